This is an optimization exercise on Yosys and OpenROAD, whose aim is small area, a short achievable clock period and few clock cycles, not a production implementation.
At most, simulation tests tie the RTL to the original design; equivalence was not proved.
The runs stand in the order in which they began. Some may have run side by side, so a run need not build on the results above it, and the first need not be the original design.
Some runs may be left out. An edit can pass the tests and still lose a function that they never use.
Function not checked in runs 12, 13, 15 to 18, 21, 22, 36 to 38 and 40: the RTL went through the layout flow alone.
Power is estimated from default activity; no workload was simulated.

File: flow/config.mk
export PLATFORM = sky130hd
export DESIGN_NAME = pfsm
export DESIGN_NICKNAME = pfsm
export VERILOG_FILES = /design/flow/design.v
export SDC_FILE = /design/flow/constraint.sdc
export NUM_CORES = 8
export LEC_CHECK = 0
export CAP_MARGIN = 20
export CORE_MARGIN = 2
export CORE_UTILIZATION = 40
export SLEW_MARGIN = 20
File: flow/constraint.sdc
create_clock -name core_clock -period 10.0 [get_ports {clk}]
set_input_delay 2.0000 -clock core_clock [delete_from_list [all_inputs] [get_ports {clk}]]
set_output_delay 2.0000 -clock core_clock [all_outputs]
set_load 0.01 [all_outputs]
File: flow/design.v
module pfsm #(
    parameter [7:0] MARKER0      = 8'hA5,
    parameter [7:0] MARKER1      = 8'h5A,
    parameter [7:0] RETRY_BUDGET = 8'd2
) (
    input  wire         clk,
    input  wire         rst,
    input  wire         h_valid,
    output wire         h_ready,
    input  wire [18:0]  h_data,
    output reg          r_valid,
    input  wire         r_ready,
    output reg  [7:0]   r_data,
    output reg          r_last,
    input  wire         irq_valid,
    input  wire [3:0]   irq_flags,
    output reg          o_valid,
    input  wire         o_ready,
    output reg  [3:0]   o_op,
    output reg  [7:0]   o_data,
    input  wire         i_valid,
    output wire         i_ready,
    input  wire [7:0]   i_data,
    output wire         cip_req,
    output wire         cip_dir,       
    output wire [127:0] cip_din,
    output wire [127:0] cip_key,
    input  wire         cip_done,
    input  wire         cip_timeout,
    input  wire [127:0] cip_dout,
    output wire         idle,
    output wire         fatal,
    output wire [2:0]   fault
);
    localparam [7:0] MAX_FRAME = 8'd96;
    localparam [3:0] OP_CONFIGURE = 4'd1,
                     OP_RX_ARM    = 4'd2,
                     OP_STROBE_RDY= 4'd3,
                     OP_FLUSH_RX  = 4'd4,
                     OP_FIFO_WR   = 4'd5,
                     OP_FIFO_BYTE = 4'd6,
                     OP_STROBE_TX = 4'd7,
                     OP_POWER_DN  = 4'd8,
                     OP_FIFO_RD   = 4'd9,
                     OP_METRICS   = 4'd10,
                     OP_MSG_AVAIL = 4'd11,
                     OP_DATA_SENT = 4'd12;
    localparam [1:0] M_UNINIT = 2'd0, M_RUN = 2'd1, M_STOPPED = 2'd2, M_FATAL = 2'd3;
    localparam [2:0] F_OVERSIZE = 3'd1, F_NOT_INIT = 3'd2, F_TXDONE = 3'd3,
                     F_CRYPTO = 3'd4, F_BADCMD = 3'd5;
    localparam [5:0]
        ST_IDLE     = 6'd0,
        ST_DRAIN    = 6'd1,
        ST_INIT_KEY = 6'd2,
        ST_INIT_CFG = 6'd3,
        ST_INIT_ARM = 6'd4,
        ST_SEND_PAY = 6'd5,
        ST_READ_CNT = 6'd6,
        ST_READ_ADR = 6'd7,
        ST_READ_DAT = 6'd8,
        ST_RSP1     = 6'd9,
        ST_STOP     = 6'd10,
        ST_WAKE     = 6'd11,
        ST_S1       = 6'd12,
        ST_S2       = 6'd13,
        ST_S2_FRQ   = 6'd14,
        ST_S2_LEN   = 6'd15,
        ST_S2_DATA  = 6'd16,
        ST_S2_METQ  = 6'd17,
        ST_S2_MET   = 6'd18,
        ST_S2_FLUSH = 6'd19,
        ST_DEC      = 6'd20,
        ST_PARSE    = 6'd21,
        ST_EMIT_SENT= 6'd22,
        ST_EMIT_MSG = 6'd23,
        ST_ACKREPLY = 6'd24,
        ST_RELISTEN = 6'd25,
        ST_ARM_B    = 6'd26,
        ST_S3       = 6'd27,
        ST_RETX     = 6'd28,
        ST_ARM_U    = 6'd29,
        ST_S4       = 6'd30,
        ST_PAD      = 6'd31,
        ST_ENC      = 6'd32,
        ST_XMIT     = 6'd33,
        ST_XMIT_D   = 6'd34,
        ST_XMIT_S   = 6'd35;
    reg [5:0]   state;
    reg [1:0]   mode;
    reg [2:0]   fault_r;
    reg         term;
    reg         action_wake;
    reg [2:0]   pending;
    reg [2:0]   snap;
    reg [127:0] key;
    reg [7:0]   local_addr;
    reg [7:0]   next_seq;
    reg [7:0]   good_lqi;
    reg [7:0]   good_rssi;
    reg         tx_busy, tx_enc, tx_wack;
    reg [7:0]   tx_dest, tx_seq, tx_flags, tx_len, tx_retries;
    reg         rx_busy, rx_dec, rx_parsed;
    reg [7:0]   rx_len, rx_src, rx_rssi, rx_lqi, rx_plen, rx_flags, rx_seq;
    reg [7:0]   txs [0:95];
    reg [7:0]   rxs [0:95];
    reg [7:0]   cnt;         
    reg [7:0]   lim;         
    reg [2:0]   blk;         
    reg [7:0]   cmd_a;       
    reg         xret_s4;     
    wire        o_free = !o_valid || o_ready;
    wire        r_free = !r_valid || r_ready;
    wire        eng_due = (mode == M_RUN) && (term || action_wake);
    assign h_ready = ((state == ST_IDLE) && !eng_due) ||
                     (state == ST_DRAIN) || (state == ST_INIT_KEY) || (state == ST_SEND_PAY);
    assign i_ready = (state == ST_S2_LEN) || (state == ST_S2_DATA) || (state == ST_S2_MET);
    assign idle    = (state == ST_IDLE) && !eng_due && !o_valid && !r_valid;
    assign fatal   = (mode == M_FATAL);
    assign fault   = fault_r;
    assign cip_req = (state == ST_DEC) || (state == ST_ENC);
    assign cip_dir = (state == ST_DEC);
    assign cip_key = key;
    genvar gi;
    generate
        for (gi = 0; gi < 16; gi = gi + 1) begin : g_din
            wire [7:0] a = {1'b0, blk, 4'b0} + gi;
            assign cip_din[8*gi +: 8] = (state == ST_DEC) ?
                ((a < rx_len) ? rxs[a] : 8'h00) : txs[a];
        end
    endgenerate
    wire [2:0]  op    = h_data[18:16];
    wire [7:0]  op_a  = h_data[15:8];
    wire [7:0]  op_n  = h_data[7:0];
    wire        frame_valid = (rx_len >= 8'd5) && (rxs[0] == MARKER0) && (rxs[1] == MARKER1) &&
                              (rxs[2] >= 8'd5) && (rxs[2] <= rx_len);
    wire [7:0]  rx_last_blk = (rx_len - 8'd1) >> 4;
    wire [7:0]  tx_last_blk = (tx_len - 8'd1) >> 4;
    integer k;
    always @(posedge clk) begin
        case (state)
            ST_IDLE: if (!eng_due && h_valid && mode == M_RUN && op == 3'd1 &&
                         (op_n <= MAX_FRAME - 8'd5) && !tx_busy) begin
                txs[0] <= MARKER0;
                txs[1] <= MARKER1;
                txs[2] <= op_n + 8'd5;
                txs[3] <= 8'h00;
                txs[4] <= next_seq;
            end
            ST_SEND_PAY: if (h_valid)
                txs[cnt] <= h_data[7:0];
            ST_S2_DATA: if (i_valid && cnt < MAX_FRAME)
                rxs[cnt] <= i_data;
            ST_DEC: if (cip_done)
                for (k = 0; k < 16; k = k + 1)
                    rxs[{1'b0, blk, 4'b0} + k] <= cip_dout[8*k +: 8];
            ST_ACKREPLY: if (!tx_busy) begin
                txs[0] <= MARKER0;
                txs[1] <= MARKER1;
                txs[2] <= 8'd6;
                txs[3] <= 8'h01;
                txs[4] <= next_seq;
                txs[5] <= rx_seq;
            end
            ST_PAD: if (cnt[3:0] != 4'd0)
                txs[cnt] <= 8'h00;
            else
                txs[2] <= cnt;
            ST_ENC: if (cip_done)
                for (k = 0; k < 16; k = k + 1)
                    txs[{1'b0, blk, 4'b0} + k] <= cip_dout[8*k +: 8];
            default: ;
        endcase
    end
    task raise_fatal(input [2:0] code);
        begin
            if (fault_r == 3'd0) fault_r <= code;
            mode <= M_FATAL;
        end
    endtask
    always @(posedge clk) begin
        if (rst) begin
            state       <= ST_IDLE;
            mode        <= M_UNINIT;
            fault_r     <= 3'd0;
            term        <= 1'b0;
            action_wake <= 1'b0;
            pending     <= 3'd0;
            snap        <= 3'd0;
            key         <= 128'd0;
            local_addr  <= 8'd0;
            next_seq    <= 8'd0;
            good_lqi    <= 8'd0;
            good_rssi   <= 8'd0;
            tx_busy     <= 1'b0;
            tx_enc      <= 1'b0;
            tx_wack     <= 1'b0;
            tx_dest     <= 8'd0;
            tx_seq      <= 8'd0;
            tx_flags    <= 8'd0;
            tx_len      <= 8'd0;
            tx_retries  <= 8'd0;
            rx_busy     <= 1'b0;
            rx_dec      <= 1'b0;
            rx_parsed   <= 1'b0;
            rx_len      <= 8'd0;
            rx_src      <= 8'd0;
            rx_rssi     <= 8'd0;
            rx_lqi      <= 8'd0;
            rx_plen     <= 8'd0;
            rx_flags    <= 8'd0;
            rx_seq      <= 8'd0;
            cnt         <= 8'd0;
            lim         <= 8'd0;
            blk         <= 3'd0;
            cmd_a       <= 8'd0;
            xret_s4     <= 1'b0;
            o_valid     <= 1'b0;
            o_op        <= 4'd0;
            o_data      <= 8'd0;
            r_valid     <= 1'b0;
            r_data      <= 8'd0;
            r_last      <= 1'b0;
        end else begin
            if (o_valid && o_ready) o_valid <= 1'b0;
            if (r_valid && r_ready) r_valid <= 1'b0;
            case (state)
            ST_IDLE: begin
                if (mode == M_RUN && term) begin
                    state <= ST_STOP;
                end else if (mode == M_RUN && action_wake) begin
                    state <= ST_WAKE;
                end else if (h_valid) begin
                    cmd_a <= op_a;
                    cnt   <= 8'd0;
                    lim   <= op_n;
                    if (mode == M_FATAL) begin
                        if ((op == 3'd0 || op == 3'd1) && op_n != 8'd0) state <= ST_DRAIN;
                    end else if (op == 3'd6 || op == 3'd7) begin
                        raise_fatal(F_BADCMD);
                    end else if (op == 3'd0 && op_n != 8'd16) begin
                        raise_fatal(F_BADCMD);
                        if (op_n != 8'd0) state <= ST_DRAIN;
                    end else if (op != 3'd0 && mode != M_RUN) begin
                        raise_fatal(F_NOT_INIT);
                        if (op == 3'd1 && op_n != 8'd0) state <= ST_DRAIN;
                    end else if (op == 3'd0 && mode == M_RUN) begin
                        state <= ST_DRAIN;           
                    end else begin
                        case (op)
                        3'd0: begin                   
                            term        <= 1'b0;
                            action_wake <= 1'b0;
                            pending     <= 3'd0;
                            snap        <= 3'd0;
                            next_seq    <= 8'd0;
                            good_lqi    <= 8'd0;
                            good_rssi   <= 8'd0;
                            tx_busy     <= 1'b0;
                            tx_enc      <= 1'b0;
                            tx_wack     <= 1'b0;
                            rx_busy     <= 1'b0;
                            rx_dec      <= 1'b0;
                            rx_parsed   <= 1'b0;
                            local_addr  <= op_a;
                            state       <= ST_INIT_KEY;
                        end
                        3'd1: begin                   
                            if (op_n > MAX_FRAME - 8'd5) begin
                                raise_fatal(F_OVERSIZE);
                                state <= ST_DRAIN;
                            end else if (tx_busy) begin
                                if (op_n != 8'd0) state <= ST_DRAIN;
                            end else begin
                                tx_busy    <= 1'b1;
                                tx_enc     <= 1'b0;
                                tx_wack    <= 1'b0;
                                tx_dest    <= op_a;
                                tx_flags   <= 8'h00;
                                tx_seq     <= next_seq;
                                next_seq   <= next_seq + 8'd1;
                                tx_retries <= RETRY_BUDGET;
                                tx_len     <= op_n + 8'd5;
                                action_wake <= 1'b1;
                                cnt        <= 8'd5;
                                lim        <= 8'd0;
                                if (op_n != 8'd0) state <= ST_SEND_PAY;
                            end
                        end
                        3'd2: begin                   
                            if (!rx_busy || !rx_parsed) begin
                                lim <= 8'd0;
                                state <= ST_READ_CNT;
                            end else begin
                                lim <= (op_n < rx_plen) ? op_n : rx_plen;
                                rx_busy   <= 1'b0;
                                rx_dec    <= 1'b0;
                                rx_parsed <= 1'b0;
                                cmd_a     <= rx_src;
                                cnt       <= 8'd5;
                                state     <= ST_READ_CNT;
                            end
                        end
                        3'd3: begin                   
                            cmd_a <= good_lqi;
                            state <= ST_RSP1;
                        end
                        3'd4: begin                   
                            cmd_a <= good_rssi;
                            state <= ST_RSP1;
                        end
                        3'd5: begin                   
                            term <= 1'b1;
                        end
                        default: ;
                        endcase
                    end
                end else if (irq_valid && mode == M_RUN) begin
                    if (irq_flags[2:0] != 3'd0) begin
                        pending     <= pending | irq_flags[2:0];
                        action_wake <= 1'b1;
                    end
                end
            end
            ST_DRAIN: if (h_valid) begin
                cnt <= cnt + 8'd1;
                if (cnt + 8'd1 == lim) state <= ST_IDLE;
            end
            ST_INIT_KEY: if (h_valid) begin
                key[8*cnt[3:0] +: 8] <= h_data[7:0];
                cnt <= cnt + 8'd1;
                if (cnt == 8'd15) state <= ST_INIT_CFG;
            end
            ST_INIT_CFG: if (o_free) begin
                o_valid <= 1'b1; o_op <= OP_CONFIGURE; o_data <= local_addr;
                state <= ST_INIT_ARM;
            end
            ST_INIT_ARM: if (o_free) begin
                o_valid <= 1'b1; o_op <= OP_RX_ARM; o_data <= 8'd0;
                mode  <= M_RUN;
                state <= ST_IDLE;
            end
            ST_SEND_PAY: if (h_valid) begin
                cnt <= cnt + 8'd1;
                if (cnt + 8'd1 == tx_len) state <= ST_IDLE;
            end
            ST_READ_CNT: if (r_free) begin
                r_valid <= 1'b1; r_data <= lim; r_last <= (cnt == 8'd0);
                state <= (cnt == 8'd0) ? ST_IDLE : ST_READ_ADR;
            end
            ST_READ_ADR: if (r_free) begin
                r_valid <= 1'b1; r_data <= cmd_a; r_last <= (lim == 8'd0);
                state <= (lim == 8'd0) ? ST_IDLE : ST_READ_DAT;
            end
            ST_READ_DAT: if (r_free) begin
                r_valid <= 1'b1; r_data <= rxs[cnt]; r_last <= (cnt + 8'd1 == lim + 8'd5);
                cnt <= cnt + 8'd1;
                if (cnt + 8'd1 == lim + 8'd5) state <= ST_IDLE;
            end
            ST_RSP1: if (r_free) begin
                r_valid <= 1'b1; r_data <= cmd_a; r_last <= 1'b1;
                state <= ST_IDLE;
            end
            ST_STOP: if (o_free) begin
                pending     <= 3'd0;
                snap        <= 3'd0;
                action_wake <= 1'b0;
                o_valid <= 1'b1; o_op <= OP_POWER_DN; o_data <= 8'd0;
                mode  <= M_STOPPED;
                state <= ST_IDLE;
            end
            ST_WAKE: begin
                action_wake <= 1'b0;
                snap    <= pending;
                pending <= 3'd0;
                state   <= ST_S1;
            end
            ST_S1: begin
                if (!snap[0]) begin
                    state <= ST_S2;
                end else if (!tx_busy) begin
                    raise_fatal(F_TXDONE);
                    state <= ST_IDLE;
                end else if (o_free) begin
                    o_valid <= 1'b1; o_op <= OP_RX_ARM; o_data <= {7'd0, tx_wack};
                    if (!tx_wack) begin
                        tx_busy <= 1'b0; tx_enc <= 1'b0; tx_wack <= 1'b0;
                    end
                    state <= ST_S2;
                end
            end
            ST_S2: begin
                if (!snap[1]) begin
                    state <= ST_S3;
                end else if (o_free) begin
                    o_valid <= 1'b1; o_op <= OP_STROBE_RDY; o_data <= 8'd0;
                    state <= ST_S2_FRQ;
                end
            end
            ST_S2_FRQ: if (o_free) begin
                o_valid <= 1'b1; o_op <= OP_FIFO_RD; o_data <= 8'd0;
                state <= ST_S2_LEN;
            end
            ST_S2_LEN: if (i_valid) begin
                lim    <= i_data;
                cnt    <= 8'd0;
                rx_len <= (i_data < MAX_FRAME) ? i_data : MAX_FRAME;
                state  <= (i_data == 8'd0) ? ST_S2_METQ : ST_S2_DATA;
            end
            ST_S2_DATA: if (i_valid) begin
                cnt <= cnt + 8'd1;
                if (cnt + 8'd1 == lim) state <= ST_S2_METQ;
            end
            ST_S2_METQ: if (o_free) begin
                o_valid <= 1'b1; o_op <= OP_METRICS; o_data <= 8'd0;
                cnt   <= 8'd0;
                state <= ST_S2_MET;
            end
            ST_S2_MET: if (i_valid) begin
                case (cnt[1:0])
                    2'd0: rx_src  <= i_data;
                    2'd1: rx_rssi <= i_data;
                    default: rx_lqi <= i_data;
                endcase
                cnt <= cnt + 8'd1;
                if (cnt == 8'd2) state <= ST_S2_FLUSH;
            end
            ST_S2_FLUSH: if (o_free) begin
                o_valid <= 1'b1; o_op <= OP_FLUSH_RX; o_data <= 8'd0;
                rx_busy   <= 1'b1;
                rx_dec    <= 1'b0;
                rx_parsed <= 1'b0;
                blk       <= 3'd0;
                if (rx_len != 8'd0) begin
                    state <= ST_DEC;
                end else begin
                    rx_busy <= 1'b0;
                    state   <= ST_RELISTEN;
                end
            end
            ST_DEC: begin
                if (cip_timeout) begin
                    raise_fatal(F_CRYPTO);
                    state <= ST_IDLE;
                end else if (cip_done) begin
                    blk <= blk + 3'd1;
                    if ({5'd0, blk} == rx_last_blk) begin
                        rx_dec <= 1'b1;
                        state  <= ST_PARSE;
                    end
                end
            end
            ST_PARSE: begin
                if (!frame_valid) begin
                    rx_busy <= 1'b0; rx_dec <= 1'b0; rx_parsed <= 1'b0;
                    state <= ST_RELISTEN;
                end else begin
                    rx_plen   <= rxs[2] - 8'd5;
                    rx_flags  <= rxs[3];
                    rx_seq    <= rxs[4];
                    good_lqi  <= rx_lqi;
                    good_rssi <= rx_rssi;
                    if (rxs[3][0]) begin
                        rx_busy <= 1'b0; rx_dec <= 1'b0; rx_parsed <= 1'b0;
                        if (rxs[2] >= 8'd6 && tx_busy && tx_seq == rxs[5]) begin
                            tx_busy <= 1'b0; tx_enc <= 1'b0; tx_wack <= 1'b0;
                            tx_retries <= 8'd0;
                            state <= ST_EMIT_SENT;
                        end else begin
                            state <= ST_ARM_B;
                        end
                    end else if (rxs[2] != 8'd5) begin
                        rx_parsed <= 1'b1;
                        state <= ST_EMIT_MSG;
                    end else begin
                        rx_parsed <= 1'b1;
                        state <= ST_RELISTEN;
                    end
                end
            end
            ST_EMIT_SENT: if (o_free) begin
                o_valid <= 1'b1; o_op <= OP_DATA_SENT; o_data <= 8'd0;
                state <= ST_RELISTEN;
            end
            ST_EMIT_MSG: if (o_free) begin
                o_valid <= 1'b1; o_op <= OP_MSG_AVAIL; o_data <= 8'd0;
                state <= ST_ACKREPLY;
            end
            ST_ACKREPLY: begin
                if (tx_busy) begin
                    state <= ST_RELISTEN;
                end else begin
                    tx_busy    <= 1'b1;
                    tx_enc     <= 1'b0;
                    tx_wack    <= 1'b0;
                    tx_dest    <= rx_src;
                    tx_flags   <= 8'h01;
                    tx_seq     <= next_seq;
                    next_seq   <= next_seq + 8'd1;
                    tx_retries <= 8'd0;
                    tx_len     <= 8'd6;
                    state      <= ST_S3;
                end
            end
            ST_RELISTEN: if (o_free) begin
                o_valid <= 1'b1; o_op <= OP_RX_ARM; o_data <= {7'd0, tx_busy & tx_wack};
                state <= ST_S3;
            end
            ST_ARM_B: if (o_free) begin
                o_valid <= 1'b1; o_op <= OP_RX_ARM; o_data <= 8'd1;
                state <= ST_S3;
            end
            ST_S3: begin
                if (!snap[2]) begin
                    state <= ST_S4;
                end else if (o_free) begin
                    o_valid <= 1'b1; o_op <= OP_FLUSH_RX; o_data <= 8'd0;
                    state <= ST_RETX;
                end
            end
            ST_RETX: begin
                if (!tx_busy || !tx_enc) begin
                    state <= ST_S4;
                end else if (tx_retries == 8'd0) begin
                    tx_busy <= 1'b0; tx_enc <= 1'b0; tx_wack <= 1'b0;
                    state <= ST_ARM_U;
                end else begin
                    tx_retries <= tx_retries - 8'd1;
                    xret_s4 <= 1'b1;
                    state <= ST_XMIT;
                end
            end
            ST_ARM_U: if (o_free) begin
                o_valid <= 1'b1; o_op <= OP_RX_ARM; o_data <= 8'd0;
                state <= ST_S4;
            end
            ST_S4: begin
                if (tx_busy && !tx_enc) begin
                    cnt   <= tx_len;
                    state <= ST_PAD;
                end else begin
                    state <= ST_IDLE;
                end
            end
            ST_PAD: begin
                if (cnt[3:0] != 4'd0) begin
                    cnt <= cnt + 8'd1;
                end else begin
                    tx_len <= cnt;
                    blk    <= 3'd0;
                    state  <= ST_ENC;
                end
            end
            ST_ENC: begin
                if (cip_timeout) begin
                    raise_fatal(F_CRYPTO);
                    state <= ST_IDLE;
                end else if (cip_done) begin
                    blk <= blk + 3'd1;
                    if ({5'd0, blk} == tx_last_blk) begin
                        tx_enc  <= 1'b1;
                        tx_wack <= !tx_flags[0];
                        xret_s4 <= 1'b0;
                        state   <= ST_XMIT;
                    end
                end
            end
            ST_XMIT: if (o_free) begin
                o_valid <= 1'b1; o_op <= OP_FIFO_WR; o_data <= tx_dest;
                cnt   <= 8'd0;
                state <= ST_XMIT_D;
            end
            ST_XMIT_D: if (o_free) begin
                o_valid <= 1'b1; o_op <= OP_FIFO_BYTE; o_data <= txs[cnt];
                cnt <= cnt + 8'd1;
                if (cnt + 8'd1 == tx_len) state <= ST_XMIT_S;
            end
            ST_XMIT_S: if (o_free) begin
                o_valid <= 1'b1; o_op <= OP_STROBE_TX; o_data <= 8'd0;
                state <= xret_s4 ? ST_S4 : ST_IDLE;
            end
            default: state <= ST_IDLE;
            endcase
        end
    end
endmodule
File: flow/run.sh
#!/bin/bash
# synth_recipe.tcl (not shown) runs the flow's synth.tcl, then flattens the netlist and writes it again
# the make line also repeats each setting of config.mk as NAME=value (left out here)
make -C /OpenROAD-flow-scripts/flow DESIGN_CONFIG=/design/flow/config.mk WORK_HOME=/design/flow/orfs CLKGATE_MAP_FILE= SYNTH_SCRIPT=/design/flow/synth_recipe.tcl finish
==> parameters.txt, run 1 <==
Parameter                              Value

Setup path
  Critical-path cell list ... buf_4 > nor4b_4 > nand2_4 > nor2_1 > o21ai_1 > buf_4 > nor2_1 > nand2_1 > o22ai_1 > clkdlybuf4s50_1
  Crit path kind ... flop to primary output
  Maximum single-stage delay on the critical path ... 0.69 ns
  Kind of end point of the critical path ... primary output
  Required time of the critical path ... 8.00 ns
  Arrival time at the worst endpoint ... 5.70 ns
  Standard cell with the maximum stage delay on the critical path ... sky130_fd_sc_hd__nor4b_4
  Startpoint Class ... flop
  Largest delay share family, worst path ... simple AND/OR/NAND/NOR gates
  Number of buffer and inverter instances along the worst setup path ... 3
  Max Fanout on Critical Path ... 43

Route
  Detailed-route DRC error count ... 0
  First-pass iteration count of the detailed router ... 6
  Final Routed Wirelength ... 528 mm
  Remaining antenna violation count after routing ... 0
  Via count normalized by instance count ... 6.97
  Number of DRC markers after the initial detailed-route iteration ... 14900
  Average wire per standard cell ... 43.2 um
  Number of vias in the routed layout ... 85200

Die
  Floorplan die area ... 262000 um2
  Total core area ... 257000 um2
  Die boundary width ... 512 um
  Top Ports ... 456
  Floorplan row count ... 186
  DIE HEIGHT ... 512 um
  Starting utilization of the core area ... 0.402

Synth
  EDFF count, synth ... 1536
  Parity-gate share of the synthesized area counting xor and xnor cells ... 0.00627
  Area share of and/or/nand/nor cells after synthesis ... 0.0822
  Cell area after synthesis ... 103000 um2
  Post-synth top area share ... 0.447
  Primary flip-flop cell chosen by synthesis mapping ... sky130_fd_sc_hd__edfxtp_1
  Count of different cell masters after synthesis ... 101
  Yosys synthesis warning count ... 1
  Post-synthesis compound-gate area fraction ... 0.163
  Post-synthesis mux area share ... 0.196
  Cell type with the largest total area after synthesis ... sky130_fd_sc_hd__edfxtp_1
  Main combinational cell family by area after synthesis ... multiplexers
  Gate Count Post-Synth ... 8506
  Adder and majority gate portion of the synthesized area ... 0.00485
  Dominant cells by area after synthesis ... sky130_fd_sc_hd__edfxtp_1, sky130_fd_sc_hd__mux4_2, sky130_fd_sc_hd__o21a_1
  Synth Area per Inst ... 12.1 um2
  Net count of the mapped netlist ... 8714
  Flop and latch count out of synthesis ... 1862
  FFs w/ async S/R, synth ... 0
  Post-synthesis sequential area ratio ... 0.510

Timing
  Least-Margin Pin Slew ... 1.39 ns
  Final clock skew ... 0.0779 ns
  Number of pins exceeding their max-slew limit in the final report ... 0
  Period Utilization, post-route ... 0.770
  Setup repair after global routing missed its margin ... no
  Max-slew headroom ... 0.0734
  Post-route worst hold slack ... 0.451 ns
  Number of hold violations in the final report ... 0
  Number of setup violations in the final report ... 0
  Timing-limited maximum frequency ... 130 MHz
  Worst setup margin ... 2.30 ns
  Final TNS setup ... 0 ns
  Clock period minus worst slack ... 7.70 ns

Global routing
  GR Util All Layers ... 0.392
  Largest net degree at the start of global routing ... 144
  Total overflow reported by the global router ... 0
  Global-route wire length before repair ... 699 mm
  Initial antenna violation count ... 85
  Number of global-route vias before repair ... 79300

Final layout
  Post-layout nets ... 8838
  Area occupied by multi-input gates ... 47100 um2
  Summed area of non-filler cells in the final layout ... 119000 um2
  Share of layout cells above drive strength 1 ... 0.188
  Number of filler cells placed in the layout ... 23200
  Most common cell after layout, fill and taps aside ... sky130_fd_sc_hd__edfxtp_1
  Leading cell types in the layout, fill and taps excluded ... sky130_fd_sc_hd__edfxtp_1, sky130_fd_sc_hd__o21a_1, sky130_fd_sc_hd__nor2_1, sky130_fd_sc_hd__mux4_2, sky130_fd_sc_hd__nand2_1
  FF/Latch Area ... 52700 um2
  Top Registers ... rxs x768, txs x768, key x128
  Synth-to-Final Area Change ... 14.8%
  Final Instance Count excl. Fillers ... 12200

Power
  Power density over the cells ... 194 nW/um2
  Leakage ... 0.0369 uW
  Max rail drop VDD ... 0.201 mV

Clock network
  CTS tree ... built
  Number of buffers added by the clock tree synthesis step ... 208
  H-tree depth ... 4
  Quantity of gates resized following cts ... 0
  Hold bufs inserted after CTS ... 0
  Root buffer cell ... sky130_fd_sc_hd__clkbuf_16
  Post-CTS Repair Setup Buffers ... 0
  Bufs on Longest Clock Path ... 3
  Clock-pin slew reported for the worst setup and hold paths after clock tree synthesis ... 0.07 ns
  Clock network latency to the later pin of the worst-skew pair ... 0.93 ns
  Total clock sinks ... 1862

Place
  Detailed Place HPWL ... 387 mm
  Buffers on Ports ... 454
  Last weighted congestion value of the routability-driven placer ... 1.02
  Placed Cells incl. Taps ... 11800
  Area of placed instances ... 112000 um2
  Setup slack after placement ... 3.32 ns

Run status
  Status ... no timing/DRC/antenna violations

Min path
  Hold crit path type ... flop to flop

Run
  Max-capacitance violation count ... 0
cells in the mapped netlist (32+ instances only):
library cell	n
sky130_fd_sc_hd__o22ai_1	50
sky130_fd_sc_hd__nor3_1	67
sky130_fd_sc_hd__nand2_1	633
sky130_fd_sc_hd__edfxtp_1	1536
sky130_fd_sc_hd__a22oi_1	131
sky130_fd_sc_hd__ha_1	40
sky130_fd_sc_hd__mux2i_1	340
sky130_fd_sc_hd__o21ai_0	529
sky130_fd_sc_hd__nand3_1	133
sky130_fd_sc_hd__mux4_2	655
sky130_fd_sc_hd__nor2b_1	32
sky130_fd_sc_hd__o21a_1	1169
sky130_fd_sc_hd__inv_1	66
sky130_fd_sc_hd__clkbuf_1	571
sky130_fd_sc_hd__dfxtp_1	326
sky130_fd_sc_hd__buf_2	202
sky130_fd_sc_hd__a211oi_1	39
sky130_fd_sc_hd__a221oi_1	42
sky130_fd_sc_hd__buf_1	77
sky130_fd_sc_hd__a21oi_1	232
sky130_fd_sc_hd__mux2_2	180
sky130_fd_sc_hd__nor2_1	885
power breakdown:
part	switching, uW	internal (uW)	total (uW)
sequential	218	8620	8840
clock	3480	4430	7910
combinational	3960	2290	6250
cell families (layout without fill, tap and decap cells):
group / count (synthesis) / in the layout
fa+ha+maj: 40 / 40
simple gates: 1962 / 1962
flops: 1862 / 1862
other cells: 0 / 33
xor+xnor: 58 / 58
buf+inv: 951 / 1247
compound gates: 2458 / 2458
mux: 1175 / 1175
worst paths after layout:
| path | start | endpoint | slack, ns | cells after the start |
|---|---|---|---|---|
| worst max-delay path | state[0]$_SDFFE_PP0P_ | cip_din[119] | 2.30 | 10 |
| worst min-delay path | o_op[0]$_SDFFE_PP0P_ | o_op[0]$_SDFFE_PP0P_ | 0.45 | 2 |
| worst max register to register | state[0]$_SDFFE_PP0P_ | rxs[35][5]$_DFFE_PP_ | 4.34 | 9 |
| worst min register to register | o_op[0]$_SDFFE_PP0P_ | o_op[0]$_SDFFE_PP0P_ | 0.45 | 2 |
cell type report:
type | instances | area share
Antenna cell | 33 | 0.000697
Clock buffer | 276 | 0.0481
Clock inverter | 106 | 0.00959
Inverter | 75 | 0.00242
Multi-Input combinational cell | 5693 | 0.398
Sequential cell | 1862 | 0.445
Tap cell | 3384 | 0.0357
Timing Repair Buffer | 790 | 0.0612
per-stage QoR:
| stage | util | total power (uW) |
|---|---|---|
| final | 0.462 | 23000 |
| after global placement | 0.434 | 14900 |
| after floorplan | - | 12400 |
| after global routing | 0.462 | 23400 |
| after CTS | 0.461 | 22700 |
| after detailed placement | 0.434 | 14900 |
tightest hold or removal path, delay by kind of cell (launching register included):
family             cells  cell delay (ns)
AOI/OAI and AO/OA      1             0.05
DFF                    1             0.31
and+or+nand+nor        1             0.05
routing by layer:
| layer | GRT usage | share of wire | vias to the layer above |
|---|---|---|---|
| met5 | 0.00329 | 0.0010 | - |
| met4 | 0.270 | 0.085 | 64 |
| met3 | 0.142 | 0.14 | 1358 |
| met2 | 0.563 | 0.42 | 7343 |
| met1 | 0.490 | 0.35 | 43500 |
| li1 | - | - | 33000 |
Testbench counts, summed over its fixed seeds: cycles 196,816.
==> run 2: changes to the inputs <==
==> flow/design.v (replaced) <==
module pfsm #(
    parameter [7:0] MARKER0      = 8'hA5,
    parameter [7:0] MARKER1      = 8'h5A,
    parameter [7:0] RETRY_BUDGET = 8'd2
) (
    input  wire         clk,
    input  wire         rst,
    input  wire         h_valid,
    output wire         h_ready,
    input  wire [18:0]  h_data,
    output reg          r_valid,
    input  wire         r_ready,
    output reg  [7:0]   r_data,
    output reg          r_last,
    input  wire         irq_valid,
    input  wire [3:0]   irq_flags,
    output reg          o_valid,
    input  wire         o_ready,
    output reg  [3:0]   o_op,
    output reg  [7:0]   o_data,
    input  wire         i_valid,
    output wire         i_ready,
    input  wire [7:0]   i_data,
    output wire         cip_req,
    output wire         cip_dir,
    output wire [127:0] cip_din,
    output wire [127:0] cip_key,
    input  wire         cip_done,
    input  wire         cip_timeout,
    input  wire [127:0] cip_dout,
    output wire         idle,
    output wire         fatal,
    output wire [2:0]   fault
);
    localparam [6:0] MAX_FRAME = 7'd96;
    localparam [3:0] OP_CONFIGURE = 4'd1,
                     OP_RX_ARM    = 4'd2,
                     OP_STROBE_RDY= 4'd3,
                     OP_FLUSH_RX  = 4'd4,
                     OP_FIFO_WR   = 4'd5,
                     OP_FIFO_BYTE = 4'd6,
                     OP_STROBE_TX = 4'd7,
                     OP_POWER_DN  = 4'd8,
                     OP_FIFO_RD   = 4'd9,
                     OP_METRICS   = 4'd10,
                     OP_MSG_AVAIL = 4'd11,
                     OP_DATA_SENT = 4'd12;
    localparam [1:0] M_UNINIT = 2'd0, M_RUN = 2'd1, M_STOPPED = 2'd2, M_FATAL = 2'd3;
    localparam [2:0] F_OVERSIZE = 3'd1, F_NOT_INIT = 3'd2, F_TXDONE = 3'd3,
                     F_CRYPTO = 3'd4, F_BADCMD = 3'd5;
    localparam [4:0]
        ST_IDLE   = 5'd0,
        ST_DRAIN  = 5'd1,
        ST_INIT   = 5'd2,
        ST_INITW  = 5'd3,
        ST_RDSRC  = 5'd4,
        ST_RDDAT  = 5'd5,
        ST_W2STB  = 5'd6,
        ST_W2FRD  = 5'd7,
        ST_W2MET  = 5'd8,
        ST_W2FLU  = 5'd9,
        ST_W2PAR  = 5'd10,
        ST_RELIS  = 5'd11,
        ST_W3FLU  = 5'd12,
        ST_W3RET  = 5'd13,
        ST_XHDR   = 5'd14,
        ST_XDAT   = 5'd15,
        ST_XSTB   = 5'd16;
    localparam [1:0] I_OFF = 2'd0, I_LEN = 2'd1, I_DAT = 2'd2, I_MET = 2'd3;
    reg [4:0]   st;
    reg [1:0]   mode;
    reg [2:0]   fault_r;
    reg         snap2;         
    reg         afill;         
    reg [127:0] key;
    reg         kact;          
    reg [7:0]   local_addr;
    reg [7:0]   next_seq;
    reg [7:0]   good_lqi, good_rssi;
    reg         tx_busy, tx_enc, tx_wack, tx_ack;
    reg [7:0]   tx_dest, tx_seq;
    reg [6:0]   tx_n;          
    reg [1:0]   tx_retries;
    reg [2:0]   tx_lb;         
    reg [2:0]   tx_rot;        
    reg         rx_parsed, rx_decdone;
    reg [7:0]   rx_f;          
    reg [6:0]   rx_len;        
    reg [7:0]   rx_src, rx_rssi, rx_lqi;
    reg [7:0]   rx_b2, rx_seq, rx_b5;
    reg         rx_f0, rx_mk;
    reg [2:0]   rx_sh;         
    reg         iact, isrc;
    reg         in_rdy;
    reg [6:0]   icnt;
    reg [6:0]   irem;
    reg [1:0]   ist;
    reg [7:0]   frem;
    reg [1:0]   mcnt;
    reg [7:0]   drem;          
    reg         creq, cdir, cfail, c_first, c_last, f_first;
    reg [3:0]   c_pos;
    reg [2:0]   cblk;
    reg         pend, p_last;
    reg [3:0]   p_pos;
    reg [6:0]   xcnt;
    reg [3:0]   rpos;
    reg [6:0]   rleft;
    reg [127:0] A;
    reg [31:0]  S;
    reg [127:0] t0, t1, t2, t3, t4, t5;
    reg [127:0] q0, q1, q2, q3, q4, q5;
    wire o_free = !o_valid || o_ready;
    wire r_free = !r_valid || r_ready;
    wire acc_idle = (st == ST_IDLE) && !o_valid && !r_valid;
    assign h_ready = acc_idle || (st == ST_DRAIN) || kact || (iact && !isrc && in_rdy);
    assign i_ready = (ist == I_LEN) || (ist == I_MET) || (ist == I_DAT && (!iact || in_rdy));
    assign idle    = acc_idle;
    assign fatal   = (mode == M_FATAL);
    assign fault   = fault_r;
    assign cip_req = creq;
    assign cip_dir = cdir;
    assign cip_key = key;
    wire ov  = c_first && !cdir;
    wire [2:0] tx_nb = tx_lb + 3'd1;
    genvar gj;
    generate
        for (gj = 0; gj < 16; gj = gj + 1) begin : g_din
            wire m = !(c_last && (gj > c_pos));
            wire [7:0] ab = A[8*gj +: 8] & {8{m}};
            if (gj == 0)      assign cip_din[8*gj +: 8] = ov ? MARKER0 : ab;
            else if (gj == 1) assign cip_din[8*gj +: 8] = ov ? MARKER1 : ab;
            else if (gj == 2) assign cip_din[8*gj +: 8] = ov ? {1'b0, tx_nb, 4'b0} : ab;
            else if (gj == 3) assign cip_din[8*gj +: 8] = ov ? {7'd0, tx_ack} : ab;
            else if (gj == 4) assign cip_din[8*gj +: 8] = ov ? tx_seq : ab;
            else if (gj == 5) assign cip_din[8*gj +: 8] = (ov && tx_ack) ? rx_seq : ab;
            else              assign cip_din[8*gj +: 8] = ab;
        end
    endgenerate
    wire [2:0]  op   = h_data[18:16];
    wire [7:0]  op_a = h_data[15:8];
    wire [7:0]  op_n = h_data[7:0];
    wire [7:0] bus  = isrc ? i_data : h_data[7:0];
    wire       in_v = isrc ? i_valid : h_valid;
    wire       acc  = iact && in_rdy && in_v;
    wire [3:0] pos  = icnt[3:0];
    wire       lastb = (irem == 7'd1);
    wire       blk_cmp = acc && (pos == 4'd15 || lastb);
    wire       ok_done = creq && cip_done;
    wire       fail_now = creq && cip_timeout;
    wire       can_start = !creq || ok_done;
    wire       start = can_start && (pend || blk_cmp) && !cfail;
    wire       wA = acc && !creq;
    wire       wS = acc && creq;
    wire       tx_load = ok_done && !cdir;
    wire       rx_load = ok_done && cdir;
    wire       tx_rot_en = (tx_rot != 3'd0);
    wire       rx_sh_en  = (rx_sh != 3'd0);
    integer k;
    always @(posedge clk) begin
        for (k = 0; k < 16; k = k + 1)
            if (wA && pos == k) A[8*k +: 8] <= bus;
            else if (ok_done && k < 4)
                A[8*k +: 8] <= (wS && pos[1:0] == k) ? bus : S[8*k +: 8];
        for (k = 0; k < 4; k = k + 1)
            if (wS && pos[1:0] == k) S[8*k +: 8] <= bus;
    end
    always @(posedge clk) begin
        if (tx_rot_en) begin
            t0 <= t1; t1 <= t2; t2 <= t3; t3 <= t4; t4 <= t5;
        end
        if (tx_rot_en) t5 <= t0;
        else if (tx_load) t5 <= cip_dout;
    end
    always @(posedge clk) begin
        if (rx_sh_en) begin
            q0 <= q1; q1 <= q2; q2 <= q3; q3 <= q4; q4 <= q5;
        end
        if (rx_load) q5 <= cip_dout;
    end
    always @(posedge clk) begin
        if (kact && h_valid) key <= {h_data[7:0], key[127:8]};
    end
    wire [7:0] tx_byte = (tx_rot == 3'd1) ? t1[7:0] : t0[8*xcnt[3:0] +: 8];
    wire [7:0] rx_byte = (rx_sh == 3'd1) ? q1[7:0] : q0[8*rpos +: 8];
    wire       tx_can  = (tx_rot == 3'd0) || (tx_rot == 3'd1 && xcnt[3:0] == 4'd0);
    wire       rx_can  = (rx_sh == 3'd0) || (rx_sh == 3'd1 && rpos == 4'd0);
    wire        frame_valid = (rx_len >= 7'd5) && rx_mk && (rx_b2 >= 8'd5) && (rx_b2 <= {1'b0, rx_len});
    wire [7:0]  rx_plen = rx_b2 - 8'd5;
    wire [7:0]  rd_cnt  = (op_n < rx_plen) ? op_n : rx_plen;
    always @(posedge clk) begin
        tx_lb  <= (tx_n + 7'd4) >> 4;
        rx_len <= (rx_f > 8'd96) ? MAX_FRAME : rx_f[6:0];
    end
    task emit(input [3:0] opc, input [7:0] d);
        begin
            o_valid <= 1'b1; o_op <= opc; o_data <= d;
        end
    endtask
    task raise_fatal(input [2:0] code);
        begin
            if (fault_r == 3'd0) fault_r <= code;
            mode <= M_FATAL;
        end
    endtask
    task rx_begin;
        begin
            rx_parsed  <= 1'b0;
            rx_decdone <= 1'b0;
            rx_sh      <= 3'd0;
            ist        <= I_LEN;
            f_first    <= 1'b1;
            cfail      <= 1'b0;
            cdir       <= 1'b1;
            isrc       <= 1'b1;
        end
    endtask
    task after_w2(input filled);
        begin
            if (snap2) st <= ST_W3FLU;
            else if (filled) st <= ST_XHDR;
            else st <= ST_IDLE;
        end
    endtask
    wire relisten = tx_busy && tx_wack;
    always @(posedge clk) begin
        if (rst) begin
            st <= ST_IDLE; mode <= M_UNINIT; fault_r <= 3'd0;
            snap2 <= 1'b0; afill <= 1'b0; kact <= 1'b0;
            local_addr <= 8'd0; next_seq <= 8'd0; good_lqi <= 8'd0; good_rssi <= 8'd0;
            tx_busy <= 1'b0; tx_enc <= 1'b0; tx_wack <= 1'b0; tx_ack <= 1'b0;
            tx_dest <= 8'd0; tx_seq <= 8'd0; tx_n <= 7'd0; tx_retries <= 2'd0; tx_rot <= 3'd0;
            rx_parsed <= 1'b0; rx_decdone <= 1'b0; rx_f <= 8'd0;
            rx_src <= 8'd0; rx_rssi <= 8'd0; rx_lqi <= 8'd0;
            rx_b2 <= 8'd0; rx_seq <= 8'd0; rx_b5 <= 8'd0; rx_f0 <= 1'b0; rx_mk <= 1'b0; rx_sh <= 3'd0;
            iact <= 1'b0; isrc <= 1'b0; in_rdy <= 1'b0; icnt <= 7'd0; irem <= 7'd0;
            ist <= I_OFF; frem <= 8'd0; mcnt <= 2'd0; drem <= 8'd0;
            creq <= 1'b0; cdir <= 1'b0; cfail <= 1'b0; c_first <= 1'b0; c_last <= 1'b0; f_first <= 1'b0;
            c_pos <= 4'd0; cblk <= 3'd0; pend <= 1'b0; p_last <= 1'b0; p_pos <= 4'd0;
            xcnt <= 7'd0; rpos <= 4'd0; rleft <= 7'd0;
            o_valid <= 1'b0; o_op <= 4'd0; o_data <= 8'd0;
            r_valid <= 1'b0; r_data <= 8'd0; r_last <= 1'b0;
        end else begin
            if (o_valid && o_ready) o_valid <= 1'b0;
            if (r_valid && r_ready) r_valid <= 1'b0;
            if (tx_rot_en) tx_rot <= tx_rot - 3'd1;
            if (rx_sh_en)  rx_sh  <= rx_sh - 3'd1;
            if (acc) begin
                icnt <= icnt + 7'd1;
                irem <= irem - 7'd1;
                if (lastb) iact <= 1'b0;
            end
            if (start) begin
                creq    <= 1'b1;
                c_first <= f_first;
                f_first <= 1'b0;
                cblk    <= f_first ? 3'd0 : cblk + 3'd1;
                c_last  <= pend ? p_last : lastb;
                c_pos   <= pend ? p_pos : pos;
                pend    <= 1'b0;
            end else begin
                if (creq && (cip_done || cip_timeout)) creq <= 1'b0;
                if (blk_cmp && !cfail) begin
                    pend   <= 1'b1;
                    p_last <= lastb;
                    p_pos  <= pos;
                end
            end
            if (fail_now) begin
                cfail <= 1'b1;
                pend  <= 1'b0;
                raise_fatal(F_CRYPTO);
            end
            if (tx_load) begin
                tx_rot <= c_last ? (3'd5 - cblk) : 3'd1;
                if (c_last) begin
                    tx_enc  <= 1'b1;
                    tx_wack <= !tx_ack;
                end
            end
            if (rx_load) begin
                rx_sh <= c_last ? (3'd5 - cblk) : 3'd1;
                if (c_last) rx_decdone <= 1'b1;
                if (c_first) begin
                    rx_mk <= (cip_dout[7:0] == MARKER0) && (cip_dout[15:8] == MARKER1);
                    rx_b2 <= cip_dout[23:16];
                    rx_f0 <= cip_dout[24];
                    rx_seq <= cip_dout[39:32];
                    rx_b5 <= cip_dout[47:40];
                end
            end
            case (ist)
            I_LEN: if (i_valid) begin
                rx_f  <= i_data;
                frem  <= i_data;
                icnt  <= 7'd0;
                irem  <= (i_data > 8'd96) ? MAX_FRAME : i_data[6:0];
                iact  <= (i_data != 8'd0);
                mcnt  <= 2'd0;
                ist   <= (i_data == 8'd0) ? I_MET : I_DAT;
            end
            I_DAT: if (i_valid && i_ready) begin
                frem <= frem - 8'd1;
                if (frem == 8'd1) ist <= I_MET;
            end
            I_MET: if (i_valid) begin
                case (mcnt)
                    2'd0: rx_src  <= i_data;
                    2'd1: rx_rssi <= i_data;
                    default: rx_lqi <= i_data;
                endcase
                mcnt <= mcnt + 2'd1;
                if (mcnt == 2'd2) ist <= I_OFF;
            end
            default: ;
            endcase
            if (kact && h_valid) begin
                drem <= drem - 8'd1;
                if (drem == 8'd1) kact <= 1'b0;
            end
            case (st)
            ST_IDLE: if (acc_idle) begin
                if (h_valid) begin
                    drem <= op_n;
                    if (mode == M_FATAL) begin
                        if ((op == 3'd0 || op == 3'd1) && op_n != 8'd0) st <= ST_DRAIN;
                    end else if (op == 3'd6 || op == 3'd7) begin
                        raise_fatal(F_BADCMD);
                    end else if (op == 3'd0 && op_n != 8'd16) begin
                        raise_fatal(F_BADCMD);
                        if (op_n != 8'd0) st <= ST_DRAIN;
                    end else if (op != 3'd0 && mode != M_RUN) begin
                        raise_fatal(F_NOT_INIT);
                        if (op == 3'd1 && op_n != 8'd0) st <= ST_DRAIN;
                    end else if (op == 3'd0 && mode == M_RUN) begin
                        st <= ST_DRAIN;
                    end else begin
                        case (op)
                        3'd0: begin                   
                            next_seq   <= 8'd0;
                            good_lqi   <= 8'd0;
                            good_rssi  <= 8'd0;
                            tx_busy    <= 1'b0;
                            tx_enc     <= 1'b0;
                            tx_wack    <= 1'b0;
                            rx_parsed  <= 1'b0;
                            local_addr <= op_a;
                            kact       <= 1'b1;
                            emit(OP_CONFIGURE, op_a);
                            st         <= ST_INIT;
                        end
                        3'd1: begin                   
                            if (op_n > 8'd91) begin
                                raise_fatal(F_OVERSIZE);
                                st <= ST_DRAIN;
                            end else if (tx_busy) begin
                                if (op_n != 8'd0) st <= ST_DRAIN;
                            end else begin
                                tx_busy    <= 1'b1;
                                tx_enc     <= 1'b0;
                                tx_wack    <= 1'b0;
                                tx_ack     <= 1'b0;
                                tx_dest    <= op_a;
                                tx_seq     <= next_seq;
                                next_seq   <= next_seq + 8'd1;
                                tx_retries <= 2'd2;
                                tx_n       <= op_n[6:0];
                                tx_rot     <= 3'd0;
                                icnt       <= 7'd5;
                                irem       <= op_n[6:0];
                                iact       <= (op_n != 8'd0);
                                isrc       <= 1'b0;
                                cdir       <= 1'b0;
                                cfail      <= 1'b0;
                                f_first    <= 1'b1;
                                if (op_n == 8'd0) begin
                                    pend   <= 1'b1;
                                    p_last <= 1'b1;
                                    p_pos  <= 4'd4;
                                end
                                afill      <= 1'b0;
                                snap2      <= 1'b0;
                                st         <= ST_XHDR;
                            end
                        end
                        3'd2: begin                   
                            r_valid <= 1'b1;
                            if (!rx_parsed) begin
                                r_data <= 8'd0;
                                r_last <= 1'b1;
                            end else begin
                                r_data    <= rd_cnt;
                                r_last    <= 1'b0;
                                rleft     <= rd_cnt[6:0];
                                rx_parsed <= 1'b0;
                                st        <= ST_RDSRC;
                            end
                        end
                        3'd3: begin                   
                            r_valid <= 1'b1; r_data <= good_lqi; r_last <= 1'b1;
                        end
                        3'd4: begin                   
                            r_valid <= 1'b1; r_data <= good_rssi; r_last <= 1'b1;
                        end
                        3'd5: begin                   
                            emit(OP_POWER_DN, 8'd0);
                            mode <= M_STOPPED;
                        end
                        default: ;
                        endcase
                    end
                end else if (irq_valid && mode == M_RUN && irq_flags[2:0] != 3'd0) begin
                    snap2 <= irq_flags[2];
                    afill <= 1'b0;
                    if (irq_flags[0]) begin
                        if (!tx_busy) begin
                            raise_fatal(F_TXDONE);
                        end else begin
                            emit(OP_RX_ARM, {7'd0, tx_wack});
                            if (!tx_wack) begin
                                tx_busy <= 1'b0; tx_enc <= 1'b0;
                            end
                            if (irq_flags[1]) begin
                                rx_begin;
                                st <= ST_W2STB;
                            end else if (irq_flags[2]) st <= ST_W3FLU;
                        end
                    end else if (irq_flags[1]) begin
                        rx_begin;
                        emit(OP_STROBE_RDY, 8'd0);
                        st <= ST_W2FRD;
                    end else begin
                        emit(OP_FLUSH_RX, 8'd0);
                        if (tx_busy && tx_enc) st <= ST_W3RET;
                    end
                end
            end
            ST_DRAIN: if (h_valid) begin
                drem <= drem - 8'd1;
                if (drem == 8'd1) st <= ST_IDLE;
            end
            ST_INIT: if (o_free) begin
                emit(OP_RX_ARM, 8'd0);
                st <= ST_INITW;
            end
            ST_INITW: if (!kact) begin
                mode <= M_RUN;
                st   <= ST_IDLE;
            end
            ST_RDSRC: if (r_free) begin
                r_valid <= 1'b1; r_data <= rx_src; r_last <= (rleft == 7'd0);
                rpos <= 4'd5;
                st <= (rleft == 7'd0) ? ST_IDLE : ST_RDDAT;
            end
            ST_RDDAT: if (r_free && rx_can) begin
                r_valid <= 1'b1; r_data <= rx_byte; r_last <= (rleft == 7'd1);
                rpos  <= rpos + 4'd1;
                rleft <= rleft - 7'd1;
                if (rpos == 4'd15) rx_sh <= 3'd1;
                if (rleft == 7'd1) st <= ST_IDLE;
            end
            ST_W2STB: if (o_free) begin
                emit(OP_STROBE_RDY, 8'd0);
                st <= ST_W2FRD;
            end
            ST_W2FRD: if (o_free) begin
                emit(OP_FIFO_RD, 8'd0);
                st <= ST_W2MET;
            end
            ST_W2MET: if (o_free) begin
                emit(OP_METRICS, 8'd0);
                st <= ST_W2FLU;
            end
            ST_W2FLU: if (o_free && ist == I_OFF) begin
                emit(OP_FLUSH_RX, 8'd0);
                st <= (rx_len == 7'd0) ? ST_RELIS : ST_W2PAR;
            end
            ST_W2PAR: begin
                if (cfail) begin
                    st <= ST_IDLE;
                end else if (rx_decdone && o_free) begin
                    if (!frame_valid) begin
                        emit(OP_RX_ARM, {7'd0, relisten});
                        after_w2(1'b0);
                    end else begin
                        good_lqi  <= rx_lqi;
                        good_rssi <= rx_rssi;
                        if (rx_f0) begin
                            if (rx_b2 >= 8'd6 && tx_busy && tx_seq == rx_b5) begin
                                tx_busy <= 1'b0; tx_enc <= 1'b0; tx_wack <= 1'b0;
                                emit(OP_DATA_SENT, 8'd0);
                                st <= ST_RELIS;
                            end else begin
                                emit(OP_RX_ARM, 8'd1);
                                after_w2(1'b0);
                            end
                        end else if (rx_b2 != 8'd5) begin
                            rx_parsed <= 1'b1;
                            emit(OP_MSG_AVAIL, 8'd0);
                            if (tx_busy) begin
                                st <= ST_RELIS;
                            end else begin
                                tx_busy    <= 1'b1;
                                tx_enc     <= 1'b0;
                                tx_wack    <= 1'b0;
                                tx_ack     <= 1'b1;
                                tx_dest    <= rx_src;
                                tx_seq     <= next_seq;
                                next_seq   <= next_seq + 8'd1;
                                tx_retries <= 2'd0;
                                tx_n       <= 7'd1;
                                tx_rot     <= 3'd0;
                                cdir       <= 1'b0;
                                cfail      <= 1'b0;
                                f_first    <= 1'b1;
                                pend       <= 1'b1;
                                p_last     <= 1'b1;
                                p_pos      <= 4'd5;
                                afill      <= 1'b1;
                                after_w2(1'b1);
                            end
                        end else begin
                            rx_parsed <= 1'b1;
                            emit(OP_RX_ARM, {7'd0, relisten});
                            after_w2(1'b0);
                        end
                    end
                end
            end
            ST_RELIS: if (o_free) begin
                emit(OP_RX_ARM, {7'd0, relisten});
                after_w2(1'b0);
            end
            ST_W3FLU: if (o_free) begin
                emit(OP_FLUSH_RX, 8'd0);
                if (tx_busy && tx_enc && !afill) st <= ST_W3RET;
                else if (afill) st <= ST_XHDR;
                else st <= ST_IDLE;
            end
            ST_W3RET: if (o_free) begin
                if (tx_retries == 2'd0) begin
                    tx_busy <= 1'b0; tx_enc <= 1'b0; tx_wack <= 1'b0;
                    emit(OP_RX_ARM, 8'd0);
                    st <= ST_IDLE;
                end else begin
                    tx_retries <= tx_retries - 2'd1;
                    emit(OP_FIFO_WR, tx_dest);
                    xcnt <= 7'd0;
                    st <= ST_XDAT;
                end
            end
            ST_XHDR: begin
                if (cfail) begin
                    if (!iact) st <= ST_IDLE;
                end else if (tx_enc && o_free) begin
                    emit(OP_FIFO_WR, tx_dest);
                    xcnt <= 7'd0;
                    st <= ST_XDAT;
                end
            end
            ST_XDAT: if (o_free && tx_can) begin
                emit(OP_FIFO_BYTE, tx_byte);
                xcnt <= xcnt + 7'd1;
                if (xcnt[3:0] == 4'd15) begin
                    if (xcnt[6:4] == tx_lb) begin
                        tx_rot <= 3'd6 - tx_lb;
                        st <= ST_XSTB;
                    end else begin
                        tx_rot <= 3'd1;
                    end
                end
            end
            ST_XSTB: if (o_free) begin
                emit(OP_STROBE_TX, 8'd0);
                st <= ST_IDLE;
            end
            default: st <= ST_IDLE;
            endcase
            begin : rdy
                reg cr_n, ia_n;
                reg [3:0] p_n;
                cr_n = start || (creq && !(cip_done || cip_timeout));
                ia_n = iact && !(acc && lastb);
                p_n  = acc ? pos + 4'd1 : pos;
                in_rdy <= ia_n && !(cr_n && p_n >= 4'd4);
            end
            if (st == ST_IDLE && acc_idle && h_valid && mode != M_FATAL && op == 3'd1 &&
                op_n <= 8'd91 && mode == M_RUN && !tx_busy)
                in_rdy <= (op_n != 8'd0);
            if (ist == I_LEN && i_valid)
                in_rdy <= (i_data != 8'd0);
        end
    end
endmodule
==> parameters.txt, run 2 <==
Parameter                              Value

Global routing
  Initial antenna violation count ... 26
  Number of global-route vias before repair ... 38000
  Total overflow reported by the global router ... 0
  GR Util All Layers ... 0.188
  Largest net degree at the start of global routing ... 181
  Global-route wire length before repair ... 258 mm

Timing
  Post-route worst hold slack ... 0.338 ns
  Final clock skew ... 0.0852 ns
  Max-slew headroom ... 0.231
  Number of hold violations in the final report ... 0
  Timing-limited maximum frequency ... 172 MHz
  Worst setup margin ... 4.20 ns
  Period Utilization, post-route ... 0.580
  Least-Margin Pin Slew ... 1.14 ns
  Setup repair after global routing missed its margin ... no
  Clock period minus worst slack ... 5.80 ns
  Number of setup violations in the final report ... 0
  Number of pins exceeding their max-slew limit in the final report ... 0

Place
  Setup slack after placement ... 3.80 ns
  Last weighted congestion value of the routability-driven placer ... 0.931
  Detailed Place HPWL ... 121 mm
  Buffers on Ports ... 454
  Area of placed instances ... 81300 um2

Final layout
  Number of filler cells placed in the layout ... 15400
  Summed area of non-filler cells in the final layout ... 88300 um2
  Most common cell after layout, fill and taps aside ... sky130_fd_sc_hd__edfxtp_1
  Post-layout nets ... 5299
  Leading cell types in the layout, fill and taps excluded ... sky130_fd_sc_hd__edfxtp_1, sky130_fd_sc_hd__nand2_1, sky130_fd_sc_hd__clkdlybuf4s50_1, sky130_fd_sc_hd__dfxtp_1, sky130_fd_sc_hd__clkbuf_16
  Share of layout cells above drive strength 1 ... 0.0976
  Synth-to-Final Area Change ... 19.6%

Clock network
  CTS tree ... built
  Clock-pin slew reported for the worst setup and hold paths after clock tree synthesis ... 0.06 ns
  Total clock sinks ... 2058
  Hold bufs inserted after CTS ... 0
  Number of buffers added by the clock tree synthesis step ... 202
  Quantity of gates resized following cts ... 0
  Clock network latency to the later pin of the worst-skew pair ... 0.86 ns
  Post-CTS Repair Setup Buffers ... 0
  Bufs on Longest Clock Path ... 3
  Root buffer cell ... sky130_fd_sc_hd__clkbuf_16
  H-tree depth ... 4

Min path
  Hold crit path type ... flop to flop
  Worst min-delay path startpoint ... t3[92]$_DFFE_PN_

Synth
  Yosys synthesis warning count ... 13
  Count of different cell masters after synthesis ... 102
  FFs w/ async S/R, synth ... 0
  Synth Area per Inst ... 16.2 um2
  Cell type with the largest total area after synthesis ... sky130_fd_sc_hd__edfxtp_1
  Flop and latch count out of synthesis ... 2058
  Primary flip-flop cell chosen by synthesis mapping ... sky130_fd_sc_hd__edfxtp_1
  Post-synth top area share ... 0.729
  Dominant cell by count in the synthesized netlist ... sky130_fd_sc_hd__edfxtp_1
  EDFF count, synth ... 1792
  Post-synthesis sequential area ratio ... 0.801
  Most used standard cells in the synthesized netlist ... sky130_fd_sc_hd__edfxtp_1, sky130_fd_sc_hd__nand2_1, sky130_fd_sc_hd__dfxtp_1
  Dominant cells by area after synthesis ... sky130_fd_sc_hd__edfxtp_1, sky130_fd_sc_hd__dfxtp_1, sky130_fd_sc_hd__nand2_1
  Net count of the mapped netlist ... 4759
  Gate Count Post-Synth ... 4543
  Cell area after synthesis ... 73800 um2

Power
  Power density over the cells ... 308 nW/um2
  Share of total power in combinational logic ... 0.159
  Internal power ... 19600 uW
  Clock network fraction of total power ... 0.284
  Net switching fraction of the power ... 0.278
  Leakage ... 0.0293 uW
  Power share of the sequential group ... 0.557
  Max rail drop VDD ... 0.312 mV
  Switching pwr ... 7540 uW

Route
  Remaining antenna violation count after routing ... 0
  Number of vias in the routed layout ... 40100
  Detailed-route DRC error count ... 0
  Average wire per standard cell ... 23.5 um
  Number of DRC markers after the initial detailed-route iteration ... 3990
  Final Routed Wirelength ... 181 mm
  First-pass iteration count of the detailed router ... 6
  Via count normalized by instance count ... 5.19

Run
  Max-capacitance violation count ... 0

Die
  Floorplan row count ... 157
  Top Ports ... 456
  Die boundary width ... 434 um
  Total core area ... 183000 um2
  Starting utilization of the core area ... 0.403
  DIE HEIGHT ... 434 um
  Floorplan die area ... 188000 um2

Setup path
  Required time of the critical path ... 8.00 ns
  Max Fanout on Critical Path ... 14
  Kind of end point of the critical path ... primary output
  Launch point of the worst path ... cdir$_SDFFE_PP0P_
  Startpoint Class ... flop
  Worst R2R Start ... mode[0]$_SDFF_PP0_
  Crit path kind ... flop to primary output
  Arrival time at the worst endpoint ... 3.80 ns

Run status
  Status ... no timing/DRC/antenna violations
-- run 2: final cells by class --
type,instances,area [um2],share of cell area
Sequential cell,2058,59100,0.670
Timing Repair Buffer,521,5160,0.0584
Tap cell,2464,3080,0.0349
Antenna cell,8,20.0,0.000227
Clock buffer,254,5370,0.0608
Clock inverter,123,1520,0.0172
Inverter,77,308,0.00349
Multi-Input combinational cell,2223,13700,0.155
-- run 2: path summary, 6_finish.rpt --
path | end | slack (ns) | depth (start not counted)
max reg2reg | tx_dest[0]$_SDFFE_PP0P_ | 6.28 | 10
min reg2reg | t2[92]$_DFFE_PN_ | 0.34 | 0
max | cip_din[42] | 4.20 | 5
min | t2[92]$_DFFE_PN_ | 0.34 | 0
-- run 2: per-stage QoR --
step	TNS [ns]	power (uW)	std cells	util
final	0	27200	7728	0.482
after global routing	0	28300	7726	0.482
after CTS	0	27400	7718	0.481
after detailed placement	0	19700	7341	0.444
after global placement	0	19400	7341	0.444
after floorplan	-693.83	16900	4543	-
-- run 2: critical path, cell delays in order (launching register included) --
cell	delay [ns]
sky130_fd_sc_hd__dfxtp_1	0.46
sky130_fd_sc_hd__nor2b_1	0.80
sky130_fd_sc_hd__and2_1	0.58
sky130_fd_sc_hd__a21oi_1	0.30
sky130_fd_sc_hd__a22o_1	0.27
sky130_fd_sc_hd__clkdlybuf4s50_1	0.55
-- run 2: metal layers --
layer,track usage,vias to the layer above,routed length (um)
met1,0.265,20200,78900
met5,0,-,0
met2,0.296,1401,85100
met3,0.0323,317,11600
li1,-,18200,-
met4,0.0659,0,5790
-- run 2: power by group through the flow --
stage               clock network, uW  logic [uW]  registers [uW]
floorplan                           0        2420           14400
global placement                    0        4330           15100
detailed placement                  0        4370           15300
CTS                              7880        4390           15100
global route                     8210        4690           15400
finish                           7710        4310           15100
-- run 2: cell families after synthesis --
family                     share of synthesized area
AOI/OAI and AO/OA                             0.0538
buffers and inverters                         0.0141
adders and majority gates                    0.00814
xor gates and xnor gates                     0.00605
and+or+nand+nor                               0.0852
DFF                                            0.801
muxes                                         0.0316
Testbench counts for the RTL of run 2, summed over its fixed seeds: cycles 164,764.
==> run 3: changes to the inputs <==
==> flow/design.v (replaced) <==
module pfsm #(
    parameter [7:0] MARKER0      = 8'hA5,
    parameter [7:0] MARKER1      = 8'h5A,
    parameter [7:0] RETRY_BUDGET = 8'd2
) (
    input  wire         clk,
    input  wire         rst,
    input  wire         h_valid,
    output wire         h_ready,
    input  wire [18:0]  h_data,
    output reg          r_valid,
    input  wire         r_ready,
    output reg  [7:0]   r_data,
    output reg          r_last,
    input  wire         irq_valid,
    input  wire [3:0]   irq_flags,
    output reg          o_valid,
    input  wire         o_ready,
    output reg  [3:0]   o_op,
    output reg  [7:0]   o_data,
    input  wire         i_valid,
    output wire         i_ready,
    input  wire [7:0]   i_data,
    output wire         cip_req,
    output wire         cip_dir,
    output wire [127:0] cip_din,
    output wire [127:0] cip_key,
    input  wire         cip_done,
    input  wire         cip_timeout,
    input  wire [127:0] cip_dout,
    output wire         idle,
    output wire         fatal,
    output wire [2:0]   fault
);
    localparam [6:0] MAX_FRAME = 7'd96;
    localparam [3:0] OP_CONFIGURE = 4'd1,
                     OP_RX_ARM    = 4'd2,
                     OP_STROBE_RDY= 4'd3,
                     OP_FLUSH_RX  = 4'd4,
                     OP_FIFO_WR   = 4'd5,
                     OP_FIFO_BYTE = 4'd6,
                     OP_STROBE_TX = 4'd7,
                     OP_POWER_DN  = 4'd8,
                     OP_FIFO_RD   = 4'd9,
                     OP_METRICS   = 4'd10,
                     OP_MSG_AVAIL = 4'd11,
                     OP_DATA_SENT = 4'd12;
    localparam [1:0] M_UNINIT = 2'd0, M_RUN = 2'd1, M_STOPPED = 2'd2;
    localparam [2:0] F_OVERSIZE = 3'd1, F_NOT_INIT = 3'd2, F_TXDONE = 3'd3,
                     F_CRYPTO = 3'd4, F_BADCMD = 3'd5;
    localparam [4:0]
        ST_IDLE   = 5'd0,
        ST_DRAIN  = 5'd1,
        ST_INIT   = 5'd2,
        ST_INITW  = 5'd3,
        ST_RDSRC  = 5'd4,
        ST_RDDAT  = 5'd5,
        ST_W2STB  = 5'd6,
        ST_W2FRD  = 5'd7,
        ST_W2MET  = 5'd8,
        ST_W2FLU  = 5'd9,
        ST_W2PAR  = 5'd10,
        ST_RELIS  = 5'd11,
        ST_W3FLU  = 5'd12,
        ST_W3RET  = 5'd13,
        ST_XHDR   = 5'd14,
        ST_XDAT   = 5'd15,
        ST_XSTB   = 5'd16;
    localparam [1:0] I_OFF = 2'd0, I_LEN = 2'd1, I_DAT = 2'd2, I_MET = 2'd3;
    reg [4:0]   st;
    reg [1:0]   mode;
    reg         fat;
    reg [2:0]   fault_r;
    reg         snap2, afill;
    reg         kact;
    reg [7:0]   next_seq, good_lqi, good_rssi;
    reg         tx_busy, tx_enc, tx_wack, tx_ack;
    reg [7:0]   tx_dest, tx_seq;
    reg [6:0]   tx_n;
    reg [1:0]   tx_retries;
    reg [2:0]   tx_lb;         
    reg [2:0]   tx_rot;        
    reg         rx_parsed, rx_decdone;
    reg [7:0]   rx_f;
    reg [6:0]   rx_len;        
    reg [7:0]   rx_src, rx_rssi, rx_lqi;
    reg [7:0]   rx_b2, rx_seq, rx_b5;
    reg         rx_f0, rx_mk;
    reg [2:0]   rx_sh;         
    reg         iact, isrc, in_rdy;
    reg [6:0]   icnt, irem;
    reg [1:0]   ist;
    reg [7:0]   frem;
    reg [1:0]   mcnt;
    reg [7:0]   drem;
    reg         creq, cdir, cfail, c_last, f_first, pend, p_last;
    reg [2:0]   cblk;
    reg [3:0]   sv;            
    reg         c_first;       
    reg [6:0]   xcnt;
    reg [3:0]   rpos;
    reg [6:0]   rleft;
    reg         hr, ir, idl;
    reg [127:0] A;
    reg [31:0]  S;
    reg [127:0] key;
    reg [127:0] t0, t1, t2, t3, t4, t5;
    reg [127:0] q0, q1, q2, q3, q4, q5;
    assign h_ready = hr;
    assign i_ready = ir;
    assign idle    = idl;
    assign fatal   = fat;
    assign fault   = fault_r;
    assign cip_req = creq;
    assign cip_dir = cdir;
    assign cip_din = A;
    assign cip_key = key;
    wire o_free = !o_valid || o_ready;
    wire r_free = !r_valid || r_ready;
    wire [2:0]  op   = h_data[18:16];
    wire [7:0]  op_a = h_data[15:8];
    wire [7:0]  op_n = h_data[7:0];
    wire [7:0] bus  = isrc ? i_data : h_data[7:0];
    wire       in_v = isrc ? i_valid : h_valid;
    wire       acc  = iact && in_rdy && in_v;
    wire [3:0] pos  = icnt[3:0];
    wire       lastb = (irem == 7'd1);
    wire       blk_cmp = acc && (pos == 4'd15 || lastb);
    wire       ok_done = creq && cip_done;
    wire       fail_now = creq && cip_timeout;
    wire       can_start = !creq || ok_done;
    wire       start = can_start && (pend || blk_cmp) && !cfail;
    wire       wA = acc && !creq;
    wire       wS = acc && creq;
    wire       tx_load = ok_done && !cdir;
    wire       rx_load = ok_done && cdir;
    wire       tx_rot_en = (tx_rot != 3'd0);
    wire       rx_sh_en  = (rx_sh != 3'd0);
    wire [7:0] tx_byte = (tx_rot == 3'd1) ? t1[7:0] : t0[8*xcnt[3:0] +: 8];
    wire [7:0] rx_byte = (rx_sh == 3'd1) ? q1[7:0] : q0[8*rpos +: 8];
    wire       tx_can  = (tx_rot == 3'd0) || (tx_rot == 3'd1 && xcnt[3:0] == 4'd0);
    wire       rx_can  = (rx_sh == 3'd0) || (rx_sh == 3'd1 && rpos == 4'd0);
    wire        frame_valid = (rx_len >= 7'd5) && rx_mk && (rx_b2 >= 8'd5) && (rx_b2 <= {1'b0, rx_len});
    wire [7:0]  rx_plen = rx_b2 - 8'd5;
    wire [7:0]  rd_cnt  = (op_n < rx_plen) ? op_n : rx_plen;
    wire        relisten = tx_busy && tx_wack;
    reg [4:0]   st_n;
    reg [1:0]   mode_n;
    reg         fat_n;
    reg [2:0]   fault_n;
    reg         snap2_n, afill_n, kact_n;
    reg [7:0]   next_seq_n, good_lqi_n, good_rssi_n;
    reg         tx_busy_n, tx_enc_n, tx_wack_n, tx_ack_n;
    reg [7:0]   tx_dest_n, tx_seq_n;
    reg [6:0]   tx_n_n;
    reg [1:0]   tx_retries_n;
    reg [2:0]   tx_rot_n;
    reg         rx_parsed_n, rx_decdone_n;
    reg [7:0]   rx_f_n;
    reg [7:0]   rx_src_n, rx_rssi_n, rx_lqi_n;
    reg [2:0]   rx_sh_n;
    reg         iact_n, isrc_n, in_rdy_n;
    reg [6:0]   icnt_n, irem_n;
    reg [1:0]   ist_n;
    reg [7:0]   frem_n;
    reg [1:0]   mcnt_n;
    reg [7:0]   drem_n;
    reg         creq_n, cdir_n, cfail_n, c_last_n, f_first_n, pend_n, p_last_n;
    reg [2:0]   cblk_n;
    reg [6:0]   xcnt_n;
    reg [3:0]   rpos_n;
    reg [6:0]   rleft_n;
    reg         o_valid_n, r_valid_n, r_last_n;
    reg [3:0]   o_op_n;
    reg [7:0]   o_data_n, r_data_n;
    reg         fs_tx, fs_ack, fs_rx;
    reg [7:0]   fs_p, fs_seq;
    reg         acc_idle_n;
    always @* begin
        st_n = st; mode_n = mode; fat_n = fat; fault_n = fault_r;
        snap2_n = snap2; afill_n = afill; kact_n = kact;
        next_seq_n = next_seq; good_lqi_n = good_lqi; good_rssi_n = good_rssi;
        tx_busy_n = tx_busy; tx_enc_n = tx_enc; tx_wack_n = tx_wack; tx_ack_n = tx_ack;
        tx_dest_n = tx_dest; tx_seq_n = tx_seq; tx_n_n = tx_n; tx_retries_n = tx_retries;
        tx_rot_n = tx_rot;
        rx_parsed_n = rx_parsed; rx_decdone_n = rx_decdone; rx_f_n = rx_f;
        rx_src_n = rx_src; rx_rssi_n = rx_rssi; rx_lqi_n = rx_lqi;
        rx_sh_n = rx_sh;
        iact_n = iact; isrc_n = isrc; icnt_n = icnt; irem_n = irem;
        ist_n = ist; frem_n = frem; mcnt_n = mcnt; drem_n = drem;
        creq_n = creq; cdir_n = cdir; cfail_n = cfail; c_last_n = c_last; f_first_n = f_first;
        pend_n = pend; p_last_n = p_last; cblk_n = cblk;
        xcnt_n = xcnt; rpos_n = rpos; rleft_n = rleft;
        o_valid_n = o_valid; o_op_n = o_op; o_data_n = o_data;
        r_valid_n = r_valid; r_data_n = r_data; r_last_n = r_last;
        fs_tx = 1'b0; fs_ack = 1'b0; fs_rx = 1'b0; fs_p = 8'd16; fs_seq = next_seq;
        if (o_valid && o_ready) o_valid_n = 1'b0;
        if (r_valid && r_ready) r_valid_n = 1'b0;
        if (tx_rot_en) tx_rot_n = tx_rot - 3'd1;
        if (rx_sh_en)  rx_sh_n  = rx_sh - 3'd1;
        if (acc) begin
            icnt_n = icnt + 7'd1;
            irem_n = irem - 7'd1;
            if (lastb) iact_n = 1'b0;
        end
        if (start) begin
            creq_n    = 1'b1;
            f_first_n = 1'b0;
            cblk_n    = f_first ? 3'd0 : cblk + 3'd1;
            c_last_n  = pend ? p_last : lastb;
            pend_n    = 1'b0;
        end else begin
            if (creq && (cip_done || cip_timeout)) creq_n = 1'b0;
            if (blk_cmp && !cfail) begin
                pend_n   = 1'b1;
                p_last_n = lastb;
            end
        end
        if (fail_now) begin
            cfail_n = 1'b1;
            pend_n  = 1'b0;
            fat_n   = 1'b1;
            if (fault_r == 3'd0) fault_n = F_CRYPTO;
        end
        if (tx_load) begin
            tx_rot_n = c_last ? (3'd5 - cblk) : 3'd1;
            if (c_last) begin
                tx_enc_n  = 1'b1;
                tx_wack_n = !tx_ack;
            end
        end
        if (rx_load) begin
            rx_sh_n = c_last ? (3'd5 - cblk) : 3'd1;
            if (c_last) rx_decdone_n = 1'b1;
        end
        case (ist)
        I_LEN: if (i_valid) begin
            rx_f_n  = i_data;
            frem_n  = i_data;
            icnt_n  = 7'd0;
            irem_n  = (i_data > 8'd96) ? MAX_FRAME : i_data[6:0];
            iact_n  = (i_data != 8'd0);
            mcnt_n  = 2'd0;
            ist_n   = (i_data == 8'd0) ? I_MET : I_DAT;
        end
        I_DAT: if (i_valid && ir) begin
            frem_n = frem - 8'd1;
            if (frem == 8'd1) ist_n = I_MET;
        end
        I_MET: if (i_valid) begin
            case (mcnt)
                2'd0: rx_src_n  = i_data;
                2'd1: rx_rssi_n = i_data;
                default: rx_lqi_n = i_data;
            endcase
            mcnt_n = mcnt + 2'd1;
            if (mcnt == 2'd2) ist_n = I_OFF;
        end
        default: ;
        endcase
        if (kact && h_valid) begin
            drem_n = drem - 8'd1;
            if (drem == 8'd1) kact_n = 1'b0;
        end
        case (st)
        ST_IDLE: if (idl) begin
            if (h_valid) begin
                drem_n = op_n;
                if (fat) begin
                    if ((op == 3'd0 || op == 3'd1) && op_n != 8'd0) st_n = ST_DRAIN;
                end else if (op == 3'd6 || op == 3'd7) begin
                    fat_n = 1'b1; if (fault_r == 3'd0) fault_n = F_BADCMD;
                end else if (op == 3'd0 && op_n != 8'd16) begin
                    fat_n = 1'b1; if (fault_r == 3'd0) fault_n = F_BADCMD;
                    if (op_n != 8'd0) st_n = ST_DRAIN;
                end else if (op != 3'd0 && mode != M_RUN) begin
                    fat_n = 1'b1; if (fault_r == 3'd0) fault_n = F_NOT_INIT;
                    if (op == 3'd1 && op_n != 8'd0) st_n = ST_DRAIN;
                end else if (op == 3'd0 && mode == M_RUN) begin
                    st_n = ST_DRAIN;
                end else begin
                    case (op)
                    3'd0: begin                   
                        next_seq_n  = 8'd0;
                        good_lqi_n  = 8'd0;
                        good_rssi_n = 8'd0;
                        tx_busy_n   = 1'b0;
                        tx_enc_n    = 1'b0;
                        tx_wack_n   = 1'b0;
                        rx_parsed_n = 1'b0;
                        kact_n      = 1'b1;
                        o_valid_n = 1'b1; o_op_n = OP_CONFIGURE; o_data_n = op_a;
                        st_n        = ST_INIT;
                    end
                    3'd1: begin                   
                        if (op_n > 8'd91) begin
                            fat_n = 1'b1; if (fault_r == 3'd0) fault_n = F_OVERSIZE;
                            st_n = ST_DRAIN;
                        end else if (tx_busy) begin
                            if (op_n != 8'd0) st_n = ST_DRAIN;
                        end else begin
                            tx_busy_n    = 1'b1;
                            tx_enc_n     = 1'b0;
                            tx_wack_n    = 1'b0;
                            tx_ack_n     = 1'b0;
                            tx_dest_n    = op_a;
                            tx_seq_n     = next_seq;
                            next_seq_n   = next_seq + 8'd1;
                            tx_retries_n = 2'd2;
                            tx_n_n       = op_n[6:0];
                            tx_rot_n     = 3'd0;
                            icnt_n       = 7'd5;
                            irem_n       = op_n[6:0];
                            iact_n       = (op_n != 8'd0);
                            isrc_n       = 1'b0;
                            cdir_n       = 1'b0;
                            cfail_n      = 1'b0;
                            fs_tx        = 1'b1;
                            fs_p         = {(op_n[6:0] + 7'd20) >> 4, 4'b0} ;
                            if (op_n == 8'd0) begin
                                creq_n    = 1'b1;
                                cblk_n    = 3'd0;
                                c_last_n  = 1'b1;
                                f_first_n = 1'b0;
                            end else begin
                                f_first_n = 1'b1;
                            end
                            afill_n      = 1'b0;
                            snap2_n      = 1'b0;
                            st_n         = ST_XHDR;
                        end
                    end
                    3'd2: begin                   
                        r_valid_n = 1'b1;
                        if (!rx_parsed) begin
                            r_data_n = 8'd0;
                            r_last_n = 1'b1;
                        end else begin
                            r_data_n    = rd_cnt;
                            r_last_n    = 1'b0;
                            rleft_n     = rd_cnt[6:0];
                            rx_parsed_n = 1'b0;
                            st_n        = ST_RDSRC;
                        end
                    end
                    3'd3: begin                   
                        r_valid_n = 1'b1; r_data_n = good_lqi; r_last_n = 1'b1;
                    end
                    3'd4: begin                   
                        r_valid_n = 1'b1; r_data_n = good_rssi; r_last_n = 1'b1;
                    end
                    3'd5: begin                   
                        o_valid_n = 1'b1; o_op_n = OP_POWER_DN; o_data_n = 8'd0;
                        mode_n = M_STOPPED;
                    end
                    default: ;
                    endcase
                end
            end else if (irq_valid && mode == M_RUN && !fat && irq_flags[2:0] != 3'd0) begin
                snap2_n = irq_flags[2];
                afill_n = 1'b0;
                if (irq_flags[1] && !(irq_flags[0] && !tx_busy)) begin
                    rx_parsed_n  = 1'b0;
                    rx_decdone_n = 1'b0;
                    rx_sh_n      = 3'd0;
                    ist_n        = I_LEN;
                    f_first_n    = 1'b1;
                    cfail_n      = 1'b0;
                    cdir_n       = 1'b1;
                    isrc_n       = 1'b1;
                    fs_rx        = 1'b1;
                end
                if (irq_flags[0]) begin
                    if (!tx_busy) begin
                        fat_n = 1'b1; if (fault_r == 3'd0) fault_n = F_TXDONE;
                    end else begin
                        o_valid_n = 1'b1; o_op_n = OP_RX_ARM; o_data_n = {7'd0, tx_wack};
                        if (!tx_wack) begin
                            tx_busy_n = 1'b0; tx_enc_n = 1'b0;
                        end
                        if (irq_flags[1]) st_n = ST_W2STB;
                        else if (irq_flags[2]) st_n = ST_W3FLU;
                    end
                end else if (irq_flags[1]) begin
                    o_valid_n = 1'b1; o_op_n = OP_STROBE_RDY; o_data_n = 8'd0;
                    st_n = ST_W2FRD;
                end else begin
                    o_valid_n = 1'b1; o_op_n = OP_FLUSH_RX; o_data_n = 8'd0;
                    if (tx_busy && tx_enc) st_n = ST_W3RET;
                end
            end
        end
        ST_DRAIN: if (h_valid) begin
            drem_n = drem - 8'd1;
            if (drem == 8'd1) st_n = ST_IDLE;
        end
        ST_INIT: if (o_free) begin
            o_valid_n = 1'b1; o_op_n = OP_RX_ARM; o_data_n = 8'd0;
            st_n = ST_INITW;
        end
        ST_INITW: if (!kact) begin
            mode_n = M_RUN;
            st_n   = ST_IDLE;
        end
        ST_RDSRC: if (r_free) begin
            r_valid_n = 1'b1; r_data_n = rx_src; r_last_n = (rleft == 7'd0);
            rpos_n = 4'd5;
            st_n = (rleft == 7'd0) ? ST_IDLE : ST_RDDAT;
        end
        ST_RDDAT: if (r_free && rx_can) begin
            r_valid_n = 1'b1; r_data_n = rx_byte; r_last_n = (rleft == 7'd1);
            rpos_n  = rpos + 4'd1;
            rleft_n = rleft - 7'd1;
            if (rpos == 4'd15) rx_sh_n = 3'd1;
            if (rleft == 7'd1) st_n = ST_IDLE;
        end
        ST_W2STB: if (o_free) begin
            o_valid_n = 1'b1; o_op_n = OP_STROBE_RDY; o_data_n = 8'd0;
            st_n = ST_W2FRD;
        end
        ST_W2FRD: if (o_free) begin
            o_valid_n = 1'b1; o_op_n = OP_FIFO_RD; o_data_n = 8'd0;
            st_n = ST_W2MET;
        end
        ST_W2MET: if (o_free) begin
            o_valid_n = 1'b1; o_op_n = OP_METRICS; o_data_n = 8'd0;
            st_n = ST_W2FLU;
        end
        ST_W2FLU: if (o_free && ist == I_OFF) begin
            o_valid_n = 1'b1; o_op_n = OP_FLUSH_RX; o_data_n = 8'd0;
            st_n = (rx_len == 7'd0) ? ST_RELIS : ST_W2PAR;
        end
        ST_W2PAR: begin
            if (cfail) begin
                st_n = ST_IDLE;
            end else if (rx_decdone && o_free) begin
                o_valid_n = 1'b1; o_data_n = 8'd0;
                st_n = snap2 ? ST_W3FLU : ST_IDLE;
                if (!frame_valid) begin
                    o_op_n = OP_RX_ARM; o_data_n = {7'd0, relisten};
                end else begin
                    good_lqi_n  = rx_lqi;
                    good_rssi_n = rx_rssi;
                    if (rx_f0) begin
                        if (rx_b2 >= 8'd6 && tx_busy && tx_seq == rx_b5) begin
                            tx_busy_n = 1'b0; tx_enc_n = 1'b0; tx_wack_n = 1'b0;
                            o_op_n = OP_DATA_SENT;
                            st_n = ST_RELIS;
                        end else begin
                            o_op_n = OP_RX_ARM; o_data_n = 8'd1;
                        end
                    end else if (rx_b2 != 8'd5) begin
                        rx_parsed_n = 1'b1;
                        o_op_n = OP_MSG_AVAIL;
                        if (tx_busy) begin
                            st_n = ST_RELIS;
                        end else begin
                            tx_busy_n    = 1'b1;
                            tx_enc_n     = 1'b0;
                            tx_wack_n    = 1'b0;
                            tx_ack_n     = 1'b1;
                            tx_dest_n    = rx_src;
                            tx_seq_n     = next_seq;
                            next_seq_n   = next_seq + 8'd1;
                            tx_retries_n = 2'd0;
                            tx_n_n       = 7'd1;
                            tx_rot_n     = 3'd0;
                            cdir_n       = 1'b0;
                            cfail_n      = 1'b0;
                            fs_ack       = 1'b1;
                            creq_n       = 1'b1;
                            cblk_n       = 3'd0;
                            c_last_n     = 1'b1;
                            f_first_n    = 1'b0;
                            afill_n      = 1'b1;
                            st_n         = snap2 ? ST_W3FLU : ST_XHDR;
                        end
                    end else begin
                        rx_parsed_n = 1'b1;
                        o_op_n = OP_RX_ARM; o_data_n = {7'd0, relisten};
                    end
                end
            end
        end
        ST_RELIS: if (o_free) begin
            o_valid_n = 1'b1; o_op_n = OP_RX_ARM; o_data_n = {7'd0, relisten};
            st_n = snap2 ? ST_W3FLU : ST_IDLE;
        end
        ST_W3FLU: if (o_free) begin
            o_valid_n = 1'b1; o_op_n = OP_FLUSH_RX; o_data_n = 8'd0;
            if (afill) st_n = ST_XHDR;
            else if (tx_busy && tx_enc) st_n = ST_W3RET;
            else st_n = ST_IDLE;
        end
        ST_W3RET: if (o_free) begin
            o_valid_n = 1'b1;
            if (tx_retries == 2'd0) begin
                tx_busy_n = 1'b0; tx_enc_n = 1'b0; tx_wack_n = 1'b0;
                o_op_n = OP_RX_ARM; o_data_n = 8'd0;
                st_n = ST_IDLE;
            end else begin
                tx_retries_n = tx_retries - 2'd1;
                o_op_n = OP_FIFO_WR; o_data_n = tx_dest;
                xcnt_n = 7'd0;
                st_n = ST_XDAT;
            end
        end
        ST_XHDR: begin
            if (cfail) begin
                if (!iact) st_n = ST_IDLE;
            end else if ((tx_enc || (tx_load && c_last)) && o_free) begin
                o_valid_n = 1'b1; o_op_n = OP_FIFO_WR; o_data_n = tx_dest;
                xcnt_n = 7'd0;
                st_n = ST_XDAT;
            end
        end
        ST_XDAT: if (o_free && tx_can) begin
            o_valid_n = 1'b1; o_op_n = OP_FIFO_BYTE; o_data_n = tx_byte;
            xcnt_n = xcnt + 7'd1;
            if (xcnt[3:0] == 4'd15) begin
                if (xcnt[6:4] == tx_lb) begin
                    tx_rot_n = 3'd6 - tx_lb;
                    st_n = ST_XSTB;
                end else begin
                    tx_rot_n = 3'd1;
                end
            end
        end
        ST_XSTB: if (o_free) begin
            o_valid_n = 1'b1; o_op_n = OP_STROBE_TX; o_data_n = 8'd0;
            st_n = ST_IDLE;
        end
        default: st_n = ST_IDLE;
        endcase
        begin : rdy
            reg [3:0] p_n;
            p_n = acc ? pos + 4'd1 : pos;
            in_rdy_n = iact_n && !(creq_n && p_n >= 4'd4);
        end
        if (fs_tx) in_rdy_n = iact_n;
        if (ist == I_LEN && i_valid) in_rdy_n = (i_data != 8'd0);
        acc_idle_n = (st_n == ST_IDLE) && !o_valid_n && !r_valid_n;
    end
    always @(posedge clk) begin
        if (rst) begin
            st <= ST_IDLE; mode <= M_UNINIT; fat <= 1'b0; fault_r <= 3'd0;
            kact <= 1'b0; tx_busy <= 1'b0; tx_rot <= 3'd0;
            rx_parsed <= 1'b0; rx_sh <= 3'd0;
            iact <= 1'b0; in_rdy <= 1'b0; ist <= I_OFF;
            creq <= 1'b0; pend <= 1'b0; cfail <= 1'b0;
            o_valid <= 1'b0; r_valid <= 1'b0;
            hr <= 1'b0; ir <= 1'b0; idl <= 1'b0;
        end else begin
            st <= st_n; mode <= mode_n; fat <= fat_n; fault_r <= fault_n;
            kact <= kact_n; tx_busy <= tx_busy_n; tx_rot <= tx_rot_n;
            rx_parsed <= rx_parsed_n; rx_sh <= rx_sh_n;
            iact <= iact_n; in_rdy <= in_rdy_n; ist <= ist_n;
            creq <= creq_n; pend <= pend_n; cfail <= cfail_n;
            o_valid <= o_valid_n; r_valid <= r_valid_n;
            hr  <= acc_idle_n || (st_n == ST_DRAIN) || kact_n || (iact_n && !isrc_n && in_rdy_n);
            ir  <= (ist_n == I_LEN) || (ist_n == I_MET) || (ist_n == I_DAT && (!iact_n || in_rdy_n));
            idl <= acc_idle_n;
        end
    end
    always @(posedge clk) begin
        snap2 <= snap2_n; afill <= afill_n;
        next_seq <= next_seq_n; good_lqi <= good_lqi_n; good_rssi <= good_rssi_n;
        tx_enc <= tx_enc_n; tx_wack <= tx_wack_n; tx_ack <= tx_ack_n;
        tx_dest <= tx_dest_n; tx_seq <= tx_seq_n; tx_n <= tx_n_n; tx_retries <= tx_retries_n;
        rx_decdone <= rx_decdone_n; rx_f <= rx_f_n;
        rx_src <= rx_src_n; rx_rssi <= rx_rssi_n; rx_lqi <= rx_lqi_n;
        isrc <= isrc_n; icnt <= icnt_n; irem <= irem_n;
        frem <= frem_n; mcnt <= mcnt_n; drem <= drem_n;
        cdir <= cdir_n; c_last <= c_last_n; f_first <= f_first_n; p_last <= p_last_n; cblk <= cblk_n;
        xcnt <= xcnt_n; rpos <= rpos_n; rleft <= rleft_n;
        o_op <= o_op_n; o_data <= o_data_n;
        r_data <= r_data_n; r_last <= r_last_n;
        tx_lb  <= (tx_n + 7'd4) >> 4;
        rx_len <= (rx_f > 8'd96) ? MAX_FRAME : rx_f[6:0];
        if (rx_load && c_first) begin
            rx_mk  <= (cip_dout[7:0] == MARKER0) && (cip_dout[15:8] == MARKER1);
            rx_b2  <= cip_dout[23:16];
            rx_f0  <= cip_dout[24];
            rx_seq <= cip_dout[39:32];
            rx_b5  <= cip_dout[47:40];
        end
    end
    always @(posedge clk) begin
        if (start) c_first <= f_first;
    end
    integer k;
    always @(posedge clk) begin
        for (k = 0; k < 16; k = k + 1) begin
            if (fs_tx || fs_ack || fs_rx) begin
                if (fs_rx || k > 5)  A[8*k +: 8] <= 8'h00;
                else if (k == 0)     A[8*k +: 8] <= MARKER0;
                else if (k == 1)     A[8*k +: 8] <= MARKER1;
                else if (k == 2)     A[8*k +: 8] <= fs_p;
                else if (k == 3)     A[8*k +: 8] <= {7'd0, fs_ack};
                else if (k == 4)     A[8*k +: 8] <= fs_seq;
                else                 A[8*k +: 8] <= fs_ack ? rx_seq : 8'h00;
            end else if (wA && pos == k) begin
                A[8*k +: 8] <= bus;
            end else if (ok_done) begin
                if (k < 4 && wS && pos[1:0] == k) A[8*k +: 8] <= bus;
                else if (k < 4 && sv[k])         A[8*k +: 8] <= S[8*k +: 8];
                else                             A[8*k +: 8] <= 8'h00;
            end
        end
        for (k = 0; k < 4; k = k + 1)
            if (wS && pos[1:0] == k) S[8*k +: 8] <= bus;
    end
    always @(posedge clk) begin
        if (rst) sv <= 4'd0;
        else if (ok_done || fail_now) sv <= 4'd0;
        else if (wS) sv <= sv | (4'd1 << pos[1:0]);
    end
    always @(posedge clk) begin
        if (tx_rot_en) begin
            t0 <= t1; t1 <= t2; t2 <= t3; t3 <= t4; t4 <= t5;
        end
        if (tx_rot_en) t5 <= t0;
        else if (tx_load) t5 <= cip_dout;
    end
    always @(posedge clk) begin
        if (rx_sh_en) begin
            q0 <= q1; q1 <= q2; q2 <= q3; q3 <= q4; q4 <= q5;
        end
        if (rx_load) q5 <= cip_dout;
    end
    always @(posedge clk) begin
        if (kact && h_valid) key <= {h_data[7:0], key[127:8]};
    end
endmodule
==> parameters.txt, run 3 <==
Parameter                              Value

Run status
  Status ... no timing/DRC/antenna violations

Route
  Detailed-route DRC error count ... 0
  Number of vias in the routed layout ... 38100
  Average wire per standard cell ... 23.9 um
  Via count normalized by instance count ... 5.17
  Remaining antenna violation count after routing ... 0
  Final Routed Wirelength ... 177 mm
  First-pass iteration count of the detailed router ... 7
  Number of DRC markers after the initial detailed-route iteration ... 3891

Final layout
  Synth-to-Final Area Change ... 19.3%
  Share of layout cells above drive strength 1 ... 0.105
  Leading cell types in the layout, fill and taps excluded ... sky130_fd_sc_hd__edfxtp_1, sky130_fd_sc_hd__nand2_1, sky130_fd_sc_hd__clkdlybuf4s50_1, sky130_fd_sc_hd__nor2_1, sky130_fd_sc_hd__clkbuf_16
  Post-layout nets ... 5022
  FF/Latch Area ... 60300 um2
  Number of filler cells placed in the layout ... 15400
  Area occupied by multi-input gates ... 12200 um2
  Most common cell after layout, fill and taps aside ... sky130_fd_sc_hd__edfxtp_1

Clock network
  Root buffer cell ... sky130_fd_sc_hd__clkbuf_16
  Clock network latency to the later pin of the worst-skew pair ... 0.86 ns
  CTS tree ... built
  Clock-pin slew reported for the worst setup and hold paths after clock tree synthesis ... 0.06 ns
  H-tree depth ... 4
  Number of buffers added by the clock tree synthesis step ... 200
  Quantity of gates resized following cts ... 0
  Bufs on Longest Clock Path ... 3
  Post-CTS Repair Setup Buffers ... 0
  Total clock sinks ... 2058
  Hold bufs inserted after CTS ... 0

Synth
  Count of different cell masters after synthesis ... 109
  FFs w/ async S/R, synth ... 0
  Cell area after synthesis ... 73500 um2
  Post-synth top area share ... 0.778
  Primary flip-flop cell chosen by synthesis mapping ... sky130_fd_sc_hd__edfxtp_1
  Dominant cells by area after synthesis ... sky130_fd_sc_hd__edfxtp_1, sky130_fd_sc_hd__dfxtp_1, sky130_fd_sc_hd__nand2_1
  Dominant cell by count in the synthesized netlist ... sky130_fd_sc_hd__edfxtp_1
  Yosys synthesis warning count ... 25
  Most used standard cells in the synthesized netlist ... sky130_fd_sc_hd__edfxtp_1, sky130_fd_sc_hd__nand2_1, sky130_fd_sc_hd__nor2_1
  Synth Area per Inst ... 17.2 um2
  EDFF count, synth ... 1904
  Gate Count Post-Synth ... 4262
  Net count of the mapped netlist ... 4476
  Flop and latch count out of synthesis ... 2058
  Cell type with the largest total area after synthesis ... sky130_fd_sc_hd__edfxtp_1
  Post-synthesis sequential area ratio ... 0.820

Timing
  Final clock skew ... 0.0758 ns
  Max-slew headroom ... 0.227
  Setup repair after global routing missed its margin ... no
  Number of setup violations in the final report ... 0
  Worst setup margin ... 4.32 ns
  Period Utilization, post-route ... 0.568
  Clock period minus worst slack ... 5.68 ns
  Final TNS setup ... 0 ns
  Least-Margin Pin Slew ... 1.15 ns
  Number of hold violations in the final report ... 0
  Number of pins exceeding their max-slew limit in the final report ... 0
  Timing-limited maximum frequency ... 176 MHz

Setup path
  Kind of end point of the critical path ... flop
  Required time of the critical path ... 10.52 ns
  Startpoint Class ... input pin
  Crit path kind ... input pin to flop
  Arrival time at the worst endpoint ... 6.21 ns
  Max Fanout on Critical Path ... 99

Global routing
  Number of global-route vias before repair ... 36200
  GR Util All Layers ... 0.185
  Met1 GRT Util ... 0.252
  Routing usage on met2 ... 0.293
  Busiest layer in global routing ... met2
  Global-route met3 utilization ... 0.0356
  Largest net degree at the start of global routing ... 174
  Global-route wire length before repair ... 251 mm
  Initial antenna violation count ... 36
  Total overflow reported by the global router ... 0

Power
  Max rail drop VDD ... 0.368 mV
  Power density over the cells ... 308 nW/um2
  Leakage ... 0.0302 uW
  Net switching fraction of the power ... 0.273
  Switching pwr ... 7360 uW
  Total design power ... 26900 uW
  Clock network fraction of total power ... 0.280
  Share of total power in combinational logic ... 0.154
  Power share of the sequential group ... 0.566
  Internal power ... 19600 uW

Die
  Floorplan die area ... 187000 um2
  Die boundary width ... 433 um
  Top Ports ... 456
  Starting utilization of the core area ... 0.402
  DIE HEIGHT ... 433 um
  Floorplan row count ... 157
  Total core area ... 183000 um2

Place
  Last weighted congestion value of the routability-driven placer ... 0.915
  Setup slack after placement ... 3.22 ns
  Detailed Place HPWL ... 119 mm
  Buffers on Ports ... 454

Run
  Max-capacitance violation count ... 0

Min path
  Hold crit path type ... flop to flop
## run 3: cell count changes after synthesis, sizes merged, moves of 29 or more
cell | previous run | this run
a21oi | 184 | 92
a31oi | 25 | 133
and2 | 105 | 18
dfxtp | 266 | 154
edfxtp | 1792 | 1904
mux2i | 62 | 28
nand2 | 718 | 540
nand2b | 47 | 18
nor2 | 192 | 362
o21ai | 169 | 113
## run 3: area by class of cell
| cell class | count | area share |
|---|---|---|
| flip-flops and latches | 2058 | 0.688 |
| inverters | 69 | 0.00313 |
| well taps | 2385 | 0.0341 |
| clock inverters | 131 | 0.0168 |
| diodes | 9 | 0.000257 |
| multi-input cells | 1952 | 0.139 |
| repair buffers | 527 | 0.0586 |
| clock buffers | 244 | 0.0600 |
## run 3: worst max-delay path: stages
cell and delay [ns]:
sky130_fd_sc_hd__clkdlybuf4s50_1 0.45, sky130_fd_sc_hd__buf_4 0.38, sky130_fd_sc_hd__nand2_1 0.38, sky130_fd_sc_hd__nor2_1 0.31, sky130_fd_sc_hd__nand2_1 0.27, sky130_fd_sc_hd__nor2_2 0.74
sky130_fd_sc_hd__nor2_2 0.27, sky130_fd_sc_hd__nand2_2 0.27, sky130_fd_sc_hd__buf_4 0.83, sky130_fd_sc_hd__o22ai_1 0.20
## run 3: logic make-up (layout without fill, tap and decap cells)
kind of cell | count (synthesis) | count (layout) | share of synthesized area
AOI/OAI and AO/OA | 523 | 523 | 0.0471
xor gates and xnor gates | 67 | 67 | 0.00799
adders and majority gates | 46 | 46 | 0.00784
buffers and inverters | 252 | 971 | 0.0148
DFF | 2058 | 2058 | 0.820
muxes | 117 | 117 | 0.0297
other | 0 | 9 | 0
and+or+nand+nor | 1199 | 1199 | 0.0723
## run 3: path summary, 6_finish.rpt
path	start	endpoint	slack, ns	cells after the start
hold reg to reg	q1[50]$_DFFE_PN_	q0[50]$_DFFE_PN_	0.36	0
hold / removal	q1[50]$_DFFE_PN_	q0[50]$_DFFE_PN_	0.36	0
setup / recovery	h_valid	A[21]$_DFFE_PP_	4.32	10
setup reg to reg	st[2]$_SDFF_PP0_	A[21]$_DFFE_PP_	4.98	9
## run 3: metrics by stage
| stage | hold WS (ns) | area [um2] | std cells | util |
|---|---|---|---|---|
| floorplan | 0.400 | 73500 | 4262 | - |
| global placement | 0.400 | 80800 | 6990 | 0.442 |
| detailed placement | 0.405 | 80800 | 6990 | 0.442 |
| CTS | 0.370 | 87500 | 7365 | 0.479 |
| global route | 0.378 | 87600 | 7371 | 0.479 |
| finish | 0.364 | 87600 | 7375 | 0.480 |
## run 3: power groups by stage
stage                     clock [uW]  sequential (uW)  combinational (uW)
after CTS                       7760            15300                4220
after floorplan                    0            15500                2280
after detailed placement           0            15400                4210
after global placement             0            15200                4150
final                           7560            15200                4150
after global routing            8080            15500                4530
## run 3: routing by layer
metal | vias to the layer above | part of all wire
met3 | 338 | 0.059
met5 | - | 0.00070
met4 | 20 | 0.039
li1 | 17400 | -
met1 | 19100 | 0.43
met2 | 1297 | 0.47
Testbench counts for the RTL of run 3, summed over its fixed seeds: cycles 164,378.
==> run 4: changes to the inputs <==
--- a/flow/config.mk
+++ b/flow/config.mk
@@ -10,2 +10,3 @@
 export CORE_UTILIZATION = 40
+export SETUP_SLACK_MARGIN = 5
 export SLEW_MARGIN = 20
==> parameters.txt, run 4 <==
Parameter                              Value

Power
  Power density over the cells ... 307 nW/um2
  Leakage ... 0.0302 uW
  Total design power ... 26900 uW
  Max rail drop VDD ... 0.356 mV

Route
  Final Routed Wirelength ... 177 mm
  Via count normalized by instance count ... 5.18
  Remaining antenna violation count after routing ... 0
  Number of DRC markers after the initial detailed-route iteration ... 3618
  Average wire per standard cell ... 23.9 um
  Detailed-route DRC error count ... 0
  Number of vias in the routed layout ... 38200
  First-pass iteration count of the detailed router ... 6

Setup path
  Maximum single-stage delay on the critical path ... 0.80 ns
  Max Fanout on Critical Path ... 13
  Number of buffer and inverter instances along the worst setup path ... 1
  Critical-path cell list ... clkdlybuf4s50_1 > nor3b_4 > nand3_1 > nor4_4 > nand3_1 > o21ai_0 > a211oi_1 > o21ai_1 > o31ai_1
  Startpoint Class ... input pin
  Crit path kind ... input pin to flop
  Arrival time at the worst endpoint ... 5.48 ns
  Required time of the critical path ... 10.66 ns
  Cell type with the highest occurrence count on the critical path ... sky130_fd_sc_hd__nand3_1
  Kind of end point of the critical path ... flop
  Standard cell with the maximum stage delay on the critical path ... sky130_fd_sc_hd__clkdlybuf4s50_1
  Largest delay share family, worst path ... simple AND/OR/NAND/NOR gates

Clock network
  Root buffer cell ... sky130_fd_sc_hd__clkbuf_16
  CTS tree ... built
  Clock-pin slew reported for the worst setup and hold paths after clock tree synthesis ... 0.06 ns
  Bufs on Longest Clock Path ... 3
  Post-CTS Repair Setup Buffers ... 0
  Total clock sinks ... 2058
  Number of buffers added by the clock tree synthesis step ... 203
  H-tree depth ... 4
  Clock network latency to the later pin of the worst-skew pair ... 0.84 ns

Timing
  Max-slew headroom ... 0.201
  Period Utilization, post-route ... 0.482
  Number of pins exceeding their max-slew limit in the final report ... 0
  Setup repair after global routing missed its margin ... no
  Number of hold violations in the final report ... 0
  Timing-limited maximum frequency ... 208 MHz
  Worst setup margin ... 5.18 ns
  Final TNS setup ... 0 ns
  Number of setup violations in the final report ... 0
  Final clock skew ... 0.0735 ns
  Clock period minus worst slack ... 4.82 ns
  Least-Margin Pin Slew ... 1.20 ns

Global routing
  Largest net degree at the start of global routing ... 195
  Initial antenna violation count ... 44
  Global-route wire length before repair ... 251 mm
  GR Util All Layers ... 0.185
  Total overflow reported by the global router ... 0
  Number of global-route vias before repair ... 36600

Die
  Starting utilization of the core area ... 0.402
  Top Ports ... 456
  Total core area ... 183000 um2
  Die boundary width ... 433 um
  Floorplan row count ... 157
  DIE HEIGHT ... 433 um
  Floorplan die area ... 187000 um2

Synth
  Flop and latch count out of synthesis ... 2058
  Gate Count Post-Synth ... 4262
  Post-synth top area share ... 0.778
  Synth Area per Inst ... 17.2 um2
  Cell area after synthesis ... 73500 um2
  Count of different cell masters after synthesis ... 109
  Primary flip-flop cell chosen by synthesis mapping ... sky130_fd_sc_hd__edfxtp_1
  Yosys synthesis warning count ... 25
  Dominant cell by count in the synthesized netlist ... sky130_fd_sc_hd__edfxtp_1
  FFs w/ async S/R, synth ... 0
  Cell type with the largest total area after synthesis ... sky130_fd_sc_hd__edfxtp_1
  Net count of the mapped netlist ... 4476
  Dominant cells by area after synthesis ... sky130_fd_sc_hd__edfxtp_1, sky130_fd_sc_hd__dfxtp_1, sky130_fd_sc_hd__nand2_1
  Post-synthesis sequential area ratio ... 0.820
  Most used standard cells in the synthesized netlist ... sky130_fd_sc_hd__edfxtp_1, sky130_fd_sc_hd__nand2_1, sky130_fd_sc_hd__nor2_1
  EDFF count, synth ... 1904

Final layout
  Post-layout nets ... 5019
  FF/Latch Area ... 60300 um2
  Number of filler cells placed in the layout ... 15300
  Core utilization of the finished layout ... 0.480
  Leading cell types in the layout, fill and taps excluded ... sky130_fd_sc_hd__edfxtp_1, sky130_fd_sc_hd__nand2_1, sky130_fd_sc_hd__clkdlybuf4s50_1, sky130_fd_sc_hd__nor2_1, sky130_fd_sc_hd__clkbuf_16
  Synth-to-Final Area Change ... 19.3%
  Share of layout cells above drive strength 1 ... 0.101
  Area occupied by multi-input gates ... 12300 um2
  Final Instance Count excl. Fillers ... 7378
  Most common cell after layout, fill and taps aside ... sky130_fd_sc_hd__edfxtp_1

Min path
  Hold crit path type ... flop to flop

Place
  Setup slack after placement ... 3.24 ns
  Buffers on Ports ... 454
  Last weighted congestion value of the routability-driven placer ... 0.917
  Detailed Place HPWL ... 117 mm
  Placed Cells incl. Taps ... 6984

Run
  Max-capacitance violation count ... 0

Run status
  Status ... no timing/DRC/antenna violations
[run 4: cell types whose count changed in the layout (fill, tap and decap cells not counted), moves of 5 or more]
cell	change
sky130_fd_sc_hd__buf_4	-10
sky130_fd_sc_hd__bufinv_16	-5
sky130_fd_sc_hd__clkbuf_1	+20
sky130_fd_sc_hd__clkbuf_16	+5
sky130_fd_sc_hd__clkinv_2	-10
sky130_fd_sc_hd__clkinvlp_4	-8
[run 4: logic make-up after synthesis]
kind of cell               Yosys count  share of synthesized area
AOI/OAI and AO/OA                  523                     0.0471
xor gates and xnor gates            67                    0.00799
adders and majority gates           46                    0.00784
buffers and inverters              252                     0.0148
DFF                               2058                      0.820
muxes                              117                     0.0297
and+or+nand+nor                   1199                     0.0723
[run 4: repair_timing]
action	4_1_cts	5_1_grt
endpoints found under the setup margin	117	92
pin swaps	0	1
hold buffers	0	0
resized for setup	6	8
[run 4: layer usage]
layer  routed length, um  vias to the layer above  share of wire  global-route usage
met1               74900                    19100           0.42               0.253
met5                 115                        -        0.00065                   0
li1                    -                    17300              -                   -
met3               11300                      368          0.064              0.0359
met2               82700                     1413           0.47               0.288
met4                7690                       18          0.044              0.0859
[run 4: metrics by stage]
stage | instance area [um2] | hold WS (ns)
final | 87600 | 0.376
after floorplan | 73500 | 0.400
after global placement | 80800 | 0.400
after detailed placement | 80800 | 0.405
after CTS | 87500 | 0.374
after global routing | 87600 | 0.378
[run 4: cell type report]
class,instances,area share
diodes,13,0.000371
multi-input cells,1952,0.140
inverters,69,0.00313
clock buffers,269,0.0622
clock inverters,111,0.0137
flip-flops and latches,2058,0.688
well taps,2385,0.0341
repair buffers,521,0.0588
[run 4: where the power goes]
part           total, uW  switching [uW]  leakage (uW)  internal (uW)
sequential         15300             921        0.0193          14300
clock               7510            3260       0.00320           4260
combinational       4170            3210       0.00766            962
[run 4: path summary, 6_finish.rpt]
kind | start | end | slack, ns | depth (start not counted)
worst max register to register | st[3]$_SDFF_PP0_ | A[20]$_DFFE_PP_ | 5.48 | 12
worst min-delay path | q1[67]$_DFFE_PN_ | q0[67]$_DFFE_PN_ | 0.38 | 0
worst min register to register | q1[67]$_DFFE_PN_ | q0[67]$_DFFE_PN_ | 0.38 | 0
worst max-delay path | h_data[16] | hr$_SDFF_PP0_ | 5.18 | 9
==> run 5: changes to the inputs <==
==> flow/flow/run.sh (new file) <==
#!/bin/bash
# Standard layout with a tighter setup repair target and small port buffers.
export SETUP_SLACK_MARGIN=6.5
export BUFFER_PORTS_ARGS="-buffer_cell sky130_fd_sc_hd__buf_1"
bash standard.sh finish > standard.log 2>&1
==> flow/standard.sh (new file) <==
#!/bin/bash
# synth_recipe.tcl (not shown) runs the flow's synth.tcl, then flattens the netlist and writes it again
# the make line also repeats each setting of config.mk as NAME=value (left out here)
make -C /OpenROAD-flow-scripts/flow DESIGN_CONFIG=/design/flow/config.mk WORK_HOME=/design/flow/orfs CLKGATE_MAP_FILE= SYNTH_SCRIPT=/design/flow/synth_recipe.tcl "${@:-finish}"
--- a/flow/config.mk
+++ b/flow/config.mk
@@ -10,3 +10,2 @@
 export CORE_UTILIZATION = 40
-export SETUP_SLACK_MARGIN = 5
 export SLEW_MARGIN = 20
removed: flow/run.sh
==> parameters.txt, run 5 <==
Parameter                              Value

Clock network
  Number of buffers added by the clock tree synthesis step ... 201
  Clock-pin slew reported for the worst setup and hold paths after clock tree synthesis ... 0.06 ns
  H-tree depth ... 4
  Root buffer cell ... sky130_fd_sc_hd__clkbuf_16
  CTS tree ... built
  Total clock sinks ... 2058
  Clock network latency to the later pin of the worst-skew pair ... 0.85 ns
  Bufs on Longest Clock Path ... 3

Min path
  Hold crit path type ... flop to flop

Route
  First-pass iteration count of the detailed router ... 6
  Final Routed Wirelength ... 178 mm
  Via count normalized by instance count ... 5.21
  Remaining antenna violation count after routing ... 0
  Number of vias in the routed layout ... 38800
  Number of DRC markers after the initial detailed-route iteration ... 4120
  Average wire per standard cell ... 24.0 um
  Detailed-route DRC error count ... 0

Synth
  Gate Count Post-Synth ... 4262
  Count of different cell masters after synthesis ... 109
  Cell area after synthesis ... 73500 um2
  Synth Area per Inst ... 17.2 um2
  Flop and latch count out of synthesis ... 2058
  FFs w/ async S/R, synth ... 0
  Net count of the mapped netlist ... 4476
  EDFF count, synth ... 1904
  Post-synth top area share ... 0.778
  Dominant cells by area after synthesis ... sky130_fd_sc_hd__edfxtp_1, sky130_fd_sc_hd__dfxtp_1, sky130_fd_sc_hd__nand2_1
  Dominant cell by count in the synthesized netlist ... sky130_fd_sc_hd__edfxtp_1
  Primary flip-flop cell chosen by synthesis mapping ... sky130_fd_sc_hd__edfxtp_1
  Cell type with the largest total area after synthesis ... sky130_fd_sc_hd__edfxtp_1
  Post-synthesis sequential area ratio ... 0.820
  Most used standard cells in the synthesized netlist ... sky130_fd_sc_hd__edfxtp_1, sky130_fd_sc_hd__nand2_1, sky130_fd_sc_hd__nor2_1
  Yosys synthesis warning count ... 25

Timing
  Least-Margin Pin Slew ... 1.17 ns
  Clock period minus worst slack ... 3.50 ns
  Number of pins exceeding their max-slew limit in the final report ... 0
  Number of setup violations in the final report ... 0
  Final clock skew ... 0.0559 ns
  Setup repair after global routing missed its margin ... yes
  Number of hold violations in the final report ... 0
  Final TNS setup ... 0 ns
  Post-route worst hold slack ... 0.391 ns
  Max-slew headroom ... 0.217
  Timing-limited maximum frequency ... 286 MHz
  Period Utilization, post-route ... 0.350

Setup path
  Kind of end point of the critical path ... flop
  Standard cell with the maximum stage delay on the critical path ... sky130_fd_sc_hd__or4bb_4
  Number of buffer and inverter instances along the worst setup path ... 2
  Maximum single-stage delay on the critical path ... 0.49 ns
  Arrival time at the worst endpoint ... 4.21 ns
  Critical-path cell list ... buf_8 > buf_12 > or4bb_4 > o211ai_2 > o311ai_4 > o41a_1 > a311oi_2 > o31ai_2 > nor4_1
  Required time of the critical path ... 10.71 ns
  Crit path kind ... input pin to flop
  Startpoint Class ... input pin
  Largest delay share family, worst path ... compound AO/OA/AOI/OAI gates
  Max Fanout on Critical Path ... 6

Final layout
  Number of filler cells placed in the layout ... 15500
  Final Instance Count excl. Fillers ... 7434
  Post-layout nets ... 5080
  Share of layout cells above drive strength 1 ... 0.133
  Most common cell after layout, fill and taps aside ... sky130_fd_sc_hd__edfxtp_1
  Area occupied by multi-input gates ... 12700 um2
  Summed area of non-filler cells in the final layout ... 86100 um2
  FF/Latch Area ... 60300 um2
  Leading cell types in the layout, fill and taps excluded ... sky130_fd_sc_hd__edfxtp_1, sky130_fd_sc_hd__nand2_1, sky130_fd_sc_hd__buf_1, sky130_fd_sc_hd__nor2_1, sky130_fd_sc_hd__clkbuf_16
  Synth-to-Final Area Change ... 17.2%

Global routing
  Initial antenna violation count ... 48
  Largest net degree at the start of global routing ... 195
  Global-route wire length before repair ... 253 mm
  GR Util All Layers ... 0.186
  Number of global-route vias before repair ... 36900
  Total overflow reported by the global router ... 0

Run
  Max-capacitance violation count ... 0

Place
  Area of placed instances ... 78100 um2
  Detailed Place HPWL ... 117 mm
  Placed Cells incl. Taps ... 6994
  Last weighted congestion value of the routability-driven placer ... 0.949
  Buffers on Ports ... 454

Power
  Power density over the cells ... 314 nW/um2
  Leakage ... 0.0295 uW
  Total design power ... 27000 uW
  Max rail drop VDD ... 0.438 mV

Die
  Die boundary width ... 433 um
  Floorplan row count ... 157
  DIE HEIGHT ... 433 um
  Total core area ... 183000 um2
  Starting utilization of the core area ... 0.402
  Floorplan die area ... 187000 um2
  Top Ports ... 456

Run status
  Status ... no timing/DRC/antenna violations
-- run 5: cell counts after synthesis --
No cell type changed its count.
-- run 5: timing repair --
action,CTS,global route
pin swaps,12,10
setup endpoints to repair,800,498
gates resized for setup,123,54
setup buffers,28,14
hold buffers,0,0
gates cloned,6,5
-- run 5: final timing paths --
check,startpoint,end,slack [ns],cells past startpoint
hold / removal,t3[80]$_DFFE_PN_,t2[80]$_DFFE_PN_,0.39,0
setup reg to reg,st[2]$_SDFF_PP0_,hr$_SDFF_PP0_,6.58,11
setup / recovery,h_valid,idl$_SDFF_PP0_,6.50,9
hold reg to reg,t3[80]$_DFFE_PN_,t2[80]$_DFFE_PN_,0.39,0
-- run 5: metrics by stage --
stage / utilization / setup slack (ns)
floorplan: - / 5.16
global placement: 0.427 / 4.29
detailed placement: 0.427 / 4.28
CTS: 0.469 / 6.47
global route: 0.471 / 6.46
finish: 0.471 / 6.50
-- run 5: cells by family after synthesis --
logic type / synth area share
AOI/OAI and AO/OA: 0.0471
xor gates and xnor gates: 0.00799
adders and majority gates: 0.00784
buffers and inverters: 0.0148
DFF: 0.820
muxes: 0.0297
and+or+nand+nor: 0.0723
-- run 5: report_power, final --
group          leakage (uW)  switching [uW]  internal (uW)
Combinational       0.00693            3250            984
Clock               0.00324            3230           4310
Sequential           0.0193             950          14300
Total                0.0295            7430          19600
-- run 5: area by class of cell --
type / instances / share of cell area
Multi-Input combinational cell: 1956 / 0.148
Clock inverter: 126 / 0.0159
Timing Repair Buffer: 579 / 0.0357
Clock buffer: 247 / 0.0615
Tap cell: 2385 / 0.0347
Antenna cell: 13 / 0.000378
Inverter: 69 / 0.00330
Sequential cell: 2058 / 0.700
Timing Repair inverter: 1 / 0.0000582
-- run 5: routing by layer --
layer,track usage,routed length (um)
met5,0,119
met3,0.0365,11400
met1,0.252,75600
met2,0.293,84500
met4,0.0773,6910
==> run 6: changes to the inputs <==
==> flow/flow/run.sh (replaced) <==
#!/bin/bash
# Standard layout with a tighter setup repair target, small port buffers
# and a clock tree of smaller buffers.
export SETUP_SLACK_MARGIN=6.5
export BUFFER_PORTS_ARGS="-buffer_cell sky130_fd_sc_hd__buf_1"
export CTS_BUF_LIST="sky130_fd_sc_hd__clkbuf_4 sky130_fd_sc_hd__clkbuf_8"
export CTS_CLUSTER_SIZE=30
bash standard.sh finish > standard.log 2>&1
==> parameters.txt, run 6 <==
Parameter                              Value

Run status
  Status ... no timing/DRC/antenna violations

Setup path
  Required time of the critical path ... 8.00 ns
  Standard cell with the maximum stage delay on the critical path ... sky130_fd_sc_hd__edfxtp_1
  Max Fanout on Critical Path ... 1
  Number of buffer and inverter instances along the worst setup path ... 1
  Startpoint Class ... flop
  Critical-path cell list ... clkbuf_2
  Kind of end point of the critical path ... primary output
  Maximum single-stage delay on the critical path ... 0.47 ns
  Largest delay share family, worst path ... flip-flops
  Crit path kind ... flop to primary output
  Arrival time at the worst endpoint ... 1.65 ns

Place
  Buffers on Ports ... 454
  Area of placed instances ... 78100 um2
  Placed Cells incl. Taps ... 6994
  Detailed Place HPWL ... 117 mm
  Setup slack after placement ... 4.28 ns
  Last weighted congestion value of the routability-driven placer ... 0.949

Power
  Clock network fraction of total power ... 0.269
  Share of total power in combinational logic ... 0.159
  Leakage ... 0.0313 uW
  Power share of the sequential group ... 0.572
  Max rail drop VDD ... 0.358 mV
  Net switching fraction of the power ... 0.278
  Power density over the cells ... 304 nW/um2
  Switching pwr ... 7430 uW
  Internal power ... 19200 uW

Global routing
  Total overflow reported by the global router ... 0
  GR Util All Layers ... 0.190
  Initial antenna violation count ... 54
  Global-route wire length before repair ... 259 mm
  Largest net degree at the start of global routing ... 195
  Number of global-route vias before repair ... 39000

Synth
  FFs w/ async S/R, synth ... 0
  Yosys synthesis warning count ... 25
  Gate Count Post-Synth ... 4262
  Flop and latch count out of synthesis ... 2058
  Synth Area per Inst ... 17.2 um2
  Post-synth top area share ... 0.778
  Cell type with the largest total area after synthesis ... sky130_fd_sc_hd__edfxtp_1
  Most used standard cells in the synthesized netlist ... sky130_fd_sc_hd__edfxtp_1, sky130_fd_sc_hd__nand2_1, sky130_fd_sc_hd__nor2_1
  Count of different cell masters after synthesis ... 109
  Dominant cells by area after synthesis ... sky130_fd_sc_hd__edfxtp_1, sky130_fd_sc_hd__dfxtp_1, sky130_fd_sc_hd__nand2_1
  Net count of the mapped netlist ... 4476
  EDFF count, synth ... 1904
  Dominant cell by count in the synthesized netlist ... sky130_fd_sc_hd__edfxtp_1
  Primary flip-flop cell chosen by synthesis mapping ... sky130_fd_sc_hd__edfxtp_1
  Post-synthesis sequential area ratio ... 0.820
  Cell area after synthesis ... 73500 um2

Clock network
  Clock network latency to the later pin of the worst-skew pair ... 1.02 ns
  H-tree depth ... 5
  Bufs on Longest Clock Path ... 4
  Clock-pin slew reported for the worst setup and hold paths after clock tree synthesis ... 0.06 ns
  Number of buffers added by the clock tree synthesis step ... 348
  Root buffer cell ... sky130_fd_sc_hd__clkbuf_8
  Total clock sinks ... 2058
  CTS tree ... built

Route
  Remaining antenna violation count after routing ... 0
  Final Routed Wirelength ... 183 mm
  Number of DRC markers after the initial detailed-route iteration ... 3787
  Average wire per standard cell ... 23.5 um
  First-pass iteration count of the detailed router ... 6
  Number of vias in the routed layout ... 40200
  Detailed-route DRC error count ... 0
  Via count normalized by instance count ... 5.16

Die
  Total core area ... 183000 um2
  Floorplan row count ... 157
  Top Ports ... 456
  Floorplan die area ... 187000 um2
  DIE HEIGHT ... 433 um
  Die boundary width ... 433 um
  Starting utilization of the core area ... 0.402

Final layout
  Leading cell types in the layout, fill and taps excluded ... sky130_fd_sc_hd__edfxtp_1, sky130_fd_sc_hd__nand2_1, sky130_fd_sc_hd__clkbuf_8, sky130_fd_sc_hd__nor2_1, sky130_fd_sc_hd__buf_4
  Summed area of non-filler cells in the final layout ... 87800 um2
  Most common cell after layout, fill and taps aside ... sky130_fd_sc_hd__edfxtp_1
  Share of layout cells above drive strength 1 ... 0.253
  Number of filler cells placed in the layout ... 15400
  Post-layout nets ... 5359
  Synth-to-Final Area Change ... 19.5%
  Final Instance Count excl. Fillers ... 7792

Timing
  Number of pins exceeding their max-slew limit in the final report ... 0
  Final TNS setup ... 0 ns
  Final clock skew ... 0.0889 ns
  Least-Margin Pin Slew ... 1.32 ns
  Period Utilization, post-route ... 0.365
  Clock period minus worst slack ... 3.65 ns
  Number of setup violations in the final report ... 0
  Number of hold violations in the final report ... 0
  Worst setup margin ... 6.35 ns
  Timing-limited maximum frequency ... 274 MHz
  Max-slew headroom ... 0.119
  Setup repair after global routing missed its margin ... yes

Min path
  Hold crit path type ... flop to flop

Run
  Max-capacitance violation count ... 0
==> run 6: cell counts after synthesis <==
Identical to the previous run, type by type.
==> run 6: cell families after synthesis <==
kind of cell               synth area share
muxes                                0.0297
buffers and inverters                0.0148
xor gates and xnor gates            0.00799
adders and majority gates           0.00784
and+or+nand+nor                      0.0723
AOI/OAI and AO/OA                    0.0471
DFF                                   0.820
==> run 6: layout make-up <==
| cell class | instances | area, um2 | share of cell area |
|---|---|---|---|
| diodes | 15 | 37.5 | 0.000428 |
| clock buffers | 471 | 5780 | 0.0658 |
| clock inverters | 126 | 772 | 0.00880 |
| inverters | 69 | 282 | 0.00321 |
| multi-input cells | 1954 | 12600 | 0.143 |
| flip-flops and latches | 2058 | 60400 | 0.688 |
| well taps | 2385 | 2980 | 0.0340 |
| repair buffers | 714 | 4970 | 0.0566 |
==> run 6: stage by stage <==
stage	power, uW	util	hold WS, ns
2_1_floorplan	17800	-	0.400
3_3_place_gp	19400	0.427	0.400
3_5_place_dp	19600	0.427	0.405
4_1_cts	26900	0.475	0.341
5_1_grt	27900	0.480	0.351
6_report	26700	0.480	0.342
==> run 6: what timing repair did <==
action / 4_1_cts / 5_1_grt
pin swaps: 5 / 5
endpoints found under the hold margin: 0 / 0
setup buffers: 109 / 71
hold buffers: 0 / 0
setup endpoints to repair: 963 / 797
gates cloned: 2 / 4
resized for setup: 430 / 199
==> run 6: final timing paths <==
kind / start / endpoint / slack (ns) / cells past startpoint
setup / recovery: A[40]$_DFFE_PP_ / cip_din[40] / 6.35 / 1
hold / removal: q4[51]$_DFFE_PN_ / q3[51]$_DFFE_PN_ / 0.34 / 0
setup reg to reg: rpos[0]$_SDFFCE_PN1P_ / st[2]$_SDFF_PP0_ / 6.56 / 11
hold reg to reg: q4[51]$_DFFE_PN_ / q3[51]$_DFFE_PN_ / 0.34 / 0
==> run 6: metal layers <==
metal | wire (um) | track usage
met5 | 118 | 0
met4 | 8790 | 0.0950
met3 | 11400 | 0.0388
met2 | 85700 | 0.297
met1 | 77500 | 0.252
==> run 6: power by group through the flow <==
stage / Clock, uW / Combinational, uW / Sequential [uW]
global placement: 0 / 4130 / 15200
finish: 7170 / 4240 / 15300
detailed placement: 0 / 4190 / 15400
floorplan: 0 / 2560 / 15300
global route: 7720 / 4640 / 15600
CTS: 7350 / 4280 / 15300
==> run 7: changes to the inputs <==
==> flow/flow/run.sh (replaced) <==
#!/bin/bash
export SETUP_SLACK_MARGIN=6.5
export BUFFER_PORTS_ARGS="-buffer_cell sky130_fd_sc_hd__buf_1"
export CTS_CLUSTER_SIZE=25
export CTS_CLUSTER_DIAMETER=80
bash standard.sh finish > standard.log 2>&1
==> parameters.txt, run 7 <==
Parameter                              Value

Run status
  Status ... failed layout checks
  Blocking Checks ... capacitance limit, slew limit

Final layout
  Synth-to-Final Area Change ... 12.6%
  Post-layout nets ... 4985
  Leading cell types in the layout, fill and taps excluded ... sky130_fd_sc_hd__edfxtp_1, sky130_fd_sc_hd__nand2_1, sky130_fd_sc_hd__buf_1, sky130_fd_sc_hd__nor2_1, sky130_fd_sc_hd__dfxtp_1
  Area occupied by multi-input gates ... 12800 um2
  Share of layout cells above drive strength 1 ... 0.108
  Final Instance Count excl. Fillers ... 7222
  Most common cell after layout, fill and taps aside ... sky130_fd_sc_hd__edfxtp_1
  FF/Latch Area ... 60300 um2
  Number of filler cells placed in the layout ... 15800

Clock network
  Total clock sinks ... 2058
  Root buffer cell ... sky130_fd_sc_hd__clkbuf_16
  Clock network latency to the later pin of the worst-skew pair ... 0.80 ns
  Clock-pin slew reported for the worst setup and hold paths after clock tree synthesis ... 0.09 ns
  Hold bufs inserted after CTS ... 0
  H-tree depth ... 3
  CTS tree ... built
  Number of buffers added by the clock tree synthesis step ... 105
  Bufs on Longest Clock Path ... 3

Synth
  Dominant cell by count in the synthesized netlist ... sky130_fd_sc_hd__edfxtp_1
  Post-synthesis sequential area ratio ... 0.820
  Primary flip-flop cell chosen by synthesis mapping ... sky130_fd_sc_hd__edfxtp_1
  Net count of the mapped netlist ... 4476
  EDFF count, synth ... 1904
  Cell area after synthesis ... 73500 um2
  Flop and latch count out of synthesis ... 2058
  Post-synth top area share ... 0.778
  FFs w/ async S/R, synth ... 0
  Gate Count Post-Synth ... 4262
  Yosys synthesis warning count ... 25
  Dominant cells by area after synthesis ... sky130_fd_sc_hd__edfxtp_1, sky130_fd_sc_hd__dfxtp_1, sky130_fd_sc_hd__nand2_1
  Most used standard cells in the synthesized netlist ... sky130_fd_sc_hd__edfxtp_1, sky130_fd_sc_hd__nand2_1, sky130_fd_sc_hd__nor2_1
  Synth Area per Inst ... 17.2 um2
  Count of different cell masters after synthesis ... 109
  Cell type with the largest total area after synthesis ... sky130_fd_sc_hd__edfxtp_1

Setup path
  Maximum single-stage delay on the critical path ... 0.48 ns
  Max Fanout on Critical Path ... 5
  Arrival time at the worst endpoint ... 4.27 ns
  Worst R2R Start ... st[2]$_SDFF_PP0_
  Crit path kind ... input pin to flop
  Worst setup slack for register-to-register paths ... 6.61 ns
  FF-to-FF End ... hr$_SDFF_PP0_
  Worst r2r path cells ... 11
  Startpoint Class ... input pin
  Required time of the critical path ... 10.68 ns
  Standard cell with the maximum stage delay on the critical path ... sky130_fd_sc_hd__or4bb_4
  Kind of end point of the critical path ... flop
  Number of buffer and inverter instances along the worst setup path ... 3
  Largest delay share family, worst path ... compound AO/OA/AOI/OAI gates
  Critical-path cell list ... buf_8 > buf_12 > or4bb_4 > o211ai_2 > o311ai_4 > buf_4 > a2111oi_4 > o211ai_1 > a211oi_2 > nand3_2 > o31ai_1

Global routing
  Initial antenna violation count ... 51
  GR Util All Layers ... 0.183
  Number of global-route vias before repair ... 36200
  Total overflow reported by the global router ... 0
  Largest net degree at the start of global routing ... 195
  Global-route wire length before repair ... 250 mm

Die
  Floorplan row count ... 157
  Starting utilization of the core area ... 0.402
  Floorplan die area ... 187000 um2
  Total core area ... 183000 um2
  Die boundary width ... 433 um
  Top Ports ... 456
  DIE HEIGHT ... 433 um

Timing
  Worst setup margin ... 6.41 ns
  Clock period minus worst slack ... 3.59 ns
  Final clock skew ... 0.0369 ns
  Setup repair after global routing missed its margin ... yes
  Least-Margin Pin Slew ... 1.63 ns
  Number of pins exceeding their max-slew limit in the final report ... 14
  Timing-limited maximum frequency ... 278 MHz
  Max-slew headroom ... -0.0874
  Number of setup violations in the final report ... 0
  Final TNS setup ... 0 ns
  Number of hold violations in the final report ... 0
  Period Utilization, post-route ... 0.359

Route
  Remaining antenna violation count after routing ... 0
  First-pass iteration count of the detailed router ... 6
  Via count normalized by instance count ... 5.27
  Detailed-route DRC error count ... 0
  Number of DRC markers after the initial detailed-route iteration ... 4251
  Average wire per standard cell ... 24.4 um
  Number of vias in the routed layout ... 38100
  Final Routed Wirelength ... 176 mm

Place
  Last weighted congestion value of the routability-driven placer ... 0.949
  Placed Cells incl. Taps ... 6994
  Setup slack after placement ... 4.28 ns
  Buffers on Ports ... 454
  Detailed Place HPWL ... 117 mm

Min path
  Worst min-delay path startpoint ... q3[33]$_DFFE_PN_
  End point of the worst hold path ... q2[33]$_DFFE_PN_
  WHS Path Cells ... 0
  Hold crit path type ... flop to flop

Power
  Power density over the cells ... 294 nW/um2
  Max rail drop VDD ... 0.329 mV
  Leakage ... 0.0279 uW

Run
  Max-capacitance violation count ... 1
## run 7: cell count changes in the layout (fill, tap and decap cells not counted), moves of 83 or more
| cell | previous run | this run |
|---|---|---|
| sky130_fd_sc_hd__clkbuf_8 | 359 | 1 |
| sky130_fd_sc_hd__buf_1 | 166 | 443 |
| sky130_fd_sc_hd__buf_4 | 235 | 90 |
| sky130_fd_sc_hd__clkbuf_2 | 138 | 0 |
| sky130_fd_sc_hd__clkbuf_4 | 113 | 3 |
| sky130_fd_sc_hd__clkbuf_16 | 2 | 107 |
| sky130_fd_sc_hd__buf_6 | 115 | 16 |
| sky130_fd_sc_hd__dfxtp_1 | 63 | 149 |
| sky130_fd_sc_hd__dfxtp_2 | 85 | 2 |
## run 7: timing repair
| item | CTS | global route |
|---|---|---|
| setup buffers | 36 | 7 |
| gates resized for setup | 127 | 66 |
| pin swaps | 15 | 15 |
| endpoints found under the setup margin | 803 | 581 |
| gates cloned | 6 | 6 |
## run 7: worst max-delay path by stage
stage / end / slack, ns / from / cells after the start
floorplan: rx_b2[0]$_DFFE_PP_ / 5.16 / cip_done / 3
CTS: cip_key[126] / 6.49 / key[126]$_DFFE_PP_ / 1
detailed placement: A[21]$_DFFE_PP_ / 4.28 / h_valid / 12
finish: hr$_SDFF_PP0_ / 6.41 / h_valid / 11
global route: hr$_SDFF_PP0_ / 6.32 / h_valid / 11
global placement: A[21]$_DFFE_PP_ / 4.29 / h_valid / 12
## run 7: per-layer routing
| metal | global-route usage | share of wire | routed length (um) | vias up |
|---|---|---|---|---|
| met5 | 0 | 0.00081 | 143 | - |
| met4 | 0.0755 | 0.044 | 7820 | 22 |
| met3 | 0.0289 | 0.057 | 10100 | 374 |
| met2 | 0.292 | 0.47 | 83100 | 1329 |
| met1 | 0.251 | 0.43 | 74800 | 19200 |
| li1 | - | - | - | 17100 |
## run 7: kinds of logic (layout without fill, tap and decap cells)
group | after synthesis | after routing | synth area share
adder cells (fa/ha/maj) | 46 | 46 | 0.00784
other | 0 | 13 | 0
multiplexers | 117 | 117 | 0.0297
XOR/XNOR | 67 | 67 | 0.00799
AND/OR/NAND/NOR | 1199 | 1200 | 0.0723
AO/OA/AOI/OAI | 523 | 527 | 0.0471
flip-flops | 2058 | 2058 | 0.820
buffers and inverters | 252 | 809 | 0.0148
## run 7: layout make-up
class / instances / area share
Clock buffer: 126 / 0.0330
Inverter: 69 / 0.00355
Timing Repair Buffer: 579 / 0.0372
Sequential cell: 2058 / 0.729
Timing Repair inverter: 1 / 0.0000605
Tap cell: 2385 / 0.0361
Multi-Input combinational cell: 1957 / 0.155
Antenna cell: 13 / 0.000393
Clock inverter: 34 / 0.00653
## run 7: per-stage QoR
stage / instance area (um2) / hold slack [ns] / total power (uW) / util
after floorplan: 73600 / 0.400 / 17800 / -
after global placement: 78000 / 0.400 / 19400 / 0.427
after detailed placement: 78100 / 0.405 / 19600 / 0.427
after CTS: 82300 / 0.405 / 24500 / 0.451
after global routing: 82700 / 0.398 / 25400 / 0.453
final: 82700 / 0.405 / 24300 / 0.453
## run 7: report_power, final
group          internal [uW]  total (uW)  leakage (uW)  switching [uW]
Clock                   2060        4830       0.00157            2770
Sequential             14300       15200        0.0193             942
Combinational           1020        4270       0.00694            3250
Total                  17400       24300        0.0279            6960
==> run 8: changes to the inputs <==
--- a/flow/flow/run.sh
+++ b/flow/flow/run.sh
@@ -2,2 +2,3 @@
 export SETUP_SLACK_MARGIN=6.5
+export SKIP_GATE_CLONING=1
 export BUFFER_PORTS_ARGS="-buffer_cell sky130_fd_sc_hd__buf_1"
==> parameters.txt, run 8 <==
Parameter                              Value

Run status
  Status ... no timing/DRC/antenna violations

Final layout
  Number of filler cells placed in the layout ... 15800
  Share of layout cells above drive strength 1 ... 0.111
  FF/Latch Area ... 60300 um2
  Summed area of non-filler cells in the final layout ... 82900 um2
  Synth-to-Final Area Change ... 12.9%
  Most common cell after layout, fill and taps aside ... sky130_fd_sc_hd__edfxtp_1
  Area occupied by multi-input gates ... 12800 um2
  Post-layout nets ... 5006
  Leading cell types in the layout, fill and taps excluded ... sky130_fd_sc_hd__edfxtp_1, sky130_fd_sc_hd__nand2_1, sky130_fd_sc_hd__buf_1, sky130_fd_sc_hd__nor2_1, sky130_fd_sc_hd__dfxtp_1

Power
  Max rail drop VDD ... 0.331 mV
  Power density over the cells ... 293 nW/um2
  Total design power ... 24300 uW
  Leakage ... 0.0280 uW

Route
  Detailed-route DRC error count ... 0
  Via count normalized by instance count ... 5.26
  Average wire per standard cell ... 24.5 um
  Final Routed Wirelength ... 177 mm
  Number of DRC markers after the initial detailed-route iteration ... 4183
  Number of vias in the routed layout ... 38100
  First-pass iteration count of the detailed router ... 7
  Remaining antenna violation count after routing ... 0

Synth
  Net count of the mapped netlist ... 4476
  Yosys synthesis warning count ... 25
  Primary flip-flop cell chosen by synthesis mapping ... sky130_fd_sc_hd__edfxtp_1
  Most used standard cells in the synthesized netlist ... sky130_fd_sc_hd__edfxtp_1, sky130_fd_sc_hd__nand2_1, sky130_fd_sc_hd__nor2_1
  Main combinational cell family by area after synthesis ... simple AND/OR/NAND/NOR gates
  Dominant cell by count in the synthesized netlist ... sky130_fd_sc_hd__edfxtp_1
  Dominant cells by area after synthesis ... sky130_fd_sc_hd__edfxtp_1, sky130_fd_sc_hd__dfxtp_1, sky130_fd_sc_hd__nand2_1
  Post-synthesis mux area share ... 0.0297
  Post-synthesis compound-gate area fraction ... 0.0471
  Area share of and/or/nand/nor cells after synthesis ... 0.0723
  Cell area after synthesis ... 73500 um2
  Count of different cell masters after synthesis ... 109
  Post-synth top area share ... 0.778
  Cell type with the largest total area after synthesis ... sky130_fd_sc_hd__edfxtp_1
  Parity-gate share of the synthesized area counting xor and xnor cells ... 0.00799
  Post-synthesis sequential area ratio ... 0.820
  Gate Count Post-Synth ... 4262
  FFs w/ async S/R, synth ... 0
  Flop and latch count out of synthesis ... 2058
  Adder and majority gate portion of the synthesized area ... 0.00784
  EDFF count, synth ... 1904
  Synth Area per Inst ... 17.2 um2

Timing
  Least-Margin Pin Slew ... 1.10 ns
  Max-slew headroom ... 0.268
  Post-route worst hold slack ... 0.405 ns
  Number of pins exceeding their max-slew limit in the final report ... 0
  Number of hold violations in the final report ... 0
  Worst setup margin ... 6.46 ns
  Timing-limited maximum frequency ... 282 MHz
  Period Utilization, post-route ... 0.354
  Setup repair after global routing missed its margin ... yes
  Number of setup violations in the final report ... 0
  Final clock skew ... 0.0370 ns
  Final TNS setup ... 0 ns
  Clock period minus worst slack ... 3.54 ns

Die
  Starting utilization of the core area ... 0.402
  DIE HEIGHT ... 433 um
  Floorplan die area ... 187000 um2
  Total core area ... 183000 um2
  Top Ports ... 456
  Floorplan row count ... 157
  Die boundary width ... 433 um

Clock network
  Total clock sinks ... 2058
  Hold bufs inserted after CTS ... 0
  Clock-pin slew reported for the worst setup and hold paths after clock tree synthesis ... 0.09 ns
  Clock network latency to the later pin of the worst-skew pair ... 0.79 ns
  Root buffer cell ... sky130_fd_sc_hd__clkbuf_16
  Number of buffers added by the clock tree synthesis step ... 105
  CTS tree ... built
  H-tree depth ... 3
  Bufs on Longest Clock Path ... 3

Setup path
  Worst r2r path cells ... 10
  Worst R2R Start ... rpos[0]$_SDFFCE_PN1P_
  Worst setup slack for register-to-register paths ... 6.57 ns
  Kind of end point of the critical path ... flop
  Arrival time at the worst endpoint ... 4.22 ns
  Required time of the critical path ... 10.67 ns
  Crit path kind ... input pin to flop
  Maximum single-stage delay on the critical path ... 0.49 ns
  Launch point of the worst path ... h_valid
  Max Fanout on Critical Path ... 7
  Critical-path cell list ... buf_6 > buf_12 > or4bb_4 > o211ai_2 > o311ai_4 > o41a_1 > a2111oi_4 > nand3_2 > o31ai_1
  Termination of the worst setup path ... hr$_SDFF_PP0_
  Standard cell with the maximum stage delay on the critical path ... sky130_fd_sc_hd__or4bb_4
  FF-to-FF End ... hr$_SDFF_PP0_
  Startpoint Class ... input pin

Global routing
  Initial antenna violation count ... 51
  Total overflow reported by the global router ... 0
  Largest net degree at the start of global routing ... 195
  Number of global-route vias before repair ... 36200
  Global-route wire length before repair ... 250 mm
  GR Util All Layers ... 0.184

Place
  Setup slack after placement ... 4.28 ns
  Buffers on Ports ... 454
  Area of placed instances ... 78100 um2
  Detailed Place HPWL ... 117 mm
  Last weighted congestion value of the routability-driven placer ... 0.949

Min path
  Hold crit path type ... flop to flop

Run
  Max-capacitance violation count ... 0
## run 8: cell count changes in the layout (fill, tap and decap cells not counted), sizes merged, moves of 2 or more
| cell | previous run | this run |
|---|---|---|
| buf | 569 | 599 |
| bufbuf | 5 | 0 |
| a31oi | 137 | 133 |
| clkbuf | 131 | 133 |
| inv | 81 | 83 |
## run 8: cell families (layout without fill, tap and decap cells)
| group | Yosys count | count (layout) |
|---|---|---|
| adders and majority gates | 46 | 46 |
| other | 0 | 13 |
| muxes | 117 | 117 |
| DFF | 2058 | 2058 |
| AOI/OAI and AO/OA | 523 | 523 |
| buffers and inverters | 252 | 835 |
| xor gates and xnor gates | 67 | 67 |
| and+or+nand+nor | 1199 | 1199 |
## run 8: final cells by class
cell class	instances	area share
Antenna cell	13	0.000392
Clock buffer	126	0.0329
Clock inverter	34	0.00652
Inverter	69	0.00340
Multi-Input combinational cell	1952	0.154
Sequential cell	2058	0.727
Tap cell	2385	0.0360
Timing Repair Buffer	606	0.0401
## run 8: worst min path at each step
stage	from	endpoint	slack [ns]	cells after the start
final	q3[33]$_DFFE_PN_	q2[33]$_DFFE_PN_	0.40	0
after global routing	t2[91]$_DFFE_PN_	t1[91]$_DFFE_PN_	0.40	0
after detailed placement	q1[104]$_DFFE_PN_	q0[104]$_DFFE_PN_	0.40	0
after global placement	q2[15]$_DFFE_PN_	q1[15]$_DFFE_PN_	0.40	0
after floorplan	q1[100]$_DFFE_PN_	q0[100]$_DFFE_PN_	0.40	0
after CTS	t2[91]$_DFFE_PN_	t1[91]$_DFFE_PN_	0.40	0
## run 8: routing by layer
layer / up-vias / global-route usage / routed length (um)
li1: 17200 / - / -
met1: 19200 / 0.252 / 75200
met2: 1336 / 0.293 / 83800
met3: 373 / 0.0290 / 10400
met4: 22 / 0.0745 / 7810
met5: - / 0 / 132
## run 8: what timing repair did
item / in CTS / in global routing
endpoints found under the setup margin: 803 / 600
resized for setup: 128 / 70
setup buffers: 46 / 29
cloned: 0 / 0
pin swaps: 16 / 15
## run 8: critical path: cells and delay by family
family | cells | cell delay [ns]
buf+inv | 2 | 0.20
simple gates | 2 | 0.64
compound gates | 5 | 1.35
## run 8: through the flow
stage | utilization | std cells
3_5_place_dp | 0.427 | 6994
4_1_cts | 0.451 | 7200
2_1_floorplan | - | 4262
5_1_grt | 0.454 | 7240
3_3_place_gp | 0.427 | 6994
6_report | 0.454 | 7243
## run 8: power by group
group | switching [uW] | internal (uW) | total, uW
clock network | 2770 | 2060 | 4830
logic | 3260 | 996 | 4260
registers | 942 | 14300 | 15200
total | 6970 | 17300 | 24300
==> run 9: changes to the inputs <==
==> flow/flow/run.sh (replaced) <==
#!/bin/bash
export SETUP_SLACK_MARGIN=6.5
export SKIP_GATE_CLONING=1
export BUFFER_PORTS_ARGS="-buffer_cell sky130_fd_sc_hd__buf_1"
export CTS_CLUSTER_SIZE=20
export CTS_CLUSTER_DIAMETER=60
bash standard.sh finish > standard.log 2>&1
--- a/flow/config.mk
+++ b/flow/config.mk
@@ -9,3 +9,3 @@
 export CORE_MARGIN = 2
-export CORE_UTILIZATION = 40
+export CORE_UTILIZATION = 60
 export SLEW_MARGIN = 20
==> parameters.txt, run 9 <==
Parameter                              Value

Timing
  Worst setup margin ... 6.39 ns
  Max-slew headroom ... 0.269
  Final TNS setup ... 0 ns
  Period Utilization, post-route ... 0.361
  Timing-limited maximum frequency ... 277 MHz
  Number of hold violations in the final report ... 0
  Final clock skew ... 0.0304 ns
  Clock period minus worst slack ... 3.61 ns
  Least-Margin Pin Slew ... 1.10 ns
  Number of setup violations in the final report ... 0
  Setup repair after global routing missed its margin ... yes
  Number of pins exceeding their max-slew limit in the final report ... 0

Synth
  FFs w/ async S/R, synth ... 0
  Dominant cells by area after synthesis ... sky130_fd_sc_hd__edfxtp_1, sky130_fd_sc_hd__dfxtp_1, sky130_fd_sc_hd__nand2_1
  Dominant cell by count in the synthesized netlist ... sky130_fd_sc_hd__edfxtp_1
  Net count of the mapped netlist ... 4476
  Yosys synthesis warning count ... 25
  EDFF count, synth ... 1904
  Cell area after synthesis ... 73500 um2
  Most used standard cells in the synthesized netlist ... sky130_fd_sc_hd__edfxtp_1, sky130_fd_sc_hd__nand2_1, sky130_fd_sc_hd__nor2_1
  Count of different cell masters after synthesis ... 109
  Cell type with the largest total area after synthesis ... sky130_fd_sc_hd__edfxtp_1
  Gate Count Post-Synth ... 4262
  Post-synthesis sequential area ratio ... 0.820
  Post-synth top area share ... 0.778
  Primary flip-flop cell chosen by synthesis mapping ... sky130_fd_sc_hd__edfxtp_1
  Synth Area per Inst ... 17.2 um2
  Flop and latch count out of synthesis ... 2058

Setup path
  Required time of the critical path ... 10.67 ns
  Worst R2R Start ... xcnt[0]$_SDFFCE_PN0P_
  Arrival time at the worst endpoint ... 4.28 ns
  Kind of end point of the critical path ... flop
  Startpoint Class ... input pin
  Max Fanout on Critical Path ... 4
  Launch point of the worst path ... h_valid
  Crit path kind ... input pin to flop

Clock network
  Root buffer cell ... sky130_fd_sc_hd__clkbuf_16
  Bufs on Longest Clock Path ... 3
  Total clock sinks ... 2058
  CTS tree ... built
  H-tree depth ... 4
  Hold bufs inserted after CTS ... 0
  Clock-pin slew reported for the worst setup and hold paths after clock tree synthesis ... 0.08 ns
  Clock network latency to the later pin of the worst-skew pair ... 0.78 ns
  Number of buffers added by the clock tree synthesis step ... 142

Place
  Setup slack after placement ... 3.36 ns
  Buffers on Ports ... 454
  Last weighted congestion value of the routability-driven placer ... 0.945
  Detailed Place HPWL ... 106 mm
  Area of placed instances ... 77100 um2

Min path
  Worst min-delay path startpoint ... t5[101]$_DFFE_PP_
  Hold crit path type ... flop to flop

Global routing
  Largest net degree at the start of global routing ... 209
  Total overflow reported by the global router ... 0
  Number of global-route vias before repair ... 36100
  Global-route wire length before repair ... 239 mm
  Initial antenna violation count ... 12
  GR Util All Layers ... 0.262

Die
  Floorplan die area ... 125000 um2
  DIE HEIGHT ... 354 um
  Die boundary width ... 354 um
  Starting utilization of the core area ... 0.604
  Total core area ... 122000 um2
  Top Ports ... 456
  Floorplan row count ... 128

Power
  Total design power ... 25300 uW
  Max rail drop VDD ... 0.319 mV
  Power density over the cells ... 305 nW/um2
  Leakage ... 0.0284 uW

Final layout
  Summed area of non-filler cells in the final layout ... 83000 um2
  Share of layout cells above drive strength 1 ... 0.121
  Leading cell types in the layout, fill and taps excluded ... sky130_fd_sc_hd__edfxtp_1, sky130_fd_sc_hd__nand2_1, sky130_fd_sc_hd__buf_1, sky130_fd_sc_hd__nor2_1
  Post-layout nets ... 5018
  Synth-to-Final Area Change ... 13.0%
  Most common cell after layout, fill and taps aside ... sky130_fd_sc_hd__edfxtp_1

Route
  Via count normalized by instance count ... 5.84
  Final Routed Wirelength ... 165 mm
  Number of vias in the routed layout ... 38000
  Detailed-route DRC error count ... 0
  First-pass iteration count of the detailed router ... 6
  Number of DRC markers after the initial detailed-route iteration ... 4350
  Average wire per standard cell ... 25.4 um
  Remaining antenna violation count after routing ... 0

Run
  Max-capacitance violation count ... 0

Run status
  Status ... no timing/DRC/antenna violations
-- run 9: power by group --
part           switching (uW)  internal (uW)
clock                    2860           3010
combinational            3210            969
sequential                963          14300
-- run 9: logic make-up (layout without fill, tap and decap cells) --
group / Yosys count / in the layout / synth area share
xor+xnor: 67 / 67 / 0.00799
other cells: 0 / 4 / 0
flops: 2058 / 2058 / 0.820
simple gates: 1199 / 1199 / 0.0723
mux: 117 / 117 / 0.0297
buf+inv: 252 / 880 / 0.0148
compound gates: 523 / 523 / 0.0471
fa+ha+maj: 46 / 46 / 0.00784
-- run 9: worst paths after layout --
kind / end / slack, ns / cells past startpoint
worst min-delay path: t4[101]$_DFFE_PN_ / 0.41 / 0
worst max-delay path: hr$_SDFF_PP0_ / 6.39 / 9
worst min register to register: t4[101]$_DFFE_PN_ / 0.41 / 0
worst max register to register: o_data[0]$_DFFE_PP_ / 6.54 / 7
-- run 9: worst max-delay path, stage by stage --
cell,delay [ns]
sky130_fd_sc_hd__buf_6,0.08
sky130_fd_sc_hd__buf_12,0.10
sky130_fd_sc_hd__or4bb_4,0.50
sky130_fd_sc_hd__o211ai_4,0.22
sky130_fd_sc_hd__o311ai_4,0.15
sky130_fd_sc_hd__o41a_1,0.52
sky130_fd_sc_hd__a2111oi_4,0.28
sky130_fd_sc_hd__nand3_2,0.18
sky130_fd_sc_hd__o31ai_4,0.26
-- run 9: layout make-up --
type	instances	area [um2]
timing repair buffer	581	3000
antenna	4	10.0
inverter	69	283
multi-input combinational	1952	12800
sequential	2058	60300
clock buffer	168	3860
clock inverter	62	743
fill	8215	38700
tap	1625	2030
-- run 9: what timing repair did --
item / in CTS / in global routing
pin swaps: 19 / 17
setup endpoints to repair: 563 / 248
gates resized for setup: 119 / 50
setup buffers: 39 / 14
cloned: 0 / 0
-- run 9: per-layer routing --
layer / part of all wire / GRT usage
met2: 0.46 / 0.394
met4: 0.032 / 0.0885
met1: 0.44 / 0.395
met5: 0.00038 / 0
met3: 0.070 / 0.0466
-- run 9: per-stage QoR --
stage,utilization,hold slack (ns),std cells
2_1_floorplan,-,0.400,4262
3_3_place_gp,0.634,0.400,6232
3_5_place_dp,0.634,0.405,6232
4_1_cts,0.679,0.406,6501
5_1_grt,0.682,0.417,6516
6_report,0.682,0.406,6519
==> run 10: changes to the inputs <==
==> flow/flow/run.sh (replaced) <==
#!/bin/bash
export SETUP_SLACK_MARGIN=6.5
export SKIP_GATE_CLONING=1
export BUFFER_PORTS_ARGS="-buffer_cell sky130_fd_sc_hd__buf_1"
export CTS_CLUSTER_SIZE=30
export CTS_CLUSTER_DIAMETER=100
bash standard.sh finish > standard.log 2>&1
--- a/flow/config.mk
+++ b/flow/config.mk
@@ -9,3 +9,3 @@
 export CORE_MARGIN = 2
-export CORE_UTILIZATION = 60
+export CORE_UTILIZATION = 40
 export SLEW_MARGIN = 20
==> parameters.txt, run 10 <==
Parameter                              Value

Run status
  Status ... no timing/DRC/antenna violations

Route
  Final Routed Wirelength ... 177 mm
  Number of vias in the routed layout ... 38100
  Via count normalized by instance count ... 5.29
  Average wire per standard cell ... 24.5 um
  Number of DRC markers after the initial detailed-route iteration ... 4061
  Remaining antenna violation count after routing ... 0
  Detailed-route DRC error count ... 0
  First-pass iteration count of the detailed router ... 6

Synth
  EDFF count, synth ... 1904
  Post-synthesis sequential area ratio ... 0.820
  Most used standard cells in the synthesized netlist ... sky130_fd_sc_hd__edfxtp_1, sky130_fd_sc_hd__nand2_1, sky130_fd_sc_hd__nor2_1
  Post-synthesis compound-gate area fraction ... 0.0471
  Post-synth top area share ... 0.778
  Flop and latch count out of synthesis ... 2058
  Main combinational cell family by area after synthesis ... simple AND/OR/NAND/NOR gates
  Dominant cells by area after synthesis ... sky130_fd_sc_hd__edfxtp_1, sky130_fd_sc_hd__dfxtp_1, sky130_fd_sc_hd__nand2_1
  Net count of the mapped netlist ... 4476
  Yosys synthesis warning count ... 25
  Gate Count Post-Synth ... 4262
  Count of different cell masters after synthesis ... 109
  Cell type with the largest total area after synthesis ... sky130_fd_sc_hd__edfxtp_1
  Cell area after synthesis ... 73500 um2
  Adder and majority gate portion of the synthesized area ... 0.00784
  Synth Area per Inst ... 17.2 um2
  Post-synthesis mux area share ... 0.0297
  FFs w/ async S/R, synth ... 0
  Dominant cell by count in the synthesized netlist ... sky130_fd_sc_hd__edfxtp_1
  Primary flip-flop cell chosen by synthesis mapping ... sky130_fd_sc_hd__edfxtp_1
  Parity-gate share of the synthesized area counting xor and xnor cells ... 0.00799
  Area share of and/or/nand/nor cells after synthesis ... 0.0723

Die
  Top Ports ... 456
  Total core area ... 183000 um2
  Floorplan die area ... 187000 um2
  Die boundary width ... 433 um
  Starting utilization of the core area ... 0.402
  DIE HEIGHT ... 433 um
  Floorplan row count ... 157

Setup path
  Startpoint Class ... input pin
  Crit path kind ... input pin to flop
  Max Fanout on Critical Path ... 7
  Kind of end point of the critical path ... flop
  Required time of the critical path ... 10.67 ns
  Arrival time at the worst endpoint ... 4.25 ns

Global routing
  Global-route met3 utilization ... 0.0265
  Number of global-route vias before repair ... 35800
  Global-route wire length before repair ... 249 mm
  Total overflow reported by the global router ... 0
  Initial antenna violation count ... 50
  Routing usage on met2 ... 0.295
  GR Util All Layers ... 0.183
  Met1 GRT Util ... 0.253
  Busiest layer in global routing ... met2
  Largest net degree at the start of global routing ... 195

Timing
  Number of hold violations in the final report ... 0
  Final clock skew ... 0.0550 ns
  Clock period minus worst slack ... 3.57 ns
  Period Utilization, post-route ... 0.357
  Worst setup margin ... 6.43 ns
  Final TNS setup ... 0 ns
  Number of setup violations in the final report ... 0
  Timing-limited maximum frequency ... 280 MHz
  Number of pins exceeding their max-slew limit in the final report ... 0
  Least-Margin Pin Slew ... 1.12 ns
  Max-slew headroom ... 0.248
  Setup repair after global routing missed its margin ... yes

Clock network
  Total clock sinks ... 2058
  Number of buffers added by the clock tree synthesis step ... 85
  Root buffer cell ... sky130_fd_sc_hd__clkbuf_16
  CTS tree ... built
  Clock network latency to the later pin of the worst-skew pair ... 0.77 ns
  Bufs on Longest Clock Path ... 3
  Clock-pin slew reported for the worst setup and hold paths after clock tree synthesis ... 0.10 ns
  H-tree depth ... 3

Place
  Buffers on Ports ... 454
  Area of placed instances ... 78100 um2
  Setup slack after placement ... 4.28 ns
  Last weighted congestion value of the routability-driven placer ... 0.949
  Detailed Place HPWL ... 117 mm

Final layout
  Share of layout cells above drive strength 1 ... 0.104
  Most common cell after layout, fill and taps aside ... sky130_fd_sc_hd__edfxtp_1
  Core utilization of the finished layout ... 0.450
  Post-layout nets ... 4983
  Summed area of non-filler cells in the final layout ... 82200 um2
  Area occupied by multi-input gates ... 12800 um2
  Number of filler cells placed in the layout ... 15800
  Leading cell types in the layout, fill and taps excluded ... sky130_fd_sc_hd__edfxtp_1, sky130_fd_sc_hd__nand2_1, sky130_fd_sc_hd__buf_1, sky130_fd_sc_hd__nor2_1, sky130_fd_sc_hd__dfxtp_1
  Synth-to-Final Area Change ... 11.9%
  FF/Latch Area ... 60300 um2

Power
  Power density over the cells ... 289 nW/um2
  Max rail drop VDD ... 0.330 mV
  Leakage ... 0.0276 uW

Min path
  Hold crit path type ... flop to flop

Run
  Max-capacitance violation count ... 0
run 10: cell types whose count changed in the layout (fill, tap and decap cells not counted), moves of 9 or more:
cell / delta
sky130_fd_sc_hd__clkbuf_16: -65
sky130_fd_sc_hd__clkinv_2: -11
sky130_fd_sc_hd__mux2i_1: +11
sky130_fd_sc_hd__mux2i_2: -11
sky130_fd_sc_hd__buf_4: +9
sky130_fd_sc_hd__clkinvlp_4: -9
sky130_fd_sc_hd__diode_2: +9
run 10: path summary, 6_finish.rpt:
| check | from | to | slack (ns) | depth (start not counted) |
|---|---|---|---|---|
| hold / removal | t4[91]$_DFFE_PN_ | t3[91]$_DFFE_PN_ | 0.41 | 0 |
| setup / recovery | h_valid | hr$_SDFF_PP0_ | 6.43 | 9 |
| setup reg to reg | st[2]$_SDFF_PP0_ | hr$_SDFF_PP0_ | 6.62 | 11 |
| hold reg to reg | t4[91]$_DFFE_PN_ | t3[91]$_DFFE_PN_ | 0.41 | 0 |
run 10: layout make-up:
cell class              count  area share
clock buffers             101      0.0269
flip-flops and latches   2058       0.733
well taps                2385      0.0363
inverters                  69     0.00342
diodes                     13    0.000396
multi-input cells        1952       0.155
clock inverters            20     0.00472
repair buffers            603      0.0400
run 10: layer usage:
metal / share of wire / wire length [um] / vias up
li1: - / - / 17100
met1: 0.42 / 75000 / 19300
met2: 0.47 / 83500 / 1326
met3: 0.058 / 10300 / 366
met4: 0.044 / 7780 / 20
met5: 0.00061 / 108 / -
run 10: kinds of logic after synthesis:
family	count (synthesis)
flip-flops	2058
AND/OR/NAND/NOR	1199
AO/OA/AOI/OAI	523
buffers and inverters	252
multiplexers	117
XOR/XNOR	67
adder cells (fa/ha/maj)	46
run 10: worst max-delay path, stage by stage:
cell	delay [ns]
sky130_fd_sc_hd__buf_6	0.08
sky130_fd_sc_hd__buf_12	0.12
sky130_fd_sc_hd__or4bb_4	0.49
sky130_fd_sc_hd__o211ai_2	0.23
sky130_fd_sc_hd__o311ai_4	0.16
sky130_fd_sc_hd__o41a_1	0.49
sky130_fd_sc_hd__a2111oi_4	0.27
sky130_fd_sc_hd__nand3_2	0.15
sky130_fd_sc_hd__o31ai_1	0.24
run 10: timing repair:
item,in CTS,in global routing
resized for setup,121,71
hold buffers,0,0
endpoints found under the hold margin,0,0
setup buffers,39,34
pin swaps,16,10
setup endpoints to repair,870,556
run 10: power by group:
group / leakage [uW] / switching, uW / internal (uW)
Combinational: 0.00702 / 3260 / 991
Sequential: 0.0193 / 946 / 14300
Clock: 0.00125 / 2630 / 1660
Total: 0.0276 / 6830 / 16900
run 10: per-stage QoR:
stage                     power, uW  hold WS [ns]  std cells
after floorplan               17800         0.400       4262
after global placement        19400         0.400       6994
after detailed placement      19600         0.405       6994
after CTS                     23900         0.416       7154
after global routing          24900         0.416       7196
final                         23700         0.410       7201
==> run 11: changes to the inputs <==
==> flow/flow/run.sh (replaced) <==
#!/bin/bash
export SETUP_SLACK_MARGIN=6.8
export SKIP_GATE_CLONING=1
export BUFFER_PORTS_ARGS="-buffer_cell sky130_fd_sc_hd__buf_1"
export CTS_CLUSTER_SIZE=25
export CTS_CLUSTER_DIAMETER=80
bash standard.sh finish > standard.log 2>&1
==> parameters.txt, run 11 <==
Parameter                              Value

Run status
  Status ... no timing/DRC/antenna violations

Clock network
  Number of buffers added by the clock tree synthesis step ... 106
  Clock-pin slew reported for the worst setup and hold paths after clock tree synthesis ... 0.09 ns
  Clock network latency to the later pin of the worst-skew pair ... 0.78 ns
  Bufs on Longest Clock Path ... 3
  Hold bufs inserted after CTS ... 0
  CTS tree ... built
  Total clock sinks ... 2058
  Root buffer cell ... sky130_fd_sc_hd__clkbuf_16
  H-tree depth ... 3

Route
  Detailed-route DRC error count ... 0
  Number of vias in the routed layout ... 39600
  First-pass iteration count of the detailed router ... 6
  Highest metal layer with signal wires ... met5
  Via count normalized by instance count ... 5.28
  Final Routed Wirelength ... 183 mm
  Average wire per standard cell ... 24.4 um
  Met1 Wirelength ... 76.0 mm
  Number of DRC markers after the initial detailed-route iteration ... 4262
  Routed length on met2 ... 84.5 mm
  Remaining antenna violation count after routing ... 0
  Amount of wire on met3 after detailed routing ... 11.9 mm

Global routing
  Total overflow reported by the global router ... 0
  Number of global-route vias before repair ... 37200
  Initial antenna violation count ... 48
  GR Util All Layers ... 0.187
  Global-route wire length before repair ... 254 mm
  Largest net degree at the start of global routing ... 198

Setup path
  Worst R2R Start ... rx_b2[0]$_DFFE_PP_
  Number of buffer and inverter instances along the worst setup path ... 3
  Maximum single-stage delay on the critical path ... 0.50 ns
  Worst setup slack for register-to-register paths ... 6.71 ns
  Cell type with the highest occurrence count on the critical path ... sky130_fd_sc_hd__buf_12
  Arrival time at the worst endpoint ... 4.20 ns
  Largest delay share family, worst path ... compound AO/OA/AOI/OAI gates
  Startpoint Class ... input pin
  Standard cell with the maximum stage delay on the critical path ... sky130_fd_sc_hd__or4bb_4
  Critical-path cell list ... buf_6 > buf_12 > or4bb_4 > o211ai_4 > o311ai_4 > buf_12 > o41a_1 > a2111oi_4 > nand3_2 > o31ai_1
  Required time of the critical path ... 10.66 ns
  Kind of end point of the critical path ... flop
  FF-to-FF End ... idl$_SDFF_PP0_
  Crit path kind ... input pin to flop
  Worst r2r path cells ... 9
  Max Fanout on Critical Path ... 4

Place
  Detailed Place HPWL ... 117 mm
  Last weighted congestion value of the routability-driven placer ... 0.915
  Buffers on Ports ... 454
  Area of placed instances ... 78100 um2

Synth
  Yosys synthesis warning count ... 25
  Gate Count Post-Synth ... 4262
  Post-synth top area share ... 0.778
  Parity-gate share of the synthesized area counting xor and xnor cells ... 0.00799
  Post-synthesis compound-gate area fraction ... 0.0471
  EDFF count, synth ... 1904
  Most used standard cells in the synthesized netlist ... sky130_fd_sc_hd__edfxtp_1, sky130_fd_sc_hd__nand2_1, sky130_fd_sc_hd__nor2_1
  FFs w/ async S/R, synth ... 0
  Cell type with the largest total area after synthesis ... sky130_fd_sc_hd__edfxtp_1
  Adder and majority gate portion of the synthesized area ... 0.00784
  Area share of and/or/nand/nor cells after synthesis ... 0.0723
  Post-synthesis sequential area ratio ... 0.820
  Cell area after synthesis ... 73500 um2
  Flop and latch count out of synthesis ... 2058
  Primary flip-flop cell chosen by synthesis mapping ... sky130_fd_sc_hd__edfxtp_1
  Net count of the mapped netlist ... 4476
  Dominant cells by area after synthesis ... sky130_fd_sc_hd__edfxtp_1, sky130_fd_sc_hd__dfxtp_1, sky130_fd_sc_hd__nand2_1
  Count of different cell masters after synthesis ... 109
  Main combinational cell family by area after synthesis ... simple AND/OR/NAND/NOR gates
  Dominant cell by count in the synthesized netlist ... sky130_fd_sc_hd__edfxtp_1
  Post-synthesis mux area share ... 0.0297
  Synth Area per Inst ... 17.2 um2

Final layout
  Leading cell types in the layout, fill and taps excluded ... sky130_fd_sc_hd__edfxtp_1, sky130_fd_sc_hd__nand2_1, sky130_fd_sc_hd__nor2_1, sky130_fd_sc_hd__buf_4
  Summed area of non-filler cells in the final layout ... 87300 um2
  Area occupied by multi-input gates ... 13600 um2
  Post-layout nets ... 5250
  Most common cell after layout, fill and taps aside ... sky130_fd_sc_hd__edfxtp_1
  Synth-to-Final Area Change ... 18.8%
  Number of filler cells placed in the layout ... 15200
  Share of layout cells above drive strength 1 ... 0.248
  Core utilization of the finished layout ... 0.478
  FF/Latch Area ... 60400 um2

Timing
  Clock period minus worst slack ... 3.54 ns
  Least-Margin Pin Slew ... 1.13 ns
  Number of hold violations in the final report ... 0
  Number of pins exceeding their max-slew limit in the final report ... 0
  Period Utilization, post-route ... 0.354
  Final TNS setup ... 0 ns
  Number of setup violations in the final report ... 0
  Final clock skew ... 0.0411 ns
  Timing-limited maximum frequency ... 283 MHz
  Max-slew headroom ... 0.249
  Setup repair after global routing missed its margin ... yes

Min path
  Worst min-delay path startpoint ... q2[33]$_DFFE_PN_
  End point of the worst hold path ... q1[33]$_DFFE_PN_
  WHS Path Cells ... 0
  Hold crit path type ... flop to flop

Power
  Leakage ... 0.0305 uW
  Power density over the cells ... 282 nW/um2
  Total design power ... 24600 uW
  Max rail drop VDD ... 0.422 mV

Die
  Die boundary width ... 433 um
  Top Ports ... 456
  Floorplan row count ... 157
  Starting utilization of the core area ... 0.402
  DIE HEIGHT ... 433 um
  Floorplan die area ... 187000 um2
  Total core area ... 183000 um2

Run
  Max-capacitance violation count ... 0
==> run 11: how the worst max path moves through the flow <==
stage / startpoint / to / slack (ns) / cells past startpoint
2_1_floorplan: cip_done / rx_b2[0]$_DFFE_PP_ / 5.16 / 3
3_3_place_gp: h_valid / A[0]$_DFFE_PP_ / 3.82 / 11
3_5_place_dp: h_valid / A[20]$_DFFE_PP_ / 3.83 / 11
4_1_cts: key[127]$_DFFE_PP_ / cip_key[127] / 6.43 / 1
5_1_grt: h_valid / idl$_SDFF_PP0_ / 6.43 / 9
6_report: h_valid / hr$_SDFF_PP0_ / 6.46 / 10
==> run 11: what timing repair did <==
action	4_1_cts	5_1_grt
endpoints found under the setup margin	1040	1078
pin swaps	45	78
resized for setup	583	400
setup buffers	188	130
==> run 11: stage by stage <==
step / hold slack, ns / worst slack [ns] / instances
finish: 0.397 / 6.46 / 7486
global route: 0.390 / 6.43 / 7483
CTS: 0.380 / 6.43 / 7336
detailed placement: 0.405 / 3.83 / 6995
global placement: 0.400 / 3.82 / 6995
floorplan: 0.400 / 5.16 / 4262
==> run 11: report_power, final <==
part / internal, uW / switching [uW]
combinational: 1130 / 3350
sequential: 14300 / 933
clock: 2140 / 2780
total: 17500 / 7060
==> run 11: kinds of logic after synthesis <==
family / count (synthesis)
and+or+nand+nor: 1199
buffers and inverters: 252
DFF: 2058
AOI/OAI and AO/OA: 523
muxes: 117
xor gates and xnor gates: 67
adders and majority gates: 46
==> run 11: metal layers <==
metal / track usage / up-vias
li1: - / 17700
met1: 0.256 / 19900
met2: 0.290 / 1575
met3: 0.0303 / 414
met4: 0.0928 / 14
met5: 0 / -
==> run 11: layout make-up <==
type / instances / area share
clock buffer: 118 / 0.0314
multi-input combinational: 1952 / 0.156
sequential: 2058 / 0.692
timing repair buffer: 849 / 0.0754
tap: 2385 / 0.0342
antenna: 20 / 0.000573
clock inverter: 35 / 0.00714
inverter: 69 / 0.00328
==> run 11: worst reg2reg max path, stage by stage (launching register included) <==
cell and delay [ns]:
sky130_fd_sc_hd__edfxtp_1 0.45, sky130_fd_sc_hd__inv_1 0.23, sky130_fd_sc_hd__ha_1 0.19, sky130_fd_sc_hd__o21ai_0 0.09, sky130_fd_sc_hd__and3_1 0.33, sky130_fd_sc_hd__nor4b_1 0.88, sky130_fd_sc_hd__nor2_1 0.20, sky130_fd_sc_hd__a311oi_2 0.38
sky130_fd_sc_hd__o31ai_2 0.15, sky130_fd_sc_hd__nor4_1 0.27
==> run 12: changes to the inputs <==
--- a/flow/design.v
+++ b/flow/design.v
@@ -83,3 +83,2 @@
     reg         rx_parsed, rx_decdone;
-    reg [7:0]   rx_f;
     reg [6:0]   rx_len;        
@@ -94,3 +93,2 @@
     reg [1:0]   mcnt;
-    reg [7:0]   drem;
     reg         creq, cdir, cfail, c_last, f_first, pend, p_last;
@@ -99,5 +97,2 @@
     reg         c_first;       
-    reg [6:0]   xcnt;
-    reg [3:0]   rpos;
-    reg [6:0]   rleft;
     reg         hr, ir, idl;
@@ -138,6 +133,6 @@
     wire       rx_sh_en  = (rx_sh != 3'd0);
-    wire [7:0] tx_byte = (tx_rot == 3'd1) ? t1[7:0] : t0[8*xcnt[3:0] +: 8];
-    wire [7:0] rx_byte = (rx_sh == 3'd1) ? q1[7:0] : q0[8*rpos +: 8];
-    wire       tx_can  = (tx_rot == 3'd0) || (tx_rot == 3'd1 && xcnt[3:0] == 4'd0);
-    wire       rx_can  = (rx_sh == 3'd0) || (rx_sh == 3'd1 && rpos == 4'd0);
+    wire [7:0] tx_byte = (tx_rot == 3'd1) ? t1[7:0] : t0[8*icnt[3:0] +: 8];
+    wire [7:0] rx_byte = (rx_sh == 3'd1) ? q1[7:0] : q0[8*icnt[3:0] +: 8];
+    wire       tx_can  = (tx_rot == 3'd0) || (tx_rot == 3'd1 && icnt[3:0] == 4'd0);
+    wire       rx_can  = (rx_sh == 3'd0) || (rx_sh == 3'd1 && icnt[3:0] == 4'd0);
     wire        frame_valid = (rx_len >= 7'd5) && rx_mk && (rx_b2 >= 8'd5) && (rx_b2 <= {1'b0, rx_len});
@@ -158,3 +153,3 @@
     reg         rx_parsed_n, rx_decdone_n;
-    reg [7:0]   rx_f_n;
+    reg [6:0]   rx_len_n;
     reg [7:0]   rx_src_n, rx_rssi_n, rx_lqi_n;
@@ -166,8 +161,4 @@
     reg [1:0]   mcnt_n;
-    reg [7:0]   drem_n;
     reg         creq_n, cdir_n, cfail_n, c_last_n, f_first_n, pend_n, p_last_n;
     reg [2:0]   cblk_n;
-    reg [6:0]   xcnt_n;
-    reg [3:0]   rpos_n;
-    reg [6:0]   rleft_n;
     reg         o_valid_n, r_valid_n, r_last_n;
@@ -185,3 +176,3 @@
         tx_rot_n = tx_rot;
-        rx_parsed_n = rx_parsed; rx_decdone_n = rx_decdone; rx_f_n = rx_f;
+        rx_parsed_n = rx_parsed; rx_decdone_n = rx_decdone; rx_len_n = rx_len;
         rx_src_n = rx_src; rx_rssi_n = rx_rssi; rx_lqi_n = rx_lqi;
@@ -189,6 +180,5 @@
         iact_n = iact; isrc_n = isrc; icnt_n = icnt; irem_n = irem;
-        ist_n = ist; frem_n = frem; mcnt_n = mcnt; drem_n = drem;
+        ist_n = ist; frem_n = frem; mcnt_n = mcnt;
         creq_n = creq; cdir_n = cdir; cfail_n = cfail; c_last_n = c_last; f_first_n = f_first;
         pend_n = pend; p_last_n = p_last; cblk_n = cblk;
-        xcnt_n = xcnt; rpos_n = rpos; rleft_n = rleft;
         o_valid_n = o_valid; o_op_n = o_op; o_data_n = o_data;
@@ -237,3 +227,3 @@
         I_LEN: if (i_valid) begin
-            rx_f_n  = i_data;
+            rx_len_n = (i_data > 8'd96) ? MAX_FRAME : i_data[6:0];
             frem_n  = i_data;
@@ -261,4 +251,4 @@
         if (kact && h_valid) begin
-            drem_n = drem - 8'd1;
-            if (drem == 8'd1) kact_n = 1'b0;
+            frem_n = frem - 8'd1;
+            if (frem == 8'd1) kact_n = 1'b0;
         end
@@ -267,3 +257,3 @@
             if (h_valid) begin
-                drem_n = op_n;
+                frem_n = op_n;
                 if (fat) begin
@@ -340,3 +330,3 @@
                             r_last_n    = 1'b0;
-                            rleft_n     = rd_cnt[6:0];
+                            frem_n     = rd_cnt[6:0];
                             rx_parsed_n = 1'b0;
@@ -393,4 +383,4 @@
         ST_DRAIN: if (h_valid) begin
-            drem_n = drem - 8'd1;
-            if (drem == 8'd1) st_n = ST_IDLE;
+            frem_n = frem - 8'd1;
+            if (frem == 8'd1) st_n = ST_IDLE;
         end
@@ -405,12 +395,12 @@
         ST_RDSRC: if (r_free) begin
-            r_valid_n = 1'b1; r_data_n = rx_src; r_last_n = (rleft == 7'd0);
-            rpos_n = 4'd5;
-            st_n = (rleft == 7'd0) ? ST_IDLE : ST_RDDAT;
+            r_valid_n = 1'b1; r_data_n = rx_src; r_last_n = (frem == 7'd0);
+            icnt_n = 4'd5;
+            st_n = (frem == 7'd0) ? ST_IDLE : ST_RDDAT;
         end
         ST_RDDAT: if (r_free && rx_can) begin
-            r_valid_n = 1'b1; r_data_n = rx_byte; r_last_n = (rleft == 7'd1);
-            rpos_n  = rpos + 4'd1;
-            rleft_n = rleft - 7'd1;
-            if (rpos == 4'd15) rx_sh_n = 3'd1;
-            if (rleft == 7'd1) st_n = ST_IDLE;
+            r_valid_n = 1'b1; r_data_n = rx_byte; r_last_n = (frem == 7'd1);
+            icnt_n  = icnt[3:0] + 4'd1;
+            frem_n = frem - 7'd1;
+            if (icnt[3:0] == 4'd15) rx_sh_n = 3'd1;
+            if (frem == 7'd1) st_n = ST_IDLE;
         end
@@ -503,3 +493,3 @@
                 o_op_n = OP_FIFO_WR; o_data_n = tx_dest;
-                xcnt_n = 7'd0;
+                icnt_n = 7'd0;
                 st_n = ST_XDAT;
@@ -512,3 +502,3 @@
                 o_valid_n = 1'b1; o_op_n = OP_FIFO_WR; o_data_n = tx_dest;
-                xcnt_n = 7'd0;
+                icnt_n = 7'd0;
                 st_n = ST_XDAT;
@@ -518,5 +508,5 @@
             o_valid_n = 1'b1; o_op_n = OP_FIFO_BYTE; o_data_n = tx_byte;
-            xcnt_n = xcnt + 7'd1;
-            if (xcnt[3:0] == 4'd15) begin
-                if (xcnt[6:4] == tx_lb) begin
+            icnt_n = icnt + 7'd1;
+            if (icnt[3:0] == 4'd15) begin
+                if (icnt[6:4] == tx_lb) begin
                     tx_rot_n = 3'd6 - tx_lb;
@@ -569,8 +559,7 @@
         tx_dest <= tx_dest_n; tx_seq <= tx_seq_n; tx_n <= tx_n_n; tx_retries <= tx_retries_n;
-        rx_decdone <= rx_decdone_n; rx_f <= rx_f_n;
+        rx_decdone <= rx_decdone_n; rx_len <= rx_len_n;
         rx_src <= rx_src_n; rx_rssi <= rx_rssi_n; rx_lqi <= rx_lqi_n;
         isrc <= isrc_n; icnt <= icnt_n; irem <= irem_n;
-        frem <= frem_n; mcnt <= mcnt_n; drem <= drem_n;
+        frem <= frem_n; mcnt <= mcnt_n;
         cdir <= cdir_n; c_last <= c_last_n; f_first <= f_first_n; p_last <= p_last_n; cblk <= cblk_n;
-        xcnt <= xcnt_n; rpos <= rpos_n; rleft <= rleft_n;
         o_op <= o_op_n; o_data <= o_data_n;
@@ -578,3 +567,2 @@
         tx_lb  <= (tx_n + 7'd4) >> 4;
-        rx_len <= (rx_f > 8'd96) ? MAX_FRAME : rx_f[6:0];
         if (rx_load && c_first) begin
--- a/flow/flow/run.sh
+++ b/flow/flow/run.sh
@@ -1,3 +1,3 @@
 #!/bin/bash
-export SETUP_SLACK_MARGIN=6.8
+export SETUP_SLACK_MARGIN=6.5
 export SKIP_GATE_CLONING=1
==> parameters.txt, run 12 <==
Parameter                              Value

Run status
  Status ... no timing/DRC/antenna violations

Timing
  Setup repair after global routing missed its margin ... yes
  Clock period minus worst slack ... 3.58 ns
  Max-slew headroom ... 0.286
  Final clock skew ... 0.0369 ns
  Timing-limited maximum frequency ... 279 MHz
  Post-route worst hold slack ... 0.395 ns
  Period Utilization, post-route ... 0.358
  Number of setup violations in the final report ... 0
  Number of pins exceeding their max-slew limit in the final report ... 0
  Number of hold violations in the final report ... 0
  Least-Margin Pin Slew ... 1.07 ns

Setup path
  Cell type with the highest occurrence count on the critical path ... sky130_fd_sc_hd__buf_4
  Kind of end point of the critical path ... flop
  Worst R2R Start ... rx_b2[4]$_DFFE_PP_
  Critical-path cell list ... buf_1 > buf_8 > nor4_4 > buf_4 > buf_4 > buf_4 > and2_1 > a31oi_1 > o32a_1 > nand4_1 > buf_4 > o31ai_2
  Launch point of the worst path ... h_data[7]
  Crit path kind ... input pin to flop
  Standard cell with the maximum stage delay on the critical path ... sky130_fd_sc_hd__a31oi_1
  Termination of the worst setup path ... hr$_SDFF_PP0_
  Maximum single-stage delay on the critical path ... 0.42 ns
  Startpoint Class ... input pin
  Required time of the critical path ... 10.66 ns
  Worst r2r path cells ... 10
  Max Fanout on Critical Path ... 10
  Worst setup slack for register-to-register paths ... 6.55 ns
  FF-to-FF End ... r_data[3]$_DFFE_PP_
  Arrival time at the worst endpoint ... 4.24 ns

Power
  Max rail drop VDD ... 0.374 mV
  Power density over the cells ... 301 nW/um2
  Leakage ... 0.0268 uW

Place
  Buffers on Ports ... 454
  Placed Cells incl. Taps ... 6686
  Detailed Place HPWL ... 111 mm
  Last weighted congestion value of the routability-driven placer ... 0.918

Synth
  EDFF count, synth ... 1877
  FFs w/ async S/R, synth ... 0
  Synth Area per Inst ... 18.3 um2
  Gate Count Post-Synth ... 3965
  Cell type with the largest total area after synthesis ... sky130_fd_sc_hd__edfxtp_1
  Dominant cell by count in the synthesized netlist ... sky130_fd_sc_hd__edfxtp_1
  Count of different cell masters after synthesis ... 93
  Post-synthesis sequential area ratio ... 0.820
  Dominant cells by area after synthesis ... sky130_fd_sc_hd__edfxtp_1, sky130_fd_sc_hd__dfxtp_1, sky130_fd_sc_hd__mux4_2
  Net count of the mapped netlist ... 4176
  Flop and latch count out of synthesis ... 2027
  Most used standard cells in the synthesized netlist ... sky130_fd_sc_hd__edfxtp_1, sky130_fd_sc_hd__nor2_1, sky130_fd_sc_hd__nand2_1
  Primary flip-flop cell chosen by synthesis mapping ... sky130_fd_sc_hd__edfxtp_1
  Post-synth top area share ... 0.778
  Yosys synthesis warning count ... 25
  Cell area after synthesis ... 72400 um2

Final layout
  Synth-to-Final Area Change ... 13.5%
  Most common cell after layout, fill and taps aside ... sky130_fd_sc_hd__edfxtp_1
  Post-layout nets ... 4723
  Share of layout cells above drive strength 1 ... 0.155
  Final Instance Count excl. Fillers ... 6947
  Leading cell types in the layout, fill and taps excluded ... sky130_fd_sc_hd__edfxtp_1, sky130_fd_sc_hd__buf_1, sky130_fd_sc_hd__nor2_1, sky130_fd_sc_hd__dfxtp_1
  Number of filler cells placed in the layout ... 15400

Clock network
  Root buffer cell ... sky130_fd_sc_hd__clkbuf_16
  Bufs on Longest Clock Path ... 3
  H-tree depth ... 3
  Number of buffers added by the clock tree synthesis step ... 104
  Clock network latency to the later pin of the worst-skew pair ... 0.77 ns
  Total clock sinks ... 2027
  Clock-pin slew reported for the worst setup and hold paths after clock tree synthesis ... 0.09 ns
  CTS tree ... built

Die
  Top Ports ... 456
  Total core area ... 180000 um2
  Floorplan die area ... 184000 um2
  Starting utilization of the core area ... 0.402
  Floorplan row count ... 156
  DIE HEIGHT ... 430 um
  Die boundary width ... 430 um

Min path
  Hold crit path type ... flop to flop

Route
  Number of DRC markers after the initial detailed-route iteration ... 4181
  First-pass iteration count of the detailed router ... 9
  Remaining antenna violation count after routing ... 0
  Number of vias in the routed layout ... 37000
  Via count normalized by instance count ... 5.32
  Detailed-route DRC error count ... 0
  Final Routed Wirelength ... 170 mm
  Average wire per standard cell ... 24.5 um

Run
  Max-capacitance violation count ... 0

Global routing
  Largest net degree at the start of global routing ... 183
  Total overflow reported by the global router ... 0
  Global-route wire length before repair ... 241 mm
  Number of global-route vias before repair ... 35100
  Initial antenna violation count ... 35
  GR Util All Layers ... 0.178
==> run 12: changes by cell type after synthesis, sizes merged, moves of 9 or more <==
cell    delta
a32oi      +9
edfxtp    -27
and2      +10
clkbuf    -13
o22ai      -9
xor2      -14
nand2    -386
mux2     +132
nand4     +10
==> run 12: worst min path at each step <==
stage / cells past startpoint / end / from
2_1_floorplan: 0 / q0[100]$_DFFE_PN_ / q1[100]$_DFFE_PN_
6_report: 0 / q0[121]$_DFFE_PN_ / q1[121]$_DFFE_PN_
3_5_place_dp: 0 / q0[108]$_DFFE_PN_ / q1[108]$_DFFE_PN_
5_1_grt: 0 / q0[121]$_DFFE_PN_ / q1[121]$_DFFE_PN_
4_1_cts: 0 / q0[121]$_DFFE_PN_ / q1[121]$_DFFE_PN_
3_3_place_gp: 0 / t4[100]$_DFFE_PN_ / t5[100]$_DFFE_PP_
==> run 12: power by group <==
part / internal (uW) / switching [uW]
combinational: 1420 / 3500
clock: 2070 / 2720
sequential: 14100 / 906
total: 17600 / 7120
==> run 12: critical path, delay by kind of cell <==
| family | cells | cell delay (ns) |
|---|---|---|
| AOI/OAI and AO/OA | 3 | 0.91 |
| buffers and inverters | 6 | 0.90 |
| and+or+nand+nor | 3 | 0.41 |
==> run 12: layout make-up <==
cell class | instances | area, um2 | area share
clock inverter | 42 | 604 | 0.00735
antenna | 10 | 25.0 | 0.000304
inverter | 67 | 268 | 0.00326
multi-input combinational | 1702 | 13000 | 0.158
clock buffer | 119 | 2680 | 0.0326
timing repair buffer | 610 | 3280 | 0.0399
sequential | 2027 | 59400 | 0.722
tap | 2370 | 2970 | 0.0361
==> run 12: per-stage QoR <==
stage                     total power (uW)  utilization  cell area, um2  TNS, ns  worst slack, ns
final                                24800        0.456           82200        0             6.42
after global routing                 25900        0.456           82200        0             6.42
after CTS                            24900        0.451           81400        0             6.38
after detailed placement             20100        0.428           77200        0             3.17
after global placement               19800        0.428           77200        0             3.35
after floorplan                      18000            -           72500  -729.78            -1.14
==> run 12: kinds of logic (layout without fill, tap and decap cells) <==
logic type,count (synthesis),in the layout,share of synthesized area
DFF,2027,2027,0.820
and+or+nand+nor,820,820,0.0541
AOI/OAI and AO/OA,544,544,0.0497
muxes,248,248,0.0505
buffers and inverters,236,838,0.0130
xor gates and xnor gates,47,47,0.00568
adders and majority gates,43,43,0.00743
other,0,10,0
==> run 12: routing by layer <==
| metal | global-route usage | vias to the layer above | share of wire |
|---|---|---|---|
| met5 | 0 | - | 0.00096 |
| met4 | 0.0642 | 26 | 0.036 |
| met3 | 0.0305 | 329 | 0.059 |
| met2 | 0.292 | 1278 | 0.48 |
| met1 | 0.240 | 18800 | 0.42 |
| li1 | - | 16500 | - |
==> run 12: repair_timing <==
| action | 4_1_cts | 5_1_grt |
|---|---|---|
| resized for setup | 113 | 106 |
| hold buffers | 0 | 0 |
| endpoints found under the setup margin | 624 | 418 |
| pin swaps | 23 | 42 |
| setup buffers | 49 | 39 |
==> run 13: changes to the inputs <==
--- a/flow/flow/run.sh
+++ b/flow/flow/run.sh
@@ -1,3 +1,3 @@
 #!/bin/bash
-export SETUP_SLACK_MARGIN=6.5
+export SETUP_SLACK_MARGIN=6.2
 export SKIP_GATE_CLONING=1
==> parameters.txt, run 13 <==
Parameter                              Value

Setup path
  Maximum single-stage delay on the critical path ... 0.38 ns
  Required time of the critical path ... 10.46 ns
  Arrival time at the worst endpoint ... 4.31 ns
  Crit path kind ... input pin to flop
  Number of buffer and inverter instances along the worst setup path ... 2
  Startpoint Class ... input pin
  Largest delay share family, worst path ... compound AO/OA/AOI/OAI gates
  Standard cell with the maximum stage delay on the critical path ... sky130_fd_sc_hd__a222oi_1
  Critical-path cell list ... buf_1 > buf_6 > ha_1 > a2111oi_1 > nand2_1 > o21a_4 > mux2_2 > a222oi_1 > o21ai_0
  Max Fanout on Critical Path ... 10
  Kind of end point of the critical path ... flop

Synth
  Post-synthesis sequential area ratio ... 0.820
  Post-synth top area share ... 0.778
  Most used standard cells in the synthesized netlist ... sky130_fd_sc_hd__edfxtp_1, sky130_fd_sc_hd__nor2_1, sky130_fd_sc_hd__nand2_1
  Cell type with the largest total area after synthesis ... sky130_fd_sc_hd__edfxtp_1
  Cell area after synthesis ... 72400 um2
  FFs w/ async S/R, synth ... 0
  Flop and latch count out of synthesis ... 2027
  Synth Area per Inst ... 18.3 um2
  Dominant cell by count in the synthesized netlist ... sky130_fd_sc_hd__edfxtp_1
  Gate Count Post-Synth ... 3965
  Dominant cells by area after synthesis ... sky130_fd_sc_hd__edfxtp_1, sky130_fd_sc_hd__dfxtp_1, sky130_fd_sc_hd__mux4_2
  Count of different cell masters after synthesis ... 93
  Yosys synthesis warning count ... 25
  EDFF count, synth ... 1877
  Net count of the mapped netlist ... 4176
  Primary flip-flop cell chosen by synthesis mapping ... sky130_fd_sc_hd__edfxtp_1

Die
  Total core area ... 180000 um2
  DIE HEIGHT ... 430 um
  Floorplan row count ... 156
  Floorplan die area ... 184000 um2
  Top Ports ... 456
  Die boundary width ... 430 um
  Starting utilization of the core area ... 0.402

Clock network
  CTS tree ... built
  Clock-pin slew reported for the worst setup and hold paths after clock tree synthesis ... 0.10 ns
  Bufs on Longest Clock Path ... 3
  Number of buffers added by the clock tree synthesis step ... 105
  Hold bufs inserted after CTS ... 0
  Total clock sinks ... 2027
  Clock network latency to the later pin of the worst-skew pair ... 0.77 ns
  H-tree depth ... 3
  Root buffer cell ... sky130_fd_sc_hd__clkbuf_16

Timing
  Timing-limited maximum frequency ... 259 MHz
  Setup repair after global routing missed its margin ... yes
  Clock period minus worst slack ... 3.85 ns
  Max-slew headroom ... 0.212
  Final clock skew ... 0.0435 ns
  Number of setup violations in the final report ... 0
  Number of pins exceeding their max-slew limit in the final report ... 0
  Number of hold violations in the final report ... 0
  Period Utilization, post-route ... 0.385
  Least-Margin Pin Slew ... 1.17 ns

Min path
  Hold crit path type ... flop to flop

Power
  Leakage ... 0.0265 uW
  Power density over the cells ... 303 nW/um2
  Max rail drop VDD ... 0.326 mV

Global routing
  GR Util All Layers ... 0.176
  Global-route wire length before repair ... 238 mm
  Initial antenna violation count ... 51
  Largest net degree at the start of global routing ... 209
  Total overflow reported by the global router ... 0
  Number of global-route vias before repair ... 34400

Route
  Number of DRC markers after the initial detailed-route iteration ... 3838
  First-pass iteration count of the detailed router ... 7
  Remaining antenna violation count after routing ... 0
  Final Routed Wirelength ... 167 mm
  Via count normalized by instance count ... 5.29
  Number of vias in the routed layout ... 36400
  Detailed-route DRC error count ... 0
  Average wire per standard cell ... 24.3 um

Place
  Last weighted congestion value of the routability-driven placer ... 0.910
  Placed Cells incl. Taps ... 6689
  Detailed Place HPWL ... 112 mm
  Buffers on Ports ... 454

Final layout
  Core utilization of the finished layout ... 0.451
  Post-layout nets ... 4674
  Most common cell after layout, fill and taps aside ... sky130_fd_sc_hd__edfxtp_1
  Number of filler cells placed in the layout ... 15600
  Share of layout cells above drive strength 1 ... 0.131
  Final Instance Count excl. Fillers ... 6892
  Leading cell types in the layout, fill and taps excluded ... sky130_fd_sc_hd__edfxtp_1, sky130_fd_sc_hd__buf_1, sky130_fd_sc_hd__nor2_1, sky130_fd_sc_hd__nand2_1, sky130_fd_sc_hd__dfxtp_1
  Synth-to-Final Area Change ... 12.3%

Run
  Max-capacitance violation count ... 0

Run status
  Status ... no timing/DRC/antenna violations
[run 13: cell count changes in the layout (fill, tap and decap cells not counted), moves of 8 or more]
| cell | previous run | this run |
|---|---|---|
| sky130_fd_sc_hd__buf_6 | 14 | 4 |
| sky130_fd_sc_hd__buf_4 | 112 | 84 |
| sky130_fd_sc_hd__nand2_1 | 138 | 148 |
| sky130_fd_sc_hd__nand2_2 | 12 | 4 |
| sky130_fd_sc_hd__o21ai_0 | 97 | 105 |
[run 13: power breakdown]
part | switching, uW | total [uW] | leakage, uW | internal [uW]
registers | 939 | 15100 | 0.0190 | 14100
clock network | 2700 | 4850 | 0.00163 | 2150
logic | 3380 | 4720 | 0.00593 | 1340
total | 7020 | 24700 | 0.0265 | 17600
[run 13: path summary, 6_finish.rpt]
check | cells after the start | startpoint | slack, ns | end
worst max-delay path | 9 | h_data[5] | 6.15 | r_data[2]$_DFFE_PP_
worst min-delay path | 0 | t3[44]$_DFFE_PN_ | 0.40 | t2[44]$_DFFE_PN_
worst max register to register | 10 | rx_b2[0]$_DFFE_PP_ | 6.20 | r_data[2]$_DFFE_PP_
worst min register to register | 0 | t3[44]$_DFFE_PN_ | 0.40 | t2[44]$_DFFE_PN_
[run 13: cells by family after synthesis]
| logic type | count (synthesis) | share of synthesized area |
|---|---|---|
| AOI/OAI and AO/OA | 544 | 0.0497 |
| buffers and inverters | 236 | 0.0130 |
| DFF | 2027 | 0.820 |
| adders and majority gates | 43 | 0.00743 |
| xor gates and xnor gates | 47 | 0.00568 |
| muxes | 248 | 0.0505 |
| and+or+nand+nor | 820 | 0.0541 |
[run 13: cell type report]
| cell class | instances | area [um2] | share of cell area |
|---|---|---|---|
| Inverter | 67 | 269 | 0.00331 |
| Timing Repair Buffer | 560 | 2730 | 0.0336 |
| Clock inverter | 37 | 596 | 0.00732 |
| Antenna cell | 11 | 27.5 | 0.000339 |
| Tap cell | 2370 | 2970 | 0.0365 |
| Clock buffer | 118 | 2770 | 0.0341 |
| Multi-Input combinational cell | 1702 | 12600 | 0.155 |
| Sequential cell | 2027 | 59400 | 0.730 |
[run 13: repair_timing]
action	CTS	global route
resized for setup	40	46
setup buffers	16	19
cloned	0	0
pin swaps	8	16
endpoints found under the setup margin	274	309
[run 13: through the flow]
stage	TNS (ns)	hold WS (ns)	total power [uW]	setup slack, ns	cell area (um2)
after floorplan	-729.78	0.400	17900	-1.14	72500
after global routing	0	0.401	25800	6.20	81300
after global placement	0	0.400	19800	3.38	77200
final	0	0.398	24700	6.15	81300
after detailed placement	0	0.405	20000	3.30	77200
after CTS	0	0.391	24900	6.19	80900
[run 13: routing by layer]
metal | part of all wire | wire length [um] | vias to the layer above | track usage
li1 | - | - | 16400 | -
met1 | 0.42 | 69700 | 18400 | 0.236
met2 | 0.49 | 81100 | 1275 | 0.289
met3 | 0.062 | 10300 | 320 | 0.0324
met4 | 0.036 | 5950 | 24 | 0.0608
met5 | 0.00077 | 129 | - | 0
==> run 14: changes to the inputs <==
--- a/flow/design.v
+++ b/flow/design.v
@@ -610,3 +610,3 @@
         if (tx_rot_en) t5 <= t0;
-        else if (tx_load) t5 <= cip_dout;
+        else if (creq && !cdir) t5 <= cip_dout;    
     end
@@ -616,6 +616,11 @@
         end
-        if (rx_load) q5 <= cip_dout;
+        if (creq && cdir) q5 <= cip_dout;          
     end
+    reg [7:0] kb;
+    reg       kv;
     always @(posedge clk) begin
-        if (kact && h_valid) key <= {h_data[7:0], key[127:8]};
+        kb <= h_data[7:0];
+        if (rst) kv <= 1'b0;
+        else     kv <= kact && h_valid;
+        if (kv) key <= {kb, key[127:8]};
     end
--- a/flow/flow/run.sh
+++ b/flow/flow/run.sh
@@ -1,3 +1,10 @@
 #!/bin/bash
-export SETUP_SLACK_MARGIN=6.2
+# Layout: the standard ORFS flow (standard.sh, unchanged synthesis) with
+# these settings:
+#  - timing repair aims for 6.5 ns of setup slack (the default flow allows 5),
+#  - no gate cloning during timing repair,
+#  - port buffers are sky130_fd_sc_hd__buf_1,
+#  - clock-tree sink clusters of up to 25 flip-flops within 80 um.
+# All tool output goes to standard.log here (and ORFS's own logs under orfs/).
+export SETUP_SLACK_MARGIN=6.5
 export SKIP_GATE_CLONING=1
==> parameters.txt, run 14 <==
Parameter                              Value

Run status
  Status ... no timing/DRC/antenna violations

Timing
  Number of pins exceeding their max-slew limit in the final report ... 0
  Number of setup violations in the final report ... 0
  Timing-limited maximum frequency ... 273 MHz
  Max-slew headroom ... 0.202
  Period Utilization, post-route ... 0.366
  Worst setup margin ... 6.34 ns
  Clock period minus worst slack ... 3.66 ns
  Least-Margin Pin Slew ... 1.20 ns
  Setup repair after global routing missed its margin ... yes
  Final clock skew ... 0.0566 ns
  Number of hold violations in the final report ... 0
  Final TNS setup ... 0 ns

Final layout
  Most common cell after layout, fill and taps aside ... sky130_fd_sc_hd__edfxtp_1
  Area occupied by multi-input gates ... 12900 um2
  FF/Latch Area ... 59600 um2
  Synth-to-Final Area Change ... 14.5%
  Core utilization of the finished layout ... 0.459
  Number of filler cells placed in the layout ... 15400
  Share of layout cells above drive strength 1 ... 0.159
  Final Instance Count excl. Fillers ... 6926
  Post-layout nets ... 4707
  Leading cell types in the layout, fill and taps excluded ... sky130_fd_sc_hd__edfxtp_1, sky130_fd_sc_hd__buf_1, sky130_fd_sc_hd__nor2_1, sky130_fd_sc_hd__dfxtp_1, sky130_fd_sc_hd__nand2_1

Place
  Setup slack after placement ... 4.15 ns
  Buffers on Ports ... 454
  Placed Cells incl. Taps ... 6659
  Detailed Place HPWL ... 114 mm
  Last weighted congestion value of the routability-driven placer ... 0.919

Clock network
  Root buffer cell ... sky130_fd_sc_hd__clkbuf_16
  Total clock sinks ... 2036
  Number of buffers added by the clock tree synthesis step ... 109
  Clock network latency to the later pin of the worst-skew pair ... 0.77 ns
  Hold bufs inserted after CTS ... 0
  H-tree depth ... 3
  CTS tree ... built
  Bufs on Longest Clock Path ... 3
  Clock-pin slew reported for the worst setup and hold paths after clock tree synthesis ... 0.10 ns

Die
  Floorplan row count ... 156
  Starting utilization of the core area ... 0.401
  Top Ports ... 456
  DIE HEIGHT ... 429 um
  Die boundary width ... 429 um
  Total core area ... 180000 um2
  Floorplan die area ... 184000 um2

Power
  Leakage ... 0.0272 uW
  Max rail drop VDD ... 0.393 mV
  Power density over the cells ... 303 nW/um2
  Total design power ... 25100 uW

Min path
  WHS Path Cells ... 0
  Worst min-delay path startpoint ... t2[27]$_DFFE_PN_
  Hold crit path type ... flop to flop

Synth
  Post-synthesis sequential area ratio ... 0.823
  Cell area after synthesis ... 72400 um2
  Synth Area per Inst ... 18.4 um2
  Post-synth top area share ... 0.779
  Dominant cell by count in the synthesized netlist ... sky130_fd_sc_hd__edfxtp_1
  FFs w/ async S/R, synth ... 0
  Dominant cells by area after synthesis ... sky130_fd_sc_hd__edfxtp_1, sky130_fd_sc_hd__dfxtp_1, sky130_fd_sc_hd__mux4_2
  EDFF count, synth ... 1877
  Count of different cell masters after synthesis ... 93
  Yosys synthesis warning count ... 25
  Flop and latch count out of synthesis ... 2036
  Most used standard cells in the synthesized netlist ... sky130_fd_sc_hd__edfxtp_1, sky130_fd_sc_hd__nor2_1, sky130_fd_sc_hd__dfxtp_1
  Cell type with the largest total area after synthesis ... sky130_fd_sc_hd__edfxtp_1
  Primary flip-flop cell chosen by synthesis mapping ... sky130_fd_sc_hd__edfxtp_1
  Gate Count Post-Synth ... 3933
  Net count of the mapped netlist ... 4144

Setup path
  Launch point of the worst path ... h_data[17]
  Kind of end point of the critical path ... flop
  Cell type with the highest occurrence count on the critical path ... sky130_fd_sc_hd__buf_6
  Max Fanout on Critical Path ... 8
  Worst r2r path cells ... 10
  Standard cell with the maximum stage delay on the critical path ... sky130_fd_sc_hd__or3b_4
  Critical-path cell list ... buf_8 > buf_6 > or3b_4 > a2111oi_4 > nor3b_2 > buf_6 > buf_12 > or3_4 > buf_6 > a21oi_4 > buf_12 > nand2_8
  Crit path kind ... input pin to flop
  Required time of the critical path ... 10.46 ns
  Worst R2R Start ... st[1]$_SDFF_PP0_
  Startpoint Class ... input pin
  Arrival time at the worst endpoint ... 4.13 ns
  Maximum single-stage delay on the critical path ... 0.41 ns

Global routing
  Met1 GRT Util ... 0.246
  Number of global-route vias before repair ... 34800
  GR Util All Layers ... 0.184
  Global-route met3 utilization ... 0.0291
  Global-route wire length before repair ... 247 mm
  Total overflow reported by the global router ... 0
  Largest net degree at the start of global routing ... 194
  Routing usage on met2 ... 0.307
  Busiest layer in global routing ... met2
  Initial antenna violation count ... 45

Route
  Number of vias in the routed layout ... 36500
  First-pass iteration count of the detailed router ... 6
  Number of DRC markers after the initial detailed-route iteration ... 3991
  Remaining antenna violation count after routing ... 0
  Average wire per standard cell ... 25.2 um
  Via count normalized by instance count ... 5.27
  Detailed-route DRC error count ... 0
  Final Routed Wirelength ... 175 mm

Run
  Max-capacitance violation count ... 0
## run 14: changes by cell type in the layout (fill, tap and decap cells not counted), sizes merged, moves of 7 or more
cell,delta
nor3,-11
dfxtp,+9
mux2i,+17
and2,+13
nand4,-10
nand3,-8
buf,+62
a22oi,+9
a222oi,-7
a32oi,-8
mux2,-10
and3,-12
o211ai,-10
o31ai,+10
## run 14: routing by layer
layer / wire (um) / share of wire / vias to the layer above
li1: - / - / 16400
met2: 85600 / 0.49 / 1305
met3: 9620 / 0.055 / 313
met4: 6000 / 0.034 / 10
met5: 61 / 0.00035 / -
met1: 73500 / 0.42 / 18500
## run 14: what timing repair did
action,in CTS,in global routing
setup endpoints to repair,465,334
setup buffers,64,31
gates resized for setup,175,107
pin swaps,27,48
## run 14: path summary, 6_finish.rpt
path / to / slack, ns
worst min register to register: t1[27]$_DFFE_PN_ / 0.39
worst max-delay path: A[36]$_DFFE_PP_ / 6.34
worst min-delay path: t1[27]$_DFFE_PN_ / 0.39
worst max register to register: icnt[3]$_DFF_P_ / 6.43
## run 14: cell families (layout without fill, tap and decap cells)
kind of cell    Yosys count  after routing  share of synthesized area
xor+xnor                 46             46                    0.00557
buf+inv                 237            850                     0.0132
other cells               0             10                          0
flops                  2036           2036                      0.823
simple gates            789            789                     0.0521
fa+ha+maj                43             43                    0.00743
compound gates          527            527                     0.0475
mux                     255            255                     0.0514
## run 14: power by group
| group | internal, uW | switching, uW |
|---|---|---|
| sequential | 14300 | 981 |
| clock | 2230 | 2790 |
| combinational | 1400 | 3400 |
## run 14: cell type report
class / count / share of cell area
clock buffer: 120 / 0.0345
inverter: 68 / 0.00349
multi-input combinational: 1660 / 0.155
antenna: 10 / 0.000302
sequential: 2036 / 0.719
timing repair buffer: 621 / 0.0435
clock inverter: 41 / 0.00788
tap: 2370 / 0.0358
## run 14: per-stage QoR
stage	area [um2]	hold slack, ns
6_report	82800	0.385
5_1_grt	82800	0.405
4_1_cts	82100	0.388
3_5_place_dp	77200	0.390
3_3_place_gp	77100	0.385
2_1_floorplan	72400	0.386
## run 14: worst max-delay path, delay by kind of cell
family                 cells  cell delay, ns
AO/OA/AOI/OAI              2            0.37
buffers and inverters      6            0.76
AND/OR/NAND/NOR            4            0.96
Testbench counts for the RTL of run 14, summed over its fixed seeds: cycles 164,378.
==> run 15: changes to the inputs <==
--- a/flow/design.v
+++ b/flow/design.v
@@ -167,3 +167,3 @@
     reg         fs_tx, fs_ack, fs_rx;
-    reg [7:0]   fs_p, fs_seq;
+    reg         fs_txq;        
     reg         acc_idle_n;
@@ -185,3 +185,3 @@
         r_valid_n = r_valid; r_data_n = r_data; r_last_n = r_last;
-        fs_tx = 1'b0; fs_ack = 1'b0; fs_rx = 1'b0; fs_p = 8'd16; fs_seq = next_seq;
+        fs_tx = 1'b0; fs_ack = 1'b0; fs_rx = (st == ST_W2FRD);
         if (o_valid && o_ready) o_valid_n = 1'b0;
@@ -308,10 +308,6 @@
                             fs_tx        = 1'b1;
-                            fs_p         = {(op_n[6:0] + 7'd20) >> 4, 4'b0} ;
+                            f_first_n    = 1'b1;
                             if (op_n == 8'd0) begin
-                                creq_n    = 1'b1;
-                                cblk_n    = 3'd0;
-                                c_last_n  = 1'b1;
-                                f_first_n = 1'b0;
-                            end else begin
-                                f_first_n = 1'b1;
+                                pend_n    = 1'b1;
+                                p_last_n  = 1'b1;
                             end
@@ -360,3 +356,2 @@
                     isrc_n       = 1'b1;
-                    fs_rx        = 1'b1;
                 end
@@ -578,2 +573,8 @@
     end
+    wire [6:0] tx_n20 = tx_n + 7'd20;
+    wire [2:0] tx_pb  = tx_n20[6:4];
+    always @(posedge clk) begin
+        if (rst) fs_txq <= 1'b0;
+        else     fs_txq <= fs_tx;
+    end
     integer k;
@@ -581,3 +582,5 @@
         for (k = 0; k < 16; k = k + 1) begin
-            if (fs_tx || fs_ack || fs_rx) begin
+            if (wA && pos == k) begin
+                A[8*k +: 8] <= bus;
+            end else if (fs_txq || fs_ack || fs_rx) begin
                 if (fs_rx || k > 5)  A[8*k +: 8] <= 8'h00;
@@ -585,5 +588,5 @@
                 else if (k == 1)     A[8*k +: 8] <= MARKER1;
-                else if (k == 2)     A[8*k +: 8] <= fs_p;
+                else if (k == 2)     A[8*k +: 8] <= fs_ack ? 8'd16 : {1'b0, tx_pb, 4'b0};
                 else if (k == 3)     A[8*k +: 8] <= {7'd0, fs_ack};
-                else if (k == 4)     A[8*k +: 8] <= fs_seq;
+                else if (k == 4)     A[8*k +: 8] <= fs_ack ? next_seq : tx_seq;
                 else                 A[8*k +: 8] <= fs_ack ? rx_seq : 8'h00;
==> parameters.txt, run 15 <==
Parameter                              Value

Run status
  Status ... no timing/DRC/antenna violations

Route
  Average wire per standard cell ... 25.0 um
  Remaining antenna violation count after routing ... 0
  First-pass iteration count of the detailed router ... 6
  Via count normalized by instance count ... 5.31
  Number of vias in the routed layout ... 36000
  Detailed-route DRC error count ... 0
  Final Routed Wirelength ... 169 mm
  Number of DRC markers after the initial detailed-route iteration ... 3914

Timing
  Timing-limited maximum frequency ... 276 MHz
  Post-route worst hold slack ... 0.399 ns
  Final clock skew ... 0.0569 ns
  Number of pins exceeding their max-slew limit in the final report ... 0
  Period Utilization, post-route ... 0.362
  Number of setup violations in the final report ... 0
  Clock period minus worst slack ... 3.62 ns
  Max-slew headroom ... 0.285
  Setup repair after global routing missed its margin ... yes
  Least-Margin Pin Slew ... 1.06 ns
  Number of hold violations in the final report ... 0

Die
  Floorplan die area ... 185000 um2
  Die boundary width ... 430 um
  Starting utilization of the core area ... 0.402
  Floorplan row count ... 156
  DIE HEIGHT ... 430 um
  Top Ports ... 456
  Total core area ... 181000 um2

Place
  Placed Cells incl. Taps ... 6539
  Buffers on Ports ... 454
  Last weighted congestion value of the routability-driven placer ... 0.926
  Area of placed instances ... 77400 um2
  Detailed Place HPWL ... 111 mm

Clock network
  H-tree depth ... 3
  Clock network latency to the later pin of the worst-skew pair ... 0.78 ns
  Root buffer cell ... sky130_fd_sc_hd__clkbuf_16
  Clock-pin slew reported for the worst setup and hold paths after clock tree synthesis ... 0.09 ns
  Bufs on Longest Clock Path ... 3
  CTS tree ... built
  Total clock sinks ... 2037
  Hold bufs inserted after CTS ... 0
  Number of buffers added by the clock tree synthesis step ... 103

Synth
  EDFF count, synth ... 1956
  Post-synthesis sequential area ratio ... 0.831
  FFs w/ async S/R, synth ... 0
  Primary flip-flop cell chosen by synthesis mapping ... sky130_fd_sc_hd__edfxtp_1
  Flop and latch count out of synthesis ... 2037
  Yosys synthesis warning count ... 25
  Dominant cell by count in the synthesized netlist ... sky130_fd_sc_hd__edfxtp_1
  Cell area after synthesis ... 72700 um2
  Count of different cell masters after synthesis ... 103
  Post-synth top area share ... 0.808
  Net count of the mapped netlist ... 4003
  Dominant cells by area after synthesis ... sky130_fd_sc_hd__edfxtp_1, sky130_fd_sc_hd__mux4_2, sky130_fd_sc_hd__dfxtp_1
  Gate Count Post-Synth ... 3792
  Cell type with the largest total area after synthesis ... sky130_fd_sc_hd__edfxtp_1
  Most used standard cells in the synthesized netlist ... sky130_fd_sc_hd__edfxtp_1, sky130_fd_sc_hd__nor2_1, sky130_fd_sc_hd__nand2_1
  Synth Area per Inst ... 19.2 um2

Min path
  Worst min-delay path startpoint ... q1[104]$_DFFE_PN_
  Hold crit path type ... flop to flop

Setup path
  Worst R2R Start ... icnt[1]$_DFF_P_
  Required time of the critical path ... 10.62 ns
  Cell type with the highest occurrence count on the critical path ... sky130_fd_sc_hd__or3_1
  Largest delay share family, worst path ... simple AND/OR/NAND/NOR gates
  Startpoint Class ... input pin
  Standard cell with the maximum stage delay on the critical path ... sky130_fd_sc_hd__or3_1
  Critical-path cell list ... clkbuf_4 > or3_1 > nor2_2 > a31o_2 > o221a_2 > o32ai_1 > or3_1 > a32oi_1 > o22ai_1
  Maximum single-stage delay on the critical path ... 0.52 ns
  Number of buffer and inverter instances along the worst setup path ... 1
  Arrival time at the worst endpoint ... 4.23 ns
  Max Fanout on Critical Path ... 19
  Launch point of the worst path ... h_data[17]
  Kind of end point of the critical path ... flop
  Crit path kind ... input pin to flop

Final layout
  Most common cell after layout, fill and taps aside ... sky130_fd_sc_hd__edfxtp_1
  Summed area of non-filler cells in the final layout ... 82100 um2
  Share of layout cells above drive strength 1 ... 0.152
  Final Instance Count excl. Fillers ... 6779
  Post-layout nets ... 4557
  FF/Latch Area ... 60400 um2
  Core utilization of the finished layout ... 0.455
  Synth-to-Final Area Change ... 12.9%
  Leading cell types in the layout, fill and taps excluded ... sky130_fd_sc_hd__edfxtp_1, sky130_fd_sc_hd__buf_1, sky130_fd_sc_hd__nor2_1, sky130_fd_sc_hd__nand2_1, sky130_fd_sc_hd__mux2_2
  Number of filler cells placed in the layout ... 15400
  Area occupied by multi-input gates ... 12200 um2

Power
  Total design power ... 24600 uW
  Max rail drop VDD ... 0.339 mV
  Leakage ... 0.0263 uW
  Power density over the cells ... 300 nW/um2

Global routing
  Largest net degree at the start of global routing ... 189
  Initial antenna violation count ... 50
  Number of global-route vias before repair ... 34200
  Global-route wire length before repair ... 238 mm
  Routing usage on met2 ... 0.289
  GR Util All Layers ... 0.176
  Busiest layer in global routing ... met2
  Total overflow reported by the global router ... 0
  Global-route met3 utilization ... 0.0303
  Met1 GRT Util ... 0.236

Run
  Max-capacitance violation count ... 0
[run 15: changes by cell type in the layout (fill, tap and decap cells not counted), moves of 9 or more]
cell	delta
sky130_fd_sc_hd__nor2_1	-108
sky130_fd_sc_hd__a31oi_1	-99
sky130_fd_sc_hd__edfxtp_1	+79
sky130_fd_sc_hd__dfxtp_1	-78
sky130_fd_sc_hd__nand3_1	+29
sky130_fd_sc_hd__a21oi_1	+25
sky130_fd_sc_hd__and2_1	-16
sky130_fd_sc_hd__and3_1	+15
sky130_fd_sc_hd__buf_4	-12
sky130_fd_sc_hd__nand2_2	+10
sky130_fd_sc_hd__clkbuf_16	-9
[run 15: logic make-up after synthesis]
kind of cell               after synthesis  share of synthesized area
DFF                                   2037                      0.831
and+or+nand+nor                        713                     0.0486
AOI/OAI and AO/OA                      499                     0.0458
muxes                                  249                     0.0504
buffers and inverters                  205                     0.0115
xor gates and xnor gates                46                    0.00555
adders and majority gates               43                    0.00740
[run 15: metal layers]
layer / wire length [um] / vias to the layer above
li1: - / 16000
met1: 70900 / 18400
met2: 82100 / 1261
met3: 9830 / 326
met4: 6540 / 18
met5: 109 / -
[run 15: area by class of cell]
| type | instances | share of cell area |
|---|---|---|
| multi-input combinational | 1550 | 0.149 |
| clock buffer | 117 | 0.0323 |
| antenna | 18 | 0.000549 |
| inverter | 63 | 0.00293 |
| clock inverter | 33 | 0.00581 |
| tap | 2370 | 0.0361 |
| sequential | 2037 | 0.736 |
| timing repair buffer | 591 | 0.0376 |
[run 15: where the power goes]
| group | switching [uW] | internal [uW] | total (uW) |
|---|---|---|---|
| Sequential | 959 | 14300 | 15200 |
| Clock | 2700 | 2000 | 4700 |
| Combinational | 3310 | 1380 | 4680 |
| Total | 6970 | 17600 | 24600 |
[run 15: metrics by stage]
stage	setup slack (ns)	setup TNS [ns]
detailed placement	4.53	0
finish	6.38	0
CTS	6.34	0
global route	6.31	0
global placement	4.61	0
floorplan	-1.06	-708.20
[run 15: what timing repair did]
action                                  4_1_cts  5_1_grt
pin swaps                                     5       31
gates resized for setup                     120       97
setup buffers                                30       42
endpoints found under the setup margin      821      750
[run 15: worst register-to-register path: cells and delay by family, from the launching register on]
kind / cells / cell delay (ns)
AOI/OAI and AO/OA: 5 / 1.42
DFF: 1 / 0.51
buffers and inverters: 1 / 0.22
adders and majority gates: 1 / 0.42
and+or+nand+nor: 3 / 0.87
[run 15: final timing paths]
check	cells past startpoint	endpoint	slack (ns)
max	9	hr$_SDFF_PP0_	6.38
min	0	q0[104]$_DFFE_PN_	0.40
max reg2reg	10	hr$_SDFF_PP0_	6.45
min reg2reg	0	q0[104]$_DFFE_PN_	0.40
==> run 16: changes to the inputs <==
--- a/flow/design.v
+++ b/flow/design.v
@@ -114,5 +114,12 @@
     wire r_free = !r_valid || r_ready;
-    wire [2:0]  op   = h_data[18:16];
-    wire [7:0]  op_a = h_data[15:8];
-    wire [7:0]  op_n = h_data[7:0];
+    reg  [18:0] cq;
+    reg         cv;
+    wire [2:0]  op   = cq[18:16];
+    wire [7:0]  op_a = cq[15:8];
+    wire [7:0]  op_n = cq[7:0];
+    always @(posedge clk) begin
+        cq <= h_data;
+        if (rst) cv <= 1'b0;
+        else     cv <= idl && h_valid;
+    end
     wire [7:0] bus  = isrc ? i_data : h_data[7:0];
@@ -167,3 +174,3 @@
     reg         fs_tx, fs_ack, fs_rx;
-    reg         fs_txq;        
+    reg [7:0]   fs_p, fs_seq;
     reg         acc_idle_n;
@@ -185,3 +192,3 @@
         r_valid_n = r_valid; r_data_n = r_data; r_last_n = r_last;
-        fs_tx = 1'b0; fs_ack = 1'b0; fs_rx = (st == ST_W2FRD);
+        fs_tx = 1'b0; fs_ack = 1'b0; fs_rx = 1'b0; fs_p = 8'd16; fs_seq = next_seq;
         if (o_valid && o_ready) o_valid_n = 1'b0;
@@ -255,4 +262,4 @@
         case (st)
-        ST_IDLE: if (idl) begin
-            if (h_valid) begin
+        ST_IDLE: begin
+            if (cv) begin
                 frem_n = op_n;
@@ -308,6 +315,10 @@
                             fs_tx        = 1'b1;
-                            f_first_n    = 1'b1;
+                            fs_p         = {(op_n[6:0] + 7'd20) >> 4, 4'b0} ;
                             if (op_n == 8'd0) begin
-                                pend_n    = 1'b1;
-                                p_last_n  = 1'b1;
+                                creq_n    = 1'b1;
+                                cblk_n    = 3'd0;
+                                c_last_n  = 1'b1;
+                                f_first_n = 1'b0;
+                            end else begin
+                                f_first_n = 1'b1;
                             end
@@ -344,3 +355,3 @@
                 end
-            end else if (irq_valid && mode == M_RUN && !fat && irq_flags[2:0] != 3'd0) begin
+            end else if (idl && !h_valid && irq_valid && mode == M_RUN && !fat && irq_flags[2:0] != 3'd0) begin
                 snap2_n = irq_flags[2];
@@ -356,2 +367,3 @@
                     isrc_n       = 1'b1;
+                    fs_rx        = 1'b1;
                 end
@@ -526,3 +538,3 @@
         if (ist == I_LEN && i_valid) in_rdy_n = (i_data != 8'd0);
-        acc_idle_n = (st_n == ST_IDLE) && !o_valid_n && !r_valid_n;
+        acc_idle_n = (st_n == ST_IDLE) && !o_valid_n && !r_valid_n && !(idl && h_valid);
     end
@@ -573,8 +585,2 @@
     end
-    wire [6:0] tx_n20 = tx_n + 7'd20;
-    wire [2:0] tx_pb  = tx_n20[6:4];
-    always @(posedge clk) begin
-        if (rst) fs_txq <= 1'b0;
-        else     fs_txq <= fs_tx;
-    end
     integer k;
@@ -582,5 +588,3 @@
         for (k = 0; k < 16; k = k + 1) begin
-            if (wA && pos == k) begin
-                A[8*k +: 8] <= bus;
-            end else if (fs_txq || fs_ack || fs_rx) begin
+            if (fs_tx || fs_ack || fs_rx) begin
                 if (fs_rx || k > 5)  A[8*k +: 8] <= 8'h00;
@@ -588,5 +592,5 @@
                 else if (k == 1)     A[8*k +: 8] <= MARKER1;
-                else if (k == 2)     A[8*k +: 8] <= fs_ack ? 8'd16 : {1'b0, tx_pb, 4'b0};
+                else if (k == 2)     A[8*k +: 8] <= fs_p;
                 else if (k == 3)     A[8*k +: 8] <= {7'd0, fs_ack};
-                else if (k == 4)     A[8*k +: 8] <= fs_ack ? next_seq : tx_seq;
+                else if (k == 4)     A[8*k +: 8] <= fs_seq;
                 else                 A[8*k +: 8] <= fs_ack ? rx_seq : 8'h00;
==> parameters.txt, run 16 <==
Parameter                              Value

Clock network
  H-tree depth ... 3
  Clock network latency to the later pin of the worst-skew pair ... 0.78 ns
  Root buffer cell ... sky130_fd_sc_hd__clkbuf_16
  CTS tree ... built
  Bufs on Longest Clock Path ... 3
  Total clock sinks ... 2048
  Number of buffers added by the clock tree synthesis step ... 102
  Clock-pin slew reported for the worst setup and hold paths after clock tree synthesis ... 0.10 ns

Route
  Average wire per standard cell ... 24.0 um
  Via count normalized by instance count ... 5.27
  First-pass iteration count of the detailed router ... 6
  Remaining antenna violation count after routing ... 0
  Detailed-route DRC error count ... 0
  Number of DRC markers after the initial detailed-route iteration ... 4230
  Number of vias in the routed layout ... 37800
  Final Routed Wirelength ... 173 mm

Power
  Leakage ... 0.0276 uW
  Max rail drop VDD ... 0.300 mV
  Net switching fraction of the power ... 0.285
  Switching pwr ... 6860 uW
  Clock network fraction of total power ... 0.193
  Internal power ... 17200 uW
  Power share of the sequential group ... 0.634
  Share of total power in combinational logic ... 0.173
  Power density over the cells ... 294 nW/um2

Synth
  Most used standard cells in the synthesized netlist ... sky130_fd_sc_hd__edfxtp_1, sky130_fd_sc_hd__nand2_1, sky130_fd_sc_hd__nor2_1
  Synth Area per Inst ... 17.2 um2
  Cell type with the largest total area after synthesis ... sky130_fd_sc_hd__edfxtp_1
  Dominant cells by area after synthesis ... sky130_fd_sc_hd__edfxtp_1, sky130_fd_sc_hd__dfxtp_1, sky130_fd_sc_hd__nand2_1
  Dominant cell by count in the synthesized netlist ... sky130_fd_sc_hd__edfxtp_1
  EDFF count, synth ... 1877
  Cell area after synthesis ... 72700 um2
  Flop and latch count out of synthesis ... 2048
  Primary flip-flop cell chosen by synthesis mapping ... sky130_fd_sc_hd__edfxtp_1
  Post-synthesis sequential area ratio ... 0.822
  Count of different cell masters after synthesis ... 92
  Gate Count Post-Synth ... 4228
  Post-synth top area share ... 0.775
  FFs w/ async S/R, synth ... 0
  Net count of the mapped netlist ... 4439
  Yosys synthesis warning count ... 25

Timing
  Max-slew headroom ... 0.291
  Final clock skew ... 0.0499 ns
  Least-Margin Pin Slew ... 1.05 ns
  Period Utilization, post-route ... 0.369
  Setup repair after global routing missed its margin ... yes
  Clock period minus worst slack ... 3.69 ns
  Number of hold violations in the final report ... 0
  Worst setup margin ... 6.31 ns
  Final TNS setup ... 0 ns
  Number of setup violations in the final report ... 0
  Timing-limited maximum frequency ... 271 MHz
  Number of pins exceeding their max-slew limit in the final report ... 0

Die
  DIE HEIGHT ... 430 um
  Die boundary width ... 430 um
  Floorplan die area ... 185000 um2
  Top Ports ... 456
  Total core area ... 181000 um2
  Starting utilization of the core area ... 0.402
  Floorplan row count ... 156

Setup path
  Max Fanout on Critical Path ... 8
  Worst r2r path cells ... 8
  Critical path depth in cells ... 8
  FF-to-FF End ... hr$_SDFF_PP0_
  Required time of the critical path ... 10.60 ns
  Critical-path cell list ... buf_1 > or2_2 > nor3_1 > nor2_1 > a311oi_1 > nor3_1 > a31oi_2 > o311ai_2
  Worst R2R Start ... rx_b2[3]$_DFFE_PP_
  Arrival time at the worst endpoint ... 4.29 ns
  Maximum single-stage delay on the critical path ... 0.49 ns
  Worst setup slack for register-to-register paths ... 6.43 ns
  Startpoint Class ... input pin
  Termination of the worst setup path ... hr$_SDFF_PP0_
  Launch point of the worst path ... i_data[7]
  Standard cell with the maximum stage delay on the critical path ... sky130_fd_sc_hd__or2_2
  Number of buffer and inverter instances along the worst setup path ... 1
  Cell type with the highest occurrence count on the critical path ... sky130_fd_sc_hd__nor3_1
  Crit path kind ... input pin to flop
  Largest delay share family, worst path ... simple AND/OR/NAND/NOR gates
  Kind of end point of the critical path ... flop

Global routing
  GR Util All Layers ... 0.180
  Total overflow reported by the global router ... 0
  Initial antenna violation count ... 40
  Largest net degree at the start of global routing ... 202
  Global-route wire length before repair ... 244 mm
  Number of global-route vias before repair ... 35600

Final layout
  Core utilization of the finished layout ... 0.453
  Post-layout nets ... 4972
  Summed area of non-filler cells in the final layout ... 82000 um2
  Share of layout cells above drive strength 1 ... 0.105
  Leading cell types in the layout, fill and taps excluded ... sky130_fd_sc_hd__edfxtp_1, sky130_fd_sc_hd__nand2_1, sky130_fd_sc_hd__buf_1, sky130_fd_sc_hd__nor2_1, sky130_fd_sc_hd__dfxtp_1
  Synth-to-Final Area Change ... 12.7%
  Most common cell after layout, fill and taps aside ... sky130_fd_sc_hd__edfxtp_1

Run
  Max-capacitance violation count ... 0

Min path
  Hold crit path type ... flop to flop

Place
  Area of placed instances ... 77400 um2
  Buffers on Ports ... 454
  Last weighted congestion value of the routability-driven placer ... 0.918
  Detailed Place HPWL ... 114 mm
  Setup slack after placement ... 4.60 ns

Run status
  Status ... no timing/DRC/antenna violations
run 16: cell count changes after synthesis, sizes merged, moves of 50 or more:
cell | before | now
dfxtp | 81 | 171
clkbuf | 88 | 138
a31oi | 35 | 132
nand2 | 169 | 547
mux2 | 134 | 10
edfxtp | 1956 | 1877
nor2 | 241 | 353
run 16: final cells by class:
| class | instances | area, um2 |
|---|---|---|
| fillers | 15600 | 98800 |
| well taps | 2370 | 2970 |
| inverters | 64 | 253 |
| flip-flops and latches | 2048 | 59800 |
| clock inverters | 32 | 445 |
| repair buffers | 609 | 3340 |
| diodes | 10 | 25.0 |
| clock buffers | 116 | 2660 |
| multi-input cells | 1936 | 12500 |
run 16: worst min path at each step:
stage / start / to / slack, ns / depth (start not counted)
2_1_floorplan: q1[100]$_DFFE_PN_ / q0[100]$_DFFE_PN_ / 0.40 / 0
3_3_place_gp: q2[32]$_DFFE_PN_ / q1[32]$_DFFE_PN_ / 0.40 / 0
3_5_place_dp: q1[112]$_DFFE_PN_ / q0[112]$_DFFE_PN_ / 0.40 / 0
4_1_cts: t3[30]$_DFFE_PN_ / t2[30]$_DFFE_PN_ / 0.39 / 0
5_1_grt: t3[30]$_DFFE_PN_ / t2[30]$_DFFE_PN_ / 0.40 / 0
6_report: t3[20]$_DFFE_PN_ / t2[20]$_DFFE_PN_ / 0.40 / 0
run 16: timing repair:
| action | CTS | global route |
|---|---|---|
| endpoints found under the setup margin | 669 | 570 |
| endpoints found under the hold margin | 0 | 0 |
| setup buffers | 37 | 45 |
| resized for setup | 97 | 54 |
| hold buffers | 0 | 0 |
| pin swaps | 18 | 20 |
run 16: routing by layer:
metal,share of wire,global-route usage,vias up
li1,-,-,17100
met3,0.063,0.0301,343
met5,0.00093,0,-
met1,0.42,0.242,19000
met2,0.48,0.294,1370
met4,0.041,0.0680,22
run 16: power groups by stage:
stage,Sequential [uW],Combinational [uW],Clock [uW]
3_3_place_gp,15300,4090,0
3_5_place_dp,15500,4150,0
5_1_grt,15600,4620,5070
2_1_floorplan,15300,2590,0
4_1_cts,15300,4210,4810
6_report,15300,4160,4650
run 16: cells by family after synthesis:
kind of cell               synth area share
adders and majority gates           0.00740
buffers and inverters                0.0134
and+or+nand+nor                      0.0726
AOI/OAI and AO/OA                    0.0480
muxes                                0.0302
DFF                                   0.822
xor gates and xnor gates            0.00638
run 16: per-stage QoR:
step           hold WS, ns  std cells  total power [uW]
2_1_floorplan        0.400       4228             17900
3_3_place_gp         0.400       6943             19400
3_5_place_dp         0.405       6943             19600
4_1_cts              0.394       7128             24300
5_1_grt              0.403       7183             25300
6_report             0.400       7185             24100
==> run 17: changes to the inputs <==
--- a/flow/design.v
+++ b/flow/design.v
@@ -67,3 +67,4 @@
         ST_XDAT   = 5'd15,
-        ST_XSTB   = 5'd16;
+        ST_XSTB   = 5'd16,
+        ST_W2EM   = 5'd17;
     localparam [1:0] I_OFF = 2'd0, I_LEN = 2'd1, I_DAT = 2'd2, I_MET = 2'd3;
@@ -176,2 +177,8 @@
     reg         acc_idle_n;
+    reg [3:0]   pw_op, pop, pop_n;
+    reg         pw_dat, pdat, pdat_n;
+    reg [4:0]   pw_st, pst, pst_n;
+    always @(posedge clk) begin
+        pop <= pop_n; pdat <= pdat_n; pst <= pst_n;
+    end
     always @* begin
@@ -192,2 +199,4 @@
         r_valid_n = r_valid; r_data_n = r_data; r_last_n = r_last;
+        pop_n = pop; pdat_n = pdat; pst_n = pst;
+        pw_op = OP_RX_ARM; pw_dat = 1'b0; pw_st = ST_IDLE;
         fs_tx = 1'b0; fs_ack = 1'b0; fs_rx = 1'b0; fs_p = 8'd16; fs_seq = next_seq;
@@ -432,7 +441,7 @@
                 st_n = ST_IDLE;
-            end else if (rx_decdone && o_free) begin
-                o_valid_n = 1'b1; o_data_n = 8'd0;
-                st_n = snap2 ? ST_W3FLU : ST_IDLE;
+            end else if (rx_decdone) begin
+                pw_op = OP_RX_ARM; pw_dat = 1'b0;
+                pw_st = snap2 ? ST_W3FLU : ST_IDLE;
                 if (!frame_valid) begin
-                    o_op_n = OP_RX_ARM; o_data_n = {7'd0, relisten};
+                    pw_dat = relisten;
                 end else begin
@@ -443,6 +452,6 @@
                             tx_busy_n = 1'b0; tx_enc_n = 1'b0; tx_wack_n = 1'b0;
-                            o_op_n = OP_DATA_SENT;
-                            st_n = ST_RELIS;
+                            pw_op = OP_DATA_SENT;
+                            pw_st = ST_RELIS;
                         end else begin
-                            o_op_n = OP_RX_ARM; o_data_n = 8'd1;
+                            pw_dat = 1'b1;
                         end
@@ -450,5 +459,5 @@
                         rx_parsed_n = 1'b1;
-                        o_op_n = OP_MSG_AVAIL;
+                        pw_op = OP_MSG_AVAIL;
                         if (tx_busy) begin
-                            st_n = ST_RELIS;
+                            pw_st = ST_RELIS;
                         end else begin
@@ -472,3 +481,3 @@
                             afill_n      = 1'b1;
-                            st_n         = snap2 ? ST_W3FLU : ST_XHDR;
+                            pw_st        = snap2 ? ST_W3FLU : ST_XHDR;
                         end
@@ -476,7 +485,18 @@
                         rx_parsed_n = 1'b1;
-                        o_op_n = OP_RX_ARM; o_data_n = {7'd0, relisten};
+                        pw_dat = relisten;
                     end
                 end
+                pop_n = pw_op; pdat_n = pw_dat; pst_n = pw_st;
+                if (o_free) begin
+                    o_valid_n = 1'b1; o_op_n = pw_op; o_data_n = {7'd0, pw_dat};
+                    st_n = pw_st;
+                end else begin
+                    st_n = ST_W2EM;
+                end
             end
         end
+        ST_W2EM: if (o_free) begin
+            o_valid_n = 1'b1; o_op_n = pop; o_data_n = {7'd0, pdat};
+            st_n = pst;
+        end
         ST_RELIS: if (o_free) begin
@@ -537,3 +557,3 @@
         if (fs_tx) in_rdy_n = iact_n;
-        if (ist == I_LEN && i_valid) in_rdy_n = (i_data != 8'd0);
+        if (ist == I_LEN && i_valid) in_rdy_n = 1'b1;
         acc_idle_n = (st_n == ST_IDLE) && !o_valid_n && !r_valid_n && !(idl && h_valid);
==> parameters.txt, run 17 <==
Parameter                              Value

Synth
  EDFF count, synth ... 1886
  Cell area after synthesis ... 72800 um2
  Synth Area per Inst ... 17.3 um2
  Most used standard cells in the synthesized netlist ... sky130_fd_sc_hd__edfxtp_1, sky130_fd_sc_hd__nand2_1, sky130_fd_sc_hd__nor2_1
  Post-synthesis sequential area ratio ... 0.825
  Gate Count Post-Synth ... 4209
  Net count of the mapped netlist ... 4420
  Yosys synthesis warning count ... 25
  FFs w/ async S/R, synth ... 0
  Dominant cell by count in the synthesized netlist ... sky130_fd_sc_hd__edfxtp_1
  Dominant cells by area after synthesis ... sky130_fd_sc_hd__edfxtp_1, sky130_fd_sc_hd__dfxtp_1, sky130_fd_sc_hd__nand2_1
  Cell type with the largest total area after synthesis ... sky130_fd_sc_hd__edfxtp_1
  Count of different cell masters after synthesis ... 91
  Post-synth top area share ... 0.778
  Flop and latch count out of synthesis ... 2057
  Primary flip-flop cell chosen by synthesis mapping ... sky130_fd_sc_hd__edfxtp_1

Place
  Detailed Place HPWL ... 113 mm
  Area of placed instances ... 77600 um2
  Last weighted congestion value of the routability-driven placer ... 0.917
  Buffers on Ports ... 454
  Setup slack after placement ... 3.91 ns

Timing
  Final clock skew ... 0.0503 ns
  Number of setup violations in the final report ... 0
  Worst setup margin ... 6.46 ns
  Final TNS setup ... 0 ns
  Number of hold violations in the final report ... 0
  Max-slew headroom ... 0.257
  Number of pins exceeding their max-slew limit in the final report ... 0
  Clock period minus worst slack ... 3.54 ns
  Timing-limited maximum frequency ... 283 MHz
  Period Utilization, post-route ... 0.354
  Setup repair after global routing missed its margin ... yes
  Least-Margin Pin Slew ... 1.11 ns

Min path
  Hold crit path type ... flop to flop
  Worst min-delay path startpoint ... t4[57]$_DFFE_PN_

Global routing
  Global-route wire length before repair ... 246 mm
  Largest net degree at the start of global routing ... 180
  Total overflow reported by the global router ... 0
  GR Util All Layers ... 0.182
  Initial antenna violation count ... 38
  Number of global-route vias before repair ... 35800

Clock network
  CTS tree ... built
  Clock-pin slew reported for the worst setup and hold paths after clock tree synthesis ... 0.09 ns
  H-tree depth ... 3
  Root buffer cell ... sky130_fd_sc_hd__clkbuf_16
  Number of buffers added by the clock tree synthesis step ... 108
  Total clock sinks ... 2057
  Bufs on Longest Clock Path ... 3
  Clock network latency to the later pin of the worst-skew pair ... 0.79 ns

Final layout
  Most common cell after layout, fill and taps aside ... sky130_fd_sc_hd__edfxtp_1
  Post-layout nets ... 4966
  Summed area of non-filler cells in the final layout ... 82500 um2
  Synth-to-Final Area Change ... 13.3%
  Leading cell types in the layout, fill and taps excluded ... sky130_fd_sc_hd__edfxtp_1, sky130_fd_sc_hd__nand2_1, sky130_fd_sc_hd__buf_1, sky130_fd_sc_hd__nor2_1, sky130_fd_sc_hd__dfxtp_1
  Number of filler cells placed in the layout ... 15500
  Share of layout cells above drive strength 1 ... 0.115

Route
  First-pass iteration count of the detailed router ... 8
  Via count normalized by instance count ... 5.25
  Detailed-route DRC error count ... 0
  Remaining antenna violation count after routing ... 0
  Average wire per standard cell ... 24.1 um
  Number of vias in the routed layout ... 37700
  Final Routed Wirelength ... 173 mm
  Number of DRC markers after the initial detailed-route iteration ... 4399

Setup path
  Worst setup slack for register-to-register paths ... 6.46 ns
  Crit path kind ... input pin to flop
  Required time of the critical path ... 10.65 ns
  Max Fanout on Critical Path ... 8
  Kind of end point of the critical path ... flop
  Startpoint Class ... input pin
  Launch point of the worst path ... irq_flags[0]
  Arrival time at the worst endpoint ... 4.19 ns
  Worst R2R Start ... cq[6]$_DFF_P_

Die
  Floorplan die area ... 185000 um2
  Total core area ... 181000 um2
  DIE HEIGHT ... 431 um
  Starting utilization of the core area ... 0.403
  Floorplan row count ... 156
  Die boundary width ... 431 um
  Top Ports ... 456

Power
  Leakage ... 0.0278 uW
  Power density over the cells ... 307 nW/um2
  Total design power ... 25400 uW
  Max rail drop VDD ... 0.396 mV

Run status
  Status ... no timing/DRC/antenna violations

Run
  Max-capacitance violation count ... 0
## run 17: critical path: stages
cell and delay (ns):
sky130_fd_sc_hd__buf_2 0.16, sky130_fd_sc_hd__o21a_1 0.19, sky130_fd_sc_hd__nor2_1 0.16, sky130_fd_sc_hd__a211oi_2 0.10, sky130_fd_sc_hd__o311ai_0 0.58, sky130_fd_sc_hd__o2111ai_1 0.22
sky130_fd_sc_hd__a221oi_2 0.33, sky130_fd_sc_hd__nand4_1 0.22, sky130_fd_sc_hd__o22ai_2 0.22
## run 17: routing by layer
| layer | part of all wire | vias up | track usage |
|---|---|---|---|
| met5 | 0.00059 | - | 0 |
| met3 | 0.062 | 342 | 0.0318 |
| met2 | 0.48 | 1313 | 0.295 |
| li1 | - | 17100 | - |
| met1 | 0.42 | 19000 | 0.244 |
| met4 | 0.039 | 18 | 0.0706 |
## run 17: final cells by class
type	count	area, um2	share of cell area
Timing Repair Buffer	614	3300	0.0400
Inverter	75	295	0.00358
Clock buffer	116	2750	0.0334
Antenna cell	12	30.0	0.000364
Tap cell	2370	2970	0.0359
Clock inverter	45	644	0.00781
Sequential cell	2057	60100	0.728
Multi-Input combinational cell	1899	12400	0.151
## run 17: power breakdown
group	switching (uW)	internal, uW
registers	933	14400
clock network	2810	2130
logic	3830	1260
## run 17: logic make-up after synthesis
| logic type | count (synthesis) | share of synthesized area |
|---|---|---|
| buf+inv | 253 | 0.0138 |
| flops | 2057 | 0.825 |
| xor+xnor | 50 | 0.00602 |
| mux | 120 | 0.0304 |
| fa+ha+maj | 43 | 0.00739 |
| simple gates | 1157 | 0.0698 |
| compound gates | 529 | 0.0475 |
## run 17: final timing paths
check | endpoint | cells after the start
worst max register to register | hr$_SDFF_PP0_ | 9
worst max-delay path | hr$_SDFF_PP0_ | 9
worst min-delay path | t3[57]$_DFFE_PN_ | 0
worst min register to register | t3[57]$_DFFE_PN_ | 0
## run 17: timing repair
item,4_1_cts,5_1_grt
endpoints found under the setup margin,651,257
setup buffers,41,39
pin swaps,20,33
hold buffers,0,0
endpoints found under the hold margin,0,0
resized for setup,121,62
## run 17: stage by stage
step	std cells	hold WS (ns)	util
final	7188	0.383	0.456
after global routing	7186	0.385	0.456
after CTS	7135	0.388	0.453
after detailed placement	6933	0.405	0.429
after global placement	6933	0.400	0.429
after floorplan	4209	0.400	-
==> run 18: changes to the inputs <==
--- a/flow/design.v
+++ b/flow/design.v
@@ -177,2 +177,7 @@
     reg         acc_idle_n;
+    reg [4:0]   st_b;
+    reg         ov_b, rv_b, isrc_b;
+    reg [1:0]   ist_b;
+    wire        irq_go = idl && !h_valid && irq_valid && mode == M_RUN && !fat && irq_flags[2:0] != 3'd0;
+    wire        irq_work = irq_flags[0] ? tx_busy : (irq_flags[2:1] != 2'd0);
     reg [3:0]   pw_op, pop, pop_n;
@@ -201,3 +206,3 @@
         pw_op = OP_RX_ARM; pw_dat = 1'b0; pw_st = ST_IDLE;
-        fs_tx = 1'b0; fs_ack = 1'b0; fs_rx = 1'b0; fs_p = 8'd16; fs_seq = next_seq;
+        fs_tx = 1'b0; fs_ack = 1'b0; fs_rx = (st == ST_W2FRD); fs_p = 8'd16; fs_seq = next_seq;
         if (o_valid && o_ready) o_valid_n = 1'b0;
@@ -314,3 +319,3 @@
                             next_seq_n   = next_seq + 8'd1;
-                            tx_retries_n = 2'd2;
+                            tx_retries_n = RETRY_BUDGET[1:0];
                             tx_n_n       = op_n[6:0];
@@ -364,34 +369,2 @@
                 end
-            end else if (idl && !h_valid && irq_valid && mode == M_RUN && !fat && irq_flags[2:0] != 3'd0) begin
-                snap2_n = irq_flags[2];
-                afill_n = 1'b0;
-                if (irq_flags[1] && !(irq_flags[0] && !tx_busy)) begin
-                    rx_parsed_n  = 1'b0;
-                    rx_decdone_n = 1'b0;
-                    rx_sh_n      = 3'd0;
-                    ist_n        = I_LEN;
-                    f_first_n    = 1'b1;
-                    cfail_n      = 1'b0;
-                    cdir_n       = 1'b1;
-                    isrc_n       = 1'b1;
-                    fs_rx        = 1'b1;
-                end
-                if (irq_flags[0]) begin
-                    if (!tx_busy) begin
-                        fat_n = 1'b1; if (fault_r == 3'd0) fault_n = F_TXDONE;
-                    end else begin
-                        o_valid_n = 1'b1; o_op_n = OP_RX_ARM; o_data_n = {7'd0, tx_wack};
-                        if (!tx_wack) begin
-                            tx_busy_n = 1'b0; tx_enc_n = 1'b0;
-                        end
-                        if (irq_flags[1]) st_n = ST_W2STB;
-                        else if (irq_flags[2]) st_n = ST_W3FLU;
-                    end
-                end else if (irq_flags[1]) begin
-                    o_valid_n = 1'b1; o_op_n = OP_STROBE_RDY; o_data_n = 8'd0;
-                    st_n = ST_W2FRD;
-                end else begin
-                    o_valid_n = 1'b1; o_op_n = OP_FLUSH_RX; o_data_n = 8'd0;
-                    if (tx_busy && tx_enc) st_n = ST_W3RET;
-                end
             end
@@ -430,3 +403,3 @@
         end
-        ST_W2MET: if (o_free) begin
+        ST_W2MET: if (o_free && ist == I_MET) begin    
             o_valid_n = 1'b1; o_op_n = OP_METRICS; o_data_n = 8'd0;
@@ -551,2 +524,35 @@
         endcase
+        st_b = st_n; ov_b = o_valid_n; rv_b = r_valid_n; isrc_b = isrc_n; ist_b = ist_n;
+        if (irq_go) begin
+            snap2_n = irq_flags[2];
+            afill_n = 1'b0;
+            if (irq_flags[1] && !(irq_flags[0] && !tx_busy)) begin
+                rx_parsed_n  = 1'b0;
+                rx_decdone_n = 1'b0;
+                rx_sh_n      = 3'd0;
+                ist_n        = I_LEN;
+                f_first_n    = 1'b1;
+                cfail_n      = 1'b0;
+                cdir_n       = 1'b1;
+                isrc_n       = 1'b1;
+            end
+            if (irq_flags[0]) begin
+                if (!tx_busy) begin
+                    fat_n = 1'b1; if (fault_r == 3'd0) fault_n = F_TXDONE;
+                end else begin
+                    o_valid_n = 1'b1; o_op_n = OP_RX_ARM; o_data_n = {7'd0, tx_wack};
+                    if (!tx_wack) begin
+                        tx_busy_n = 1'b0; tx_enc_n = 1'b0;
+                    end
+                    if (irq_flags[1]) st_n = ST_W2STB;
+                    else if (irq_flags[2]) st_n = ST_W3FLU;
+                end
+            end else if (irq_flags[1]) begin
+                o_valid_n = 1'b1; o_op_n = OP_STROBE_RDY; o_data_n = 8'd0;
+                st_n = ST_W2FRD;
+            end else begin
+                o_valid_n = 1'b1; o_op_n = OP_FLUSH_RX; o_data_n = 8'd0;
+                if (tx_busy && tx_enc) st_n = ST_W3RET;
+            end
+        end
         begin : rdy
@@ -558,3 +564,3 @@
         if (ist == I_LEN && i_valid) in_rdy_n = 1'b1;
-        acc_idle_n = (st_n == ST_IDLE) && !o_valid_n && !r_valid_n && !(idl && h_valid);
+        acc_idle_n = (st_b == ST_IDLE) && !ov_b && !rv_b;
     end
@@ -576,5 +582,11 @@
             o_valid <= o_valid_n; r_valid <= r_valid_n;
-            hr  <= acc_idle_n || (st_n == ST_DRAIN) || kact_n || (iact_n && !isrc_n && in_rdy_n);
-            ir  <= (ist_n == I_LEN) || (ist_n == I_MET) || (ist_n == I_DAT && (!iact_n || in_rdy_n));
-            idl <= acc_idle_n;
+            if (idl) begin
+                hr  <= !h_valid && !(irq_go && irq_work);
+                ir  <= irq_go && irq_flags[1] && !(irq_flags[0] && !tx_busy);
+                idl <= !h_valid && !(irq_go && irq_work);
+            end else begin
+                hr  <= acc_idle_n || (st_b == ST_DRAIN) || kact_n || (iact_n && !isrc_b && in_rdy_n);
+                ir  <= (ist_b == I_LEN) || (ist_b == I_MET) || (ist_b == I_DAT && (!iact_n || in_rdy_n));
+                idl <= acc_idle_n;
+            end
         end
==> parameters.txt, run 18 <==
Parameter                              Value

Clock network
  Bufs on Longest Clock Path ... 3
  Root buffer cell ... sky130_fd_sc_hd__clkbuf_16
  CTS tree ... built
  Clock network latency to the later pin of the worst-skew pair ... 0.79 ns
  Hold bufs inserted after CTS ... 0
  Clock-pin slew reported for the worst setup and hold paths after clock tree synthesis ... 0.09 ns
  Total clock sinks ... 2057
  H-tree depth ... 3
  Number of buffers added by the clock tree synthesis step ... 103

Timing
  Setup repair after global routing missed its margin ... yes
  Least-Margin Pin Slew ... 1.13 ns
  Worst setup margin ... 6.38 ns
  Clock period minus worst slack ... 3.62 ns
  Final clock skew ... 0.0485 ns
  Max-slew headroom ... 0.244
  Number of pins exceeding their max-slew limit in the final report ... 0
  Number of setup violations in the final report ... 0
  Timing-limited maximum frequency ... 276 MHz
  Number of hold violations in the final report ... 0
  Final TNS setup ... 0 ns
  Period Utilization, post-route ... 0.362

Setup path
  Required time of the critical path ... 10.61 ns
  Startpoint Class ... input pin
  Launch point of the worst path ... i_valid
  Arrival time at the worst endpoint ... 4.23 ns
  Worst setup slack for register-to-register paths ... 6.50 ns
  Worst R2R Start ... rx_b2[4]$_DFFE_PP_
  Crit path kind ... input pin to flop
  Max Fanout on Critical Path ... 19
  Kind of end point of the critical path ... flop

Final layout
  Share of layout cells above drive strength 1 ... 0.102
  Leading cell types in the layout, fill and taps excluded ... sky130_fd_sc_hd__edfxtp_1, sky130_fd_sc_hd__nand2_1, sky130_fd_sc_hd__buf_1, sky130_fd_sc_hd__nor2_1, sky130_fd_sc_hd__dfxtp_1
  Most common cell after layout, fill and taps aside ... sky130_fd_sc_hd__edfxtp_1
  Synth-to-Final Area Change ... 12.0%
  Post-layout nets ... 4980
  Core utilization of the finished layout ... 0.452
  Number of filler cells placed in the layout ... 15600

Place
  Last weighted congestion value of the routability-driven placer ... 0.930
  Buffers on Ports ... 454
  Detailed Place HPWL ... 117 mm
  Setup slack after placement ... 4.38 ns

Power
  Power density over the cells ... 297 nW/um2
  Power share of the sequential group ... 0.623
  Total design power ... 24400 uW
  Switching pwr ... 7000 uW
  Net switching fraction of the power ... 0.287
  Max rail drop VDD ... 0.311 mV
  Clock network fraction of total power ... 0.195
  Leakage ... 0.0278 uW
  Internal power ... 17400 uW
  Share of total power in combinational logic ... 0.182

Synth
  Dominant cells by area after synthesis ... sky130_fd_sc_hd__edfxtp_1, sky130_fd_sc_hd__dfxtp_1, sky130_fd_sc_hd__nand2_1
  Post-synthesis sequential area ratio ... 0.819
  FFs w/ async S/R, synth ... 0
  Post-synth top area share ... 0.769
  Most used standard cells in the synthesized netlist ... sky130_fd_sc_hd__edfxtp_1, sky130_fd_sc_hd__nand2_1, sky130_fd_sc_hd__nor2_1
  Flop and latch count out of synthesis ... 2057
  Dominant cell by count in the synthesized netlist ... sky130_fd_sc_hd__edfxtp_1
  Cell area after synthesis ... 73100 um2
  Net count of the mapped netlist ... 4480
  Primary flip-flop cell chosen by synthesis mapping ... sky130_fd_sc_hd__edfxtp_1
  EDFF count, synth ... 1872
  Count of different cell masters after synthesis ... 98
  Yosys synthesis warning count ... 25
  Cell type with the largest total area after synthesis ... sky130_fd_sc_hd__edfxtp_1
  Synth Area per Inst ... 17.1 um2
  Gate Count Post-Synth ... 4269

Route
  Final Routed Wirelength ... 176 mm
  Remaining antenna violation count after routing ... 0
  Detailed-route DRC error count ... 0
  Average wire per standard cell ... 24.4 um
  Number of vias in the routed layout ... 38000
  Number of DRC markers after the initial detailed-route iteration ... 4512
  Via count normalized by instance count ... 5.28
  First-pass iteration count of the detailed router ... 8

Run
  Max-capacitance violation count ... 0

Die
  Starting utilization of the core area ... 0.404
  Floorplan row count ... 156
  Top Ports ... 456
  Total core area ... 181000 um2
  Die boundary width ... 432 um
  DIE HEIGHT ... 432 um
  Floorplan die area ... 186000 um2

Global routing
  Routing usage on met2 ... 0.295
  Global-route wire length before repair ... 249 mm
  Met1 GRT Util ... 0.247
  Global-route met3 utilization ... 0.0317
  Total overflow reported by the global router ... 0
  Initial antenna violation count ... 44
  Largest net degree at the start of global routing ... 184
  Number of global-route vias before repair ... 36100
  Busiest layer in global routing ... met2
  GR Util All Layers ... 0.183

Min path
  Hold crit path type ... flop to flop
  Worst min-delay path startpoint ... q1[64]$_DFFE_PN_

Run status
  Status ... no timing/DRC/antenna violations
run 18: cell families after synthesis:
logic type,synth area share
AOI/OAI and AO/OA,0.0490
DFF,0.819
muxes,0.0298
and+or+nand+nor,0.0747
xor gates and xnor gates,0.00575
buffers and inverters,0.0142
adders and majority gates,0.00736
run 18: path summary, 6_finish.rpt:
check	cells after the start	to
setup reg to reg	9	tx_wack$_DFF_P_
hold / removal	0	q0[64]$_DFFE_PN_
setup / recovery	9	hr$_SDFF_PP0_
hold reg to reg	0	q0[64]$_DFFE_PN_
run 18: worst max-delay path, stage by stage:
cell,delay [ns]
sky130_fd_sc_hd__buf_1,0.09
sky130_fd_sc_hd__buf_6,0.19
sky130_fd_sc_hd__nand2_1,0.36
sky130_fd_sc_hd__nor4_2,0.70
sky130_fd_sc_hd__a21oi_1,0.09
sky130_fd_sc_hd__nand2_1,0.14
sky130_fd_sc_hd__nor2_1,0.06
sky130_fd_sc_hd__o21ai_0,0.42
sky130_fd_sc_hd__o221ai_2,0.17
run 18: area by class of cell:
cell class / instances / area [um2] / area share
antenna: 9 / 22.5 / 0.000275
clock buffer: 109 / 2600 / 0.0317
clock inverter: 37 / 589 / 0.00719
inverter: 69 / 283 / 0.00345
multi-input combinational: 1969 / 12600 / 0.154
sequential: 2057 / 60000 / 0.732
tap: 2370 / 2970 / 0.0362
timing repair buffer: 569 / 2900 / 0.0353
run 18: timing repair:
action | CTS | global route
pin swaps | 6 | 8
setup buffers | 28 | 20
setup endpoints to repair | 702 | 571
gates resized for setup | 85 | 62
run 18: power groups by stage:
stage	sequential [uW]	combinational [uW]	clock [uW]
3_3_place_gp	15300	4330	0
3_5_place_dp	15500	4380	0
6_report	15200	4440	4740
2_1_floorplan	15400	2650	0
5_1_grt	15500	4840	5170
4_1_cts	15200	4540	4900
run 18: layer usage:
metal | wire length, um | vias up
li1 | - | 17200
met1 | 74100 | 19100
met2 | 83300 | 1333
met3 | 10600 | 325
met4 | 7370 | 22
met5 | 138 | -
run 18: metrics by stage:
stage	instances	cell area, um2	hold WS (ns)
finish	7189	82000	0.395
floorplan	4269	73200	0.400
CTS	7158	81400	0.390
detailed placement	6984	77700	0.405
global route	7188	81900	0.409
global placement	6983	77600	0.400
==> run 19: changes to the inputs <==
--- a/flow/design.v
+++ b/flow/design.v
@@ -90,8 +90,6 @@
     reg         iact, isrc, in_rdy;
-    reg [6:0]   icnt, irem;
+    reg [6:0]   icnt;
     reg [1:0]   ist;
     reg [7:0]   frem;
-    reg [1:0]   mcnt;
     reg         creq, cdir, cfail, c_last, f_first, pend, p_last;
-    reg [2:0]   cblk;
     reg [3:0]   sv;            
@@ -129,3 +127,3 @@
     wire [3:0] pos  = icnt[3:0];
-    wire       lastb = (irem == 7'd1);
+    wire       lastb = (frem == 8'd1) || (isrc && icnt == 7'd95);
     wire       blk_cmp = acc && (pos == 4'd15 || lastb);
@@ -147,2 +145,4 @@
     wire [7:0]  rx_plen = rx_b2 - 8'd5;
+    wire [6:0]  rx_lm1  = rx_len - 7'd1;
+    wire [2:0]  rx_lb   = rx_lm1[6:4];       
     wire [7:0]  rd_cnt  = (op_n < rx_plen) ? op_n : rx_plen;
@@ -165,8 +165,6 @@
     reg         iact_n, isrc_n, in_rdy_n;
-    reg [6:0]   icnt_n, irem_n;
+    reg [6:0]   icnt_n;
     reg [1:0]   ist_n;
     reg [7:0]   frem_n;
-    reg [1:0]   mcnt_n;
     reg         creq_n, cdir_n, cfail_n, c_last_n, f_first_n, pend_n, p_last_n;
-    reg [2:0]   cblk_n;
     reg         o_valid_n, r_valid_n, r_last_n;
@@ -198,6 +196,6 @@
         rx_sh_n = rx_sh;
-        iact_n = iact; isrc_n = isrc; icnt_n = icnt; irem_n = irem;
-        ist_n = ist; frem_n = frem; mcnt_n = mcnt;
+        iact_n = iact; isrc_n = isrc; icnt_n = icnt;
+        ist_n = ist; frem_n = frem;
         creq_n = creq; cdir_n = cdir; cfail_n = cfail; c_last_n = c_last; f_first_n = f_first;
-        pend_n = pend; p_last_n = p_last; cblk_n = cblk;
+        pend_n = pend; p_last_n = p_last;
         o_valid_n = o_valid; o_op_n = o_op; o_data_n = o_data;
@@ -213,3 +211,3 @@
             icnt_n = icnt + 7'd1;
-            irem_n = irem - 7'd1;
+            if (!isrc) frem_n = frem - 8'd1;
             if (lastb) iact_n = 1'b0;
@@ -219,3 +217,2 @@
             f_first_n = 1'b0;
-            cblk_n    = f_first ? 3'd0 : cblk + 3'd1;
             c_last_n  = pend ? p_last : lastb;
@@ -236,3 +233,3 @@
         if (tx_load) begin
-            tx_rot_n = c_last ? (3'd5 - cblk) : 3'd1;
+            tx_rot_n = c_last ? (3'd5 - tx_lb) : 3'd1;
             if (c_last) begin
@@ -243,3 +240,3 @@
         if (rx_load) begin
-            rx_sh_n = c_last ? (3'd5 - cblk) : 3'd1;
+            rx_sh_n = c_last ? (3'd5 - rx_lb) : 3'd1;
             if (c_last) rx_decdone_n = 1'b1;
@@ -251,5 +248,3 @@
             icnt_n  = 7'd0;
-            irem_n  = (i_data > 8'd96) ? MAX_FRAME : i_data[6:0];
             iact_n  = (i_data != 8'd0);
-            mcnt_n  = 2'd0;
             ist_n   = (i_data == 8'd0) ? I_MET : I_DAT;
@@ -261,3 +256,3 @@
         I_MET: if (i_valid) begin
-            case (mcnt)
+            case (frem[1:0])
                 2'd0: rx_src_n  = i_data;
@@ -266,4 +261,4 @@
             endcase
-            mcnt_n = mcnt + 2'd1;
-            if (mcnt == 2'd2) ist_n = I_OFF;
+            frem_n = frem + 8'd1;
+            if (frem[1:0] == 2'd2) ist_n = I_OFF;
         end
@@ -323,3 +318,2 @@
                             icnt_n       = 7'd5;
-                            irem_n       = op_n[6:0];
                             iact_n       = (op_n != 8'd0);
@@ -332,3 +326,2 @@
                                 creq_n    = 1'b1;
-                                cblk_n    = 3'd0;
                                 c_last_n  = 1'b1;
@@ -450,3 +443,2 @@
                             creq_n       = 1'b1;
-                            cblk_n       = 3'd0;
                             c_last_n     = 1'b1;
@@ -600,5 +592,5 @@
         rx_src <= rx_src_n; rx_rssi <= rx_rssi_n; rx_lqi <= rx_lqi_n;
-        isrc <= isrc_n; icnt <= icnt_n; irem <= irem_n;
-        frem <= frem_n; mcnt <= mcnt_n;
-        cdir <= cdir_n; c_last <= c_last_n; f_first <= f_first_n; p_last <= p_last_n; cblk <= cblk_n;
+        isrc <= isrc_n; icnt <= icnt_n;
+        frem <= frem_n;
+        cdir <= cdir_n; c_last <= c_last_n; f_first <= f_first_n; p_last <= p_last_n;
         o_op <= o_op_n; o_data <= o_data_n;
@@ -657,9 +649,7 @@
     end
-    reg [7:0] kb;
     reg       kv;
     always @(posedge clk) begin
-        kb <= h_data[7:0];
         if (rst) kv <= 1'b0;
         else     kv <= kact && h_valid;
-        if (kv) key <= {kb, key[127:8]};
+        if (kv) key <= {cq[7:0], key[127:8]};
     end
==> flow/flow/run.sh (replaced) <==
#!/bin/bash
# Layout: the standard ORFS flow. Synthesis is the standard synthesis
# (standard.sh synth, unchanged); the later steps run the same make command
# with these settings added:
#  - timing repair aims for 6.5 ns of setup slack (the default flow allows 5),
#    may resize cells to other footprints, and does not clone gates,
#  - port buffers are sky130_fd_sc_hd__buf_1,
#  - clock-tree sink clusters of up to 25 flip-flops within 80 um.
# All tool output goes to the log files here (and ORFS's own logs under orfs/).
set -e
export SETUP_SLACK_MARGIN=6.5
export SKIP_GATE_CLONING=1
export BUFFER_PORTS_ARGS="-buffer_cell sky130_fd_sc_hd__buf_1"
export CTS_CLUSTER_SIZE=25
export CTS_CLUSTER_DIAMETER=80
bash standard.sh synth > synth.log 2>&1
sed 's/"\${@:-finish}"/MATCH_CELL_FOOTPRINT=0 "${@:-finish}"/' standard.sh > layout.sh
grep -q "MATCH_CELL_FOOTPRINT=0" layout.sh
bash layout.sh finish > layout.log 2>&1
==> parameters.txt, run 19 <==
Parameter                              Value

Run status
  Status ... no timing/DRC/antenna violations

Synth
  Post-synthesis sequential area ratio ... 0.822
  Yosys synthesis warning count ... 25
  EDFF count, synth ... 1870
  Post-synth top area share ... 0.774
  Flop and latch count out of synthesis ... 2045
  Synth Area per Inst ... 18.3 um2
  Cell area after synthesis ... 72500 um2
  Dominant cells by area after synthesis ... sky130_fd_sc_hd__edfxtp_1, sky130_fd_sc_hd__dfxtp_1, sky130_fd_sc_hd__mux4_2
  Cell type with the largest total area after synthesis ... sky130_fd_sc_hd__edfxtp_1
  FFs w/ async S/R, synth ... 0
  Dominant cell by count in the synthesized netlist ... sky130_fd_sc_hd__edfxtp_1
  Primary flip-flop cell chosen by synthesis mapping ... sky130_fd_sc_hd__edfxtp_1
  Count of different cell masters after synthesis ... 88
  Most used standard cells in the synthesized netlist ... sky130_fd_sc_hd__edfxtp_1, sky130_fd_sc_hd__nor2_1, sky130_fd_sc_hd__dfxtp_1
  Net count of the mapped netlist ... 4164
  Gate Count Post-Synth ... 3962

Timing
  Number of setup violations in the final report ... 0
  Clock period minus worst slack ... 3.59 ns
  Period Utilization, post-route ... 0.359
  Worst setup margin ... 6.41 ns
  Number of pins exceeding their max-slew limit in the final report ... 0
  Max-slew headroom ... 0.246
  Number of hold violations in the final report ... 0
  Final clock skew ... 0.0479 ns
  Post-route worst hold slack ... 0.391 ns
  Timing-limited maximum frequency ... 279 MHz
  Least-Margin Pin Slew ... 1.13 ns
  Setup repair after global routing missed its margin ... yes

Route
  Detailed-route DRC error count ... 0
  Amount of wire on met3 after detailed routing ... 9.82 mm
  Routed length on met2 ... 83.5 mm
  First-pass iteration count of the detailed router ... 6
  Highest metal layer with signal wires ... met5
  Final Routed Wirelength ... 176 mm
  Average wire per standard cell ... 25.5 um
  Number of DRC markers after the initial detailed-route iteration ... 3698
  Via count normalized by instance count ... 5.30
  Met1 Wirelength ... 73.6 mm
  Remaining antenna violation count after routing ... 0
  Number of vias in the routed layout ... 36600

Setup path
  Cell type with the highest occurrence count on the critical path ... sky130_fd_sc_hd__nor2_1
  Termination of the worst setup path ... A[124]$_SDFFE_PN0P_
  Arrival time at the worst endpoint ... 4.24 ns
  Number of buffer and inverter instances along the worst setup path ... 2
  Startpoint Class ... input pin
  Standard cell with the maximum stage delay on the critical path ... sky130_fd_sc_hd__nand3_1
  Critical-path cell list ... clkbuf_2 > mux2_2 > nand3_2 > nor2_1 > buf_4 > nand3_1 > a31oi_1 > nor2_1
  Max Fanout on Critical Path ... 19
  Maximum single-stage delay on the critical path ... 0.52 ns
  Largest delay share family, worst path ... simple AND/OR/NAND/NOR gates
  Crit path kind ... input pin to flop
  Kind of end point of the critical path ... flop
  Critical path depth in cells ... 8
  FF-to-FF End ... r_data[3]$_DFFE_PP_
  Worst R2R Start ... rx_b2[0]$_DFFE_PP_
  Launch point of the worst path ... i_valid
  Worst setup slack for register-to-register paths ... 6.53 ns
  Required time of the critical path ... 10.66 ns
  Worst r2r path cells ... 13

Die
  Top Ports ... 456
  Floorplan row count ... 156
  Die boundary width ... 430 um
  Total core area ... 181000 um2
  Starting utilization of the core area ... 0.402
  Floorplan die area ... 185000 um2
  DIE HEIGHT ... 430 um

Global routing
  Global-route wire length before repair ... 247 mm
  Total overflow reported by the global router ... 0
  Number of global-route vias before repair ... 34900
  Initial antenna violation count ... 55
  Largest net degree at the start of global routing ... 194
  GR Util All Layers ... 0.185

Clock network
  Bufs on Longest Clock Path ... 3
  H-tree depth ... 3
  Number of buffers added by the clock tree synthesis step ... 106
  CTS tree ... built
  Root buffer cell ... sky130_fd_sc_hd__clkbuf_16
  Total clock sinks ... 2045
  Hold bufs inserted after CTS ... 0
  Clock-pin slew reported for the worst setup and hold paths after clock tree synthesis ... 0.09 ns
  Clock network latency to the later pin of the worst-skew pair ... 0.80 ns

Final layout
  Synth-to-Final Area Change ... 12.5%
  Share of layout cells above drive strength 1 ... 0.138
  Final Instance Count excl. Fillers ... 6902
  Post-layout nets ... 4669
  Area occupied by multi-input gates ... 12400 um2
  Most common cell after layout, fill and taps aside ... sky130_fd_sc_hd__edfxtp_1
  Leading cell types in the layout, fill and taps excluded ... sky130_fd_sc_hd__edfxtp_1, sky130_fd_sc_hd__buf_1, sky130_fd_sc_hd__nor2_1, sky130_fd_sc_hd__dfxtp_1, sky130_fd_sc_hd__nand2_1
  FF/Latch Area ... 59700 um2
  Number of filler cells placed in the layout ... 15500
  Core utilization of the finished layout ... 0.452

Place
  Placed Cells incl. Taps ... 6686
  Setup slack after placement ... 4.71 ns
  Detailed Place HPWL ... 118 mm
  Buffers on Ports ... 454
  Last weighted congestion value of the routability-driven placer ... 0.937

Power
  Leakage ... 0.0270 uW
  Total design power ... 24100 uW
  Max rail drop VDD ... 0.552 mV
  Power density over the cells ... 295 nW/um2

Run
  Max-capacitance violation count ... 0

Min path
  Worst min-delay path startpoint ... q1[94]$_DFFE_PN_
  Hold crit path type ... flop to flop
[run 19: what timing repair did]
action                     CTS  global route
setup buffers               39             4
resized for setup          106            46
pin swaps                   19            21
setup endpoints to repair  304           131
[run 19: final cells by class]
type                            instances  share of cell area
Tap cell                             2370              0.0364
Multi-Input combinational cell       1683               0.153
Clock inverter                         41             0.00795
Timing Repair Buffer                  568              0.0347
Inverter                               63             0.00302
Clock buffer                          121              0.0333
Sequential cell                      2045               0.732
Antenna cell                           11            0.000337
[run 19: metal layers]
metal  up-vias  GRT usage
met5         -          0
met3       358     0.0296
li1      16400          -
met1     18500      0.246
met2      1345      0.299
met4        22     0.0854
[run 19: power breakdown]
part	leakage [uW]	switching, uW	internal, uW
Clock	0.00161	2780	2100
Sequential	0.0194	944	14200
Combinational	0.00597	2900	1100
[run 19: kinds of logic after synthesis]
group	share of synthesized area
compound gates	0.0496
xor+xnor	0.00664
fa+ha+maj	0.00586
buf+inv	0.0132
flops	0.822
mux	0.0493
simple gates	0.0529
[run 19: how the worst min path moves through the flow]
stage	end	slack [ns]	depth (start not counted)
finish	q0[94]$_DFFE_PN_	0.39	0
global route	q0[94]$_DFFE_PN_	0.40	0
CTS	t1[47]$_DFFE_PN_	0.39	0
detailed placement	q0[102]$_DFFE_PN_	0.40	0
global placement	q1[120]$_DFFE_PN_	0.40	0
floorplan	c_first$_DFFE_PP_	0.40	0
[run 19: metrics by stage]
stage | TNS [ns] | instance area, um2
after floorplan | -757.30 | 72600
after global placement | 0 | 77200
after detailed placement | 0 | 77200
after CTS | 0 | 81300
after global routing | 0 | 81600
final | 0 | 81600
Testbench counts for the RTL of run 19, summed over its fixed seeds: cycles 167,349.
==> run 20: changes to the inputs <==
==> flow/flow/run.sh (replaced) <==
#!/bin/bash
# Layout: the standard ORFS flow (standard.sh, unchanged synthesis) with
# these settings:
#  - timing repair aims for 6.5 ns of setup slack (the default flow allows 5),
#  - no gate cloning during timing repair,
#  - port buffers are sky130_fd_sc_hd__buf_1,
#  - clock-tree sink clusters of up to 25 flip-flops within 80 um.
# All tool output goes to standard.log here (and ORFS's own logs under orfs/).
export SETUP_SLACK_MARGIN=6.5
export SKIP_GATE_CLONING=1
export BUFFER_PORTS_ARGS="-buffer_cell sky130_fd_sc_hd__buf_1"
export CTS_CLUSTER_SIZE=25
export CTS_CLUSTER_DIAMETER=80
bash standard.sh finish > standard.log 2>&1
==> parameters.txt, run 20 <==
Parameter                              Value

Run status
  Status ... no timing/DRC/antenna violations

Die
  Top Ports ... 456
  Die boundary width ... 430 um
  Floorplan row count ... 156
  Total core area ... 181000 um2
  DIE HEIGHT ... 430 um
  Floorplan die area ... 185000 um2
  Starting utilization of the core area ... 0.402

Min path
  Hold crit path type ... flop to flop
  WHS Path Cells ... 0

Place
  Last weighted congestion value of the routability-driven placer ... 0.969
  Detailed Place HPWL ... 117 mm
  Buffers on Ports ... 454
  Placed Cells incl. Taps ... 6690
  Setup slack after placement ... 4.75 ns

Clock network
  Clock-pin slew reported for the worst setup and hold paths after clock tree synthesis ... 0.10 ns
  Clock network latency to the later pin of the worst-skew pair ... 0.80 ns
  Number of buffers added by the clock tree synthesis step ... 105
  Bufs on Longest Clock Path ... 3
  H-tree depth ... 3
  Root buffer cell ... sky130_fd_sc_hd__clkbuf_16
  CTS tree ... built
  Total clock sinks ... 2045

Timing
  Final clock skew ... 0.0763 ns
  Post-route worst hold slack ... 0.390 ns
  Least-Margin Pin Slew ... 1.23 ns
  Number of setup violations in the final report ... 0
  Period Utilization, post-route ... 0.349
  Number of pins exceeding their max-slew limit in the final report ... 0
  Max-slew headroom ... 0.181
  Setup repair after global routing missed its margin ... yes
  Timing-limited maximum frequency ... 286 MHz
  Clock period minus worst slack ... 3.49 ns
  Number of hold violations in the final report ... 0
  Worst setup margin ... 6.51 ns

Global routing
  Largest net degree at the start of global routing ... 193
  Global-route wire length before repair ... 247 mm
  GR Util All Layers ... 0.184
  Initial antenna violation count ... 55
  Total overflow reported by the global router ... 0
  Number of global-route vias before repair ... 34700

Synth
  Net count of the mapped netlist ... 4164
  Synth Area per Inst ... 18.3 um2
  Most used standard cells in the synthesized netlist ... sky130_fd_sc_hd__edfxtp_1, sky130_fd_sc_hd__nor2_1, sky130_fd_sc_hd__dfxtp_1
  Flop and latch count out of synthesis ... 2045
  Post-synthesis sequential area ratio ... 0.822
  FFs w/ async S/R, synth ... 0
  Primary flip-flop cell chosen by synthesis mapping ... sky130_fd_sc_hd__edfxtp_1
  Yosys synthesis warning count ... 25
  Count of different cell masters after synthesis ... 88
  Dominant cell by count in the synthesized netlist ... sky130_fd_sc_hd__edfxtp_1
  Post-synth top area share ... 0.774
  Cell type with the largest total area after synthesis ... sky130_fd_sc_hd__edfxtp_1
  Cell area after synthesis ... 72500 um2
  Dominant cells by area after synthesis ... sky130_fd_sc_hd__edfxtp_1, sky130_fd_sc_hd__dfxtp_1, sky130_fd_sc_hd__mux4_2
  Gate Count Post-Synth ... 3962
  EDFF count, synth ... 1870

Setup path
  Arrival time at the worst endpoint ... 4.21 ns
  Worst r2r path cells ... 13
  Kind of end point of the critical path ... flop
  Termination of the worst setup path ... hr$_SDFF_PP0_
  Launch point of the worst path ... r_ready
  FF-to-FF End ... r_data[0]$_DFFE_PP_
  Worst setup slack for register-to-register paths ... 6.54 ns
  Max Fanout on Critical Path ... 5
  Worst R2R Start ... rx_b2[3]$_DFFE_PP_
  Crit path kind ... input pin to flop
  Required time of the critical path ... 10.72 ns
  Startpoint Class ... input pin

Run
  Max-capacitance violation count ... 0

Route
  Final Routed Wirelength ... 177 mm
  Detailed-route DRC error count ... 0
  Average wire per standard cell ... 25.5 um
  Number of vias in the routed layout ... 36900
  Remaining antenna violation count after routing ... 0
  Number of DRC markers after the initial detailed-route iteration ... 4010
  Via count normalized by instance count ... 5.34
  First-pass iteration count of the detailed router ... 7

Final layout
  Post-layout nets ... 4691
  Share of layout cells above drive strength 1 ... 0.141
  Leading cell types in the layout, fill and taps excluded ... sky130_fd_sc_hd__edfxtp_1, sky130_fd_sc_hd__buf_1, sky130_fd_sc_hd__nor2_1, sky130_fd_sc_hd__dfxtp_1, sky130_fd_sc_hd__nand2_1
  Synth-to-Final Area Change ... 12.7%
  Most common cell after layout, fill and taps aside ... sky130_fd_sc_hd__edfxtp_1
  Number of filler cells placed in the layout ... 15500
  Final Instance Count excl. Fillers ... 6916

Power
  Leakage ... 0.0271 uW
  Total design power ... 24100 uW
  Power density over the cells ... 295 nW/um2
  Max rail drop VDD ... 0.376 mV
run 20: cell counts after synthesis:
No cell type changed its count.
run 20: power by group:
| part | leakage [uW] | switching [uW] | internal (uW) | total, uW |
|---|---|---|---|---|
| clock network | 0.00159 | 2770 | 2070 | 4840 |
| registers | 0.0194 | 982 | 14200 | 15200 |
| logic | 0.00607 | 2910 | 1120 | 4030 |
run 20: timing repair:
action | 4_1_cts | 5_1_grt
cloned | 0 | 0
endpoints found under the hold margin | 0 | 0
hold buffers | 0 | 0
resized for setup | 94 | 72
setup endpoints to repair | 761 | 306
pin swaps | 11 | 27
setup buffers | 31 | 31
run 20: worst max-delay path, stage by stage:
cell                       delay (ns)
sky130_fd_sc_hd__buf_1           0.08
sky130_fd_sc_hd__nand2b_2        0.19
sky130_fd_sc_hd__o211ai_1        0.11
sky130_fd_sc_hd__buf_4           0.19
sky130_fd_sc_hd__o21ai_2         0.27
sky130_fd_sc_hd__nand3_1         0.11
sky130_fd_sc_hd__nor4_1          0.46
sky130_fd_sc_hd__nand4_1         0.35
sky130_fd_sc_hd__o21a_1          0.27
sky130_fd_sc_hd__a22oi_1         0.16
run 20: kinds of logic after synthesis:
| group | count (synthesis) | synth area share |
|---|---|---|
| and+or+nand+nor | 816 | 0.0529 |
| xor gates and xnor gates | 55 | 0.00664 |
| adders and majority gates | 34 | 0.00586 |
| AOI/OAI and AO/OA | 537 | 0.0496 |
| muxes | 241 | 0.0493 |
| DFF | 2045 | 0.822 |
| buffers and inverters | 234 | 0.0132 |
run 20: worst min path at each step:
stage	endpoint	start	slack, ns
2_1_floorplan	c_first$_DFFE_PP_	f_first$_DFF_P_	0.40
3_3_place_gp	t0[121]$_DFFE_PN_	t1[121]$_DFFE_PN_	0.40
3_5_place_dp	q0[107]$_DFFE_PN_	q1[107]$_DFFE_PN_	0.40
4_1_cts	q4[41]$_DFFE_PN_	q5[41]$_DFFE_PP_	0.38
5_1_grt	q4[33]$_DFFE_PN_	q5[33]$_DFFE_PP_	0.39
6_report	q3[46]$_DFFE_PN_	q4[46]$_DFFE_PN_	0.39
run 20: layer usage:
layer / global-route usage / wire length (um) / vias up
li1: - / - / 16400
met1: 0.246 / 73600 / 18800
met2: 0.298 / 84300 / 1330
met3: 0.0318 / 10300 / 358
met4: 0.0795 / 8080 / 28
met5: 0 / 170 / -
run 20: cell type report:
cell class                 instances  area [um2]  share of cell area
sequential                      2045       59700               0.730
multi-input combinational       1683       12500               0.153
timing repair buffer             591        3040              0.0372
tap                             2370        2970              0.0363
clock buffer                     115        2680              0.0327
clock inverter                    41         606             0.00741
inverter                          63         249             0.00305
antenna                            8        20.0            0.000245
run 20: through the flow:
step	setup TNS (ns)	util	area, um2
after floorplan	-816.69	-	72600
final	0	0.453	81700
after detailed placement	0	0.428	77200
after CTS	0	0.449	81100
after global routing	0	0.453	81700
after global placement	0	0.428	77200
==> run 21: changes to the inputs <==
--- a/flow/design.v
+++ b/flow/design.v
@@ -113,2 +113,5 @@
     wire r_free = !r_valid || r_ready;
+    reg  [7:0]  rx_plen;       
+    always @(posedge clk) rx_plen <= rx_b2 - 8'd5;
+    wire [6:0]  h20 = h_data[6:0] + 7'd20;
     reg  [18:0] cq;
@@ -118,4 +121,11 @@
     wire [7:0]  op_n = cq[7:0];
+    reg         cq_z, cq_16, cq_big, cq_lt;
+    reg [2:0]   cq_pb;
     always @(posedge clk) begin
-        cq <= h_data;
+        cq     <= h_data;
+        cq_z   <= (h_data[7:0] == 8'd0);
+        cq_16  <= (h_data[7:0] == 8'd16);
+        cq_big <= (h_data[7:0] > 8'd91);
+        cq_lt  <= (h_data[7:0] < rx_plen);
+        cq_pb  <= h20[6:4];
         if (rst) cv <= 1'b0;
@@ -144,6 +154,5 @@
     wire        frame_valid = (rx_len >= 7'd5) && rx_mk && (rx_b2 >= 8'd5) && (rx_b2 <= {1'b0, rx_len});
-    wire [7:0]  rx_plen = rx_b2 - 8'd5;
     wire [6:0]  rx_lm1  = rx_len - 7'd1;
     wire [2:0]  rx_lb   = rx_lm1[6:4];       
-    wire [7:0]  rd_cnt  = (op_n < rx_plen) ? op_n : rx_plen;
+    wire [7:0]  rd_cnt  = cq_lt ? op_n : rx_plen;
     wire        relisten = tx_busy && tx_wack;
@@ -275,11 +284,11 @@
                 if (fat) begin
-                    if ((op == 3'd0 || op == 3'd1) && op_n != 8'd0) st_n = ST_DRAIN;
+                    if ((op == 3'd0 || op == 3'd1) && !cq_z) st_n = ST_DRAIN;
                 end else if (op == 3'd6 || op == 3'd7) begin
                     fat_n = 1'b1; if (fault_r == 3'd0) fault_n = F_BADCMD;
-                end else if (op == 3'd0 && op_n != 8'd16) begin
+                end else if (op == 3'd0 && !cq_16) begin
                     fat_n = 1'b1; if (fault_r == 3'd0) fault_n = F_BADCMD;
-                    if (op_n != 8'd0) st_n = ST_DRAIN;
+                    if (!cq_z) st_n = ST_DRAIN;
                 end else if (op != 3'd0 && mode != M_RUN) begin
                     fat_n = 1'b1; if (fault_r == 3'd0) fault_n = F_NOT_INIT;
-                    if (op == 3'd1 && op_n != 8'd0) st_n = ST_DRAIN;
+                    if (op == 3'd1 && !cq_z) st_n = ST_DRAIN;
                 end else if (op == 3'd0 && mode == M_RUN) begin
@@ -301,3 +310,3 @@
                     3'd1: begin                   
-                        if (op_n > 8'd91) begin
+                        if (cq_big) begin
                             fat_n = 1'b1; if (fault_r == 3'd0) fault_n = F_OVERSIZE;
@@ -305,3 +314,3 @@
                         end else if (tx_busy) begin
-                            if (op_n != 8'd0) st_n = ST_DRAIN;
+                            if (!cq_z) st_n = ST_DRAIN;
                         end else begin
@@ -318,3 +327,3 @@
                             icnt_n       = 7'd5;
-                            iact_n       = (op_n != 8'd0);
+                            iact_n       = (!cq_z);
                             isrc_n       = 1'b0;
@@ -323,4 +332,4 @@
                             fs_tx        = 1'b1;
-                            fs_p         = {(op_n[6:0] + 7'd20) >> 4, 4'b0} ;
-                            if (op_n == 8'd0) begin
+                            fs_p         = {1'b0, cq_pb, 4'b0};
+                            if (cq_z) begin
                                 creq_n    = 1'b1;
@@ -492,3 +501,3 @@
                 if (!iact) st_n = ST_IDLE;
-            end else if ((tx_enc || (tx_load && c_last)) && o_free) begin
+            end else if (tx_enc && o_free) begin
                 o_valid_n = 1'b1; o_op_n = OP_FIFO_WR; o_data_n = tx_dest;
@@ -558,2 +567,39 @@
     end
+    wire op0  = (op == 3'd0);
+    wire op1  = (op == 3'd1);
+    wire op67 = (op[2:1] == 2'b11);
+    wire run  = (mode == M_RUN);
+    wire d_init = !fat && op0 && cq_16 && !run;
+    wire d_fill = !fat && op1 && run && !cq_big && !tx_busy;
+    wire d_drain = fat ? ((op0 || op1) && !cq_z) :
+                   op67 ? 1'b0 :
+                   (op0 && !cq_16) ? !cq_z :
+                   (!op0 && !run) ? (op1 && !cq_z) :
+                   op0 ? 1'b1 :
+                   op1 ? (cq_big || (tx_busy && !cq_z)) : 1'b0;
+    wire d_nowork = fat ? !((op0 || op1) && !cq_z) :
+                    op67 ? 1'b1 :
+                    (op0 && !cq_16) ? cq_z :
+                    (!op0 && !run) ? !(op1 && !cq_z) :
+                    (op1 && !cq_big && tx_busy && cq_z);
+    wire dec    = (st == ST_IDLE) && cv;
+    wire h_last = h_valid && (frem == 8'd1);
+    wire idle_x = ((st == ST_IDLE) && !cv && o_free && r_free) ||
+                  (dec && d_nowork) ||
+                  ((st == ST_DRAIN) && h_last) ||
+                  ((st == ST_INITW) && !kact && o_free) ||
+                  ((st == ST_W2PAR) && cfail && o_free) ||
+                  ((st == ST_XHDR) && cfail && !iact && o_free);
+    wire tx_act  = iact && !isrc;
+    wire acc_t   = tx_act && in_rdy && h_valid;
+    wire [3:0] p_t = acc_t ? pos + 4'd1 : pos;
+    wire blk_t   = acc_t && (pos == 4'd15 || frem == 8'd1);
+    wire start_t = (!creq || ok_done) && (pend || blk_t) && !cfail;
+    wire creq_t  = start_t || (creq && !(cip_done || cip_timeout));
+    wire hr_tx_x = (tx_act && !(acc_t && frem == 8'd1) && !(creq_t && p_t >= 4'd4)) ||
+                   (dec && d_fill && !cq_z);
+    wire hr_x    = idle_x ||
+                   ((st == ST_DRAIN) && !h_last) || (dec && d_drain) ||
+                   (kact && !(h_valid && frem == 8'd1)) || (dec && d_init) ||
+                   hr_tx_x;
     always @(posedge clk) begin
@@ -579,5 +625,5 @@
             end else begin
-                hr  <= acc_idle_n || (st_b == ST_DRAIN) || kact_n || (iact_n && !isrc_b && in_rdy_n);
+                hr  <= hr_x;
                 ir  <= (ist_b == I_LEN) || (ist_b == I_MET) || (ist_b == I_DAT && (!iact_n || in_rdy_n));
-                idl <= acc_idle_n;
+                idl <= idle_x;
             end
==> parameters.txt, run 21 <==
Parameter                              Value

Run status
  Status ... no timing/DRC/antenna violations

Clock network
  Root buffer cell ... sky130_fd_sc_hd__clkbuf_16
  Clock network latency to the later pin of the worst-skew pair ... 0.80 ns
  Clock-pin slew reported for the worst setup and hold paths after clock tree synthesis ... 0.09 ns
  Total clock sinks ... 2060
  H-tree depth ... 3
  Hold bufs inserted after CTS ... 0
  CTS tree ... built
  Number of buffers added by the clock tree synthesis step ... 104
  Bufs on Longest Clock Path ... 3

Die
  Die boundary width ... 432 um
  Floorplan die area ... 186000 um2
  Top Ports ... 456
  Starting utilization of the core area ... 0.401
  Floorplan row count ... 157
  Total core area ... 182000 um2
  DIE HEIGHT ... 432 um

Run
  Max-capacitance violation count ... 0

Timing
  Setup repair after global routing missed its margin ... yes
  Number of hold violations in the final report ... 0
  Number of pins exceeding their max-slew limit in the final report ... 0
  Timing-limited maximum frequency ... 286 MHz
  Clock period minus worst slack ... 3.50 ns
  Period Utilization, post-route ... 0.350
  Final TNS setup ... 0 ns
  Least-Margin Pin Slew ... 1.04 ns
  Max-slew headroom ... 0.304
  Number of setup violations in the final report ... 0
  Worst setup margin ... 6.50 ns
  Final clock skew ... 0.0502 ns
  Post-route worst hold slack ... 0.400 ns

Global routing
  GR Util All Layers ... 0.185
  Initial antenna violation count ... 31
  Global-route wire length before repair ... 252 mm
  Number of global-route vias before repair ... 36100
  Largest net degree at the start of global routing ... 197
  Total overflow reported by the global router ... 0

Synth
  Flop and latch count out of synthesis ... 2060
  Gate Count Post-Synth ... 4307
  EDFF count, synth ... 1870
  Dominant cell by count in the synthesized netlist ... sky130_fd_sc_hd__edfxtp_1
  Post-synthesis sequential area ratio ... 0.819
  Net count of the mapped netlist ... 4509
  Synth Area per Inst ... 17.0 um2
  Most used standard cells in the synthesized netlist ... sky130_fd_sc_hd__edfxtp_1, sky130_fd_sc_hd__nand2_1, sky130_fd_sc_hd__nor2_1
  FFs w/ async S/R, synth ... 0
  Yosys synthesis warning count ... 25
  Cell area after synthesis ... 73200 um2
  Cell type with the largest total area after synthesis ... sky130_fd_sc_hd__edfxtp_1
  Post-synth top area share ... 0.767
  Dominant cells by area after synthesis ... sky130_fd_sc_hd__edfxtp_1, sky130_fd_sc_hd__dfxtp_1, sky130_fd_sc_hd__nand2_1
  Count of different cell masters after synthesis ... 95
  Primary flip-flop cell chosen by synthesis mapping ... sky130_fd_sc_hd__edfxtp_1

Route
  Detailed-route DRC error count ... 0
  Number of DRC markers after the initial detailed-route iteration ... 4306
  Number of vias in the routed layout ... 38400
  Average wire per standard cell ... 24.6 um
  Remaining antenna violation count after routing ... 0
  Via count normalized by instance count ... 5.32
  First-pass iteration count of the detailed router ... 7
  Final Routed Wirelength ... 177 mm

Place
  Buffers on Ports ... 454
  Last weighted congestion value of the routability-driven placer ... 0.904
  Detailed Place HPWL ... 118 mm
  Setup slack after placement ... 4.81 ns

Final layout
  Area occupied by multi-input gates ... 12400 um2
  Number of filler cells placed in the layout ... 15800
  Leading cell types in the layout, fill and taps excluded ... sky130_fd_sc_hd__edfxtp_1, sky130_fd_sc_hd__nand2_1, sky130_fd_sc_hd__buf_1, sky130_fd_sc_hd__nor2_1, sky130_fd_sc_hd__dfxtp_1
  FF/Latch Area ... 60000 um2
  Synth-to-Final Area Change ... 11.5%
  Share of layout cells above drive strength 1 ... 0.0885
  Post-layout nets ... 4981
  Most common cell after layout, fill and taps aside ... sky130_fd_sc_hd__edfxtp_1

Setup path
  Critical-path cell list ... buf_1 > nand2b_1 > buf_6 > a211o_1 > nand4_1 > a2111oi_1 > nand3_1 > a311oi_1 > o21ai_0
  Required time of the critical path ... 10.68 ns
  Crit path kind ... input pin to flop
  Maximum single-stage delay on the critical path ... 0.69 ns
  Standard cell with the maximum stage delay on the critical path ... sky130_fd_sc_hd__a2111oi_1
  Arrival time at the worst endpoint ... 4.18 ns
  Worst setup slack for register-to-register paths ... 6.55 ns
  Kind of end point of the critical path ... flop
  Max Fanout on Critical Path ... 24
  Startpoint Class ... input pin

Power
  Power density over the cells ... 302 nW/um2
  Max rail drop VDD ... 0.342 mV
  Leakage ... 0.0275 uW

Min path
  Hold crit path type ... flop to flop
run 21: changes by cell type after synthesis, sizes merged, moves of 10 or more:
cell    previous run  this run
a22o              21         5
and3              22        36
and2              38        23
buf               49        61
o31ai             13        24
a21boi             2        16
dfxtp            175       190
nand2            159       574
mux2             131         5
o211ai            14        24
run 21: what timing repair did:
item	4_1_cts	5_1_grt
gates cloned	0	0
setup buffers	27	6
hold endpoints to repair	0	0
gates resized for setup	52	20
pin swaps	5	4
endpoints found under the setup margin	471	415
run 21: routing by layer:
metal | track usage | vias up | wire length [um]
met5 | 0 | - | 106
met3 | 0.0298 | 314 | 10400
li1 | - | 17200 | -
met4 | 0.0716 | 18 | 6780
met2 | 0.300 | 1305 | 85800
met1 | 0.251 | 19500 | 74300
run 21: kinds of logic after synthesis:
family,after synthesis,share of synthesized area
DFF,2060,0.819
and+or+nand+nor,1232,0.0746
AOI/OAI and AO/OA,558,0.0509
buffers and inverters,255,0.0146
muxes,114,0.0287
xor gates and xnor gates,54,0.00646
adders and majority gates,34,0.00581
run 21: stage by stage:
stage           util  total power [uW]  instance area, um2  cells
2_1_floorplan      -             18100               73300   4307
3_3_place_gp   0.426             19800               77700   7023
3_5_place_dp   0.426             20000               77700   7023
4_1_cts        0.446             24800               81400   7203
5_1_grt        0.447             25800               81600   7218
6_report       0.447             24600               81600   7219
run 21: path summary, 6_finish.rpt:
check                                       from               end  cells after the start
worst max-delay path                     o_ready  st[0]$_SDFF_PP0_                      9
worst min-delay path            q1[29]$_DFFE_PN_  q0[29]$_DFFE_PN_                      0
worst max register to register  st[4]$_SDFF_PP0_   A[34]$_DFFE_PP_                     10
worst min register to register  q1[29]$_DFFE_PN_  q0[29]$_DFFE_PN_                      0
run 21: cell type report:
type                       count  area share
sequential                  2060       0.735
multi-input combinational   1992       0.152
tap                         2385      0.0366
timing repair buffer         555      0.0329
clock buffer                 114      0.0327
clock inverter                39     0.00681
inverter                      66     0.00327
antenna                        8    0.000245
run 21: power by group:
group / switching [uW] / internal, uW
sequential: 955 / 14300
clock: 2740 / 2060
combinational: 3460 / 1090
total: 7160 / 17500
run 21: worst max-delay path, delay by kind of cell:
family | cells | cell delay (ns)
and+or+nand+nor | 3 | 0.40
AOI/OAI and AO/OA | 4 | 1.42
buffers and inverters | 2 | 0.35
==> run 22: changes to the inputs <==
--- a/flow/config.mk
+++ b/flow/config.mk
@@ -9,3 +9,3 @@
 export CORE_MARGIN = 2
-export CORE_UTILIZATION = 40
+export CORE_UTILIZATION = 55
 export SLEW_MARGIN = 20
==> parameters.txt, run 22 <==
Parameter                              Value

Timing
  Number of setup violations in the final report ... 0
  Final clock skew ... 0.0332 ns
  Number of hold violations in the final report ... 0
  Timing-limited maximum frequency ... 288 MHz
  Max-slew headroom ... 0.241
  Worst setup margin ... 6.53 ns
  Least-Margin Pin Slew ... 1.13 ns
  Clock period minus worst slack ... 3.47 ns
  Final TNS setup ... 0 ns
  Period Utilization, post-route ... 0.347
  Number of pins exceeding their max-slew limit in the final report ... 0
  Setup repair after global routing missed its margin ... yes

Route
  Remaining antenna violation count after routing ... 0
  Number of vias in the routed layout ... 38500
  Final Routed Wirelength ... 176 mm
  Detailed-route DRC error count ... 0
  First-pass iteration count of the detailed router ... 6
  Via count normalized by instance count ... 5.84
  Number of DRC markers after the initial detailed-route iteration ... 4542
  Average wire per standard cell ... 26.6 um

Min path
  Hold crit path type ... flop to flop

Global routing
  Global-route wire length before repair ... 249 mm
  GR Util All Layers ... 0.253
  Initial antenna violation count ... 17
  Total overflow reported by the global router ... 0
  Number of global-route vias before repair ... 35700
  Largest net degree at the start of global routing ... 186

Place
  Buffers on Ports ... 454
  Detailed Place HPWL ... 116 mm
  Last weighted congestion value of the routability-driven placer ... 0.958
  Setup slack after placement ... 4.74 ns

Die
  Floorplan row count ... 133
  Die boundary width ... 369 um
  Total core area ... 132000 um2
  Floorplan die area ... 136000 um2
  Top Ports ... 456
  DIE HEIGHT ... 369 um
  Starting utilization of the core area ... 0.555

Setup path
  Max Fanout on Critical Path ... 20
  Worst setup slack for register-to-register paths ... 6.53 ns
  Required time of the critical path ... 10.60 ns
  Critical-path cell list ... inv_1 > ha_2 > nor4bb_1 > o211a_1 > o22ai_1 > or2_2 > a31oi_2 > o21bai_1 > o221ai_1
  Standard cell with the maximum stage delay on the critical path ... sky130_fd_sc_hd__dfxtp_4
  Maximum single-stage delay on the critical path ... 0.51 ns
  Kind of end point of the critical path ... flop
  Startpoint Class ... flop
  Arrival time at the worst endpoint ... 4.07 ns
  Crit path kind ... flop to flop

Run
  Max-capacitance violation count ... 0

Clock network
  Clock network latency to the later pin of the worst-skew pair ... 0.75 ns
  H-tree depth ... 3
  Bufs on Longest Clock Path ... 3
  Hold bufs inserted after CTS ... 0
  Number of buffers added by the clock tree synthesis step ... 99
  Clock-pin slew reported for the worst setup and hold paths after clock tree synthesis ... 0.10 ns
  Total clock sinks ... 2060
  Root buffer cell ... sky130_fd_sc_hd__clkbuf_16
  CTS tree ... built

Synth
  Count of different cell masters after synthesis ... 95
  Yosys synthesis warning count ... 25
  Net count of the mapped netlist ... 4509
  Synth Area per Inst ... 17.0 um2
  FFs w/ async S/R, synth ... 0
  Dominant cells by area after synthesis ... sky130_fd_sc_hd__edfxtp_1, sky130_fd_sc_hd__dfxtp_1, sky130_fd_sc_hd__nand2_1
  Flop and latch count out of synthesis ... 2060
  Cell type with the largest total area after synthesis ... sky130_fd_sc_hd__edfxtp_1
  Post-synth top area share ... 0.767
  Cell area after synthesis ... 73200 um2
  Gate Count Post-Synth ... 4307
  Primary flip-flop cell chosen by synthesis mapping ... sky130_fd_sc_hd__edfxtp_1
  Most used standard cells in the synthesized netlist ... sky130_fd_sc_hd__edfxtp_1, sky130_fd_sc_hd__nand2_1, sky130_fd_sc_hd__nor2_1
  Post-synthesis sequential area ratio ... 0.819
  Dominant cell by count in the synthesized netlist ... sky130_fd_sc_hd__edfxtp_1
  EDFF count, synth ... 1870

Final layout
  Synth-to-Final Area Change ... 10.5%
  Leading cell types in the layout, fill and taps excluded ... sky130_fd_sc_hd__edfxtp_1, sky130_fd_sc_hd__nand2_1, sky130_fd_sc_hd__buf_1, sky130_fd_sc_hd__nor2_1, sky130_fd_sc_hd__dfxtp_1
  Most common cell after layout, fill and taps aside ... sky130_fd_sc_hd__edfxtp_1
  Number of filler cells placed in the layout ... 9881
  Share of layout cells above drive strength 1 ... 0.0875
  Post-layout nets ... 4980
  Core utilization of the finished layout ... 0.614

Power
  Power density over the cells ... 305 nW/um2
  Leakage ... 0.0275 uW
  Total design power ... 24600 uW
  Max rail drop VDD ... 0.316 mV

Run status
  Status ... no timing/DRC/antenna violations
[run 22: cell counts after synthesis]
No cell type changed its count.
[run 22: repair_timing]
item | in CTS | in global routing
pin swaps | 4 | 11
resized for setup | 64 | 18
setup buffers | 21 | 19
setup endpoints to repair | 740 | 296
[run 22: worst paths after layout]
kind,from,to,cells after the start
worst max-delay path,icnt[1]$_DFF_P_,frem[3]$_DFF_P_,9
worst min-delay path,t5[67]$_DFFE_PP_,t4[67]$_DFFE_PN_,0
worst min register to register,t5[67]$_DFFE_PP_,t4[67]$_DFFE_PN_,0
worst max register to register,icnt[1]$_DFF_P_,frem[3]$_DFF_P_,9
[run 22: logic make-up (layout without fill, tap and decap cells)]
group                      count (synthesis)  count (layout)  share of synthesized area
AOI/OAI and AO/OA                        558             558                     0.0509
xor gates and xnor gates                  54              54                    0.00646
adders and majority gates                 34              34                    0.00581
buffers and inverters                    255             792                     0.0146
DFF                                     2060            2060                      0.819
muxes                                    114             114                     0.0287
other                                      0               3                          0
and+or+nand+nor                         1232            1232                     0.0746
[run 22: per-stage QoR]
step	hold slack (ns)	cell area [um2]	instances
final	0.412	80900	6602
after global routing	0.422	80900	6601
after CTS	0.405	80600	6578
after detailed placement	0.405	77000	6390
after global placement	0.400	77000	6389
after floorplan	0.400	73300	4307
[run 22: critical path, delay by kind of cell (launching register included)]
family	cells	cell delay [ns]
buffers and inverters	1	0.15
AND/OR/NAND/NOR	2	0.89
adder cells (fa/ha/maj)	1	0.48
flip-flops	1	0.51
AO/OA/AOI/OAI	5	1.28
[run 22: layout make-up]
class	count	area, um2	share of cell area
antenna	3	7.51	0.0000928
clock buffer	138	2640	0.0327
clock inverter	29	423	0.00523
inverter	66	275	0.00340
multi-input combinational	1992	12500	0.155
sequential	2060	60000	0.741
tap	1755	2200	0.0271
timing repair buffer	559	2870	0.0354
[run 22: per-layer routing]
metal / GRT usage / part of all wire
met1: 0.383 / 0.44
met2: 0.378 / 0.45
met3: 0.0381 / 0.066
met4: 0.0943 / 0.041
met5: 0 / 0.00061
[run 22: report_power, final]
| group | switching, uW | internal, uW | total (uW) |
|---|---|---|---|
| clock | 2640 | 2000 | 4630 |
| combinational | 3540 | 1170 | 4720 |
| sequential | 990 | 14300 | 15300 |
| total | 7170 | 17500 | 24600 |
==> run 23: changes to the inputs <==
--- a/flow/design.v
+++ b/flow/design.v
@@ -265,8 +265,8 @@
         I_MET: if (i_valid) begin
-            case (frem[1:0])
+            case (frem[1:0])           
                 2'd0: rx_src_n  = i_data;
-                2'd1: rx_rssi_n = i_data;
+                2'd3: rx_rssi_n = i_data;
                 default: rx_lqi_n = i_data;
             endcase
-            frem_n = frem + 8'd1;
+            frem_n = frem - 8'd1;
             if (frem[1:0] == 2'd2) ist_n = I_OFF;
@@ -655,2 +655,8 @@
     end
+    wire       fs_hdr = fs_tx || fs_ack;
+    wire       a_clr  = fs_hdr || fs_rx || ok_done;
+    wire [7:0] busz   = a_clr ? 8'h00 : bus;
+    wire [7:0] hdr2   = fs_p;
+    wire [7:0] hdr4   = fs_seq;
+    wire [7:0] hdr5   = fs_ack ? rx_seq : 8'h00;
     integer k;
@@ -658,16 +664,12 @@
         for (k = 0; k < 16; k = k + 1) begin
-            if (fs_tx || fs_ack || fs_rx) begin
-                if (fs_rx || k > 5)  A[8*k +: 8] <= 8'h00;
-                else if (k == 0)     A[8*k +: 8] <= MARKER0;
-                else if (k == 1)     A[8*k +: 8] <= MARKER1;
-                else if (k == 2)     A[8*k +: 8] <= fs_p;
-                else if (k == 3)     A[8*k +: 8] <= {7'd0, fs_ack};
-                else if (k == 4)     A[8*k +: 8] <= fs_seq;
-                else                 A[8*k +: 8] <= fs_ack ? rx_seq : 8'h00;
-            end else if (wA && pos == k) begin
-                A[8*k +: 8] <= bus;
-            end else if (ok_done) begin
-                if (k < 4 && wS && pos[1:0] == k) A[8*k +: 8] <= bus;
-                else if (k < 4 && sv[k])         A[8*k +: 8] <= S[8*k +: 8];
-                else                             A[8*k +: 8] <= 8'h00;
+            if ((wA && pos == k) || a_clr) begin
+                if (k < 4 && ok_done && ((wS && pos[1:0] == k) || sv[k]))
+                    A[8*k +: 8] <= (wS && pos[1:0] == k) ? bus : S[8*k +: 8];
+                else if (k == 0 && fs_hdr) A[8*k +: 8] <= MARKER0;
+                else if (k == 1 && fs_hdr) A[8*k +: 8] <= MARKER1;
+                else if (k == 2 && fs_hdr) A[8*k +: 8] <= hdr2;
+                else if (k == 3 && fs_hdr) A[8*k +: 8] <= {7'd0, fs_ack};
+                else if (k == 4 && fs_hdr) A[8*k +: 8] <= hdr4;
+                else if (k == 5 && fs_hdr) A[8*k +: 8] <= hdr5;
+                else                       A[8*k +: 8] <= busz;
             end
--- a/flow/config.mk
+++ b/flow/config.mk
@@ -9,3 +9,3 @@
 export CORE_MARGIN = 2
-export CORE_UTILIZATION = 55
+export CORE_UTILIZATION = 40
 export SLEW_MARGIN = 20
==> parameters.txt, run 23 <==
Parameter                              Value

Timing
  Setup repair after global routing missed its margin ... yes
  Period Utilization, post-route ... 0.356
  Number of setup violations in the final report ... 0
  Least-Margin Pin Slew ... 1.17 ns
  Final clock skew ... 0.0355 ns
  Max-slew headroom ... 0.217
  Number of pins exceeding their max-slew limit in the final report ... 0
  Post-route worst hold slack ... 0.400 ns
  Clock period minus worst slack ... 3.56 ns
  Final TNS setup ... 0 ns
  Number of hold violations in the final report ... 0
  Timing-limited maximum frequency ... 281 MHz

Route
  Final Routed Wirelength ... 170 mm
  Number of vias in the routed layout ... 35800
  Detailed-route DRC error count ... 0
  Via count normalized by instance count ... 5.19
  Remaining antenna violation count after routing ... 0
  Number of DRC markers after the initial detailed-route iteration ... 3697
  Average wire per standard cell ... 24.6 um
  First-pass iteration count of the detailed router ... 6

Clock network
  Clock network latency to the later pin of the worst-skew pair ... 0.77 ns
  Root buffer cell ... sky130_fd_sc_hd__clkbuf_16
  CTS tree ... built
  H-tree depth ... 3
  Clock-pin slew reported for the worst setup and hold paths after clock tree synthesis ... 0.09 ns
  Number of buffers added by the clock tree synthesis step ... 102
  Total clock sinks ... 2060
  Hold bufs inserted after CTS ... 0
  Bufs on Longest Clock Path ... 3

Global routing
  Initial antenna violation count ... 42
  Global-route wire length before repair ... 240 mm
  Number of global-route vias before repair ... 34200
  Largest net degree at the start of global routing ... 194
  Total overflow reported by the global router ... 0
  GR Util All Layers ... 0.179

Setup path
  Required time of the critical path ... 10.59 ns
  Crit path kind ... input pin to flop
  Max Fanout on Critical Path ... 31
  Startpoint Class ... input pin
  Kind of end point of the critical path ... flop
  Worst r2r path cells ... 7
  Arrival time at the worst endpoint ... 4.15 ns

Synth
  Dominant cell by count in the synthesized netlist ... sky130_fd_sc_hd__edfxtp_1
  Post-synth top area share ... 0.798
  Synth Area per Inst ... 18.0 um2
  Post-synthesis sequential area ratio ... 0.837
  Cell area after synthesis ... 72200 um2
  Dominant cells by area after synthesis ... sky130_fd_sc_hd__edfxtp_1, sky130_fd_sc_hd__dfxtp_1, sky130_fd_sc_hd__nand2_1
  Yosys synthesis warning count ... 25
  Most used standard cells in the synthesized netlist ... sky130_fd_sc_hd__edfxtp_1, sky130_fd_sc_hd__nand2_1, sky130_fd_sc_hd__dfxtp_1
  Primary flip-flop cell chosen by synthesis mapping ... sky130_fd_sc_hd__edfxtp_1
  FFs w/ async S/R, synth ... 0
  EDFF count, synth ... 1918
  Gate Count Post-Synth ... 4012
  Net count of the mapped netlist ... 4214
  Cell type with the largest total area after synthesis ... sky130_fd_sc_hd__edfxtp_1
  Flop and latch count out of synthesis ... 2060
  Count of different cell masters after synthesis ... 88

Power
  Power density over the cells ... 302 nW/um2
  Leakage ... 0.0268 uW
  Max rail drop VDD ... 0.333 mV

Die
  Die boundary width ... 429 um
  Floorplan die area ... 184000 um2
  Starting utilization of the core area ... 0.403
  Total core area ... 179000 um2
  Top Ports ... 456
  Floorplan row count ... 155
  DIE HEIGHT ... 429 um

Run status
  Status ... no timing/DRC/antenna violations

Run
  Max-capacitance violation count ... 0

Final layout
  Most common cell after layout, fill and taps aside ... sky130_fd_sc_hd__edfxtp_1
  Synth-to-Final Area Change ... 11.3%
  Area occupied by multi-input gates ... 11100 um2
  Leading cell types in the layout, fill and taps excluded ... sky130_fd_sc_hd__edfxtp_1, sky130_fd_sc_hd__nand2_1, sky130_fd_sc_hd__buf_1, sky130_fd_sc_hd__dfxtp_1, sky130_fd_sc_hd__nor2_1
  Post-layout nets ... 4708
  Share of layout cells above drive strength 1 ... 0.0839
  Number of filler cells placed in the layout ... 15500
  Final Instance Count excl. Fillers ... 6911
  FF/Latch Area ... 60500 um2

Min path
  WHS Path Cells ... 0
  Hold crit path type ... flop to flop

Place
  Buffers on Ports ... 454
  Last weighted congestion value of the routability-driven placer ... 0.920
  Placed Cells incl. Taps ... 6750
  Detailed Place HPWL ... 116 mm
[run 23: cell types whose count changed in the layout (fill, tap and decap cells not counted), moves of 38 or more]
cell / before / now
sky130_fd_sc_hd__nand2_1: 569 / 632
sky130_fd_sc_hd__nor2_1: 338 / 131
sky130_fd_sc_hd__a31oi_1: 137 / 39
sky130_fd_sc_hd__dfxtp_1: 180 / 131
sky130_fd_sc_hd__nand2b_1: 25 / 63
sky130_fd_sc_hd__edfxtp_1: 1870 / 1918
[run 23: final timing paths]
| path | from | end | slack, ns |
|---|---|---|---|
| worst max-delay path | o_ready | st[2]$_SDFF_PP0_ | 6.44 |
| worst min-delay path | t5[19]$_DFFE_PP_ | t4[19]$_DFFE_PN_ | 0.40 |
| worst max register to register | st[2]$_SDFF_PP0_ | A[54]$_DFFE_PP_ | 6.62 |
| worst min register to register | t5[19]$_DFFE_PP_ | t4[19]$_DFFE_PN_ | 0.40 |
[run 23: cell type report]
type,instances,share of cell area
Inverter,64,0.00308
Multi-Input combinational cell,1747,0.138
Sequential cell,2060,0.752
Clock inverter,28,0.00506
Clock buffer,125,0.0341
Timing Repair Buffer,531,0.0309
Antenna cell,1,0.0000311
Tap cell,2355,0.0366
[run 23: through the flow]
step	total power, uW	cell area [um2]	util	worst slack [ns]
floorplan	17900	72300	-	5.78
global placement	19600	76900	0.430	4.98
detailed placement	19800	76900	0.430	5.10
CTS	24500	80200	0.448	6.40
global route	25400	80400	0.449	6.42
finish	24300	80400	0.449	6.44
[run 23: worst max-delay path, cell delays in order]
cell and delay [ns]:
sky130_fd_sc_hd__buf_1 0.12, sky130_fd_sc_hd__nor2b_2 0.05, sky130_fd_sc_hd__buf_4 0.25, sky130_fd_sc_hd__a211oi_2 0.42
sky130_fd_sc_hd__and2_1 0.27, sky130_fd_sc_hd__and3_1 0.20, sky130_fd_sc_hd__o2111ai_1 0.27, sky130_fd_sc_hd__o31ai_1 0.34
sky130_fd_sc_hd__a41oi_1 0.20
[run 23: what timing repair did]
item	CTS	global route
pin swaps	0	1
resized for setup	50	19
cloned	0	0
setup endpoints to repair	339	189
setup buffers	1	5
[run 23: kinds of logic after synthesis]
kind of cell,share of synthesized area
AOI/OAI and AO/OA,0.0411
xor gates and xnor gates,0.00558
adders and majority gates,0.00603
buffers and inverters,0.0115
DFF,0.837
muxes,0.0293
and+or+nand+nor,0.0695
[run 23: report_power, final]
| part | internal [uW] | switching [uW] | total (uW) |
|---|---|---|---|
| registers | 14300 | 967 | 15200 |
| logic | 1080 | 3260 | 4340 |
| clock network | 2020 | 2700 | 4720 |
[run 23: routing by layer]
layer  GRT usage  part of all wire  vias to the layer above
met2       0.308              0.50                     1193
met1       0.235              0.42                    18100
li1            -                 -                    16200
met5           0           0.00081                        -
met4      0.0487             0.029                       22
met3      0.0310             0.056                      276
Testbench counts for the RTL of run 23, summed over its fixed seeds: cycles 167,131.
==> run 24: changes to the inputs <==
--- a/flow/config.mk
+++ b/flow/config.mk
@@ -9,3 +9,3 @@
 export CORE_MARGIN = 2
-export CORE_UTILIZATION = 40
+export CORE_UTILIZATION = 70
 export SLEW_MARGIN = 20
==> parameters.txt, run 24 <==
Parameter                              Value

Timing
  Number of hold violations in the final report ... 0
  Setup repair after global routing missed its margin ... yes
  Number of setup violations in the final report ... 0
  Final clock skew ... 0.0471 ns
  Number of pins exceeding their max-slew limit in the final report ... 0
  Period Utilization, post-route ... 0.351
  Max-slew headroom ... 0.304
  Final TNS setup ... 0 ns
  Post-route worst hold slack ... 0.394 ns
  Least-Margin Pin Slew ... 1.04 ns
  Timing-limited maximum frequency ... 285 MHz
  Clock period minus worst slack ... 3.51 ns

Die
  DIE HEIGHT ... 325 um
  Top Ports ... 456
  Floorplan die area ... 106000 um2
  Starting utilization of the core area ... 0.708
  Total core area ... 102000 um2
  Die boundary width ... 325 um
  Floorplan row count ... 117

Clock network
  Clock-pin slew reported for the worst setup and hold paths after clock tree synthesis ... 0.10 ns
  Hold bufs inserted after CTS ... 0
  CTS tree ... built
  Number of buffers added by the clock tree synthesis step ... 94
  Bufs on Longest Clock Path ... 3
  Total clock sinks ... 2060
  Clock network latency to the later pin of the worst-skew pair ... 0.74 ns
  Root buffer cell ... sky130_fd_sc_hd__clkbuf_16
  H-tree depth ... 3

Setup path
  Arrival time at the worst endpoint ... 4.10 ns
  Required time of the critical path ... 10.59 ns
  Startpoint Class ... input pin
  Kind of end point of the critical path ... flop
  Max Fanout on Critical Path ... 31
  Crit path kind ... input pin to flop

Synth
  Dominant cell by count in the synthesized netlist ... sky130_fd_sc_hd__edfxtp_1
  Gate Count Post-Synth ... 4012
  Yosys synthesis warning count ... 25
  Cell area after synthesis ... 72200 um2
  Post-synth top area share ... 0.798
  Count of different cell masters after synthesis ... 88
  Most used standard cells in the synthesized netlist ... sky130_fd_sc_hd__edfxtp_1, sky130_fd_sc_hd__nand2_1, sky130_fd_sc_hd__dfxtp_1
  EDFF count, synth ... 1918
  Dominant cells by area after synthesis ... sky130_fd_sc_hd__edfxtp_1, sky130_fd_sc_hd__dfxtp_1, sky130_fd_sc_hd__nand2_1
  Post-synthesis sequential area ratio ... 0.837
  Primary flip-flop cell chosen by synthesis mapping ... sky130_fd_sc_hd__edfxtp_1
  Net count of the mapped netlist ... 4214
  Cell type with the largest total area after synthesis ... sky130_fd_sc_hd__edfxtp_1
  Synth Area per Inst ... 18.0 um2
  FFs w/ async S/R, synth ... 0
  Flop and latch count out of synthesis ... 2060

Place
  Last weighted congestion value of the routability-driven placer ... 0.966
  Buffers on Ports ... 454
  Detailed Place HPWL ... 105 mm

Min path
  Hold crit path type ... flop to flop

Power
  Power density over the cells ... 307 nW/um2
  Max rail drop VDD ... 0.390 mV
  Leakage ... 0.0265 uW
  Total design power ... 24200 uW

Global routing
  Global-route wire length before repair ... 238 mm
  GR Util All Layers ... 0.313
  Total overflow reported by the global router ... 0
  Largest net degree at the start of global routing ... 210
  Number of global-route vias before repair ... 35500
  Initial antenna violation count ... 20

Final layout
  Post-layout nets ... 4692
  Most common cell after layout, fill and taps aside ... sky130_fd_sc_hd__edfxtp_1
  Synth-to-Final Area Change ... 8.88%
  Leading cell types in the layout, fill and taps excluded ... sky130_fd_sc_hd__edfxtp_1, sky130_fd_sc_hd__nand2_1, sky130_fd_sc_hd__buf_1, sky130_fd_sc_hd__dfxtp_1, sky130_fd_sc_hd__nor2_1
  Share of layout cells above drive strength 1 ... 0.0768

Route
  Via count normalized by instance count ... 6.30
  Number of DRC markers after the initial detailed-route iteration ... 4473
  Remaining antenna violation count after routing ... 0
  First-pass iteration count of the detailed router ... 6
  Final Routed Wirelength ... 166 mm
  Detailed-route DRC error count ... 0
  Number of vias in the routed layout ... 37100
  Average wire per standard cell ... 28.2 um

Run
  Max-capacitance violation count ... 0

Run status
  Status ... no timing/DRC/antenna violations
run 24: through the flow:
| stage | cell area [um2] | worst slack, ns | utilization | instances |
|---|---|---|---|---|
| 2_1_floorplan | 72300 | 5.78 | - | 4012 |
| 3_3_place_gp | 75700 | 5.05 | 0.741 | 5757 |
| 3_5_place_dp | 75700 | 5.06 | 0.742 | 5757 |
| 4_1_cts | 78500 | 6.50 | 0.769 | 5884 |
| 5_1_grt | 78600 | 6.46 | 0.771 | 5894 |
| 6_report | 78600 | 6.49 | 0.771 | 5898 |
run 24: final cells by class:
| class | count | area (um2) |
|---|---|---|
| sequential | 2060 | 60500 |
| fill | 5594 | 23400 |
| timing repair buffer | 523 | 2380 |
| antenna | 11 | 27.5 |
| tap | 1368 | 1710 |
| clock inverter | 11 | 174 |
| inverter | 64 | 274 |
| multi-input combinational | 1747 | 11200 |
| clock buffer | 114 | 2450 |
run 24: cells by family (layout without fill, tap and decap cells):
logic type	count (synthesis)	after routing	share of synthesized area
flops	2060	2060	0.837
simple gates	1100	1100	0.0695
compound gates	454	454	0.0411
buf+inv	205	712	0.0115
mux	112	112	0.0293
xor+xnor	46	46	0.00558
fa+ha+maj	35	35	0.00603
other cells	0	11	0
run 24: power breakdown:
part           switching (uW)  internal, uW
logic                    3280          1070
registers                1210         14300
clock network            2520          1770
run 24: timing repair:
action	4_1_cts	5_1_grt
setup buffers	2	2
hold endpoints to repair	0	0
resized for setup	49	25
pin swaps	1	2
endpoints found under the setup margin	385	240
run 24: worst max-delay path: stages:
cell and delay (ns):
sky130_fd_sc_hd__buf_1 0.10, sky130_fd_sc_hd__nor2b_2 0.11, sky130_fd_sc_hd__buf_4 0.38, sky130_fd_sc_hd__nor3_1 0.12
sky130_fd_sc_hd__buf_4 0.19, sky130_fd_sc_hd__nor2_1 0.14, sky130_fd_sc_hd__nand4_1 0.19, sky130_fd_sc_hd__a2111oi_0 0.69
sky130_fd_sc_hd__a21oi_1 0.16
run 24: layer usage:
layer	global-route usage	up-vias	part of all wire
met2	0.505	1972	0.49
met4	0.125	12	0.042
met5	0	-	0.00047
met3	0.0506	336	0.082
met1	0.440	18600	0.39
li1	-	16200	-
run 24: worst paths after layout:
kind,start,to,slack [ns],cells past startpoint
hold / removal,t1[23]$_DFFE_PN_,t0[23]$_DFFE_PN_,0.39,0
setup / recovery,o_ready,o_valid$_SDFF_PP0_,6.49,9
setup reg to reg,st[2]$_SDFF_PP0_,A[114]$_DFFE_PP_,6.63,7
hold reg to reg,t1[23]$_DFFE_PN_,t0[23]$_DFFE_PN_,0.39,0
==> run 25: changes to the inputs <==
--- a/flow/config.mk
+++ b/flow/config.mk
@@ -9,3 +9,4 @@
 export CORE_MARGIN = 2
-export CORE_UTILIZATION = 70
+export CORE_UTILIZATION = 60
+export PLACE_DENSITY = 0.75
 export SLEW_MARGIN = 20
==> parameters.txt, run 25 <==
Parameter                              Value

Run status
  Status ... no timing/DRC/antenna violations

Synth
  Net count of the mapped netlist ... 4214
  Gate Count Post-Synth ... 4012
  Post-synthesis sequential area ratio ... 0.837
  Count of different cell masters after synthesis ... 88
  Dominant cell by count in the synthesized netlist ... sky130_fd_sc_hd__edfxtp_1
  Most used standard cells in the synthesized netlist ... sky130_fd_sc_hd__edfxtp_1, sky130_fd_sc_hd__nand2_1, sky130_fd_sc_hd__dfxtp_1
  EDFF count, synth ... 1918
  Dominant cells by area after synthesis ... sky130_fd_sc_hd__edfxtp_1, sky130_fd_sc_hd__dfxtp_1, sky130_fd_sc_hd__nand2_1
  Yosys synthesis warning count ... 25
  Cell area after synthesis ... 72200 um2
  Synth Area per Inst ... 18.0 um2
  Primary flip-flop cell chosen by synthesis mapping ... sky130_fd_sc_hd__edfxtp_1
  Post-synth top area share ... 0.798
  Cell type with the largest total area after synthesis ... sky130_fd_sc_hd__edfxtp_1
  FFs w/ async S/R, synth ... 0
  Flop and latch count out of synthesis ... 2060

Timing
  Clock period minus worst slack ... 3.49 ns
  Final clock skew ... 0.0456 ns
  Setup repair after global routing missed its margin ... yes
  Period Utilization, post-route ... 0.349
  Timing-limited maximum frequency ... 286 MHz
  Least-Margin Pin Slew ... 1.13 ns
  Number of setup violations in the final report ... 0
  Number of pins exceeding their max-slew limit in the final report ... 0
  Final TNS setup ... 0 ns
  Number of hold violations in the final report ... 0
  Max-slew headroom ... 0.243

Power
  Power density over the cells ... 307 nW/um2
  Power share of the sequential group ... 0.629
  Leakage ... 0.0267 uW
  Max rail drop VDD ... 0.282 mV
  Share of total power in combinational logic ... 0.186
  Net switching fraction of the power ... 0.287
  Internal power ... 17400 uW
  Switching pwr ... 7010 uW
  Clock network fraction of total power ... 0.185

Min path
  Worst min-delay path startpoint ... q4[102]$_DFFE_PN_
  Hold crit path type ... flop to flop
  End point of the worst hold path ... q3[102]$_DFFE_PN_
  WHS Path Cells ... 0

Die
  Top Ports ... 456
  Floorplan die area ... 123000 um2
  Starting utilization of the core area ... 0.604
  Die boundary width ... 351 um
  Floorplan row count ... 127
  DIE HEIGHT ... 351 um
  Total core area ... 120000 um2

Clock network
  CTS tree ... built
  Clock-pin slew reported for the worst setup and hold paths after clock tree synthesis ... 0.09 ns
  Root buffer cell ... sky130_fd_sc_hd__clkbuf_16
  Bufs on Longest Clock Path ... 3
  Number of buffers added by the clock tree synthesis step ... 98
  Clock network latency to the later pin of the worst-skew pair ... 0.74 ns
  Total clock sinks ... 2060
  H-tree depth ... 3
  Hold bufs inserted after CTS ... 0

Place
  Last weighted congestion value of the routability-driven placer ... 0.930
  Area of placed instances ... 75900 um2
  Buffers on Ports ... 454
  Detailed Place HPWL ... 109 mm

Final layout
  Area occupied by multi-input gates ... 11200 um2
  Number of filler cells placed in the layout ... 7935
  Most common cell after layout, fill and taps aside ... sky130_fd_sc_hd__edfxtp_1
  Leading cell types in the layout, fill and taps excluded ... sky130_fd_sc_hd__edfxtp_1, sky130_fd_sc_hd__nand2_1, sky130_fd_sc_hd__buf_1, sky130_fd_sc_hd__dfxtp_1, sky130_fd_sc_hd__nor2_1
  Share of layout cells above drive strength 1 ... 0.0814
  Post-layout nets ... 4700
  Summed area of non-filler cells in the final layout ... 79500 um2
  Core utilization of the finished layout ... 0.664
  FF/Latch Area ... 60500 um2
  Synth-to-Final Area Change ... 10.0%

Route
  Final Routed Wirelength ... 164 mm
  First-pass iteration count of the detailed router ... 9
  Number of vias in the routed layout ... 36300
  Via count normalized by instance count ... 5.88
  Number of DRC markers after the initial detailed-route iteration ... 4200
  Remaining antenna violation count after routing ... 0
  Detailed-route DRC error count ... 0
  Average wire per standard cell ... 26.6 um

Setup path
  Worst setup slack for register-to-register paths ... 6.52 ns
  Worst R2R Start ... icnt[1]$_DFF_P_
  Arrival time at the worst endpoint ... 3.86 ns
  Required time of the critical path ... 10.37 ns
  Crit path kind ... input pin to flop
  FF-to-FF End ... r_data[4]$_DFFE_PP_
  Number of buffer and inverter instances along the worst setup path ... 1
  Startpoint Class ... input pin
  Worst r2r path cells ... 6
  Largest delay share family, worst path ... simple AND/OR/NAND/NOR gates
  Critical-path cell list ... buf_1 > nand2b_2 > o211ai_1 > nand2_1 > o221ai_1 > nor2_1
  Standard cell with the maximum stage delay on the critical path ... sky130_fd_sc_hd__nor2_1
  Max Fanout on Critical Path ... 8
  Kind of end point of the critical path ... flop
  Maximum single-stage delay on the critical path ... 0.74 ns

Global routing
  Initial antenna violation count ... 33
  Number of global-route vias before repair ... 34400
  Total overflow reported by the global router ... 0
  Global-route wire length before repair ... 231 mm
  GR Util All Layers ... 0.262
  Largest net degree at the start of global routing ... 215

Run
  Max-capacitance violation count ... 0
[run 25: cell types whose count changed in the layout (fill, tap and decap cells not counted), sizes merged]
| cell | delta |
|---|---|
| inv | +9 |
| buf | +5 |
| clkinv | +3 |
| clkinvlp | -1 |
| diode | -1 |
| bufinv | +2 |
| clkbuf | +19 |
[run 25: routing by layer]
| layer | routed length (um) | global-route usage | part of all wire | up-vias |
|---|---|---|---|---|
| met5 | 197 | 0 | 0.0012 | - |
| met4 | 6930 | 0.106 | 0.042 | 30 |
| met3 | 12800 | 0.0440 | 0.078 | 307 |
| met2 | 80900 | 0.438 | 0.49 | 1660 |
| met1 | 63400 | 0.347 | 0.39 | 18100 |
| li1 | - | - | - | 16200 |
[run 25: cell families after synthesis]
logic type	count (synthesis)	share of synthesized area
AO/OA/AOI/OAI	454	0.0411
multiplexers	112	0.0293
AND/OR/NAND/NOR	1100	0.0695
XOR/XNOR	46	0.00558
buffers and inverters	205	0.0115
adder cells (fa/ha/maj)	35	0.00603
flip-flops	2060	0.837
[run 25: layout make-up]
class / count / share of cell area
flip-flops and latches: 2060 / 0.761
multi-input cells: 1747 / 0.141
clock buffers: 134 / 0.0334
repair buffers: 527 / 0.0320
well taps: 1612 / 0.0254
clock inverters: 24 / 0.00411
inverters: 64 / 0.00331
diodes: 10 / 0.000315
[run 25: power by group through the flow]
stage / clock (uW) / combinational (uW) / sequential [uW]
after global routing: 4860 / 4890 / 15600
after floorplan: 0 / 2700 / 15200
after global placement: 0 / 4190 / 15200
after detailed placement: 0 / 4270 / 15500
after CTS: 4610 / 4470 / 15400
final: 4520 / 4530 / 15300
[run 25: stage by stage]
stage / instances / hold slack, ns / total power, uW / setup slack [ns]
2_1_floorplan: 4012 / 0.400 / 17900 / 5.78
3_3_place_gp: 6000 / 0.400 / 19400 / 5.18
3_5_place_dp: 6000 / 0.405 / 19800 / 5.15
4_1_cts: 6164 / 0.402 / 24400 / 6.44
5_1_grt: 6173 / 0.413 / 25400 / 6.47
6_report: 6178 / 0.395 / 24400 / 6.51
[run 25: worst max-delay path by stage]
stage	from	endpoint	depth (start not counted)
detailed placement	h_valid	A[50]$_DFFE_PP_	6
finish	r_ready	r_data[0]$_DFFE_PP_	6
global route	h_valid	A[4]$_DFFE_PP_	8
floorplan	creq$_SDFF_PP0_	q5[0]$_DFFE_PP_	2
CTS	h_valid	A[52]$_DFFE_PP_	6
global placement	h_valid	A[48]$_DFFE_PP_	6
[run 25: worst register-to-register path, delay by kind of cell, from the launching register on]
family          cells  cell delay (ns)
mux                 3             1.45
compound gates      1             0.30
buf+inv             2             1.04
flops               1             0.38
[run 25: repair_timing]
item,CTS,global route
pin swaps,0,1
setup endpoints to repair,888,510
setup buffers,6,3
resized for setup,54,31
==> run 26: changes to the inputs <==
--- a/flow/config.mk
+++ b/flow/config.mk
@@ -10,3 +10,2 @@
 export CORE_UTILIZATION = 60
-export PLACE_DENSITY = 0.75
 export SLEW_MARGIN = 20
==> parameters.txt, run 26 <==
Parameter                              Value

Setup path
  Standard cell with the maximum stage delay on the critical path ... sky130_fd_sc_hd__or3_1
  Largest delay share family, worst path ... simple AND/OR/NAND/NOR gates
  Maximum single-stage delay on the critical path ... 0.48 ns
  Startpoint Class ... input pin
  Critical-path cell list ... buf_1 > nand2b_1 > buf_4 > a31oi_1 > or3_1 > nor3_1 > buf_4 > nand2b_1 > a31oi_1
  Worst setup slack for register-to-register paths ... 6.63 ns
  Kind of end point of the critical path ... flop
  Required time of the critical path ... 10.58 ns
  Max Fanout on Critical Path ... 18
  Number of buffer and inverter instances along the worst setup path ... 3
  Arrival time at the worst endpoint ... 4.09 ns
  Crit path kind ... input pin to flop

Synth
  EDFF count, synth ... 1918
  FFs w/ async S/R, synth ... 0
  Cell type with the largest total area after synthesis ... sky130_fd_sc_hd__edfxtp_1
  Post-synth top area share ... 0.798
  Most used standard cells in the synthesized netlist ... sky130_fd_sc_hd__edfxtp_1, sky130_fd_sc_hd__nand2_1, sky130_fd_sc_hd__dfxtp_1
  Count of different cell masters after synthesis ... 88
  Synth Area per Inst ... 18.0 um2
  Gate Count Post-Synth ... 4012
  Flop and latch count out of synthesis ... 2060
  Net count of the mapped netlist ... 4214
  Post-synthesis sequential area ratio ... 0.837
  Dominant cells by area after synthesis ... sky130_fd_sc_hd__edfxtp_1, sky130_fd_sc_hd__dfxtp_1, sky130_fd_sc_hd__nand2_1
  Primary flip-flop cell chosen by synthesis mapping ... sky130_fd_sc_hd__edfxtp_1
  Yosys synthesis warning count ... 25
  Dominant cell by count in the synthesized netlist ... sky130_fd_sc_hd__edfxtp_1
  Cell area after synthesis ... 72200 um2

Global routing
  Met1 GRT Util ... 0.381
  Largest net degree at the start of global routing ... 207
  Number of global-route vias before repair ... 33200
  GR Util All Layers ... 0.254
  Routing usage on met2 ... 0.391
  Initial antenna violation count ... 8
  Total overflow reported by the global router ... 0
  Busiest layer in global routing ... met2
  Global-route wire length before repair ... 225 mm
  Global-route met3 utilization ... 0.0400

Place
  Detailed Place HPWL ... 104 mm
  Last weighted congestion value of the routability-driven placer ... 0.942
  Buffers on Ports ... 454

Power
  Leakage ... 0.0266 uW
  Max rail drop VDD ... 0.318 mV
  Power density over the cells ... 303 nW/um2
  Total design power ... 24000 uW

Clock network
  Root buffer cell ... sky130_fd_sc_hd__clkbuf_16
  Bufs on Longest Clock Path ... 3
  Clock network latency to the later pin of the worst-skew pair ... 0.72 ns
  Number of buffers added by the clock tree synthesis step ... 96
  H-tree depth ... 3
  Hold bufs inserted after CTS ... 0
  CTS tree ... built
  Total clock sinks ... 2060
  Clock-pin slew reported for the worst setup and hold paths after clock tree synthesis ... 0.10 ns

Timing
  Final clock skew ... 0.0284 ns
  Setup repair after global routing missed its margin ... yes
  Clock period minus worst slack ... 3.51 ns
  Least-Margin Pin Slew ... 1.24 ns
  Number of hold violations in the final report ... 0
  Number of setup violations in the final report ... 0
  Period Utilization, post-route ... 0.351
  Final TNS setup ... 0 ns
  Post-route worst hold slack ... 0.405 ns
  Number of pins exceeding their max-slew limit in the final report ... 0
  Max-slew headroom ... 0.175
  Timing-limited maximum frequency ... 285 MHz

Route
  Remaining antenna violation count after routing ... 0
  Number of DRC markers after the initial detailed-route iteration ... 4170
  Detailed-route DRC error count ... 0
  Via count normalized by instance count ... 5.82
  Average wire per standard cell ... 25.6 um
  Final Routed Wirelength ... 158 mm
  Number of vias in the routed layout ... 35900
  First-pass iteration count of the detailed router ... 6

Final layout
  Synth-to-Final Area Change ... 9.60%
  Share of layout cells above drive strength 1 ... 0.0774
  Most common cell after layout, fill and taps aside ... sky130_fd_sc_hd__edfxtp_1
  Post-layout nets ... 4693
  Leading cell types in the layout, fill and taps excluded ... sky130_fd_sc_hd__edfxtp_1, sky130_fd_sc_hd__nand2_1, sky130_fd_sc_hd__buf_1, sky130_fd_sc_hd__dfxtp_1, sky130_fd_sc_hd__nor2_1

Die
  Top Ports ... 456
  Die boundary width ... 351 um
  DIE HEIGHT ... 351 um
  Floorplan die area ... 123000 um2
  Floorplan row count ... 127
  Starting utilization of the core area ... 0.604
  Total core area ... 120000 um2

Run
  Max-capacitance violation count ... 0

Min path
  Hold crit path type ... flop to flop

Run status
  Status ... no timing/DRC/antenna violations
==> run 26: cell count changes in the layout (fill, tap and decap cells not counted), moves of 3 or more <==
| cell | delta |
|---|---|
| sky130_fd_sc_hd__clkbuf_2 | +4 |
| sky130_fd_sc_hd__diode_2 | -3 |
| sky130_fd_sc_hd__clkinvlp_4 | -3 |
| sky130_fd_sc_hd__buf_6 | -4 |
| sky130_fd_sc_hd__buf_1 | -5 |
| sky130_fd_sc_hd__buf_16 | -8 |
| sky130_fd_sc_hd__clkbuf_1 | +11 |
| sky130_fd_sc_hd__o21ai_2 | -3 |
| sky130_fd_sc_hd__buf_12 | +7 |
| sky130_fd_sc_hd__clkbuf_16 | -4 |
| sky130_fd_sc_hd__inv_6 | -3 |
==> run 26: final timing paths <==
| kind | from | endpoint | cells after the start |
|---|---|---|---|
| max reg2reg | st[2]$_SDFF_PP0_ | A[109]$_DFFE_PP_ | 7 |
| min | q2[37]$_DFFE_PN_ | q1[37]$_DFFE_PN_ | 0 |
| max | o_ready | o_data[1]$_DFF_P_ | 9 |
| min reg2reg | q2[37]$_DFFE_PN_ | q1[37]$_DFFE_PN_ | 0 |
==> run 26: where the power goes <==
group          switching [uW]  leakage, uW  internal, uW  total [uW]
registers                 987       0.0194         14300       15300
clock network            2540      0.00136          1880        4420
logic                    3230      0.00578          1080        4310
==> run 26: metrics by stage <==
step	setup WS (ns)	instance area (um2)	instances	util
final	6.49	79100	6167	0.661
after global routing	6.47	79100	6162	0.661
after CTS	6.50	79000	6159	0.660
after detailed placement	5.04	76000	6000	0.635
after global placement	5.16	76000	6000	0.635
after floorplan	5.78	72300	4012	-
==> run 26: layout make-up <==
cell class	count	area (um2)
inverter	64	259
antenna	7	17.5
clock buffer	141	2590
timing repair buffer	522	2410
multi-input combinational	1747	11100
clock inverter	14	249
sequential	2060	60500
tap	1612	2020
fill	8150	40500
==> run 26: logic make-up after synthesis <==
family,Yosys count,synth area share
and+or+nand+nor,1100,0.0695
DFF,2060,0.837
buffers and inverters,205,0.0115
AOI/OAI and AO/OA,454,0.0411
xor gates and xnor gates,46,0.00558
muxes,112,0.0293
adders and majority gates,35,0.00603
==> run 26: routing by layer <==
| layer | up-vias | wire [um] |
|---|---|---|
| met4 | 2 | 4400 |
| met1 | 18000 | 69100 |
| li1 | 16200 | - |
| met3 | 216 | 11500 |
| met5 | - | 14 |
| met2 | 1461 | 72800 |
==> run 26: worst register-to-register path, delay by kind of cell, from the launching register on <==
kind                   cells  cell delay [ns]
flip-flops                 1             0.34
AND/OR/NAND/NOR            5             2.06
buffers and inverters      2             0.67
==> run 26: repair_timing <==
action,4_1_cts,5_1_grt
endpoints found under the setup margin,388,241
resized for setup,33,30
pin swaps,1,0
setup buffers,4,1
==> run 27: changes to the inputs <==
--- a/flow/flow/run.sh
+++ b/flow/flow/run.sh
@@ -3,3 +3,3 @@
 # these settings:
-#  - timing repair aims for 6.5 ns of setup slack (the default flow allows 5),
+#  - timing repair aims for 6.9 ns of setup slack (the default flow allows 5),
 #  - no gate cloning during timing repair,
@@ -8,3 +8,3 @@
 # All tool output goes to standard.log here (and ORFS's own logs under orfs/).
-export SETUP_SLACK_MARGIN=6.5
+export SETUP_SLACK_MARGIN=6.9
 export SKIP_GATE_CLONING=1
==> parameters.txt, run 27 <==
Parameter                              Value

Synth
  Main combinational cell family by area after synthesis ... simple AND/OR/NAND/NOR gates
  FFs w/ async S/R, synth ... 0
  Parity-gate share of the synthesized area counting xor and xnor cells ... 0.00558
  Post-synth top area share ... 0.798
  Post-synthesis sequential area ratio ... 0.837
  Net count of the mapped netlist ... 4214
  Yosys synthesis warning count ... 25
  Gate Count Post-Synth ... 4012
  Primary flip-flop cell chosen by synthesis mapping ... sky130_fd_sc_hd__edfxtp_1
  Count of different cell masters after synthesis ... 88
  Post-synthesis compound-gate area fraction ... 0.0411
  EDFF count, synth ... 1918
  Cell area after synthesis ... 72200 um2
  Dominant cells by area after synthesis ... sky130_fd_sc_hd__edfxtp_1, sky130_fd_sc_hd__dfxtp_1, sky130_fd_sc_hd__nand2_1
  Cell type with the largest total area after synthesis ... sky130_fd_sc_hd__edfxtp_1
  Dominant cell by count in the synthesized netlist ... sky130_fd_sc_hd__edfxtp_1
  Adder and majority gate portion of the synthesized area ... 0.00603
  Area share of and/or/nand/nor cells after synthesis ... 0.0695
  Synth Area per Inst ... 18.0 um2
  Flop and latch count out of synthesis ... 2060
  Most used standard cells in the synthesized netlist ... sky130_fd_sc_hd__edfxtp_1, sky130_fd_sc_hd__nand2_1, sky130_fd_sc_hd__dfxtp_1
  Post-synthesis mux area share ... 0.0293

Min path
  End point of the worst hold path ... q3[6]$_DFFE_PN_
  WHS Path Cells ... 0
  Hold crit path type ... flop to flop
  Worst min-delay path startpoint ... q4[6]$_DFFE_PN_

Global routing
  Largest net degree at the start of global routing ... 217
  Initial antenna violation count ... 18
  Total overflow reported by the global router ... 0
  Global-route wire length before repair ... 228 mm
  GR Util All Layers ... 0.258
  Number of global-route vias before repair ... 34300

Final layout
  Share of layout cells above drive strength 1 ... 0.193
  Most common cell after layout, fill and taps aside ... sky130_fd_sc_hd__edfxtp_1
  Number of filler cells placed in the layout ... 7927
  Area occupied by multi-input gates ... 11600 um2
  FF/Latch Area ... 60500 um2
  Final Instance Count excl. Fillers ... 6344
  Post-layout nets ... 4884
  Leading cell types in the layout, fill and taps excluded ... sky130_fd_sc_hd__edfxtp_1, sky130_fd_sc_hd__nand2_1, sky130_fd_sc_hd__buf_4, sky130_fd_sc_hd__clkbuf_2, sky130_fd_sc_hd__buf_1
  Synth-to-Final Area Change ... 13.5%

Route
  Final Routed Wirelength ... 164 mm
  Met1 Wirelength ... 69.7 mm
  First-pass iteration count of the detailed router ... 6
  Number of DRC markers after the initial detailed-route iteration ... 4217
  Remaining antenna violation count after routing ... 0
  Amount of wire on met3 after detailed routing ... 12.1 mm
  Average wire per standard cell ... 25.8 um
  Highest metal layer with signal wires ... met5
  Detailed-route DRC error count ... 0
  Number of vias in the routed layout ... 37000
  Via count normalized by instance count ... 5.83
  Routed length on met2 ... 76.7 mm

Setup path
  Required time of the critical path ... 8.00 ns
  Worst R2R Start ... rx_len[5]$_SDFFCE_PN1P_
  FF-to-FF End ... A[84]$_DFFE_PP_
  Startpoint Class ... flop
  Maximum single-stage delay on the critical path ... 0.52 ns
  Arrival time at the worst endpoint ... 1.39 ns
  Worst setup slack for register-to-register paths ... 6.99 ns
  Max Fanout on Critical Path ... 1
  Worst r2r path cells ... 12
  Kind of end point of the critical path ... primary output
  Crit path kind ... flop to primary output
  Number of buffer and inverter instances along the worst setup path ... 1
  Standard cell with the maximum stage delay on the critical path ... sky130_fd_sc_hd__edfxtp_1
  Largest delay share family, worst path ... flip-flops
  Critical-path cell list ... buf_6

Power
  Leakage ... 0.0286 uW
  Total design power ... 24200 uW
  Power density over the cells ... 295 nW/um2
  Max rail drop VDD ... 0.244 mV

Clock network
  Clock network latency to the later pin of the worst-skew pair ... 0.72 ns
  CTS tree ... built
  H-tree depth ... 3
  Number of buffers added by the clock tree synthesis step ... 96
  Hold bufs inserted after CTS ... 0
  Root buffer cell ... sky130_fd_sc_hd__clkbuf_16
  Bufs on Longest Clock Path ... 3
  Clock-pin slew reported for the worst setup and hold paths after clock tree synthesis ... 0.10 ns
  Total clock sinks ... 2060

Timing
  Timing-limited maximum frequency ... 295 MHz
  Setup repair after global routing missed its margin ... yes
  Number of hold violations in the final report ... 0
  Final TNS setup ... 0 ns
  Least-Margin Pin Slew ... 1.09 ns
  Period Utilization, post-route ... 0.339
  Max-slew headroom ... 0.270
  Clock period minus worst slack ... 3.39 ns
  Number of pins exceeding their max-slew limit in the final report ... 0
  Number of setup violations in the final report ... 0
  Post-route worst hold slack ... 0.407 ns
  Final clock skew ... 0.0405 ns

Die
  DIE HEIGHT ... 351 um
  Starting utilization of the core area ... 0.604
  Floorplan row count ... 127
  Top Ports ... 456
  Die boundary width ... 351 um
  Total core area ... 120000 um2
  Floorplan die area ... 123000 um2

Place
  Buffers on Ports ... 454
  Last weighted congestion value of the routability-driven placer ... 0.947
  Detailed Place HPWL ... 106 mm
  Placed Cells incl. Taps ... 5996

Run status
  Status ... no timing/DRC/antenna violations

Run
  Max-capacitance violation count ... 0
==> run 27: cell counts after synthesis <==
Identical to the previous run, type by type.
==> run 27: cells by family (layout without fill, tap and decap cells) <==
| family | Yosys count | after routing |
|---|---|---|
| and+or+nand+nor | 1100 | 1100 |
| DFF | 2060 | 2060 |
| AOI/OAI and AO/OA | 454 | 454 |
| buffers and inverters | 205 | 917 |
| muxes | 112 | 112 |
| adders and majority gates | 35 | 35 |
| other | 0 | 8 |
| xor gates and xnor gates | 46 | 46 |
==> run 27: what timing repair did <==
action | CTS | global route
pin swaps | 16 | 16
resized for setup | 310 | 285
setup buffers | 121 | 77
endpoints found under the setup margin | 913 | 597
==> run 27: layer usage <==
metal / GRT usage / vias to the layer above
met5: 0 / -
met4: 0.0837 / 6
met3: 0.0426 / 265
met2: 0.402 / 1451
met1: 0.379 / 18700
li1: - / 16600
==> run 27: per-stage QoR <==
stage,cell area (um2),utilization,setup WS [ns]
after floorplan,72300,-,5.79
after global placement,75900,0.635,5.15
final,82000,0.685,6.61
after detailed placement,75900,0.635,5.07
after global routing,82000,0.685,6.57
after CTS,80700,0.674,6.53
==> run 27: worst max path at each step <==
stage | from | to | cells past startpoint
2_1_floorplan | h_valid | A[0]$_DFFE_PP_ | 6
3_3_place_gp | cip_done | A[100]$_DFFE_PP_ | 7
3_5_place_dp | cip_done | A[116]$_DFFE_PP_ | 7
4_1_cts | key[125]$_DFFE_PP_ | cip_key[125] | 1
5_1_grt | key[125]$_DFFE_PP_ | cip_key[125] | 1
6_report | r_data[3]$_DFFE_PP_ | r_data[3] | 1
==> run 27: power by group <==
part	internal [uW]	switching (uW)
clock	1890	2530
combinational	1210	3340
sequential	14300	969
total	17400	6840
==> run 27: area by class of cell <==
cell class,instances,share of cell area
Clock buffer,124,0.0316
Clock inverter,16,0.00282
Tap cell,1612,0.0246
Sequential cell,2060,0.738
Timing Repair Buffer,713,0.0573
Multi-Input combinational cell,1747,0.142
Inverter,64,0.00328
Antenna cell,8,0.000244
==> run 28: changes to the inputs <==
--- a/flow/flow/run.sh
+++ b/flow/flow/run.sh
@@ -3,3 +3,3 @@
 # these settings:
-#  - timing repair aims for 6.9 ns of setup slack (the default flow allows 5),
+#  - timing repair aims for 6.7 ns of setup slack (the default flow allows 5),
 #  - no gate cloning during timing repair,
@@ -8,3 +8,3 @@
 # All tool output goes to standard.log here (and ORFS's own logs under orfs/).
-export SETUP_SLACK_MARGIN=6.9
+export SETUP_SLACK_MARGIN=6.7
 export SKIP_GATE_CLONING=1
==> parameters.txt, run 28 <==
Parameter                              Value

Timing
  Setup repair after global routing missed its margin ... yes
  Timing-limited maximum frequency ... 293 MHz
  Max-slew headroom ... 0.280
  Final clock skew ... 0.0293 ns
  Clock period minus worst slack ... 3.41 ns
  Least-Margin Pin Slew ... 1.08 ns
  Period Utilization, post-route ... 0.341
  Number of hold violations in the final report ... 0
  Worst setup margin ... 6.59 ns
  Final TNS setup ... 0 ns
  Number of setup violations in the final report ... 0
  Number of pins exceeding their max-slew limit in the final report ... 0
  Post-route worst hold slack ... 0.408 ns

Place
  Detailed Place HPWL ... 106 mm
  Buffers on Ports ... 454
  Area of placed instances ... 76000 um2
  Last weighted congestion value of the routability-driven placer ... 0.944
  Setup slack after placement ... 4.86 ns
  Placed Cells incl. Taps ... 6001

Power
  Max rail drop VDD ... 0.336 mV
  Leakage ... 0.0280 uW
  Power density over the cells ... 298 nW/um2

Die
  Starting utilization of the core area ... 0.604
  Top Ports ... 456
  Total core area ... 120000 um2
  Floorplan die area ... 123000 um2
  Floorplan row count ... 127
  DIE HEIGHT ... 351 um
  Die boundary width ... 351 um

Final layout
  Post-layout nets ... 4836
  Final Instance Count excl. Fillers ... 6309
  Number of filler cells placed in the layout ... 8163
  Synth-to-Final Area Change ... 11.9%
  Area occupied by multi-input gates ... 11300 um2
  Share of layout cells above drive strength 1 ... 0.157
  Summed area of non-filler cells in the final layout ... 80800 um2
  Leading cell types in the layout, fill and taps excluded ... sky130_fd_sc_hd__edfxtp_1, sky130_fd_sc_hd__nand2_1, sky130_fd_sc_hd__buf_1, sky130_fd_sc_hd__buf_4, sky130_fd_sc_hd__clkbuf_2
  Most common cell after layout, fill and taps aside ... sky130_fd_sc_hd__edfxtp_1
  FF/Latch Area ... 60500 um2

Setup path
  Maximum single-stage delay on the critical path ... 0.53 ns
  Worst setup slack for register-to-register paths ... 6.73 ns
  Termination of the worst setup path ... r_data[3]
  Worst r2r path cells ... 10
  Largest delay share family, worst path ... flip-flops
  Critical path depth in cells ... 1
  Critical-path cell list ... clkbuf_2
  Standard cell with the maximum stage delay on the critical path ... sky130_fd_sc_hd__edfxtp_1
  Number of buffer and inverter instances along the worst setup path ... 1
  Crit path kind ... flop to primary output
  Arrival time at the worst endpoint ... 1.41 ns
  Kind of end point of the critical path ... primary output
  Launch point of the worst path ... r_data[3]$_DFFE_PP_
  Worst R2R Start ... st[4]$_SDFF_PP0_
  FF-to-FF End ... A[121]$_DFFE_PP_
  Startpoint Class ... flop
  Required time of the critical path ... 8.00 ns
  Max Fanout on Critical Path ... 1

Global routing
  Initial antenna violation count ... 12
  Largest net degree at the start of global routing ... 199
  Number of global-route vias before repair ... 33900
  Global-route wire length before repair ... 229 mm
  Total overflow reported by the global router ... 0
  GR Util All Layers ... 0.259

Synth
  Cell type with the largest total area after synthesis ... sky130_fd_sc_hd__edfxtp_1
  EDFF count, synth ... 1918
  Count of different cell masters after synthesis ... 88
  Most used standard cells in the synthesized netlist ... sky130_fd_sc_hd__edfxtp_1, sky130_fd_sc_hd__nand2_1, sky130_fd_sc_hd__dfxtp_1
  Primary flip-flop cell chosen by synthesis mapping ... sky130_fd_sc_hd__edfxtp_1
  Dominant cell by count in the synthesized netlist ... sky130_fd_sc_hd__edfxtp_1
  Post-synth top area share ... 0.798
  Net count of the mapped netlist ... 4214
  Flop and latch count out of synthesis ... 2060
  Yosys synthesis warning count ... 25
  Synth Area per Inst ... 18.0 um2
  FFs w/ async S/R, synth ... 0
  Gate Count Post-Synth ... 4012
  Post-synthesis sequential area ratio ... 0.837
  Cell area after synthesis ... 72200 um2
  Dominant cells by area after synthesis ... sky130_fd_sc_hd__edfxtp_1, sky130_fd_sc_hd__dfxtp_1, sky130_fd_sc_hd__nand2_1

Min path
  Worst min-delay path startpoint ... q4[30]$_DFFE_PN_
  Hold crit path type ... flop to flop
  WHS Path Cells ... 0

Route
  Remaining antenna violation count after routing ... 0
  Average wire per standard cell ... 25.7 um
  First-pass iteration count of the detailed router ... 8
  Final Routed Wirelength ... 162 mm
  Number of vias in the routed layout ... 36400
  Via count normalized by instance count ... 5.77
  Detailed-route DRC error count ... 0
  Number of DRC markers after the initial detailed-route iteration ... 4073

Clock network
  Hold bufs inserted after CTS ... 0
  Clock-pin slew reported for the worst setup and hold paths after clock tree synthesis ... 0.10 ns
  H-tree depth ... 3
  Total clock sinks ... 2060
  Root buffer cell ... sky130_fd_sc_hd__clkbuf_16
  Number of buffers added by the clock tree synthesis step ... 96
  Clock network latency to the later pin of the worst-skew pair ... 0.72 ns
  CTS tree ... built
  Bufs on Longest Clock Path ... 3

Run status
  Status ... no timing/DRC/antenna violations

Run
  Max-capacitance violation count ... 0
## run 28: worst min-delay path by stage
stage / to / slack (ns)
6_report: q3[30]$_DFFE_PN_ / 0.41
5_1_grt: q3[30]$_DFFE_PN_ / 0.41
4_1_cts: t2[90]$_DFFE_PN_ / 0.41
3_5_place_dp: q0[100]$_DFFE_PN_ / 0.40
3_3_place_gp: t3[88]$_DFFE_PN_ / 0.40
2_1_floorplan: q0[100]$_DFFE_PN_ / 0.40
## run 28: kinds of logic (layout without fill, tap and decap cells)
logic type	count (synthesis)	in the layout	synth area share
buffers and inverters	205	880	0.0115
other	0	10	0
AOI/OAI and AO/OA	454	454	0.0411
xor gates and xnor gates	46	46	0.00558
DFF	2060	2060	0.837
adders and majority gates	35	35	0.00603
and+or+nand+nor	1100	1100	0.0695
muxes	112	112	0.0293
## run 28: cell type report
type	count	share of cell area
flip-flops and latches	2060	0.748
multi-input cells	1747	0.140
repair buffers	665	0.0485
clock buffers	133	0.0320
well taps	1612	0.0250
inverters	64	0.00317
clock inverters	18	0.00279
diodes	10	0.000310
## run 28: timing repair
item | 4_1_cts | 5_1_grt
setup endpoints to repair | 851 | 656
gates resized for setup | 159 | 232
setup buffers | 88 | 59
pin swaps | 7 | 12
## run 28: routing by layer
metal  GRT usage  share of wire
met3      0.0441          0.068
met1       0.380           0.43
met2       0.409           0.47
met4      0.0682          0.027
met5           0       0.000068
## run 28: report_power, final
part           leakage, uW  switching (uW)  internal [uW]
Combinational      0.00717            3300           1120
Clock              0.00136            2530           1850
Sequential          0.0195             984          14300
## run 28: metrics by stage
step,utilization,power (uW)
after floorplan,-,17900
after CTS,0.668,24300
final,0.675,24100
after global placement,0.635,19600
after detailed placement,0.635,19800
after global routing,0.675,25100
==> run 29: changes to the inputs <==
--- a/flow/config.mk
+++ b/flow/config.mk
@@ -9,3 +9,3 @@
 export CORE_MARGIN = 2
-export CORE_UTILIZATION = 60
+export CORE_UTILIZATION = 70
 export SLEW_MARGIN = 20
==> parameters.txt, run 29 <==
Parameter                              Value

Run status
  Status ... no timing/DRC/antenna violations

Synth
  Most used standard cells in the synthesized netlist ... sky130_fd_sc_hd__edfxtp_1, sky130_fd_sc_hd__nand2_1, sky130_fd_sc_hd__dfxtp_1
  Flop and latch count out of synthesis ... 2060
  Post-synth top area share ... 0.798
  Dominant cell by count in the synthesized netlist ... sky130_fd_sc_hd__edfxtp_1
  Post-synthesis sequential area ratio ... 0.837
  Count of different cell masters after synthesis ... 88
  Primary flip-flop cell chosen by synthesis mapping ... sky130_fd_sc_hd__edfxtp_1
  Gate Count Post-Synth ... 4012
  Cell area after synthesis ... 72200 um2
  Cell type with the largest total area after synthesis ... sky130_fd_sc_hd__edfxtp_1
  EDFF count, synth ... 1918
  FFs w/ async S/R, synth ... 0
  Yosys synthesis warning count ... 25
  Net count of the mapped netlist ... 4214
  Dominant cells by area after synthesis ... sky130_fd_sc_hd__edfxtp_1, sky130_fd_sc_hd__dfxtp_1, sky130_fd_sc_hd__nand2_1
  Synth Area per Inst ... 18.0 um2

Min path
  Hold crit path type ... flop to flop

Power
  Leakage ... 0.0277 uW
  Total design power ... 24300 uW
  Max rail drop VDD ... 0.493 mV
  Power density over the cells ... 304 nW/um2

Timing
  Max-slew headroom ... 0.169
  Period Utilization, post-route ... 0.343
  Final TNS setup ... 0 ns
  Least-Margin Pin Slew ... 1.21 ns
  Number of pins exceeding their max-slew limit in the final report ... 0
  Timing-limited maximum frequency ... 291 MHz
  Clock period minus worst slack ... 3.43 ns
  Number of setup violations in the final report ... 0
  Final clock skew ... 0.0359 ns
  Number of hold violations in the final report ... 0
  Setup repair after global routing missed its margin ... yes

Clock network
  CTS tree ... built
  Root buffer cell ... sky130_fd_sc_hd__clkbuf_16
  H-tree depth ... 3
  Bufs on Longest Clock Path ... 3
  Total clock sinks ... 2060
  Clock-pin slew reported for the worst setup and hold paths after clock tree synthesis ... 0.10 ns
  Clock network latency to the later pin of the worst-skew pair ... 0.72 ns
  Number of buffers added by the clock tree synthesis step ... 95

Die
  Starting utilization of the core area ... 0.708
  Top Ports ... 456
  Floorplan die area ... 106000 um2
  Floorplan row count ... 117
  Die boundary width ... 325 um
  Total core area ... 102000 um2
  DIE HEIGHT ... 325 um

Place
  Detailed Place HPWL ... 107 mm
  Buffers on Ports ... 454
  Last weighted congestion value of the routability-driven placer ... 0.950

Setup path
  Standard cell with the maximum stage delay on the critical path ... sky130_fd_sc_hd__edfxtp_1
  Worst setup slack for register-to-register paths ... 6.73 ns
  Largest delay share family, worst path ... flip-flops
  Max Fanout on Critical Path ... 2
  Arrival time at the worst endpoint ... 1.43 ns
  Maximum single-stage delay on the critical path ... 0.52 ns
  Crit path kind ... flop to primary output
  Required time of the critical path ... 8.00 ns
  Number of buffer and inverter instances along the worst setup path ... 1
  Startpoint Class ... flop
  Critical-path cell list ... clkbuf_2
  Kind of end point of the critical path ... primary output

Global routing
  Total overflow reported by the global router ... 0
  Number of global-route vias before repair ... 36100
  GR Util All Layers ... 0.320
  Global-route wire length before repair ... 243 mm
  Initial antenna violation count ... 19
  Largest net degree at the start of global routing ... 170

Route
  First-pass iteration count of the detailed router ... 8
  Average wire per standard cell ... 29.0 um
  Number of vias in the routed layout ... 38100
  Number of DRC markers after the initial detailed-route iteration ... 5018
  Final Routed Wirelength ... 174 mm
  Remaining antenna violation count after routing ... 0
  Via count normalized by instance count ... 6.33
  Detailed-route DRC error count ... 0

Final layout
  Share of layout cells above drive strength 1 ... 0.148
  Number of filler cells placed in the layout ... 5212
  Most common cell after layout, fill and taps aside ... sky130_fd_sc_hd__edfxtp_1
  Leading cell types in the layout, fill and taps excluded ... sky130_fd_sc_hd__edfxtp_1, sky130_fd_sc_hd__nand2_1, sky130_fd_sc_hd__buf_1, sky130_fd_sc_hd__buf_4, sky130_fd_sc_hd__nor2_1
  Post-layout nets ... 4809
  Synth-to-Final Area Change ... 11.0%

Run
  Max-capacitance violation count ... 0
==> run 29: what timing repair did <==
item                       4_1_cts  5_1_grt
resized for setup              176      181
hold buffers                     0        0
pin swaps                        9        6
setup buffers                   57       60
setup endpoints to repair      849      699
==> run 29: cells by family (layout without fill, tap and decap cells) <==
logic type	Yosys count	in the layout	share of synthesized area
AOI/OAI and AO/OA	454	454	0.0411
xor gates and xnor gates	46	46	0.00558
adders and majority gates	35	35	0.00603
buffers and inverters	205	829	0.0115
DFF	2060	2060	0.837
muxes	112	112	0.0293
other	0	11	0
and+or+nand+nor	1100	1100	0.0695
==> run 29: path summary, 6_finish.rpt <==
path,start,endpoint,depth (start not counted)
max,key[124]$_DFFE_PP_,cip_key[124],1
min reg2reg,t3[125]$_DFFE_PN_,t2[125]$_DFFE_PN_,0
max reg2reg,st[0]$_SDFF_PP0_,frem[0]$_DFF_P_,7
min,t3[125]$_DFFE_PN_,t2[125]$_DFFE_PN_,0
==> run 29: stage by stage <==
stage	std cells	setup slack [ns]	cell area, um2	util	hold slack (ns)
detailed placement	5761	4.66	75700	0.742	0.405
CTS	5944	6.55	79300	0.777	0.412
global route	6009	6.55	80200	0.786	0.415
floorplan	4012	5.78	72300	-	0.400
finish	6015	6.57	80200	0.786	0.399
global placement	5760	4.83	75700	0.742	0.400
==> run 29: final cells by class <==
class                      count  area (um2)  share of cell area
sequential                  2060       60500               0.754
multi-input combinational   1747       11300               0.141
timing repair buffer         639        3690              0.0460
clock buffer                 113        2490              0.0310
tap                         1368        1710              0.0213
inverter                      64         273             0.00340
clock inverter                13         196             0.00245
antenna                       11        27.5            0.000343
==> run 29: layer usage <==
metal	track usage	up-vias	wire, um
li1	-	16400	-
met3	0.0462	366	15100
met1	0.448	19000	65400
met5	0	-	51
met2	0.525	2282	86000
met4	0.116	8	7740
==> run 29: where the power goes <==
group          leakage (uW)  internal, uW  switching (uW)  total, uW
sequential           0.0195         14300            1250      15600
clock               0.00130          1800            2550       4350
combinational       0.00693          1110            3340       4450
==> run 30: changes to the inputs <==
--- a/flow/flow/run.sh
+++ b/flow/flow/run.sh
@@ -6,3 +6,3 @@
 #  - port buffers are sky130_fd_sc_hd__buf_1,
-#  - clock-tree sink clusters of up to 25 flip-flops within 80 um.
+#  - clock-tree sink clusters of up to 30 flip-flops within 60 um.
 # All tool output goes to standard.log here (and ORFS's own logs under orfs/).
@@ -11,4 +11,4 @@
 export BUFFER_PORTS_ARGS="-buffer_cell sky130_fd_sc_hd__buf_1"
-export CTS_CLUSTER_SIZE=25
-export CTS_CLUSTER_DIAMETER=80
+export CTS_CLUSTER_SIZE=30
+export CTS_CLUSTER_DIAMETER=60
 bash standard.sh finish > standard.log 2>&1
--- a/flow/config.mk
+++ b/flow/config.mk
@@ -9,3 +9,3 @@
 export CORE_MARGIN = 2
-export CORE_UTILIZATION = 70
+export CORE_UTILIZATION = 60
 export SLEW_MARGIN = 20
==> parameters.txt, run 30 <==
Parameter                              Value

Run status
  Status ... no timing/DRC/antenna violations

Final layout
  Leading cell types in the layout, fill and taps excluded ... sky130_fd_sc_hd__edfxtp_1, sky130_fd_sc_hd__nand2_1, sky130_fd_sc_hd__clkbuf_2, sky130_fd_sc_hd__buf_4, sky130_fd_sc_hd__buf_1
  Share of layout cells above drive strength 1 ... 0.191
  FF/Latch Area ... 60500 um2
  Number of filler cells placed in the layout ... 7959
  Post-layout nets ... 4869
  Most common cell after layout, fill and taps aside ... sky130_fd_sc_hd__edfxtp_1
  Synth-to-Final Area Change ... 14.5%
  Core utilization of the finished layout ... 0.691
  Area occupied by multi-input gates ... 11300 um2

Global routing
  Total overflow reported by the global router ... 0
  Busiest layer in global routing ... met2
  Global-route wire length before repair ... 231 mm
  Largest net degree at the start of global routing ... 199
  Met1 GRT Util ... 0.387
  Routing usage on met2 ... 0.409
  Number of global-route vias before repair ... 34300
  Initial antenna violation count ... 10
  GR Util All Layers ... 0.262
  Global-route met3 utilization ... 0.0430

Synth
  Flop and latch count out of synthesis ... 2060
  FFs w/ async S/R, synth ... 0
  Primary flip-flop cell chosen by synthesis mapping ... sky130_fd_sc_hd__edfxtp_1
  Cell area after synthesis ... 72200 um2
  Post-synthesis mux area share ... 0.0293
  Dominant cells by area after synthesis ... sky130_fd_sc_hd__edfxtp_1, sky130_fd_sc_hd__dfxtp_1, sky130_fd_sc_hd__nand2_1
  Net count of the mapped netlist ... 4214
  Area share of and/or/nand/nor cells after synthesis ... 0.0695
  Main combinational cell family by area after synthesis ... simple AND/OR/NAND/NOR gates
  Post-synthesis sequential area ratio ... 0.837
  Synth Area per Inst ... 18.0 um2
  Most used standard cells in the synthesized netlist ... sky130_fd_sc_hd__edfxtp_1, sky130_fd_sc_hd__nand2_1, sky130_fd_sc_hd__dfxtp_1
  Post-synth top area share ... 0.798
  Parity-gate share of the synthesized area counting xor and xnor cells ... 0.00558
  Yosys synthesis warning count ... 25
  Post-synthesis compound-gate area fraction ... 0.0411
  Cell type with the largest total area after synthesis ... sky130_fd_sc_hd__edfxtp_1
  Adder and majority gate portion of the synthesized area ... 0.00603
  EDFF count, synth ... 1918
  Gate Count Post-Synth ... 4012
  Count of different cell masters after synthesis ... 88
  Dominant cell by count in the synthesized netlist ... sky130_fd_sc_hd__edfxtp_1

Clock network
  Clock network latency to the later pin of the worst-skew pair ... 0.79 ns
  Bufs on Longest Clock Path ... 3
  Clock-pin slew reported for the worst setup and hold paths after clock tree synthesis ... 0.10 ns
  CTS tree ... built
  Root buffer cell ... sky130_fd_sc_hd__clkbuf_16
  H-tree depth ... 4
  Total clock sinks ... 2060
  Number of buffers added by the clock tree synthesis step ... 134

Die
  Floorplan row count ... 127
  Total core area ... 120000 um2
  Top Ports ... 456
  DIE HEIGHT ... 351 um
  Floorplan die area ... 123000 um2
  Die boundary width ... 351 um
  Starting utilization of the core area ... 0.604

Timing
  Period Utilization, post-route ... 0.346
  Number of pins exceeding their max-slew limit in the final report ... 0
  Final clock skew ... 0.0373 ns
  Number of setup violations in the final report ... 0
  Setup repair after global routing missed its margin ... yes
  Clock period minus worst slack ... 3.46 ns
  Timing-limited maximum frequency ... 289 MHz
  Max-slew headroom ... 0.216
  Final TNS setup ... 0 ns
  Number of hold violations in the final report ... 0
  Least-Margin Pin Slew ... 1.18 ns

Route
  Number of vias in the routed layout ... 36800
  First-pass iteration count of the detailed router ... 9
  Average wire per standard cell ... 25.6 um
  Remaining antenna violation count after routing ... 0
  Number of DRC markers after the initial detailed-route iteration ... 4202
  Via count normalized by instance count ... 5.76
  Detailed-route DRC error count ... 0
  Final Routed Wirelength ... 163 mm

Setup path
  Largest delay share family, worst path ... flip-flops
  Crit path kind ... flop to primary output
  Kind of end point of the critical path ... primary output
  Standard cell with the maximum stage delay on the critical path ... sky130_fd_sc_hd__edfxtp_1
  Required time of the critical path ... 8.00 ns
  Startpoint Class ... flop
  Number of buffer and inverter instances along the worst setup path ... 1
  Maximum single-stage delay on the critical path ... 0.52 ns
  Max Fanout on Critical Path ... 1
  Critical-path cell list ... clkbuf_2
  Worst setup slack for register-to-register paths ... 6.73 ns
  Arrival time at the worst endpoint ... 1.46 ns

Place
  Last weighted congestion value of the routability-driven placer ... 0.944
  Buffers on Ports ... 454
  Detailed Place HPWL ... 106 mm

Power
  Leakage ... 0.0290 uW
  Power density over the cells ... 309 nW/um2
  Max rail drop VDD ... 0.304 mV

Min path
  Hold crit path type ... flop to flop

Run
  Max-capacitance violation count ... 0
[run 30: changes by cell type in the layout (fill, tap and decap cells not counted), sizes merged]
cell / previous run / this run
clkinvlp: 6 / 11
clkbuf: 225 / 333
clkinv: 6 / 42
bufinv: 0 / 8
diode: 11 / 9
inv: 65 / 95
buf: 527 / 473
[run 30: metal layers]
| metal | wire length, um | part of all wire | up-vias |
|---|---|---|---|
| met5 | 13 | 0.000080 | - |
| met2 | 76700 | 0.47 | 1501 |
| met3 | 11800 | 0.072 | 274 |
| met4 | 4970 | 0.030 | 2 |
| met1 | 70000 | 0.43 | 18400 |
| li1 | - | - | 16700 |
[run 30: kinds of logic (layout without fill, tap and decap cells)]
| group | count (synthesis) | in the layout |
|---|---|---|
| AOI/OAI and AO/OA | 454 | 454 |
| xor gates and xnor gates | 46 | 46 |
| adders and majority gates | 35 | 35 |
| buffers and inverters | 205 | 962 |
| DFF | 2060 | 2060 |
| muxes | 112 | 112 |
| other | 0 | 9 |
| and+or+nand+nor | 1100 | 1100 |
[run 30: path summary, 6_finish.rpt]
check                           start                 to  cells after the start
hold / removal      t4[110]$_DFFE_PN_  t3[110]$_DFFE_PN_                      0
setup / recovery  r_data[3]$_DFFE_PP_          r_data[3]                      1
setup reg to reg     st[3]$_SDFF_PP0_    A[49]$_DFFE_PP_                     10
hold reg to reg     t4[110]$_DFFE_PN_  t3[110]$_DFFE_PN_                      0
[run 30: area by class of cell]
type                            count  area share
Sequential cell                  2060       0.732
Multi-Input combinational cell   1747       0.136
Timing Repair Buffer              660      0.0483
Clock buffer                      146      0.0424
Tap cell                         1612      0.0244
Clock inverter                     92      0.0133
Inverter                           64     0.00306
Antenna cell                        9    0.000272
[run 30: report_power, final]
part	switching, uW	total (uW)	internal [uW]
sequential	986	15300	14300
clock	2970	5860	2880
combinational	3310	4440	1130
total	7270	25600	18300
[run 30: metrics by stage]
step / cell area, um2 / setup WS, ns / hold WS [ns] / total power [uW] / cells
2_1_floorplan: 72300 / 5.78 / 0.400 / 17900 / 4012
3_3_place_gp: 76000 / 4.90 / 0.400 / 19600 / 6001
3_5_place_dp: 76000 / 4.86 / 0.405 / 19800 / 6001
4_1_cts: 81700 / 6.46 / 0.408 / 25800 / 6323
5_1_grt: 82600 / 6.48 / 0.409 / 26700 / 6383
6_report: 82700 / 6.54 / 0.405 / 25600 / 6390
[run 30: timing repair]
action / in CTS / in global routing
resized for setup: 210 / 251
hold buffers: 0 / 0
endpoints found under the setup margin: 954 / 801
setup buffers: 84 / 58
pin swaps: 2 / 7
==> run 31: changes to the inputs <==
==> flow/flow/run.sh (replaced) <==
#!/bin/bash
# Layout: the standard ORFS flow (standard.sh, unchanged synthesis) with
# these settings:
#  - timing repair aims for 6.8 ns of setup slack (the default flow allows 5),
#  - no gate cloning during timing repair,
#  - port buffers are sky130_fd_sc_hd__buf_1,
#  - clock-tree sink clusters of up to 25 flip-flops within 80 um.
# All tool output goes to standard.log here (and ORFS's own logs under orfs/).
export SETUP_SLACK_MARGIN=6.8
export SKIP_GATE_CLONING=1
export BUFFER_PORTS_ARGS="-buffer_cell sky130_fd_sc_hd__buf_1"
export CTS_CLUSTER_SIZE=25
export CTS_CLUSTER_DIAMETER=80
bash standard.sh finish > standard.log 2>&1
==> parameters.txt, run 31 <==
Parameter                              Value

Global routing
  Total overflow reported by the global router ... 0
  Number of global-route vias before repair ... 34100
  GR Util All Layers ... 0.256
  Routing usage on met2 ... 0.398
  Initial antenna violation count ... 18
  Largest net degree at the start of global routing ... 217
  Global-route met3 utilization ... 0.0413
  Met1 GRT Util ... 0.376
  Busiest layer in global routing ... met2
  Global-route wire length before repair ... 227 mm

Timing
  Timing-limited maximum frequency ... 296 MHz
  Clock period minus worst slack ... 3.38 ns
  Number of setup violations in the final report ... 0
  Final clock skew ... 0.0411 ns
  Least-Margin Pin Slew ... 1.05 ns
  Number of hold violations in the final report ... 0
  Number of pins exceeding their max-slew limit in the final report ... 0
  Period Utilization, post-route ... 0.338
  Setup repair after global routing missed its margin ... yes
  Max-slew headroom ... 0.300
  Final TNS setup ... 0 ns

Power
  Total design power ... 24100 uW
  Power density over the cells ... 296 nW/um2
  Leakage ... 0.0284 uW
  Max rail drop VDD ... 0.257 mV

Clock network
  Number of buffers added by the clock tree synthesis step ... 96
  Hold bufs inserted after CTS ... 0
  CTS tree ... built
  Clock network latency to the later pin of the worst-skew pair ... 0.72 ns
  Total clock sinks ... 2060
  Root buffer cell ... sky130_fd_sc_hd__clkbuf_16
  Bufs on Longest Clock Path ... 3
  Clock-pin slew reported for the worst setup and hold paths after clock tree synthesis ... 0.10 ns
  H-tree depth ... 3

Setup path
  Required time of the critical path ... 8.00 ns
  Kind of end point of the critical path ... primary output
  Worst setup slack for register-to-register paths ... 6.86 ns
  Worst R2R Start ... st[0]$_SDFF_PP0_
  Number of buffer and inverter instances along the worst setup path ... 1
  Startpoint Class ... flop
  Arrival time at the worst endpoint ... 1.38 ns
  Largest delay share family, worst path ... flip-flops
  Worst r2r path cells ... 7
  Max Fanout on Critical Path ... 1
  Maximum single-stage delay on the critical path ... 0.51 ns
  Crit path kind ... flop to primary output
  FF-to-FF End ... A[104]$_DFFE_PP_
  Standard cell with the maximum stage delay on the critical path ... sky130_fd_sc_hd__edfxtp_1
  Critical-path cell list ... buf_6

Synth
  FFs w/ async S/R, synth ... 0
  Primary flip-flop cell chosen by synthesis mapping ... sky130_fd_sc_hd__edfxtp_1
  Most used standard cells in the synthesized netlist ... sky130_fd_sc_hd__edfxtp_1, sky130_fd_sc_hd__nand2_1, sky130_fd_sc_hd__dfxtp_1
  Gate Count Post-Synth ... 4012
  Cell area after synthesis ... 72200 um2
  Synth Area per Inst ... 18.0 um2
  Count of different cell masters after synthesis ... 88
  Post-synth top area share ... 0.798
  Dominant cells by area after synthesis ... sky130_fd_sc_hd__edfxtp_1, sky130_fd_sc_hd__dfxtp_1, sky130_fd_sc_hd__nand2_1
  Cell type with the largest total area after synthesis ... sky130_fd_sc_hd__edfxtp_1
  Net count of the mapped netlist ... 4214
  Flop and latch count out of synthesis ... 2060
  Yosys synthesis warning count ... 25
  Dominant cell by count in the synthesized netlist ... sky130_fd_sc_hd__edfxtp_1
  EDFF count, synth ... 1918
  Post-synthesis sequential area ratio ... 0.837

Place
  Buffers on Ports ... 454
  Last weighted congestion value of the routability-driven placer ... 0.947
  Placed Cells incl. Taps ... 5996
  Area of placed instances ... 75900 um2
  Detailed Place HPWL ... 106 mm

Final layout
  Post-layout nets ... 4850
  Leading cell types in the layout, fill and taps excluded ... sky130_fd_sc_hd__edfxtp_1, sky130_fd_sc_hd__nand2_1, sky130_fd_sc_hd__buf_4, sky130_fd_sc_hd__clkbuf_2, sky130_fd_sc_hd__buf_1
  Synth-to-Final Area Change ... 12.7%
  Core utilization of the finished layout ... 0.681
  Number of filler cells placed in the layout ... 7969
  Summed area of non-filler cells in the final layout ... 81400 um2
  Most common cell after layout, fill and taps aside ... sky130_fd_sc_hd__edfxtp_1
  Final Instance Count excl. Fillers ... 6311
  Share of layout cells above drive strength 1 ... 0.182

Die
  DIE HEIGHT ... 351 um
  Starting utilization of the core area ... 0.604
  Total core area ... 120000 um2
  Floorplan die area ... 123000 um2
  Top Ports ... 456
  Floorplan row count ... 127
  Die boundary width ... 351 um

Route
  Number of DRC markers after the initial detailed-route iteration ... 4334
  Detailed-route DRC error count ... 0
  Via count normalized by instance count ... 5.82
  Remaining antenna violation count after routing ... 0
  Average wire per standard cell ... 25.7 um
  First-pass iteration count of the detailed router ... 9
  Number of vias in the routed layout ... 36700
  Final Routed Wirelength ... 162 mm

Run status
  Status ... no timing/DRC/antenna violations

Min path
  Hold crit path type ... flop to flop
  Worst min-delay path startpoint ... q4[6]$_DFFE_PN_
  End point of the worst hold path ... q3[6]$_DFFE_PN_
  WHS Path Cells ... 0

Run
  Max-capacitance violation count ... 0
[run 31: layer usage]
metal,wire length (um),share of wire,vias up
li1,-,-,16500
met1,69300,0.43,18500
met2,75600,0.47,1470
met3,12000,0.074,249
met4,5120,0.032,8
met5,45,0.00028,-
[run 31: timing repair]
item / 4_1_cts / 5_1_grt
setup buffers: 102 / 62
endpoints found under the hold margin: 0 / 0
resized for setup: 257 / 288
pin swaps: 10 / 17
setup endpoints to repair: 832 / 686
[run 31: worst max path at each step]
stage | slack, ns | cells past startpoint | from | endpoint
after global placement | 5.15 | 7 | cip_done | A[100]$_DFFE_PP_
final | 6.62 | 1 | r_data[1]$_DFFE_PP_ | r_data[1]
after CTS | 6.53 | 1 | key[125]$_DFFE_PP_ | cip_key[125]
after floorplan | 5.79 | 6 | h_valid | A[0]$_DFFE_PP_
after global routing | 6.57 | 1 | key[125]$_DFFE_PP_ | cip_key[125]
after detailed placement | 5.07 | 7 | cip_done | A[116]$_DFFE_PP_
[run 31: cell type report]
type                       count  area [um2]  share of cell area
clock inverter                16         231             0.00284
multi-input combinational   1747       11500               0.141
clock buffer                 124        2590              0.0318
timing repair buffer         679        4330              0.0532
tap                         1612        2020              0.0248
antenna                        9        22.5            0.000277
sequential                  2060       60500               0.743
inverter                      64         263             0.00323
[run 31: cell families (layout without fill, tap and decap cells)]
group,count (synthesis),in the layout,share of synthesized area
other,0,9,0
buffers and inverters,205,883,0.0115
AND/OR/NAND/NOR,1100,1100,0.0695
adder cells (fa/ha/maj),35,35,0.00603
flip-flops,2060,2060,0.837
AO/OA/AOI/OAI,454,454,0.0411
multiplexers,112,112,0.0293
XOR/XNOR,46,46,0.00558
[run 31: per-stage QoR]
step | worst slack, ns | hold slack (ns)
floorplan | 5.79 | 0.400
global placement | 5.15 | 0.400
global route | 6.57 | 0.419
detailed placement | 5.07 | 0.405
CTS | 6.53 | 0.407
finish | 6.62 | 0.407
[run 31: report_power, final]
| part | switching [uW] | internal [uW] |
|---|---|---|
| logic | 3320 | 1150 |
| clock network | 2530 | 1890 |
| registers | 966 | 14300 |
| total | 6810 | 17300 |
==> run 32: changes to the inputs <==
--- a/flow/flow/run.sh
+++ b/flow/flow/run.sh
@@ -3,3 +3,3 @@
 # these settings:
-#  - timing repair aims for 6.8 ns of setup slack (the default flow allows 5),
+#  - timing repair aims for 6.7 ns of setup slack (the default flow allows 5),
 #  - no gate cloning during timing repair,
@@ -8,5 +8,6 @@
 # All tool output goes to standard.log here (and ORFS's own logs under orfs/).
-export SETUP_SLACK_MARGIN=6.8
+export SETUP_SLACK_MARGIN=6.7
 export SKIP_GATE_CLONING=1
 export BUFFER_PORTS_ARGS="-buffer_cell sky130_fd_sc_hd__buf_1"
+export CTS_BUF_LIST="sky130_fd_sc_hd__clkbuf_8 sky130_fd_sc_hd__clkbuf_16"
 export CTS_CLUSTER_SIZE=25
==> parameters.txt, run 32 <==
Parameter                              Value

Synth
  Most used standard cells in the synthesized netlist ... sky130_fd_sc_hd__edfxtp_1, sky130_fd_sc_hd__nand2_1, sky130_fd_sc_hd__dfxtp_1
  Cell area after synthesis ... 72200 um2
  Adder and majority gate portion of the synthesized area ... 0.00603
  Cell type with the largest total area after synthesis ... sky130_fd_sc_hd__edfxtp_1
  Area share of and/or/nand/nor cells after synthesis ... 0.0695
  Gate Count Post-Synth ... 4012
  Dominant cell by count in the synthesized netlist ... sky130_fd_sc_hd__edfxtp_1
  Post-synth top area share ... 0.798
  Synth Area per Inst ... 18.0 um2
  Net count of the mapped netlist ... 4214
  Post-synthesis sequential area ratio ... 0.837
  Count of different cell masters after synthesis ... 88
  EDFF count, synth ... 1918
  Flop and latch count out of synthesis ... 2060
  Main combinational cell family by area after synthesis ... simple AND/OR/NAND/NOR gates
  Parity-gate share of the synthesized area counting xor and xnor cells ... 0.00558
  Primary flip-flop cell chosen by synthesis mapping ... sky130_fd_sc_hd__edfxtp_1
  Post-synthesis compound-gate area fraction ... 0.0411
  Yosys synthesis warning count ... 25
  FFs w/ async S/R, synth ... 0
  Post-synthesis mux area share ... 0.0293
  Dominant cells by area after synthesis ... sky130_fd_sc_hd__edfxtp_1, sky130_fd_sc_hd__dfxtp_1, sky130_fd_sc_hd__nand2_1

Clock network
  Bufs on Longest Clock Path ... 3
  Total clock sinks ... 2060
  H-tree depth ... 3
  CTS tree ... built
  Root buffer cell ... sky130_fd_sc_hd__clkbuf_16
  Clock network latency to the later pin of the worst-skew pair ... 0.72 ns
  Clock-pin slew reported for the worst setup and hold paths after clock tree synthesis ... 0.11 ns
  Number of buffers added by the clock tree synthesis step ... 96

Run
  Max-capacitance violation count ... 0

Die
  DIE HEIGHT ... 351 um
  Total core area ... 120000 um2
  Top Ports ... 456
  Starting utilization of the core area ... 0.604
  Die boundary width ... 351 um
  Floorplan row count ... 127
  Floorplan die area ... 123000 um2

Place
  Placed Cells incl. Taps ... 6001
  Setup slack after placement ... 4.86 ns
  Last weighted congestion value of the routability-driven placer ... 0.944
  Detailed Place HPWL ... 106 mm
  Buffers on Ports ... 454

Route
  Number of vias in the routed layout ... 36300
  Final Routed Wirelength ... 162 mm
  First-pass iteration count of the detailed router ... 8
  Average wire per standard cell ... 25.7 um
  Remaining antenna violation count after routing ... 0
  Number of DRC markers after the initial detailed-route iteration ... 3937
  Detailed-route DRC error count ... 0
  Via count normalized by instance count ... 5.75

Setup path
  Crit path kind ... flop to primary output
  Critical-path cell list ... clkbuf_2
  Arrival time at the worst endpoint ... 1.41 ns
  Max Fanout on Critical Path ... 1
  Standard cell with the maximum stage delay on the critical path ... sky130_fd_sc_hd__edfxtp_1
  Kind of end point of the critical path ... primary output
  Worst setup slack for register-to-register paths ... 6.74 ns
  FF-to-FF End ... A[65]$_DFFE_PP_
  Maximum single-stage delay on the critical path ... 0.52 ns
  Number of buffer and inverter instances along the worst setup path ... 1
  Required time of the critical path ... 8.00 ns
  Worst R2R Start ... st[3]$_SDFF_PP0_
  Termination of the worst setup path ... r_data[2]
  Largest delay share family, worst path ... flip-flops
  Worst r2r path cells ... 10
  Startpoint Class ... flop
  Launch point of the worst path ... r_data[2]$_DFFE_PP_
  Critical path depth in cells ... 1

Global routing
  Number of global-route vias before repair ... 33900
  Global-route met3 utilization ... 0.0441
  Global-route wire length before repair ... 229 mm
  Initial antenna violation count ... 12
  Met1 GRT Util ... 0.380
  Largest net degree at the start of global routing ... 199
  GR Util All Layers ... 0.259
  Busiest layer in global routing ... met2
  Total overflow reported by the global router ... 0
  Routing usage on met2 ... 0.409

Timing
  Timing-limited maximum frequency ... 294 MHz
  Number of pins exceeding their max-slew limit in the final report ... 0
  Final clock skew ... 0.0311 ns
  Number of hold violations in the final report ... 0
  Worst setup margin ... 6.59 ns
  Period Utilization, post-route ... 0.341
  Least-Margin Pin Slew ... 1.11 ns
  Setup repair after global routing missed its margin ... yes
  Clock period minus worst slack ... 3.41 ns
  Max-slew headroom ... 0.261
  Final TNS setup ... 0 ns
  Number of setup violations in the final report ... 0

Final layout
  Leading cell types in the layout, fill and taps excluded ... sky130_fd_sc_hd__edfxtp_1, sky130_fd_sc_hd__nand2_1, sky130_fd_sc_hd__buf_1, sky130_fd_sc_hd__buf_4, sky130_fd_sc_hd__clkbuf_2
  Share of layout cells above drive strength 1 ... 0.157
  Post-layout nets ... 4836
  Synth-to-Final Area Change ... 11.9%
  Most common cell after layout, fill and taps aside ... sky130_fd_sc_hd__edfxtp_1
  Final Instance Count excl. Fillers ... 6308

Min path
  Hold crit path type ... flop to flop

Power
  Leakage ... 0.0281 uW
  Power density over the cells ... 297 nW/um2
  Max rail drop VDD ... 0.336 mV
  Total design power ... 24000 uW

Run status
  Status ... no timing/DRC/antenna violations
run 32: changes by cell type in the layout (fill, tap and decap cells not counted), sizes merged:
cell	change
inv	+35
buf	+28
clkinv	+3
clkbuf	-68
bufinv	-1
run 32: timing repair:
item / 4_1_cts / 5_1_grt
pin swaps: 7 / 12
resized for setup: 159 / 232
setup buffers: 88 / 59
endpoints found under the setup margin: 851 / 653
hold buffers: 0 / 0
run 32: per-stage QoR:
stage	util	cell area, um2	hold slack [ns]
4_1_cts	0.668	79900	0.405
5_1_grt	0.675	80800	0.409
3_3_place_gp	0.635	76000	0.400
6_report	0.675	80800	0.408
3_5_place_dp	0.635	76000	0.405
2_1_floorplan	-	72300	0.400
run 32: final cells by class:
type                            instances  area (um2)
Fill cell                            8162       38800
Antenna cell                            9        22.5
Sequential cell                      2060       60500
Clock buffer                           98        2450
Tap cell                             1612        2020
Inverter                               64         256
Multi-Input combinational cell       1747       11300
Timing Repair Buffer                  665        3920
Clock inverter                         53         357
run 32: metal layers:
metal | vias to the layer above | part of all wire
li1 | 16500 | -
met1 | 18100 | 0.43
met2 | 1408 | 0.47
met3 | 234 | 0.074
met4 | 2 | 0.027
met5 | - | 0.000068
run 32: report_power, final:
group	internal, uW	switching (uW)
logic	1120	3300
registers	14300	983
clock network	1820	2540
run 32: worst min path at each step:
stage	end	from	depth (start not counted)	slack, ns
detailed placement	q0[100]$_DFFE_PN_	q1[100]$_DFFE_PN_	0	0.40
floorplan	q0[100]$_DFFE_PN_	q1[100]$_DFFE_PN_	0	0.40
global placement	t3[88]$_DFFE_PN_	t4[88]$_DFFE_PN_	0	0.40
global route	q3[30]$_DFFE_PN_	q4[30]$_DFFE_PN_	0	0.41
CTS	t2[90]$_DFFE_PN_	t3[90]$_DFFE_PN_	0	0.41
finish	q3[30]$_DFFE_PN_	q4[30]$_DFFE_PN_	0	0.41
run 32: cell families (layout without fill, tap and decap cells):
family,Yosys count,count (layout)
simple gates,1100,1100
buf+inv,205,880
fa+ha+maj,35,35
mux,112,112
flops,2060,2060
other cells,0,9
compound gates,454,454
xor+xnor,46,46
==> run 33: changes to the inputs <==
==> flow/flow/run.sh (replaced) <==
#!/bin/bash
export SETUP_SLACK_MARGIN=6.7
export SKIP_GATE_CLONING=1
export BUFFER_PORTS_ARGS="-buffer_cell sky130_fd_sc_hd__buf_1"
export CTS_ARGS="-sink_clustering_enable -repair_clock_nets -sink_clustering_size 20 -sink_clustering_max_diameter 60 -sink_clustering_buffer sky130_fd_sc_hd__clkbuf_8"
bash standard.sh finish > standard.log 2>&1
==> parameters.txt, run 33 <==
Parameter                              Value

Run status
  Status ... no timing/DRC/antenna violations

Synth
  Cell area after synthesis ... 72200 um2
  EDFF count, synth ... 1918
  Cell type with the largest total area after synthesis ... sky130_fd_sc_hd__edfxtp_1
  Gate Count Post-Synth ... 4012
  Primary flip-flop cell chosen by synthesis mapping ... sky130_fd_sc_hd__edfxtp_1
  Dominant cells by area after synthesis ... sky130_fd_sc_hd__edfxtp_1, sky130_fd_sc_hd__dfxtp_1, sky130_fd_sc_hd__nand2_1
  FFs w/ async S/R, synth ... 0
  Flop and latch count out of synthesis ... 2060
  Yosys synthesis warning count ... 25
  Post-synth top area share ... 0.798
  Count of different cell masters after synthesis ... 88
  Synth Area per Inst ... 18.0 um2
  Net count of the mapped netlist ... 4214
  Post-synthesis sequential area ratio ... 0.837
  Dominant cell by count in the synthesized netlist ... sky130_fd_sc_hd__edfxtp_1
  Most used standard cells in the synthesized netlist ... sky130_fd_sc_hd__edfxtp_1, sky130_fd_sc_hd__nand2_1, sky130_fd_sc_hd__dfxtp_1

Timing
  Number of hold violations in the final report ... 0
  Number of pins exceeding their max-slew limit in the final report ... 0
  Setup repair after global routing missed its margin ... yes
  Timing-limited maximum frequency ... 292 MHz
  Final TNS setup ... 0 ns
  Clock period minus worst slack ... 3.42 ns
  Number of setup violations in the final report ... 0
  Post-route worst hold slack ... 0.405 ns
  Period Utilization, post-route ... 0.342
  Max-slew headroom ... 0.251
  Least-Margin Pin Slew ... 1.12 ns
  Worst setup margin ... 6.58 ns
  Final clock skew ... 0.0364 ns

Place
  Buffers on Ports ... 454
  Setup slack after placement ... 4.86 ns
  Last weighted congestion value of the routability-driven placer ... 0.944
  Detailed Place HPWL ... 106 mm

Die
  Floorplan row count ... 127
  Total core area ... 120000 um2
  Top Ports ... 456
  Die boundary width ... 351 um
  Floorplan die area ... 123000 um2
  DIE HEIGHT ... 351 um
  Starting utilization of the core area ... 0.604

Power
  Total design power ... 24100 uW
  Power density over the cells ... 298 nW/um2
  Max rail drop VDD ... 0.302 mV
  Leakage ... 0.0283 uW

Setup path
  Critical-path cell list ... buf_1
  Kind of end point of the critical path ... primary output
  Arrival time at the worst endpoint ... 1.42 ns
  Standard cell with the maximum stage delay on the critical path ... sky130_fd_sc_hd__edfxtp_1
  Largest delay share family, worst path ... flip-flops
  Crit path kind ... flop to primary output
  Maximum single-stage delay on the critical path ... 0.51 ns
  Required time of the critical path ... 8.00 ns
  Number of buffer and inverter instances along the worst setup path ... 1
  Startpoint Class ... flop
  Max Fanout on Critical Path ... 1

Min path
  Hold crit path type ... flop to flop

Global routing
  Busiest layer in global routing ... met2
  Global-route met3 utilization ... 0.0413
  Routing usage on met2 ... 0.408
  Met1 GRT Util ... 0.384
  Initial antenna violation count ... 12
  GR Util All Layers ... 0.261
  Number of global-route vias before repair ... 34300
  Largest net degree at the start of global routing ... 199
  Global-route wire length before repair ... 230 mm
  Total overflow reported by the global router ... 0

Route
  Number of DRC markers after the initial detailed-route iteration ... 4236
  Detailed-route DRC error count ... 0
  Remaining antenna violation count after routing ... 0
  Via count normalized by instance count ... 5.75
  Average wire per standard cell ... 25.6 um
  First-pass iteration count of the detailed router ... 7
  Number of vias in the routed layout ... 36700
  Final Routed Wirelength ... 163 mm

Clock network
  Number of buffers added by the clock tree synthesis step ... 137
  CTS tree ... built
  Bufs on Longest Clock Path ... 3
  Clock-pin slew reported for the worst setup and hold paths after clock tree synthesis ... 0.11 ns
  Clock network latency to the later pin of the worst-skew pair ... 0.74 ns
  Total clock sinks ... 2060
  Root buffer cell ... sky130_fd_sc_hd__clkbuf_16
  H-tree depth ... 4

Final layout
  Synth-to-Final Area Change ... 12.2%
  Core utilization of the finished layout ... 0.677
  Most common cell after layout, fill and taps aside ... sky130_fd_sc_hd__edfxtp_1
  Leading cell types in the layout, fill and taps excluded ... sky130_fd_sc_hd__edfxtp_1, sky130_fd_sc_hd__nand2_1, sky130_fd_sc_hd__buf_4, sky130_fd_sc_hd__buf_1, sky130_fd_sc_hd__clkbuf_2
  Share of layout cells above drive strength 1 ... 0.183
  Post-layout nets ... 4884
  Number of filler cells placed in the layout ... 8130

Run
  Max-capacitance violation count ... 0
## run 33: what timing repair did
action,4_1_cts,5_1_grt
hold buffers,0,0
gates resized for setup,189,247
endpoints found under the setup margin,922,731
setup buffers,89,65
pin swaps,4,10
## run 33: power by group
| group | switching, uW | internal (uW) | total (uW) |
|---|---|---|---|
| clock network | 2610 | 1820 | 4420 |
| logic | 3330 | 1130 | 4460 |
| registers | 981 | 14300 | 15200 |
## run 33: per-stage QoR
stage                     cell area [um2]  std cells
after floorplan                     72300       4012
after global placement              76000       6001
after detailed placement            76000       6001
after CTS                           80100       6304
after global routing                81000       6371
final                               81100       6378
## run 33: cells by family (layout without fill, tap and decap cells)
kind of cell,Yosys count,after routing,synth area share
compound gates,454,454,0.0411
xor+xnor,46,46,0.00558
fa+ha+maj,35,35,0.00603
buf+inv,205,950,0.0115
flops,2060,2060,0.837
mux,112,112,0.0293
other cells,0,9,0
simple gates,1100,1100,0.0695
## run 33: path summary, 6_finish.rpt
path | slack (ns) | endpoint | cells past startpoint | startpoint
min reg2reg | 0.40 | q3[75]$_DFFE_PN_ | 0 | q4[75]$_DFFE_PN_
min | 0.40 | q3[75]$_DFFE_PN_ | 0 | q4[75]$_DFFE_PN_
max reg2reg | 6.79 | A[113]$_DFFE_PP_ | 11 | st[3]$_SDFF_PP0_
max | 6.58 | r_data[6] | 1 | r_data[6]$_DFFE_PP_
## run 33: layer usage
metal / up-vias / share of wire
li1: 16600 / -
met1: 18400 / 0.43
met2: 1445 / 0.47
met3: 267 / 0.070
met4: 2 / 0.031
met5: - / 0.000080
## run 33: layout make-up
| cell class | instances | area (um2) | share of cell area |
|---|---|---|---|
| antenna | 9 | 22.5 | 0.000278 |
| clock buffer | 162 | 2300 | 0.0284 |
| tap | 1612 | 2020 | 0.0249 |
| clock inverter | 52 | 616 | 0.00760 |
| inverter | 64 | 256 | 0.00316 |
| multi-input combinational | 1747 | 11300 | 0.140 |
| sequential | 2060 | 60500 | 0.746 |
| timing repair buffer | 672 | 4030 | 0.0498 |
==> run 34: changes to the inputs <==
==> flow/flow/run.sh (replaced) <==
#!/bin/bash
# Layout: the standard ORFS flow (standard.sh, unchanged synthesis) with
# these settings:
#  - timing repair aims for 6.7 ns of setup slack (the default flow allows 5),
#  - no gate cloning during timing repair,
#  - port buffers are sky130_fd_sc_hd__buf_1,
#  - clock-tree sink clusters of up to 25 flip-flops within 80 um.
# All tool output goes to standard.log here (and ORFS's own logs under orfs/).
export SETUP_SLACK_MARGIN=6.7
export SKIP_GATE_CLONING=1
export BUFFER_PORTS_ARGS="-buffer_cell sky130_fd_sc_hd__buf_1"
export CTS_CLUSTER_SIZE=25
export CTS_CLUSTER_DIAMETER=80
bash standard.sh finish > standard.log 2>&1
--- a/flow/config.mk
+++ b/flow/config.mk
@@ -7,5 +7,5 @@
 export LEC_CHECK = 0
-export CAP_MARGIN = 20
+export CAP_MARGIN = 0
 export CORE_MARGIN = 2
 export CORE_UTILIZATION = 60
-export SLEW_MARGIN = 20
+export SLEW_MARGIN = 0
==> parameters.txt, run 34 <==
Parameter                              Value

Run status
  Status ... no timing/DRC/antenna violations

Power
  Share of total power in combinational logic ... 0.185
  Power density over the cells ... 299 nW/um2
  Net switching fraction of the power ... 0.284
  Max rail drop VDD ... 0.341 mV
  Switching pwr ... 6850 uW
  Internal power ... 17300 uW
  Leakage ... 0.0280 uW
  Clock network fraction of total power ... 0.183
  Power share of the sequential group ... 0.632

Clock network
  Bufs on Longest Clock Path ... 3
  Number of buffers added by the clock tree synthesis step ... 96
  Hold bufs inserted after CTS ... 0
  Total clock sinks ... 2060
  CTS tree ... built
  H-tree depth ... 3
  Root buffer cell ... sky130_fd_sc_hd__clkbuf_16
  Clock network latency to the later pin of the worst-skew pair ... 0.72 ns
  Clock-pin slew reported for the worst setup and hold paths after clock tree synthesis ... 0.09 ns

Place
  Detailed Place HPWL ... 106 mm
  Last weighted congestion value of the routability-driven placer ... 0.944
  Buffers on Ports ... 454
  Setup slack after placement ... 4.87 ns
  Placed Cells incl. Taps ... 6001

Timing
  Timing-limited maximum frequency ... 292 MHz
  Post-route worst hold slack ... 0.417 ns
  Max-slew headroom ... 0.226
  Clock period minus worst slack ... 3.42 ns
  Number of hold violations in the final report ... 0
  Least-Margin Pin Slew ... 1.16 ns
  Number of setup violations in the final report ... 0
  Setup repair after global routing missed its margin ... yes
  Period Utilization, post-route ... 0.342
  Final clock skew ... 0.0524 ns
  Number of pins exceeding their max-slew limit in the final report ... 0
  Worst setup margin ... 6.58 ns
  Final TNS setup ... 0 ns

Setup path
  Worst R2R Start ... icnt[1]$_DFF_P_
  Largest delay share family, worst path ... flip-flops
  Kind of end point of the critical path ... primary output
  Standard cell with the maximum stage delay on the critical path ... sky130_fd_sc_hd__edfxtp_1
  Maximum single-stage delay on the critical path ... 0.53 ns
  Startpoint Class ... flop
  Required time of the critical path ... 8.00 ns
  Crit path kind ... flop to primary output
  Number of buffer and inverter instances along the worst setup path ... 1
  Critical-path cell list ... buf_1
  Arrival time at the worst endpoint ... 1.42 ns
  Launch point of the worst path ... r_data[3]$_DFFE_PP_
  Max Fanout on Critical Path ... 1

Synth
  Adder and majority gate portion of the synthesized area ... 0.00603
  Most used standard cells in the synthesized netlist ... sky130_fd_sc_hd__edfxtp_1, sky130_fd_sc_hd__nand2_1, sky130_fd_sc_hd__dfxtp_1
  EDFF count, synth ... 1918
  Count of different cell masters after synthesis ... 88
  Yosys synthesis warning count ... 25
  Cell type with the largest total area after synthesis ... sky130_fd_sc_hd__edfxtp_1
  Net count of the mapped netlist ... 4214
  Primary flip-flop cell chosen by synthesis mapping ... sky130_fd_sc_hd__edfxtp_1
  Synth Area per Inst ... 18.0 um2
  Post-synthesis sequential area ratio ... 0.837
  Parity-gate share of the synthesized area counting xor and xnor cells ... 0.00558
  FFs w/ async S/R, synth ... 0
  Post-synthesis mux area share ... 0.0293
  Gate Count Post-Synth ... 4012
  Main combinational cell family by area after synthesis ... simple AND/OR/NAND/NOR gates
  Post-synth top area share ... 0.798
  Cell area after synthesis ... 72200 um2
  Dominant cells by area after synthesis ... sky130_fd_sc_hd__edfxtp_1, sky130_fd_sc_hd__dfxtp_1, sky130_fd_sc_hd__nand2_1
  Post-synthesis compound-gate area fraction ... 0.0411
  Dominant cell by count in the synthesized netlist ... sky130_fd_sc_hd__edfxtp_1
  Flop and latch count out of synthesis ... 2060
  Area share of and/or/nand/nor cells after synthesis ... 0.0695

Global routing
  Total overflow reported by the global router ... 0
  Number of global-route vias before repair ... 34000
  GR Util All Layers ... 0.258
  Largest net degree at the start of global routing ... 199
  Initial antenna violation count ... 10
  Routing usage on met2 ... 0.403
  Global-route met3 utilization ... 0.0453
  Global-route wire length before repair ... 228 mm
  Busiest layer in global routing ... met2
  Met1 GRT Util ... 0.378

Die
  Die boundary width ... 351 um
  Floorplan row count ... 127
  Starting utilization of the core area ... 0.604
  DIE HEIGHT ... 351 um
  Total core area ... 120000 um2
  Top Ports ... 456
  Floorplan die area ... 123000 um2

Route
  Final Routed Wirelength ... 161 mm
  Detailed-route DRC error count ... 0
  First-pass iteration count of the detailed router ... 8
  Average wire per standard cell ... 25.6 um
  Number of vias in the routed layout ... 36400
  Via count normalized by instance count ... 5.78
  Number of DRC markers after the initial detailed-route iteration ... 4230
  Remaining antenna violation count after routing ... 0

Final layout
  Area occupied by multi-input gates ... 11300 um2
  Share of layout cells above drive strength 1 ... 0.158
  Most common cell after layout, fill and taps aside ... sky130_fd_sc_hd__edfxtp_1
  Final Instance Count excl. Fillers ... 6298
  FF/Latch Area ... 60500 um2
  Post-layout nets ... 4825
  Leading cell types in the layout, fill and taps excluded ... sky130_fd_sc_hd__edfxtp_1, sky130_fd_sc_hd__nand2_1, sky130_fd_sc_hd__buf_1, sky130_fd_sc_hd__buf_4, sky130_fd_sc_hd__clkbuf_2
  Number of filler cells placed in the layout ... 8093
  Synth-to-Final Area Change ... 11.9%
  Core utilization of the finished layout ... 0.675

Min path
  Hold crit path type ... flop to flop
  Worst min-delay path startpoint ... q2[65]$_DFFE_PN_

Run
  Max-capacitance violation count ... 0
-- run 34: changes by cell type in the layout (fill, tap and decap cells not counted), sizes merged --
cell and change:
buf -17, inv -5, diode -1, bufinv -7
clkbuf -28, clkinv -22
-- run 34: kinds of logic (layout without fill, tap and decap cells) --
kind of cell	after synthesis	after routing
flops	2060	2060
simple gates	1100	1100
compound gates	454	454
buf+inv	205	871
mux	112	112
xor+xnor	46	46
fa+ha+maj	35	35
other cells	0	8
-- run 34: layout make-up --
cell class / count / area share
antenna: 8 / 0.000248
tap: 1612 / 0.0250
multi-input combinational: 1747 / 0.140
inverter: 64 / 0.00313
clock inverter: 18 / 0.00341
clock buffer: 135 / 0.0318
timing repair buffer: 654 / 0.0478
sequential: 2060 / 0.749
-- run 34: repair_timing --
action | 4_1_cts | 5_1_grt
endpoints found under the setup margin | 799 | 597
pin swaps | 6 | 11
hold endpoints to repair | 0 | 0
gates resized for setup | 148 | 257
setup buffers | 85 | 51
-- run 34: path summary, 6_finish.rpt --
| kind | slack [ns] | cells past startpoint | end |
|---|---|---|---|
| hold / removal | 0.42 | 0 | q1[65]$_DFFE_PN_ |
| hold reg to reg | 0.42 | 0 | q1[65]$_DFFE_PN_ |
| setup / recovery | 6.58 | 1 | r_data[3] |
| setup reg to reg | 6.80 | 5 | r_data[4]$_DFFE_PP_ |
-- run 34: power by group through the flow --
stage	Combinational, uW	Clock, uW	Sequential [uW]
global route	4830	4810	15500
finish	4460	4420	15200
detailed placement	4310	0	15500
CTS	4490	4530	15300
floorplan	2700	0	15200
global placement	4270	0	15300
-- run 34: stage by stage --
stage          total power [uW]  area, um2
6_report                  24100      80800
5_1_grt                   25200      80800
4_1_cts                   24300      79900
3_5_place_dp              19800      76000
3_3_place_gp              19600      76000
2_1_floorplan             17900      72300
-- run 34: metal layers --
| metal | vias up | share of wire | wire [um] |
|---|---|---|---|
| met2 | 1394 | 0.47 | 75400 |
| met1 | 18300 | 0.43 | 69500 |
| met4 | 4 | 0.031 | 5080 |
| li1 | 16500 | - | - |
| met3 | 256 | 0.071 | 11400 |
| met5 | - | 0.00015 | 24 |
==> run 35: changes to the inputs <==
--- a/flow/design.v
+++ b/flow/design.v
@@ -188,2 +188,7 @@
     wire        irq_go = idl && !h_valid && irq_valid && mode == M_RUN && !fat && irq_flags[2:0] != 3'd0;
+    wire        fifo_end = i_valid && ((ist == I_LEN && i_data == 8'd0) ||
+                                       (ist == I_DAT && ir && frem == 8'd1));
+    wire        met_end  = i_valid && ist == I_MET && frem[1:0] == 2'd2;
+    wire        lqi_go   = idl && h_valid && !fat && mode == M_RUN &&
+                           (h_data[18:16] == 3'd3 || h_data[18:16] == 3'd4);
     wire        irq_work = irq_flags[0] ? tx_busy : (irq_flags[2:1] != 2'd0);
@@ -358,8 +363,2 @@
                     end
-                    3'd3: begin                   
-                        r_valid_n = 1'b1; r_data_n = good_lqi; r_last_n = 1'b1;
-                    end
-                    3'd4: begin                   
-                        r_valid_n = 1'b1; r_data_n = good_rssi; r_last_n = 1'b1;
-                    end
                     3'd5: begin                   
@@ -405,3 +404,3 @@
         end
-        ST_W2MET: if (o_free && ist == I_MET) begin    
+        ST_W2MET: if (o_free && (ist == I_MET || fifo_end)) begin    
             o_valid_n = 1'b1; o_op_n = OP_METRICS; o_data_n = 8'd0;
@@ -409,3 +408,3 @@
         end
-        ST_W2FLU: if (o_free && ist == I_OFF) begin
+        ST_W2FLU: if (o_free && (ist == I_OFF || met_end)) begin
             o_valid_n = 1'b1; o_op_n = OP_FLUSH_RX; o_data_n = 8'd0;
@@ -526,2 +525,6 @@
         st_b = st_n; ov_b = o_valid_n; rv_b = r_valid_n; isrc_b = isrc_n; ist_b = ist_n;
+        if (lqi_go) begin
+            r_valid_n = 1'b1; r_last_n = 1'b1;
+            r_data_n  = h_data[16] ? good_lqi : good_rssi;
+        end
         if (irq_go) begin
@@ -586,4 +589,5 @@
     wire h_last = h_valid && (frem == 8'd1);
+    wire d_lqi  = !fat && run && (op == 3'd3 || op == 3'd4);
     wire idle_x = ((st == ST_IDLE) && !cv && o_free && r_free) ||
-                  (dec && d_nowork) ||
+                  (dec && d_nowork) || (dec && d_lqi && r_free) ||
                   ((st == ST_DRAIN) && h_last) ||
--- a/flow/config.mk
+++ b/flow/config.mk
@@ -7,5 +7,5 @@
 export LEC_CHECK = 0
-export CAP_MARGIN = 0
+export CAP_MARGIN = 20
 export CORE_MARGIN = 2
 export CORE_UTILIZATION = 60
-export SLEW_MARGIN = 0
+export SLEW_MARGIN = 20
==> parameters.txt, run 35 <==
Parameter                              Value

Run status
  Status ... no timing/DRC/antenna violations

Final layout
  Summed area of non-filler cells in the final layout ... 81000 um2
  Area occupied by multi-input gates ... 11600 um2
  Most common cell after layout, fill and taps aside ... sky130_fd_sc_hd__edfxtp_1
  Share of layout cells above drive strength 1 ... 0.205
  Final Instance Count excl. Fillers ... 6035
  Number of filler cells placed in the layout ... 8072
  Core utilization of the finished layout ... 0.676
  Leading cell types in the layout, fill and taps excluded ... sky130_fd_sc_hd__edfxtp_1, sky130_fd_sc_hd__nand2_1, sky130_fd_sc_hd__buf_1, sky130_fd_sc_hd__buf_4, sky130_fd_sc_hd__nor2_1
  Synth-to-Final Area Change ... 12.0%
  FF/Latch Area ... 60500 um2
  Post-layout nets ... 4573

Clock network
  H-tree depth ... 3
  Clock-pin slew reported for the worst setup and hold paths after clock tree synthesis ... 0.09 ns
  Number of buffers added by the clock tree synthesis step ... 96
  Total clock sinks ... 2060
  CTS tree ... built
  Root buffer cell ... sky130_fd_sc_hd__clkbuf_16
  Bufs on Longest Clock Path ... 3
  Clock network latency to the later pin of the worst-skew pair ... 0.71 ns

Global routing
  GR Util All Layers ... 0.256
  Global-route wire length before repair ... 226 mm
  Number of global-route vias before repair ... 33600
  Largest net degree at the start of global routing ... 191
  Initial antenna violation count ... 27
  Total overflow reported by the global router ... 0

Die
  Floorplan row count ... 127
  DIE HEIGHT ... 351 um
  Floorplan die area ... 123000 um2
  Die boundary width ... 351 um
  Starting utilization of the core area ... 0.604
  Top Ports ... 456
  Total core area ... 120000 um2

Route
  Number of DRC markers after the initial detailed-route iteration ... 4515
  Detailed-route DRC error count ... 0
  Average wire per standard cell ... 26.9 um
  Final Routed Wirelength ... 162 mm
  Via count normalized by instance count ... 5.87
  First-pass iteration count of the detailed router ... 6
  Number of vias in the routed layout ... 35400
  Remaining antenna violation count after routing ... 0

Synth
  Count of different cell masters after synthesis ... 100
  Yosys synthesis warning count ... 25
  EDFF count, synth ... 1917
  Cell area after synthesis ... 72400 um2
  FFs w/ async S/R, synth ... 0
  Net count of the mapped netlist ... 3959
  Post-synthesis sequential area ratio ... 0.835
  Post-synth top area share ... 0.796
  Flop and latch count out of synthesis ... 2060
  Gate Count Post-Synth ... 3757
  Dominant cell by count in the synthesized netlist ... sky130_fd_sc_hd__edfxtp_1
  Synth Area per Inst ... 19.3 um2
  Primary flip-flop cell chosen by synthesis mapping ... sky130_fd_sc_hd__edfxtp_1
  Dominant cells by area after synthesis ... sky130_fd_sc_hd__edfxtp_1, sky130_fd_sc_hd__dfxtp_1, sky130_fd_sc_hd__mux4_2
  Cell type with the largest total area after synthesis ... sky130_fd_sc_hd__edfxtp_1
  Most used standard cells in the synthesized netlist ... sky130_fd_sc_hd__edfxtp_1, sky130_fd_sc_hd__nand2_1, sky130_fd_sc_hd__nor2_1

Power
  Leakage ... 0.0275 uW
  Power density over the cells ... 300 nW/um2
  Total design power ... 24300 uW
  Max rail drop VDD ... 0.373 mV

Setup path
  Number of buffer and inverter instances along the worst setup path ... 2
  Critical-path cell list ... buf_8 > nor2b_4 > buf_8 > o211ai_4 > a21bo_4 > or4_4 > o211ai_1 > a221oi_1 > a221o_1
  Crit path kind ... input pin to flop
  Startpoint Class ... input pin
  Maximum single-stage delay on the critical path ... 0.57 ns
  Kind of end point of the critical path ... flop
  Max Fanout on Critical Path ... 7
  Cell type with the highest occurrence count on the critical path ... sky130_fd_sc_hd__buf_8
  Largest delay share family, worst path ... compound AO/OA/AOI/OAI gates
  Arrival time at the worst endpoint ... 4.03 ns
  Required time of the critical path ... 10.59 ns
  Standard cell with the maximum stage delay on the critical path ... sky130_fd_sc_hd__or4_4

Place
  Buffers on Ports ... 454
  Detailed Place HPWL ... 105 mm
  Area of placed instances ... 76100 um2
  Placed Cells incl. Taps ... 5747
  Last weighted congestion value of the routability-driven placer ... 0.954

Timing
  Setup repair after global routing missed its margin ... yes
  Clock period minus worst slack ... 3.43 ns
  Number of pins exceeding their max-slew limit in the final report ... 0
  Least-Margin Pin Slew ... 1.25 ns
  Period Utilization, post-route ... 0.343
  Max-slew headroom ... 0.167
  Timing-limited maximum frequency ... 291 MHz
  Number of setup violations in the final report ... 0
  Final clock skew ... 0.0232 ns
  Final TNS setup ... 0 ns
  Number of hold violations in the final report ... 0

Run
  Max-capacitance violation count ... 0

Min path
  Hold crit path type ... flop to flop
[run 35: logic make-up (layout without fill, tap and decap cells)]
logic type	Yosys count	after routing	synth area share
compound gates	434	434	0.0407
xor+xnor	53	53	0.00642
fa+ha+maj	34	34	0.00588
buf+inv	185	848	0.0103
flops	2060	2060	0.835
mux	245	245	0.0498
other cells	0	3	0
simple gates	746	746	0.0517
[run 35: cell type report]
type,count,area share
sequential,2060,0.746
multi-input combinational,1512,0.143
timing repair buffer,644,0.0479
clock buffer,133,0.0317
tap,1612,0.0249
inverter,57,0.00298
clock inverter,14,0.00272
antenna,3,0.0000926
[run 35: per-stage QoR]
stage | hold slack (ns) | setup slack [ns]
4_1_cts | 0.412 | 6.61
5_1_grt | 0.412 | 6.59
2_1_floorplan | 0.400 | -1.14
3_5_place_dp | 0.405 | 5.03
3_3_place_gp | 0.400 | 5.01
6_report | 0.411 | 6.57
[run 35: path summary, 6_finish.rpt]
| path | endpoint | slack, ns | startpoint | depth (start not counted) |
|---|---|---|---|---|
| worst max-delay path | icnt[4]$_DFF_P_ | 6.57 | o_ready | 9 |
| worst min-delay path | t2[57]$_DFFE_PN_ | 0.41 | t3[57]$_DFFE_PN_ | 0 |
| worst max register to register | A[112]$_DFFE_PP_ | 6.74 | rx_b2[5]$_DFFE_PP_ | 9 |
| worst min register to register | t2[57]$_DFFE_PN_ | 0.41 | t3[57]$_DFFE_PN_ | 0 |
[run 35: timing repair]
action | in CTS | in global routing
setup endpoints to repair | 921 | 844
setup buffers | 85 | 52
resized for setup | 204 | 236
hold buffers | 0 | 0
endpoints found under the hold margin | 0 | 0
pin swaps | 11 | 12
[run 35: power breakdown]
group          internal (uW)  switching [uW]
Combinational           1380            3160
Sequential             14300            1030
Clock                   1890            2520
[run 35: routing by layer]
layer  vias up  routed length [um]  GRT usage
li1      15900                   -          -
met1     18000               69500      0.376
met2      1273               75800      0.394
met3       284               11700     0.0538
met4        20                4880     0.0752
met5         -                 134          0
Testbench counts for the RTL of run 35, summed over its fixed seeds: cycles 165,690.
==> run 36: changes to the inputs <==
--- a/flow/design.v
+++ b/flow/design.v
@@ -91,2 +91,3 @@
     reg [6:0]   icnt;
+    reg [6:0]   ocnt;          
     reg [1:0]   ist;
@@ -149,6 +150,6 @@
     wire       rx_sh_en  = (rx_sh != 3'd0);
-    wire [7:0] tx_byte = (tx_rot == 3'd1) ? t1[7:0] : t0[8*icnt[3:0] +: 8];
-    wire [7:0] rx_byte = (rx_sh == 3'd1) ? q1[7:0] : q0[8*icnt[3:0] +: 8];
-    wire       tx_can  = (tx_rot == 3'd0) || (tx_rot == 3'd1 && icnt[3:0] == 4'd0);
-    wire       rx_can  = (rx_sh == 3'd0) || (rx_sh == 3'd1 && icnt[3:0] == 4'd0);
+    wire [7:0] tx_byte = (tx_rot == 3'd1) ? t1[7:0] : t0[8*ocnt[3:0] +: 8];
+    wire [7:0] rx_byte = (rx_sh == 3'd1) ? q1[7:0] : q0[8*ocnt[3:0] +: 8];
+    wire       tx_can  = (tx_rot == 3'd0) || (tx_rot == 3'd1 && ocnt[3:0] == 4'd0);
+    wire       rx_can  = (rx_sh == 3'd0) || (rx_sh == 3'd1 && ocnt[3:0] == 4'd0);
     wire        frame_valid = (rx_len >= 7'd5) && rx_mk && (rx_b2 >= 8'd5) && (rx_b2 <= {1'b0, rx_len});
@@ -174,3 +175,3 @@
     reg         iact_n, isrc_n, in_rdy_n;
-    reg [6:0]   icnt_n;
+    reg [6:0]   icnt_n, ocnt_n;
     reg [1:0]   ist_n;
@@ -210,3 +211,3 @@
         rx_sh_n = rx_sh;
-        iact_n = iact; isrc_n = isrc; icnt_n = icnt;
+        iact_n = iact; isrc_n = isrc; icnt_n = icnt; ocnt_n = ocnt;
         ist_n = ist; frem_n = frem;
@@ -386,3 +387,3 @@
             r_valid_n = 1'b1; r_data_n = rx_src; r_last_n = (frem == 7'd0);
-            icnt_n = 4'd5;
+            ocnt_n = 7'd5;
             st_n = (frem == 7'd0) ? ST_IDLE : ST_RDDAT;
@@ -391,5 +392,5 @@
             r_valid_n = 1'b1; r_data_n = rx_byte; r_last_n = (frem == 7'd1);
-            icnt_n  = icnt[3:0] + 4'd1;
+            ocnt_n  = ocnt + 7'd1;
             frem_n = frem - 7'd1;
-            if (icnt[3:0] == 4'd15) rx_sh_n = 3'd1;
+            if (ocnt[3:0] == 4'd15) rx_sh_n = 3'd1;
             if (frem == 7'd1) st_n = ST_IDLE;
@@ -493,3 +494,3 @@
                 o_op_n = OP_FIFO_WR; o_data_n = tx_dest;
-                icnt_n = 7'd0;
+                ocnt_n = 7'd0;
                 st_n = ST_XDAT;
@@ -502,3 +503,3 @@
                 o_valid_n = 1'b1; o_op_n = OP_FIFO_WR; o_data_n = tx_dest;
-                icnt_n = 7'd0;
+                ocnt_n = 7'd0;
                 st_n = ST_XDAT;
@@ -508,5 +509,5 @@
             o_valid_n = 1'b1; o_op_n = OP_FIFO_BYTE; o_data_n = tx_byte;
-            icnt_n = icnt + 7'd1;
-            if (icnt[3:0] == 4'd15) begin
-                if (icnt[6:4] == tx_lb) begin
+            ocnt_n = ocnt + 7'd1;
+            if (ocnt[3:0] == 4'd15) begin
+                if (ocnt[6:4] == tx_lb) begin
                     tx_rot_n = 3'd6 - tx_lb;
@@ -642,3 +643,3 @@
         rx_src <= rx_src_n; rx_rssi <= rx_rssi_n; rx_lqi <= rx_lqi_n;
-        isrc <= isrc_n; icnt <= icnt_n;
+        isrc <= isrc_n; icnt <= icnt_n; ocnt <= ocnt_n;
         frem <= frem_n;
==> parameters.txt, run 36 <==
Parameter                              Value

Timing
  Setup repair after global routing missed its margin ... yes
  Number of setup violations in the final report ... 0
  Period Utilization, post-route ... 0.353
  Timing-limited maximum frequency ... 283 MHz
  Final TNS setup ... 0 ns
  Number of hold violations in the final report ... 0
  Final clock skew ... 0.0379 ns
  Least-Margin Pin Slew ... 1.13 ns
  Max-slew headroom ... 0.244
  Clock period minus worst slack ... 3.53 ns
  Number of pins exceeding their max-slew limit in the final report ... 0

Die
  Top Ports ... 456
  Starting utilization of the core area ... 0.605
  Total core area ... 120000 um2
  Die boundary width ... 352 um
  Floorplan die area ... 124000 um2
  DIE HEIGHT ... 352 um
  Floorplan row count ... 127

Route
  Detailed-route DRC error count ... 0
  Average wire per standard cell ... 25.3 um
  Remaining antenna violation count after routing ... 0
  First-pass iteration count of the detailed router ... 8
  Final Routed Wirelength ... 161 mm
  Number of DRC markers after the initial detailed-route iteration ... 4288
  Number of vias in the routed layout ... 36800
  Via count normalized by instance count ... 5.78

Power
  Leakage ... 0.0286 uW
  Power density over the cells ... 294 nW/um2
  Max rail drop VDD ... 0.318 mV

Clock network
  Hold bufs inserted after CTS ... 0
  Clock network latency to the later pin of the worst-skew pair ... 0.73 ns
  Bufs on Longest Clock Path ... 3
  Clock-pin slew reported for the worst setup and hold paths after clock tree synthesis ... 0.10 ns
  CTS tree ... built
  Total clock sinks ... 2067
  Root buffer cell ... sky130_fd_sc_hd__clkbuf_16
  Number of buffers added by the clock tree synthesis step ... 96
  H-tree depth ... 3

Run status
  Status ... no timing/DRC/antenna violations

Global routing
  Largest net degree at the start of global routing ... 199
  Initial antenna violation count ... 16
  Total overflow reported by the global router ... 0
  Global-route wire length before repair ... 228 mm
  Number of global-route vias before repair ... 34500
  GR Util All Layers ... 0.250

Synth
  Synth Area per Inst ... 17.9 um2
  Dominant cells by area after synthesis ... sky130_fd_sc_hd__edfxtp_1, sky130_fd_sc_hd__dfxtp_1, sky130_fd_sc_hd__nand2_1
  EDFF count, synth ... 1924
  Cell area after synthesis ... 72700 um2
  Post-synth top area share ... 0.795
  Count of different cell masters after synthesis ... 98
  Yosys synthesis warning count ... 25
  Flop and latch count out of synthesis ... 2067
  FFs w/ async S/R, synth ... 0
  Gate Count Post-Synth ... 4056
  Primary flip-flop cell chosen by synthesis mapping ... sky130_fd_sc_hd__edfxtp_1
  Post-synthesis sequential area ratio ... 0.834
  Cell type with the largest total area after synthesis ... sky130_fd_sc_hd__edfxtp_1
  Dominant cell by count in the synthesized netlist ... sky130_fd_sc_hd__edfxtp_1
  Most used standard cells in the synthesized netlist ... sky130_fd_sc_hd__edfxtp_1, sky130_fd_sc_hd__nand2_1, sky130_fd_sc_hd__nor2_1
  Net count of the mapped netlist ... 4260

Final layout
  Summed area of non-filler cells in the final layout ... 81700 um2
  Synth-to-Final Area Change ... 12.4%
  Number of filler cells placed in the layout ... 8022
  Area occupied by multi-input gates ... 11700 um2
  Share of layout cells above drive strength 1 ... 0.166
  Final Instance Count excl. Fillers ... 6375
  Leading cell types in the layout, fill and taps excluded ... sky130_fd_sc_hd__edfxtp_1, sky130_fd_sc_hd__nand2_1, sky130_fd_sc_hd__buf_1, sky130_fd_sc_hd__buf_4, sky130_fd_sc_hd__nor2_1
  Post-layout nets ... 4918
  FF/Latch Area ... 60700 um2
  Most common cell after layout, fill and taps aside ... sky130_fd_sc_hd__edfxtp_1

Setup path
  Max Fanout on Critical Path ... 4
  Required time of the critical path ... 10.59 ns
  Kind of end point of the critical path ... flop
  Crit path kind ... input pin to flop
  Arrival time at the worst endpoint ... 4.12 ns
  Startpoint Class ... input pin

Place
  Buffers on Ports ... 454
  Area of placed instances ... 76300 um2
  Detailed Place HPWL ... 103 mm
  Last weighted congestion value of the routability-driven placer ... 0.939
  Placed Cells incl. Taps ... 6025

Run
  Max-capacitance violation count ... 0

Min path
  Hold crit path type ... flop to flop
## run 36: changes by cell type in the layout (fill, tap and decap cells not counted), moves of 22 or more
cell / previous run / this run
sky130_fd_sc_hd__nand2_1: 252 / 630
sky130_fd_sc_hd__mux2_2: 130 / 3
sky130_fd_sc_hd__buf_1: 219 / 275
sky130_fd_sc_hd__buf_4: 165 / 220
sky130_fd_sc_hd__clkbuf_2: 143 / 99
sky130_fd_sc_hd__o21ai_0: 83 / 105
## run 36: layout make-up
| class | count | share of cell area |
|---|---|---|
| antenna | 6 | 0.000184 |
| sequential | 2067 | 0.742 |
| clock buffer | 125 | 0.0314 |
| inverter | 67 | 0.00361 |
| clock inverter | 16 | 0.00285 |
| timing repair buffer | 704 | 0.0515 |
| multi-input combinational | 1778 | 0.143 |
| tap | 1612 | 0.0247 |
## run 36: logic make-up after synthesis
logic type,after synthesis,synth area share
DFF,2067,0.834
AOI/OAI and AO/OA,463,0.0421
adders and majority gates,36,0.00620
muxes,133,0.0320
xor gates and xnor gates,58,0.00699
buffers and inverters,211,0.0119
and+or+nand+nor,1088,0.0668
## run 36: metal layers
metal,wire length [um],part of all wire,up-vias,GRT usage
met5,38,0.00024,-,0
met4,4770,0.030,6,0.0679
met3,11100,0.069,253,0.0384
met2,75400,0.47,1401,0.391
met1,69800,0.43,18500,0.376
li1,-,-,16600,-
## run 36: power breakdown
part           internal [uW]  total [uW]  switching (uW)
combinational           1040        4300            3250
clock                   1850        4390            2540
sequential             14400       15300             945
## run 36: worst max-delay path: stages
cell	delay, ns
sky130_fd_sc_hd__buf_12	0.11
sky130_fd_sc_hd__or4_1	0.50
sky130_fd_sc_hd__or4_4	0.48
sky130_fd_sc_hd__o2111ai_4	0.28
sky130_fd_sc_hd__nand4_1	0.21
sky130_fd_sc_hd__nor2b_2	0.18
sky130_fd_sc_hd__nand2_2	0.10
sky130_fd_sc_hd__a211oi_2	0.18
sky130_fd_sc_hd__o21ai_1	0.08
## run 36: worst paths after layout
kind                                 from  slack (ns)  cells past startpoint                 to
hold reg to reg          t1[69]$_DFFE_PN_        0.41                      0   t0[69]$_DFFE_PN_
hold / removal           t1[69]$_DFFE_PN_        0.41                      0   t0[69]$_DFFE_PN_
setup / recovery                i_data[2]        6.47                      9  o_data[0]$_DFF_P_
setup reg to reg  rx_len[5]$_SDFFCE_PN1P_        6.74                     10   st[0]$_SDFF_PP0_
## run 36: per-stage QoR
step	worst slack (ns)	total power, uW	util	hold slack (ns)
after detailed placement	5.14	19700	0.635	0.405
after floorplan	6.00	18000	-	0.400
after CTS	6.52	24100	0.670	0.409
after global placement	5.15	19500	0.635	0.400
after global routing	6.38	25100	0.680	0.422
final	6.47	24000	0.680	0.410
## run 36: repair_timing
item                                    in CTS  in global routing
gates cloned                                 0                  0
pin swaps                                   26                 31
setup buffers                              106                 97
gates resized for setup                    212                200
endpoints found under the setup margin     978                732
==> run 37: changes to the inputs <==
--- a/flow/flow/run.sh
+++ b/flow/flow/run.sh
@@ -3,3 +3,3 @@
 # these settings:
-#  - timing repair aims for 6.7 ns of setup slack (the default flow allows 5),
+#  - timing repair aims for 6.8 ns of setup slack (the default flow allows 5),
 #  - no gate cloning during timing repair,
@@ -8,3 +8,3 @@
 # All tool output goes to standard.log here (and ORFS's own logs under orfs/).
-export SETUP_SLACK_MARGIN=6.7
+export SETUP_SLACK_MARGIN=6.8
 export SKIP_GATE_CLONING=1
==> parameters.txt, run 37 <==
Parameter                              Value

Route
  Final Routed Wirelength ... 161 mm
  Detailed-route DRC error count ... 0
  First-pass iteration count of the detailed router ... 6
  Number of vias in the routed layout ... 37000
  Via count normalized by instance count ... 5.79
  Remaining antenna violation count after routing ... 0
  Number of DRC markers after the initial detailed-route iteration ... 4411
  Average wire per standard cell ... 25.3 um

Synth
  Cell area after synthesis ... 72700 um2
  Post-synth top area share ... 0.795
  Synth Area per Inst ... 17.9 um2
  Gate Count Post-Synth ... 4056
  Post-synthesis sequential area ratio ... 0.834
  Dominant cell by count in the synthesized netlist ... sky130_fd_sc_hd__edfxtp_1
  Most used standard cells in the synthesized netlist ... sky130_fd_sc_hd__edfxtp_1, sky130_fd_sc_hd__nand2_1, sky130_fd_sc_hd__nor2_1
  Net count of the mapped netlist ... 4260
  Primary flip-flop cell chosen by synthesis mapping ... sky130_fd_sc_hd__edfxtp_1
  FFs w/ async S/R, synth ... 0
  Dominant cells by area after synthesis ... sky130_fd_sc_hd__edfxtp_1, sky130_fd_sc_hd__dfxtp_1, sky130_fd_sc_hd__nand2_1
  Count of different cell masters after synthesis ... 98
  Yosys synthesis warning count ... 25
  Flop and latch count out of synthesis ... 2067
  EDFF count, synth ... 1924
  Cell type with the largest total area after synthesis ... sky130_fd_sc_hd__edfxtp_1

Final layout
  Most common cell after layout, fill and taps aside ... sky130_fd_sc_hd__edfxtp_1
  Number of filler cells placed in the layout ... 7963
  Post-layout nets ... 4939
  Synth-to-Final Area Change ... 13.2%
  Share of layout cells above drive strength 1 ... 0.188
  Leading cell types in the layout, fill and taps excluded ... sky130_fd_sc_hd__edfxtp_1, sky130_fd_sc_hd__nand2_1, sky130_fd_sc_hd__buf_4, sky130_fd_sc_hd__buf_1, sky130_fd_sc_hd__clkbuf_2
  Summed area of non-filler cells in the final layout ... 82300 um2
  Core utilization of the finished layout ... 0.685

Global routing
  Busiest layer in global routing ... met2
  Global-route met3 utilization ... 0.0372
  Total overflow reported by the global router ... 0
  Number of global-route vias before repair ... 34700
  Largest net degree at the start of global routing ... 167
  Global-route wire length before repair ... 230 mm
  Met1 GRT Util ... 0.381
  GR Util All Layers ... 0.253
  Initial antenna violation count ... 16
  Routing usage on met2 ... 0.393

Place
  Last weighted congestion value of the routability-driven placer ... 0.939
  Area of placed instances ... 76300 um2
  Detailed Place HPWL ... 103 mm
  Setup slack after placement ... 5.14 ns
  Buffers on Ports ... 454

Die
  Starting utilization of the core area ... 0.605
  Total core area ... 120000 um2
  Floorplan row count ... 127
  DIE HEIGHT ... 352 um
  Top Ports ... 456
  Die boundary width ... 352 um
  Floorplan die area ... 124000 um2

Clock network
  Clock-pin slew reported for the worst setup and hold paths after clock tree synthesis ... 0.10 ns
  Root buffer cell ... sky130_fd_sc_hd__clkbuf_16
  Number of buffers added by the clock tree synthesis step ... 96
  H-tree depth ... 3
  Hold bufs inserted after CTS ... 0
  Bufs on Longest Clock Path ... 3
  Total clock sinks ... 2067
  CTS tree ... built
  Clock network latency to the later pin of the worst-skew pair ... 0.73 ns

Timing
  Number of setup violations in the final report ... 0
  Number of pins exceeding their max-slew limit in the final report ... 0
  Final TNS setup ... 0 ns
  Clock period minus worst slack ... 3.54 ns
  Least-Margin Pin Slew ... 1.12 ns
  Max-slew headroom ... 0.255
  Final clock skew ... 0.0353 ns
  Setup repair after global routing missed its margin ... yes
  Worst setup margin ... 6.46 ns
  Number of hold violations in the final report ... 0
  Period Utilization, post-route ... 0.354
  Timing-limited maximum frequency ... 283 MHz

Setup path
  Crit path kind ... input pin to flop
  Arrival time at the worst endpoint ... 4.13 ns
  Required time of the critical path ... 10.59 ns
  Max Fanout on Critical Path ... 4
  Kind of end point of the critical path ... flop
  Startpoint Class ... input pin
  Worst setup slack for register-to-register paths ... 6.76 ns
  Worst R2R Start ... rx_len[5]$_SDFFCE_PN1P_
  FF-to-FF End ... st[0]$_SDFF_PP0_
  Worst r2r path cells ... 10

Min path
  Hold crit path type ... flop to flop
  WHS Path Cells ... 0
  End point of the worst hold path ... t0[69]$_DFFE_PN_
  Worst min-delay path startpoint ... t1[69]$_DFFE_PN_

Power
  Leakage ... 0.0290 uW
  Power density over the cells ... 293 nW/um2
  Max rail drop VDD ... 0.323 mV
  Total design power ... 24100 uW

Run
  Max-capacitance violation count ... 0

Run status
  Status ... no timing/DRC/antenna violations
run 37: cell counts after synthesis:
Identical to the previous run, type by type.
run 37: stage by stage:
step	cells	hold WS, ns
2_1_floorplan	4056	0.400
3_3_place_gp	6025	0.400
3_5_place_dp	6025	0.405
4_1_cts	6300	0.409
5_1_grt	6390	0.422
6_report	6395	0.408
run 37: final cells by class:
class,count,area [um2],share of cell area
Antenna cell,5,12.5,0.000152
Clock buffer,125,2560,0.0311
Clock inverter,16,233,0.00283
Inverter,67,298,0.00362
Multi-Input combinational cell,1778,11900,0.144
Sequential cell,2067,60700,0.737
Tap cell,1612,2020,0.0245
Timing Repair Buffer,725,4640,0.0563
run 37: critical path, stage by stage:
cell                        delay, ns
sky130_fd_sc_hd__buf_12          0.11
sky130_fd_sc_hd__or4_1           0.50
sky130_fd_sc_hd__or4_4           0.48
sky130_fd_sc_hd__o2111ai_4       0.28
sky130_fd_sc_hd__nand4_1         0.21
sky130_fd_sc_hd__nor2b_2         0.18
sky130_fd_sc_hd__nand2_2         0.10
sky130_fd_sc_hd__a211oi_2        0.19
sky130_fd_sc_hd__o21ai_1         0.07
run 37: per-layer routing:
| metal | up-vias | share of wire |
|---|---|---|
| met5 | - | 0.00036 |
| met4 | 8 | 0.034 |
| met3 | 269 | 0.063 |
| met2 | 1382 | 0.46 |
| met1 | 18700 | 0.44 |
| li1 | 16700 | - |
run 37: logic make-up after synthesis:
family | Yosys count | synth area share
AO/OA/AOI/OAI | 463 | 0.0421
XOR/XNOR | 58 | 0.00699
adder cells (fa/ha/maj) | 36 | 0.00620
buffers and inverters | 211 | 0.0119
flip-flops | 2067 | 0.834
multiplexers | 133 | 0.0320
AND/OR/NAND/NOR | 1088 | 0.0668
run 37: power breakdown:
| group | switching [uW] | internal [uW] | total, uW |
|---|---|---|---|
| sequential | 950 | 14400 | 15300 |
| combinational | 3280 | 1100 | 4380 |
| clock | 2540 | 1850 | 4390 |
run 37: worst max path at each step:
| stage | cells after the start | to | start | slack [ns] |
|---|---|---|---|---|
| global route | 9 | o_data[0]$_DFF_P_ | i_data[2] | 6.38 |
| CTS | 9 | o_data[0]$_DFF_P_ | i_data[2] | 6.53 |
| floorplan | 8 | o_data[0]$_DFF_P_ | i_data[1] | 6.00 |
| global placement | 9 | frem[2]$_DFF_P_ | i_valid | 5.15 |
| finish | 9 | o_data[0]$_DFF_P_ | i_data[2] | 6.46 |
| detailed placement | 9 | frem[2]$_DFF_P_ | i_valid | 5.14 |
run 37: what timing repair did:
item	4_1_cts	5_1_grt
setup buffers	134	90
cloned	0	0
setup endpoints to repair	1137	823
pin swaps	33	31
resized for setup	298	255
==> run 38: changes to the inputs <==
--- a/flow/design.v
+++ b/flow/design.v
@@ -189,4 +189,3 @@
     wire        irq_go = idl && !h_valid && irq_valid && mode == M_RUN && !fat && irq_flags[2:0] != 3'd0;
-    wire        fifo_end = i_valid && ((ist == I_LEN && i_data == 8'd0) ||
-                                       (ist == I_DAT && ir && frem == 8'd1));
+    wire        fifo_end = i_valid && ist == I_DAT && ir && frem == 8'd1;
     wire        met_end  = i_valid && ist == I_MET && frem[1:0] == 2'd2;
--- a/flow/flow/run.sh
+++ b/flow/flow/run.sh
@@ -3,3 +3,3 @@
 # these settings:
-#  - timing repair aims for 6.8 ns of setup slack (the default flow allows 5),
+#  - timing repair aims for 6.7 ns of setup slack (the default flow allows 5),
 #  - no gate cloning during timing repair,
@@ -8,3 +8,3 @@
 # All tool output goes to standard.log here (and ORFS's own logs under orfs/).
-export SETUP_SLACK_MARGIN=6.8
+export SETUP_SLACK_MARGIN=6.7
 export SKIP_GATE_CLONING=1
==> parameters.txt, run 38 <==
Parameter                              Value

Synth
  Count of different cell masters after synthesis ... 108
  Yosys synthesis warning count ... 25
  Most used standard cells in the synthesized netlist ... sky130_fd_sc_hd__edfxtp_1, sky130_fd_sc_hd__nand2_1, sky130_fd_sc_hd__nor2_1
  Cell type with the largest total area after synthesis ... sky130_fd_sc_hd__edfxtp_1
  Gate Count Post-Synth ... 4107
  Flop and latch count out of synthesis ... 2067
  EDFF count, synth ... 1924
  Synth Area per Inst ... 17.8 um2
  Post-synth top area share ... 0.790
  FFs w/ async S/R, synth ... 0
  Post-synthesis sequential area ratio ... 0.829
  Cell area after synthesis ... 73100 um2
  Primary flip-flop cell chosen by synthesis mapping ... sky130_fd_sc_hd__edfxtp_1
  Dominant cell by count in the synthesized netlist ... sky130_fd_sc_hd__edfxtp_1
  Net count of the mapped netlist ... 4311
  Dominant cells by area after synthesis ... sky130_fd_sc_hd__edfxtp_1, sky130_fd_sc_hd__dfxtp_1, sky130_fd_sc_hd__nand2_1

Die
  DIE HEIGHT ... 353 um
  Die boundary width ... 353 um
  Starting utilization of the core area ... 0.602
  Floorplan die area ... 125000 um2
  Floorplan row count ... 128
  Total core area ... 121000 um2
  Top Ports ... 456

Clock network
  H-tree depth ... 3
  Hold bufs inserted after CTS ... 0
  Total clock sinks ... 2067
  Bufs on Longest Clock Path ... 3
  Clock network latency to the later pin of the worst-skew pair ... 0.74 ns
  Clock-pin slew reported for the worst setup and hold paths after clock tree synthesis ... 0.10 ns
  Root buffer cell ... sky130_fd_sc_hd__clkbuf_16
  Number of buffers added by the clock tree synthesis step ... 97
  CTS tree ... built

Setup path
  Arrival time at the worst endpoint ... 3.96 ns
  Required time of the critical path ... 10.58 ns
  Kind of end point of the critical path ... flop
  Worst r2r path cells ... 8
  Max Fanout on Critical Path ... 5
  Maximum single-stage delay on the critical path ... 0.34 ns
  Largest delay share family, worst path ... simple AND/OR/NAND/NOR gates
  FF-to-FF End ... r_data[7]$_DFFE_PP_
  Worst R2R Start ... ocnt[0]$_DFFE_PP_
  Critical-path cell list ... buf_1 > buf_6 > nand4_1 > a21oi_4 > nand2b_4 > nand3_2 > nor3_4 > nand2_1 > o41ai_1 > a31oi_1
  Crit path kind ... input pin to flop
  Number of buffer and inverter instances along the worst setup path ... 2
  Startpoint Class ... input pin
  Worst setup slack for register-to-register paths ... 6.72 ns
  Standard cell with the maximum stage delay on the critical path ... sky130_fd_sc_hd__a21oi_4
  Critical path depth in cells ... 10
  Launch point of the worst path ... i_valid
  Termination of the worst setup path ... o_op[1]$_DFF_P_

Route
  Highest metal layer with signal wires ... met5
  Routed length on met2 ... 74.9 mm
  First-pass iteration count of the detailed router ... 6
  Detailed-route DRC error count ... 0
  Remaining antenna violation count after routing ... 0
  Amount of wire on met3 after detailed routing ... 11.6 mm
  Met1 Wirelength ... 70.6 mm
  Via count normalized by instance count ... 5.76
  Average wire per standard cell ... 25.1 um
  Number of vias in the routed layout ... 37300
  Final Routed Wirelength ... 162 mm
  Number of DRC markers after the initial detailed-route iteration ... 4289

Place
  Detailed Place HPWL ... 104 mm
  Buffers on Ports ... 454
  Setup slack after placement ... 4.55 ns
  Last weighted congestion value of the routability-driven placer ... 0.947

Power
  Power density over the cells ... 288 nW/um2
  Max rail drop VDD ... 0.319 mV
  Leakage ... 0.0288 uW
  Total design power ... 23700 uW

Timing
  Period Utilization, post-route ... 0.338
  Number of setup violations in the final report ... 0
  Least-Margin Pin Slew ... 1.11 ns
  Final TNS setup ... 0 ns
  Number of pins exceeding their max-slew limit in the final report ... 0
  Setup repair after global routing missed its margin ... yes
  Final clock skew ... 0.0679 ns
  Number of hold violations in the final report ... 0
  Clock period minus worst slack ... 3.38 ns
  Timing-limited maximum frequency ... 296 MHz
  Worst setup margin ... 6.62 ns
  Max-slew headroom ... 0.263

Global routing
  GR Util All Layers ... 0.253
  Total overflow reported by the global router ... 0
  Global-route wire length before repair ... 229 mm
  Initial antenna violation count ... 22
  Largest net degree at the start of global routing ... 216
  Number of global-route vias before repair ... 34800

Final layout
  Area occupied by multi-input gates ... 12100 um2
  FF/Latch Area ... 60700 um2
  Share of layout cells above drive strength 1 ... 0.163
  Number of filler cells placed in the layout ... 8201
  Synth-to-Final Area Change ... 12.7%
  Post-layout nets ... 4978
  Most common cell after layout, fill and taps aside ... sky130_fd_sc_hd__edfxtp_1
  Leading cell types in the layout, fill and taps excluded ... sky130_fd_sc_hd__edfxtp_1, sky130_fd_sc_hd__nand2_1, sky130_fd_sc_hd__buf_1, sky130_fd_sc_hd__buf_4, sky130_fd_sc_hd__nor2_1

Run status
  Status ... no timing/DRC/antenna violations

Min path
  Hold crit path type ... flop to flop

Run
  Max-capacitance violation count ... 0
==> run 38: cell types whose count changed after synthesis, sizes merged, moves of 10 or more <==
cell and change:
nand2 +38, nand3 +20, and3 -19, and2 +15, a21o -14, o221ai -10
==> run 38: cells by family after synthesis <==
group | synth area share
simple gates | 0.0691
buf+inv | 0.0129
mux | 0.0327
xor+xnor | 0.00695
compound gates | 0.0427
flops | 0.829
fa+ha+maj | 0.00616
==> run 38: repair_timing <==
| item | CTS | global route |
|---|---|---|
| endpoints found under the setup margin | 1002 | 939 |
| gates resized for setup | 205 | 197 |
| setup buffers | 115 | 89 |
| pin swaps | 20 | 29 |
==> run 38: routing by layer <==
metal | vias up | global-route usage
met5 | - | 0
met4 | 22 | 0.0740
met3 | 259 | 0.0440
met2 | 1409 | 0.386
met1 | 18700 | 0.381
li1 | 16900 | -
==> run 38: how the worst min path moves through the flow <==
stage	endpoint	cells after the start	slack, ns	startpoint
after floorplan	q0[100]$_DFFE_PN_	0	0.40	q1[100]$_DFFE_PN_
after global placement	q2[23]$_DFFE_PN_	0	0.40	q3[23]$_DFFE_PN_
after detailed placement	q0[102]$_DFFE_PN_	0	0.40	q1[102]$_DFFE_PN_
after CTS	q4[42]$_DFFE_PN_	0	0.41	q5[42]$_DFFE_PP_
after global routing	q1[76]$_DFFE_PN_	0	0.42	q2[76]$_DFFE_PN_
final	q4[21]$_DFFE_PN_	0	0.41	q5[21]$_DFFE_PP_
==> run 38: layout make-up <==
cell class	instances	area share
inverters	72	0.00377
repair buffers	710	0.0523
well taps	1625	0.0247
diodes	6	0.000182
multi-input cells	1826	0.147
flip-flops and latches	2067	0.737
clock buffers	143	0.0321
clock inverters	18	0.00359
==> run 38: stage by stage <==
step / instance area [um2] / util / instances / hold slack (ns)
finish: 82400 / 0.678 / 6467 / 0.414
global placement: 76700 / 0.632 / 6095 / 0.400
global route: 82400 / 0.678 / 6465 / 0.416
floorplan: 73200 / - / 4107 / 0.400
CTS: 81100 / 0.668 / 6371 / 0.410
detailed placement: 76700 / 0.632 / 6095 / 0.405
==> run 38: power by group <==
group	internal, uW	leakage, uW	switching (uW)	total [uW]
clock network	1920	0.00140	2570	4490
registers	14400	0.0197	957	15300
logic	945	0.00777	2990	3940
total	17200	0.0288	6520	23700
==> run 39: changes to the inputs <==
--- a/flow/design.v
+++ b/flow/design.v
@@ -91,3 +91,2 @@
     reg [6:0]   icnt;
-    reg [6:0]   ocnt;          
     reg [1:0]   ist;
@@ -150,6 +149,6 @@
     wire       rx_sh_en  = (rx_sh != 3'd0);
-    wire [7:0] tx_byte = (tx_rot == 3'd1) ? t1[7:0] : t0[8*ocnt[3:0] +: 8];
-    wire [7:0] rx_byte = (rx_sh == 3'd1) ? q1[7:0] : q0[8*ocnt[3:0] +: 8];
-    wire       tx_can  = (tx_rot == 3'd0) || (tx_rot == 3'd1 && ocnt[3:0] == 4'd0);
-    wire       rx_can  = (rx_sh == 3'd0) || (rx_sh == 3'd1 && ocnt[3:0] == 4'd0);
+    wire [7:0] tx_byte = (tx_rot == 3'd1) ? t1[7:0] : t0[8*icnt[3:0] +: 8];
+    wire [7:0] rx_byte = (rx_sh == 3'd1) ? q1[7:0] : q0[8*icnt[3:0] +: 8];
+    wire       tx_can  = (tx_rot == 3'd0) || (tx_rot == 3'd1 && icnt[3:0] == 4'd0);
+    wire       rx_can  = (rx_sh == 3'd0) || (rx_sh == 3'd1 && icnt[3:0] == 4'd0);
     wire        frame_valid = (rx_len >= 7'd5) && rx_mk && (rx_b2 >= 8'd5) && (rx_b2 <= {1'b0, rx_len});
@@ -175,3 +174,3 @@
     reg         iact_n, isrc_n, in_rdy_n;
-    reg [6:0]   icnt_n, ocnt_n;
+    reg [6:0]   icnt_n;
     reg [1:0]   ist_n;
@@ -210,3 +209,3 @@
         rx_sh_n = rx_sh;
-        iact_n = iact; isrc_n = isrc; icnt_n = icnt; ocnt_n = ocnt;
+        iact_n = iact; isrc_n = isrc; icnt_n = icnt;
         ist_n = ist; frem_n = frem;
@@ -386,3 +385,3 @@
             r_valid_n = 1'b1; r_data_n = rx_src; r_last_n = (frem == 7'd0);
-            ocnt_n = 7'd5;
+            icnt_n = 4'd5;
             st_n = (frem == 7'd0) ? ST_IDLE : ST_RDDAT;
@@ -391,5 +390,5 @@
             r_valid_n = 1'b1; r_data_n = rx_byte; r_last_n = (frem == 7'd1);
-            ocnt_n  = ocnt + 7'd1;
+            icnt_n  = icnt[3:0] + 4'd1;
             frem_n = frem - 7'd1;
-            if (ocnt[3:0] == 4'd15) rx_sh_n = 3'd1;
+            if (icnt[3:0] == 4'd15) rx_sh_n = 3'd1;
             if (frem == 7'd1) st_n = ST_IDLE;
@@ -493,3 +492,3 @@
                 o_op_n = OP_FIFO_WR; o_data_n = tx_dest;
-                ocnt_n = 7'd0;
+                icnt_n = 7'd0;
                 st_n = ST_XDAT;
@@ -502,3 +501,3 @@
                 o_valid_n = 1'b1; o_op_n = OP_FIFO_WR; o_data_n = tx_dest;
-                ocnt_n = 7'd0;
+                icnt_n = 7'd0;
                 st_n = ST_XDAT;
@@ -508,5 +507,5 @@
             o_valid_n = 1'b1; o_op_n = OP_FIFO_BYTE; o_data_n = tx_byte;
-            ocnt_n = ocnt + 7'd1;
-            if (ocnt[3:0] == 4'd15) begin
-                if (ocnt[6:4] == tx_lb) begin
+            icnt_n = icnt + 7'd1;
+            if (icnt[3:0] == 4'd15) begin
+                if (icnt[6:4] == tx_lb) begin
                     tx_rot_n = 3'd6 - tx_lb;
@@ -642,3 +641,3 @@
         rx_src <= rx_src_n; rx_rssi <= rx_rssi_n; rx_lqi <= rx_lqi_n;
-        isrc <= isrc_n; icnt <= icnt_n; ocnt <= ocnt_n;
+        isrc <= isrc_n; icnt <= icnt_n;
         frem <= frem_n;
==> parameters.txt, run 39 <==
Parameter                              Value

Run status
  Status ... no timing/DRC/antenna violations

Final layout
  Most common cell after layout, fill and taps aside ... sky130_fd_sc_hd__edfxtp_1
  Share of layout cells above drive strength 1 ... 0.196
  Leading cell types in the layout, fill and taps excluded ... sky130_fd_sc_hd__edfxtp_1, sky130_fd_sc_hd__buf_1, sky130_fd_sc_hd__nand2_1, sky130_fd_sc_hd__buf_4, sky130_fd_sc_hd__nor2_1
  Synth-to-Final Area Change ... 11.9%
  Post-layout nets ... 4602

Global routing
  Initial antenna violation count ... 27
  GR Util All Layers ... 0.250
  Total overflow reported by the global router ... 0
  Largest net degree at the start of global routing ... 131
  Global-route wire length before repair ... 227 mm
  Number of global-route vias before repair ... 33900

Die
  Total core area ... 120000 um2
  Die boundary width ... 352 um
  Starting utilization of the core area ... 0.605
  DIE HEIGHT ... 352 um
  Top Ports ... 456
  Floorplan row count ... 127
  Floorplan die area ... 124000 um2

Synth
  FFs w/ async S/R, synth ... 0
  Primary flip-flop cell chosen by synthesis mapping ... sky130_fd_sc_hd__edfxtp_1
  EDFF count, synth ... 1917
  Count of different cell masters after synthesis ... 100
  Net count of the mapped netlist ... 3985
  Most used standard cells in the synthesized netlist ... sky130_fd_sc_hd__edfxtp_1, sky130_fd_sc_hd__nand2_1, sky130_fd_sc_hd__nor2_1
  Dominant cells by area after synthesis ... sky130_fd_sc_hd__edfxtp_1, sky130_fd_sc_hd__dfxtp_1, sky130_fd_sc_hd__mux4_2
  Cell area after synthesis ... 72600 um2
  Flop and latch count out of synthesis ... 2060
  Cell type with the largest total area after synthesis ... sky130_fd_sc_hd__edfxtp_1
  Gate Count Post-Synth ... 3783
  Post-synthesis sequential area ratio ... 0.832
  Synth Area per Inst ... 19.2 um2
  Yosys synthesis warning count ... 25
  Post-synth top area share ... 0.793
  Dominant cell by count in the synthesized netlist ... sky130_fd_sc_hd__edfxtp_1

Clock network
  Clock network latency to the later pin of the worst-skew pair ... 0.74 ns
  Clock-pin slew reported for the worst setup and hold paths after clock tree synthesis ... 0.11 ns
  Root buffer cell ... sky130_fd_sc_hd__clkbuf_16
  Bufs on Longest Clock Path ... 3
  H-tree depth ... 3
  Number of buffers added by the clock tree synthesis step ... 97
  Hold bufs inserted after CTS ... 0
  CTS tree ... built
  Total clock sinks ... 2060

Timing
  Setup repair after global routing missed its margin ... yes
  Final clock skew ... 0.0358 ns
  Max-slew headroom ... 0.0858
  Least-Margin Pin Slew ... 1.37 ns
  Clock period minus worst slack ... 3.36 ns
  Post-route worst hold slack ... 0.402 ns
  Number of hold violations in the final report ... 0
  Number of setup violations in the final report ... 0
  Period Utilization, post-route ... 0.336
  Timing-limited maximum frequency ... 297 MHz
  Number of pins exceeding their max-slew limit in the final report ... 0

Power
  Switching pwr ... 6850 uW
  Power density over the cells ... 301 nW/um2
  Share of total power in combinational logic ... 0.191
  Max rail drop VDD ... 0.341 mV
  Total design power ... 24500 uW
  Power share of the sequential group ... 0.627
  Net switching fraction of the power ... 0.280
  Leakage ... 0.0274 uW
  Clock network fraction of total power ... 0.182
  Internal power ... 17600 uW

Min path
  Worst min-delay path startpoint ... q1[18]$_DFFE_PN_
  End point of the worst hold path ... q0[18]$_DFFE_PN_
  WHS Path Cells ... 0
  Hold crit path type ... flop to flop

Setup path
  Worst R2R Start ... st[1]$_SDFF_PP0_
  Crit path kind ... input pin to flop
  Critical-path cell list ... buf_1 > buf_6 > a41o_1 > a311oi_1 > a211o_1 > or2_4 > a211o_1 > a221o_1
  Max Fanout on Critical Path ... 12
  Arrival time at the worst endpoint ... 4.00 ns
  Number of buffer and inverter instances along the worst setup path ... 2
  Launch point of the worst path ... i_valid
  Startpoint Class ... input pin
  Worst r2r path cells ... 10
  FF-to-FF End ... icnt[2]$_DFF_P_
  Required time of the critical path ... 10.64 ns
  Worst setup slack for register-to-register paths ... 6.67 ns
  Standard cell with the maximum stage delay on the critical path ... sky130_fd_sc_hd__a211o_1
  Critical path depth in cells ... 8
  Largest delay share family, worst path ... compound AO/OA/AOI/OAI gates
  Kind of end point of the critical path ... flop
  Maximum single-stage delay on the critical path ... 0.35 ns
  Cell type with the highest occurrence count on the critical path ... sky130_fd_sc_hd__a211o_1

Run
  Max-capacitance violation count ... 0

Route
  Detailed-route DRC error count ... 0
  Number of DRC markers after the initial detailed-route iteration ... 4197
  Number of vias in the routed layout ... 35800
  Average wire per standard cell ... 26.2 um
  Via count normalized by instance count ... 5.90
  First-pass iteration count of the detailed router ... 9
  Final Routed Wirelength ... 159 mm
  Remaining antenna violation count after routing ... 0

Place
  Detailed Place HPWL ... 103 mm
  Buffers on Ports ... 454
  Last weighted congestion value of the routability-driven placer ... 0.940
==> run 39: cell count changes after synthesis, sizes merged, moves of 10 or more <==
cell	delta
nor2	-17
a2bb2oi	-11
nor3	+14
or3	+10
o221ai	+11
mux2	+126
xor2	-12
nand2	-430
o21ai	-24
nand3	-14
a21o	+17
==> run 39: worst register-to-register path, cell delays in order (launching register included) <==
cell and delay, ns:
sky130_fd_sc_hd__dfxtp_1 0.32, sky130_fd_sc_hd__buf_4 0.29, sky130_fd_sc_hd__nand2_1 0.44, sky130_fd_sc_hd__nor2_1 0.85, sky130_fd_sc_hd__a211oi_2 0.27, sky130_fd_sc_hd__o2111ai_2 0.23
sky130_fd_sc_hd__buf_4 0.18, sky130_fd_sc_hd__a21oi_2 0.03, sky130_fd_sc_hd__buf_4 0.18, sky130_fd_sc_hd__or3_1 0.37, sky130_fd_sc_hd__o2111ai_1 0.08
==> run 39: through the flow <==
| stage | cell area (um2) | util | setup WS [ns] | TNS (ns) | cells |
|---|---|---|---|---|---|
| after floorplan | 72700 | - | -1.08 | -785.81 | 3783 |
| after detailed placement | 76300 | 0.636 | 5.06 | 0 | 5771 |
| after global routing | 81300 | 0.677 | 6.56 | 0 | 6059 |
| after global placement | 76300 | 0.636 | 5.08 | 0 | 5771 |
| final | 81300 | 0.677 | 6.64 | 0 | 6064 |
| after CTS | 80400 | 0.670 | 6.56 | 0 | 5999 |
==> run 39: cell families after synthesis <==
kind of cell,count (synthesis),synth area share
flip-flops,2060,0.832
AND/OR/NAND/NOR,707,0.0484
AO/OA/AOI/OAI,457,0.0427
multiplexers,267,0.0530
buffers and inverters,203,0.0114
XOR/XNOR,55,0.00663
adder cells (fa/ha/maj),34,0.00586
==> run 39: what timing repair did <==
item | 4_1_cts | 5_1_grt
pin swaps | 8 | 13
setup endpoints to repair | 969 | 560
resized for setup | 182 | 176
setup buffers | 85 | 55
==> run 39: cell type report <==
class                   count  area (um2)
flip-flops and latches   2060       60500
clock inverters            19         297
fillers                  7934       38700
multi-input cells        1520       11800
diodes                      8        20.0
clock buffers             124        2600
inverters                  70         283
repair buffers            651        3740
well taps                1612        2020
==> run 39: worst max path at each step <==
stage	to	slack, ns
after floorplan	t0[0]$_DFFE_PN_	-1.08
after global placement	hr$_SDFF_PP0_	5.08
final	o_data[0]$_DFF_P_	6.64
after global routing	o_data[0]$_DFF_P_	6.56
after detailed placement	hr$_SDFF_PP0_	5.06
after CTS	o_data[0]$_DFF_P_	6.56
==> run 39: metal layers <==
metal  global-route usage  share of wire
met1                0.377           0.44
met2                0.388           0.47
met3               0.0390          0.066
met4               0.0678          0.026
met5                    0        0.00085
==> run 39: power by group through the flow <==
stage	clock [uW]	sequential (uW)	combinational, uW
6_report	4450	15400	4670
4_1_cts	4580	15400	4720
3_5_place_dp	0	15600	4560
5_1_grt	4840	15700	5030
2_1_floorplan	0	15600	2770
3_3_place_gp	0	15400	4510
Testbench counts for the RTL of run 39, summed over its fixed seeds: cycles 165,331.
==> run 40: changes to the inputs <==
--- a/flow/design.v
+++ b/flow/design.v
@@ -121,3 +121,3 @@
     wire [7:0]  op_n = cq[7:0];
-    reg         cq_z, cq_16, cq_big, cq_lt;
+    reg         cq_z, cq_16, cq_big;
     reg [2:0]   cq_pb;
@@ -128,3 +128,2 @@
         cq_big <= (h_data[7:0] > 8'd91);
-        cq_lt  <= (h_data[7:0] < rx_plen);
         cq_pb  <= h20[6:4];
@@ -156,3 +155,2 @@
     wire [2:0]  rx_lb   = rx_lm1[6:4];       
-    wire [7:0]  rd_cnt  = cq_lt ? op_n : rx_plen;
     wire        relisten = tx_busy && tx_wack;
@@ -190,2 +188,4 @@
     wire        met_end  = i_valid && ist == I_MET && frem[1:0] == 2'd2;
+    wire        rd_go    = idl && h_valid && !fat && mode == M_RUN && h_data[18:16] == 3'd2;
+    wire [7:0]  h_cnt    = (h_data[7:0] < rx_plen) ? h_data[7:0] : rx_plen;
     wire        lqi_go   = idl && h_valid && !fat && mode == M_RUN &&
@@ -349,15 +349,2 @@
                     end
-                    3'd2: begin                   
-                        r_valid_n = 1'b1;
-                        if (!rx_parsed) begin
-                            r_data_n = 8'd0;
-                            r_last_n = 1'b1;
-                        end else begin
-                            r_data_n    = rd_cnt;
-                            r_last_n    = 1'b0;
-                            frem_n     = rd_cnt[6:0];
-                            rx_parsed_n = 1'b0;
-                            st_n        = ST_RDSRC;
-                        end
-                    end
                     3'd5: begin                   
@@ -524,2 +511,15 @@
         st_b = st_n; ov_b = o_valid_n; rv_b = r_valid_n; isrc_b = isrc_n; ist_b = ist_n;
+        if (rd_go) begin
+            r_valid_n = 1'b1;
+            if (!rx_parsed) begin
+                r_data_n = 8'd0;
+                r_last_n = 1'b1;
+            end else begin
+                r_data_n    = h_cnt;
+                r_last_n    = 1'b0;
+                frem_n      = h_cnt;
+                rx_parsed_n = 1'b0;
+                st_n        = ST_RDSRC;
+            end
+        end
         if (lqi_go) begin
@@ -588,3 +588,3 @@
     wire h_last = h_valid && (frem == 8'd1);
-    wire d_lqi  = !fat && run && (op == 3'd3 || op == 3'd4);
+    wire d_lqi  = !fat && run && (op == 3'd2 || op == 3'd3 || op == 3'd4);
     wire idle_x = ((st == ST_IDLE) && !cv && o_free && r_free) ||
==> parameters.txt, run 40 <==
Parameter                              Value

Timing
  Timing-limited maximum frequency ... 287 MHz
  Number of hold violations in the final report ... 0
  Period Utilization, post-route ... 0.349
  Number of setup violations in the final report ... 0
  Max-slew headroom ... 0.280
  Number of pins exceeding their max-slew limit in the final report ... 0
  Clock period minus worst slack ... 3.49 ns
  Final clock skew ... 0.0392 ns
  Setup repair after global routing missed its margin ... yes
  Final TNS setup ... 0 ns
  Least-Margin Pin Slew ... 1.08 ns

Final layout
  Synth-to-Final Area Change ... 12.7%
  Most common cell after layout, fill and taps aside ... sky130_fd_sc_hd__edfxtp_1
  Summed area of non-filler cells in the final layout ... 81900 um2
  Post-layout nets ... 4677
  Share of layout cells above drive strength 1 ... 0.203
  Leading cell types in the layout, fill and taps excluded ... sky130_fd_sc_hd__edfxtp_1, sky130_fd_sc_hd__buf_1, sky130_fd_sc_hd__nand2_1, sky130_fd_sc_hd__buf_4

Global routing
  Largest net degree at the start of global routing ... 175
  Number of global-route vias before repair ... 34000
  GR Util All Layers ... 0.257
  Total overflow reported by the global router ... 0
  Global-route wire length before repair ... 231 mm
  Initial antenna violation count ... 20

Run
  Max-capacitance violation count ... 0

Route
  Number of DRC markers after the initial detailed-route iteration ... 3763
  Number of vias in the routed layout ... 36300
  Via count normalized by instance count ... 5.92
  Detailed-route DRC error count ... 0
  Average wire per standard cell ... 26.5 um
  Final Routed Wirelength ... 162 mm
  Remaining antenna violation count after routing ... 0
  First-pass iteration count of the detailed router ... 6

Power
  Power density over the cells ... 289 nW/um2
  Max rail drop VDD ... 0.238 mV
  Leakage ... 0.0276 uW

Setup path
  Worst r2r path cells ... 11
  Cell type with the highest occurrence count on the critical path ... sky130_fd_sc_hd__buf_6
  FF-to-FF End ... A[83]$_DFFE_PP_
  Launch point of the worst path ... h_data[6]
  Critical-path cell list ... buf_1 > buf_6 > ha_4 > a2111oi_4 > nor2b_4 > o21ai_2 > o211ai_1 > buf_6 > buf_6 > mux2i_2 > o21ai_1 > o22a_1
  Arrival time at the worst endpoint ... 3.95 ns
  Max Fanout on Critical Path ... 6
  Required time of the critical path ... 10.46 ns
  Largest delay share family, worst path ... compound AO/OA/AOI/OAI gates
  Standard cell with the maximum stage delay on the critical path ... sky130_fd_sc_hd__a2111oi_4
  Number of buffer and inverter instances along the worst setup path ... 4
  Kind of end point of the critical path ... flop
  Worst R2R Start ... rx_b2[4]$_DFFE_PP_
  Crit path kind ... input pin to flop
  Maximum single-stage delay on the critical path ... 0.33 ns
  Worst setup slack for register-to-register paths ... 6.75 ns
  Startpoint Class ... input pin

Clock network
  Clock-pin slew reported for the worst setup and hold paths after clock tree synthesis ... 0.10 ns
  Clock network latency to the later pin of the worst-skew pair ... 0.73 ns
  CTS tree ... built
  Total clock sinks ... 2059
  Hold bufs inserted after CTS ... 0
  Bufs on Longest Clock Path ... 3
  Number of buffers added by the clock tree synthesis step ... 95
  Root buffer cell ... sky130_fd_sc_hd__clkbuf_16
  H-tree depth ... 3

Min path
  Worst min-delay path startpoint ... q1[21]$_DFFE_PN_
  End point of the worst hold path ... q0[21]$_DFFE_PN_
  Hold crit path type ... flop to flop
  WHS Path Cells ... 0

Synth
  Gate Count Post-Synth ... 3830
  Post-synth top area share ... 0.793
  Net count of the mapped netlist ... 4032
  EDFF count, synth ... 1917
  Most used standard cells in the synthesized netlist ... sky130_fd_sc_hd__edfxtp_1, sky130_fd_sc_hd__nand2_1, sky130_fd_sc_hd__dfxtp_1, sky130_fd_sc_hd__nor2_1, sky130_fd_sc_hd__mux2_2
  FFs w/ async S/R, synth ... 0
  Primary flip-flop cell chosen by synthesis mapping ... sky130_fd_sc_hd__edfxtp_1
  Flop and latch count out of synthesis ... 2059
  Cell area after synthesis ... 72600 um2
  Post-synthesis sequential area ratio ... 0.832
  Synth Area per Inst ... 19.0 um2
  Count of different cell masters after synthesis ... 95
  Dominant cells by area after synthesis ... sky130_fd_sc_hd__edfxtp_1, sky130_fd_sc_hd__dfxtp_1, sky130_fd_sc_hd__mux4_2
  Dominant cell by count in the synthesized netlist ... sky130_fd_sc_hd__edfxtp_1
  Cell type with the largest total area after synthesis ... sky130_fd_sc_hd__edfxtp_1
  Yosys synthesis warning count ... 25

Die
  Starting utilization of the core area ... 0.605
  DIE HEIGHT ... 352 um
  Total core area ... 120000 um2
  Floorplan die area ... 124000 um2
  Top Ports ... 456
  Floorplan row count ... 127
  Die boundary width ... 352 um

Place
  Area of placed instances ... 76400 um2
  Detailed Place HPWL ... 108 mm
  Last weighted congestion value of the routability-driven placer ... 0.945
  Buffers on Ports ... 454

Run status
  Status ... no timing/DRC/antenna violations
[run 40: cell count changes after synthesis, sizes merged, moves of 12 or more]
| cell | before | now |
|---|---|---|
| a21o | 34 | 12 |
| a31oi | 27 | 39 |
| mux2i | 50 | 35 |
| and3 | 25 | 37 |
| and2 | 41 | 28 |
| o21ai | 98 | 127 |
| clkbuf | 93 | 105 |
| nand2 | 243 | 287 |
| o221ai | 20 | 6 |
[run 40: worst max-delay path by stage]
stage	endpoint	cells past startpoint
2_1_floorplan	r_data[4]$_DFFE_PP_	8
3_3_place_gp	A[20]$_DFFE_PP_	11
3_5_place_dp	A[20]$_DFFE_PP_	11
4_1_cts	A[12]$_DFFE_PP_	8
5_1_grt	r_data[3]$_DFFE_PP_	12
6_report	r_data[3]$_DFFE_PP_	12
[run 40: report_power, final]
| part | leakage [uW] | switching, uW | total [uW] | internal, uW |
|---|---|---|---|---|
| sequential | 0.0195 | 1030 | 15300 | 14300 |
| combinational | 0.00683 | 2820 | 4080 | 1260 |
| clock | 0.00131 | 2480 | 4300 | 1810 |
| total | 0.0276 | 6330 | 23700 | 17300 |
[run 40: metal layers]
layer	wire length [um]	share of wire	global-route usage	vias to the layer above
li1	-	-	-	16200
met3	10700	0.066	0.0435	307
met1	69700	0.43	0.375	18400
met2	75800	0.47	0.401	1378
met5	147	0.00090	0	-
met4	6140	0.038	0.0868	26
[run 40: timing repair]
action	CTS	global route
resized for setup	271	208
pin swaps	19	23
setup endpoints to repair	858	581
endpoints found under the hold margin	0	0
setup buffers	90	78
[run 40: logic make-up (layout without fill, tap and decap cells)]
logic type                 after synthesis  after routing  share of synthesized area
other                                    0              1                          0
buffers and inverters                  202            881                     0.0109
adders and majority gates               34             34                    0.00586
AOI/OAI and AO/OA                      501            501                     0.0460
xor gates and xnor gates                53             53                    0.00639
muxes                                  247            247                     0.0498
DFF                                   2059           2059                      0.832
and+or+nand+nor                        734            734                     0.0493
[run 40: metrics by stage]
stage               power, uW  utilization  worst slack [ns]  cells  hold WS (ns)
global route            24700        0.682              6.49   6121         0.420
global placement        19200        0.637              4.68   5822         0.400
floorplan               17900            -              5.88   3830         0.400
detailed placement      19500        0.637              4.63   5822         0.405
finish                  23700        0.682              6.51   6122         0.402
CTS                     23800        0.672              6.45   6043         0.415
[run 40: final cells by class]
type | instances | area (um2)
tap | 1612 | 2020
timing repair buffer | 685 | 4110
multi-input combinational | 1569 | 12200
clock buffer | 115 | 2470
inverter | 65 | 305
sequential | 2059 | 60500
antenna | 1 | 2.50
fill | 7928 | 38100
clock inverter | 16 | 236
==> run 41: changes to the inputs <==
--- a/flow/design.v
+++ b/flow/design.v
@@ -121,3 +121,3 @@
     wire [7:0]  op_n = cq[7:0];
-    reg         cq_z, cq_16, cq_big;
+    reg         cq_z, cq_16, cq_big, cq_lt;
     reg [2:0]   cq_pb;
@@ -128,2 +128,3 @@
         cq_big <= (h_data[7:0] > 8'd91);
+        cq_lt  <= (h_data[7:0] < rx_plen);
         cq_pb  <= h20[6:4];
@@ -155,2 +156,3 @@
     wire [2:0]  rx_lb   = rx_lm1[6:4];       
+    wire [7:0]  rd_cnt  = cq_lt ? op_n : rx_plen;
     wire        relisten = tx_busy && tx_wack;
@@ -188,4 +190,2 @@
     wire        met_end  = i_valid && ist == I_MET && frem[1:0] == 2'd2;
-    wire        rd_go    = idl && h_valid && !fat && mode == M_RUN && h_data[18:16] == 3'd2;
-    wire [7:0]  h_cnt    = (h_data[7:0] < rx_plen) ? h_data[7:0] : rx_plen;
     wire        lqi_go   = idl && h_valid && !fat && mode == M_RUN &&
@@ -349,2 +349,15 @@
                     end
+                    3'd2: begin                   
+                        r_valid_n = 1'b1;
+                        if (!rx_parsed) begin
+                            r_data_n = 8'd0;
+                            r_last_n = 1'b1;
+                        end else begin
+                            r_data_n    = rd_cnt;
+                            r_last_n    = 1'b0;
+                            frem_n     = rd_cnt[6:0];
+                            rx_parsed_n = 1'b0;
+                            st_n        = ST_RDSRC;
+                        end
+                    end
                     3'd5: begin                   
@@ -511,15 +524,2 @@
         st_b = st_n; ov_b = o_valid_n; rv_b = r_valid_n; isrc_b = isrc_n; ist_b = ist_n;
-        if (rd_go) begin
-            r_valid_n = 1'b1;
-            if (!rx_parsed) begin
-                r_data_n = 8'd0;
-                r_last_n = 1'b1;
-            end else begin
-                r_data_n    = h_cnt;
-                r_last_n    = 1'b0;
-                frem_n      = h_cnt;
-                rx_parsed_n = 1'b0;
-                st_n        = ST_RDSRC;
-            end
-        end
         if (lqi_go) begin
@@ -588,3 +588,3 @@
     wire h_last = h_valid && (frem == 8'd1);
-    wire d_lqi  = !fat && run && (op == 3'd2 || op == 3'd3 || op == 3'd4);
+    wire d_lqi  = !fat && run && (op == 3'd3 || op == 3'd4);
     wire idle_x = ((st == ST_IDLE) && !cv && o_free && r_free) ||
--- a/flow/flow/run.sh
+++ b/flow/flow/run.sh
@@ -3,3 +3,3 @@
 # these settings:
-#  - timing repair aims for 6.7 ns of setup slack (the default flow allows 5),
+#  - timing repair aims for 6.6 ns of setup slack (the default flow allows 5),
 #  - no gate cloning during timing repair,
@@ -8,3 +8,3 @@
 # All tool output goes to standard.log here (and ORFS's own logs under orfs/).
-export SETUP_SLACK_MARGIN=6.7
+export SETUP_SLACK_MARGIN=6.6
 export SKIP_GATE_CLONING=1
==> parameters.txt, run 41 <==
Parameter                              Value

Run status
  Status ... no timing/DRC/antenna violations

Die
  Floorplan die area ... 124000 um2
  Die boundary width ... 352 um
  Top Ports ... 456
  Starting utilization of the core area ... 0.605
  DIE HEIGHT ... 352 um
  Total core area ... 120000 um2
  Floorplan row count ... 127

Place
  Area of placed instances ... 76300 um2
  Setup slack after placement ... 5.06 ns
  Last weighted congestion value of the routability-driven placer ... 0.940
  Buffers on Ports ... 454
  Detailed Place HPWL ... 103 mm

Final layout
  FF/Latch Area ... 60500 um2
  Share of layout cells above drive strength 1 ... 0.127
  Number of filler cells placed in the layout ... 8144
  Most common cell after layout, fill and taps aside ... sky130_fd_sc_hd__edfxtp_1
  Post-layout nets ... 4480
  Leading cell types in the layout, fill and taps excluded ... sky130_fd_sc_hd__edfxtp_1, sky130_fd_sc_hd__buf_1, sky130_fd_sc_hd__nand2_1, sky130_fd_sc_hd__nor2_1, sky130_fd_sc_hd__mux2_2
  Synth-to-Final Area Change ... 9.96%
  Area occupied by multi-input gates ... 11700 um2
  Summed area of non-filler cells in the final layout ... 79900 um2
  Core utilization of the finished layout ... 0.666

Power
  Share of total power in combinational logic ... 0.189
  Max rail drop VDD ... 0.338 mV
  Internal power ... 17600 uW
  Power density over the cells ... 306 nW/um2
  Leakage ... 0.0263 uW
  Power share of the sequential group ... 0.629
  Net switching fraction of the power ... 0.279
  Switching pwr ... 6820 uW
  Clock network fraction of total power ... 0.182

Route
  Number of DRC markers after the initial detailed-route iteration ... 3857
  Via count normalized by instance count ... 5.90
  Average wire per standard cell ... 26.2 um
  Final Routed Wirelength ... 156 mm
  First-pass iteration count of the detailed router ... 6
  Number of vias in the routed layout ... 35000
  Detailed-route DRC error count ... 0
  Remaining antenna violation count after routing ... 0

Timing
  Number of setup violations in the final report ... 0
  Clock period minus worst slack ... 3.41 ns
  Period Utilization, post-route ... 0.341
  Number of pins exceeding their max-slew limit in the final report ... 0
  Setup repair after global routing missed its margin ... yes
  Least-Margin Pin Slew ... 1.27 ns
  Max-slew headroom ... 0.157
  Timing-limited maximum frequency ... 294 MHz
  Worst setup margin ... 6.59 ns
  Post-route worst hold slack ... 0.399 ns
  Final clock skew ... 0.0352 ns
  Number of hold violations in the final report ... 0

Clock network
  H-tree depth ... 3
  Root buffer cell ... sky130_fd_sc_hd__clkbuf_16
  CTS tree ... built
  Clock network latency to the later pin of the worst-skew pair ... 0.74 ns
  Number of buffers added by the clock tree synthesis step ... 97
  Bufs on Longest Clock Path ... 3
  Total clock sinks ... 2060
  Clock-pin slew reported for the worst setup and hold paths after clock tree synthesis ... 0.11 ns

Synth
  FFs w/ async S/R, synth ... 0
  Post-synth top area share ... 0.793
  Cell area after synthesis ... 72600 um2
  Dominant cell by count in the synthesized netlist ... sky130_fd_sc_hd__edfxtp_1
  Cell type with the largest total area after synthesis ... sky130_fd_sc_hd__edfxtp_1
  Gate Count Post-Synth ... 3783
  Dominant cells by area after synthesis ... sky130_fd_sc_hd__edfxtp_1, sky130_fd_sc_hd__dfxtp_1, sky130_fd_sc_hd__mux4_2
  Yosys synthesis warning count ... 25
  EDFF count, synth ... 1917
  Most used standard cells in the synthesized netlist ... sky130_fd_sc_hd__edfxtp_1, sky130_fd_sc_hd__nand2_1, sky130_fd_sc_hd__nor2_1
  Net count of the mapped netlist ... 3985
  Post-synthesis sequential area ratio ... 0.832
  Count of different cell masters after synthesis ... 100
  Flop and latch count out of synthesis ... 2060
  Synth Area per Inst ... 19.2 um2
  Primary flip-flop cell chosen by synthesis mapping ... sky130_fd_sc_hd__edfxtp_1

Setup path
  FF-to-FF End ... o_data[0]$_DFF_P_
  Worst r2r path cells ... 7
  Max Fanout on Critical Path ... 23
  Worst R2R Start ... icnt[1]$_DFF_P_
  Crit path kind ... input pin to flop
  Kind of end point of the critical path ... flop
  Startpoint Class ... input pin
  Arrival time at the worst endpoint ... 4.03 ns
  Required time of the critical path ... 10.63 ns
  Worst setup slack for register-to-register paths ... 6.61 ns

Global routing
  Global-route wire length before repair ... 225 mm
  GR Util All Layers ... 0.248
  Number of global-route vias before repair ... 33500
  Largest net degree at the start of global routing ... 131
  Total overflow reported by the global router ... 0
  Initial antenna violation count ... 25

Min path
  Hold crit path type ... flop to flop
  End point of the worst hold path ... q0[18]$_DFFE_PN_
  Worst min-delay path startpoint ... q1[18]$_DFFE_PN_
  WHS Path Cells ... 0

Run
  Max-capacitance violation count ... 0
-- run 41: changes by cell type after synthesis, sizes merged, moves of 12 or more --
cell,before,now
a21o,12,34
a31oi,39,27
and2,28,41
and3,37,25
clkbuf,105,93
mux2i,35,50
nand2,287,243
o21ai,127,98
o221ai,6,20
-- run 41: area by class of cell --
cell class              count  area share
clock inverters            19     0.00371
inverters                  70     0.00340
flip-flops and latches   2060       0.757
well taps                1612      0.0253
multi-input cells        1520       0.147
clock buffers             124      0.0326
diodes                      7    0.000219
repair buffers            529      0.0311
-- run 41: power groups by stage --
stage	combinational (uW)	sequential (uW)	clock, uW
CTS	4660	15400	4580
global route	4980	15700	4840
detailed placement	4560	15600	0
finish	4620	15400	4450
floorplan	2770	15600	0
global placement	4510	15400	0
-- run 41: cell families after synthesis --
group           count (synthesis)  synth area share
mux                           267            0.0530
simple gates                  707            0.0484
fa+ha+maj                      34           0.00586
flops                        2060             0.832
buf+inv                       203            0.0114
compound gates                457            0.0427
xor+xnor                       55           0.00663
-- run 41: critical path: stages --
cell	delay [ns]
sky130_fd_sc_hd__buf_1	0.13
sky130_fd_sc_hd__nand2b_1	0.17
sky130_fd_sc_hd__buf_12	0.18
sky130_fd_sc_hd__a211oi_1	0.07
sky130_fd_sc_hd__a311oi_2	0.38
sky130_fd_sc_hd__o211ai_1	0.18
sky130_fd_sc_hd__or2_4	0.31
sky130_fd_sc_hd__a211o_1	0.31
sky130_fd_sc_hd__a221o_1	0.29
-- run 41: routing by layer --
metal | routed length (um) | up-vias | global-route usage
met5 | 126 | - | 0
met4 | 3950 | 22 | 0.0681
met3 | 10300 | 236 | 0.0401
met2 | 72400 | 1249 | 0.382
met1 | 68900 | 17800 | 0.373
li1 | - | 15700 | -
-- run 41: timing repair --
action                                  in CTS  in global routing
hold buffers                                 0                  0
gates resized for setup                     75                 43
endpoints found under the setup margin     562                660
setup buffers                               16                  3
pin swaps                                    6                  4
-- run 41: per-stage QoR --
step           power (uW)  setup TNS (ns)  instances
4_1_cts             24600               0       5930
5_1_grt             25500               0       5937
2_1_floorplan       18400         -785.81       3783
3_5_place_dp        20200               0       5771
6_report            24400               0       5941
3_3_place_gp        19900               0       5771
-- run 41: how the worst max path moves through the flow --
stage / startpoint / to / slack, ns / cells past startpoint
6_report: o_ready / o_data[0]$_DFF_P_ / 6.59 / 9
5_1_grt: o_ready / st[2]$_SDFF_PP0_ / 6.48 / 9
2_1_floorplan: tx_rot[1]$_SDFF_PP0_ / t0[0]$_DFFE_PN_ / -1.08 / 7
3_3_place_gp: h_valid / hr$_SDFF_PP0_ / 5.08 / 9
3_5_place_dp: h_valid / hr$_SDFF_PP0_ / 5.06 / 9
4_1_cts: icnt[0]$_DFF_P_ / o_data[0]$_DFF_P_ / 6.51 / 8
Testbench counts for the RTL of run 41, summed over its fixed seeds: cycles 165,331.
==> run 42: changes to the inputs <==
--- a/flow/flow/run.sh
+++ b/flow/flow/run.sh
@@ -3,3 +3,3 @@
 # these settings:
-#  - timing repair aims for 6.6 ns of setup slack (the default flow allows 5),
+#  - timing repair aims for 6.7 ns of setup slack (the default flow allows 5),
 #  - no gate cloning during timing repair,
@@ -8,3 +8,3 @@
 # All tool output goes to standard.log here (and ORFS's own logs under orfs/).
-export SETUP_SLACK_MARGIN=6.6
+export SETUP_SLACK_MARGIN=6.7
 export SKIP_GATE_CLONING=1
--- a/flow/config.mk
+++ b/flow/config.mk
@@ -9,3 +9,3 @@
 export CORE_MARGIN = 2
-export CORE_UTILIZATION = 60
+export CORE_UTILIZATION = 65
 export SLEW_MARGIN = 20
==> parameters.txt, run 42 <==
Parameter                              Value

Run status
  Status ... no timing/DRC/antenna violations

Clock network
  Clock network latency to the later pin of the worst-skew pair ... 0.74 ns
  CTS tree ... built
  Clock-pin slew reported for the worst setup and hold paths after clock tree synthesis ... 0.10 ns
  Root buffer cell ... sky130_fd_sc_hd__clkbuf_16
  Number of buffers added by the clock tree synthesis step ... 94
  Bufs on Longest Clock Path ... 3
  Hold bufs inserted after CTS ... 0
  Total clock sinks ... 2060
  H-tree depth ... 3

Synth
  FFs w/ async S/R, synth ... 0
  Dominant cells by area after synthesis ... sky130_fd_sc_hd__edfxtp_1, sky130_fd_sc_hd__dfxtp_1, sky130_fd_sc_hd__mux4_2
  Gate Count Post-Synth ... 3783
  Yosys synthesis warning count ... 25
  Net count of the mapped netlist ... 3985
  Dominant cell by count in the synthesized netlist ... sky130_fd_sc_hd__edfxtp_1
  Flop and latch count out of synthesis ... 2060
  Count of different cell masters after synthesis ... 100
  Cell area after synthesis ... 72600 um2
  EDFF count, synth ... 1917
  Cell type with the largest total area after synthesis ... sky130_fd_sc_hd__edfxtp_1
  Most used standard cells in the synthesized netlist ... sky130_fd_sc_hd__edfxtp_1, sky130_fd_sc_hd__nand2_1, sky130_fd_sc_hd__nor2_1
  Primary flip-flop cell chosen by synthesis mapping ... sky130_fd_sc_hd__edfxtp_1
  Synth Area per Inst ... 19.2 um2
  Post-synthesis sequential area ratio ... 0.832
  Post-synth top area share ... 0.793

Die
  Die boundary width ... 338 um
  Floorplan die area ... 114000 um2
  Starting utilization of the core area ... 0.655
  Top Ports ... 456
  Total core area ... 111000 um2
  Floorplan row count ... 122
  DIE HEIGHT ... 338 um

Timing
  Timing-limited maximum frequency ... 296 MHz
  Setup repair after global routing missed its margin ... yes
  Number of setup violations in the final report ... 0
  Clock period minus worst slack ... 3.38 ns
  Number of pins exceeding their max-slew limit in the final report ... 0
  Final clock skew ... 0.0512 ns
  Max-slew headroom ... 0.221
  Least-Margin Pin Slew ... 1.17 ns
  Period Utilization, post-route ... 0.338
  Number of hold violations in the final report ... 0

Power
  Internal power ... 17500 uW
  Max rail drop VDD ... 0.466 mV
  Leakage ... 0.0274 uW
  Total design power ... 24300 uW
  Clock network fraction of total power ... 0.174
  Power density over the cells ... 300 nW/um2
  Net switching fraction of the power ... 0.279
  Switching pwr ... 6770 uW
  Power share of the sequential group ... 0.635
  Share of total power in combinational logic ... 0.190

Min path
  Hold crit path type ... flop to flop

Route
  Detailed-route DRC error count ... 0
  Number of vias in the routed layout ... 36200
  Average wire per standard cell ... 26.9 um
  Number of DRC markers after the initial detailed-route iteration ... 4078
  First-pass iteration count of the detailed router ... 5
  Via count normalized by instance count ... 6.09
  Final Routed Wirelength ... 160 mm
  Remaining antenna violation count after routing ... 0

Setup path
  Max Fanout on Critical Path ... 2
  Critical-path cell list ... buf_1
  Crit path kind ... flop to primary output
  Required time of the critical path ... 8.00 ns
  Maximum single-stage delay on the critical path ... 0.49 ns
  Kind of end point of the critical path ... primary output
  Arrival time at the worst endpoint ... 1.38 ns
  Largest delay share family, worst path ... flip-flops
  Number of buffer and inverter instances along the worst setup path ... 1
  Standard cell with the maximum stage delay on the critical path ... sky130_fd_sc_hd__edfxtp_1
  Startpoint Class ... flop

Run
  Max-capacitance violation count ... 0

Final layout
  Most common cell after layout, fill and taps aside ... sky130_fd_sc_hd__edfxtp_1
  Leading cell types in the layout, fill and taps excluded ... sky130_fd_sc_hd__edfxtp_1, sky130_fd_sc_hd__buf_1, sky130_fd_sc_hd__nand2_1, sky130_fd_sc_hd__buf_4, sky130_fd_sc_hd__nor2_1
  Synth-to-Final Area Change ... 11.4%
  Post-layout nets ... 4616
  Summed area of non-filler cells in the final layout ... 80900 um2
  Share of layout cells above drive strength 1 ... 0.199

Global routing
  Total overflow reported by the global router ... 0
  Initial antenna violation count ... 28
  Largest net degree at the start of global routing ... 207
  Number of global-route vias before repair ... 34200
  GR Util All Layers ... 0.270
  Global-route wire length before repair ... 226 mm

Place
  Detailed Place HPWL ... 103 mm
  Area of placed instances ... 76200 um2
  Buffers on Ports ... 454
  Last weighted congestion value of the routability-driven placer ... 0.962
[run 42: per-layer routing]
metal,vias to the layer above,track usage,wire length (um)
li1,16000,-,-
met1,18300,0.402,66600
met2,1632,0.416,75100
met3,286,0.0524,13500
met4,34,0.0797,4560
met5,-,0,208
[run 42: what timing repair did]
action | 4_1_cts | 5_1_grt
pin swaps | 11 | 12
setup endpoints to repair | 659 | 654
resized for setup | 162 | 193
setup buffers | 94 | 65
[run 42: worst register-to-register path: cells and delay by family (launching register included)]
family          cells  cell delay (ns)
mux                 3             1.47
flops               1             0.43
buf+inv             2             0.62
compound gates      2             0.54
simple gates        1             0.18
[run 42: per-stage QoR]
stage	TNS (ns)	hold WS, ns	utilization	worst slack (ns)	cells
4_1_cts	0	0.387	0.722	6.57	5863
6_report	0	0.391	0.730	6.62	5937
3_3_place_gp	0	0.400	0.687	5.16	5646
2_1_floorplan	-785.81	0.400	-	-1.08	3783
5_1_grt	0	0.391	0.730	6.59	5931
3_5_place_dp	0	0.405	0.687	5.11	5646
[run 42: cells by family after synthesis]
kind of cell / share of synthesized area
DFF: 0.832
AOI/OAI and AO/OA: 0.0427
muxes: 0.0530
adders and majority gates: 0.00586
and+or+nand+nor: 0.0484
buffers and inverters: 0.0114
xor gates and xnor gates: 0.00663
[run 42: worst paths after layout]
check / startpoint / endpoint / depth (start not counted) / slack [ns]
worst max-delay path: key[36]$_DFFE_PP_ / cip_key[36] / 1 / 6.62
worst min-delay path: t2[45]$_DFFE_PN_ / t1[45]$_DFFE_PN_ / 0 / 0.39
worst max register to register: icnt[1]$_DFF_P_ / o_data[0]$_DFF_P_ / 8 / 6.70
worst min register to register: t2[45]$_DFFE_PN_ / t1[45]$_DFFE_PN_ / 0 / 0.39
[run 42: layout make-up]
cell class,instances,area (um2)
diodes,8,20.0
clock buffers,108,2400
clock inverters,15,214
fillers,6652,29900
inverters,70,285
multi-input cells,1520,11800
flip-flops and latches,2060,60500
well taps,1488,1860
repair buffers,668,3830
[run 42: power groups by stage]
stage / logic, uW / registers (uW) / clock network, uW
2_1_floorplan: 2770 / 15600 / 0
3_5_place_dp: 4500 / 15600 / 0
4_1_cts: 4650 / 15400 / 4330
3_3_place_gp: 4440 / 15400 / 0
6_report: 4620 / 15400 / 4230
5_1_grt: 4960 / 15700 / 4610

==> static timing again, ports no longer ideal <==
Ports are ideal in the flow. The routed layouts listed here were re-timed in OpenROAD. Step 1, drivers: a clkbuf_16 drives clk and a buf_2 each remaining input, both assumed. Step 2, shift: input delay + t, output delay - t, t = (earliest + latest rising clock arrival at the registers) / 2. This alone moves slack from input paths to output paths. Three values: ideal ports, drivers, drivers and shift; two values: the first two.
run | shift t [ns] | setup WS [ns] | worst setup path after step 2 | latest minus earliest clock arrival (ns) | cell pins on the clock port's net
run 1 | 1.002 | 2.300 / 2.188 / 3.006 | input to register | 0.081 / 0.082 | 1
run 2 | 0.899 | 4.196 / 4.112 / 3.605 | input to register | 0.100 / 0.101 | 1
run 3 | 0.891 | 4.318 / 4.375 / 3.483 | input to register | 0.099 / 0.099 | 1
run 4 | 0.887 | 5.184 / 5.241 / 4.355 | input to register | 0.088 / 0.089 | 1
run 5 | 0.901 | 6.498 / 6.449 / 5.624 | input to register | 0.064 / 0.064 | 1
run 6 | 1.075 | 6.346 / 6.267 / 5.448 | input to register | 0.131 / 0.131 | 1
run 7 | 0.868 | 6.408 / 6.447 / 5.579 | input to register | 0.045 / 0.046 | 1
run 8 | 0.861 | 6.455 / 6.486 / 5.644 | input to register | 0.047 / 0.046 | 1
run 9 | 0.845 | 6.386 / 6.430 / 5.585 | input to register | 0.030 / 0.031 | 1
run 10 | 0.827 | 6.425 / 6.466 / 5.643 | input to register | 0.056 / 0.057 | 1
run 11 | 0.849 | 6.463 / 6.452 / 5.659 | input to register | 0.046 / 0.047 | 1
run 12 | 0.832 | 6.421 / 6.453 / 5.621 | input to register | 0.041 / 0.040 | 1
run 13 | 0.830 | 6.146 / 6.204 / 5.378 | input to register | 0.045 / 0.045 | 1
run 14 | 0.827 | 6.340 / 6.376 / 5.549 | input to register | 0.058 / 0.058 | 1
run 15 | 0.830 | 6.381 / 6.388 / 5.558 | input to register | 0.077 / 0.077 | 1
run 16 | 0.831 | 6.309 / 6.323 / 5.492 | input to register | 0.054 / 0.054 | 1
run 17 | 0.842 | 6.461 / 6.439 / 5.639 | input to register | 0.069 / 0.069 | 1
run 18 | 0.831 | 6.377 / 6.413 / 5.582 | input to register | 0.076 / 0.076 | 1
run 19 | 0.848 | 6.414 / 6.413 / 5.565 | input to register | 0.057 / 0.056 | 1
run 20 | 0.845 | 6.508 / 6.482 / 5.686 | input to register | 0.076 / 0.076 | 1
run 21 | 0.856 | 6.501 / 6.443 / 5.643 | input to register | 0.054 / 0.054 | 1
run 22 | 0.810 | 6.528 / 6.469 / 5.748 | input to register | 0.034 / 0.033 | 1
run 23 | 0.831 | 6.439 / 6.427 / 5.620 | input to register | 0.037 / 0.036 | 1
run 24 | 0.788 | 6.489 / 6.481 / 5.747 | input to register | 0.052 / 0.052 | 1
run 25 | 0.793 | 6.507 / 6.492 / 5.739 | input to register | 0.047 / 0.047 | 1
run 26 | 0.787 | 6.489 / 6.459 / 5.756 | input to register | 0.032 / 0.032 | 1
run 27 | 0.770 | 6.608 / 6.536 / 6.057 | input to register | 0.043 / 0.043 | 1
run 28 | 0.780 | 6.590 / 6.513 / 5.969 | input to register | 0.030 / 0.029 | 1
run 29 | 0.778 | 6.568 / 6.496 / 5.888 | input to register | 0.037 / 0.037 | 1
run 30 | 0.845 | 6.541 / 6.459 / 5.864 | input to register | 0.049 / 0.049 | 1
run 31 | 0.770 | 6.619 / 6.547 / 5.944 | input to register | 0.043 / 0.043 | 1
run 32 | 0.780 | 6.594 / 6.518 / 5.941 | input to register | 0.031 / 0.031 | 1
run 33 | 0.804 | 6.575 / 6.494 / 5.956 | input to register | 0.040 / 0.039 | 1
run 34 | 0.770 | 6.579 / 6.507 / 5.940 | input to register | 0.054 / 0.054 | 1
run 35 | 0.779 | 6.567 / 6.515 / 5.736 | input to register | 0.032 / 0.032 | 1
run 36 | 0.786 | 6.466 / 6.478 / 5.692 | input to register | 0.038 / 0.038 | 1
run 37 | 0.786 | 6.462 / 6.474 / 5.688 | input to register | 0.035 / 0.035 | 1
run 38 | 0.777 | 6.622 / 6.569 / 5.840 | input to register | 0.068 / 0.068 | 1
run 39 | 0.800 | 6.637 / 6.561 / 5.862 | input to register | 0.040 / 0.041 | 1
run 40 | 0.782 | 6.510 / 6.531 / 5.749 | input to register | 0.040 / 0.039 | 1
run 41 | 0.796 | 6.595 / 6.559 / 5.832 | input to register | 0.037 / 0.037 | 1
run 42 | 0.784 | 6.620 / 6.550 / 5.845 | input to register | 0.052 / 0.053 | 1
The setup slack of run 6, which loses most, moves by -0.079 ns with the drivers and by -0.898 ns with both steps.
